Background: an optimization exercise with open tools, aiming at small area, a short achievable clock period and few clock cycles. Do not read the settings as production practice. Where RTL was checked, it was by simulation tests only, not by an equivalence proof against the original. The runs stand in the order in which they began. Some may have run side by side, so a run need not build on the results above it, and the first need not be the original design. The series may have gaps, and a smaller design here may also do less where the tests do not look. For runs 2 to 8, 13 and 14, only the layout was checked, not whether the RTL still works. Power figures rest on the tool's default switching activity, not on a simulated workload.

===== run.sh =====
#!/bin/bash
# synth_recipe.tcl (not shown) runs the flow's synth.tcl, then flattens the netlist and writes it again
# the make line also repeats each setting of config.mk as NAME=value (left out here)
make -C /OpenROAD-flow-scripts/flow DESIGN_CONFIG=/design/flow/config.mk WORK_HOME=/design/flow/orfs CLKGATE_MAP_FILE= SYNTH_SCRIPT=/design/flow/synth_recipe.tcl finish

===== config.mk =====
export PLATFORM = sky130hd
export DESIGN_NAME = hxp_stream
export DESIGN_NICKNAME = hxp_stream
export VERILOG_FILES = /design/flow/design.v
export SDC_FILE = /design/flow/constraint.sdc
export NUM_CORES = 4
export LEC_CHECK = 0
export CAP_MARGIN = 20
export CORE_MARGIN = 2
export CORE_UTILIZATION = 40
export PLACE_DENSITY = 0.6
export SLEW_MARGIN = 20

===== constraint.sdc =====
create_clock -name core_clock -period 6.5 [get_ports {clk}]
set_input_delay 1.3000 -clock core_clock [delete_from_list [all_inputs] [get_ports {clk}]]
set_output_delay 1.3000 -clock core_clock [all_outputs]
set_load 0.01 [all_outputs]

===== design.v =====
module hxp_stream (
    input  wire        clk,
    input  wire        rst,
    input  wire        in_valid,
    output wire        in_ready,
    input  wire [7:0]  in_data,
    input  wire        in_end,
    output wire        out_valid,
    input  wire        out_ready,
    output wire [31:0] out_addr,
    output wire [7:0]  out_len,
    output wire [7:0]  out_data,
    output wire        out_last,
    output wire        done,
    output wire [3:0]  res_code,
    output wire [31:0] res_line,
    output wire [15:0] res_ext,
    output wire [7:0]  res_calc,
    output wire [7:0]  res_decl,
    output wire [1:0]  res_cause
);
    localparam [3:0] RES_OK       = 4'd0;
    localparam [3:0] RES_CHECKSUM = 4'd2;
    localparam [3:0] RES_FORMAT   = 4'd10;
    localparam [1:0] CAUSE_LENGTH  = 2'd0;
    localparam [1:0] CAUSE_DIGIT   = 2'd1;
    localparam [1:0] CAUSE_EXTSHORT = 2'd2;
    localparam [2:0] S_LINE  = 3'd0;   
    localparam [2:0] S_EVAL  = 3'd1;   
    localparam [2:0] S_DRAIN = 3'd2;   
    localparam [2:0] S_SKIP  = 3'd3;   
    localparam [2:0] S_DONE  = 3'd4;   
    reg [2:0] state;
    reg [15:0] ext;
    reg [31:0] line_no;
    reg        src_end;      
    reg [3:0]  code;
    reg [7:0]  err_calc;
    reg [7:0]  err_decl;
    reg [1:0]  err_cause;
    reg [9:0]  pos;          
    reg        cand;         
    reg [9:0]  len_nc;       
    reg        cr_pend;      
    reg [9:0]  cr_start;     
    reg        bad12;        
    reg        badrest;      
    reg [3:0]  hi_nib;
    reg [7:0]  bc, ah, al, rt, ck;
    reg [7:0]  sum;
    reg [7:0]  dbuf [0:254];
    reg [7:0]  rd_idx;
    wire       is_lf = (in_data == 8'h0A);
    wire       is_cr = (in_data == 8'h0D);
    reg        is_hex;
    reg [3:0]  hex_val;
    always @(*) begin
        is_hex  = 1'b1;
        hex_val = 4'd0;
        if (in_data >= "0" && in_data <= "9")
            hex_val = in_data[3:0];
        else if ((in_data >= "A" && in_data <= "F") || (in_data >= "a" && in_data <= "f"))
            hex_val = in_data[3:0] + 4'd9;
        else
            is_hex = 1'b0;
    end
    wire [7:0] cur_byte = {hi_nib, hex_val};
    wire [9:0] ck_pos   = 10'd10 + {1'b0, bc, 1'b0};    
    wire [9:0] rec_len  = 10'd11 + {1'b0, bc, 1'b0};    
    wire [9:0] pos_next = (pos == 10'h3FF) ? pos : pos + 10'd1;
    wire [9:0] wr_off   = pos - 10'd10;
    wire [7:0] wr_idx   = wr_off[8:1];
    wire       take = in_valid && in_ready;
    wire [7:0] calc = ~sum + 8'd1;
    assign in_ready  = (state == S_LINE) || (state == S_SKIP);
    assign out_valid = (state == S_DRAIN);
    assign out_addr  = {ext, ah, al};
    assign out_len   = bc;
    assign out_data  = dbuf[rd_idx];
    assign out_last  = (bc == 8'd0) || (rd_idx == bc - 8'd1);
    assign done      = (state == S_DONE);
    assign res_code  = code;
    assign res_line  = line_no;
    assign res_ext   = ext;
    assign res_calc  = err_calc;
    assign res_decl  = err_decl;
    assign res_cause = err_cause;
    task automatic new_line;
        begin
            pos     <= 10'd0;
            cand    <= 1'b0;
            len_nc  <= 10'd0;
            cr_pend <= 1'b0;
            bad12   <= 1'b0;
            badrest <= 1'b0;
            sum     <= 8'd0;
        end
    endtask
    task automatic line_finished;
        begin
            new_line;
            state <= src_end ? S_DONE : S_LINE;
        end
    endtask
    task automatic stop_stream(input [3:0] c);
        begin
            code  <= c;
            state <= src_end ? S_DONE : S_SKIP;
        end
    endtask
    always @(posedge clk) begin
        if (rst) begin
            state     <= S_LINE;
            ext       <= 16'd0;
            line_no   <= 32'd0;
            src_end   <= 1'b0;
            code      <= RES_OK;
            err_calc  <= 8'd0;
            err_decl  <= 8'd0;
            err_cause <= 2'd0;
            rd_idx    <= 8'd0;
            new_line;
        end else begin
            case (state)
            S_LINE: if (take) begin
                if (in_end) begin
                    src_end <= 1'b1;
                    if (pos != 10'd0) begin
                        line_no <= line_no + 32'd1;
                        state   <= S_EVAL;
                    end else begin
                        state   <= S_DONE;
                    end
                end else if (is_lf) begin
                    line_no <= line_no + 32'd1;
                    state   <= S_EVAL;
                end else begin
                    pos <= pos_next;
                    if (pos == 10'd0) begin
                        cand   <= (in_data == ":");
                        len_nc <= 10'd1;
                    end else if (cand) begin
                        if (is_cr) begin
                            if (!cr_pend) begin
                                cr_pend  <= 1'b1;
                                cr_start <= pos;
                            end
                        end else begin
                            if (cr_pend) begin
                                if (cr_start <= 10'd2) bad12   <= 1'b1;
                                if (pos > 10'd3)       badrest <= 1'b1;
                            end
                            cr_pend <= 1'b0;
                            len_nc  <= pos_next;
                            if (!is_hex) begin
                                if (pos <= 10'd2) bad12   <= 1'b1;
                                else              badrest <= 1'b1;
                            end
                        end
                        if (pos[0]) begin
                            hi_nib <= hex_val;
                        end else begin
                            case (pos)
                            10'd2: bc <= cur_byte;
                            10'd4: ah <= cur_byte;
                            10'd6: al <= cur_byte;
                            10'd8: rt <= cur_byte;
                            default: ;
                            endcase
                            if (pos >= 10'd10 && pos <= 10'd518)
                                dbuf[wr_idx] <= cur_byte;
                            if (pos == ck_pos && pos >= 10'd10)
                                ck <= cur_byte;
                            if (pos == 10'd2)
                                sum <= cur_byte;
                            else if (pos <= ck_pos - 10'd2)
                                sum <= sum + cur_byte;
                        end
                    end
                end
            end
            S_EVAL: begin
                if (!cand) begin
                    line_finished;
                end else if (len_nc < 10'd3) begin
                    err_cause <= CAUSE_LENGTH;
                    stop_stream(RES_FORMAT);
                end else if (bad12) begin
                    err_cause <= CAUSE_DIGIT;
                    stop_stream(RES_FORMAT);
                end else if (len_nc != rec_len) begin
                    err_cause <= CAUSE_LENGTH;
                    stop_stream(RES_FORMAT);
                end else if (badrest) begin
                    err_cause <= CAUSE_DIGIT;
                    stop_stream(RES_FORMAT);
                end else if (calc != ck) begin
                    err_calc <= calc;
                    err_decl <= ck;
                    stop_stream(RES_CHECKSUM);
                end else begin
                    case (rt)
                    8'h00: begin
                        rd_idx <= 8'd0;
                        state  <= S_DRAIN;
                    end
                    8'h01: stop_stream(RES_OK);
                    8'h04: begin
                        if (bc < 8'd2) begin
                            err_cause <= CAUSE_EXTSHORT;
                            stop_stream(RES_FORMAT);
                        end else begin
                            ext <= {dbuf[0], dbuf[1]};
                            line_finished;
                        end
                    end
                    default: line_finished;
                    endcase
                end
            end
            S_DRAIN: if (out_ready) begin
                if (out_last)
                    line_finished;
                else
                    rd_idx <= rd_idx + 8'd1;
            end
            S_SKIP: if (take && in_end) begin
                src_end <= 1'b1;
                state   <= S_DONE;
            end
            S_DONE: begin
                state   <= S_LINE;
                ext     <= 16'd0;
                line_no <= 32'd0;
                src_end <= 1'b0;
                code    <= RES_OK;
                new_line;
            end
            default: state <= S_LINE;
            endcase
        end
    end
endmodule

==> flow_summary.json, run 1 <==
{
  "worst_setup_path_end_kind": "primary output",
  "drt_pre_antenna_iters": 5,
  "layout.nets": 4660,
  "synth_top_area_share": 0.716,
  "drt_wl_total_mm": 209,
  "cp-start-kind": "flip-flop",
  "finalMaxSlewViolations": 0,
  "synth-main-ff-cell": "edfxtp_1",
  "post-cts-setup-buffers": 0,
  "total_power_mw": 28.9,
  "place_hpwl_mm": 127,
  "die-area_mm2": 0.224,
  "finalSetupViolations": 0,
  "p_per_area_mw_per_mm2": 286,
  "dieHeight_um": 473,
  "finalCritPeriodShare": 0.987,
  "ctsHoldBuffers": 0,
  "ant_nets": 0,
  "io_pins": 135,
  "fin_cells": 7659,
  "clock_sinks": 2222,
  "synth-seq-cells": 2222,
  "finalInstanceArea_mm2": 0.101,
  "path_buf_inv": 2,
  "slew_headroom": 0.108,
  "crit_required_ns": 5.20,
  "ys_seq_area_frac": 0.744,
  "vias": 43300,
  "wl_per_cell_um": 27.3,
  "dp_slack_ns": 0.791,
  "cp_data_arrival_time_ns": 5.11,
  "drc_errors": 0,
  "syn_inst": 4331,
  "synth_edf_count": 2102,
  "cts_root_buffer": "clkbuf_16",
  "ys_async_sr_fraction": 0,
  "total_leakage_power_nw": 27.9,
  "first_global_vias": 43900,
  "drv_cap": 0,
  "peakVddDrop_v": 0.000318,
  "cts_tree": "built",
  "pwr-share-seq": 0.539,
  "timing.fmax_mhz": 156,
  "io_buffers": 132,
  "drive_gt1_frac": 0.249,
  "p_comb_frac": 0.034,
  "yosysTopAreaCell": "edfxtp_1",
  "num_antenna_cells": 0,
  "row_count": 172,
  "power.internal_mw": 22.9,
  "clk_path_buf_depth": 3,
  "clkLatencyLatePin_ns": 0.87,
  "fin_setup_tns_ns": 0,
  "core_mm2": 0.219,
  "antenna_found_initial": 0,
  "die_x_um": 473,
  "place.gp.congestion": 0.824,
  "clkTransAtPathRegs_ns": 0.06,
  "vias_per_cell": 5.65,
  "synthTopCellsByArea": "edfxtp_1 72%, mux4_2 16%, dfxtp_1 2.7%",
  "worstMarginPinSlew_ns": 1.34,
  "synth.distinct_cells": 92,
  "grt_start_max_net_pins": 209,
  "hold_depth": 2,
  "fill_cells": 18000,
  "holdCritPathClass": "flip-flop to flip-flop",
  "critical_path.max_fanout": 20,
  "dp.cells": 7272,
  "grt.overflow.total": 0,
  "ys_warn_count": 1,
  "p_sw_mw": 6.01,
  "avgSynthCellArea_um2": 20.3,
  "path_cells": "buf_12 -> mux4_2 -> mux4_2 -> a22oi_1 -> nand2_1 -> a22oi_1 -> o221ai_1 -> clkdlybuf4s50_1",
  "grt_pass1_wl_mm": 307,
  "finalHoldViolations": 0,
  "crit_path_top_delay_cell": "dfxtp_4",
  "cts_max_level": 4,
  "grt_usage": 0.186,
  "run_status": "complete, no violations",
  "synth_common_cells": "2102 x edfxtp_1, 640 x mux4_2, 373 x nor2_1",
  "setup_ws_ns": 0.0872,
  "cts.repair.resized": 7,
  "crit_family": "compound AO/OA/AOI/OAI gates",
  "yosysMostFrequentCell": "edfxtp_1",
  "drtIter0Drc": 4643,
  "area_growth_pct": 14.5,
  "critPathMaxStageDelay_ns": 0.62,
  "dpl_cell_area_mm2": 0.0939,
  "reg2regPathDepth": 6,
  "syn-cell-area_mm2": 0.0881,
  "critical_path_depth": 8,
  "clkPwrFrac": 0.426,
  "critPathKind": "flip-flop to primary output",
  "cts-buffers-inserted": 214,
  "post-route-min-period_ns": 6.41,
  "initial_core_util": 0.402,
  "sw_frac_of_total": 0.208,
  "skew_ns": 0.0471
}
## worst register-to-register path: stages, from the launching register on
cell and delay, ns:
dfxtp_1 0.79, o21ai_0 0.39, nor2b_1 0.29, xnor2_1 0.39, nor2b_1 0.32, nand3_1 0.81, nor2_1 1.08
## cells in the final DEF (no fill, tap or decap), types with 34 or more instances in the layout
cell type and count:
a21oi_1 54, mux4_2 640, nand3_1 47, nor2_1 370
nand2_1 116, xnor2_1 41, a22oi_1 34, clkinv_2 39
edfxtp_1 2102, xor2_1 42, o21ai_0 37, dfxtp_1 116
clkdlybuf4s50_1 131, clkbuf_1 52, clkinv_1 38, buf_4 166
clkbuf_16 216
## path summary, 6_finish.rpt
path | start | to | slack [ns]
worst max-delay path | flip-flop | out_data[5] | 0.09
worst min-delay path | line_no[31]$_SDFFE_PP0P_ | line_no[31]$_SDFFE_PP0P_ | 0.49
worst max register to register | pos[1]$_SDFFE_PP0P_ | dbuf[198][7]$_DFFE_PP_ | 2.07
worst min register to register | line_no[31]$_SDFFE_PP0P_ | line_no[31]$_SDFFE_PP0P_ | 0.49
## state kept, by name, summed over array words and instances (netlist names), 10 cells and up, named ones only
register and count:
cr_start 10, dbuf 2048, ext 16, len_nc 10, line_no 32, pos 10
## metrics by stage
| step | util | hold slack (ns) |
|---|---|---|
| after floorplan | - | 0.435 |
| after global placement | 0.428 | 0.474 |
| after detailed placement | 0.428 | 0.485 |
| after CTS | 0.460 | 0.493 |
| after global routing | 0.460 | 0.509 |
| final | 0.460 | 0.486 |
## logic make-up (layout without fill, tap and decap cells)
group                    count (synthesis)  in the layout  synth area share
adder cells (fa/ha/maj)                 29             29           0.00420
multiplexers                           672            672             0.167
other                                    1             10         0.0000426
buffers and inverters                  298            746            0.0140
flip-flops                            2222           2222             0.744
AND/OR/NAND/NOR                        751            751            0.0400
XOR/XNOR                                85             85           0.00878
AO/OA/AOI/OAI                          273            273            0.0222
## routing by layer
metal,GRT usage,share of wire,vias to the layer above
li1,-,-,18400
met1,0.262,0.42,23200
met2,0.298,0.49,1411
met3,0.0347,0.064,253
met4,0.0487,0.023,0
met5,0,0,-
## power by group through the flow
stage	combinational, mW	clock (mW)	sequential (mW)
floorplan	0.731	0	15.9
global placement	0.989	0	15.9
detailed placement	0.997	0	15.9
CTS	1.00	12.6	15.6
global route	1.09	13.1	15.6
finish	0.995	12.3	15.6
## final cells by class
cell class / instances / area (um^2) / area share
Clock buffer: 268 / 5600 / 0.0555
Clock inverter: 118 / 1320 / 0.0131
Inverter: 29 / 109 / 0.00108
Multi-Input combinational cell: 1820 / 21500 / 0.213
Sequential cell: 2222 / 65500 / 0.649
Tap cell: 2871 / 3590 / 0.0356
Timing Repair Buffer: 331 / 3220 / 0.0319
Testbench counts, summed over its fixed seeds: cycles 118,076.
==> inputs of run 2 (changes only) <==
==> design.v (replaced) <==
module hxp_stream (
    input  wire        clk,
    input  wire        rst,
    input  wire        in_valid,
    output wire        in_ready,
    input  wire [7:0]  in_data,
    input  wire        in_end,
    output wire        out_valid,
    input  wire        out_ready,
    output wire [31:0] out_addr,
    output wire [7:0]  out_len,
    output wire [7:0]  out_data,
    output wire        out_last,
    output wire        done,
    output wire [3:0]  res_code,
    output wire [31:0] res_line,
    output wire [15:0] res_ext,
    output wire [7:0]  res_calc,
    output wire [7:0]  res_decl,
    output wire [1:0]  res_cause
);
    localparam integer RK  = 8;             
    localparam integer RKB = 3;             
    localparam integer NW  = 256 / RK;      
    localparam [10:0]  LEAD = 11'd9;        
    localparam [1:0] CAUSE_LENGTH   = 2'd0;
    localparam [1:0] CAUSE_DIGIT    = 2'd1;
    localparam [1:0] CAUSE_EXTSHORT = 2'd2;
    reg        a_valid, b_valid;
    reg [7:0]  a_data, b_data;
    reg        a_end, b_end;
    wire       accept;                      
    wire       pop_in = a_valid && accept;
    wire       take   = in_valid && !b_valid;
    assign in_ready = !b_valid;
    always @(posedge clk) begin
        if (rst) begin
            a_valid <= 1'b0;
            b_valid <= 1'b0;
        end else if (b_valid) begin
            if (pop_in) begin
                a_data  <= b_data;
                a_end   <= b_end;
                b_valid <= 1'b0;
            end
        end else if (take) begin
            if (!a_valid || pop_in) begin
                a_valid <= 1'b1;
                a_data  <= in_data;
                a_end   <= in_end;
            end else begin
                b_valid <= 1'b1;
                b_data  <= in_data;
                b_end   <= in_end;
            end
        end else if (pop_in) begin
            a_valid <= 1'b0;
        end
    end
    wire       c_lf = (a_data == 8'h0A);
    wire       c_cr = (a_data == 8'h0D);
    reg        c_hex;
    reg [3:0]  c_val;
    always @(*) begin
        c_hex = 1'b1;
        c_val = a_data[3:0];
        if (a_data >= "0" && a_data <= "9")
            c_val = a_data[3:0];
        else if ((a_data >= "A" && a_data <= "F") || (a_data >= "a" && a_data <= "f"))
            c_val = a_data[3:0] + 4'd9;
        else
            c_hex = 1'b0;
    end
    localparam [1:0] P_ACT  = 2'd0;   
    localparam [1:0] P_SKIP = 2'd1;   
    localparam [1:0] P_FIN  = 2'd2;   
    localparam [1:0] P_DONE = 2'd3;   
    reg [1:0]  pstate;
    reg        done_r;
    reg [15:0] ext;
    reg [31:0] line_no;
    reg        code3, code1;              
    reg [1:0]  cause;
    reg [3:0]  hp;           
    reg        odd;          
    reg        cand;         
    reg        cr12, cr3;    
    reg        bad12;        
    reg        badrest;      
    reg        ge3;          
    reg        lastck;       
    reg        beyond;       
    reg [9:0]  left;         
    reg [3:0]  hi_nib;
    reg [7:0]  bc, ah, al, rt, ck;
    reg [7:0]  nsum;         
    reg        alloc;        
    reg [7:0]  s0;           
    reg [7:0]  T;            
    reg [10:0] busy;         
    reg [2:0]  qcnt;
    reg [1:0]  qwp, qrp;
    reg [7:0]  q0, q1, q2, q3;
    reg [7:0]  wdist;        
    reg [2:0]  oldcnt;       
    wire       flushed = (oldcnt == 3'd0);
    reg        rd_armed;
    reg [7:0]  rdist;        
    reg [7:0]  rd_cnt;       
    reg [7:0]  rec_bc, rec_ah, rec_al;
    reg [15:0] rec_ext;
    reg        ov;           
    reg [7:0]  od;
    reg        ol;
    reg [2047:0] ring;
    wire reader_idle = !rd_armed && !ov;
    wire       is_end   = a_end;
    wire       is_lf    = !a_end && c_lf;
    wire       is_chr   = !a_end && !c_lf;
    wire [7:0] cur_byte = {hi_nib, c_val};
    wire       pos0     = (hp == 4'd0);
    wire       pos12    = (hp == 4'd1) || (hp == 4'd2);
    wire       pos_ge3  = !pos0 && !pos12;
    wire       even_b   = !odd && !pos0;            
    wire       is_ck_lo = (hp >= 4'd3) && !beyond && (left == 10'd0);
    wire       in_data_rgn = even_b && (hp >= 4'd10) && !beyond && (left != 10'd0);
    wire       line_end = is_lf || (is_end && !pos0);
    wire       cks_ok = (nsum == ck);
    wire       v_len1  = !ge3;
    wire       v_dig1  = ge3 && bad12;
    wire       v_len2  = ge3 && !bad12 && !lastck;
    wire       v_dig2  = ge3 && !bad12 && lastck && badrest;
    wire       v_good  = ge3 && !bad12 && lastck && !badrest;
    wire       v_cks   = v_good && !cks_ok;
    wire       v_ok    = v_good && cks_ok;
    wire       v_data  = v_ok && (rt == 8'h00);
    wire       v_eof   = v_ok && (rt == 8'h01);
    wire       v_ext   = v_ok && (rt == 8'h04);
    wire       v_xshort = v_ext && (bc < 8'd2);
    wire       v_stop  = v_len1 || v_dig1 || v_len2 || v_dig2 || v_cks || v_eof || v_xshort;
    wire       act      = (pstate == P_ACT);
    wire       do_alloc = act && is_chr && cand && (hp == 4'd9) && (rt == 8'h00);
    wire       do_push  = act && is_chr && cand && alloc && in_data_rgn;
    wire       do_disp  = act && line_end && cand && v_data;
    wire       q_empty  = (qcnt == 3'd0);
    assign accept =
        (pstate == P_SKIP) ||
        (act && !(do_disp && !reader_idle)
             && !(do_alloc && !q_empty)
             && !(do_push && qcnt[2]));
    wire       step = a_valid && accept;      
    wire [10:0] target = {2'b00, bc, 1'b0} + LEAD;
    wire [10:0] rsel   = (busy > target) ? busy : target;
    wire [10:0] busy_dec = (busy == 11'd0) ? 11'd0 : busy - 11'd1;
    reg  [7:0] qhead;
    always @(*) begin
        case (qrp)
        2'd0: qhead = q0;
        2'd1: qhead = q1;
        2'd2: qhead = q2;
        default: qhead = q3;
        endcase
    end
    wire [7:0] gdist   = wdist - rdist;
    wire       guard   = flushed && rd_armed && (gdist < rd_cnt);
    wire       q_write = !q_empty && (wdist[RKB-1:0] == {RKB{1'b0}}) && !guard;
    wire       push    = step && do_push;
    wire       can_load = !ov || out_ready;
    wire       rd_go    = rd_armed && flushed && (rdist == 8'd0) && can_load;
    genvar gi;
    generate
        for (gi = 0; gi < 256; gi = gi + 1) begin : g_ring
            localparam integer NXT = (gi + 1) % 256;
            if ((NXT % RK) == 0) begin : g_w
                wire sel = q_write && (wdist[7:RKB] == NXT / RK);
                always @(posedge clk)
                    ring[gi*8 +: 8] <= sel ? qhead : ring[NXT*8 +: 8];
            end else begin : g_s
                always @(posedge clk)
                    ring[gi*8 +: 8] <= ring[NXT*8 +: 8];
            end
        end
    endgenerate
    always @(posedge clk) begin
        T <= T + 8'd1;
        if (step && do_alloc) begin
            s0    <= T + rsel[7:0];
            wdist <= rsel[7:0] - 8'd1;
        end else begin
            wdist <= wdist - (q_write ? 8'd0 : 8'd1);
        end
        if (step && do_disp)
            rdist <= s0 - T - 8'd1;
        else
            rdist <= rdist - (rd_go ? 8'd0 : 8'd1);
    end
    always @(posedge clk) begin
        if (push) begin
            case (qwp)
            2'd0: q0 <= cur_byte;
            2'd1: q1 <= cur_byte;
            2'd2: q2 <= cur_byte;
            default: q3 <= cur_byte;
            endcase
        end
    end
    always @(posedge clk) begin
        if (rst) begin
            qcnt    <= 3'd0;
            qwp     <= 2'd0;
            qrp     <= 2'd0;
            oldcnt  <= 3'd0;
            busy    <= 11'd0;
        end else begin
            qcnt <= qcnt + (push ? 3'd1 : 3'd0) - (q_write ? 3'd1 : 3'd0);
            if (push)    qwp <= qwp + 2'd1;
            if (q_write) qrp <= qrp + 2'd1;
            if (step && do_alloc)
                busy <= rsel + {3'b000, bc} - 11'd1;
            else
                busy <= busy_dec;
            if (step && do_disp)
                oldcnt <= qcnt - (q_write ? 3'd1 : 3'd0);
            else if (q_write && oldcnt != 3'd0)
                oldcnt <= oldcnt - 3'd1;
        end
    end
    always @(posedge clk) begin
        if (rst) begin
            rd_armed <= 1'b0;
            ov       <= 1'b0;
        end else begin
            if (step && do_disp) begin
                rec_bc  <= bc;
                rec_ah  <= ah;
                rec_al  <= al;
                rec_ext <= ext;
                rd_cnt  <= bc;
                if (bc == 8'd0) begin
                    ov <= 1'b1;
                    ol <= 1'b1;
                end else begin
                    rd_armed <= 1'b1;
                end
            end else if (rd_go) begin
                ov     <= 1'b1;
                od     <= ring[7:0];
                ol     <= (rd_cnt == 8'd1);
                rd_cnt <= rd_cnt - 8'd1;
                if (rd_cnt == 8'd1)
                    rd_armed <= 1'b0;
            end else if (out_ready) begin
                ov <= 1'b0;
            end
        end
    end
    assign out_valid = ov;
    assign out_data  = od;
    assign out_last  = ol;
    assign out_addr  = {rec_ext, rec_ah, rec_al};
    assign out_len   = rec_bc;
    task automatic new_line;
        begin
            hp      <= 4'd0;
            odd     <= 1'b0;
            cand    <= 1'b0;
            cr12    <= 1'b0;
            cr3     <= 1'b0;
            bad12   <= 1'b0;
            badrest <= 1'b0;
            ge3     <= 1'b0;
            lastck  <= 1'b0;
            beyond  <= 1'b0;
            alloc   <= 1'b0;
        end
    endtask
    always @(posedge clk) begin
        if (rst) begin
            pstate  <= P_ACT;
            done_r  <= 1'b0;
            ext     <= 16'd0;
            line_no <= 32'd0;
            code3   <= 1'b0;
            code1   <= 1'b0;
            cause   <= 2'd0;
            new_line;
        end else begin
            done_r <= 1'b0;
            case (pstate)
            P_ACT: if (step) begin
                if (line_end) begin
                    line_no <= line_no + 32'd1;
                    new_line;
                    if (cand) begin
                        if (v_stop) begin
                            code3 <= !v_eof && !v_cks;
                            code1 <= !v_eof;
                            cause <= (v_len1 || v_len2) ? CAUSE_LENGTH :
                                     (v_dig1 || v_dig2) ? CAUSE_DIGIT : CAUSE_EXTSHORT;
                            pstate <= is_end ? P_FIN : P_SKIP;
                        end else begin
                            if (v_ext)
                                ext <= {ah, al};
                            if (is_end)
                                pstate <= P_FIN;
                        end
                    end else if (is_end) begin
                        pstate <= P_FIN;
                    end
                end else if (is_end) begin
                    pstate <= P_FIN;
                end else begin
                    hp  <= (hp == 4'd15) ? hp : hp + 4'd1;
                    odd <= !odd;
                    if (pos0) begin
                        cand <= (a_data == ":");
                    end else if (cand) begin
                        if (c_cr) begin
                            if (pos12) cr12 <= 1'b1;
                            else       cr3  <= 1'b1;
                        end else begin
                            if (cr12 || (pos12 && !c_hex))   bad12   <= 1'b1;
                            if (cr3 || (pos_ge3 && !c_hex))  badrest <= 1'b1;
                            if (!pos0 && hp != 4'd1)         ge3     <= 1'b1;
                            lastck <= is_ck_lo;
                        end
                        if (pos_ge3) begin
                            left <= left - 10'd1;
                            if (left == 10'd0) beyond <= 1'b1;
                        end
                        if (odd) begin
                            hi_nib <= c_val;
                        end else begin
                            case (hp)
                            4'd2: begin
                                bc   <= cur_byte;
                                nsum <= 8'd0 - cur_byte;
                                left <= {1'b0, cur_byte, 1'b0} + 10'd7;
                            end
                            4'd4: ah <= cur_byte;
                            4'd6: al <= cur_byte;
                            4'd8: rt <= cur_byte;
                            4'd10: if (rt == 8'h04 && in_data_rgn) ah <= cur_byte;
                            4'd12: if (rt == 8'h04 && in_data_rgn) al <= cur_byte;
                            default: ;
                            endcase
                            if (hp != 4'd2 && !beyond && left != 10'd0)
                                nsum <= nsum - cur_byte;
                            if (is_ck_lo)
                                ck <= cur_byte;
                        end
                        if (do_alloc)
                            alloc <= 1'b1;
                    end
                end
            end
            P_SKIP: if (step && is_end) begin
                pstate <= P_FIN;
            end
            P_FIN: if (reader_idle) begin
                pstate <= P_DONE;
                done_r <= 1'b1;
            end
            default: begin
                pstate  <= P_ACT;
                ext     <= 16'd0;
                line_no <= 32'd0;
                code3   <= 1'b0;
                code1   <= 1'b0;
                new_line;
            end
            endcase
        end
    end
    assign done      = done_r;
    assign res_code  = {code3, 1'b0, code1, 1'b0};
    assign res_line  = line_no;
    assign res_ext   = ext;
    assign res_calc  = nsum;
    assign res_decl  = ck;
    assign res_cause = cause;
endmodule
==> run 2 against run 1 <==
Against the previous run: highest routed layer unchanged; sequential cell count increased by 121; cell count is 19% lower; synthesized cell count shrank 11%; register-to-register slack got worse by 0.95 ns; global-route usage is 5.4 points lower; sequential power down 5%; area after synthesis shrank 32%; combinational power increased by 68%; via count decreased by 37%; still clean.
==> flow_summary.json, run 2 <==
{
  "timing.fmax_mhz": 186,
  "synth_edf_count": 177,
  "dieHeight_um": 390,
  "area_growth_pct": 18.2,
  "syn-cell-area_mm2": 0.0595,
  "total_leakage_power_nw": 27.8,
  "drt_pre_antenna_iters": 5,
  "clkTransAtPathRegs_ns": 0.06,
  "grt_start_max_net_pins": 60,
  "path_buf_inv": 4,
  "first_global_vias": 26800,
  "antenna_found_initial": 4,
  "p_per_area_mw_per_mm2": 407,
  "yosysTopAreaCell": "dfxtp_1",
  "synth.area.mux_share": 0.0535,
  "place_hpwl_mm": 57.4,
  "grt_usage": 0.132,
  "holdCritPathClass": "flip-flop to flip-flop",
  "drt_wl_total_mm": 99.9,
  "synthSimpleGateAreaFrac": 0.0464,
  "ys_seq_area_frac": 0.818,
  "clk_path_buf_depth": 3,
  "drc_errors": 0,
  "cts.repair.resized": 0,
  "row_count": 141,
  "io_pins": 135,
  "ys_warn_count": 1,
  "cts_max_level": 4,
  "drive_gt1_frac": 0.156,
  "largest_reg_flops": 2048,
  "rsz0062_at_grt": "no",
  "synth-main-ff-cell": "dfxtp_1",
  "cts-buffers-inserted": 204,
  "worstMarginPinSlew_ns": 1.05,
  "slew_headroom": 0.292,
  "avgSynthCellArea_um2": 15.5,
  "synth_compound_area_frac": 0.0296,
  "critical_path.max_fanout": 6,
  "die-area_mm2": 0.152,
  "critPathMostFrequentCell": "inv_1",
  "finalSetupViolations": 0,
  "final_cell_mix": "2166 x dfxtp_1, 267 x mux2_2, 213 x clkbuf_16, 177 x edfxtp_1, 138 x nand2_1",
  "ctsHoldBuffers": 0,
  "synth-seq-cells": 2343,
  "clock_sinks": 2343,
  "layout.nets": 4240,
  "final_common_cell": "dfxtp_1",
  "vias": 27200,
  "run_status": "complete, no violations",
  "drv_cap": 0,
  "syn_inst": 3844,
  "critPathKind": "flip-flop to flip-flop",
  "largestRegisters": "ring x2048, line_no x32",
  "grt_pass1_wl_mm": 155,
  "post-cts-setup-buffers": 0,
  "ys_async_sr_fraction": 0,
  "finalCritPeriodShare": 0.827,
  "synth-xor-area-share": 0.0156,
  "synth.distinct_cells": 79,
  "io_buffers": 132,
  "finalHoldViolations": 0,
  "peakVddDrop_v": 0.000256,
  "cts_root_buffer": "clkbuf_16",
  "fin_setup_tns_ns": 0,
  "cp-start-kind": "flip-flop",
  "drtIter0Drc": 1548,
  "vias_per_cell": 4.37,
  "clkLatencyLatePin_ns": 0.81,
  "wl_per_cell_um": 16.0,
  "die_x_um": 390,
  "ant_nets": 0,
  "holdWs_ns": 0.294,
  "place.gp.congestion": 0.827,
  "worst_setup_path_end_kind": "flip-flop",
  "largest-register": "ring",
  "synth_top_area_share": 0.728,
  "grt.overflow.total": 0,
  "initial_core_util": 0.403,
  "total_power_mw": 28.6,
  "synth_common_cells": "2166 x dfxtp_1, 267 x mux2_2, 177 x edfxtp_1",
  "crit_path_top_delay_cell": "edfxtp_1",
  "crit_required_ns": 7.24,
  "synth_fa_ha_area_frac": 0.0234,
  "core_mm2": 0.148,
  "synthTopCellsByArea": "dfxtp_1 73%, edfxtp_1 8.9%, mux2_2 5.1%",
  "cts_tree": "built",
  "critPathMaxStageDelay_ns": 0.46,
  "synth_comb_area_leader": "multiplexers",
  "skew_ns": 0.0430,
  "yosysMostFrequentCell": "dfxtp_1",
  "path_cells": "inv_1 -> nor3_1 -> nand3_1 -> xnor2_1 -> inv_1 -> ha_1 -> nand4_1 -> o41a_1 -> nor2_1 -> nor2_1 -> o21ai_0 -> inv_1 -> ha_1 -> inv_1 -> ha_1 -> fa_1 -> a21o_1 -> a21oi_1 -> o21bai_1 -> a21oi_1 -> o21ai_0 -> xor2_1 -> nand2_1 -> a21oi_1",
  "post-route-min-period_ns": 5.38,
  "crit_family": "compound AO/OA/AOI/OAI gates",
  "finalMaxSlewViolations": 0,
  "cp_data_arrival_time_ns": 6.11
}
[run 2: cell types whose count changed after synthesis, sizes merged, moves of 26 or more]
cell and delta:
dfxtp +2046, edfxtp -1925, mux4 -640, nor2 -278
mux2 +264, buf -94, inv +83, clkbuf -82
ha +72, a21oi +44, a22oi -42, xnor2 +30
nand3b -26
[run 2: power breakdown]
| part | internal, mW | total [mW] | switching, mW |
|---|---|---|---|
| clock | 7.02 | 12.1 | 5.12 |
| combinational | 0.592 | 1.67 | 1.08 |
| sequential | 14.7 | 14.8 | 0.151 |
| total | 22.3 | 28.6 | 6.35 |
[run 2: cell families (layout without fill, tap and decap cells)]
group	after synthesis	count (layout)
adders and majority gates	108	108
xor gates and xnor gates	106	106
AOI/OAI and AO/OA	274	274
other	1	6
and+or+nand+nor	521	521
buffers and inverters	206	653
muxes	285	285
DFF	2343	2343
[run 2: per-layer routing]
layer / part of all wire / global-route usage
met2: 0.42 / 0.189
met3: 0.038 / 0.0276
met4: 0.021 / 0.0459
met1: 0.52 / 0.195
met5: 0 / 0
[run 2: cell type report]
type                       count  area (um^2)
inverter                     113          424
timing repair buffer         163         1570
tap                         1930         2410
clock buffer                 307         6140
antenna                        4         10.0
clock inverter                70          900
multi-input combinational   1296        10200
fill                       12600        77300
sequential                  2343        48700
[run 2: per-stage QoR]
stage / util / area (um^2) / setup WS (ns) / std cells
floorplan: - / 59500 / 1.51 / 3845
global placement: 0.428 / 63200 / 1.13 / 5844
detailed placement: 0.428 / 63300 / 1.11 / 5845
CTS: 0.476 / 70300 / 1.11 / 6222
global route: 0.476 / 70300 / 0.596 / 6224
finish: 0.476 / 70300 / 1.12 / 6226
[run 2: final timing paths]
check                    start  slack [ns]  cells past startpoint            endpoint
max            bc[4]$_DFFE_PP_        1.12                     24  busy[9]$_SDFF_PP0_
min          ring[745]$_DFF_P_        0.29                      0   ring[737]$_DFF_P_
max reg2reg    bc[4]$_DFFE_PP_        1.12                     24  busy[9]$_SDFF_PP0_
min reg2reg  ring[745]$_DFF_P_        0.29                      0   ring[737]$_DFF_P_
==> inputs of run 3 (changes only) <==
==> design.v (replaced) <==
module hxp_stream (
    input  wire        clk,
    input  wire        rst,
    input  wire        in_valid,
    output wire        in_ready,
    input  wire [7:0]  in_data,
    input  wire        in_end,
    output wire        out_valid,
    input  wire        out_ready,
    output wire [31:0] out_addr,
    output wire [7:0]  out_len,
    output wire [7:0]  out_data,
    output wire        out_last,
    output wire        done,
    output wire [3:0]  res_code,
    output wire [31:0] res_line,
    output wire [15:0] res_ext,
    output wire [7:0]  res_calc,
    output wire [7:0]  res_decl,
    output wire [1:0]  res_cause
);
    localparam [10:0] LEAD = 11'd10;     
    localparam [1:0] CAUSE_LENGTH   = 2'd0;
    localparam [1:0] CAUSE_DIGIT    = 2'd1;
    localparam [1:0] CAUSE_EXTSHORT = 2'd2;
    reg        is_hex_in;
    reg [3:0]  val_in;
    always @(*) begin
        is_hex_in = 1'b1;
        val_in    = in_data[3:0];
        if (in_data >= "0" && in_data <= "9")
            val_in = in_data[3:0];
        else if ((in_data >= "A" && in_data <= "F") || (in_data >= "a" && in_data <= "f"))
            val_in = in_data[3:0] + 4'd9;
        else
            is_hex_in = 1'b0;
    end
    wire [7:0] cc_in = {in_data == ":", in_data == 8'h0D, in_data == 8'h0A, is_hex_in, val_in};
    reg        a_valid, b_valid, rdy;
    reg [7:0]  a_cc, b_cc;
    reg        a_end, b_end;
    wire       accept;                      
    wire       pop_in = a_valid && accept;
    wire       take   = in_valid && rdy;
    assign in_ready = rdy;
    always @(posedge clk) begin
        if (rst) begin
            a_valid <= 1'b0;
            b_valid <= 1'b0;
            rdy     <= 1'b1;
        end else if (b_valid) begin
            if (pop_in) begin
                a_cc    <= b_cc;
                a_end   <= b_end;
                b_valid <= 1'b0;
                rdy     <= 1'b1;
            end
        end else if (take) begin
            if (!a_valid || pop_in) begin
                a_valid <= 1'b1;
                a_cc    <= cc_in;
                a_end   <= in_end;
            end else begin
                b_valid <= 1'b1;
                rdy     <= 1'b0;
                b_cc    <= cc_in;
                b_end   <= in_end;
            end
        end else if (pop_in) begin
            a_valid <= 1'b0;
        end
    end
    wire       c_colon = a_cc[7];
    wire       c_cr    = a_cc[6];
    wire       c_lf    = a_cc[5];
    wire       c_hex   = a_cc[4];
    wire [3:0] c_val   = a_cc[3:0];
    localparam [1:0] P_ACT  = 2'd0;   
    localparam [1:0] P_SKIP = 2'd1;   
    localparam [1:0] P_FIN  = 2'd2;   
    localparam [1:0] P_DONE = 2'd3;   
    reg [1:0]  pstate;
    reg        done_r;
    reg [15:0] ext;
    reg [31:0] line_no;
    reg        code3, code1;             
    reg [1:0]  cause;
    reg [3:0]  hp;           
    reg        odd;          
    reg        cand;         
    reg        cr12, cr3;    
    reg        bad12;        
    reg        badrest;      
    reg        ge3;          
    reg        lastck;       
    reg        beyond;       
    reg [9:0]  left;         
    reg        left_z;       
    reg [3:0]  hi_nib;
    reg [7:0]  bc, ah, al, rt, ck;
    reg [7:0]  nsum;         
    reg        alloc;        
    reg [7:0]  s0;           
    reg [10:0] target;       
    reg        ev_pend;
    reg        e_ge3, e_bad12, e_lastck, e_badrest;
    reg [7:0]  T;            
    reg [10:0] busy;         
    reg [10:0] rsel;         
    reg [2:0]  qcnt;
    reg [1:0]  qwp, qrp;
    reg [7:0]  q0, q1, q2, q3;
    reg [7:0]  wdist;        
    reg        wen;          
    reg [4:0]  wsel;         
    reg [7:0]  wdat;
    reg [2:0]  oldcnt;       
    wire       flushed = (oldcnt == 3'd0);
    reg        rd_armed;
    reg        rd_started;
    reg        rd_missed;
    reg [7:0]  rdist;        
    reg        rdz;          
    reg [7:0]  rd_cnt;       
    reg [7:0]  rec_bc, rec_ah, rec_al;
    reg [15:0] rec_ext;
    reg        ov;
    reg [7:0]  od;
    reg        ol;
    reg [2047:0] ring;
    wire reader_idle = !rd_armed && !ov;
    wire       is_end   = a_end;
    wire       is_lf    = !a_end && c_lf;
    wire       is_chr   = !a_end && !c_lf;
    wire [7:0] cur_byte = {hi_nib, c_val};
    wire       pos0     = (hp == 4'd0);
    wire       pos12    = (hp == 4'd1) || (hp == 4'd2);
    wire       pos_ge3  = !pos0 && !pos12;
    wire       hp_ge10  = (hp >= 4'd10);
    wire       is_ck_lo = pos_ge3 && !beyond && left_z;
    wire       in_data_rgn = !odd && hp_ge10 && !beyond && !left_z;
    wire       act      = (pstate == P_ACT);
    wire       big      = rsel[8] || rsel[9] || rsel[10];
    wire       do_alloc = cand && (hp == 4'd9) && (rt == 8'h00);
    wire       do_push  = cand && alloc && in_data_rgn;
    wire       q_full   = qcnt[2];
    assign accept =
        (pstate == P_SKIP) ||
        (act && (is_chr ? !(ev_pend && !pos0 && hp != 4'd1)
                          && !(do_alloc && (qcnt != 3'd0 || (big && !reader_idle)))
                          && !(do_push && q_full && !q_pop)
                        : !ev_pend));
    wire       step = a_valid && accept;
    wire       push = step && act && is_chr && do_push;
    wire       cks_ok  = (nsum == ck);
    wire       v_len1  = !e_ge3;
    wire       v_dig1  = e_ge3 && e_bad12;
    wire       v_len2  = e_ge3 && !e_bad12 && !e_lastck;
    wire       v_dig2  = e_ge3 && !e_bad12 && e_lastck && e_badrest;
    wire       v_good  = e_ge3 && !e_bad12 && e_lastck && !e_badrest;
    wire       v_cks   = v_good && !cks_ok;
    wire       v_ok    = v_good && cks_ok;
    wire       v_data  = v_ok && (rt == 8'h00);
    wire       v_eof   = v_ok && (rt == 8'h01);
    wire       v_ext   = v_ok && (rt == 8'h04);
    wire       v_xshort = v_ext && (bc < 8'd2);
    wire       v_stop  = !v_good || v_cks || v_eof || v_xshort;
    wire       ev_go   = ev_pend && !(v_data && !reader_idle);
    wire       disp    = ev_go && v_data;
    reg  [7:0] qhead;
    always @(*) begin
        case (qrp)
        2'd0: qhead = q0;
        2'd1: qhead = q1;
        2'd2: qhead = q2;
        default: qhead = q3;
        endcase
    end
    wire       guard  = rd_armed && flushed && (!rd_started || rd_missed);
    wire       q_pop  = (qcnt != 3'd0) && (wdist[2:0] == 3'd1) && !guard;
    wire       can_load = !ov || out_ready;
    wire       rd_go    = rd_armed && flushed && rdz && can_load;
    wire [7:0] rd_init  = s0 - T - 8'd1;
    genvar gi;
    generate
        for (gi = 0; gi < 256; gi = gi + 1) begin : g_ring
            localparam integer NXT = (gi + 1) % 256;
            if ((NXT % 8) == 0) begin : g_w
                wire sel = wen && (wsel == NXT / 8);
                always @(posedge clk)
                    ring[gi*8 +: 8] <= sel ? wdat : ring[NXT*8 +: 8];
            end else begin : g_s
                always @(posedge clk)
                    ring[gi*8 +: 8] <= ring[NXT*8 +: 8];
            end
        end
    endgenerate
    always @(posedge clk) begin
        T <= T + 8'd1;
        target <= {2'b00, bc, 1'b0} + LEAD;
        rsel   <= (busy != 11'd0 && busy + 11'd1 > target) ? busy + 11'd1 : target;
        if (step && act && is_chr && do_alloc) begin
            s0    <= T + rsel[7:0];
            wdist <= rsel[7:0] - 8'd1;
        end else begin
            wdist <= wdist - (q_pop ? 8'd0 : 8'd1);
        end
        wsel <= wdist[7:3];
        wdat <= qhead;
        if (push) begin
            case (qwp)
            2'd0: q0 <= cur_byte;
            2'd1: q1 <= cur_byte;
            2'd2: q2 <= cur_byte;
            default: q3 <= cur_byte;
            endcase
        end
    end
    always @(posedge clk) begin
        if (rst) begin
            qcnt   <= 3'd0;
            qwp    <= 2'd0;
            qrp    <= 2'd0;
            wen    <= 1'b0;
            oldcnt <= 3'd0;
            busy   <= 11'd0;
        end else begin
            qcnt <= qcnt + (push ? 3'd1 : 3'd0) - (q_pop ? 3'd1 : 3'd0);
            if (push)  qwp <= qwp + 2'd1;
            if (q_pop) qrp <= qrp + 2'd1;
            wen <= q_pop;
            if (disp)
                oldcnt <= qcnt;
            else if (wen && !flushed)
                oldcnt <= oldcnt - 3'd1;
            if (step && act && is_chr && do_alloc)
                busy <= rsel + {3'b000, bc} - 11'd1;
            else if (busy != 11'd0)
                busy <= busy - 11'd1;
        end
    end
    always @(posedge clk) begin
        if (disp) begin
            rdist <= rd_init;
            rdz   <= (rd_init == 8'd0);
        end else if (!rd_go) begin
            rdist <= rdist - 8'd1;
            rdz   <= (rdist == 8'd1);
        end
    end
    always @(posedge clk) begin
        if (rst) begin
            rd_armed <= 1'b0;
            ov       <= 1'b0;
        end else begin
            if (disp) begin
                rec_bc     <= bc;
                rec_ah     <= ah;
                rec_al     <= al;
                rec_ext    <= ext;
                rd_cnt     <= bc;
                rd_started <= 1'b0;
                rd_missed  <= (busy <= {3'b000, bc});
                if (bc == 8'd0) begin
                    ov <= 1'b1;
                    ol <= 1'b1;
                end else begin
                    rd_armed <= 1'b1;
                end
            end else begin
                if (rd_go)
                    rd_started <= 1'b1;
                else if (rd_armed && rdz)
                    rd_missed <= 1'b1;
                if (rd_go) begin
                    ov     <= 1'b1;
                    od     <= ring[7:0];
                    ol     <= (rd_cnt == 8'd1);
                    rd_cnt <= rd_cnt - 8'd1;
                    if (rd_cnt == 8'd1)
                        rd_armed <= 1'b0;
                end else if (out_ready) begin
                    ov <= 1'b0;
                end
            end
        end
    end
    assign out_valid = ov;
    assign out_data  = od;
    assign out_last  = ol;
    assign out_addr  = {rec_ext, rec_ah, rec_al};
    assign out_len   = rec_bc;
    task automatic new_line;
        begin
            hp      <= 4'd0;
            odd     <= 1'b0;
            cand    <= 1'b0;
            cr12    <= 1'b0;
            cr3     <= 1'b0;
            bad12   <= 1'b0;
            badrest <= 1'b0;
            ge3     <= 1'b0;
            lastck  <= 1'b0;
            beyond  <= 1'b0;
            alloc   <= 1'b0;
        end
    endtask
    task automatic end_line;
        begin
            line_no   <= line_no + 32'd1;
            ev_pend   <= cand;
            e_ge3     <= ge3;
            e_bad12   <= bad12;
            e_lastck  <= lastck;
            e_badrest <= badrest;
            new_line;
        end
    endtask
    always @(posedge clk) begin
        if (rst) begin
            pstate  <= P_ACT;
            done_r  <= 1'b0;
            ev_pend <= 1'b0;
            ext     <= 16'd0;
            line_no <= 32'd0;
            code3   <= 1'b0;
            code1   <= 1'b0;
            cause   <= 2'd0;
            new_line;
        end else begin
            done_r <= 1'b0;
            if (ev_go) begin
                ev_pend <= 1'b0;
                if (v_stop) begin
                    code3 <= !v_eof && !v_cks;
                    code1 <= !v_eof;
                    cause <= (v_len1 || v_len2) ? CAUSE_LENGTH :
                             (v_dig1 || v_dig2) ? CAUSE_DIGIT : CAUSE_EXTSHORT;
                    if (pstate == P_ACT)
                        pstate <= P_SKIP;
                end else if (v_ext) begin
                    ext <= {ah, al};
                end
            end
            case (pstate)
            P_ACT: if (step) begin
                if (is_lf) begin
                    end_line;
                end else if (is_end) begin
                    if (!pos0)
                        end_line;
                    else
                        new_line;
                    pstate <= P_FIN;
                end else begin
                    hp  <= (hp == 4'd15) ? hp : hp + 4'd1;
                    odd <= !odd;
                    if (pos0) begin
                        cand <= c_colon;
                    end else if (cand) begin
                        if (c_cr) begin
                            if (pos12) cr12 <= 1'b1;
                            else       cr3  <= 1'b1;
                        end else begin
                            if (cr12 || (pos12 && !c_hex))   bad12   <= 1'b1;
                            if (cr3 || (pos_ge3 && !c_hex))  badrest <= 1'b1;
                            if (hp != 4'd1)                  ge3     <= 1'b1;
                            lastck <= is_ck_lo;
                        end
                        if (pos_ge3 && !beyond) begin
                            left   <= left - 10'd1;
                            left_z <= (left == 10'd1);
                            if (left_z) beyond <= 1'b1;
                        end
                        if (odd) begin
                            hi_nib <= c_val;
                        end else begin
                            case (hp)
                            4'd2: begin
                                bc     <= cur_byte;
                                nsum   <= 8'd0 - cur_byte;
                                left   <= {1'b0, cur_byte, 1'b0} + 10'd7;
                                left_z <= 1'b0;
                            end
                            4'd4: ah <= cur_byte;
                            4'd6: al <= cur_byte;
                            4'd8: rt <= cur_byte;
                            4'd10: if (rt == 8'h04 && in_data_rgn) ah <= cur_byte;
                            4'd12: if (rt == 8'h04 && in_data_rgn) al <= cur_byte;
                            default: ;
                            endcase
                            if (hp != 4'd2 && !beyond && !left_z)
                                nsum <= nsum - cur_byte;
                            if (is_ck_lo)
                                ck <= cur_byte;
                        end
                        if (do_alloc)
                            alloc <= 1'b1;
                    end
                end
            end
            P_SKIP: if (step && is_end) begin
                pstate <= P_FIN;
            end
            P_FIN: if (!ev_pend && reader_idle) begin
                pstate <= P_DONE;
                done_r <= 1'b1;
            end
            default: begin
                pstate  <= P_ACT;
                ext     <= 16'd0;
                line_no <= 32'd0;
                code3   <= 1'b0;
                code1   <= 1'b0;
                new_line;
            end
            endcase
        end
    end
    assign done      = done_r;
    assign res_code  = {code3, 1'b0, code1, 1'b0};
    assign res_line  = line_no;
    assign res_ext   = ext;
    assign res_calc  = nsum;
    assign res_decl  = ck;
    assign res_cause = cause;
endmodule
==> run 3 against run 2 <==
Against the previous run: still clean; area after synthesis grew 1.3%; clock power grew 6%; clock skew grew 0.010 ns; register-to-register slack gained 1.6 ns; critical path depth shrank 16; non-clock buffer count shrank 10; power grew 2.3%; core utilization is essentially flat; via count shrank 1.9%; fmax grew 42%; final area grew 1.5%; critical endpoint is now rec_al[6]$_DFFE_PP_; largest cell class unchanged.
==> flow_summary.json, run 3 <==
{
  "run_status": "complete, no violations",
  "holdCritPathClass": "flip-flop to flip-flop",
  "holdWs_ns": 0.290,
  "p_comb_frac": 0.045,
  "syn_inst": 3840,
  "synth.distinct_cells": 75,
  "avgSynthCellArea_um2": 15.7,
  "cts.repair.resized": 0,
  "largestRegisters": "ring x2048, line_no x32",
  "ctsHoldBuffers": 0,
  "pwr-share-seq": 0.520,
  "drtIter0Drc": 1381,
  "post-route-min-period_ns": 3.80,
  "final_common_cell": "dfxtp_1",
  "worst_setup_path_end_kind": "flip-flop",
  "post-cts-setup-buffers": 0,
  "drc_errors": 0,
  "critPathKind": "flip-flop to flip-flop",
  "ys_warn_count": 1,
  "die_x_um": 392,
  "finalHoldViolations": 0,
  "total_power_mw": 29.3,
  "core_mm2": 0.150,
  "p_per_area_mw_per_mm2": 411,
  "dp.cells": 5927,
  "yosysTopAreaCell": "dfxtp_1",
  "synth_edf_count": 193,
  "largest-register": "ring",
  "cts-buffers-inserted": 213,
  "clock_sinks": 2387,
  "grt_start_max_net_pins": 52,
  "place_hpwl_mm": 55.6,
  "rsz0062_at_grt": "no",
  "synth_top_area_share": 0.728,
  "dieHeight_um": 392,
  "dp_slack_ns": 2.70,
  "p_sw_mw": 6.30,
  "grt_usage": 0.126,
  "synth-main-ff-cell": "dfxtp_1",
  "first_global_vias": 26800,
  "finalCritPeriodShare": 0.584,
  "ys_async_sr_fraction": 0,
  "final_core_util": 0.477,
  "peakVddDrop_v": 0.000327,
  "cts_tree": "built",
  "synth_common_cells": "2194 x dfxtp_1, 276 x mux2_2, 193 x edfxtp_1",
  "synth-seq-cells": 2387,
  "fin_setup_tns_ns": 0,
  "crit_required_ns": 6.99,
  "initial_core_util": 0.403,
  "final_cell_mix": "2186 x dfxtp_1, 276 x mux2_2, 216 x clkbuf_16, 193 x edfxtp_1, 170 x nor2_1",
  "yosysMostFrequentCell": "dfxtp_1",
  "row_count": 142,
  "sw_frac_of_total": 0.215,
  "drv_cap": 0,
  "place.gp.congestion": 0.817,
  "die-area_mm2": 0.154,
  "total_leakage_power_nw": 28.2,
  "layout.nets": 4243,
  "antenna_found_initial": 1,
  "area_growth_pct": 18.4,
  "io_pins": 135,
  "clkLatencyLatePin_ns": 0.83,
  "dpl_cell_area_mm2": 0.0640,
  "ys_seq_area_frac": 0.825,
  "ant_nets": 0,
  "drive_gt1_frac": 0.156,
  "drt_pre_antenna_iters": 5,
  "cp_data_arrival_time_ns": 4.29,
  "finalSetupViolations": 0,
  "drt_wl_total_mm": 95.9,
  "grt_pass1_wl_mm": 152,
  "fin_cells": 6321,
  "clkTransAtPathRegs_ns": 0.06,
  "largest_reg_flops": 2048,
  "power.internal_mw": 23.0,
  "setup_ws_ns": 2.70,
  "io_buffers": 132,
  "finalInstanceArea_mm2": 0.0714,
  "syn-cell-area_mm2": 0.0603,
  "worstMarginPinSlew_ns": 0.999,
  "slew_headroom": 0.334,
  "synthTopCellsByArea": "dfxtp_1 73%, edfxtp_1 9.6%, mux2_2 5.2%",
  "cp-start-kind": "flip-flop",
  "critical_path.max_fanout": 25,
  "vias_per_cell": 4.22,
  "clk_path_buf_depth": 3,
  "skew_ns": 0.0530,
  "cts_root_buffer": "clkbuf_16",
  "cts_max_level": 4,
  "finalMaxSlewViolations": 0,
  "timing.fmax_mhz": 263,
  "clkPwrFrac": 0.435,
  "grt.overflow.total": 0,
  "fill_cells": 12700,
  "vias": 26700,
  "wl_per_cell_um": 15.2
}
[run 3: cell types whose count changed after synthesis, sizes merged, moves of 16 or more]
cell | before | now
edfxtp | 177 | 193
nand2 | 138 | 90
or4 | 27 | 3
xor2 | 35 | 58
nor2 | 95 | 172
dfxtp | 2166 | 2194
nand3 | 61 | 41
a21oi | 100 | 79
o21ai | 61 | 40
[run 3: cell families after synthesis]
kind of cell / count (synthesis) / share of synthesized area
compound gates: 197 / 0.0208
xor+xnor: 140 / 0.0203
fa+ha+maj: 104 / 0.0222
buf+inv: 196 / 0.0128
flops: 2387 / 0.825
mux: 307 / 0.0567
other cells: 1 / 0.0000622
simple gates: 508 / 0.0425
[run 3: power groups by stage]
stage | clock [mW] | combinational (mW) | sequential [mW]
floorplan | 0 | 1.05 | 15.4
global placement | 0 | 1.29 | 15.6
detailed placement | 0 | 1.30 | 15.6
CTS | 13.1 | 1.32 | 15.2
global route | 13.7 | 1.48 | 15.3
finish | 12.8 | 1.31 | 15.3
[run 3: per-layer routing]
| layer | GRT usage | part of all wire | wire, um | vias to the layer above |
|---|---|---|---|---|
| met2 | 0.192 | 0.44 | 42400 | 439 |
| met4 | 0.0494 | 0.029 | 2810 | 0 |
| met3 | 0.0311 | 0.042 | 4050 | 181 |
| li1 | - | - | - | 13300 |
| met5 | 0 | 0 | 0 | - |
| met1 | 0.173 | 0.49 | 46700 | 12700 |
[run 3: worst paths after layout]
check                    from             endpoint  slack, ns  cells after the start
max           ck[7]$_DFFE_PP_  rec_al[6]$_DFFE_PP_       2.70                      8
min          ring[55]$_DFF_P_     ring[47]$_DFF_P_       0.29                      0
max reg2reg   ck[7]$_DFFE_PP_  rec_al[6]$_DFFE_PP_       2.70                      8
min reg2reg  ring[55]$_DFF_P_     ring[47]$_DFF_P_       0.29                      0
[run 3: final cells by class]
type | count | area (um^2) | share of cell area
tap | 2016 | 2520 | 0.0353
multi-input combinational | 1258 | 9870 | 0.138
clock buffer | 310 | 6190 | 0.0867
sequential | 2387 | 49700 | 0.696
clock inverter | 81 | 1190 | 0.0167
timing repair buffer | 153 | 1470 | 0.0206
inverter | 113 | 424 | 0.00594
antenna | 3 | 7.51 | 0.000105
[run 3: critical path, cell delays in order, from the launching register on]
cell	delay, ns
edfxtp_1	0.41
xnor2_1	0.19
nand4_1	0.17
nor3_1	0.57
and4_1	0.27
buf_4	0.27
inv_1	0.39
nor2_4	0.77
buf_4	0.38
==> inputs of run 4 (changes only) <==
--- a/config.mk
+++ b/config.mk
@@ -9,4 +9,5 @@
 export CORE_MARGIN = 2
 export CORE_UTILIZATION = 40
 export PLACE_DENSITY = 0.6
+export SETUP_SLACK_MARGIN = 3.5
 export SLEW_MARGIN = 20
==> run 4 against run 3 <==
Against the previous run: still clean; sequential cell count unchanged; final area increased by 0.45%; die area unchanged; largest cell class unchanged; highest routed layer unchanged.
==> flow_summary.json, run 4 <==
{
  "finalHoldViolations": 0,
  "first_global_vias": 27100,
  "synth.area.mux_share": 0.0567,
  "ff_latch_area_mm2": 0.0498,
  "synth_fa_ha_area_frac": 0.0222,
  "place.gp.congestion": 0.810,
  "grt.overflow.total": 0,
  "cp-start-kind": "flip-flop",
  "largest-register": "ring",
  "die_x_um": 392,
  "cts_root_buffer": "clkbuf_16",
  "clk_path_buf_depth": 3,
  "cts_max_level": 4,
  "finalMaxSlewViolations": 0,
  "cp_data_arrival_time_ns": 3.81,
  "die-area_mm2": 0.154,
  "io_buffers": 132,
  "grt_start_max_net_pins": 54,
  "wl_per_cell_um": 15.1,
  "area_growth_pct": 19.0,
  "core_mm2": 0.150,
  "synth-main-ff-cell": "dfxtp_1",
  "p_per_area_mw_per_mm2": 407,
  "yosysMostFrequentCell": "dfxtp_1",
  "worstMarginPinSlew_ns": 0.999,
  "worst_setup_path_end_kind": "flip-flop",
  "synthTopCellsByArea": "dfxtp_1 73%, edfxtp_1 9.6%, mux2_2 5.2%",
  "critPathMostFrequentCell": "inv_2",
  "synth-seq-cells": 2387,
  "cts-buffers-inserted": 211,
  "drv_cap": 0,
  "ys_seq_area_frac": 0.825,
  "dieHeight_um": 392,
  "yosysTopAreaCell": "dfxtp_1",
  "row_count": 142,
  "total_power_mw": 29.2,
  "drc_errors": 0,
  "vias_per_cell": 4.25,
  "drt_pre_antenna_iters": 8,
  "slew_headroom": 0.334,
  "finalSetupViolations": 0,
  "run_status": "complete, no violations",
  "clkTransAtPathRegs_ns": 0.06,
  "synth_compound_area_frac": 0.0208,
  "crit_path_top_delay_cell": "edfxtp_1",
  "ys_warn_count": 1,
  "synth-xor-area-share": 0.0203,
  "synth.distinct_cells": 75,
  "critPathKind": "flip-flop to flip-flop",
  "final_cell_mix": "2169 x dfxtp_1, 276 x mux2_2, 214 x clkbuf_16, 193 x edfxtp_1, 165 x nor2_1",
  "drive_gt1_frac": 0.177,
  "antenna_found_initial": 2,
  "io_pins": 135,
  "holdCritPathClass": "flip-flop to flip-flop",
  "post-route-min-period_ns": 3.14,
  "syn_inst": 3840,
  "finalCritPeriodShare": 0.482,
  "layout.nets": 4277,
  "avgSynthCellArea_um2": 15.7,
  "critPathMaxStageDelay_ns": 0.45,
  "cts_tree": "built",
  "largest_reg_flops": 2048,
  "final_core_util": 0.479,
  "grt_usage": 0.126,
  "grt_pass1_wl_mm": 152,
  "ys_async_sr_fraction": 0,
  "drt_wl_total_mm": 96.3,
  "peakVddDrop_v": 0.000277,
  "synth_common_cells": "2194 x dfxtp_1, 276 x mux2_2, 193 x edfxtp_1",
  "synth_top_area_share": 0.728,
  "multiInputGateArea_mm2": 0.0101,
  "ant_nets": 0,
  "path_buf_inv": 3,
  "timing.fmax_mhz": 319,
  "clock_sinks": 2387,
  "clkLatencyLatePin_ns": 0.82,
  "largestRegisters": "ring x2048, line_no x32",
  "critical_path.max_fanout": 3,
  "rsz0062_at_grt": "yes",
  "crit_family": "simple AND/OR/NAND/NOR gates",
  "fill_cells": 12700,
  "synth_comb_area_leader": "multiplexers",
  "fin_setup_tns_ns": 0,
  "drtIter0Drc": 1229,
  "total_leakage_power_nw": 28.6,
  "synthSimpleGateAreaFrac": 0.0425,
  "synth_edf_count": 193,
  "syn-cell-area_mm2": 0.0603,
  "crit_required_ns": 7.17,
  "vias": 27000,
  "place_hpwl_mm": 55.3,
  "skew_ns": 0.0469,
  "path_cells": "nor4b_4 -> and4b_2 -> a32oi_4 -> a221oi_4 -> and4b_2 -> inv_2 -> ha_4 -> inv_2 -> ha_4 -> inv_2 -> fa_2 -> xor2_1 -> xnor2_1 -> nor2_1",
  "initial_core_util": 0.403,
  "final_common_cell": "dfxtp_1"
}
## run 4: cell counts after synthesis
No cell type changed its count.
## run 4: final cells by class
cell class / instances / share of cell area
multi-input combinational: 1260 / 0.141
timing repair buffer: 186 / 0.0223
timing repair inverter: 1 / 0.0000698
inverter: 113 / 0.00616
sequential: 2387 / 0.694
tap: 2016 / 0.0352
clock inverter: 92 / 0.0162
antenna: 3 / 0.000105
clock buffer: 299 / 0.0855
## run 4: power by group
part | internal, mW | leakage [nW] | switching, mW | total [mW]
clock network | 7.27 | 3.56 | 5.32 | 12.6
logic | 0.578 | 5.66 | 0.783 | 1.36
registers | 15.0 | 19.4 | 0.240 | 15.2
total | 22.9 | 28.6 | 6.34 | 29.2
## run 4: kinds of logic (layout without fill, tap and decap cells)
logic type               Yosys count  after routing
AO/OA/AOI/OAI                    197            197
adder cells (fa/ha/maj)          104            104
other                              1              5
AND/OR/NAND/NOR                  508            510
flip-flops                      2387           2387
buffers and inverters            196            691
XOR/XNOR                         140            140
multiplexers                     307            307
## run 4: layer usage
metal | part of all wire | vias up | global-route usage
met3 | 0.044 | 184 | 0.0310
met4 | 0.029 | 0 | 0.0467
li1 | - | 13400 | -
met1 | 0.48 | 13000 | 0.172
met5 | 0 | - | 0
met2 | 0.44 | 436 | 0.195
## run 4: what timing repair did
| item | in CTS | in global routing |
|---|---|---|
| setup buffers | 13 | 19 |
| resized for setup | 163 | 24 |
| cloned | 2 | 1 |
| setup endpoints to repair | 273 | 111 |
| hold buffers | 0 | 0 |
| pin swaps | 7 | 8 |
## run 4: worst reg2reg max path: cells and delay by family, from the launching register on
kind	cells	cell delay (ns)
fa+ha+maj	3	0.63
simple gates	4	0.97
compound gates	2	0.48
buf+inv	3	0.16
flops	1	0.45
xor+xnor	2	0.31
## run 4: final timing paths
check / startpoint / to / slack (ns) / depth (start not counted)
setup reg to reg: left_z$_DFFE_PP_ / qcnt[2]$_SDFF_PP0_ / 3.36 / 14
hold / removal: ring[1038]$_DFF_P_ / ring[1030]$_DFF_P_ / 0.30 / 0
hold reg to reg: ring[1038]$_DFF_P_ / ring[1030]$_DFF_P_ / 0.30 / 0
setup / recovery: left_z$_DFFE_PP_ / qcnt[2]$_SDFF_PP0_ / 3.36 / 14
## run 4: per-stage QoR
step / hold slack (ns) / std cells / cell area, um^2 / worst slack, ns
after floorplan: 0.310 / 3841 / 60400 / 3.40
after global placement: 0.310 / 5928 / 64100 / 2.83
after detailed placement: 0.312 / 5928 / 64100 / 2.77
after CTS: 0.296 / 6334 / 71500 / 3.37
after global routing: 0.305 / 6354 / 71700 / 3.25
final: 0.296 / 6357 / 71700 / 3.36
==> inputs of run 5 (changes only) <==
--- a/design.v
+++ b/design.v
@@ -97,13 +97,17 @@
     reg [9:0]  left;         
     reg        left_z;       
     reg [3:0]  hi_nib;
-    reg [7:0]  bc, ah, al, rt, ck;
+    reg [7:0]  bc, ah, al, ck;
+    reg        rt0, rt1, rt4;    
+    reg        bc_lt2;           
+    reg        cks_ok;           
     reg [7:0]  nsum;         
     reg        alloc;        
     reg [7:0]  s0;           
     reg [10:0] target;       
     reg        ev_pend;
-    reg        e_ge3, e_bad12, e_lastck, e_badrest;
+    reg        e_good;           
+    reg [1:0]  e_cause;          
     reg [7:0]  T;            
     reg [10:0] busy;         
     reg [10:0] rsel;         
@@ -141,30 +145,25 @@
     wire       in_data_rgn = !odd && hp_ge10 && !beyond && !left_z;
     wire       act      = (pstate == P_ACT);
     wire       big      = rsel[8] || rsel[9] || rsel[10];
-    wire       do_alloc = cand && (hp == 4'd9) && (rt == 8'h00);
+    wire       do_alloc = cand && (hp == 4'd9) && rt0;
     wire       do_push  = cand && alloc && in_data_rgn;
     wire       q_full   = qcnt[2];
+    wire       guard  = rd_armed && flushed && (!rd_started || rd_missed);
     assign accept =
         (pstate == P_SKIP) ||
         (act && (is_chr ? !(ev_pend && !pos0 && hp != 4'd1)
                           && !(do_alloc && (qcnt != 3'd0 || (big && !reader_idle)))
-                          && !(do_push && q_full && !q_pop)
+                          && !(do_push && q_full && !(wdist[2:0] == 3'd1 && !guard))
                         : !ev_pend));
     wire       step = a_valid && accept;
     wire       push = step && act && is_chr && do_push;
-    wire       cks_ok  = (nsum == ck);
-    wire       v_len1  = !e_ge3;
-    wire       v_dig1  = e_ge3 && e_bad12;
-    wire       v_len2  = e_ge3 && !e_bad12 && !e_lastck;
-    wire       v_dig2  = e_ge3 && !e_bad12 && e_lastck && e_badrest;
-    wire       v_good  = e_ge3 && !e_bad12 && e_lastck && !e_badrest;
-    wire       v_cks   = v_good && !cks_ok;
-    wire       v_ok    = v_good && cks_ok;
-    wire       v_data  = v_ok && (rt == 8'h00);
-    wire       v_eof   = v_ok && (rt == 8'h01);
-    wire       v_ext   = v_ok && (rt == 8'h04);
-    wire       v_xshort = v_ext && (bc < 8'd2);
-    wire       v_stop  = !v_good || v_cks || v_eof || v_xshort;
+    wire       v_cks   = e_good && !cks_ok;
+    wire       v_ok    = e_good && cks_ok;
+    wire       v_data  = v_ok && rt0;
+    wire       v_eof   = v_ok && rt1;
+    wire       v_ext   = v_ok && rt4;
+    wire       v_xshort = v_ext && bc_lt2;
+    wire       v_stop  = !e_good || v_cks || v_eof || v_xshort;
     wire       ev_go   = ev_pend && !(v_data && !reader_idle);
     wire       disp    = ev_go && v_data;
     reg  [7:0] qhead;
@@ -176,7 +175,6 @@
         default: qhead = q3;
         endcase
     end
-    wire       guard  = rd_armed && flushed && (!rd_started || rd_missed);
     wire       q_pop  = (qcnt != 3'd0) && (wdist[2:0] == 3'd1) && !guard;
     wire       can_load = !ov || out_ready;
     wire       rd_go    = rd_armed && flushed && rdz && can_load;
@@ -197,6 +195,7 @@
     endgenerate
     always @(posedge clk) begin
         T <= T + 8'd1;
+        cks_ok <= (nsum == ck);
         target <= {2'b00, bc, 1'b0} + LEAD;
         rsel   <= (busy != 11'd0 && busy + 11'd1 > target) ? busy + 11'd1 : target;
         if (step && act && is_chr && do_alloc) begin
@@ -309,10 +308,8 @@
         begin
             line_no   <= line_no + 32'd1;
             ev_pend   <= cand;
-            e_ge3     <= ge3;
-            e_bad12   <= bad12;
-            e_lastck  <= lastck;
-            e_badrest <= badrest;
+            e_good    <= ge3 && !bad12 && lastck && !badrest;
+            e_cause   <= (!ge3 || (!bad12 && !lastck)) ? CAUSE_LENGTH : CAUSE_DIGIT;
             new_line;
         end
     endtask
@@ -332,10 +329,9 @@
             if (ev_go) begin
                 ev_pend <= 1'b0;
                 if (v_stop) begin
-                    code3 <= !v_eof && !v_cks;
+                    code3 <= !e_good || v_xshort;
                     code1 <= !v_eof;
-                    cause <= (v_len1 || v_len2) ? CAUSE_LENGTH :
-                             (v_dig1 || v_dig2) ? CAUSE_DIGIT : CAUSE_EXTSHORT;
+                    cause <= e_good ? CAUSE_EXTSHORT : e_cause;
                     if (pstate == P_ACT)
                         pstate <= P_SKIP;
                 end else if (v_ext) begin
@@ -378,15 +374,20 @@
                             case (hp)
                             4'd2: begin
                                 bc     <= cur_byte;
+                                bc_lt2 <= (cur_byte < 8'd2);
                                 nsum   <= 8'd0 - cur_byte;
                                 left   <= {1'b0, cur_byte, 1'b0} + 10'd7;
                                 left_z <= 1'b0;
                             end
                             4'd4: ah <= cur_byte;
                             4'd6: al <= cur_byte;
-                            4'd8: rt <= cur_byte;
-                            4'd10: if (rt == 8'h04 && in_data_rgn) ah <= cur_byte;
-                            4'd12: if (rt == 8'h04 && in_data_rgn) al <= cur_byte;
+                            4'd8: begin
+                                rt0 <= (cur_byte == 8'h00);
+                                rt1 <= (cur_byte == 8'h01);
+                                rt4 <= (cur_byte == 8'h04);
+                            end
+                            4'd10: if (rt4 && in_data_rgn) ah <= cur_byte;
+                            4'd12: if (rt4 && in_data_rgn) al <= cur_byte;
                             default: ;
                             endcase
                             if (hp != 4'd2 && !beyond && !left_z)
--- a/config.mk
+++ b/config.mk
@@ -8,6 +8,8 @@
 export CAP_MARGIN = 20
 export CORE_MARGIN = 2
 export CORE_UTILIZATION = 40
+export CTS_BUF_LIST = sky130_fd_sc_hd__clkbuf_4 sky130_fd_sc_hd__clkbuf_8
+export CTS_CLUSTER_SIZE = 30
 export PLACE_DENSITY = 0.6
 export SETUP_SLACK_MARGIN = 3.5
 export SLEW_MARGIN = 20
==> run 5 against run 4 <==
Against the previous run: still clean; combinational power rose by 13%; area after synthesis hardly changed; core utilization about the same; sequential power about the same; worst setup slack better by 0.048 ns; critical path type unchanged; largest cell class unchanged; largest power group unchanged.
==> flow_summary.json, run 5 <==
{
  "run_status": "complete, no violations",
  "critPathMostFrequentCell": "ha_4",
  "syn_inst": 3876,
  "synthTopCellsByArea": "dfxtp_1 73%, edfxtp_1 9.3%, mux2_2 5.2%",
  "drt_pre_antenna_iters": 5,
  "yosysTopAreaCell": "dfxtp_1",
  "skew_ns": 0.0810,
  "dpl_cell_area_mm2": 0.0640,
  "die-area_mm2": 0.154,
  "synth_edf_count": 187,
  "antenna_found_initial": 4,
  "crit_path_top_delay_cell": "a221o_1",
  "finalMaxSlewViolations": 0,
  "finalHoldViolations": 0,
  "ctsHoldBuffers": 0,
  "cts_root_buffer": "clkbuf_8",
  "fin_cells": 6607,
  "finalSetupViolations": 0,
  "clkPwrFrac": 0.417,
  "final_common_cell": "dfxtp_1",
  "dp.cells": 5950,
  "io_buffers": 132,
  "cp-start-kind": "flip-flop",
  "grt_usage": 0.131,
  "initial_core_util": 0.403,
  "timing.fmax_mhz": 324,
  "ys_async_sr_fraction": 0,
  "wl_per_cell_um": 15.1,
  "crit_family": "adder cells",
  "p_sw_mw": 6.29,
  "drv_cap": 0,
  "drive_gt1_frac": 0.241,
  "critPathKind": "flip-flop to flip-flop",
  "drc_errors": 0,
  "holdWs_ns": 0.255,
  "crit_required_ns": 7.27,
  "synth_common_cells": "2195 x dfxtp_1, 277 x mux2_2, 187 x edfxtp_1",
  "area_growth_pct": 19.0,
  "vias_per_cell": 4.27,
  "pwr-share-seq": 0.530,
  "post-route-min-period_ns": 3.09,
  "grt.overflow.total": 0,
  "largestRegisters": "ring x2048, line_no x32",
  "cts_max_level": 5,
  "total_power_mw": 28.8,
  "grt_start_max_net_pins": 53,
  "peakVddDrop_v": 0.000204,
  "ant_nets": 0,
  "clk_path_buf_depth": 4,
  "cts_tree": "built",
  "synth_top_area_share": 0.729,
  "p_comb_frac": 0.053,
  "p_per_area_mw_per_mm2": 401,
  "clkTransAtPathRegs_ns": 0.06,
  "first_global_vias": 28900,
  "slew_headroom": 0.302,
  "synth.distinct_cells": 71,
  "finalInstanceArea_mm2": 0.0718,
  "holdCritPathClass": "flip-flop to flip-flop",
  "place.gp.congestion": 0.785,
  "drtIter0Drc": 1200,
  "drt_wl_total_mm": 99.9,
  "sw_frac_of_total": 0.218,
  "yosysMostFrequentCell": "dfxtp_1",
  "io_pins": 135,
  "cts-buffers-inserted": 354,
  "avgSynthCellArea_um2": 15.6,
  "path_cells": "inv_1 -> ha_1 -> nor4b_2 -> a221o_1 -> o21ai_2 -> and2_4 -> and3_4 -> inv_4 -> ha_4 -> inv_2 -> ha_4 -> fa_2 -> xnor2_2 -> xnor2_1 -> nor2_1",
  "row_count": 142,
  "core_mm2": 0.150,
  "fin_setup_tns_ns": 0,
  "layout.nets": 4454,
  "total_leakage_power_nw": 28.9,
  "ys_warn_count": 1,
  "vias": 28200,
  "ys_seq_area_frac": 0.822,
  "worstMarginPinSlew_ns": 1.05,
  "clkLatencyLatePin_ns": 0.96,
  "critPathMaxStageDelay_ns": 0.38,
  "place_hpwl_mm": 57.0,
  "power.internal_mw": 22.5,
  "synth-main-ff-cell": "dfxtp_1",
  "synth-seq-cells": 2382,
  "path_buf_inv": 3,
  "rsz0062_at_grt": "yes",
  "largest-register": "ring",
  "syn-cell-area_mm2": 0.0603,
  "finalCritPeriodShare": 0.475,
  "critical_path.max_fanout": 6,
  "dieHeight_um": 392,
  "die_x_um": 392,
  "largest_reg_flops": 2048,
  "grt_pass1_wl_mm": 159,
  "worst_setup_path_end_kind": "flip-flop",
  "clock_sinks": 2382,
  "cp_data_arrival_time_ns": 3.86,
  "final_cell_mix": "2152 x dfxtp_1, 440 x clkbuf_8, 277 x mux2_2, 187 x edfxtp_1, 137 x nor2_1"
}
## run 5: changes by cell type in the layout (fill, tap and decap cells not counted), moves of 20 or more
cell and change:
dlygate4sd2_1 -107, clkbuf_1 -39, nand2_1 +25, clkbuf_4 +136, clkbuf_8 +394, xor2_1 -24
nor2_1 -28, clkdlybuf4s15_2 +25, buf_2 +20, clkdlybuf4s15_1 +59, clkbuf_16 -214
## run 5: worst paths after layout
check | from | cells after the start | slack, ns | to
max | hp[1]$_SDFFE_PP0P_ | 15 | 3.41 | qcnt[2]$_SDFF_PP0_
min | ring[654]$_DFF_P_ | 0 | 0.26 | ring[646]$_DFF_P_
max reg2reg | hp[1]$_SDFFE_PP0P_ | 15 | 3.41 | qcnt[2]$_SDFF_PP0_
min reg2reg | ring[654]$_DFF_P_ | 0 | 0.26 | ring[646]$_DFF_P_
## run 5: layout make-up
cell class | instances | area [um^2]
inverters | 127 | 489
repair inverters | 1 | 7.51
multi-input cells | 1282 | 10200
repair buffers | 189 | 1680
flip-flops and latches | 2382 | 49600
well taps | 2016 | 2520
diodes | 2 | 5.00
fillers | 12900 | 78000
clock buffers | 576 | 7080
clock inverters | 32 | 199
## run 5: timing repair
item / in CTS / in global routing
pin swaps: 12 / 4
setup endpoints to repair: 227 / 86
setup buffers: 29 / 15
gates resized for setup: 364 / 18
gates cloned: 1 / 1
## run 5: power by group through the flow
| stage | clock (mW) | combinational, mW | sequential, mW |
|---|---|---|---|
| 2_1_floorplan | 0 | 1.20 | 15.4 |
| 3_3_place_gp | 0 | 1.44 | 15.6 |
| 3_5_place_dp | 0 | 1.46 | 15.6 |
| 4_1_cts | 12.4 | 1.52 | 15.3 |
| 5_1_grt | 13.1 | 1.71 | 15.3 |
| 6_report | 12.0 | 1.54 | 15.3 |
## run 5: cell families (layout without fill, tap and decap cells)
kind of cell    Yosys count  after routing  share of synthesized area
compound gates          214            215                     0.0223
xor+xnor                134            134                     0.0195
fa+ha+maj               104            104                     0.0222
buf+inv                 214            925                     0.0138
flops                  2382           2382                      0.822
mux                     308            308                     0.0569
other cells               1              4                  0.0000622
simple gates            519            519                     0.0434
## run 5: per-stage QoR
stage	utilization	setup WS (ns)
after floorplan	-	3.36
after global placement	0.427	2.71
after detailed placement	0.427	2.60
after CTS	0.478	3.40
after global routing	0.479	3.24
final	0.479	3.41
## run 5: worst reg2reg max path, stage by stage (launching register included)
cell	delay (ns)
dfxtp_4	0.37
inv_1	0.06
ha_1	0.23
nor4b_2	0.20
a221o_1	0.38
o21ai_2	0.16
and2_4	0.16
and3_4	0.20
inv_4	0.04
ha_4	0.25
inv_2	0.04
ha_4	0.15
fa_2	0.35
xnor2_2	0.17
xnor2_1	0.15
nor2_1	0.05
## run 5: per-layer routing
layer / part of all wire / global-route usage / vias up
met5: 0 / 0 / -
met4: 0.031 / 0.0612 / 0
met3: 0.055 / 0.0374 / 251
met2: 0.43 / 0.193 / 636
met1: 0.49 / 0.179 / 13400
li1: - / - / 13900
==> inputs of run 6 (changes only) <==
--- a/design.v
+++ b/design.v
@@ -103,12 +103,11 @@
     reg        cks_ok;           
     reg [7:0]  nsum;         
     reg        alloc;        
-    reg [7:0]  s0;           
+    reg [7:0]  s0d;          
     reg [10:0] target;       
     reg        ev_pend;
     reg        e_good;           
     reg [1:0]  e_cause;          
-    reg [7:0]  T;            
     reg [10:0] busy;         
     reg [10:0] rsel;         
     reg [2:0]  qcnt;
@@ -178,7 +177,7 @@
     wire       q_pop  = (qcnt != 3'd0) && (wdist[2:0] == 3'd1) && !guard;
     wire       can_load = !ov || out_ready;
     wire       rd_go    = rd_armed && flushed && rdz && can_load;
-    wire [7:0] rd_init  = s0 - T - 8'd1;
+    wire [7:0] rd_init  = s0d - 8'd1;
     genvar gi;
     generate
         for (gi = 0; gi < 256; gi = gi + 1) begin : g_ring
@@ -194,14 +193,14 @@
         end
     endgenerate
     always @(posedge clk) begin
-        T <= T + 8'd1;
         cks_ok <= (nsum == ck);
         target <= {2'b00, bc, 1'b0} + LEAD;
         rsel   <= (busy != 11'd0 && busy + 11'd1 > target) ? busy + 11'd1 : target;
         if (step && act && is_chr && do_alloc) begin
-            s0    <= T + rsel[7:0];
+            s0d   <= rsel[7:0] - 8'd1;
             wdist <= rsel[7:0] - 8'd1;
         end else begin
+            s0d   <= s0d - 8'd1;
             wdist <= wdist - (q_pop ? 8'd0 : 8'd1);
         end
         wsel <= wdist[7:3];
--- a/config.mk
+++ b/config.mk
@@ -8,8 +8,6 @@
 export CAP_MARGIN = 20
 export CORE_MARGIN = 2
 export CORE_UTILIZATION = 40
-export CTS_BUF_LIST = sky130_fd_sc_hd__clkbuf_4 sky130_fd_sc_hd__clkbuf_8
-export CTS_CLUSTER_SIZE = 30
 export PLACE_DENSITY = 0.6
-export SETUP_SLACK_MARGIN = 3.5
+export SETUP_SLACK_MARGIN = 4.5
 export SLEW_MARGIN = 20
==> run 6 against run 5 <==
Against the previous run: critical endpoint unchanged; largest power group unchanged; sequential share of layout area fell by 2.7 points; wire length rose by 1.6%; register-to-register slack improved by 0.13 ns; still clean on timing, DRC and antenna; sequential power barely moved; critical path type unchanged; non-clock buffer count rose by 242; fmax rose by 4.4%.
==> flow_summary.json, run 6 <==
{
  "die-area_mm2": 0.151,
  "avgSynthCellArea_um2": 15.8,
  "area_growth_pct": 25.7,
  "drc_errors": 0,
  "ys_seq_area_frac": 0.831,
  "row_count": 141,
  "skew_ns": 0.0708,
  "finalCritPeriodShare": 0.455,
  "post-route-min-period_ns": 2.96,
  "total_power_mw": 29.7,
  "ctsHoldBuffers": 0,
  "reg2regPathDepth": 18,
  "synth.distinct_cells": 74,
  "dieHeight_um": 389,
  "wl_per_cell_um": 15.8,
  "critPathMostFrequentCell": "ha_4",
  "p_comb_frac": 0.077,
  "drt_wl_total_mm": 102,
  "setup_ws_ns": 3.54,
  "synthTopCellsByArea": "dfxtp_1 74%, edfxtp_1 9.1%, mux2_2 5.2%",
  "power.internal_mw": 23.0,
  "vias": 27700,
  "first_global_vias": 28100,
  "core_mm2": 0.147,
  "crit_path_top_delay_cell": "dfxtp_4",
  "crit_family": "simple AND/OR/NAND/NOR gates",
  "drtIter0Drc": 1267,
  "yosysMostFrequentCell": "dfxtp_1",
  "finalHoldViolations": 0,
  "cp-start-kind": "flip-flop",
  "clock_sinks": 2374,
  "p_per_area_mw_per_mm2": 398,
  "p_sw_mw": 6.71,
  "run_status": "complete, no violations",
  "drv_cap": 0,
  "reg2reg_slack_ns": 3.54,
  "r2r-end": "qcnt[2]$_SDFF_PP0_",
  "holdCritPathClass": "flip-flop to flip-flop",
  "clkPwrFrac": 0.413,
  "path_buf_inv": 5,
  "largestRegisters": "ring x2048, line_no x32",
  "sw_frac_of_total": 0.226,
  "drive_gt1_frac": 0.315,
  "grt.overflow.total": 0,
  "reg2reg_from": "hp[0]$_SDFFE_PP0P_",
  "finalMaxSlewViolations": 0,
  "holdPathEnd": "ring[644]$_DFF_P_",
  "place_hpwl_mm": 52.9,
  "worstMarginPinSlew_ns": 0.765,
  "cts_max_level": 4,
  "rsz0062_at_grt": "yes",
  "critical_path.max_fanout": 4,
  "syn_inst": 3749,
  "cts_tree": "built",
  "crit_required_ns": 7.14,
  "largest-register": "ring",
  "final_core_util": 0.506,
  "holdWs_ns": 0.257,
  "cts-buffers-inserted": 206,
  "vias_per_cell": 4.31,
  "antenna_found_initial": 4,
  "final_common_cell": "dfxtp_1",
  "grt_start_max_net_pins": 45,
  "pwr-share-seq": 0.509,
  "clk_path_buf_depth": 3,
  "synth_edf_count": 179,
  "fill_cells": 12200,
  "min_from": "ring[652]$_DFF_P_",
  "layout.nets": 4423,
  "total_leakage_power_nw": 30.0,
  "die_x_um": 389,
  "worst_setup_path_end_kind": "flip-flop",
  "clkTransAtPathRegs_ns": 0.06,
  "ys_async_sr_fraction": 0,
  "synth-seq-cells": 2374,
  "cp_data_arrival_time_ns": 3.60,
  "synth_common_cells": "2195 x dfxtp_1, 276 x mux2_2, 179 x edfxtp_1",
  "grt_usage": 0.133,
  "finalSetupViolations": 0,
  "final_cell_mix": "2108 x dfxtp_1, 273 x mux2_2, 214 x buf_4, 211 x clkbuf_16, 179 x edfxtp_1",
  "timing.fmax_mhz": 338,
  "drt_pre_antenna_iters": 7,
  "ant_nets": 0,
  "io_pins": 135,
  "critPathMaxStageDelay_ns": 0.37,
  "synth-main-ff-cell": "dfxtp_1",
  "synth_top_area_share": 0.741,
  "grt_pass1_wl_mm": 159,
  "yosysTopAreaCell": "dfxtp_1",
  "largest_reg_flops": 2048,
  "syn-cell-area_mm2": 0.0593,
  "critPathKind": "flip-flop to flip-flop",
  "hold_depth": 0,
  "initial_core_util": 0.402,
  "dp_slack_ns": 2.86,
  "peakVddDrop_v": 0.000240,
  "fin_setup_tns_ns": 0,
  "slew_headroom": 0.488,
  "cts_root_buffer": "clkbuf_16",
  "place.gp.congestion": 0.817,
  "path_cells": "inv_4 -> ha_4 -> nor3_4 -> nor4_2 -> buf_4 -> and3_4 -> o21bai_4 -> and2_4 -> and3_4 -> inv_4 -> ha_4 -> inv_2 -> ha_4 -> inv_2 -> fa_2 -> xor2_1 -> xnor2_1 -> nor2_1",
  "io_buffers": 132,
  "clkLatencyLatePin_ns": 0.84,
  "ys_warn_count": 1
}
[run 6: worst max-delay path by stage]
stage	startpoint	to	slack (ns)	cells after the start
final	hp[0]$_SDFFE_PP0P_	qcnt[2]$_SDFF_PP0_	3.54	18
after global routing	hp[0]$_SDFFE_PP0P_	qcnt[2]$_SDFF_PP0_	3.42	18
after CTS	ov$_SDFFE_PP0P_	out_valid	3.58	1
after detailed placement	out_ready	ol$_SDFFCE_PP1P_	2.86	5
after global placement	in_data[0]	a_cc[1]$_DFFE_PP_	2.93	7
after floorplan	hp[1]$_SDFFE_PP0P_	qcnt[2]$_SDFF_PP0_	3.63	17
[run 6: kinds of logic (layout without fill, tap and decap cells)]
logic type	after synthesis	count (layout)	synth area share
other	1	3	0.0000632
AOI/OAI and AO/OA	168	169	0.0179
xor gates and xnor gates	127	127	0.0187
DFF	2374	2374	0.831
muxes	315	315	0.0590
adders and majority gates	89	89	0.0192
buffers and inverters	178	909	0.0120
and+or+nand+nor	497	504	0.0419
[run 6: cell type report]
| cell class | instances | area (um^2) | area share |
|---|---|---|---|
| diodes | 1 | 2.50 | 0.0000336 |
| clock buffers | 286 | 5880 | 0.0788 |
| clock inverters | 90 | 1200 | 0.0160 |
| inverters | 102 | 432 | 0.00579 |
| multi-input cells | 1206 | 11100 | 0.149 |
| flip-flops and latches | 2374 | 49500 | 0.664 |
| well taps | 1930 | 2410 | 0.0324 |
| repair buffers | 431 | 4020 | 0.0539 |
[run 6: stage by stage]
step	cells	instance area [um^2]
after floorplan	3750	60000
after global placement	5752	63400
after detailed placement	5752	63400
after CTS	6331	73100
after global routing	6419	74600
final	6420	74600
[run 6: repair_timing]
item	4_1_cts	5_1_grt
gates resized for setup	867	181
cloned	14	6
endpoints found under the setup margin	702	566
setup buffers	189	82
pin swaps	74	93
[run 6: per-layer routing]
| metal | track usage | share of wire | routed length, um | vias to the layer above |
|---|---|---|---|---|
| met5 | 0 | 0.00016 | 16 | - |
| met3 | 0.0305 | 0.043 | 4420 | 176 |
| li1 | - | - | - | 13600 |
| met4 | 0.0450 | 0.025 | 2560 | 2 |
| met1 | 0.184 | 0.48 | 49200 | 13500 |
| met2 | 0.205 | 0.45 | 45300 | 458 |
[run 6: power by group through the flow]
stage	Clock [mW]	Combinational [mW]	Sequential [mW]
after floorplan	0	1.18	15.3
after global placement	0	1.45	15.4
after detailed placement	0	1.47	15.4
after CTS	12.6	1.99	15.1
after global routing	13.2	2.48	15.1
final	12.3	2.30	15.1
==> inputs of run 7 (changes only) <==
--- a/design.v
+++ b/design.v
@@ -19,7 +19,7 @@
     output wire [7:0]  res_decl,
     output wire [1:0]  res_cause
 );
-    localparam [10:0] LEAD = 11'd10;     
+    localparam [10:0] LEAD = 11'd9;      
     localparam [1:0] CAUSE_LENGTH   = 2'd0;
     localparam [1:0] CAUSE_DIGIT    = 2'd1;
     localparam [1:0] CAUSE_EXTSHORT = 2'd2;
@@ -85,7 +85,8 @@
     reg [31:0] line_no;
     reg        code3, code1;             
     reg [1:0]  cause;
-    reg [3:0]  hp;           
+    reg [12:0] ps;           
+    reg        ps_hi;        
     reg        odd;          
     reg        cand;         
     reg        cr12, cr3;    
@@ -136,21 +137,21 @@
     wire       is_lf    = !a_end && c_lf;
     wire       is_chr   = !a_end && !c_lf;
     wire [7:0] cur_byte = {hi_nib, c_val};
-    wire       pos0     = (hp == 4'd0);
-    wire       pos12    = (hp == 4'd1) || (hp == 4'd2);
+    wire       pos0     = ps[0];
+    wire       pos12    = ps[1] || ps[2];
     wire       pos_ge3  = !pos0 && !pos12;
-    wire       hp_ge10  = (hp >= 4'd10);
+    wire       hp_ge10  = ps[10] || ps[11] || ps[12] || ps_hi;
     wire       is_ck_lo = pos_ge3 && !beyond && left_z;
     wire       in_data_rgn = !odd && hp_ge10 && !beyond && !left_z;
     wire       act      = (pstate == P_ACT);
     wire       big      = rsel[8] || rsel[9] || rsel[10];
-    wire       do_alloc = cand && (hp == 4'd9) && rt0;
+    wire       do_alloc = cand && ps[9] && rt0;
     wire       do_push  = cand && alloc && in_data_rgn;
     wire       q_full   = qcnt[2];
     wire       guard  = rd_armed && flushed && (!rd_started || rd_missed);
     assign accept =
         (pstate == P_SKIP) ||
-        (act && (is_chr ? !(ev_pend && !pos0 && hp != 4'd1)
+        (act && (is_chr ? !(ev_pend && !pos0 && !ps[1])
                           && !(do_alloc && (qcnt != 3'd0 || (big && !reader_idle)))
                           && !(do_push && q_full && !(wdist[2:0] == 3'd1 && !guard))
                         : !ev_pend));
@@ -223,7 +224,10 @@
             oldcnt <= 3'd0;
             busy   <= 11'd0;
         end else begin
-            qcnt <= qcnt + (push ? 3'd1 : 3'd0) - (q_pop ? 3'd1 : 3'd0);
+            if (push && !q_pop)
+                qcnt <= qcnt + 3'd1;
+            else if (q_pop && !push)
+                qcnt <= qcnt - 3'd1;
             if (push)  qwp <= qwp + 2'd1;
             if (q_pop) qrp <= qrp + 2'd1;
             wen <= q_pop;
@@ -290,7 +294,8 @@
     assign out_len   = rec_bc;
     task automatic new_line;
         begin
-            hp      <= 4'd0;
+            ps      <= 13'd1;
+            ps_hi   <= 1'b0;
             odd     <= 1'b0;
             cand    <= 1'b0;
             cr12    <= 1'b0;
@@ -348,7 +353,8 @@
                         new_line;
                     pstate <= P_FIN;
                 end else begin
-                    hp  <= (hp == 4'd15) ? hp : hp + 4'd1;
+                    ps    <= {ps[11:0], 1'b0};
+                    ps_hi <= ps_hi || ps[12];
                     odd <= !odd;
                     if (pos0) begin
                         cand <= c_colon;
@@ -359,7 +365,7 @@
                         end else begin
                             if (cr12 || (pos12 && !c_hex))   bad12   <= 1'b1;
                             if (cr3 || (pos_ge3 && !c_hex))  badrest <= 1'b1;
-                            if (hp != 4'd1)                  ge3     <= 1'b1;
+                            if (!ps[1])                      ge3     <= 1'b1;
                             lastck <= is_ck_lo;
                         end
                         if (pos_ge3 && !beyond) begin
@@ -370,26 +376,23 @@
                         if (odd) begin
                             hi_nib <= c_val;
                         end else begin
-                            case (hp)
-                            4'd2: begin
+                            if (ps[2]) begin
                                 bc     <= cur_byte;
                                 bc_lt2 <= (cur_byte < 8'd2);
                                 nsum   <= 8'd0 - cur_byte;
                                 left   <= {1'b0, cur_byte, 1'b0} + 10'd7;
                                 left_z <= 1'b0;
                             end
-                            4'd4: ah <= cur_byte;
-                            4'd6: al <= cur_byte;
-                            4'd8: begin
+                            if (ps[4]) ah <= cur_byte;
+                            if (ps[6]) al <= cur_byte;
+                            if (ps[8]) begin
                                 rt0 <= (cur_byte == 8'h00);
                                 rt1 <= (cur_byte == 8'h01);
                                 rt4 <= (cur_byte == 8'h04);
                             end
-                            4'd10: if (rt4 && in_data_rgn) ah <= cur_byte;
-                            4'd12: if (rt4 && in_data_rgn) al <= cur_byte;
-                            default: ;
-                            endcase
-                            if (hp != 4'd2 && !beyond && !left_z)
+                            if (ps[10] && rt4 && in_data_rgn) ah <= cur_byte;
+                            if (ps[12] && rt4 && in_data_rgn) al <= cur_byte;
+                            if (!ps[2] && !beyond && !left_z)
                                 nsum <= nsum - cur_byte;
                             if (is_ck_lo)
                                 ck <= cur_byte;
--- a/config.mk
+++ b/config.mk
@@ -7,7 +7,10 @@
 export LEC_CHECK = 0
 export CAP_MARGIN = 20
 export CORE_MARGIN = 2
-export CORE_UTILIZATION = 40
-export PLACE_DENSITY = 0.6
+export CORE_UTILIZATION = 60
+export CTS_BUF_LIST = sky130_fd_sc_hd__clkbuf_16 sky130_fd_sc_hd__clkbuf_8
+export CTS_CLUSTER_DIAMETER = 100
+export CTS_CLUSTER_SIZE = 24
+export PLACE_DENSITY = 0.75
 export SETUP_SLACK_MARGIN = 4.5
 export SLEW_MARGIN = 20
==> run 7 against run 6 <==
Against the previous run: still clean; die area fell by 32%; power fell by 13%; sequential power barely moved; worst setup slack improved by 0.050 ns; final area fell by 5.1%; largest power group unchanged; highest routed layer is now met4.
==> flow_summary.json, run 7 <==
{
  "met2_usage": 0.331,
  "place.gp.congestion": 0.823,
  "worstMarginPinSlew_ns": 1.07,
  "cp-start-kind": "flip-flop",
  "synth_edf_count": 179,
  "die_x_um": 320,
  "first_global_vias": 29300,
  "finalInstanceArea_mm2": 0.0708,
  "cp_data_arrival_time_ns": 3.55,
  "run_status": "complete, no violations",
  "fill_cells": 5832,
  "peakVddDrop_v": 0.000237,
  "ctsHoldBuffers": 0,
  "largest-register": "ring",
  "place_hpwl_mm": 55.1,
  "use_met1": 0.279,
  "min_from": "ring[1447]$_DFF_P_",
  "num_antenna_cells": 0,
  "synth-main-ff-cell": "dfxtp_1",
  "final_common_cell": "dfxtp_1",
  "setup_ws_ns": 3.59,
  "drive_gt1_frac": 0.280,
  "r2r-end": "qcnt[2]$_SDFFE_PP0P_",
  "yosysTopAreaCell": "dfxtp_1",
  "vias": 29500,
  "cts_max_level": 3,
  "slew_headroom": 0.287,
  "clkTransAtPathRegs_ns": 0.10,
  "total_leakage_power_nw": 28.3,
  "avgSynthCellArea_um2": 15.6,
  "drt_pre_antenna_iters": 8,
  "p_per_area_mw_per_mm2": 365,
  "synth-seq-cells": 2384,
  "synth.distinct_cells": 71,
  "dp_slack_ns": 2.81,
  "finalHoldViolations": 0,
  "synth_top_area_share": 0.735,
  "wl_per_cell_um": 19.9,
  "crit_required_ns": 7.14,
  "io_pins": 135,
  "synth_common_cells": "2205 x dfxtp_1, 276 x mux2_2, 179 x edfxtp_1",
  "core_mm2": 0.0997,
  "final_cell_mix": "2119 x dfxtp_1, 272 x mux2_2, 186 x buf_4, 179 x edfxtp_1, 138 x buf_6",
  "cts-buffers-inserted": 109,
  "clock_sinks": 2384,
  "drv_cap": 0,
  "antenna_found_initial": 0,
  "row_count": 116,
  "post-route-min-period_ns": 2.91,
  "io_buffers": 132,
  "top_usage_layer": "met2",
  "drc_errors": 0,
  "worst_setup_path_end_kind": "flip-flop",
  "finalSetupViolations": 0,
  "yosysMostFrequentCell": "dfxtp_1",
  "grt_start_max_net_pins": 40,
  "drt_wl_total_mm": 112,
  "clk_path_buf_depth": 3,
  "rsz0062_at_grt": "yes",
  "critPathKind": "flip-flop to flip-flop",
  "dieHeight_um": 320,
  "initial_core_util": 0.602,
  "reg2regPathDepth": 13,
  "largestRegisters": "ring x2048, line_no x32",
  "area_growth_pct": 17.8,
  "fin_setup_tns_ns": 0,
  "largest_reg_flops": 2048,
  "grt.overflow.total": 0,
  "grt_pass1_wl_mm": 165,
  "ys_seq_area_frac": 0.825,
  "ant_nets": 0,
  "dpl_cell_area_mm2": 0.0632,
  "finalMaxSlewViolations": 0,
  "grt_usage": 0.204,
  "clkLatencyLatePin_ns": 0.71,
  "grt_util_met3": 0.0351,
  "timing.fmax_mhz": 344,
  "vias_per_cell": 5.24,
  "die-area_mm2": 0.103,
  "critical_path.max_fanout": 3,
  "syn-cell-area_mm2": 0.0601,
  "hold_depth": 0,
  "reg2reg_from": "pstate[0]$_SDFF_PP0_",
  "cts_tree": "built",
  "cts_root_buffer": "clkbuf_16",
  "synthTopCellsByArea": "dfxtp_1 74%, edfxtp_1 9.0%, mux2_2 5.2%",
  "ys_warn_count": 1,
  "reg2reg_slack_ns": 3.59,
  "layout.nets": 4398,
  "syn_inst": 3852,
  "holdCritPathClass": "flip-flop to flip-flop",
  "drtIter0Drc": 2500,
  "finalCritPeriodShare": 0.447,
  "holdPathEnd": "ring[1439]$_DFF_P_",
  "ys_async_sr_fraction": 0,
  "skew_ns": 0.0341
}
## run 7: changes by cell type in the layout (fill, tap and decap cells not counted), sizes merged, moves of 10 or more
cell,delta
a21oi,+37
bufinv,-14
clkbuf,-179
clkinv,-58
dfxtp,+10
inv,+15
nand2b,+12
nand4,+23
nor2,-38
nor3,+10
o31ai,+19
or4,+13
xnor2,-13
xor2,-20
## run 7: worst max-delay path, cell delays in order, from the launching register on
cell,delay (ns)
dfxtp_2,0.34
inv_2,0.09
ha_4,0.15
nor3b_4,0.29
o311ai_4,0.16
a21oi_4,0.18
a22o_1,0.17
and3_4,0.26
ha_4,0.19
inv_2,0.05
fa_2,0.33
xor2_1,0.18
or3_1,0.33
a21oi_1,0.14
## run 7: per-stage QoR
stage	hold WS (ns)	std cells	utilization	total power [mW]
floorplan	0.310	3853	-	16.8
CTS	0.299	5555	0.694	25.2
global route	0.310	5623	0.710	26.6
detailed placement	0.312	5195	0.634	17.1
global placement	0.310	5195	0.634	17.0
finish	0.303	5623	0.710	25.8
## run 7: worst max-delay path by stage
stage | start | slack (ns) | to
finish | pstate[0]$_SDFF_PP0_ | 3.59 | qcnt[2]$_SDFFE_PP0P_
global route | ps[12]$_SDFFE_PP0P_ | 3.56 | qcnt[2]$_SDFFE_PP0P_
CTS | busy[0]$_SDFFE_PP0P_ | 3.73 | rsel[3]$_DFF_P_
detailed placement | out_ready | 2.81 | ol$_SDFFCE_PP1P_
global placement | out_ready | 2.84 | ol$_SDFFCE_PP1P_
floorplan | pstate[0]$_SDFF_PP0_ | 3.57 | qcnt[2]$_SDFFE_PP0P_
## run 7: area by class of cell
class / instances / area (um^2) / share of cell area
Clock buffer: 112 / 2800 / 0.0396
Clock inverter: 24 / 199 / 0.00281
Timing Repair Buffer: 427 / 4140 / 0.0586
Multi-Input combinational cell: 1271 / 11800 / 0.167
Tap cell: 1298 / 1620 / 0.0230
Inverter: 107 / 444 / 0.00628
Sequential cell: 2384 / 49700 / 0.703
## run 7: logic make-up after synthesis
logic type / count (synthesis) / synth area share
other cells: 1 / 0.0000624
simple gates: 515 / 0.0444
mux: 324 / 0.0598
buf+inv: 208 / 0.0139
compound gates: 241 / 0.0255
flops: 2384 / 0.825
fa+ha+maj: 85 / 0.0181
xor+xnor: 94 / 0.0137
## run 7: layer usage
layer | wire length, um | part of all wire
met1 | 48900 | 0.44
met2 | 51500 | 0.46
met3 | 6390 | 0.057
met4 | 5320 | 0.047
met5 | 0 | 0
## run 7: what timing repair did
item,in CTS,in global routing
setup endpoints to repair,717,575
gates cloned,23,3
gates resized for setup,935,206
setup buffers,201,65
pin swaps,123,114
## run 7: where the power goes
part | internal [mW] | switching [mW] | total [mW] | leakage, nW
clock network | 3.12 | 4.19 | 7.31 | 1.53
logic | 1.55 | 1.79 | 3.34 | 7.38
registers | 14.9 | 0.255 | 15.2 | 19.4
total | 19.6 | 6.24 | 25.8 | 28.3
==> inputs of run 8 (changes only) <==
--- a/config.mk
+++ b/config.mk
@@ -7,10 +7,10 @@
 export LEC_CHECK = 0
 export CAP_MARGIN = 20
 export CORE_MARGIN = 2
-export CORE_UTILIZATION = 60
+export CORE_UTILIZATION = 40
 export CTS_BUF_LIST = sky130_fd_sc_hd__clkbuf_16 sky130_fd_sc_hd__clkbuf_8
 export CTS_CLUSTER_DIAMETER = 100
 export CTS_CLUSTER_SIZE = 24
-export PLACE_DENSITY = 0.75
+export PLACE_DENSITY = 0.6
 export SETUP_SLACK_MARGIN = 4.5
 export SLEW_MARGIN = 20
==> run 8 against run 7 <==
Against the previous run: still clean; non-clock buffer count fell by 33; sequential cell count did not move; die area rose by 49%; critical endpoint is now rsel[3]$_DFF_P_; largest cell class unchanged; largest power group unchanged.
==> flow_summary.json, run 8 <==
{
  "drt_pre_antenna_iters": 6,
  "reg2reg_from": "busy[0]$_SDFFE_PP0P_",
  "core_mm2": 0.149,
  "crit_family": "simple AND/OR/NAND/NOR gates",
  "io_buffers": 132,
  "grt_pass1_wl_mm": 158,
  "worst_setup_path_end_kind": "flip-flop",
  "wl_per_cell_um": 16.4,
  "final_common_cell": "dfxtp_1",
  "vias": 27900,
  "yosysTopAreaCell": "dfxtp_1",
  "syn-cell-area_mm2": 0.0601,
  "place.gp.congestion": 0.792,
  "crit_path_top_delay_cell": "dfxtp_4",
  "avgSynthCellArea_um2": 15.6,
  "peakVddDrop_v": 0.000284,
  "clk_path_buf_depth": 3,
  "timing.fmax_mhz": 344,
  "worstMarginPinSlew_ns": 0.717,
  "setup_ws_ns": 3.59,
  "drc_errors": 0,
  "dp_slack_ns": 2.77,
  "cts_max_level": 3,
  "layout.nets": 4362,
  "path_buf_inv": 2,
  "drive_gt1_frac": 0.271,
  "largestRegisters": "ring x2048, line_no x32",
  "cts_root_buffer": "clkbuf_16",
  "die-area_mm2": 0.153,
  "critPathKind": "flip-flop to flip-flop",
  "fin_setup_tns_ns": 0,
  "post-route-min-period_ns": 2.91,
  "path_cells": "ha_4 -> nand3_4 -> nor2_4 -> buf_6 -> nand4_1 -> xnor2_1 -> ha_1 -> and2_4 -> nand4_1 -> or3_4 -> a31o_4 -> buf_12 -> mux2_2",
  "largest-register": "ring",
  "critical_path.max_fanout": 4,
  "run_status": "complete, no violations",
  "synth_edf_count": 179,
  "holdCritPathClass": "flip-flop to flip-flop",
  "grt.overflow.total": 0,
  "initial_core_util": 0.402,
  "syn_inst": 3852,
  "synth-seq-cells": 2384,
  "ant_nets": 0,
  "ff_latch_area_mm2": 0.0497,
  "crit_required_ns": 7.11,
  "critPathMaxStageDelay_ns": 0.41,
  "cp-start-kind": "flip-flop",
  "critical_path_depth": 13,
  "place_hpwl_mm": 54.8,
  "hold_depth": 0,
  "ys_warn_count": 1,
  "first_global_vias": 27700,
  "grt_start_max_net_pins": 34,
  "drv_cap": 0,
  "antenna_found_initial": 1,
  "finalMaxSlewViolations": 0,
  "ys_seq_area_frac": 0.825,
  "min_from": "ring[1633]$_DFF_P_",
  "row_count": 142,
  "cp_data_arrival_time_ns": 3.52,
  "vias_per_cell": 4.42,
  "ys_async_sr_fraction": 0,
  "skew_ns": 0.0604,
  "clock_sinks": 2384,
  "rsz0062_at_grt": "yes",
  "r2r-end": "rsel[3]$_DFF_P_",
  "cts-buffers-inserted": 110,
  "reg2regPathDepth": 13,
  "slew_headroom": 0.522,
  "synth_common_cells": "2205 x dfxtp_1, 276 x mux2_2, 179 x edfxtp_1",
  "synth-main-ff-cell": "dfxtp_1",
  "fill_cells": 12700,
  "synthTopCellsByArea": "dfxtp_1 74%, edfxtp_1 9.0%, mux2_2 5.2%",
  "finalCritPeriodShare": 0.447,
  "synth.distinct_cells": 71,
  "synth_top_area_share": 0.735,
  "reg2reg_slack_ns": 3.59,
  "yosysMostFrequentCell": "dfxtp_1",
  "drtIter0Drc": 1613,
  "dieHeight_um": 391,
  "largest_reg_flops": 2048,
  "die_x_um": 391,
  "io_pins": 135,
  "clkTransAtPathRegs_ns": 0.11,
  "clkLatencyLatePin_ns": 0.75,
  "critPathMostFrequentCell": "nand4_1",
  "final_cell_mix": "2120 x dfxtp_1, 271 x mux2_2, 179 x edfxtp_1, 177 x buf_4, 115 x clkbuf_16",
  "p_per_area_mw_per_mm2": 358,
  "finalSetupViolations": 0,
  "total_leakage_power_nw": 28.1,
  "holdPathEnd": "ring[1625]$_DFF_P_",
  "multiInputGateArea_mm2": 0.0116,
  "cts_tree": "built",
  "drt_wl_total_mm": 103,
  "finalHoldViolations": 0,
  "num_antenna_cells": 0,
  "grt_usage": 0.131,
  "area_growth_pct": 18.4
}
==> run 8: cell counts after synthesis <==
No cell type changed its count.
==> run 8: how the worst max path moves through the flow <==
| stage | startpoint | slack [ns] | endpoint |
|---|---|---|---|
| after floorplan | pstate[0]$_SDFF_PP0_ | 3.57 | qcnt[2]$_SDFFE_PP0P_ |
| after global placement | out_ready | 2.84 | ol$_SDFFCE_PP1P_ |
| after detailed placement | out_ready | 2.77 | ol$_SDFFCE_PP1P_ |
| after CTS | busy[0]$_SDFFE_PP0P_ | 3.69 | rsel[3]$_DFF_P_ |
| after global routing | busy[0]$_SDFFE_PP0P_ | 3.50 | rsel[6]$_DFF_P_ |
| final | busy[0]$_SDFFE_PP0P_ | 3.59 | rsel[3]$_DFF_P_ |
==> run 8: per-layer routing <==
| metal | GRT usage | vias to the layer above | share of wire | wire [um] |
|---|---|---|---|---|
| met5 | 0 | - | 0 | 0 |
| met4 | 0.0464 | 0 | 0.030 | 3150 |
| met3 | 0.0264 | 207 | 0.042 | 4380 |
| met2 | 0.203 | 525 | 0.44 | 45800 |
| met1 | 0.184 | 13500 | 0.48 | 49900 |
| li1 | - | 13600 | - | - |
==> run 8: layout make-up <==
class,instances,share of cell area
repair buffers,394,0.0533
flip-flops and latches,2384,0.699
clock buffers,111,0.0391
well taps,2016,0.0355
inverters,107,0.00628
multi-input cells,1267,0.163
clock inverters,25,0.00398
==> run 8: per-stage QoR <==
step | std cells | power, mW | cell area (um^2) | util | hold WS [ns]
5_1_grt | 6304 | 26.5 | 71100 | 0.476 | 0.295
4_1_cts | 6233 | 25.4 | 69700 | 0.466 | 0.289
6_report | 6304 | 25.5 | 71100 | 0.476 | 0.289
3_3_place_gp | 5919 | 17.1 | 64100 | 0.429 | 0.310
2_1_floorplan | 3853 | 16.8 | 60800 | - | 0.310
3_5_place_dp | 5919 | 17.1 | 64100 | 0.429 | 0.312
==> run 8: kinds of logic after synthesis <==
| logic type | count (synthesis) | synth area share |
|---|---|---|
| flops | 2384 | 0.825 |
| simple gates | 515 | 0.0444 |
| mux | 324 | 0.0598 |
| fa+ha+maj | 85 | 0.0181 |
| other cells | 1 | 0.0000624 |
| xor+xnor | 94 | 0.0137 |
| buf+inv | 208 | 0.0139 |
| compound gates | 241 | 0.0255 |
==> run 8: what timing repair did <==
action / in CTS / in global routing
gates resized for setup: 898 / 180
hold buffers: 0 / 0
cloned: 16 / 6
setup endpoints to repair: 724 / 459
pin swaps: 103 / 94
setup buffers: 162 / 65
==> run 8: worst register-to-register path: stages, from the launching register on <==
cell and delay, ns:
dfxtp_4 0.41, ha_4 0.16, nand3_4 0.09, nor2_4 0.15
buf_6 0.11, nand4_1 0.11, xnor2_1 0.19, ha_1 0.29
and2_4 0.14, nand4_1 0.12, or3_4 0.36, a31o_4 0.27
buf_12 0.13, mux2_2 0.26
==> run 8: where the power goes <==
group,total [mW],leakage (nW),internal (mW),switching [mW]
Combinational,2.94,7.11,1.31,1.63
Sequential,15.1,19.4,14.9,0.205
Clock,7.41,1.54,3.12,4.29
Total,25.5,28.1,19.3,6.13
==> inputs of run 9 (changes only) <==
--- a/design.v
+++ b/design.v
@@ -83,6 +83,7 @@
     reg        done_r;
     reg [15:0] ext;
     reg [31:0] line_no;
+    reg        lo_ff;        
     reg        code3, code1;             
     reg [1:0]  cause;
     reg [12:0] ps;           
@@ -109,17 +110,17 @@
     reg        ev_pend;
     reg        e_good;           
     reg [1:0]  e_cause;          
-    reg [10:0] busy;         
+    reg [10:0] busy1;        
     reg [10:0] rsel;         
-    reg [2:0]  qcnt;
+    reg [3:0]  qt;           
     reg [1:0]  qwp, qrp;
     reg [7:0]  q0, q1, q2, q3;
     reg [7:0]  wdist;        
     reg        wen;          
     reg [4:0]  wsel;         
     reg [7:0]  wdat;
-    reg [2:0]  oldcnt;       
-    wire       flushed = (oldcnt == 3'd0);
+    reg [3:0]  oldt;         
+    wire       flushed = !oldt[0];
     reg        rd_armed;
     reg        rd_started;
     reg        rd_missed;
@@ -147,16 +148,19 @@
     wire       big      = rsel[8] || rsel[9] || rsel[10];
     wire       do_alloc = cand && ps[9] && rt0;
     wire       do_push  = cand && alloc && in_data_rgn;
-    wire       q_full   = qcnt[2];
+    wire       q_full   = qt[3];
+    wire       q_nonempty = qt[0];
     wire       guard  = rd_armed && flushed && (!rd_started || rd_missed);
+    wire       pop_ok   = (wdist[2:0] == 3'd1) && !guard;
+    wire       push_ok  = !q_full || pop_ok;
     assign accept =
         (pstate == P_SKIP) ||
         (act && (is_chr ? !(ev_pend && !pos0 && !ps[1])
-                          && !(do_alloc && (qcnt != 3'd0 || (big && !reader_idle)))
-                          && !(do_push && q_full && !(wdist[2:0] == 3'd1 && !guard))
+                          && !(do_alloc && (q_nonempty || (big && !reader_idle)))
+                          && !(do_push && !push_ok)
                         : !ev_pend));
     wire       step = a_valid && accept;
-    wire       push = step && act && is_chr && do_push;
+    wire       push = a_valid && act && is_chr && do_push && !ev_pend && push_ok;
     wire       v_cks   = e_good && !cks_ok;
     wire       v_ok    = e_good && cks_ok;
     wire       v_data  = v_ok && rt0;
@@ -175,7 +179,7 @@
         default: qhead = q3;
         endcase
     end
-    wire       q_pop  = (qcnt != 3'd0) && (wdist[2:0] == 3'd1) && !guard;
+    wire       q_pop  = q_nonempty && pop_ok;
     wire       can_load = !ov || out_ready;
     wire       rd_go    = rd_armed && flushed && rdz && can_load;
     wire [7:0] rd_init  = s0d - 8'd1;
@@ -196,7 +200,7 @@
     always @(posedge clk) begin
         cks_ok <= (nsum == ck);
         target <= {2'b00, bc, 1'b0} + LEAD;
-        rsel   <= (busy != 11'd0 && busy + 11'd1 > target) ? busy + 11'd1 : target;
+        rsel   <= (busy1 > target) ? busy1 : target;
         if (step && act && is_chr && do_alloc) begin
             s0d   <= rsel[7:0] - 8'd1;
             wdist <= rsel[7:0] - 8'd1;
@@ -217,28 +221,28 @@
     end
     always @(posedge clk) begin
         if (rst) begin
-            qcnt   <= 3'd0;
+            qt     <= 4'd0;
             qwp    <= 2'd0;
             qrp    <= 2'd0;
             wen    <= 1'b0;
-            oldcnt <= 3'd0;
-            busy   <= 11'd0;
+            oldt   <= 4'd0;
+            busy1  <= 11'd1;
         end else begin
             if (push && !q_pop)
-                qcnt <= qcnt + 3'd1;
+                qt <= {qt[2:0], 1'b1};
             else if (q_pop && !push)
-                qcnt <= qcnt - 3'd1;
+                qt <= {1'b0, qt[3:1]};
             if (push)  qwp <= qwp + 2'd1;
             if (q_pop) qrp <= qrp + 2'd1;
             wen <= q_pop;
             if (disp)
-                oldcnt <= qcnt;
-            else if (wen && !flushed)
-                oldcnt <= oldcnt - 3'd1;
+                oldt <= qt;
+            else if (wen)
+                oldt <= {1'b0, oldt[3:1]};
             if (step && act && is_chr && do_alloc)
-                busy <= rsel + {3'b000, bc} - 11'd1;
-            else if (busy != 11'd0)
-                busy <= busy - 11'd1;
+                busy1 <= rsel + {3'b000, bc};
+            else if (busy1 != 11'd1)
+                busy1 <= busy1 - 11'd1;
         end
     end
     always @(posedge clk) begin
@@ -262,7 +266,7 @@
                 rec_ext    <= ext;
                 rd_cnt     <= bc;
                 rd_started <= 1'b0;
-                rd_missed  <= (busy <= {3'b000, bc});
+                rd_missed  <= (busy1 <= {3'b000, bc} + 11'd1);
                 if (bc == 8'd0) begin
                     ov <= 1'b1;
                     ol <= 1'b1;
@@ -310,7 +314,10 @@
     endtask
     task automatic end_line;
         begin
-            line_no   <= line_no + 32'd1;
+            line_no[7:0] <= line_no[7:0] + 8'd1;
+            if (lo_ff)
+                line_no[31:8] <= line_no[31:8] + 24'd1;
+            lo_ff     <= (line_no[7:0] == 8'hFE);
             ev_pend   <= cand;
             e_good    <= ge3 && !bad12 && lastck && !badrest;
             e_cause   <= (!ge3 || (!bad12 && !lastck)) ? CAUSE_LENGTH : CAUSE_DIGIT;
@@ -324,6 +331,7 @@
             ev_pend <= 1'b0;
             ext     <= 16'd0;
             line_no <= 32'd0;
+            lo_ff   <= 1'b0;
             code3   <= 1'b0;
             code1   <= 1'b0;
             cause   <= 2'd0;
@@ -413,6 +421,7 @@
                 pstate  <= P_ACT;
                 ext     <= 16'd0;
                 line_no <= 32'd0;
+            lo_ff   <= 1'b0;
                 code3   <= 1'b0;
                 code1   <= 1'b0;
                 new_line;
==> run 9 against run 8 <==
Against the previous run: clock skew is 0.019 ns lower; global-route usage is 0.057 points higher; non-clock buffer count is 33 higher; critical path type is now flip-flop to primary output; first-iteration DRC count is 22% lower; cell count is 0.54% higher; die area is 0.14% lower; sequential share of layout area is 0.49 points lower; wire length is 0.20% lower.
==> flow_summary.json, run 9 <==
{
  "cts-buffers-inserted": 112,
  "drt_wl_total_mm": 103,
  "critPathKind": "flip-flop to primary output",
  "cp_data_arrival_time_ns": 1.37,
  "timing.fmax_mhz": 374,
  "die_x_um": 391,
  "fin_setup_tns_ns": 0,
  "worstMarginPinSlew_ns": 0.914,
  "crit_family": "flip-flops",
  "yosysMostFrequentCell": "dfxtp_1",
  "io_buffers": 132,
  "total_leakage_power_nw": 28.2,
  "num_antenna_cells": 0,
  "first_global_vias": 27600,
  "synth_top_area_share": 0.737,
  "path_buf_inv": 1,
  "cts_max_level": 3,
  "p_comb_frac": 0.118,
  "area_growth_pct": 19.6,
  "clk_path_buf_depth": 3,
  "ant_nets": 0,
  "place_hpwl_mm": 55.2,
  "die-area_mm2": 0.153,
  "synth_edf_count": 179,
  "avgSynthCellArea_um2": 15.6,
  "fin_cells": 6338,
  "largest_reg_flops": 2048,
  "finalMaxSlewViolations": 0,
  "crit_path_top_delay_cell": "edfxtp_1",
  "syn-cell-area_mm2": 0.0600,
  "layout.nets": 4384,
  "p_per_area_mw_per_mm2": 359,
  "ctsHoldBuffers": 0,
  "drt_pre_antenna_iters": 5,
  "dieHeight_um": 391,
  "synth_common_cells": "2208 x dfxtp_1, 275 x mux2_2, 179 x edfxtp_1",
  "vias": 28100,
  "clock_sinks": 2387,
  "pwr-share-seq": 0.591,
  "antenna_found_initial": 2,
  "grt_pass1_wl_mm": 159,
  "dp.cells": 5899,
  "synthTopCellsByArea": "dfxtp_1 74%, edfxtp_1 9.0%, mux2_2 5.2%",
  "run_status": "complete, no violations",
  "wl_per_cell_um": 16.3,
  "yosysTopAreaCell": "dfxtp_1",
  "worst_setup_path_end_kind": "primary output",
  "sw_frac_of_total": 0.242,
  "cp-start-kind": "flip-flop",
  "clkLatencyLatePin_ns": 0.75,
  "final_common_cell": "dfxtp_1",
  "grt_usage": 0.132,
  "slew_headroom": 0.391,
  "clkPwrFrac": 0.291,
  "skew_ns": 0.0417,
  "crit_required_ns": 5.20,
  "largestRegisters": "ring x2048, line_no x32",
  "critPathMaxStageDelay_ns": 0.46,
  "largest-register": "ring",
  "syn_inst": 3841,
  "grt.overflow.total": 0,
  "ys_warn_count": 1,
  "post-route-min-period_ns": 2.67,
  "synth-seq-cells": 2387,
  "finalInstanceArea_mm2": 0.0717,
  "synth.distinct_cells": 70,
  "clkTransAtPathRegs_ns": 0.10,
  "dpl_cell_area_mm2": 0.0641,
  "drive_gt1_frac": 0.290,
  "row_count": 142,
  "final_cell_mix": "2109 x dfxtp_1, 263 x mux2_2, 205 x buf_4, 179 x edfxtp_1, 123 x nor2_1",
  "p_sw_mw": 6.24,
  "total_power_mw": 25.8,
  "grt_start_max_net_pins": 37,
  "finalHoldViolations": 0,
  "power.internal_mw": 19.5,
  "drc_errors": 0,
  "place.gp.congestion": 0.797,
  "drtIter0Drc": 1260,
  "critical_path.max_fanout": 2,
  "drv_cap": 0,
  "io_pins": 135,
  "finalCritPeriodShare": 0.411,
  "finalSetupViolations": 0,
  "core_mm2": 0.149,
  "cts_tree": "built",
  "vias_per_cell": 4.43,
  "cts_root_buffer": "clkbuf_16",
  "initial_core_util": 0.401,
  "ys_async_sr_fraction": 0,
  "ys_seq_area_frac": 0.827,
  "rsz0062_at_grt": "yes",
  "synth-main-ff-cell": "dfxtp_1",
  "holdCritPathClass": "flip-flop to flip-flop",
  "path_cells": "buf_2",
  "peakVddDrop_v": 0.000232
}
[run 9: path summary, 6_finish.rpt]
check / cells past startpoint / endpoint / slack (ns) / start
max reg2reg: 9 / rd_missed$_SDFFCE_PN1P_ / 3.93 / bc[5]$_DFFE_PP_
min: 0 / ring[939]$_DFF_P_ / 0.30 / ring[947]$_DFF_P_
min reg2reg: 0 / ring[939]$_DFF_P_ / 0.30 / ring[947]$_DFF_P_
max: 1 / res_calc[0] / 3.83 / nsum[0]$_DFFE_PP_
[run 9: routing by layer]
| metal | global-route usage | vias up | wire length [um] |
|---|---|---|---|
| met2 | 0.213 | 497 | 47300 |
| li1 | - | 13700 | - |
| met3 | 0.0225 | 186 | 3920 |
| met4 | 0.0478 | 0 | 3590 |
| met1 | 0.179 | 13700 | 48200 |
| met5 | 0 | - | 0 |
[run 9: repair_timing]
item | in CTS | in global routing
resized for setup | 961 | 152
setup buffers | 204 | 70
endpoints found under the setup margin | 724 | 547
pin swaps | 118 | 132
gates cloned | 23 | 2
[run 9: power groups by stage]
stage                     registers [mW]  logic (mW)  clock network (mW)
after detailed placement            15.5        1.57                   0
after global placement              15.5        1.54                   0
final                               15.2        3.05                7.50
after CTS                           15.2        2.69                7.77
after floorplan                     15.4        1.40                   0
after global routing                15.2        3.23                8.28
[run 9: kinds of logic after synthesis]
| group | after synthesis | synth area share |
|---|---|---|
| flops | 2387 | 0.827 |
| mux | 321 | 0.0594 |
| other cells | 1 | 0.0000625 |
| compound gates | 239 | 0.0254 |
| xor+xnor | 103 | 0.0150 |
| buf+inv | 178 | 0.0121 |
| simple gates | 537 | 0.0454 |
| fa+ha+maj | 75 | 0.0159 |
[run 9: area by class of cell]
type / count / area [um^2]
Timing Repair Buffer: 427 / 4040
Tap cell: 2016 / 2520
Clock buffer: 112 / 2800
Clock inverter: 28 / 327
Inverter: 74 / 330
Timing Repair inverter: 2 / 17.5
Sequential cell: 2387 / 49800
Multi-Input combinational cell: 1292 / 11900
Fill cell: 12700 / 77700
[run 9: per-stage QoR]
step	utilization	hold slack (ns)	setup WS, ns
2_1_floorplan	-	0.310	3.73
3_3_place_gp	0.429	0.310	2.39
6_report	0.480	0.300	3.83
3_5_place_dp	0.429	0.312	2.32
4_1_cts	0.472	0.304	3.77
5_1_grt	0.480	0.314	3.76
Testbench counts for the RTL of run 9, summed over its fixed seeds: cycles 85,465.
==> inputs of run 10 (changes only) <==
--- a/config.mk
+++ b/config.mk
@@ -12,5 +12,5 @@
 export CTS_CLUSTER_DIAMETER = 100
 export CTS_CLUSTER_SIZE = 24
 export PLACE_DENSITY = 0.6
-export SETUP_SLACK_MARGIN = 4.5
+export SETUP_SLACK_MARGIN = 3.6
 export SLEW_MARGIN = 20
==> run 10 against run 9 <==
Against the previous run: still clean; critical path depth stayed put; sequential cell count stayed put; non-clock buffer count is 257 lower; sequential power hardly changed; clock skew is 0.0074 ns higher; power is 6.6% lower; synthesized cell count stayed put; clock power is 1% lower; die area stayed put; fmax is 5.8% lower; combinational power is 52% lower; largest cell class unchanged.
==> flow_summary.json, run 10 <==
{
  "run_status": "complete, no violations",
  "finalSetupViolations": 0,
  "critical_path_depth": 1,
  "path_buf_inv": 1,
  "vias_per_cell": 4.33,
  "vias": 26300,
  "critPathKind": "flip-flop to primary output",
  "grt_util_met3": 0.0202,
  "cp_data_arrival_time_ns": 1.54,
  "drc_errors": 0,
  "cts_root_buffer": "clkbuf_16",
  "ff_latch_area_mm2": 0.0496,
  "critPathMaxStageDelay_ns": 0.47,
  "hold_depth": 0,
  "finalInstanceArea_mm2": 0.0669,
  "dp_slack_ns": 2.71,
  "synth-main-ff-cell": "dfxtp_1",
  "ys_async_sr_fraction": 0,
  "reg2regPathDepth": 6,
  "holdCritPathClass": "flip-flop to flip-flop",
  "synthTopCellsByArea": "dfxtp_1 74%, edfxtp_1 9.0%, mux2_2 5.2%",
  "first_global_vias": 25600,
  "rsz0062_at_grt": "yes",
  "worstMarginPinSlew_ns": 1.03,
  "cts_max_level": 3,
  "slew_headroom": 0.310,
  "antenna_found_initial": 4,
  "met2_usage": 0.187,
  "place_hpwl_mm": 54.6,
  "final_common_cell": "dfxtp_1",
  "area_growth_pct": 11.5,
  "largest-register": "ring",
  "cts_tree": "built",
  "use_met1": 0.174,
  "crit_required_ns": 5.20,
  "cts-buffers-inserted": 111,
  "dieHeight_um": 391,
  "die_x_um": 391,
  "drive_gt1_frac": 0.129,
  "io_pins": 135,
  "core_mm2": 0.149,
  "multiInputGateArea_mm2": 0.00983,
  "total_leakage_power_nw": 26.3,
  "worst_setup_path_end_kind": "primary output",
  "die-area_mm2": 0.153,
  "clk_path_buf_depth": 3,
  "grt.overflow.total": 0,
  "final_cell_mix": "2177 x dfxtp_1, 275 x mux2_2, 179 x edfxtp_1, 147 x nor2_1, 115 x dlygate4sd2_1",
  "skew_ns": 0.0491,
  "clkLatencyLatePin_ns": 0.75,
  "synth_top_area_share": 0.737,
  "ant_nets": 0,
  "finalCritPeriodShare": 0.437,
  "syn_inst": 3841,
  "finalHoldViolations": 0,
  "synth-seq-cells": 2387,
  "drv_cap": 0,
  "drtIter0Drc": 1190,
  "row_count": 142,
  "grt_usage": 0.121,
  "setup_ws_ns": 3.66,
  "initial_core_util": 0.401,
  "synth.distinct_cells": 70,
  "largestRegisters": "ring x2048, line_no x32",
  "cp-start-kind": "flip-flop",
  "layout.nets": 4109,
  "ys_warn_count": 1,
  "clock_sinks": 2387,
  "drt_wl_total_mm": 92.4,
  "path_cells": "dlygate4sd2_1",
  "timing.fmax_mhz": 352,
  "grt_start_max_net_pins": 67,
  "clkTransAtPathRegs_ns": 0.10,
  "dpl_cell_area_mm2": 0.0635,
  "synth_common_cells": "2208 x dfxtp_1, 275 x mux2_2, 179 x edfxtp_1",
  "post-route-min-period_ns": 2.84,
  "fill_cells": 13100,
  "crit_path_top_delay_cell": "edfxtp_1",
  "avgSynthCellArea_um2": 15.6,
  "critical_path.max_fanout": 1,
  "place.gp.congestion": 0.836,
  "p_per_area_mw_per_mm2": 360,
  "yosysTopAreaCell": "dfxtp_1",
  "syn-cell-area_mm2": 0.0600,
  "grt_pass1_wl_mm": 147,
  "wl_per_cell_um": 15.2,
  "yosysMostFrequentCell": "dfxtp_1",
  "peakVddDrop_v": 0.000243,
  "top_usage_layer": "met2",
  "fin_setup_tns_ns": 0,
  "final_core_util": 0.447,
  "finalMaxSlewViolations": 0,
  "ys_seq_area_frac": 0.827,
  "synth_edf_count": 179,
  "crit_family": "flip-flops",
  "io_buffers": 132,
  "drt_pre_antenna_iters": 7,
  "total_power_mw": 24.1,
  "largest_reg_flops": 2048
}
[run 10: cell types whose count changed in the layout (fill, tap and decap cells not counted), sizes merged, moves of 2 or more]
cell and delta:
clkbuf -3, clkdlybuf4s50 +8, clkdlybuf4s15 +4, buf -380, a41oi -3, clkinv -3, nor2 -2, or4 -3
dlygate4sd2 +115, a41o -3
[run 10: report_power, final]
part	switching [mW]	internal (mW)	total, mW
combinational	0.943	0.524	1.47
sequential	0.247	14.9	15.2
clock	4.26	3.15	7.41
[run 10: through the flow]
step / hold slack (ns) / cells
final: 0.302 / 6062
after floorplan: 0.310 / 3842
after CTS: 0.295 / 6048
after global routing: 0.300 / 6061
after detailed placement: 0.312 / 5902
after global placement: 0.310 / 5902
[run 10: final timing paths]
check | startpoint | endpoint | slack [ns]
worst min register to register | ring[1304]$_DFF_P_ | ring[1296]$_DFF_P_ | 0.30
worst max register to register | ev_pend$_SDFF_PP0_ | rec_al[6]$_DFFE_PP_ | 3.72
worst min-delay path | ring[1304]$_DFF_P_ | ring[1296]$_DFF_P_ | 0.30
worst max-delay path | rec_bc[0]$_DFFE_PP_ | out_len[0] | 3.66
[run 10: cell type report]
type                    instances  area share
flip-flops and latches       2387       0.742
multi-input cells            1277       0.147
clock buffers                 113      0.0420
well taps                    2016      0.0377
repair buffers                170      0.0226
inverters                      74     0.00421
clock inverters                24     0.00412
diodes                          1   0.0000374
[run 10: logic make-up after synthesis]
family,Yosys count,synth area share
multiplexers,321,0.0594
AO/OA/AOI/OAI,239,0.0254
adder cells (fa/ha/maj),75,0.0159
XOR/XNOR,103,0.0150
flip-flops,2387,0.827
buffers and inverters,178,0.0121
other,1,0.0000625
AND/OR/NAND/NOR,537,0.0454
[run 10: metal layers]
| layer | up-vias | wire, um |
|---|---|---|
| li1 | 13100 | - |
| met1 | 12700 | 46000 |
| met2 | 388 | 40700 |
| met3 | 123 | 3460 |
| met4 | 0 | 2200 |
| met5 | - | 0 |
[run 10: timing repair]
action	in CTS	in global routing
setup endpoints to repair	248	156
pin swaps	5	2
gates resized for setup	171	8
setup buffers	9	13
hold buffers	0	0
endpoints found under the hold margin	0	0
==> inputs of run 11 (changes only) <==
--- a/config.mk
+++ b/config.mk
@@ -12,5 +12,5 @@
 export CTS_CLUSTER_DIAMETER = 100
 export CTS_CLUSTER_SIZE = 24
 export PLACE_DENSITY = 0.6
-export SETUP_SLACK_MARGIN = 3.6
+export SETUP_SLACK_MARGIN = 3.9
 export SLEW_MARGIN = 20
==> run 11 against run 10 <==
Against the previous run: wire length is 2.7% higher; clock power is 0.9% higher; core utilization is 0.49 points higher; worst setup slack better by 0.13 ns; first-iteration DRC count is 16% higher; power is 0.76% higher; fmax is 4.8% higher; largest power group unchanged; highest routed layer is now met5.
==> flow_summary.json, run 11 <==
{
  "total_leakage_power_nw": 26.6,
  "crit_family": "flip-flops",
  "clkLatencyLatePin_ns": 0.74,
  "vias_per_cell": 4.33,
  "synthSimpleGateAreaFrac": 0.0454,
  "drv_cap": 0,
  "run_status": "complete, no violations",
  "p_per_area_mw_per_mm2": 359,
  "finalSetupViolations": 0,
  "clock_sinks": 2387,
  "synth_edf_count": 179,
  "final_cell_mix": "2139 x dfxtp_1, 273 x mux2_2, 179 x edfxtp_1, 135 x nor2_1, 113 x clkbuf_16",
  "ys_warn_count": 1,
  "worstMarginPinSlew_ns": 0.936,
  "critPathMaxStageDelay_ns": 0.47,
  "cts_root_buffer": "clkbuf_16",
  "path_buf_inv": 1,
  "drtIter0Drc": 1381,
  "cp-start-kind": "flip-flop",
  "drt_wl_total_mm": 95.0,
  "antenna_found_initial": 3,
  "ys_seq_area_frac": 0.827,
  "synth_compound_area_frac": 0.0254,
  "area_growth_pct": 12.7,
  "synthTopCellsByArea": "dfxtp_1 74%, edfxtp_1 9.0%, mux2_2 5.2%",
  "dp.cells": 5903,
  "top_usage_layer": "met2",
  "clkPwrFrac": 0.309,
  "peakVddDrop_v": 0.000244,
  "grt_pass1_wl_mm": 150,
  "skew_ns": 0.0372,
  "drive_gt1_frac": 0.192,
  "die_x_um": 391,
  "grt_usage": 0.124,
  "sw_frac_of_total": 0.229,
  "p_comb_frac": 0.065,
  "ctsHoldBuffers": 0,
  "crit_required_ns": 5.20,
  "row_count": 142,
  "cts_tree": "built",
  "path_cells": "buf_2",
  "met2_usage": 0.197,
  "place.gp.congestion": 0.788,
  "use_met1": 0.171,
  "power.internal_mw": 18.7,
  "ant_nets": 0,
  "core_mm2": 0.149,
  "crit_path_top_delay_cell": "edfxtp_1",
  "post-route-min-period_ns": 2.71,
  "ys_async_sr_fraction": 0,
  "yosysTopAreaCell": "dfxtp_1",
  "initial_core_util": 0.401,
  "clk_path_buf_depth": 3,
  "largest_reg_flops": 2048,
  "rsz0062_at_grt": "yes",
  "timing.fmax_mhz": 369,
  "cts_max_level": 3,
  "synth_fa_ha_area_frac": 0.0159,
  "synth.distinct_cells": 70,
  "critPathKind": "flip-flop to primary output",
  "p_sw_mw": 5.55,
  "synth-xor-area-share": 0.0150,
  "final_core_util": 0.452,
  "fin_cells": 6145,
  "first_global_vias": 26500,
  "final_common_cell": "dfxtp_1",
  "finalHoldViolations": 0,
  "wl_per_cell_um": 15.5,
  "dp_slack_ns": 2.32,
  "setup_ws_ns": 3.79,
  "syn-cell-area_mm2": 0.0600,
  "clkTransAtPathRegs_ns": 0.10,
  "worst_setup_path_end_kind": "primary output",
  "fin_setup_tns_ns": 0,
  "io_pins": 135,
  "finalCritPeriodShare": 0.417,
  "synth_comb_area_leader": "multiplexers",
  "grt_start_max_net_pins": 47,
  "holdCritPathClass": "flip-flop to flip-flop",
  "slew_headroom": 0.376,
  "drc_errors": 0,
  "grt.overflow.total": 0,
  "synth.area.mux_share": 0.0594,
  "largest-register": "ring",
  "finalMaxSlewViolations": 0,
  "pwr-share-seq": 0.626,
  "yosysMostFrequentCell": "dfxtp_1",
  "cp_data_arrival_time_ns": 1.41,
  "synth-seq-cells": 2387,
  "grt_util_met3": 0.0207,
  "synth_top_area_share": 0.737,
  "largestRegisters": "ring x2048, line_no x32",
  "layout.nets": 4191,
  "synth_common_cells": "2208 x dfxtp_1, 275 x mux2_2, 179 x edfxtp_1",
  "synth-main-ff-cell": "dfxtp_1",
  "avgSynthCellArea_um2": 15.6,
  "die-area_mm2": 0.153,
  "critical_path.max_fanout": 1,
  "dieHeight_um": 391,
  "drt_pre_antenna_iters": 6,
  "syn_inst": 3841,
  "io_buffers": 132,
  "place_hpwl_mm": 55.0,
  "cts-buffers-inserted": 112,
  "vias": 26600
}
## run 11: layer usage
layer | share of wire | wire length (um) | vias up
met5 | 0.00014 | 13 | -
met4 | 0.026 | 2490 | 2
met3 | 0.034 | 3270 | 144
met2 | 0.45 | 42900 | 360
met1 | 0.49 | 46300 | 12900
li1 | - | - | 13200
## run 11: through the flow
| stage | power [mW] | hold WS [ns] | instance area, um^2 |
|---|---|---|---|
| after floorplan | 16.6 | 0.310 | 60200 |
| after global placement | 16.9 | 0.310 | 63600 |
| after detailed placement | 16.9 | 0.312 | 63700 |
| after CTS | 24.4 | 0.290 | 67300 |
| after global routing | 25.2 | 0.295 | 67600 |
| final | 24.2 | 0.299 | 67600 |
## run 11: power groups by stage
stage | clock, mW | combinational [mW] | sequential (mW)
floorplan | 0 | 1.19 | 15.4
global placement | 0 | 1.40 | 15.5
detailed placement | 0 | 1.43 | 15.5
CTS | 7.77 | 1.51 | 15.2
global route | 8.30 | 1.75 | 15.2
finish | 7.48 | 1.58 | 15.2
## run 11: final timing paths
check	from	endpoint	slack, ns	cells past startpoint
worst max-delay path	ol$_SDFFCE_PP1P_	out_last	3.79	1
worst min-delay path	ring[414]$_DFF_P_	ring[406]$_DFF_P_	0.30	0
worst max register to register	wsel[1]$_DFF_P_	ring[1656]$_DFF_P_	3.92	4
worst min register to register	ring[414]$_DFF_P_	ring[406]$_DFF_P_	0.30	0
## run 11: logic make-up after synthesis
| group | after synthesis |
|---|---|
| simple gates | 537 |
| buf+inv | 178 |
| flops | 2387 |
| compound gates | 239 |
| mux | 321 |
| xor+xnor | 103 |
| other cells | 1 |
| fa+ha+maj | 75 |
## run 11: final cells by class
cell class              count  area [um^2]
clock buffers             113         2830
clock inverters            26          315
flip-flops and latches   2387        49700
well taps                2016         2520
inverters                  74          294
repair inverters            1         7.51
fillers                 13100        81800
diodes                      1         2.50
repair buffers            248         1870
multi-input cells        1279        10100
## run 11: repair_timing
item | 4_1_cts | 5_1_grt
setup buffers | 83 | 16
gates resized for setup | 610 | 37
pin swaps | 11 | 7
endpoints found under the setup margin | 412 | 336
cloned | 1 | 2
==> inputs of run 12 (changes only) <==
--- a/config.mk
+++ b/config.mk
@@ -10,7 +10,7 @@
 export CORE_UTILIZATION = 40
 export CTS_BUF_LIST = sky130_fd_sc_hd__clkbuf_16 sky130_fd_sc_hd__clkbuf_8
 export CTS_CLUSTER_DIAMETER = 100
-export CTS_CLUSTER_SIZE = 24
+export CTS_CLUSTER_SIZE = 30
 export PLACE_DENSITY = 0.6
 export SETUP_SLACK_MARGIN = 3.9
 export SLEW_MARGIN = 20
==> run 12 against run 11 <==
Against the previous run: power decreased by 2.5%; critical path type unchanged; critical path depth stayed put; die area did not move; sequential share of layout area rose by 0.61 points; worst setup slack improved by 0.010 ns; cell count down 0.36%; sequential power about the same; highest routed layer unchanged; clock power is 8.6% lower; clock-buffer cell count shrank 21; combinational power hardly changed; core utilization is 0.37 points lower; largest power group unchanged; global-route usage decreased by 0.11 points.
==> flow_summary.json, run 12 <==
{
  "synth_top_area_share": 0.737,
  "layout.nets": 4170,
  "dieHeight_um": 391,
  "place_hpwl_mm": 55.0,
  "cp_data_arrival_time_ns": 1.40,
  "die_x_um": 391,
  "synthTopCellsByArea": "dfxtp_1 74%, edfxtp_1 9.0%, mux2_2 5.2%",
  "yosysMostFrequentCell": "dfxtp_1",
  "crit_path_top_delay_cell": "edfxtp_1",
  "finalHoldViolations": 0,
  "p_comb_frac": 0.068,
  "grt_start_max_net_pins": 47,
  "drt_pre_antenna_iters": 5,
  "critPathMaxStageDelay_ns": 0.48,
  "drt_wl_total_mm": 94.1,
  "largest_reg_flops": 2048,
  "grt_usage": 0.123,
  "wl_per_cell_um": 15.4,
  "syn-cell-area_mm2": 0.0600,
  "ys_seq_area_frac": 0.827,
  "final_common_cell": "dfxtp_1",
  "cp-start-kind": "flip-flop",
  "clk_path_buf_depth": 3,
  "rsz0062_at_grt": "yes",
  "p_sw_mw": 5.45,
  "critPathKind": "flip-flop to primary output",
  "clock_sinks": 2387,
  "yosysTopAreaCell": "dfxtp_1",
  "synth_edf_count": 179,
  "drv_cap": 0,
  "clkLatencyLatePin_ns": 0.74,
  "synth_common_cells": "2208 x dfxtp_1, 275 x mux2_2, 179 x edfxtp_1",
  "grt_pass1_wl_mm": 148,
  "synth.distinct_cells": 70,
  "dpl_cell_area_mm2": 0.0637,
  "largestRegisters": "ring x2048, line_no x32",
  "crit_family": "flip-flops",
  "finalMaxSlewViolations": 0,
  "cts-buffers-inserted": 92,
  "fill_cells": 13100,
  "cts_tree": "built",
  "largest-register": "ring",
  "cts_max_level": 3,
  "clkTransAtPathRegs_ns": 0.12,
  "pwr-share-seq": 0.642,
  "ys_warn_count": 1,
  "skew_ns": 0.0522,
  "critical_path.max_fanout": 1,
  "reg2reg_slack_ns": 3.86,
  "sw_frac_of_total": 0.231,
  "drc_errors": 0,
  "ys_async_sr_fraction": 0,
  "drive_gt1_frac": 0.188,
  "path_cells": "buf_2",
  "avgSynthCellArea_um2": 15.6,
  "grt.overflow.total": 0,
  "vias_per_cell": 4.33,
  "place.gp.congestion": 0.788,
  "vias": 26500,
  "cts_root_buffer": "clkbuf_16",
  "path_buf_inv": 1,
  "antenna_found_initial": 3,
  "crit_required_ns": 5.20,
  "die-area_mm2": 0.153,
  "finalSetupViolations": 0,
  "total_leakage_power_nw": 26.4,
  "ant_nets": 0,
  "synth-seq-cells": 2387,
  "syn_inst": 3841,
  "row_count": 142,
  "core_mm2": 0.149,
  "drtIter0Drc": 1369,
  "worstMarginPinSlew_ns": 0.933,
  "io_buffers": 132,
  "fin_setup_tns_ns": 0,
  "run_status": "complete, no violations",
  "synth-main-ff-cell": "dfxtp_1",
  "initial_core_util": 0.401,
  "peakVddDrop_v": 0.000198,
  "slew_headroom": 0.378,
  "finalInstanceArea_mm2": 0.0670,
  "power.internal_mw": 18.2,
  "area_growth_pct": 11.8,
  "timing.fmax_mhz": 371,
  "clkPwrFrac": 0.290,
  "finalCritPeriodShare": 0.415,
  "worst_setup_path_end_kind": "primary output",
  "final_cell_mix": "2139 x dfxtp_1, 273 x mux2_2, 179 x edfxtp_1, 135 x nor2_1, 109 x nand2_1",
  "first_global_vias": 26200,
  "holdCritPathClass": "flip-flop to flip-flop",
  "p_per_area_mw_per_mm2": 352,
  "io_pins": 135,
  "post-route-min-period_ns": 2.70
}
run 12: cell counts after synthesis:
No cell type changed its count.
run 12: repair_timing:
item / CTS / global route
setup buffers: 75 / 24
gates resized for setup: 605 / 34
hold buffers: 0 / 0
cloned: 0 / 2
endpoints found under the setup margin: 414 / 265
pin swaps: 11 / 8
run 12: through the flow:
stage          total power [mW]  hold slack [ns]  instances  setup slack (ns)   util
3_3_place_gp               16.9            0.310       5902              2.39  0.426
4_1_cts                    23.8            0.286       6095              3.58  0.446
6_report                   23.6            0.297       6123              3.80  0.449
5_1_grt                    24.6            0.289       6121              3.73  0.449
2_1_floorplan              16.6            0.310       3842              3.73      -
3_5_place_dp               16.9            0.312       5903              2.32  0.426
run 12: cells by family after synthesis:
group,share of synthesized area
buffers and inverters,0.0121
muxes,0.0594
and+or+nand+nor,0.0454
other,0.0000625
adders and majority gates,0.0159
AOI/OAI and AO/OA,0.0254
DFF,0.827
xor gates and xnor gates,0.0150
run 12: worst register-to-register path, stage by stage, from the launching register on:
cell,delay (ns)
edfxtp_1,0.51
nand3_1,0.20
nor2_1,0.20
nand3_1,0.11
xor2_1,0.18
ha_1,0.31
a21o_1,0.21
a2111oi_4,0.41
nand2_1,0.09
o211ai_1,0.24
run 12: power groups by stage:
stage | clock (mW) | sequential, mW | combinational, mW
after global routing | 7.61 | 15.2 | 1.78
after CTS | 7.11 | 15.2 | 1.51
after global placement | 0 | 15.5 | 1.40
after detailed placement | 0 | 15.5 | 1.43
final | 6.84 | 15.2 | 1.60
after floorplan | 0 | 15.4 | 1.19
run 12: final cells by class:
type | count | area [um^2] | share of cell area
Clock buffer | 92 | 2300 | 0.0343
Clock inverter | 25 | 315 | 0.00470
Antenna cell | 2 | 5.00 | 0.0000747
Timing Repair Buffer | 248 | 1850 | 0.0276
Tap cell | 2016 | 2520 | 0.0376
Sequential cell | 2387 | 49700 | 0.741
Inverter | 74 | 294 | 0.00439
Multi-Input combinational cell | 1279 | 10000 | 0.150
run 12: path summary, 6_finish.rpt:
check / endpoint / cells after the start / startpoint
min reg2reg: ring[1259]$_DFF_P_ / 0 / ring[1267]$_DFF_P_
max: out_last / 1 / ol$_SDFFCE_PP1P_
min: ring[1259]$_DFF_P_ / 0 / ring[1267]$_DFF_P_
max reg2reg: rd_missed$_SDFFCE_PN1P_ / 9 / bc[4]$_DFFE_PP_
run 12: per-layer routing:
metal  track usage  up-vias  routed length, um
li1              -    13200                  -
met1         0.171    12800              45900
met2         0.196      370              42600
met3        0.0191      129               3410
met4        0.0371        2               2150
met5             0        -                 13
==> inputs of run 13 (changes only) <==
--- a/design.v
+++ b/design.v
@@ -106,7 +106,6 @@
     reg [7:0]  nsum;         
     reg        alloc;        
     reg [7:0]  s0d;          
-    reg [10:0] target;       
     reg        ev_pend;
     reg        e_good;           
     reg [1:0]  e_cause;          
@@ -145,6 +144,7 @@
     wire       is_ck_lo = pos_ge3 && !beyond && left_z;
     wire       in_data_rgn = !odd && hp_ge10 && !beyond && !left_z;
     wire       act      = (pstate == P_ACT);
+    wire [10:0] target  = {2'b00, bc, 1'b0} + LEAD;
     wire       big      = rsel[8] || rsel[9] || rsel[10];
     wire       do_alloc = cand && ps[9] && rt0;
     wire       do_push  = cand && alloc && in_data_rgn;
@@ -199,8 +199,7 @@
     endgenerate
     always @(posedge clk) begin
         cks_ok <= (nsum == ck);
-        target <= {2'b00, bc, 1'b0} + LEAD;
-        rsel   <= (busy1 > target) ? busy1 : target;
+        rsel   <= (busy1 > target) ? busy1 : target;    
         if (step && act && is_chr && do_alloc) begin
             s0d   <= rsel[7:0] - 8'd1;
             wdist <= rsel[7:0] - 8'd1;
--- a/config.mk
+++ b/config.mk
@@ -10,7 +10,7 @@
 export CORE_UTILIZATION = 40
 export CTS_BUF_LIST = sky130_fd_sc_hd__clkbuf_16 sky130_fd_sc_hd__clkbuf_8
 export CTS_CLUSTER_DIAMETER = 100
-export CTS_CLUSTER_SIZE = 30
+export CTS_CLUSTER_SIZE = 28
 export PLACE_DENSITY = 0.6
-export SETUP_SLACK_MARGIN = 3.9
+export SETUP_SLACK_MARGIN = 4.1
 export SLEW_MARGIN = 20
==> run 13 against run 12 <==
Against the previous run: critical path depth increased by 9; non-clock buffer count rose by 9; final area decreased by 0.36%; synthesized cell count decreased by 2.4%; clock skew grew 0.011 ns; power shrank 1.9%; die area fell by 1.2%; sequential cell count decreased by 9.
==> flow_summary.json, run 13 <==
{
  "final_cell_mix": "2135 x dfxtp_1, 264 x mux2_2, 179 x edfxtp_1, 159 x nor2_1, 115 x buf_4",
  "syn_inst": 3750,
  "crit_family": "simple AND/OR/NAND/NOR gates",
  "slew_headroom": 0.296,
  "initial_core_util": 0.402,
  "final_common_cell": "dfxtp_1",
  "critPathLaunch": "bc[3]$_DFFE_PP_",
  "finalSetupViolations": 0,
  "cts-buffers-inserted": 95,
  "antenna_found_initial": 4,
  "largest_reg_flops": 2048,
  "crit_required_ns": 7.08,
  "grt.overflow.total": 0,
  "path_buf_inv": 2,
  "clkPwrFrac": 0.295,
  "skew_ns": 0.0635,
  "largestRegisters": "ring x2048, line_no x32",
  "critPathMostFrequentCell": "ha_4",
  "ys_seq_area_frac": 0.833,
  "reg2regPathDepth": 10,
  "reg2reg_from": "bc[3]$_DFFE_PP_",
  "first_global_vias": 25900,
  "critical_path_depth": 10,
  "worst_setup_path_end_kind": "flip-flop",
  "fin_setup_tns_ns": 0,
  "vias": 26000,
  "synth_edf_count": 179,
  "rsz0062_at_grt": "yes",
  "avgSynthCellArea_um2": 15.8,
  "vias_per_cell": 4.35,
  "reg2reg_slack_ns": 3.77,
  "ant_nets": 0,
  "core_mm2": 0.147,
  "run_status": "complete, no violations",
  "power.internal_mw": 18.1,
  "post-route-min-period_ns": 2.73,
  "total_leakage_power_nw": 26.4,
  "drtIter0Drc": 1180,
  "row_count": 141,
  "clkLatencyLatePin_ns": 0.73,
  "clk_path_buf_depth": 3,
  "synth_common_cells": "2199 x dfxtp_1, 270 x mux2_2, 179 x edfxtp_1",
  "grt_usage": 0.123,
  "clkTransAtPathRegs_ns": 0.10,
  "critPathKind": "flip-flop to flip-flop",
  "drive_gt1_frac": 0.195,
  "cts_root_buffer": "clkbuf_16",
  "synth-seq-cells": 2378,
  "clock_sinks": 2378,
  "grt_start_max_net_pins": 41,
  "area_growth_pct": 12.7,
  "crit_end": "rsel[3]$_DFF_P_",
  "finalCritPeriodShare": 0.420,
  "drv_cap": 0,
  "io_pins": 135,
  "dp_slack_ns": 3.06,
  "synth-main-ff-cell": "dfxtp_1",
  "cp_data_arrival_time_ns": 3.31,
  "sw_frac_of_total": 0.218,
  "peakVddDrop_v": 0.000200,
  "layout.nets": 4107,
  "ys_async_sr_fraction": 0,
  "largest-register": "ring",
  "r2r-end": "rsel[3]$_DFF_P_",
  "finalMaxSlewViolations": 0,
  "timing.fmax_mhz": 366,
  "yosysMostFrequentCell": "dfxtp_1",
  "worstMarginPinSlew_ns": 1.06,
  "synth_top_area_share": 0.743,
  "pwr-share-seq": 0.649,
  "place_hpwl_mm": 53.9,
  "p_sw_mw": 5.06,
  "wl_per_cell_um": 15.6,
  "cts_max_level": 3,
  "cp-start-kind": "flip-flop",
  "dieHeight_um": 389,
  "critical_path.max_fanout": 5,
  "setup_ws_ns": 3.77,
  "synthTopCellsByArea": "dfxtp_1 74%, edfxtp_1 9.1%, mux2_2 5.1%",
  "drt_wl_total_mm": 93.0,
  "p_comb_frac": 0.055,
  "synth.distinct_cells": 71,
  "ys_warn_count": 1,
  "finalHoldViolations": 0,
  "syn-cell-area_mm2": 0.0593,
  "cts_tree": "built",
  "path_cells": "ha_4 -> nand3_2 -> nor2_4 -> inv_2 -> ha_4 -> nand4_1 -> or4_4 -> a21oi_4 -> buf_12 -> mux2_4",
  "crit_path_top_delay_cell": "edfxtp_1",
  "grt_pass1_wl_mm": 147,
  "drt_pre_antenna_iters": 5,
  "io_buffers": 132,
  "yosysTopAreaCell": "dfxtp_1",
  "holdCritPathClass": "flip-flop to flip-flop",
  "die_x_um": 389,
  "critPathMaxStageDelay_ns": 0.53,
  "die-area_mm2": 0.151,
  "p_per_area_mw_per_mm2": 347,
  "place.gp.congestion": 0.802,
  "drc_errors": 0
}
run 13: logic make-up after synthesis:
logic type               after synthesis  synth area share
other                                  1         0.0000633
buffers and inverters                163            0.0112
XOR/XNOR                             116            0.0171
multiplexers                         316            0.0591
adder cells (fa/ha/maj)               75            0.0161
AND/OR/NAND/NOR                      507            0.0420
flip-flops                          2378             0.833
AO/OA/AOI/OAI                        194            0.0210
run 13: cell type report:
cell class / instances / area (um^2)
sequential: 2378 / 49500
multi-input combinational: 1212 / 9770
inverter: 75 / 294
timing repair buffer: 257 / 2150
clock buffer: 98 / 2430
fill: 13000 / 80700
tap: 1930 / 2410
clock inverter: 21 / 203
antenna: 2 / 5.00
run 13: per-stage QoR:
step	cell area [um^2]	hold WS, ns	power [mW]	util	instances
floorplan	59500	0.310	16.2	-	3751
global placement	63000	0.310	16.5	0.427	5745
detailed placement	63000	0.312	16.5	0.427	5745
CTS	66400	0.275	23.4	0.450	5948
global route	66800	0.284	24.1	0.453	5972
finish	66800	0.279	23.2	0.453	5973
run 13: power by group through the flow:
stage	sequential (mW)	clock [mW]	combinational, mW
CTS	15.0	7.12	1.22
global route	15.1	7.64	1.40
finish	15.1	6.84	1.28
detailed placement	15.4	0	1.12
global placement	15.4	0	1.11
floorplan	15.3	0	0.845
run 13: timing repair:
item,CTS,global route
setup endpoints to repair,488,332
resized for setup,678,60
cloned,2,0
pin swaps,13,17
setup buffers,82,23
hold buffers,0,0
run 13: worst reg2reg max path, stage by stage, from the launching register on:
cell	delay [ns]
edfxtp_1	0.53
ha_4	0.24
nand3_2	0.10
nor2_4	0.15
inv_2	0.06
ha_4	0.26
nand4_1	0.14
or4_4	0.48
a21oi_4	0.20
buf_12	0.15
mux2_4	0.29
run 13: per-layer routing:
layer,global-route usage,part of all wire,up-vias
met3,0.0264,0.046,138
met2,0.183,0.42,406
li1,-,-,12800
met1,0.179,0.51,12600
met4,0.0365,0.024,2
met5,0,0.00014,-
run 13: worst min-delay path by stage:
stage / startpoint / endpoint / slack (ns) / depth (start not counted)
6_report: ring[1180]$_DFF_P_ / ring[1172]$_DFF_P_ / 0.28 / 0
5_1_grt: ring[720]$_DFF_P_ / ring[712]$_DFF_P_ / 0.28 / 0
4_1_cts: ring[1180]$_DFF_P_ / ring[1172]$_DFF_P_ / 0.28 / 0
3_5_place_dp: ring[1530]$_DFF_P_ / ring[1522]$_DFF_P_ / 0.31 / 0
3_3_place_gp: ring[1140]$_DFF_P_ / ring[1132]$_DFF_P_ / 0.31 / 0
2_1_floorplan: ring[8]$_DFF_P_ / ring[0]$_DFF_P_ / 0.31 / 0
==> inputs of run 14 (changes only) <==
--- a/config.mk
+++ b/config.mk
@@ -12,5 +12,5 @@
 export CTS_CLUSTER_DIAMETER = 100
 export CTS_CLUSTER_SIZE = 28
 export PLACE_DENSITY = 0.6
-export SETUP_SLACK_MARGIN = 4.1
+export SETUP_SLACK_MARGIN = 3.9
 export SLEW_MARGIN = 20
==> run 14 against run 13 <==
Against the previous run: die area unchanged; cell count hardly changed; clock-buffer cell count is 1 higher; critical endpoint is now res_calc[7].
==> flow_summary.json, run 14 <==
{
  "grt_usage": 0.122,
  "cts-buffers-inserted": 96,
  "clock_sinks": 2378,
  "reg2regPathDepth": 9,
  "final_core_util": 0.451,
  "crit_family": "flip-flops",
  "slew_headroom": 0.433,
  "r2r-end": "rsel[2]$_DFF_P_",
  "drtIter0Drc": 1276,
  "clk_path_buf_depth": 3,
  "critical_path.max_fanout": 2,
  "place_hpwl_mm": 53.8,
  "largestRegisters": "ring x2048, line_no x32",
  "synth.area.mux_share": 0.0591,
  "holdCritPathClass": "flip-flop to flip-flop",
  "cts_max_level": 3,
  "wl_per_cell_um": 15.6,
  "rsz0062_at_grt": "yes",
  "largest-register": "ring",
  "antenna_found_initial": 4,
  "path_cells": "buf_2",
  "row_count": 141,
  "finalMaxSlewViolations": 0,
  "dieHeight_um": 389,
  "die-area_mm2": 0.151,
  "dpl_cell_area_mm2": 0.0629,
  "synth_fa_ha_area_frac": 0.0161,
  "vias": 26100,
  "ff_latch_area_mm2": 0.0495,
  "ys_seq_area_frac": 0.833,
  "grt.overflow.total": 0,
  "initial_core_util": 0.402,
  "reg2reg_slack_ns": 3.78,
  "critPathKind": "flip-flop to primary output",
  "post-route-min-period_ns": 2.75,
  "syn-cell-area_mm2": 0.0593,
  "ys_warn_count": 1,
  "critical_path_depth": 1,
  "crit_required_ns": 5.20,
  "die_x_um": 389,
  "synth-main-ff-cell": "dfxtp_1",
  "skew_ns": 0.0499,
  "yosysMostFrequentCell": "dfxtp_1",
  "vias_per_cell": 4.36,
  "grt_pass1_wl_mm": 147,
  "cp_data_arrival_time_ns": 1.45,
  "core_mm2": 0.147,
  "synth-xor-area-share": 0.0171,
  "io_pins": 135,
  "p_per_area_mw_per_mm2": 349,
  "synth_common_cells": "2199 x dfxtp_1, 270 x mux2_2, 179 x edfxtp_1",
  "crit_path_top_delay_cell": "edfxtp_1",
  "path_buf_inv": 1,
  "crit_end": "res_calc[7]",
  "drv_cap": 0,
  "fill_cells": 13000,
  "area_growth_pct": 12.2,
  "synth-seq-cells": 2378,
  "ant_nets": 0,
  "drt_pre_antenna_iters": 5,
  "synth.distinct_cells": 71,
  "cp-start-kind": "flip-flop",
  "final_cell_mix": "2136 x dfxtp_1, 264 x mux2_2, 179 x edfxtp_1, 166 x nor2_1, 124 x buf_4",
  "dp_slack_ns": 3.06,
  "finalHoldViolations": 0,
  "fin_cells": 5974,
  "place.gp.congestion": 0.797,
  "critPathLaunch": "nsum[7]$_DFFE_PP_",
  "drt_wl_total_mm": 93.0,
  "dp.cells": 5746,
  "finalCritPeriodShare": 0.423,
  "cts_root_buffer": "clkbuf_16",
  "clkLatencyLatePin_ns": 0.74,
  "final_common_cell": "dfxtp_1",
  "synthTopCellsByArea": "dfxtp_1 74%, edfxtp_1 9.1%, mux2_2 5.1%",
  "synth_top_area_share": 0.743,
  "largest_reg_flops": 2048,
  "timing.fmax_mhz": 364,
  "ys_async_sr_fraction": 0,
  "avgSynthCellArea_um2": 15.8,
  "min_from": "ring[686]$_DFF_P_",
  "drive_gt1_frac": 0.189,
  "first_global_vias": 26000,
  "finalSetupViolations": 0,
  "cts_tree": "built",
  "synth_comb_area_leader": "multiplexers",
  "yosysTopAreaCell": "dfxtp_1",
  "grt_start_max_net_pins": 51,
  "run_status": "complete, no violations",
  "setup_ws_ns": 3.75,
  "reg2reg_from": "bc[3]$_DFFE_PP_",
  "total_leakage_power_nw": 26.3,
  "clkTransAtPathRegs_ns": 0.11,
  "syn_inst": 3750,
  "worstMarginPinSlew_ns": 0.847,
  "finalInstanceArea_mm2": 0.0665,
  "multiInputGateArea_mm2": 0.00961,
  "drc_errors": 0,
  "layout.nets": 4109,
  "synthSimpleGateAreaFrac": 0.0420,
  "synth_edf_count": 179,
  "peakVddDrop_v": 0.000224,
  "synth_compound_area_frac": 0.0210,
  "fin_setup_tns_ns": 0,
  "worst_setup_path_end_kind": "primary output",
  "io_buffers": 132,
  "critPathMaxStageDelay_ns": 0.51
}
[run 14: cell types whose count changed in the layout (fill, tap and decap cells not counted), sizes merged]
cell,change
diode,-1
nor2b,-1
buf,+3
dlymetal6s2s,-1
inv,+1
clkinv,-1
nand2,-1
clkdlybuf4s50,+2
[run 14: report_power, final]
part	internal, mW	leakage (nW)	switching, mW
Clock	2.79	1.35	4.13
Combinational	0.494	5.57	0.713
Sequential	14.9	19.4	0.194
Total	18.1	26.3	5.04
[run 14: final cells by class]
cell class | count | share of cell area
well taps | 1930 | 0.0363
flip-flops and latches | 2378 | 0.745
clock buffers | 99 | 0.0371
inverters | 75 | 0.00442
multi-input cells | 1210 | 0.145
diodes | 1 | 0.0000376
repair buffers | 260 | 0.0291
clock inverters | 21 | 0.00333
[run 14: repair_timing]
action,CTS,global route
resized for setup,626,44
hold buffers,0,0
endpoints found under the setup margin,300,204
setup buffers,75,32
pin swaps,9,11
[run 14: cell families after synthesis]
group / after synthesis
DFF: 2378
muxes: 316
and+or+nand+nor: 507
adders and majority gates: 75
other: 1
AOI/OAI and AO/OA: 194
buffers and inverters: 163
xor gates and xnor gates: 116
[run 14: worst min-delay path by stage]
stage,slack (ns),end,depth (start not counted)
after floorplan,0.31,ring[0]$_DFF_P_,0
after global placement,0.31,ring[1253]$_DFF_P_,0
after CTS,0.29,ring[678]$_DFF_P_,0
final,0.30,ring[678]$_DFF_P_,0
after global routing,0.30,ring[671]$_DFF_P_,0
after detailed placement,0.31,ring[1395]$_DFF_P_,0
[run 14: per-stage QoR]
| step | total power, mW | hold slack, ns |
|---|---|---|
| floorplan | 16.1 | 0.310 |
| global placement | 16.5 | 0.310 |
| detailed placement | 16.5 | 0.312 |
| CTS | 23.4 | 0.288 |
| global route | 24.1 | 0.304 |
| finish | 23.2 | 0.302 |
[run 14: per-layer routing]
layer / up-vias / part of all wire / global-route usage
li1: 12800 / - / -
met1: 12600 / 0.51 / 0.176
met2: 435 / 0.42 / 0.183
met3: 178 / 0.040 / 0.0240
met4: 0 / 0.034 / 0.0462
met5: - / 0 / 0
==> inputs of run 15 (changes only) <==
--- a/design.v
+++ b/design.v
@@ -106,6 +106,7 @@
     reg [7:0]  nsum;         
     reg        alloc;        
     reg [7:0]  s0d;          
+    reg [10:0] target;       
     reg        ev_pend;
     reg        e_good;           
     reg [1:0]  e_cause;          
@@ -144,7 +145,6 @@
     wire       is_ck_lo = pos_ge3 && !beyond && left_z;
     wire       in_data_rgn = !odd && hp_ge10 && !beyond && !left_z;
     wire       act      = (pstate == P_ACT);
-    wire [10:0] target  = {2'b00, bc, 1'b0} + LEAD;
     wire       big      = rsel[8] || rsel[9] || rsel[10];
     wire       do_alloc = cand && ps[9] && rt0;
     wire       do_push  = cand && alloc && in_data_rgn;
@@ -199,7 +199,8 @@
     endgenerate
     always @(posedge clk) begin
         cks_ok <= (nsum == ck);
-        rsel   <= (busy1 > target) ? busy1 : target;    
+        target <= {2'b00, bc, 1'b0} + LEAD;
+        rsel   <= (busy1 > target) ? busy1 : target;
         if (step && act && is_chr && do_alloc) begin
             s0d   <= rsel[7:0] - 8'd1;
             wdist <= rsel[7:0] - 8'd1;
@@ -257,6 +258,12 @@
         if (rst) begin
             rd_armed <= 1'b0;
             ov       <= 1'b0;
+            od       <= 8'd0;
+            ol       <= 1'b0;
+            rec_bc   <= 8'd0;
+            rec_ah   <= 8'd0;
+            rec_al   <= 8'd0;
+            rec_ext  <= 16'd0;
         end else begin
             if (disp) begin
                 rec_bc     <= bc;
@@ -334,6 +341,8 @@
             code3   <= 1'b0;
             code1   <= 1'b0;
             cause   <= 2'd0;
+            nsum    <= 8'd0;
+            ck      <= 8'd0;
             new_line;
         end else begin
             done_r <= 1'b0;
--- a/config.mk
+++ b/config.mk
@@ -10,7 +10,7 @@
 export CORE_UTILIZATION = 40
 export CTS_BUF_LIST = sky130_fd_sc_hd__clkbuf_16 sky130_fd_sc_hd__clkbuf_8
 export CTS_CLUSTER_DIAMETER = 100
-export CTS_CLUSTER_SIZE = 28
+export CTS_CLUSTER_SIZE = 30
 export PLACE_DENSITY = 0.6
-export SETUP_SLACK_MARGIN = 3.9
+export SETUP_SLACK_MARGIN = 4.2
 export SLEW_MARGIN = 20
==> run 15 against run 14 <==
Against the previous run: clock power rose by 0.7%; die area rose by 1.7%; register-to-register slack improved by 0.26 ns; core utilization increased by 1.6 points; clock-buffer cell count fell by 3; clock skew shrank 0.013 ns; final area up 5.1%; combinational power up 95%; largest cell class unchanged; critical path depth unchanged; still clean; largest power group unchanged; sequential cell count increased by 9; first-iteration DRC count is 35% higher; wire length increased by 15%.
==> flow_summary.json, run 15 <==
{
  "run_status": "complete, no violations",
  "place_hpwl_mm": 60.8,
  "largest-register": "ring",
  "synthTopCellsByArea": "dfxtp_1 76%, edfxtp_1 5.7%, mux2_2 5.1%",
  "synth_edf_count": 114,
  "grt_pass1_wl_mm": 163,
  "first_global_vias": 27800,
  "crit_end": "out_addr[17]",
  "final_common_cell": "dfxtp_1",
  "finalHoldViolations": 0,
  "syn_inst": 4068,
  "vias": 28600,
  "ant_nets": 0,
  "place.gp.congestion": 0.824,
  "path_cells": "buf_6",
  "worst_setup_path_end_kind": "primary output",
  "cts_root_buffer": "clkbuf_16",
  "vias_per_cell": 4.45,
  "final_core_util": 0.467,
  "power.internal_mw": 18.7,
  "sw_frac_of_total": 0.238,
  "critPathLaunch": "rec_ext[1]$_SDFFE_PP0P_",
  "reg2reg_slack_ns": 4.04,
  "hold_depth": 0,
  "worstMarginPinSlew_ns": 0.835,
  "path_buf_inv": 1,
  "drt_pre_antenna_iters": 5,
  "cts_max_level": 3,
  "layout.nets": 4473,
  "synth-main-ff-cell": "dfxtp_1",
  "total_leakage_power_nw": 27.4,
  "cts-buffers-inserted": 92,
  "die-area_mm2": 0.154,
  "slew_headroom": 0.443,
  "r2r-end": "bc_lt2$_DFFE_PP_",
  "p_comb_frac": 0.096,
  "io_buffers": 132,
  "clkTransAtPathRegs_ns": 0.12,
  "reg2reg_from": "ps[12]$_SDFFE_PP0P_",
  "avgSynthCellArea_um2": 14.8,
  "syn-cell-area_mm2": 0.0603,
  "final_cell_mix": "2124 x dfxtp_1, 273 x mux2_2, 203 x nand2_1, 166 x buf_4, 141 x buf_6",
  "critPathKind": "flip-flop to primary output",
  "holdCritPathClass": "flip-flop to flip-flop",
  "crit_family": "flip-flops",
  "timing.fmax_mhz": 387,
  "ys_async_sr_fraction": 0,
  "largestRegisters": "ring x2048, line_no x32",
  "wl_per_cell_um": 16.6,
  "grt_start_max_net_pins": 88,
  "core_mm2": 0.150,
  "ys_warn_count": 1,
  "post-route-min-period_ns": 2.59,
  "drtIter0Drc": 1724,
  "fin_setup_tns_ns": 0,
  "yosysMostFrequentCell": "dfxtp_1",
  "area_growth_pct": 16.0,
  "drive_gt1_frac": 0.237,
  "grt_usage": 0.137,
  "critical_path.max_fanout": 2,
  "grt.overflow.total": 0,
  "peakVddDrop_v": 0.000214,
  "p_per_area_mw_per_mm2": 351,
  "cp-start-kind": "flip-flop",
  "cts_tree": "built",
  "antenna_found_initial": 1,
  "row_count": 142,
  "rsz0062_at_grt": "yes",
  "crit_path_top_delay_cell": "dfxtp_4",
  "cp_data_arrival_time_ns": 1.29,
  "synth.distinct_cells": 77,
  "finalSetupViolations": 0,
  "crit_required_ns": 5.20,
  "drt_wl_total_mm": 107,
  "skew_ns": 0.0366,
  "finalMaxSlewViolations": 0,
  "critical_path_depth": 1,
  "synth_top_area_share": 0.755,
  "synth-seq-cells": 2387,
  "dieHeight_um": 392,
  "die_x_um": 392,
  "largest_reg_flops": 2048,
  "critPathMaxStageDelay_ns": 0.44,
  "synth_common_cells": "2273 x dfxtp_1, 275 x mux2_2, 211 x nand2_1",
  "clock_sinks": 2387,
  "drc_errors": 0,
  "pwr-share-seq": 0.620,
  "io_pins": 135,
  "finalCritPeriodShare": 0.398,
  "drv_cap": 0,
  "min_from": "ring[1200]$_DFF_P_",
  "yosysTopAreaCell": "dfxtp_1",
  "clk_path_buf_depth": 3,
  "initial_core_util": 0.402,
  "reg2regPathDepth": 10,
  "p_sw_mw": 5.83,
  "ys_seq_area_frac": 0.812,
  "fill_cells": 13000,
  "clkPwrFrac": 0.284,
  "clkLatencyLatePin_ns": 0.72
}
-- run 15: changes by cell type after synthesis, moves of 20 or more --
cell      change
o21ai_0      +36
clkbuf_1     +23
a21oi_1      +70
nand2_1     +114
dfxtp_1      +74
edfxtp_1     -65
nor2_1       -24
nand3_1      +32
nor3_1       +20
-- run 15: per-stage QoR --
| stage | area (um^2) | hold WS (ns) | total power [mW] | cells | worst slack (ns) |
|---|---|---|---|---|---|
| finish | 69900 | 0.298 | 24.5 | 6428 | 3.91 |
| global route | 69900 | 0.291 | 25.5 | 6423 | 3.84 |
| CTS | 69100 | 0.294 | 24.5 | 6387 | 3.86 |
| detailed placement | 64000 | 0.312 | 17.2 | 6117 | 2.57 |
| global placement | 64000 | 0.310 | 17.2 | 6117 | 2.67 |
| floorplan | 60600 | 0.310 | 16.7 | 4069 | 3.89 |
-- run 15: repair_timing --
action	4_1_cts	5_1_grt
gates cloned	7	3
resized for setup	937	122
pin swaps	60	51
endpoints found under the setup margin	568	399
hold buffers	0	0
setup buffers	147	33
-- run 15: layout make-up --
type                       count  area, um^2  area share
antenna                        5        12.5    0.000179
clock buffer                  96        2400      0.0344
clock inverter                20         262     0.00374
inverter                      77         325     0.00465
multi-input combinational   1483       11600       0.167
sequential                  2387       49200       0.705
tap                         2016        2520      0.0361
timing repair buffer         344        3480      0.0498
-- run 15: cells by family (layout without fill, tap and decap cells) --
| logic type | Yosys count | count (layout) | share of synthesized area |
|---|---|---|---|
| DFF | 2387 | 2387 | 0.812 |
| xor gates and xnor gates | 105 | 105 | 0.0153 |
| other | 1 | 7 | 0.0000622 |
| adders and majority gates | 75 | 75 | 0.0158 |
| buffers and inverters | 202 | 537 | 0.0135 |
| and+or+nand+nor | 676 | 678 | 0.0547 |
| muxes | 315 | 315 | 0.0580 |
| AOI/OAI and AO/OA | 307 | 308 | 0.0308 |
-- run 15: layer usage --
layer,GRT usage,part of all wire,up-vias
met5,0,0,-
met3,0.0243,0.039,161
met2,0.208,0.43,500
met1,0.200,0.50,13900
met4,0.0416,0.027,0
li1,-,-,14100
-- run 15: power groups by stage --
stage	combinational [mW]	clock (mW)	sequential [mW]
4_1_cts	2.09	7.22	15.2
2_1_floorplan	1.33	0	15.4
3_5_place_dp	1.69	0	15.5
3_3_place_gp	1.68	0	15.5
6_report	2.36	6.97	15.2
5_1_grt	2.55	7.74	15.3
-- run 15: how the worst min path moves through the flow --
stage / endpoint / slack, ns
2_1_floorplan: ring[0]$_DFF_P_ / 0.31
3_3_place_gp: ring[1990]$_DFF_P_ / 0.31
3_5_place_dp: ring[1365]$_DFF_P_ / 0.31
4_1_cts: ring[1192]$_DFF_P_ / 0.29
5_1_grt: ring[1192]$_DFF_P_ / 0.29
6_report: ring[1192]$_DFF_P_ / 0.30
Testbench counts for the RTL of run 15, summed over its fixed seeds: cycles 85,465.
==> inputs of run 16 (changes only) <==
--- a/config.mk
+++ b/config.mk
@@ -12,5 +12,5 @@
 export CTS_CLUSTER_DIAMETER = 100
 export CTS_CLUSTER_SIZE = 30
 export PLACE_DENSITY = 0.6
-export SETUP_SLACK_MARGIN = 4.2
+export SETUP_SLACK_MARGIN = 3.9
 export SLEW_MARGIN = 20
==> run 16 against run 15 <==
Against the previous run: still clean; combinational power decreased by about 20%; worst setup slack got worse by 0.013 ns; core utilization decreased by 1.6 points; sequential cell count unchanged; area after synthesis unchanged; clock skew decreased by 0.0029 ns; fmax decreased by 0.50%; sequential power about the same; final area decreased by 3.5%; synthesized cell count unchanged; worst hold slack improved by 0.011 ns; critical path type is now flip-flop to flip-flop.
==> flow_summary.json, run 16 <==
{
  "finalHoldViolations": 0,
  "place_hpwl_mm": 59.6,
  "vias": 27900,
  "ant_nets": 0,
  "io_buffers": 132,
  "finalSetupViolations": 0,
  "fin_cells": 6336,
  "drc_errors": 0,
  "die-area_mm2": 0.154,
  "worst_setup_path_end_kind": "flip-flop",
  "grt_pass1_wl_mm": 159,
  "path_cells": "buf_4 -> buf_4 -> nor4_4 -> a31oi_4 -> a221o_1 -> nand4_1 -> buf_4 -> nor3_1 -> buf_4",
  "ys_seq_area_frac": 0.812,
  "synth-main-ff-cell": "dfxtp_1",
  "initial_core_util": 0.402,
  "finalCritPeriodShare": 0.400,
  "fin_setup_tns_ns": 0,
  "synth_top_area_share": 0.755,
  "yosysTopAreaCell": "dfxtp_1",
  "ys_async_sr_fraction": 0,
  "worstMarginPinSlew_ns": 0.982,
  "synth_common_cells": "2273 x dfxtp_1, 275 x mux2_2, 211 x nand2_1",
  "drv_cap": 0,
  "syn-cell-area_mm2": 0.0603,
  "ff_latch_area_mm2": 0.0492,
  "cts_tree": "built",
  "largestRegisters": "ring x2048, line_no x32",
  "final_cell_mix": "2151 x dfxtp_1, 273 x mux2_2, 208 x nand2_1, 148 x a21oi_1, 134 x nor2_1",
  "critPathKind": "flip-flop to flip-flop",
  "cts_max_level": 3,
  "timing.fmax_mhz": 385,
  "drt_wl_total_mm": 103,
  "grt.overflow.total": 0,
  "largest-register": "ring",
  "critPathMaxStageDelay_ns": 0.48,
  "yosysMostFrequentCell": "dfxtp_1",
  "clkTransAtPathRegs_ns": 0.12,
  "cp_data_arrival_time_ns": 3.07,
  "avgSynthCellArea_um2": 14.8,
  "io_pins": 135,
  "place.gp.congestion": 0.828,
  "final_common_cell": "dfxtp_1",
  "run_status": "complete, no violations",
  "final_core_util": 0.451,
  "holdCritPathClass": "flip-flop to flip-flop",
  "layout.nets": 4387,
  "dp.cells": 6114,
  "syn_inst": 4068,
  "synthTopCellsByArea": "dfxtp_1 76%, edfxtp_1 5.7%, mux2_2 5.1%",
  "drt_pre_antenna_iters": 5,
  "cts-buffers-inserted": 92,
  "crit_path_top_delay_cell": "edfxtp_1",
  "finalMaxSlewViolations": 0,
  "grt_start_max_net_pins": 85,
  "fill_cells": 13200,
  "crit_required_ns": 6.97,
  "p_per_area_mw_per_mm2": 356,
  "slew_headroom": 0.345,
  "rsz0062_at_grt": "yes",
  "critical_path.max_fanout": 8,
  "antenna_found_initial": 3,
  "cp-start-kind": "flip-flop",
  "clkLatencyLatePin_ns": 0.72,
  "synth_edf_count": 114,
  "critPathMostFrequentCell": "buf_4",
  "core_mm2": 0.150,
  "peakVddDrop_v": 0.000209,
  "hold_depth": 0,
  "first_global_vias": 27300,
  "wl_per_cell_um": 16.3,
  "drive_gt1_frac": 0.196,
  "clock_sinks": 2387,
  "multiInputGateArea_mm2": 0.0110,
  "synth-seq-cells": 2387,
  "clk_path_buf_depth": 3,
  "synth.distinct_cells": 77,
  "area_growth_pct": 12.0,
  "dieHeight_um": 392,
  "largest_reg_flops": 2048,
  "cts_root_buffer": "clkbuf_16",
  "reg2regPathDepth": 9,
  "drtIter0Drc": 1378,
  "post-route-min-period_ns": 2.60,
  "total_leakage_power_nw": 26.6,
  "grt_usage": 0.133,
  "skew_ns": 0.0337,
  "ys_warn_count": 1,
  "vias_per_cell": 4.41,
  "row_count": 142,
  "die_x_um": 392
}
run 16: changes by cell type in the layout (fill, tap and decap cells not counted), moves of 10 or more:
cell / delta
buf_12: -15
buf_2: +92
dfxtp_1: +27
buf_4: -42
buf_6: -111
dfxtp_4: -16
ha_1: +13
dfxtp_2: -11
ha_4: -10
run 16: worst paths after layout:
path,from,end,slack (ns)
worst max-delay path,left_z$_DFFE_PP_,al[3]$_DFFE_PP_,3.90
worst min-delay path,ring[2010]$_DFF_P_,ring[2002]$_DFF_P_,0.31
worst max register to register,left_z$_DFFE_PP_,al[3]$_DFFE_PP_,3.90
worst min register to register,ring[2010]$_DFF_P_,ring[2002]$_DFF_P_,0.31
run 16: cell families (layout without fill, tap and decap cells):
logic type	count (synthesis)	in the layout	synth area share
AO/OA/AOI/OAI	307	307	0.0308
XOR/XNOR	105	105	0.0153
adder cells (fa/ha/maj)	75	75	0.0158
buffers and inverters	202	452	0.0135
flip-flops	2387	2387	0.812
multiplexers	315	315	0.0580
other	1	3	0.0000622
AND/OR/NAND/NOR	676	676	0.0547
run 16: critical path, delay by kind of cell (launching register included):
kind,cells,cell delay [ns]
compound gates,2,0.62
buf+inv,4,0.73
flops,1,0.48
simple gates,3,0.51
run 16: timing repair:
action                                 CTS  global route
setup buffers                           78            28
pin swaps                               16            13
hold buffers                             0             0
setup endpoints to repair              417           176
gates cloned                             0             1
endpoints found under the hold margin    0             0
gates resized for setup                698            51
run 16: power breakdown:
group	internal, mW	switching, mW
clock network	2.73	4.21
logic	0.742	1.15
registers	14.9	0.290
total	18.4	5.65
run 16: stage by stage:
stage | power [mW] | hold WS, ns | setup slack (ns) | instance area [um^2]
2_1_floorplan | 16.7 | 0.310 | 3.68 | 60300
3_3_place_gp | 17.2 | 0.310 | 2.65 | 63900
3_5_place_dp | 17.2 | 0.312 | 2.54 | 63900
4_1_cts | 24.2 | 0.297 | 3.66 | 67100
5_1_grt | 25.0 | 0.319 | 3.84 | 67500
6_report | 24.0 | 0.309 | 3.90 | 67500
run 16: cell type report:
class                           instances  area share
Timing Repair inverter                  1    0.000111
Antenna cell                            1   0.0000371
Clock inverter                         18     0.00345
Clock buffer                           96      0.0356
Sequential cell                      2387       0.729
Inverter                               77     0.00467
Timing Repair Buffer                  260      0.0279
Tap cell                             2016      0.0374
Multi-Input combinational cell       1480       0.162
run 16: metal layers:
layer  track usage  vias to the layer above  wire [um]
met2         0.200                      403      44200
met1         0.195                    13500      52700
met4        0.0364                        0       2540
met3        0.0231                      150       3610
li1              -                    13900          -
met5             0                        -          0
==> inputs of run 17 (changes only) <==
--- a/design.v
+++ b/design.v
@@ -307,15 +307,7 @@
             ps      <= 13'd1;
             ps_hi   <= 1'b0;
             odd     <= 1'b0;
-            cand    <= 1'b0;
-            cr12    <= 1'b0;
-            cr3     <= 1'b0;
-            bad12   <= 1'b0;
-            badrest <= 1'b0;
-            ge3     <= 1'b0;
-            lastck  <= 1'b0;
             beyond  <= 1'b0;
-            alloc   <= 1'b0;
         end
     endtask
     task automatic end_line;
@@ -342,7 +334,6 @@
             code1   <= 1'b0;
             cause   <= 2'd0;
             nsum    <= 8'd0;
-            ck      <= 8'd0;
             new_line;
         end else begin
             done_r <= 1'b0;
@@ -371,50 +362,22 @@
                 end else begin
                     ps    <= {ps[11:0], 1'b0};
                     ps_hi <= ps_hi || ps[12];
-                    odd <= !odd;
-                    if (pos0) begin
-                        cand <= c_colon;
-                    end else if (cand) begin
-                        if (c_cr) begin
-                            if (pos12) cr12 <= 1'b1;
-                            else       cr3  <= 1'b1;
-                        end else begin
-                            if (cr12 || (pos12 && !c_hex))   bad12   <= 1'b1;
-                            if (cr3 || (pos_ge3 && !c_hex))  badrest <= 1'b1;
-                            if (!ps[1])                      ge3     <= 1'b1;
-                            lastck <= is_ck_lo;
-                        end
+                    odd   <= !odd;
+                    if (!pos0 && cand) begin
                         if (pos_ge3 && !beyond) begin
                             left   <= left - 10'd1;
                             left_z <= (left == 10'd1);
                             if (left_z) beyond <= 1'b1;
                         end
-                        if (odd) begin
-                            hi_nib <= c_val;
-                        end else begin
+                        if (!odd) begin
                             if (ps[2]) begin
-                                bc     <= cur_byte;
-                                bc_lt2 <= (cur_byte < 8'd2);
                                 nsum   <= 8'd0 - cur_byte;
                                 left   <= {1'b0, cur_byte, 1'b0} + 10'd7;
                                 left_z <= 1'b0;
                             end
-                            if (ps[4]) ah <= cur_byte;
-                            if (ps[6]) al <= cur_byte;
-                            if (ps[8]) begin
-                                rt0 <= (cur_byte == 8'h00);
-                                rt1 <= (cur_byte == 8'h01);
-                                rt4 <= (cur_byte == 8'h04);
-                            end
-                            if (ps[10] && rt4 && in_data_rgn) ah <= cur_byte;
-                            if (ps[12] && rt4 && in_data_rgn) al <= cur_byte;
                             if (!ps[2] && !beyond && !left_z)
                                 nsum <= nsum - cur_byte;
-                            if (is_ck_lo)
-                                ck <= cur_byte;
                         end
-                        if (do_alloc)
-                            alloc <= 1'b1;
                     end
                 end
             end
@@ -437,6 +400,65 @@
             endcase
         end
     end
+    wire tryc     = a_valid && act && is_chr && !(ev_pend && !pos0 && !ps[1]);
+    wire line_clr = (a_valid && act && !is_chr && !ev_pend) || (pstate == P_DONE);
+    always @(posedge clk) begin
+        if (rst) begin
+            cand    <= 1'b0;
+            cr12    <= 1'b0;
+            cr3     <= 1'b0;
+            bad12   <= 1'b0;
+            badrest <= 1'b0;
+            ge3     <= 1'b0;
+            lastck  <= 1'b0;
+            alloc   <= 1'b0;
+            ck      <= 8'd0;
+        end else if (line_clr) begin
+            cand    <= 1'b0;
+            cr12    <= 1'b0;
+            cr3     <= 1'b0;
+            bad12   <= 1'b0;
+            badrest <= 1'b0;
+            ge3     <= 1'b0;
+            lastck  <= 1'b0;
+            alloc   <= 1'b0;
+        end else if (tryc) begin
+            if (pos0) begin
+                cand <= c_colon;
+            end else if (cand) begin
+                if (c_cr) begin
+                    if (pos12) cr12 <= 1'b1;
+                    else       cr3  <= 1'b1;
+                end else begin
+                    if (cr12 || (pos12 && !c_hex))   bad12   <= 1'b1;
+                    if (cr3 || (pos_ge3 && !c_hex))  badrest <= 1'b1;
+                    if (!ps[1])                      ge3     <= 1'b1;
+                    lastck <= is_ck_lo;
+                end
+                if (odd) begin
+                    hi_nib <= c_val;
+                end else begin
+                    if (ps[2]) begin
+                        bc     <= cur_byte;
+                        bc_lt2 <= (cur_byte < 8'd2);
+                    end
+                    if (ps[4]) ah <= cur_byte;
+                    if (ps[6]) al <= cur_byte;
+                    if (ps[8]) begin
+                        rt0 <= (cur_byte == 8'h00);
+                        rt1 <= (cur_byte == 8'h01);
+                        rt4 <= (cur_byte == 8'h04);
+                    end
+                    if (ps[10] && rt4 && in_data_rgn) ah <= cur_byte;
+                    if (ps[12] && rt4 && in_data_rgn) al <= cur_byte;
+                    if (is_ck_lo)
+                        ck <= cur_byte;
+                end
+                if (do_alloc)
+                    alloc <= 1'b1;
+            end
+        end
+    end
     assign done      = done_r;
     assign res_code  = {code3, 1'b0, code1, 1'b0};
     assign res_line  = line_no;
==> run 17 against run 16 <==
Against the previous run: combinational power is about 20% lower; wire length decreased by 4.2%; clock skew up 0.022 ns; synthesized cell count decreased by 2.3%; die area decreased by 0.89%; via count fell by 2.8%; fmax up 0.69%.
==> flow_summary.json, run 17 <==
{
  "synth_common_cells": "2273 x dfxtp_1, 273 x mux2_2, 214 x nand2_1",
  "yosysMostFrequentCell": "dfxtp_1",
  "ff_latch_area_mm2": 0.0492,
  "p_per_area_mw_per_mm2": 353,
  "reg2reg_slack_ns": 3.92,
  "initial_core_util": 0.403,
  "die_x_um": 390,
  "top_usage_layer": "met2",
  "largest-register": "ring",
  "peakVddDrop_v": 0.000208,
  "final_cell_mix": "2146 x dfxtp_1, 273 x mux2_2, 210 x nand2_1, 176 x nor2_1, 134 x a21oi_1",
  "dieHeight_um": 390,
  "critical_path_depth": 9,
  "slew_headroom": 0.299,
  "use_met1": 0.189,
  "crit_family": "simple AND/OR/NAND/NOR gates",
  "grt_pass1_wl_mm": 154,
  "path_cells": "nor3_4 -> nand4_1 -> or3b_4 -> a31oi_4 -> buf_6 -> nor4_2 -> buf_4 -> mux2i_1 -> o32ai_1",
  "critPathMaxStageDelay_ns": 0.57,
  "synth_edf_count": 114,
  "reg2regPathDepth": 9,
  "grt_usage": 0.128,
  "syn_inst": 3976,
  "post-route-min-period_ns": 2.58,
  "worst_setup_path_end_kind": "flip-flop",
  "ys_seq_area_frac": 0.819,
  "place.gp.congestion": 0.840,
  "grt_start_max_net_pins": 72,
  "rsz0062_at_grt": "yes",
  "drive_gt1_frac": 0.196,
  "critical_path.max_fanout": 11,
  "ys_warn_count": 1,
  "finalSetupViolations": 0,
  "finalCritPeriodShare": 0.397,
  "synth-main-ff-cell": "dfxtp_1",
  "reg2reg_from": "left_z$_DFFE_PP_",
  "largestRegisters": "ring x2048, line_no x32",
  "holdCritPathClass": "flip-flop to flip-flop",
  "largest_reg_flops": 2048,
  "first_global_vias": 26600,
  "dp_slack_ns": 2.09,
  "finalMaxSlewViolations": 0,
  "vias": 27100,
  "multiInputGateArea_mm2": 0.0105,
  "synth_top_area_share": 0.762,
  "total_leakage_power_nw": 26.5,
  "wl_per_cell_um": 16.0,
  "yosysTopAreaCell": "dfxtp_1",
  "drv_cap": 0,
  "r2r-end": "nsum[7]$_SDFFE_PP0P_",
  "clock_sinks": 2387,
  "finalInstanceArea_mm2": 0.0671,
  "synth-seq-cells": 2387,
  "drt_pre_antenna_iters": 5,
  "cp_data_arrival_time_ns": 3.19,
  "crit_required_ns": 7.11,
  "drtIter0Drc": 1387,
  "cts-buffers-inserted": 93,
  "cts_root_buffer": "clkbuf_16",
  "cts_tree": "built",
  "io_pins": 135,
  "ant_nets": 0,
  "antenna_found_initial": 4,
  "total_power_mw": 23.7,
  "final_common_cell": "dfxtp_1",
  "timing.fmax_mhz": 387,
  "area_growth_pct": 12.3,
  "ys_async_sr_fraction": 0,
  "critPathKind": "flip-flop to flip-flop",
  "syn-cell-area_mm2": 0.0597,
  "core_mm2": 0.148,
  "met2_usage": 0.193,
  "cp-start-kind": "flip-flop",
  "clkTransAtPathRegs_ns": 0.11,
  "clk_path_buf_depth": 3,
  "setup_ws_ns": 3.92,
  "drt_wl_total_mm": 98.8,
  "synth.distinct_cells": 75,
  "place_hpwl_mm": 57.7,
  "layout.nets": 4303,
  "die-area_mm2": 0.152,
  "grt_util_met3": 0.0247,
  "worstMarginPinSlew_ns": 1.05,
  "vias_per_cell": 4.40,
  "crit_end": "nsum[7]$_SDFFE_PP0P_",
  "fill_cells": 13100,
  "synthTopCellsByArea": "dfxtp_1 76%, edfxtp_1 5.7%, mux2_2 5.1%",
  "grt.overflow.total": 0,
  "dpl_cell_area_mm2": 0.0632,
  "path_buf_inv": 2,
  "row_count": 141,
  "critPathLaunch": "left_z$_DFFE_PP_",
  "fin_setup_tns_ns": 0,
  "crit_path_top_delay_cell": "edfxtp_1",
  "drc_errors": 0,
  "avgSynthCellArea_um2": 15.0,
  "skew_ns": 0.0558,
  "finalHoldViolations": 0,
  "cts_max_level": 3,
  "run_status": "complete, no violations",
  "io_buffers": 132,
  "clkLatencyLatePin_ns": 0.75
}
run 17: cell families after synthesis:
logic type                 after synthesis  share of synthesized area
AOI/OAI and AO/OA                      266                     0.0276
other                                    1                  0.0000628
DFF                                   2387                      0.819
muxes                                  319                     0.0592
adders and majority gates               75                     0.0160
and+or+nand+nor                        641                     0.0501
xor gates and xnor gates               108                     0.0158
buffers and inverters                  179                     0.0121
run 17: stage by stage:
step | util | hold WS (ns) | instances
after detailed placement | 0.427 | 0.312 | 5951
after global routing | 0.453 | 0.315 | 6170
after floorplan | - | 0.310 | 3977
final | 0.453 | 0.304 | 6172
after CTS | 0.450 | 0.294 | 6145
after global placement | 0.427 | 0.310 | 5951
run 17: metal layers:
layer	share of wire	vias to the layer above
met5	0	-
met3	0.038	140
met1	0.52	13100
met2	0.42	382
li1	-	13500
met4	0.024	0
run 17: timing repair:
item | 4_1_cts | 5_1_grt
gates resized for setup | 712 | 61
pin swaps | 10 | 19
cloned | 0 | 1
hold buffers | 0 | 0
endpoints found under the setup margin | 350 | 139
setup buffers | 74 | 24
run 17: layout make-up:
cell class | instances | area share
Inverter | 75 | 0.00425
Tap cell | 1930 | 0.0360
Multi-Input combinational cell | 1411 | 0.156
Timing Repair Buffer | 247 | 0.0294
Clock inverter | 24 | 0.00511
Clock buffer | 96 | 0.0357
Antenna cell | 2 | 0.0000746
Sequential cell | 2387 | 0.733
run 17: worst min-delay path by stage:
stage / startpoint / endpoint / slack (ns) / cells past startpoint
global route: ring[632]$_DFF_P_ / ring[624]$_DFF_P_ / 0.31 / 0
finish: ring[632]$_DFF_P_ / ring[624]$_DFF_P_ / 0.30 / 0
floorplan: ring[8]$_DFF_P_ / ring[0]$_DFF_P_ / 0.31 / 0
detailed placement: ring[1330]$_DFF_P_ / ring[1322]$_DFF_P_ / 0.31 / 0
CTS: ring[632]$_DFF_P_ / ring[624]$_DFF_P_ / 0.29 / 0
global placement: ring[1172]$_DFF_P_ / ring[1164]$_DFF_P_ / 0.31 / 0
run 17: where the power goes:
group	switching (mW)	total, mW	internal (mW)	leakage (nW)
clock	4.24	7.06	2.82	1.36
sequential	0.225	15.1	14.9	19.4
combinational	0.907	1.52	0.612	5.73
Testbench counts for the RTL of run 17, summed over its fixed seeds: cycles 85,465.
==> inputs of run 18 (changes only) <==
--- a/config.mk
+++ b/config.mk
@@ -12,5 +12,5 @@
 export CTS_CLUSTER_DIAMETER = 100
 export CTS_CLUSTER_SIZE = 30
 export PLACE_DENSITY = 0.6
-export SETUP_SLACK_MARGIN = 3.9
+export SETUP_SLACK_MARGIN = 4.1
 export SLEW_MARGIN = 20
==> run 18 against run 17 <==
Against the previous run: register-to-register slack worse by 0.04 ns; clock-buffer cell count down 5; wire length is 4.3% higher; first-iteration DRC count fell by 1.0%; critical endpoint is now nsum[1]$_SDFFE_PP0P_; largest power group unchanged.
==> flow_summary.json, run 18 <==
{
  "largest-register": "ring",
  "grt_pass1_wl_mm": 157,
  "dpl_cell_area_mm2": 0.0633,
  "total_power_mw": 24.0,
  "dieHeight_um": 390,
  "die_x_um": 390,
  "dp_slack_ns": 3.03,
  "drc_errors": 0,
  "cts_tree": "built",
  "fin_cells": 6243,
  "yosysMostFrequentCell": "dfxtp_1",
  "dp.cells": 5952,
  "synth-main-ff-cell": "dfxtp_1",
  "cp-start-kind": "flip-flop",
  "finalInstanceArea_mm2": 0.0689,
  "holdCritPathClass": "flip-flop to flip-flop",
  "final_cell_mix": "2136 x dfxtp_1, 272 x mux2_2, 205 x nand2_1, 160 x nor2_1, 147 x buf_6",
  "synth_top_area_share": 0.762,
  "largestRegisters": "ring x2048, line_no x32",
  "setup_ws_ns": 3.88,
  "holdWs_ns": 0.318,
  "drv_cap": 0,
  "finalMaxSlewViolations": 0,
  "rsz0062_at_grt": "yes",
  "avgSynthCellArea_um2": 15.0,
  "yosysTopAreaCell": "dfxtp_1",
  "num_antenna_cells": 0,
  "grt_start_max_net_pins": 72,
  "largest_reg_flops": 2048,
  "final_core_util": 0.465,
  "place_hpwl_mm": 58.0,
  "run_status": "complete, no violations",
  "cts_root_buffer": "clkbuf_16",
  "syn_inst": 3976,
  "vias_per_cell": 4.46,
  "ys_warn_count": 1,
  "synthTopCellsByArea": "dfxtp_1 76%, edfxtp_1 5.7%, mux2_2 5.1%",
  "finalSetupViolations": 0,
  "die-area_mm2": 0.152,
  "grt.overflow.total": 0,
  "clkLatencyLatePin_ns": 0.74,
  "io_buffers": 132,
  "total_leakage_power_nw": 27.1,
  "crit_required_ns": 7.13,
  "fin_setup_tns_ns": 0,
  "finalHoldViolations": 0,
  "io_pins": 135,
  "drtIter0Drc": 1373,
  "grt_usage": 0.132,
  "post-route-min-period_ns": 2.62,
  "row_count": 141,
  "place.gp.congestion": 0.831,
  "antenna_found_initial": 3,
  "skew_ns": 0.0467,
  "initial_core_util": 0.403,
  "drt_wl_total_mm": 103,
  "synth-seq-cells": 2387,
  "p_per_area_mw_per_mm2": 349,
  "peakVddDrop_v": 0.000211,
  "vias": 27800,
  "clkTransAtPathRegs_ns": 0.12,
  "cp_data_arrival_time_ns": 3.24,
  "critPathKind": "flip-flop to flip-flop",
  "timing.fmax_mhz": 382,
  "worstMarginPinSlew_ns": 0.774,
  "cts_max_level": 3,
  "ant_nets": 0,
  "synth_common_cells": "2273 x dfxtp_1, 273 x mux2_2, 214 x nand2_1",
  "worst_setup_path_end_kind": "flip-flop",
  "first_global_vias": 27300,
  "layout.nets": 4380,
  "clock_sinks": 2387,
  "core_mm2": 0.148,
  "slew_headroom": 0.482,
  "ys_seq_area_frac": 0.819,
  "critical_path.max_fanout": 6,
  "synth_edf_count": 114,
  "wl_per_cell_um": 16.5,
  "final_common_cell": "dfxtp_1",
  "area_growth_pct": 15.3,
  "cts-buffers-inserted": 91,
  "clk_path_buf_depth": 3,
  "synth.distinct_cells": 75,
  "syn-cell-area_mm2": 0.0597,
  "drive_gt1_frac": 0.235,
  "drt_pre_antenna_iters": 5,
  "finalCritPeriodShare": 0.402,
  "ys_async_sr_fraction": 0
}
## run 18: cell counts after synthesis
Identical to the previous run, type by type.
## run 18: cell families (layout without fill, tap and decap cells)
family,after synthesis,in the layout,synth area share
adder cells (fa/ha/maj),75,75,0.0160
buffers and inverters,179,504,0.0121
other,1,2,0.0000628
AND/OR/NAND/NOR,641,650,0.0501
AO/OA/AOI/OAI,266,268,0.0276
flip-flops,2387,2387,0.819
XOR/XNOR,108,108,0.0158
multiplexers,319,319,0.0592
## run 18: per-layer routing
metal | wire [um] | part of all wire | global-route usage | vias to the layer above
li1 | - | - | - | 13700
met1 | 51200 | 0.50 | 0.189 | 13500
met2 | 43700 | 0.42 | 0.198 | 470
met3 | 4420 | 0.043 | 0.0269 | 180
met4 | 3700 | 0.036 | 0.0481 | 0
met5 | 0 | 0 | 0 | -
## run 18: report_power, final
group          switching [mW]  internal, mW  leakage, nW  total, mW
Sequential              0.242          14.9         19.4       15.1
Clock                    4.20          2.65         1.28       6.84
Combinational            1.18         0.842         6.37       2.03
## run 18: area by class of cell
type,instances,area (um^2)
Timing Repair Buffer,315,3070
Clock buffer,91,2280
Tap cell,1930,2410
Fill cell,12800,79200
Clock inverter,23,292
Multi-Input combinational cell,1422,11300
Sequential cell,2387,49200
Inverter,75,309
## run 18: path summary, 6_finish.rpt
kind                 startpoint                    to  slack [ns]  cells past startpoint
max            left_z$_DFFE_PP_  nsum[1]$_SDFFE_PP0P_        3.88                     11
min          ring[1489]$_DFF_P_    ring[1481]$_DFF_P_        0.32                      0
max reg2reg    left_z$_DFFE_PP_  nsum[1]$_SDFFE_PP0P_        3.88                     11
min reg2reg  ring[1489]$_DFF_P_    ring[1481]$_DFF_P_        0.32                      0
## run 18: what timing repair did
action / in CTS / in global routing
gates resized for setup: 864 / 185
endpoints found under the setup margin: 494 / 429
hold buffers: 0 / 0
pin swaps: 38 / 100
gates cloned: 3 / 12
setup buffers: 113 / 49
endpoints found under the hold margin: 0 / 0
## run 18: worst max-delay path: stages (launching register included)
cell	delay [ns]
edfxtp_1	0.47
buf_4	0.17
buf_6	0.11
nor3_4	0.11
nand4_1	0.17
or3b_4	0.46
a31oi_4	0.26
buf_12	0.16
buf_8	0.10
nor4_4	0.04
buf_6	0.16
a211oi_1	0.28
==> inputs of run 19 (changes only) <==
--- a/config.mk
+++ b/config.mk
@@ -12,5 +12,5 @@
 export CTS_CLUSTER_DIAMETER = 100
 export CTS_CLUSTER_SIZE = 30
 export PLACE_DENSITY = 0.6
-export SETUP_SLACK_MARGIN = 4.1
+export SETUP_SLACK_MARGIN = 3.8
 export SLEW_MARGIN = 20
==> run 19 against run 18 <==
Against the previous run: worst setup slack worse by 0.13 ns; sequential power about the same; power down 2.4%; area after synthesis stayed put; combinational power fell by 29%; synthesized cell count unchanged; critical path type is now primary input to flip-flop; still clean on timing, DRC and antenna; clock skew fell by 0.020 ns; clock-buffer cell count increased by 2; non-clock buffer count fell by 104; wire length shrank 5.7%; largest power group unchanged; final area is 3.5% lower; core utilization decreased by 1.6 points.
==> flow_summary.json, run 19 <==
{
  "run_status": "complete, no violations",
  "area_growth_pct": 11.2,
  "dpl_cell_area_mm2": 0.0632,
  "clk_path_buf_depth": 3,
  "die_x_um": 390,
  "path_cells": "clkdlybuf4s50_1 -> nor4b_1 -> o311ai_4 -> inv_1 -> nand2_1 -> xnor2_1 -> mux2_2",
  "synth_top_area_share": 0.762,
  "yosysTopAreaCell": "dfxtp_1",
  "drv_cap": 0,
  "dp.cells": 5954,
  "synth_edf_count": 114,
  "final_cell_mix": "2182 x dfxtp_1, 273 x mux2_2, 213 x nand2_1, 178 x nor2_1, 134 x a21oi_1",
  "first_global_vias": 26500,
  "grt_pass1_wl_mm": 152,
  "post-route-min-period_ns": 2.75,
  "io_pins": 135,
  "synth.distinct_cells": 75,
  "syn-cell-area_mm2": 0.0597,
  "crit_path_top_delay_cell": "nor4b_1",
  "finalInstanceArea_mm2": 0.0664,
  "layout.nets": 4266,
  "critical_path.max_fanout": 5,
  "antenna_found_initial": 1,
  "largest_reg_flops": 2048,
  "cts_tree": "built",
  "grt.overflow.total": 0,
  "slew_headroom": 0.276,
  "place.gp.congestion": 0.818,
  "io_buffers": 132,
  "finalMaxSlewViolations": 0,
  "ctsHoldBuffers": 0,
  "vias": 27000,
  "synth-main-ff-cell": "dfxtp_1",
  "drt_pre_antenna_iters": 5,
  "finalHoldViolations": 0,
  "fill_cells": 13100,
  "total_leakage_power_nw": 26.0,
  "critPathMaxStageDelay_ns": 0.63,
  "drt_wl_total_mm": 97.1,
  "dp_slack_ns": 2.86,
  "crit_family": "simple AND/OR/NAND/NOR gates",
  "largest-register": "ring",
  "avgSynthCellArea_um2": 15.0,
  "ant_nets": 0,
  "die-area_mm2": 0.152,
  "setup_ws_ns": 3.75,
  "cp_data_arrival_time_ns": 3.24,
  "place_hpwl_mm": 57.4,
  "clkLatencyLatePin_ns": 0.74,
  "cts_root_buffer": "clkbuf_16",
  "fin_setup_tns_ns": 0,
  "drtIter0Drc": 1194,
  "clock_sinks": 2387,
  "synth_common_cells": "2273 x dfxtp_1, 273 x mux2_2, 214 x nand2_1",
  "worstMarginPinSlew_ns": 1.09,
  "cp-start-kind": "primary input",
  "total_power_mw": 23.4,
  "cts-buffers-inserted": 91,
  "syn_inst": 3976,
  "ys_seq_area_frac": 0.819,
  "final_common_cell": "dfxtp_1",
  "peakVddDrop_v": 0.000219,
  "core_mm2": 0.148,
  "yosysMostFrequentCell": "dfxtp_1",
  "initial_core_util": 0.403,
  "largestRegisters": "ring x2048, line_no x32",
  "critPathKind": "primary input to flip-flop",
  "row_count": 141,
  "p_per_area_mw_per_mm2": 353,
  "clkTransAtPathRegs_ns": 0.12,
  "finalSetupViolations": 0,
  "wl_per_cell_um": 15.8,
  "path_buf_inv": 2,
  "ys_warn_count": 1,
  "drive_gt1_frac": 0.168,
  "timing.fmax_mhz": 364,
  "dieHeight_um": 390,
  "rsz0062_at_grt": "yes",
  "grt_usage": 0.127,
  "finalCritPeriodShare": 0.423,
  "ys_async_sr_fraction": 0,
  "synth-seq-cells": 2387,
  "holdCritPathClass": "flip-flop to flip-flop",
  "drc_errors": 0,
  "grt_start_max_net_pins": 85,
  "crit_required_ns": 6.99,
  "cts_max_level": 3,
  "worst_setup_path_end_kind": "flip-flop",
  "fin_cells": 6132,
  "vias_per_cell": 4.40,
  "synthTopCellsByArea": "dfxtp_1 76%, edfxtp_1 5.7%, mux2_2 5.1%",
  "skew_ns": 0.0270
}
-- run 19: cell counts after synthesis --
No cell type changed its count.
-- run 19: logic make-up (layout without fill, tap and decap cells) --
| kind of cell | count (synthesis) | in the layout | synth area share |
|---|---|---|---|
| fa+ha+maj | 75 | 75 | 0.0160 |
| mux | 319 | 319 | 0.0592 |
| buf+inv | 179 | 401 | 0.0121 |
| simple gates | 641 | 642 | 0.0501 |
| other cells | 1 | 4 | 0.0000628 |
| flops | 2387 | 2387 | 0.819 |
| compound gates | 266 | 266 | 0.0276 |
| xor+xnor | 108 | 108 | 0.0158 |
-- run 19: path summary, 6_finish.rpt --
check / start / endpoint / slack [ns] / depth (start not counted)
setup reg to reg: left_z$_DFFE_PP_ / nsum[7]$_SDFFE_PP0P_ / 3.86 / 11
hold reg to reg: ring[665]$_DFF_P_ / ring[657]$_DFF_P_ / 0.32 / 0
hold / removal: ring[665]$_DFF_P_ / ring[657]$_DFF_P_ / 0.32 / 0
setup / recovery: in_data[3] / a_cc[2]$_DFFE_PP_ / 3.75 / 7
-- run 19: per-layer routing --
| layer | vias to the layer above | global-route usage | wire length, um |
|---|---|---|---|
| li1 | 13400 | - | - |
| met1 | 13000 | 0.183 | 49200 |
| met2 | 383 | 0.191 | 41400 |
| met3 | 154 | 0.0256 | 3750 |
| met4 | 0 | 0.0397 | 2790 |
| met5 | - | 0 | 0 |
-- run 19: repair_timing --
action / in CTS / in global routing
hold endpoints to repair: 0 / 0
cloned: 1 / 1
pin swaps: 7 / 6
endpoints found under the setup margin: 293 / 248
setup buffers: 34 / 25
gates resized for setup: 435 / 76
-- run 19: cell type report --
class	count	area [um^2]	area share
Multi-Input combinational cell	1412	10300	0.155
Clock buffer	93	2320	0.0349
Inverter	75	282	0.00424
Sequential cell	2387	49100	0.739
Clock inverter	22	279	0.00420
Antenna cell	2	5.00	0.0000753
Timing Repair Buffer	211	1720	0.0260
Tap cell	1930	2410	0.0363
-- run 19: report_power, final --
group	switching, mW	leakage (nW)	internal (mW)	total (mW)
clock network	4.19	1.29	2.68	6.87
registers	0.226	19.4	14.9	15.1
logic	0.866	5.34	0.583	1.45
-- run 19: through the flow --
stage	utilization	hold WS [ns]
floorplan	-	0.310
global placement	0.427	0.310
detailed placement	0.427	0.312
CTS	0.448	0.312
global route	0.449	0.319
finish	0.449	0.315
==> inputs of run 20 (changes only) <==
--- a/config.mk
+++ b/config.mk
@@ -5,6 +5,7 @@
 export SDC_FILE = /design/flow/constraint.sdc
 export NUM_CORES = 4
 export LEC_CHECK = 0
+export ABC_AREA = 1
 export CAP_MARGIN = 20
 export CORE_MARGIN = 2
 export CORE_UTILIZATION = 40
@@ -12,5 +13,5 @@
 export CTS_CLUSTER_DIAMETER = 100
 export CTS_CLUSTER_SIZE = 30
 export PLACE_DENSITY = 0.6
-export SETUP_SLACK_MARGIN = 3.8
+export SETUP_SLACK_MARGIN = 4.2
 export SLEW_MARGIN = 20
==> run 20 against run 19 <==
Against the previous run: worst hold slack got worse by 0.0022 ns; critical path depth fell by 6; global-route usage rose by 1.1 points; clock skew rose by 0.0075 ns; core utilization rose by 0.76 points; sequential share of layout area fell by 1.7 points; critical endpoint is now res_ext[10]; largest power group unchanged.
==> flow_summary.json, run 20 <==
{
  "run_status": "complete, no violations",
  "largest_reg_flops": 2048,
  "drt_pre_antenna_iters": 5,
  "grt_start_max_net_pins": 67,
  "grt_pass1_wl_mm": 166,
  "drtIter0Drc": 1656,
  "yosysTopAreaCell": "dfxtp_1",
  "synth_edf_count": 114,
  "cp_data_arrival_time_ns": 1.26,
  "holdCritPathClass": "flip-flop to flip-flop",
  "vias": 30300,
  "clk_path_buf_depth": 3,
  "slew_headroom": 0.308,
  "io_buffers": 132,
  "first_global_vias": 29200,
  "synth-seq-cells": 2387,
  "dieHeight_um": 391,
  "clock_sinks": 2387,
  "cts_tree": "built",
  "largest-register": "ring",
  "post-route-min-period_ns": 2.56,
  "fin_cells": 6860,
  "area_growth_pct": 13.7,
  "vias_per_cell": 4.42,
  "drv_cap": 0,
  "path_cells": "buf_6",
  "avgSynthCellArea_um2": 12.9,
  "antenna_found_initial": 5,
  "synthTopCellsByArea": "dfxtp_1 76%, edfxtp_1 5.7%, nand2_1 4.4%",
  "peakVddDrop_v": 0.000216,
  "fill_cells": 13400,
  "finalHoldViolations": 0,
  "critical_path.max_fanout": 2,
  "skew_ns": 0.0344,
  "syn-cell-area_mm2": 0.0599,
  "ctsHoldBuffers": 0,
  "ys_seq_area_frac": 0.816,
  "cts_root_buffer": "clkbuf_16",
  "final_core_util": 0.456,
  "cts_max_level": 3,
  "timing.fmax_mhz": 391,
  "final_cell_mix": "2146 x dfxtp_1, 690 x nand2_1, 354 x o21ai_0, 215 x nor2_1, 194 x inv_1",
  "synth_common_cells": "2273 x dfxtp_1, 704 x nand2_1, 360 x o21ai_0",
  "total_leakage_power_nw": 26.5,
  "die_x_um": 391,
  "crit_required_ns": 5.20,
  "drt_wl_total_mm": 106,
  "p_per_area_mw_per_mm2": 354,
  "io_pins": 135,
  "finalCritPeriodShare": 0.393,
  "wl_per_cell_um": 15.4,
  "synth-main-ff-cell": "dfxtp_1",
  "drc_errors": 0,
  "crit_path_top_delay_cell": "dfxtp_4",
  "clkTransAtPathRegs_ns": 0.11,
  "place_hpwl_mm": 62.1,
  "rsz0062_at_grt": "yes",
  "dp.cells": 6589,
  "drive_gt1_frac": 0.133,
  "critPathMaxStageDelay_ns": 0.41,
  "initial_core_util": 0.402,
  "largestRegisters": "ring x2048, line_no x32",
  "place.gp.congestion": 0.854,
  "fin_setup_tns_ns": 0,
  "finalMaxSlewViolations": 0,
  "ys_async_sr_fraction": 0,
  "final_common_cell": "dfxtp_1",
  "num_antenna_cells": 0,
  "ys_warn_count": 1,
  "die-area_mm2": 0.153,
  "clkLatencyLatePin_ns": 0.73,
  "core_mm2": 0.149,
  "grt_usage": 0.138,
  "ant_nets": 0,
  "yosysMostFrequentCell": "dfxtp_1",
  "finalSetupViolations": 0,
  "holdWs_ns": 0.313,
  "layout.nets": 4982,
  "row_count": 142,
  "crit_family": "flip-flops",
  "synth.distinct_cells": 56,
  "worstMarginPinSlew_ns": 1.04,
  "critPathKind": "flip-flop to primary output",
  "synth_top_area_share": 0.759,
  "cts-buffers-inserted": 92,
  "syn_inst": 4630,
  "grt.overflow.total": 0,
  "path_buf_inv": 1,
  "cp-start-kind": "flip-flop",
  "worst_setup_path_end_kind": "primary output"
}
## run 20: cell types whose count changed after synthesis, moves of 12 or more
cell,delta
nor2_1,+56
or3_1,-12
a21oi_1,+32
o21ai_0,+323
nand4_1,+35
mux2_2,-273
nand2_1,+490
inv_1,+137
xnor2_1,-31
and2_1,-16
and3_1,-12
nor2b_1,-14
xor2_1,+13
mux2i_1,-42
## run 20: through the flow
stage,instance area (um^2),power [mW],setup slack (ns)
after floorplan,60100,16.7,4.06
after global routing,68100,25.1,3.88
after detailed placement,63300,17.2,2.48
after global placement,63300,17.2,2.56
final,68100,24.1,3.94
after CTS,67700,24.2,3.88
## run 20: worst paths after layout
check,from,to,slack [ns],depth (start not counted)
max,ext[10]$_SDFFE_PP0P_,res_ext[10],3.94,1
min reg2reg,ring[1839]$_DFF_P_,ring[1831]$_DFF_P_,0.31,0
min,ring[1839]$_DFF_P_,ring[1831]$_DFF_P_,0.31,0
max reg2reg,bc[4]$_DFFE_PP_,rd_missed$_SDFFCE_PN1P_,4.07,10
## run 20: logic make-up after synthesis
group                    share of synthesized area
multiplexers                              0.000668
other                                    0.0000626
AO/OA/AOI/OAI                               0.0518
XOR/XNOR                                    0.0132
AND/OR/NAND/NOR                             0.0787
flip-flops                                   0.816
buffers and inverters                       0.0233
adder cells (fa/ha/maj)                     0.0159
## run 20: final cells by class
type / count / area, um^2 / share of cell area
multi-input cells: 1906 / 10200 / 0.150
repair buffers: 291 / 2850 / 0.0418
clock inverters: 24 / 297 / 0.00435
clock buffers: 92 / 2300 / 0.0338
inverters: 216 / 847 / 0.0124
well taps: 1944 / 2430 / 0.0357
flip-flops and latches: 2387 / 49200 / 0.722
## run 20: what timing repair did
item / 4_1_cts / 5_1_grt
setup buffers: 119 / 27
pin swaps: 19 / 19
resized for setup: 858 / 69
cloned: 6 / 3
setup endpoints to repair: 419 / 381
## run 20: report_power, final
part	leakage, nW	internal, mW	switching (mW)
logic	5.80	0.724	1.30
clock network	1.28	2.65	4.21
registers	19.5	15.0	0.263
## run 20: worst reg2reg max path, delay by kind of cell, from the launching register on
family          cells  cell delay (ns)
compound gates      1             0.23
simple gates        7             0.99
flops               1             0.64
xor+xnor            1             0.17
fa+ha+maj           1             0.29
## run 20: per-layer routing
metal,vias to the layer above,routed length (um),share of wire,global-route usage
met5,-,8,0.000076,0
met4,2,3000,0.028,0.0417
met2,489,44700,0.42,0.207
met3,165,4380,0.042,0.0255
li1,15300,-,-,-
met1,14400,53500,0.51,0.201
==> inputs of run 21 (changes only) <==
--- a/config.mk
+++ b/config.mk
@@ -13,5 +13,5 @@
 export CTS_CLUSTER_DIAMETER = 100
 export CTS_CLUSTER_SIZE = 30
 export PLACE_DENSITY = 0.6
-export SETUP_SLACK_MARGIN = 4.2
+export SETUP_SLACK_MARGIN = 3.9
 export SLEW_MARGIN = 20
==> run 21 against run 20 <==
Against the previous run: power fell by 1.1%; final area shrank 2.0%; global-route usage shrank 0.13 points; clock skew is 0.0030 ns lower; largest power group unchanged.
==> flow_summary.json, run 21 <==
{
  "cts_max_level": 3,
  "vias": 30200,
  "critical_path.max_fanout": 2,
  "total_power_mw": 23.8,
  "path_cells": "buf_6",
  "antenna_found_initial": 7,
  "slew_headroom": 0.351,
  "grt_usage": 0.136,
  "final_core_util": 0.448,
  "drv_cap": 0,
  "peakVddDrop_v": 0.000209,
  "finalSetupViolations": 0,
  "cts_root_buffer": "clkbuf_16",
  "finalCritPeriodShare": 0.394,
  "yosysTopAreaCell": "dfxtp_1",
  "rsz0062_at_grt": "yes",
  "crit_required_ns": 5.20,
  "total_leakage_power_nw": 26.1,
  "post-route-min-period_ns": 2.56,
  "dp_slack_ns": 2.99,
  "io_buffers": 132,
  "clock_sinks": 2387,
  "crit_family": "flip-flops",
  "fin_setup_tns_ns": 0,
  "initial_core_util": 0.402,
  "drt_pre_antenna_iters": 5,
  "critPathKind": "flip-flop to primary output",
  "largestRegisters": "ring x2048, line_no x32",
  "clk_path_buf_depth": 3,
  "p_comb_frac": 0.075,
  "yosysMostFrequentCell": "dfxtp_1",
  "place.gp.congestion": 0.863,
  "worstMarginPinSlew_ns": 0.973,
  "timing.fmax_mhz": 391,
  "die-area_mm2": 0.153,
  "synth-seq-cells": 2387,
  "power.internal_mw": 18.2,
  "synthTopCellsByArea": "dfxtp_1 76%, edfxtp_1 5.7%, nand2_1 4.4%",
  "die_x_um": 391,
  "final_cell_mix": "2156 x dfxtp_1, 699 x nand2_1, 356 x o21ai_0, 229 x nor2_1, 207 x inv_1",
  "drt_wl_total_mm": 105,
  "syn_inst": 4630,
  "worst_setup_path_end_kind": "primary output",
  "drc_errors": 0,
  "sw_frac_of_total": 0.237,
  "layout.nets": 4927,
  "synth_top_area_share": 0.759,
  "place_hpwl_mm": 63.1,
  "setup_ws_ns": 3.94,
  "finalHoldViolations": 0,
  "ys_seq_area_frac": 0.816,
  "dieHeight_um": 391,
  "clkTransAtPathRegs_ns": 0.12,
  "synth_common_cells": "2273 x dfxtp_1, 704 x nand2_1, 360 x o21ai_0",
  "finalMaxSlewViolations": 0,
  "ys_warn_count": 1,
  "path_buf_inv": 1,
  "crit_path_top_delay_cell": "dfxtp_4",
  "cp-start-kind": "flip-flop",
  "drtIter0Drc": 1986,
  "io_pins": 135,
  "ant_nets": 0,
  "grt.overflow.total": 0,
  "row_count": 142,
  "ctsHoldBuffers": 0,
  "synth-main-ff-cell": "dfxtp_1",
  "skew_ns": 0.0314,
  "syn-cell-area_mm2": 0.0599,
  "drive_gt1_frac": 0.109,
  "synth.distinct_cells": 56,
  "first_global_vias": 28800,
  "ys_async_sr_fraction": 0,
  "largest_reg_flops": 2048,
  "avgSynthCellArea_um2": 12.9,
  "vias_per_cell": 4.44,
  "wl_per_cell_um": 15.5,
  "clkPwrFrac": 0.287,
  "grt_pass1_wl_mm": 164,
  "synth_edf_count": 114,
  "holdCritPathClass": "flip-flop to flip-flop",
  "cts-buffers-inserted": 92,
  "clkLatencyLatePin_ns": 0.74,
  "run_status": "complete, no violations",
  "area_growth_pct": 11.4,
  "final_common_cell": "dfxtp_1",
  "p_per_area_mw_per_mm2": 357,
  "critPathMaxStageDelay_ns": 0.41,
  "reg2reg_slack_ns": 4.02,
  "pwr-share-seq": 0.638,
  "fin_cells": 6806,
  "grt_start_max_net_pins": 67,
  "core_mm2": 0.149,
  "p_sw_mw": 5.66,
  "cp_data_arrival_time_ns": 1.26,
  "cts_tree": "built",
  "largest-register": "ring",
  "dp.cells": 6590
}
## run 21: final cells by class
type                       instances  area, um^2
tap                             1944        2430
clock buffer                      92        2300
fill                           13500       82500
timing repair buffer             240        1890
antenna                            2        5.00
multi-input combinational       1902        9870
sequential                      2387       49200
clock inverter                    23         259
inverter                         216         831
## run 21: metrics by stage
stage | area (um^2) | hold slack, ns
2_1_floorplan | 60000 | 0.310
4_1_cts | 66500 | 0.300
3_3_place_gp | 63200 | 0.310
6_report | 66800 | 0.302
3_5_place_dp | 63200 | 0.312
5_1_grt | 66800 | 0.289
## run 21: cells by family after synthesis
kind of cell / after synthesis / synth area share
xor gates and xnor gates: 90 / 0.0132
buffers and inverters: 345 / 0.0233
other: 1 / 0.0000626
adders and majority gates: 75 / 0.0159
muxes: 4 / 0.000668
AOI/OAI and AO/OA: 591 / 0.0518
and+or+nand+nor: 1137 / 0.0787
DFF: 2387 / 0.816
## run 21: power by group through the flow
stage | Clock, mW | Sequential (mW) | Combinational [mW]
after floorplan | 0 | 15.5 | 1.29
after global placement | 0 | 15.6 | 1.61
after detailed placement | 0 | 15.6 | 1.61
after CTS | 7.09 | 15.2 | 1.71
after global routing | 7.60 | 15.2 | 2.01
final | 6.84 | 15.2 | 1.79
## run 21: worst paths after layout
check	from	endpoint	depth (start not counted)
hold / removal	ring[1513]$_DFF_P_	ring[1505]$_DFF_P_	0
setup reg to reg	bc[3]$_DFFE_PP_	rd_missed$_SDFFCE_PN1P_	12
setup / recovery	ext[3]$_SDFFE_PP0P_	res_ext[3]	1
hold reg to reg	ring[1513]$_DFF_P_	ring[1505]$_DFF_P_	0
## run 21: what timing repair did
item | CTS | global route
pin swaps | 4 | 11
resized for setup | 731 | 33
hold endpoints to repair | 0 | 0
endpoints found under the setup margin | 350 | 161
cloned | 2 | 1
setup buffers | 76 | 20
## run 21: per-layer routing
layer,track usage,vias up,routed length [um]
li1,-,15100,-
met1,0.199,14400,53100
met2,0.206,496,44800
met3,0.0249,153,4660
met4,0.0384,0,2620
met5,0,-,0
==> inputs of run 22 (changes only) <==
--- a/config.mk
+++ b/config.mk
@@ -11,7 +11,7 @@
 export CORE_UTILIZATION = 40
 export CTS_BUF_LIST = sky130_fd_sc_hd__clkbuf_16 sky130_fd_sc_hd__clkbuf_8
 export CTS_CLUSTER_DIAMETER = 100
-export CTS_CLUSTER_SIZE = 30
+export CTS_CLUSTER_SIZE = 28
 export PLACE_DENSITY = 0.6
 export SETUP_SLACK_MARGIN = 3.9
 export SLEW_MARGIN = 20
==> run 22 against run 21 <==
Against the previous run: critical path depth did not move; sequential power barely moved; sequential share of layout area fell by 0.51 points; register-to-register slack got worse by 0.04 ns; sequential cell count did not move; wire length rose by 0.30%.
==> flow_summary.json, run 22 <==
{
  "synthTopCellsByArea": "dfxtp_1 76%, edfxtp_1 5.7%, nand2_1 4.4%",
  "holdCritPathClass": "flip-flop to flip-flop",
  "die-area_mm2": 0.153,
  "area_growth_pct": 12.2,
  "synth-seq-cells": 2387,
  "drt_pre_antenna_iters": 7,
  "finalCritPeriodShare": 0.398,
  "clkPwrFrac": 0.295,
  "sw_frac_of_total": 0.235,
  "worst_setup_path_end_kind": "primary output",
  "met2_usage": 0.208,
  "crit_family": "flip-flops",
  "clkTransAtPathRegs_ns": 0.12,
  "drc_errors": 0,
  "finalHoldViolations": 0,
  "vias": 30200,
  "synth-main-ff-cell": "dfxtp_1",
  "dpl_cell_area_mm2": 0.0632,
  "die_x_um": 391,
  "ys_seq_area_frac": 0.816,
  "clkLatencyLatePin_ns": 0.77,
  "synth_compound_area_frac": 0.0518,
  "synth_top_area_share": 0.759,
  "power.internal_mw": 18.4,
  "synth_common_cells": "2273 x dfxtp_1, 704 x nand2_1, 360 x o21ai_0",
  "synth-xor-area-share": 0.0132,
  "cts_tree": "built",
  "largest_reg_flops": 2048,
  "total_leakage_power_nw": 26.3,
  "largest-register": "ring",
  "fin_setup_tns_ns": 0,
  "initial_core_util": 0.402,
  "io_buffers": 132,
  "avgSynthCellArea_um2": 12.9,
  "finalInstanceArea_mm2": 0.0673,
  "critical_path.max_fanout": 2,
  "drt_wl_total_mm": 105,
  "syn-cell-area_mm2": 0.0599,
  "grt_pass1_wl_mm": 165,
  "layout.nets": 4936,
  "dieHeight_um": 391,
  "crit_path_top_delay_cell": "dfxtp_4",
  "path_cells": "buf_6",
  "post-route-min-period_ns": 2.58,
  "vias_per_cell": 4.43,
  "largestRegisters": "ring x2048, line_no x32",
  "crit_required_ns": 5.20,
  "use_met1": 0.199,
  "row_count": 142,
  "clock_sinks": 2387,
  "synth_edf_count": 114,
  "place_hpwl_mm": 63.1,
  "p_per_area_mw_per_mm2": 359,
  "path_buf_inv": 1,
  "finalSetupViolations": 0,
  "core_mm2": 0.149,
  "place.gp.congestion": 0.863,
  "final_cell_mix": "2155 x dfxtp_1, 699 x nand2_1, 357 x o21ai_0, 229 x nor2_1, 209 x inv_1",
  "num_antenna_cells": 0,
  "synthSimpleGateAreaFrac": 0.0787,
  "cts_max_level": 3,
  "yosysTopAreaCell": "dfxtp_1",
  "drtIter0Drc": 1948,
  "cp_data_arrival_time_ns": 1.28,
  "worstMarginPinSlew_ns": 0.979,
  "antenna_found_initial": 7,
  "p_sw_mw": 5.67,
  "synth.area.mux_share": 0.000668,
  "critPathKind": "flip-flop to primary output",
  "grt_usage": 0.137,
  "pwr-share-seq": 0.630,
  "finalMaxSlewViolations": 0,
  "cp-start-kind": "flip-flop",
  "p_comb_frac": 0.074,
  "final_common_cell": "dfxtp_1",
  "rsz0062_at_grt": "yes",
  "run_status": "complete, no violations",
  "cts_root_buffer": "clkbuf_16",
  "clk_path_buf_depth": 3,
  "synth_comb_area_leader": "simple AND/OR/NAND/NOR gates",
  "ys_warn_count": 1,
  "grt_util_met3": 0.0260,
  "drv_cap": 0,
  "peakVddDrop_v": 0.000298,
  "grt_start_max_net_pins": 67,
  "first_global_vias": 29000,
  "wl_per_cell_um": 15.5,
  "critPathMaxStageDelay_ns": 0.41,
  "ant_nets": 0,
  "timing.fmax_mhz": 387,
  "drive_gt1_frac": 0.112,
  "grt.overflow.total": 0,
  "syn_inst": 4630,
  "synth.distinct_cells": 56,
  "skew_ns": 0.0551,
  "synth_fa_ha_area_frac": 0.0159,
  "ys_async_sr_fraction": 0,
  "io_pins": 135,
  "cts-buffers-inserted": 97,
  "top_usage_layer": "met2",
  "yosysMostFrequentCell": "dfxtp_1",
  "slew_headroom": 0.346
}
[run 22: cell counts after synthesis]
No cell type changed its count.
[run 22: kinds of logic after synthesis]
logic type | Yosys count
other | 1
flip-flops | 2387
multiplexers | 4
buffers and inverters | 345
XOR/XNOR | 90
AO/OA/AOI/OAI | 591
adder cells (fa/ha/maj) | 75
AND/OR/NAND/NOR | 1137
[run 22: layout make-up]
cell class              instances  area (um^2)
clock inverters                23          279
inverters                     216          831
well taps                    1944         2430
clock buffers                 100         2490
multi-input cells            1902         9880
repair buffers                244         2140
fillers                     13400        82000
flip-flops and latches       2387        49200
[run 22: path summary, 6_finish.rpt]
| check | to | cells after the start | startpoint | slack [ns] |
|---|---|---|---|---|
| setup / recovery | res_ext[3] | 1 | ext[3]$_SDFFE_PP0P_ | 3.92 |
| hold / removal | ring[2036]$_DFF_P_ | 0 | ring[2044]$_DFF_P_ | 0.30 |
| setup reg to reg | nsum[7]$_SDFFE_PP0P_ | 10 | left_z$_DFFE_PP_ | 3.98 |
| hold reg to reg | ring[2036]$_DFF_P_ | 0 | ring[2044]$_DFF_P_ | 0.30 |
[run 22: power groups by stage]
stage          registers [mW]  clock network [mW]  logic (mW)
2_1_floorplan            15.5                   0        1.29
3_3_place_gp             15.6                   0        1.61
3_5_place_dp             15.6                   0        1.61
4_1_cts                  15.2                7.38        1.72
5_1_grt                  15.2                7.89        2.02
6_report                 15.2                7.12        1.79
[run 22: routing by layer]
| layer | vias to the layer above | part of all wire |
|---|---|---|
| met1 | 14400 | 0.50 |
| met5 | - | 0 |
| met4 | 0 | 0.024 |
| li1 | 15200 | - |
| met2 | 454 | 0.43 |
| met3 | 148 | 0.043 |
[run 22: repair_timing]
item	in CTS	in global routing
setup endpoints to repair	353	168
gates cloned	2	1
hold buffers	0	0
setup buffers	80	20
resized for setup	773	34
pin swaps	4	9
[run 22: through the flow]
step	utilization	setup slack [ns]	instances	power, mW	hold WS, ns
after global routing	0.451	3.82	6816	25.1	0.314
after global placement	0.424	3.04	6590	17.2	0.310
final	0.451	3.92	6816	24.1	0.300
after floorplan	-	3.88	4631	16.7	0.310
after detailed placement	0.424	2.99	6590	17.2	0.312
after CTS	0.449	3.86	6795	24.3	0.299
==> inputs of run 23 (changes only) <==
--- a/config.mk
+++ b/config.mk
@@ -15,3 +15,4 @@
 export PLACE_DENSITY = 0.6
 export SETUP_SLACK_MARGIN = 3.9
 export SLEW_MARGIN = 20
+export TNS_END_PERCENT = 20
==> run 23 against run 22 <==
Against the previous run: sequential cell count stayed put; still clean on timing, DRC and antenna; critical path type unchanged; core utilization is 0.40 points lower; area after synthesis stayed put; first-iteration DRC count is 5.8% lower; register-to-register slack worse by 0.10 ns; sequential power hardly changed.
==> flow_summary.json, run 23 <==
{
  "run_status": "complete, no violations",
  "clock_sinks": 2387,
  "dpl_cell_area_mm2": 0.0632,
  "synth_comb_area_leader": "simple AND/OR/NAND/NOR gates",
  "syn-cell-area_mm2": 0.0599,
  "syn_inst": 4630,
  "yosysMostFrequentCell": "dfxtp_1",
  "drt_wl_total_mm": 104,
  "largest-register": "ring",
  "drt_pre_antenna_iters": 6,
  "synth_fa_ha_area_frac": 0.0159,
  "yosysTopAreaCell": "dfxtp_1",
  "post-route-min-period_ns": 2.76,
  "drc_errors": 0,
  "synth.distinct_cells": 56,
  "synth_edf_count": 114,
  "worst_setup_path_end_kind": "primary output",
  "clk_path_buf_depth": 3,
  "cp-start-kind": "flip-flop",
  "path_buf_inv": 1,
  "finalHoldViolations": 0,
  "vias": 30000,
  "critPathMaxStageDelay_ns": 0.40,
  "final_common_cell": "dfxtp_1",
  "synth-seq-cells": 2387,
  "grt.overflow.total": 0,
  "synth-xor-area-share": 0.0132,
  "timing.fmax_mhz": 362,
  "place_hpwl_mm": 64.1,
  "drtIter0Drc": 1835,
  "synth_top_area_share": 0.759,
  "area_growth_pct": 11.2,
  "drv_cap": 0,
  "final_cell_mix": "2204 x dfxtp_1, 698 x nand2_1, 357 x o21ai_0, 230 x nor2_1, 207 x inv_1",
  "worstMarginPinSlew_ns": 0.955,
  "total_power_mw": 23.9,
  "cp_data_arrival_time_ns": 1.46,
  "clkLatencyLatePin_ns": 0.75,
  "antenna_found_initial": 5,
  "critical_path.max_fanout": 5,
  "core_mm2": 0.149,
  "peakVddDrop_v": 0.000214,
  "synth-main-ff-cell": "dfxtp_1",
  "layout.nets": 4886,
  "grt_start_max_net_pins": 68,
  "total_leakage_power_nw": 26.2,
  "grt_pass1_wl_mm": 163,
  "finalInstanceArea_mm2": 0.0667,
  "row_count": 142,
  "critPathKind": "flip-flop to primary output",
  "avgSynthCellArea_um2": 12.9,
  "first_global_vias": 28800,
  "rsz0062_at_grt": "yes",
  "ys_async_sr_fraction": 0,
  "largestRegisters": "ring x2048, line_no x32",
  "synth.area.mux_share": 0.000668,
  "synth_common_cells": "2273 x dfxtp_1, 704 x nand2_1, 360 x o21ai_0",
  "cts_root_buffer": "clkbuf_16",
  "skew_ns": 0.0596,
  "clkTransAtPathRegs_ns": 0.12,
  "grt_usage": 0.135,
  "crit_family": "flip-flops",
  "initial_core_util": 0.402,
  "synthSimpleGateAreaFrac": 0.0787,
  "die-area_mm2": 0.153,
  "holdCritPathClass": "flip-flop to flip-flop",
  "synth_compound_area_frac": 0.0518,
  "p_per_area_mw_per_mm2": 359,
  "finalSetupViolations": 0,
  "dieHeight_um": 391,
  "place.gp.congestion": 0.842,
  "drive_gt1_frac": 0.0687,
  "cts-buffers-inserted": 97,
  "ctsHoldBuffers": 0,
  "wl_per_cell_um": 15.4,
  "path_cells": "dlygate4sd2_1",
  "ys_warn_count": 1,
  "finalMaxSlewViolations": 0,
  "fin_setup_tns_ns": 0,
  "cts_max_level": 3,
  "finalCritPeriodShare": 0.425,
  "synthTopCellsByArea": "dfxtp_1 76%, edfxtp_1 5.7%, nand2_1 4.4%",
  "crit_required_ns": 5.20,
  "slew_headroom": 0.362,
  "io_buffers": 132,
  "cts_tree": "built",
  "ant_nets": 0,
  "ys_seq_area_frac": 0.816,
  "io_pins": 135,
  "largest_reg_flops": 2048,
  "die_x_um": 391,
  "crit_path_top_delay_cell": "dfxtp_2",
  "vias_per_cell": 4.43
}
[run 23: kinds of logic after synthesis]
kind of cell	after synthesis
flip-flops	2387
AND/OR/NAND/NOR	1137
AO/OA/AOI/OAI	591
buffers and inverters	345
XOR/XNOR	90
adder cells (fa/ha/maj)	75
multiplexers	4
other	1
[run 23: final timing paths]
check                      startpoint                  to  slack, ns  cells past startpoint
max          line_no[10]$_SDFFE_PP0P_        res_line[10]       3.74                      1
min                ring[1701]$_DFF_P_  ring[1693]$_DFF_P_       0.30                      0
max reg2reg      pstate[1]$_SDFF_PP0_   b_cc[6]$_DFFE_PP_       3.88                     10
min reg2reg        ring[1701]$_DFF_P_  ring[1693]$_DFF_P_       0.30                      0
[run 23: timing repair]
item | in CTS | in global routing
setup buffers | 6 | 43
pin swaps | 3 | 17
resized for setup | 247 | 58
cloned | 2 | 1
endpoints found under the setup margin | 379 | 325
[run 23: through the flow]
step                      instances  hold slack, ns  utilization  setup WS (ns)
final                          6765           0.302        0.447           3.74
after global placement         6590           0.310        0.424           2.83
after detailed placement       6591           0.312        0.424           2.78
after global routing           6763           0.308        0.447           3.64
after floorplan                4631           0.310            -           3.75
after CTS                      6719           0.293        0.443           3.66
[run 23: metal layers]
metal / vias up / share of wire / track usage
li1: 15100 / - / -
met1: 14300 / 0.50 / 0.196
met2: 484 / 0.43 / 0.208
met3: 146 / 0.042 / 0.0251
met4: 0 / 0.022 / 0.0356
met5: - / 0 / 0
[run 23: cell type report]
class                   instances  area [um^2]
fillers                     13400        82600
flip-flops and latches       2387        49100
multi-input cells            1902         9890
clock buffers                  98         2440
well taps                    1944         2430
repair buffers                194         1740
inverters                     216          835
clock inverters                22          250
diodes                          2         5.00
[run 23: power breakdown]
part	internal [mW]	leakage [nW]	switching (mW)
Clock	2.77	1.34	4.21
Sequential	15.0	19.4	0.265
Combinational	0.575	5.46	1.17
==> inputs of run 24 (changes only) <==
--- a/config.mk
+++ b/config.mk
@@ -13,6 +13,6 @@
 export CTS_CLUSTER_DIAMETER = 100
 export CTS_CLUSTER_SIZE = 28
 export PLACE_DENSITY = 0.6
-export SETUP_SLACK_MARGIN = 3.9
+export SETUP_SLACK_MARGIN = 4.2
 export SLEW_MARGIN = 20
 export TNS_END_PERCENT = 20
==> run 24 against run 23 <==
Against the previous run: worst setup slack improved by 0.21 ns; sequential power barely moved; global-route usage rose by 0.095 points; register-to-register slack improved by 0.13 ns; still clean on timing, DRC and antenna; clock skew fell by 0.022 ns; area after synthesis did not move; non-clock buffer count rose by 76; synthesized cell count did not move; critical path type unchanged; critical path depth did not move; fmax rose by 8.1%; critical endpoint is now res_line[0]; largest power group unchanged; sequential cell count did not move.
==> flow_summary.json, run 24 <==
{
  "drtIter0Drc": 1797,
  "cts-buffers-inserted": 96,
  "cts_max_level": 3,
  "syn-cell-area_mm2": 0.0599,
  "post-route-min-period_ns": 2.56,
  "place.gp.congestion": 0.858,
  "finalSetupViolations": 0,
  "final_cell_mix": "2155 x dfxtp_1, 697 x nand2_1, 353 x o21ai_0, 222 x nor2_1, 203 x inv_1",
  "cts_tree": "built",
  "critPathKind": "flip-flop to primary output",
  "reg2reg_from": "bc[0]$_DFFE_PP_",
  "place_hpwl_mm": 61.8,
  "reg2reg_slack_ns": 4.01,
  "ys_warn_count": 1,
  "vias_per_cell": 4.42,
  "drt_wl_total_mm": 104,
  "crit_path_top_delay_cell": "dfxtp_4",
  "avgSynthCellArea_um2": 12.9,
  "grt_pass1_wl_mm": 165,
  "timing.fmax_mhz": 391,
  "peakVddDrop_v": 0.000257,
  "cp_data_arrival_time_ns": 1.26,
  "synth-seq-cells": 2387,
  "io_buffers": 132,
  "total_leakage_power_nw": 26.5,
  "grt_start_max_net_pins": 57,
  "grt_usage": 0.136,
  "worstMarginPinSlew_ns": 1.02,
  "clkTransAtPathRegs_ns": 0.12,
  "core_mm2": 0.149,
  "finalMaxSlewViolations": 0,
  "antenna_found_initial": 2,
  "area_growth_pct": 12.6,
  "run_status": "complete, no violations",
  "ys_async_sr_fraction": 0,
  "largest_reg_flops": 2048,
  "dieHeight_um": 391,
  "p_per_area_mw_per_mm2": 355,
  "synth-main-ff-cell": "dfxtp_1",
  "synth_top_area_share": 0.759,
  "critPathMaxStageDelay_ns": 0.38,
  "path_buf_inv": 1,
  "holdWs_ns": 0.314,
  "die_x_um": 391,
  "cts_root_buffer": "clkbuf_16",
  "clkLatencyLatePin_ns": 0.75,
  "drive_gt1_frac": 0.122,
  "largest-register": "ring",
  "critical_path.max_fanout": 4,
  "r2r-end": "rd_missed$_SDFFCE_PN1P_",
  "cp-start-kind": "flip-flop",
  "ant_nets": 0,
  "crit_required_ns": 5.20,
  "largestRegisters": "ring x2048, line_no x32",
  "worst_setup_path_end_kind": "primary output",
  "synth_common_cells": "2273 x dfxtp_1, 704 x nand2_1, 360 x o21ai_0",
  "reg2regPathDepth": 12,
  "rsz0062_at_grt": "yes",
  "fill_cells": 13400,
  "dpl_cell_area_mm2": 0.0633,
  "critical_path_depth": 1,
  "die-area_mm2": 0.153,
  "io_pins": 135,
  "layout.nets": 4963,
  "drv_cap": 0,
  "synthTopCellsByArea": "dfxtp_1 76%, edfxtp_1 5.7%, nand2_1 4.4%",
  "synth.distinct_cells": 56,
  "finalCritPeriodShare": 0.393,
  "clock_sinks": 2387,
  "yosysMostFrequentCell": "dfxtp_1",
  "fin_setup_tns_ns": 0,
  "wl_per_cell_um": 15.3,
  "holdPathEnd": "ring[1775]$_DFF_P_",
  "ys_seq_area_frac": 0.816,
  "drt_pre_antenna_iters": 6,
  "final_core_util": 0.452,
  "finalHoldViolations": 0,
  "crit_family": "flip-flops",
  "total_power_mw": 24.0,
  "holdCritPathClass": "flip-flop to flip-flop",
  "min_from": "ring[1783]$_DFF_P_",
  "clk_path_buf_depth": 3,
  "path_cells": "buf_6",
  "syn_inst": 4630,
  "drc_errors": 0,
  "row_count": 142,
  "final_common_cell": "dfxtp_1",
  "slew_headroom": 0.317,
  "hold_depth": 0,
  "finalInstanceArea_mm2": 0.0675,
  "initial_core_util": 0.402,
  "synth_edf_count": 114,
  "grt.overflow.total": 0,
  "first_global_vias": 29100,
  "skew_ns": 0.0374,
  "yosysTopAreaCell": "dfxtp_1",
  "vias": 30300
}
==> run 24: area by class of cell <==
cell class / count / area [um^2] / share of cell area
antenna: 1 / 2.50 / 0.0000371
inverter: 216 / 826 / 0.0122
timing repair buffer: 270 / 2320 / 0.0344
clock buffer: 96 / 2400 / 0.0356
sequential: 2387 / 49200 / 0.729
multi-input combinational: 1904 / 10100 / 0.149
tap: 1944 / 2430 / 0.0360
clock inverter: 23 / 239 / 0.00354
==> run 24: how the worst max path moves through the flow <==
stage                                        start                   to
after detailed placement                 out_ready  rd_cnt[3]$_DFFE_PP_
final                      line_no[0]$_SDFFE_PP0P_          res_line[0]
after floorplan                                rst  hi_nib[0]$_DFFE_PP_
after global routing       line_no[0]$_SDFFE_PP0P_          res_line[0]
after CTS                 line_no[19]$_SDFFE_PP0P_         res_line[19]
after global placement                   out_ready  rd_cnt[3]$_DFFE_PP_
==> run 24: metrics by stage <==
stage | cells | worst slack [ns]
finish | 6841 | 3.95
global route | 6840 | 3.87
CTS | 6796 | 3.87
detailed placement | 6590 | 2.25
global placement | 6589 | 2.38
floorplan | 4631 | 4.06
==> run 24: worst register-to-register path, stage by stage (launching register included) <==
cell and delay (ns):
edfxtp_1 0.53, buf_6 0.18, ha_4 0.17, xnor2_2 0.13, ha_1 0.32, nand2_2 0.08
o21ai_2 0.13, nand3_1 0.08, nand2_1 0.07, a21boi_1 0.06, o21ai_1 0.18, a21oi_2 0.09
or2_4 0.23
==> run 24: logic make-up (layout without fill, tap and decap cells) <==
kind of cell | Yosys count | after routing | share of synthesized area
simple gates | 1137 | 1141 | 0.0787
other cells | 1 | 3 | 0.0000626
flops | 2387 | 2387 | 0.816
mux | 4 | 4 | 0.000668
compound gates | 591 | 592 | 0.0518
fa+ha+maj | 75 | 75 | 0.0159
buf+inv | 345 | 605 | 0.0233
xor+xnor | 90 | 90 | 0.0132
==> run 24: per-layer routing <==
metal / vias up / wire length [um] / GRT usage
met3: 176 / 4470 / 0.0245
met2: 515 / 43700 / 0.203
met5: - / 0 / 0
met1: 14300 / 53200 / 0.201
met4: 0 / 3110 / 0.0438
li1: 15200 / - / -
==> run 24: timing repair <==
action | CTS | global route
endpoints found under the hold margin | 0 | 0
setup endpoints to repair | 436 | 396
hold buffers | 0 | 0
gates resized for setup | 724 | 114
gates cloned | 6 | 1
pin swaps | 10 | 21
setup buffers | 81 | 43
==> run 24: report_power, final <==
group          total [mW]  switching, mW  internal, mW
Clock                6.93           4.18          2.75
Sequential           15.2          0.255          14.9
Combinational        1.86           1.22         0.643
==> inputs of run 25 (changes only) <==
==> config.mk (replaced) <==
export PLATFORM = sky130hd
export DESIGN_NAME = hxp_stream
export DESIGN_NICKNAME = hxp_stream
export VERILOG_FILES = /design/flow/design.v
export SDC_FILE = /design/flow/constraint.sdc
export NUM_CORES = 4
export LEC_CHECK = 0
export ABC_AREA = 1
export CAP_MARGIN = 5
export CORE_MARGIN = 2
export CORE_UTILIZATION = 40
export CTS_BUF_LIST = sky130_fd_sc_hd__clkbuf_16 sky130_fd_sc_hd__clkbuf_8
export CTS_CLUSTER_DIAMETER = 100
export CTS_CLUSTER_SIZE = 30
export PLACE_DENSITY = 0.6
export SETUP_SLACK_MARGIN = 3.9
export SLEW_MARGIN = 5
==> run 25 against run 24 <==
Against the previous run: power down 0.63%; global-route usage about the same; clock-buffer cell count down 4; combinational power down 4%; worst hold slack worse by 0.012 ns.
==> flow_summary.json, run 25 <==
{
  "p_sw_mw": 5.66,
  "critPathKind": "flip-flop to primary output",
  "ys_seq_area_frac": 0.816,
  "power.internal_mw": 18.2,
  "finalCritPeriodShare": 0.394,
  "pwr-share-seq": 0.638,
  "slew_headroom": 0.351,
  "synth-main-ff-cell": "dfxtp_1",
  "path_buf_inv": 1,
  "layout.nets": 4927,
  "die-area_mm2": 0.153,
  "total_power_mw": 23.8,
  "fin_cells": 6806,
  "multiInputGateArea_mm2": 0.00987,
  "run_status": "complete, no violations",
  "critPathMaxStageDelay_ns": 0.41,
  "dieHeight_um": 391,
  "io_buffers": 132,
  "ff_latch_area_mm2": 0.0492,
  "yosysMostFrequentCell": "dfxtp_1",
  "drv_cap": 0,
  "ys_async_sr_fraction": 0,
  "crit_path_top_delay_cell": "dfxtp_4",
  "ant_nets": 0,
  "synthTopCellsByArea": "dfxtp_1 76%, edfxtp_1 5.7%, nand2_1 4.4%",
  "initial_core_util": 0.402,
  "vias": 30200,
  "io_pins": 135,
  "wl_per_cell_um": 15.5,
  "finalSetupViolations": 0,
  "sw_frac_of_total": 0.237,
  "grt.overflow.total": 0,
  "cts-buffers-inserted": 92,
  "die_x_um": 391,
  "synth_top_area_share": 0.759,
  "crit_family": "flip-flops",
  "syn_inst": 4630,
  "clk_path_buf_depth": 3,
  "peakVddDrop_v": 0.000209,
  "p_per_area_mw_per_mm2": 357,
  "drive_gt1_frac": 0.109,
  "worstMarginPinSlew_ns": 0.973,
  "drt_wl_total_mm": 105,
  "rsz0062_at_grt": "yes",
  "path_cells": "buf_6",
  "cts_tree": "built",
  "ys_warn_count": 1,
  "finalMaxSlewViolations": 0,
  "p_comb_frac": 0.075,
  "synth.distinct_cells": 56,
  "synth_common_cells": "2273 x dfxtp_1, 704 x nand2_1, 360 x o21ai_0",
  "avgSynthCellArea_um2": 12.9,
  "worst_setup_path_end_kind": "primary output",
  "cts_root_buffer": "clkbuf_16",
  "crit_required_ns": 5.20,
  "skew_ns": 0.0314,
  "vias_per_cell": 4.44,
  "holdCritPathClass": "flip-flop to flip-flop",
  "critical_path.max_fanout": 2,
  "clkPwrFrac": 0.287,
  "place.gp.congestion": 0.863,
  "row_count": 142,
  "place_hpwl_mm": 63.1,
  "final_cell_mix": "2156 x dfxtp_1, 699 x nand2_1, 356 x o21ai_0, 229 x nor2_1, 207 x inv_1",
  "final_common_cell": "dfxtp_1",
  "largest-register": "ring",
  "cp_data_arrival_time_ns": 1.26,
  "cp-start-kind": "flip-flop",
  "syn-cell-area_mm2": 0.0599,
  "core_mm2": 0.149,
  "drt_pre_antenna_iters": 5,
  "total_leakage_power_nw": 26.1,
  "fin_setup_tns_ns": 0,
  "drtIter0Drc": 1986,
  "grt_start_max_net_pins": 67,
  "clock_sinks": 2387,
  "yosysTopAreaCell": "dfxtp_1",
  "grt_pass1_wl_mm": 164,
  "largest_reg_flops": 2048,
  "synth_edf_count": 114,
  "drc_errors": 0,
  "clkTransAtPathRegs_ns": 0.12,
  "post-route-min-period_ns": 2.56,
  "dp.cells": 6590,
  "cts_max_level": 3,
  "clkLatencyLatePin_ns": 0.74,
  "antenna_found_initial": 7,
  "fill_cells": 13500,
  "area_growth_pct": 11.4,
  "timing.fmax_mhz": 391,
  "reg2reg_slack_ns": 4.02,
  "finalHoldViolations": 0,
  "synth-seq-cells": 2387,
  "largestRegisters": "ring x2048, line_no x32",
  "grt_usage": 0.136,
  "final_core_util": 0.448,
  "first_global_vias": 28800
}
run 25: area by class of cell:
type	instances	share of cell area
flip-flops and latches	2387	0.737
multi-input cells	1902	0.148
well taps	1944	0.0364
clock buffers	92	0.0345
repair buffers	240	0.0283
inverters	216	0.0124
clock inverters	23	0.00388
diodes	2	0.0000749
run 25: power by group through the flow:
stage | clock network (mW) | registers (mW) | logic, mW
after global routing | 7.60 | 15.2 | 2.01
final | 6.84 | 15.2 | 1.79
after detailed placement | 0 | 15.6 | 1.61
after global placement | 0 | 15.6 | 1.61
after CTS | 7.09 | 15.2 | 1.71
after floorplan | 0 | 15.5 | 1.29
run 25: metrics by stage:
stage | setup slack (ns) | area [um^2] | hold slack (ns)
2_1_floorplan | 3.88 | 60000 | 0.310
3_3_place_gp | 3.04 | 63200 | 0.310
3_5_place_dp | 2.99 | 63200 | 0.312
4_1_cts | 3.88 | 66500 | 0.300
5_1_grt | 3.88 | 66800 | 0.289
6_report | 3.94 | 66800 | 0.302
run 25: cells by family after synthesis:
kind of cell               Yosys count  share of synthesized area
AOI/OAI and AO/OA                  591                     0.0518
DFF                               2387                      0.816
and+or+nand+nor                   1137                     0.0787
buffers and inverters              345                     0.0233
xor gates and xnor gates            90                     0.0132
adders and majority gates           75                     0.0159
muxes                                4                   0.000668
other                                1                  0.0000626
run 25: timing repair:
action,4_1_cts,5_1_grt
resized for setup,731,33
pin swaps,4,11
cloned,2,1
hold buffers,0,0
setup buffers,76,20
setup endpoints to repair,350,161
run 25: worst paths after layout:
path	startpoint	endpoint	cells past startpoint
min	ring[1513]$_DFF_P_	ring[1505]$_DFF_P_	0
min reg2reg	ring[1513]$_DFF_P_	ring[1505]$_DFF_P_	0
max reg2reg	bc[3]$_DFFE_PP_	rd_missed$_SDFFCE_PN1P_	12
max	ext[3]$_SDFFE_PP0P_	res_ext[3]	1
run 25: metal layers:
metal / part of all wire / up-vias / routed length (um) / GRT usage
met5: 0 / - / 0 / 0
met1: 0.50 / 14400 / 53100 / 0.199
li1: - / 15100 / - / -
met2: 0.43 / 496 / 44800 / 0.206
met3: 0.044 / 153 / 4660 / 0.0249
met4: 0.025 / 0 / 2620 / 0.0384
==> inputs of run 26 (changes only) <==
--- a/config.mk
+++ b/config.mk
@@ -6,12 +6,13 @@
 export NUM_CORES = 4
 export LEC_CHECK = 0
 export ABC_AREA = 1
-export CAP_MARGIN = 5
+export CAP_MARGIN = 20
 export CORE_MARGIN = 2
 export CORE_UTILIZATION = 40
 export CTS_BUF_LIST = sky130_fd_sc_hd__clkbuf_16 sky130_fd_sc_hd__clkbuf_8
 export CTS_CLUSTER_DIAMETER = 100
-export CTS_CLUSTER_SIZE = 30
+export CTS_CLUSTER_SIZE = 28
 export PLACE_DENSITY = 0.6
-export SETUP_SLACK_MARGIN = 3.9
-export SLEW_MARGIN = 5
+export SETUP_SLACK_MARGIN = 4.5
+export SLEW_MARGIN = 20
+export TNS_END_PERCENT = 20
==> run 26 against run 25 <==
Against the previous run: core utilization is 1.2 points higher; die area unchanged; final area is 2.7% higher; sequential power barely moved; combinational power up 26%; worst setup slack got worse by 0.013 ns; global-route usage is 0.47 points higher; critical path type unchanged; highest routed layer unchanged.
==> flow_summary.json, run 26 <==
{
  "rsz0062_at_grt": "yes",
  "clkTransAtPathRegs_ns": 0.12,
  "grt.overflow.total": 0,
  "pwr-share-seq": 0.621,
  "cp-start-kind": "flip-flop",
  "finalSetupViolations": 0,
  "io_buffers": 132,
  "avgSynthCellArea_um2": 12.9,
  "largestRegisters": "ring x2048, line_no x32",
  "ys_async_sr_fraction": 0,
  "crit_end": "res_line[8]",
  "grt_start_max_net_pins": 55,
  "drc_errors": 0,
  "cts_root_buffer": "clkbuf_16",
  "wl_per_cell_um": 15.7,
  "dpl_cell_area_mm2": 0.0633,
  "finalInstanceArea_mm2": 0.0686,
  "vias": 30700,
  "worst_setup_path_end_kind": "primary output",
  "crit_path_top_delay_cell": "dfxtp_4",
  "ctsHoldBuffers": 0,
  "p_sw_mw": 5.92,
  "row_count": 142,
  "holdWs_ns": 0.308,
  "hold_depth": 0,
  "cts_tree": "built",
  "synth_common_cells": "2273 x dfxtp_1, 704 x nand2_1, 360 x o21ai_0",
  "place.gp.congestion": 0.861,
  "p_comb_frac": 0.092,
  "core_mm2": 0.149,
  "finalCritPeriodShare": 0.395,
  "holdCritPathClass": "flip-flop to flip-flop",
  "vias_per_cell": 4.46,
  "worstMarginPinSlew_ns": 1.05,
  "critPathKind": "flip-flop to primary output",
  "cp_data_arrival_time_ns": 1.27,
  "yosysTopAreaCell": "dfxtp_1",
  "synth-seq-cells": 2387,
  "sw_frac_of_total": 0.242,
  "clock_sinks": 2387,
  "fin_setup_tns_ns": 0,
  "reg2reg_slack_ns": 4.00,
  "drtIter0Drc": 1981,
  "p_per_area_mw_per_mm2": 357,
  "synth-main-ff-cell": "dfxtp_1",
  "final_core_util": 0.459,
  "place_hpwl_mm": 62.2,
  "r2r-end": "rd_missed$_SDFFCE_PN1P_",
  "path_buf_inv": 1,
  "largest_reg_flops": 2048,
  "fin_cells": 6890,
  "area_growth_pct": 14.4,
  "synthTopCellsByArea": "dfxtp_1 76%, edfxtp_1 5.7%, nand2_1 4.4%",
  "run_status": "complete, no violations",
  "clkPwrFrac": 0.287,
  "path_cells": "buf_6",
  "synth_edf_count": 114,
  "cts_max_level": 3,
  "clk_path_buf_depth": 3,
  "die_x_um": 391,
  "final_common_cell": "dfxtp_1",
  "critical_path_depth": 1,
  "drt_wl_total_mm": 108,
  "synth_top_area_share": 0.759,
  "yosysMostFrequentCell": "dfxtp_1",
  "skew_ns": 0.0534,
  "finalMaxSlewViolations": 0,
  "dp.cells": 6588,
  "timing.fmax_mhz": 389,
  "antenna_found_initial": 3,
  "crit_family": "flip-flops",
  "setup_ws_ns": 3.93,
  "die-area_mm2": 0.153,
  "peakVddDrop_v": 0.000205,
  "clkLatencyLatePin_ns": 0.76,
  "grt_pass1_wl_mm": 169,
  "crit_required_ns": 5.20,
  "grt_usage": 0.141,
  "drt_pre_antenna_iters": 5,
  "critical_path.max_fanout": 2,
  "synth.distinct_cells": 56,
  "drive_gt1_frac": 0.135,
  "post-route-min-period_ns": 2.57,
  "slew_headroom": 0.296,
  "ys_warn_count": 1,
  "total_power_mw": 24.5,
  "power.internal_mw": 18.6,
  "cts-buffers-inserted": 97,
  "first_global_vias": 29600,
  "dp_slack_ns": 2.43,
  "critPathLaunch": "line_no[8]$_SDFFE_PP0P_",
  "critPathMaxStageDelay_ns": 0.38,
  "total_leakage_power_nw": 26.8,
  "ant_nets": 0,
  "reg2reg_from": "bc[2]$_DFFE_PP_",
  "syn-cell-area_mm2": 0.0599,
  "finalHoldViolations": 0,
  "final_cell_mix": "2148 x dfxtp_1, 693 x nand2_1, 353 x o21ai_0, 218 x nor2_1, 201 x inv_1",
  "drv_cap": 0,
  "ys_seq_area_frac": 0.816,
  "initial_core_util": 0.402,
  "reg2regPathDepth": 11,
  "layout.nets": 5012,
  "largest-register": "ring",
  "dieHeight_um": 391,
  "io_pins": 135,
  "syn_inst": 4630
}
==> run 26: cell counts after synthesis <==
Identical to the previous run, type by type.
==> run 26: layout make-up <==
class	count	area (um^2)
inverter	216	840
sequential	2387	49200
clock buffer	98	2440
timing repair inverter	1	7.51
tap	1944	2430
multi-input combinational	1914	10300
fill	13300	80700
clock inverter	22	293
antenna	1	2.50
timing repair buffer	307	3010
==> run 26: routing by layer <==
layer  vias up  part of all wire  track usage
met5         -                 0            0
met4         0             0.027       0.0442
met3       181             0.052       0.0287
met2       561              0.43        0.213
met1     14600              0.50        0.202
li1      15300                 -            -
==> run 26: power by group through the flow <==
stage	combinational [mW]	clock [mW]	sequential [mW]
floorplan	1.29	0	15.5
global placement	1.60	0	15.6
detailed placement	1.61	0	15.6
CTS	2.12	7.28	15.2
global route	2.47	7.82	15.2
finish	2.25	7.02	15.2
==> run 26: cells by family after synthesis <==
| family | Yosys count | synth area share |
|---|---|---|
| multiplexers | 4 | 0.000668 |
| AND/OR/NAND/NOR | 1137 | 0.0787 |
| AO/OA/AOI/OAI | 591 | 0.0518 |
| buffers and inverters | 345 | 0.0233 |
| adder cells (fa/ha/maj) | 75 | 0.0159 |
| other | 1 | 0.0000626 |
| XOR/XNOR | 90 | 0.0132 |
| flip-flops | 2387 | 0.816 |
==> run 26: how the worst min path moves through the flow <==
stage | startpoint | endpoint | slack (ns)
finish | ring[2009]$_DFF_P_ | ring[2001]$_DFF_P_ | 0.31
global route | ring[502]$_DFF_P_ | ring[494]$_DFF_P_ | 0.32
CTS | ring[502]$_DFF_P_ | ring[494]$_DFF_P_ | 0.31
detailed placement | ring[1108]$_DFF_P_ | ring[1100]$_DFF_P_ | 0.31
global placement | ring[1931]$_DFF_P_ | ring[1923]$_DFF_P_ | 0.31
floorplan | ring[8]$_DFF_P_ | ring[0]$_DFF_P_ | 0.31
==> run 26: repair_timing <==
item | 4_1_cts | 5_1_grt
cloned | 19 | 1
pin swaps | 32 | 16
resized for setup | 796 | 142
setup buffers | 120 | 41
setup endpoints to repair | 579 | 634
==> inputs of run 27 (changes only) <==
--- a/config.mk
+++ b/config.mk
@@ -8,11 +8,10 @@
 export ABC_AREA = 1
 export CAP_MARGIN = 20
 export CORE_MARGIN = 2
-export CORE_UTILIZATION = 40
+export CORE_UTILIZATION = 45
 export CTS_BUF_LIST = sky130_fd_sc_hd__clkbuf_16 sky130_fd_sc_hd__clkbuf_8
 export CTS_CLUSTER_DIAMETER = 100
 export CTS_CLUSTER_SIZE = 28
-export PLACE_DENSITY = 0.6
-export SETUP_SLACK_MARGIN = 4.5
+export PLACE_DENSITY = 0.68
+export SETUP_SLACK_MARGIN = 3.9
 export SLEW_MARGIN = 20
-export TNS_END_PERCENT = 20
==> run 27 against run 26 <==
Against the previous run: worst setup slack gained 0.035 ns; highest routed layer unchanged; clock skew shrank 0.021 ns; fmax grew 1.4%; final area shrank 3.1%; core utilization grew 4.5 points; sequential cell count is the same; die area shrank 11%; combinational power shrank 21%; critical path depth is the same; clock power shrank 0.6%; still clean.
==> flow_summary.json, run 27 <==
{
  "synth.distinct_cells": 56,
  "row_count": 133,
  "path_buf_inv": 1,
  "min_from": "ring[2000]$_DFF_P_",
  "die_x_um": 369,
  "drt_pre_antenna_iters": 5,
  "ys_seq_area_frac": 0.816,
  "synth_common_cells": "2273 x dfxtp_1, 704 x nand2_1, 360 x o21ai_0",
  "grt.overflow.total": 0,
  "holdCritPathClass": "flip-flop to flip-flop",
  "final_common_cell": "dfxtp_1",
  "timing.fmax_mhz": 394,
  "run_status": "complete, no violations",
  "skew_ns": 0.0321,
  "ys_async_sr_fraction": 0,
  "drc_errors": 0,
  "initial_core_util": 0.455,
  "clkPwrFrac": 0.291,
  "crit_required_ns": 5.20,
  "finalMaxSlewViolations": 0,
  "fin_cells": 6629,
  "slew_headroom": 0.301,
  "clkTransAtPathRegs_ns": 0.11,
  "critPathKind": "flip-flop to primary output",
  "total_leakage_power_nw": 26.2,
  "layout.nets": 4941,
  "finalCritPeriodShare": 0.390,
  "post-route-min-period_ns": 2.54,
  "p_sw_mw": 5.59,
  "crit_family": "flip-flops",
  "dieHeight_um": 369,
  "cp-start-kind": "flip-flop",
  "synth_top_area_share": 0.759,
  "critPathMaxStageDelay_ns": 0.39,
  "peakVddDrop_v": 0.000263,
  "vias": 30100,
  "pwr-share-seq": 0.635,
  "finalSetupViolations": 0,
  "synth_edf_count": 114,
  "syn_inst": 4630,
  "largestRegisters": "ring x2048, line_no x32",
  "io_pins": 135,
  "largest-register": "ring",
  "yosysMostFrequentCell": "dfxtp_1",
  "cp_data_arrival_time_ns": 1.24,
  "p_per_area_mw_per_mm2": 360,
  "critPathLaunch": "cause[0]$_SDFFE_PP0P_",
  "path_cells": "buf_2",
  "ant_nets": 0,
  "drtIter0Drc": 2051,
  "cts_max_level": 3,
  "area_growth_pct": 10.9,
  "clk_path_buf_depth": 3,
  "vias_per_cell": 4.54,
  "final_cell_mix": "2165 x dfxtp_1, 698 x nand2_1, 357 x o21ai_0, 229 x nor2_1, 204 x inv_1",
  "cts_tree": "built",
  "dp.cells": 6400,
  "worst_setup_path_end_kind": "primary output",
  "sw_frac_of_total": 0.233,
  "holdWs_ns": 0.311,
  "critical_path.max_fanout": 2,
  "avgSynthCellArea_um2": 12.9,
  "cts_root_buffer": "clkbuf_16",
  "drive_gt1_frac": 0.111,
  "clock_sinks": 2387,
  "place_hpwl_mm": 62.3,
  "yosysTopAreaCell": "dfxtp_1",
  "antenna_found_initial": 2,
  "p_comb_frac": 0.074,
  "crit_path_top_delay_cell": "dfxtp_2",
  "cts-buffers-inserted": 97,
  "synthTopCellsByArea": "dfxtp_1 76%, edfxtp_1 5.7%, nand2_1 4.4%",
  "rsz0062_at_grt": "yes",
  "clkLatencyLatePin_ns": 0.70,
  "io_buffers": 132,
  "grt_usage": 0.151,
  "core_mm2": 0.132,
  "grt_pass1_wl_mm": 163,
  "reg2reg_from": "bc[3]$_DFFE_PP_",
  "ys_warn_count": 1,
  "wl_per_cell_um": 15.6,
  "power.internal_mw": 18.4,
  "fin_setup_tns_ns": 0,
  "worstMarginPinSlew_ns": 1.05,
  "largest_reg_flops": 2048,
  "synth-main-ff-cell": "dfxtp_1",
  "drt_wl_total_mm": 104,
  "final_core_util": 0.504,
  "place.gp.congestion": 0.883,
  "grt_start_max_net_pins": 84,
  "die-area_mm2": 0.136,
  "drv_cap": 0,
  "syn-cell-area_mm2": 0.0599,
  "finalHoldViolations": 0,
  "synth-seq-cells": 2387,
  "first_global_vias": 29400
}
[run 27: power groups by stage]
stage / clock (mW) / sequential (mW) / combinational [mW]
CTS: 7.18 / 15.2 / 1.69
detailed placement: 0 / 15.6 / 1.60
global route: 7.68 / 15.2 / 2.00
finish: 6.98 / 15.2 / 1.77
floorplan: 0 / 15.5 / 1.29
global placement: 0 / 15.6 / 1.59
[run 27: timing repair]
action | CTS | global route
setup buffers | 76 | 29
cloned | 2 | 2
resized for setup | 661 | 31
pin swaps | 3 | 17
setup endpoints to repair | 305 | 119
hold buffers | 0 | 0
[run 27: worst paths after layout]
| kind | end | slack [ns] | cells past startpoint |
|---|---|---|---|
| max | res_cause[0] | 3.96 | 1 |
| min | ring[1992]$_DFF_P_ | 0.31 | 0 |
| max reg2reg | rd_missed$_SDFFCE_PN1P_ | 4.00 | 11 |
| min reg2reg | ring[1992]$_DFF_P_ | 0.31 | 0 |
[run 27: layer usage]
layer	global-route usage	wire length [um]
met1	0.221	52300
met2	0.230	44400
met3	0.0259	4210
met4	0.0424	2670
met5	0	0
[run 27: cells by family (layout without fill, tap and decap cells)]
logic type                 count (synthesis)  after routing  synth area share
AOI/OAI and AO/OA                        591            592            0.0518
buffers and inverters                    345            582            0.0233
and+or+nand+nor                         1137           1140            0.0787
DFF                                     2387           2387             0.816
other                                      1              4         0.0000626
muxes                                      4              4          0.000668
xor gates and xnor gates                  90             90            0.0132
adders and majority gates                 75             75            0.0159
[run 27: metrics by stage]
stage | instance area, um^2 | setup WS, ns | total power, mW
2_1_floorplan | 60000 | 3.88 | 16.7
3_3_place_gp | 63000 | 3.15 | 17.2
3_5_place_dp | 63000 | 3.07 | 17.2
4_1_cts | 66100 | 3.90 | 24.1
5_1_grt | 66500 | 3.87 | 24.9
6_report | 66500 | 3.96 | 24.0
[run 27: area by class of cell]
class	instances	area [um^2]
clock inverters	16	186
repair buffers	248	1650
fillers	11300	65300
inverters	216	833
multi-input cells	1903	9890
diodes	2	5.00
well taps	1755	2200
flip-flops and latches	2387	49200
clock buffers	102	2530
==> inputs of run 28 (changes only) <==
--- a/config.mk
+++ b/config.mk
@@ -8,10 +8,10 @@
 export ABC_AREA = 1
 export CAP_MARGIN = 20
 export CORE_MARGIN = 2
-export CORE_UTILIZATION = 45
+export CORE_UTILIZATION = 40
 export CTS_BUF_LIST = sky130_fd_sc_hd__clkbuf_16 sky130_fd_sc_hd__clkbuf_8
-export CTS_CLUSTER_DIAMETER = 100
-export CTS_CLUSTER_SIZE = 28
-export PLACE_DENSITY = 0.68
+export CTS_CLUSTER_DIAMETER = 80
+export CTS_CLUSTER_SIZE = 34
+export PLACE_DENSITY = 0.6
 export SETUP_SLACK_MARGIN = 3.9
 export SLEW_MARGIN = 20
==> run 28 against run 27 <==
Against the previous run: worst setup slack got worse by 0.044 ns; worst hold slack worse by 0.0048 ns; first-iteration DRC count decreased by 5.7%; clock skew rose by 0.0082 ns; core utilization shrank 5.2 points; global-route usage fell by 1.4 points; fmax decreased by 1.7%; via count rose by 0.54%; critical path depth did not move; critical endpoint is now res_ext[3]; final area grew 1.6%; clock-buffer cell count down 5; still clean; clock power rose by 9.0%.
==> flow_summary.json, run 28 <==
{
  "post-route-min-period_ns": 2.58,
  "grt_start_max_net_pins": 67,
  "largest_reg_flops": 2048,
  "synth-seq-cells": 2387,
  "worst_setup_path_end_kind": "primary output",
  "synth_edf_count": 114,
  "final_common_cell": "dfxtp_1",
  "dp_slack_ns": 2.99,
  "critPathKind": "flip-flop to primary output",
  "finalHoldViolations": 0,
  "path_buf_inv": 1,
  "path_cells": "buf_6",
  "fin_setup_tns_ns": 0,
  "vias_per_cell": 4.43,
  "antenna_found_initial": 6,
  "vias": 30300,
  "slew_headroom": 0.362,
  "syn_inst": 4630,
  "hold_depth": 0,
  "timing.fmax_mhz": 388,
  "largest-register": "ring",
  "reg2regPathDepth": 11,
  "power.internal_mw": 18.7,
  "skew_ns": 0.0403,
  "cts_tree": "built",
  "synthTopCellsByArea": "dfxtp_1 76%, edfxtp_1 5.7%, nand2_1 4.4%",
  "io_buffers": 132,
  "ys_warn_count": 1,
  "crit_family": "flip-flops",
  "syn-cell-area_mm2": 0.0599,
  "dieHeight_um": 391,
  "cts_max_level": 3,
  "crit_required_ns": 5.20,
  "pwr-share-seq": 0.619,
  "die_x_um": 391,
  "r2r-end": "line_no[23]$_SDFFE_PP0P_",
  "clkLatencyLatePin_ns": 0.75,
  "finalCritPeriodShare": 0.397,
  "area_growth_pct": 12.7,
  "p_comb_frac": 0.072,
  "avgSynthCellArea_um2": 12.9,
  "synth.distinct_cells": 56,
  "setup_ws_ns": 3.92,
  "grt_usage": 0.137,
  "grt_pass1_wl_mm": 164,
  "p_per_area_mw_per_mm2": 364,
  "place_hpwl_mm": 63.1,
  "worstMarginPinSlew_ns": 0.955,
  "layout.nets": 4931,
  "initial_core_util": 0.402,
  "drt_pre_antenna_iters": 5,
  "total_power_mw": 24.6,
  "critical_path.max_fanout": 2,
  "total_leakage_power_nw": 26.4,
  "drv_cap": 0,
  "grt.overflow.total": 0,
  "holdPathEnd": "ring[459]$_DFF_P_",
  "clkPwrFrac": 0.310,
  "row_count": 142,
  "finalSetupViolations": 0,
  "clock_sinks": 2387,
  "wl_per_cell_um": 15.4,
  "cp_data_arrival_time_ns": 1.28,
  "clkTransAtPathRegs_ns": 0.12,
  "sw_frac_of_total": 0.241,
  "place.gp.congestion": 0.863,
  "first_global_vias": 28800,
  "die-area_mm2": 0.153,
  "io_pins": 135,
  "cp-start-kind": "flip-flop",
  "critPathMaxStageDelay_ns": 0.41,
  "reg2reg_slack_ns": 4.01,
  "min_from": "ring[467]$_DFF_P_",
  "synth-main-ff-cell": "dfxtp_1",
  "cts-buffers-inserted": 92,
  "yosysMostFrequentCell": "dfxtp_1",
  "peakVddDrop_v": 0.000219,
  "rsz0062_at_grt": "yes",
  "drive_gt1_frac": 0.116,
  "drt_wl_total_mm": 105,
  "drtIter0Drc": 1935,
  "ant_nets": 0,
  "ys_async_sr_fraction": 0,
  "synth_common_cells": "2273 x dfxtp_1, 704 x nand2_1, 360 x o21ai_0",
  "core_mm2": 0.149,
  "p_sw_mw": 5.93,
  "run_status": "complete, no violations",
  "reg2reg_from": "pstate[0]$_SDFF_PP0_",
  "clk_path_buf_depth": 3,
  "drc_errors": 0,
  "ys_seq_area_frac": 0.816,
  "finalMaxSlewViolations": 0,
  "yosysTopAreaCell": "dfxtp_1",
  "crit_path_top_delay_cell": "dfxtp_4",
  "synth_top_area_share": 0.759,
  "final_cell_mix": "2154 x dfxtp_1, 700 x nand2_1, 356 x o21ai_0, 228 x nor2_1, 202 x inv_1",
  "largestRegisters": "ring x2048, line_no x32",
  "cts_root_buffer": "clkbuf_16",
  "holdCritPathClass": "flip-flop to flip-flop"
}
-- run 28: cell counts after synthesis --
Identical to the previous run, type by type.
-- run 28: final cells by class --
type                       count  area (um^2)
tap                         1944         2430
inverter                     216          831
multi-input combinational   1902         9860
timing repair buffer         244         2020
clock inverter                40          808
fill                       13400        81700
sequential                  2387        49200
clock buffer                  97         2370
antenna                        1         2.50
-- run 28: metal layers --
| metal | global-route usage | share of wire | vias to the layer above | wire, um |
|---|---|---|---|---|
| met4 | 0.0426 | 0.029 | 0 | 3000 |
| met2 | 0.205 | 0.42 | 491 | 44600 |
| met1 | 0.199 | 0.51 | 14400 | 53400 |
| li1 | - | - | 15200 | - |
| met5 | 0 | 0 | - | 0 |
| met3 | 0.0253 | 0.039 | 179 | 4120 |
-- run 28: worst max-delay path by stage --
stage                                to  cells past startpoint  slack [ns]                 from
floorplan               al[0]$_DFFE_PP_                      4        3.88                  rst
global placement    rd_cnt[4]$_DFFE_PP_                      6        3.04            out_ready
detailed placement  rd_cnt[3]$_DFFE_PP_                      6        2.99            out_ready
CTS                          res_ext[4]                      1        3.86  ext[4]$_SDFFE_PP0P_
global route          b_cc[1]$_DFFE_PP_                     10        3.84     left_z$_DFFE_PP_
finish                       res_ext[3]                      1        3.92  ext[3]$_SDFFE_PP0P_
-- run 28: repair_timing --
| item | CTS | global route |
|---|---|---|
| setup endpoints to repair | 345 | 144 |
| setup buffers | 76 | 24 |
| pin swaps | 5 | 11 |
| hold buffers | 0 | 0 |
| gates cloned | 2 | 1 |
| resized for setup | 765 | 24 |
-- run 28: per-stage QoR --
step	util	hold WS, ns	std cells	area, um^2
floorplan	-	0.310	4631	60000
global placement	0.424	0.310	6590	63200
detailed placement	0.424	0.312	6590	63200
CTS	0.451	0.307	6805	67300
global route	0.453	0.297	6830	67500
finish	0.453	0.306	6831	67500
-- run 28: cells by family after synthesis --
kind of cell / count (synthesis) / synth area share
flops: 2387 / 0.816
simple gates: 1137 / 0.0787
compound gates: 591 / 0.0518
buf+inv: 345 / 0.0233
xor+xnor: 90 / 0.0132
fa+ha+maj: 75 / 0.0159
mux: 4 / 0.000668
other cells: 1 / 0.0000626
-- run 28: power groups by stage --
stage          Combinational [mW]  Clock, mW  Sequential (mW)
3_5_place_dp                 1.61          0             15.6
5_1_grt                      1.99       8.37             15.2
3_3_place_gp                 1.61          0             15.6
4_1_cts                      1.71       7.86             15.2
2_1_floorplan                1.29          0             15.5
6_report                     1.77       7.61             15.2
==> inputs of run 29 (changes only) <==
--- a/config.mk
+++ b/config.mk
@@ -8,10 +8,10 @@
 export ABC_AREA = 1
 export CAP_MARGIN = 20
 export CORE_MARGIN = 2
-export CORE_UTILIZATION = 40
+export CORE_UTILIZATION = 45
 export CTS_BUF_LIST = sky130_fd_sc_hd__clkbuf_16 sky130_fd_sc_hd__clkbuf_8
-export CTS_CLUSTER_DIAMETER = 80
-export CTS_CLUSTER_SIZE = 34
-export PLACE_DENSITY = 0.6
+export CTS_CLUSTER_DIAMETER = 100
+export CTS_CLUSTER_SIZE = 30
+export PLACE_DENSITY = 0.68
 export SETUP_SLACK_MARGIN = 3.9
 export SLEW_MARGIN = 20
==> run 29 against run 28 <==
Against the previous run: highest routed layer unchanged; global-route usage is 1.5 points higher; largest cell class unchanged; combinational power is essentially flat; sequential share of layout area increased by 1.3 points; fmax up 0.51%; power shrank 3.2%; register-to-register slack got worse by 0.08 ns.
==> flow_summary.json, run 29 <==
{
  "cts-buffers-inserted": 92,
  "finalMaxSlewViolations": 0,
  "drive_gt1_frac": 0.108,
  "total_power_mw": 23.8,
  "syn-cell-area_mm2": 0.0599,
  "io_pins": 135,
  "dieHeight_um": 369,
  "synthSimpleGateAreaFrac": 0.0787,
  "largest-register": "ring",
  "yosysTopAreaCell": "dfxtp_1",
  "vias": 30100,
  "place_hpwl_mm": 62.3,
  "multiInputGateArea_mm2": 0.00986,
  "largestRegisters": "ring x2048, line_no x32",
  "synthTopCellsByArea": "dfxtp_1 76%, edfxtp_1 5.7%, nand2_1 4.4%",
  "first_global_vias": 29300,
  "run_status": "complete, no violations",
  "synth_comb_area_leader": "simple AND/OR/NAND/NOR gates",
  "final_common_cell": "dfxtp_1",
  "fill_cells": 11300,
  "crit_required_ns": 6.98,
  "ys_warn_count": 1,
  "drt_pre_antenna_iters": 5,
  "synth.distinct_cells": 56,
  "clkLatencyLatePin_ns": 0.72,
  "cts_max_level": 3,
  "clock_sinks": 2387,
  "cp-start-kind": "flip-flop",
  "finalCritPeriodShare": 0.395,
  "die-area_mm2": 0.136,
  "ys_seq_area_frac": 0.816,
  "grt_pass1_wl_mm": 163,
  "clkTransAtPathRegs_ns": 0.11,
  "area_growth_pct": 10.7,
  "layout.nets": 4936,
  "yosysMostFrequentCell": "dfxtp_1",
  "drc_errors": 0,
  "syn_inst": 4630,
  "cp_data_arrival_time_ns": 3.04,
  "total_leakage_power_nw": 26.1,
  "synth_edf_count": 114,
  "io_buffers": 132,
  "synth_compound_area_frac": 0.0518,
  "critical_path.max_fanout": 5,
  "skew_ns": 0.0378,
  "synth-xor-area-share": 0.0132,
  "setup_ws_ns": 3.93,
  "cts_tree": "built",
  "clk_path_buf_depth": 3,
  "final_cell_mix": "2166 x dfxtp_1, 699 x nand2_1, 358 x o21ai_0, 234 x nor2_1, 204 x inv_1",
  "grt.overflow.total": 0,
  "fin_setup_tns_ns": 0,
  "worst_setup_path_end_kind": "flip-flop",
  "antenna_found_initial": 1,
  "drt_wl_total_mm": 104,
  "ff_latch_area_mm2": 0.0492,
  "synth_fa_ha_area_frac": 0.0159,
  "peakVddDrop_v": 0.000251,
  "synth-main-ff-cell": "dfxtp_1",
  "finalSetupViolations": 0,
  "initial_core_util": 0.455,
  "finalHoldViolations": 0,
  "avgSynthCellArea_um2": 12.9,
  "synth_top_area_share": 0.759,
  "ant_nets": 0,
  "fin_cells": 6623,
  "vias_per_cell": 4.55,
  "drv_cap": 0,
  "synth-seq-cells": 2387,
  "die_x_um": 369,
  "drtIter0Drc": 2062,
  "place.gp.congestion": 0.883,
  "dp.cells": 6400,
  "holdCritPathClass": "flip-flop to flip-flop",
  "synth.area.mux_share": 0.000668,
  "wl_per_cell_um": 15.6,
  "core_mm2": 0.132,
  "row_count": 133,
  "rsz0062_at_grt": "yes",
  "grt_usage": 0.151,
  "dp_slack_ns": 3.07,
  "critPathKind": "flip-flop to flip-flop",
  "ys_async_sr_fraction": 0,
  "timing.fmax_mhz": 390,
  "worstMarginPinSlew_ns": 1.03,
  "post-route-min-period_ns": 2.57,
  "grt_start_max_net_pins": 84,
  "largest_reg_flops": 2048,
  "p_per_area_mw_per_mm2": 359,
  "slew_headroom": 0.310,
  "synth_common_cells": "2273 x dfxtp_1, 704 x nand2_1, 360 x o21ai_0",
  "cts_root_buffer": "clkbuf_16"
}
-- run 29: worst max-delay path: stages (launching register included) --
cell and delay, ns:
edfxtp_1 0.49, ha_1 0.33, xnor2_1 0.16, ha_1 0.29, nand2_1 0.07, o21ai_0 0.16
nand3_1 0.10, nand2_1 0.07, a21boi_0 0.07, o21ai_1 0.18, a21oi_1 0.12, or2_2 0.30
-- run 29: final timing paths --
kind / from / end / slack, ns / depth (start not counted)
setup reg to reg: bc[0]$_DFFE_PP_ / rd_missed$_SDFFCE_PN1P_ / 3.93 / 11
hold reg to reg: ring[1493]$_DFF_P_ / ring[1485]$_DFF_P_ / 0.30 / 0
hold / removal: ring[1493]$_DFF_P_ / ring[1485]$_DFF_P_ / 0.30 / 0
setup / recovery: bc[0]$_DFFE_PP_ / rd_missed$_SDFFCE_PN1P_ / 3.93 / 11
-- run 29: kinds of logic after synthesis --
kind of cell / Yosys count
DFF: 2387
and+or+nand+nor: 1137
AOI/OAI and AO/OA: 591
buffers and inverters: 345
xor gates and xnor gates: 90
adders and majority gates: 75
muxes: 4
other: 1
-- run 29: final cells by class --
type | instances | area share
antenna | 2 | 0.0000754
clock buffer | 92 | 0.0347
clock inverter | 20 | 0.00409
inverter | 216 | 0.0126
multi-input combinational | 1904 | 0.149
sequential | 2387 | 0.741
tap | 1755 | 0.0331
timing repair buffer | 247 | 0.0257
-- run 29: power breakdown --
group / switching (mW) / leakage (nW) / total (mW) / internal [mW]
clock network: 4.13 / 1.27 / 6.80 / 2.67
logic: 1.19 / 5.41 / 1.79 / 0.598
registers: 0.263 / 19.4 / 15.2 / 14.9
total: 5.59 / 26.1 / 23.8 / 18.2
-- run 29: per-layer routing --
layer / vias up / track usage / routed length, um / share of wire
li1: 15200 / - / - / -
met5: - / 0 / 0 / 0
met3: 180 / 0.0279 / 4600 / 0.044
met1: 14300 / 0.220 / 51900 / 0.50
met2: 502 / 0.230 / 44300 / 0.43
met4: 0 / 0.0444 / 2750 / 0.027
-- run 29: stage by stage --
stage	instance area (um^2)	hold slack (ns)	util
5_1_grt	66300	0.297	0.503
4_1_cts	66000	0.295	0.501
6_report	66300	0.296	0.503
3_3_place_gp	63000	0.310	0.478
3_5_place_dp	63000	0.312	0.478
2_1_floorplan	60000	0.310	-
-- run 29: what timing repair did --
| action | 4_1_cts | 5_1_grt |
|---|---|---|
| setup buffers | 72 | 32 |
| resized for setup | 669 | 22 |
| gates cloned | 2 | 3 |
| pin swaps | 3 | 10 |
| setup endpoints to repair | 305 | 127 |
| hold buffers | 0 | 0 |
==> inputs of run 30 (changes only) <==
--- a/config.mk
+++ b/config.mk
@@ -11,7 +11,7 @@
 export CORE_UTILIZATION = 45
 export CTS_BUF_LIST = sky130_fd_sc_hd__clkbuf_16 sky130_fd_sc_hd__clkbuf_8
 export CTS_CLUSTER_DIAMETER = 100
-export CTS_CLUSTER_SIZE = 30
+export CTS_CLUSTER_SIZE = 28
 export PLACE_DENSITY = 0.68
-export SETUP_SLACK_MARGIN = 3.9
+export SETUP_SLACK_MARGIN = 4.0
 export SLEW_MARGIN = 20
==> run 30 against run 29 <==
Against the previous run: fmax rose by 0.41%; synthesized cell count is the same; combinational power up 6%; area after synthesis unchanged; non-clock buffer count rose by 23; sequential share of layout area is 1.2 points lower; critical endpoint is now res_line[23].
==> flow_summary.json, run 30 <==
{
  "grt.overflow.total": 0,
  "synth_edf_count": 114,
  "skew_ns": 0.0446,
  "ys_warn_count": 1,
  "grt_pass1_wl_mm": 165,
  "fin_setup_tns_ns": 0,
  "largest-register": "ring",
  "finalCritPeriodShare": 0.393,
  "crit_required_ns": 5.20,
  "holdWs_ns": 0.300,
  "die_x_um": 369,
  "clkTransAtPathRegs_ns": 0.11,
  "io_buffers": 132,
  "worst_setup_path_end_kind": "primary output",
  "grt_usage": 0.154,
  "critPathKind": "flip-flop to primary output",
  "place.gp.congestion": 0.872,
  "final_cell_mix": "2153 x dfxtp_1, 694 x nand2_1, 357 x o21ai_0, 224 x nor2_1, 204 x inv_1",
  "yosysTopAreaCell": "dfxtp_1",
  "drtIter0Drc": 1910,
  "wl_per_cell_um": 15.9,
  "syn-cell-area_mm2": 0.0599,
  "core_mm2": 0.132,
  "cts_max_level": 3,
  "top_usage_layer": "met2",
  "met2_usage": 0.236,
  "crit_path_top_delay_cell": "dfxtp_4",
  "drive_gt1_frac": 0.122,
  "dieHeight_um": 369,
  "largestRegisters": "ring x2048, line_no x32",
  "cts_tree": "built",
  "synth-main-ff-cell": "dfxtp_1",
  "cts-buffers-inserted": 97,
  "reg2reg_slack_ns": 4.04,
  "timing.fmax_mhz": 391,
  "synthTopCellsByArea": "dfxtp_1 76%, edfxtp_1 5.7%, nand2_1 4.4%",
  "ant_nets": 0,
  "cp-start-kind": "flip-flop",
  "drt_wl_total_mm": 106,
  "drc_errors": 0,
  "avgSynthCellArea_um2": 12.9,
  "grt_util_met3": 0.0291,
  "vias_per_cell": 4.56,
  "yosysMostFrequentCell": "dfxtp_1",
  "peakVddDrop_v": 0.000204,
  "first_global_vias": 29700,
  "ys_async_sr_fraction": 0,
  "layout.nets": 4965,
  "area_growth_pct": 12.6,
  "cts_root_buffer": "clkbuf_16",
  "io_pins": 135,
  "die-area_mm2": 0.136,
  "run_status": "complete, no violations",
  "synth-seq-cells": 2387,
  "synth_common_cells": "2273 x dfxtp_1, 704 x nand2_1, 360 x o21ai_0",
  "critical_path.max_fanout": 5,
  "clkLatencyLatePin_ns": 0.74,
  "rsz0062_at_grt": "yes",
  "finalHoldViolations": 0,
  "largest_reg_flops": 2048,
  "path_cells": "buf_6",
  "row_count": 133,
  "synth_top_area_share": 0.759,
  "finalSetupViolations": 0,
  "clk_path_buf_depth": 3,
  "drv_cap": 0,
  "holdCritPathClass": "flip-flop to flip-flop",
  "grt_start_max_net_pins": 67,
  "syn_inst": 4630,
  "use_met1": 0.221,
  "synth.distinct_cells": 56,
  "initial_core_util": 0.455,
  "drt_pre_antenna_iters": 7,
  "vias": 30300,
  "antenna_found_initial": 2,
  "ctsHoldBuffers": 0,
  "ys_seq_area_frac": 0.816,
  "crit_family": "flip-flops",
  "finalMaxSlewViolations": 0,
  "p_per_area_mw_per_mm2": 357,
  "cp_data_arrival_time_ns": 1.26,
  "path_buf_inv": 1,
  "slew_headroom": 0.290,
  "clock_sinks": 2387,
  "final_common_cell": "dfxtp_1",
  "worstMarginPinSlew_ns": 1.06,
  "fill_cells": 11100,
  "place_hpwl_mm": 62.6,
  "total_leakage_power_nw": 26.5,
  "critPathMaxStageDelay_ns": 0.40,
  "post-route-min-period_ns": 2.56
}
[run 30: cell count changes in the layout (fill, tap and decap cells not counted), sizes merged]
cell / previous run / this run
clkinv: 8 / 5
clkinvlp: 5 / 4
inv: 222 / 228
nand2: 711 / 712
buf: 236 / 259
diode: 2 / 1
clkbuf: 92 / 99
bufinv: 1 / 0
[run 30: stage by stage]
step / worst slack [ns] / power (mW) / cells / utilization / instance area [um^2]
6_report: 3.94 / 24.1 / 6654 / 0.512 / 67500
5_1_grt: 3.88 / 25.1 / 6653 / 0.512 / 67500
4_1_cts: 3.89 / 24.1 / 6615 / 0.508 / 67000
3_5_place_dp: 3.01 / 17.2 / 6401 / 0.478 / 63000
3_3_place_gp: 3.07 / 17.2 / 6401 / 0.478 / 63000
2_1_floorplan: 3.91 / 16.7 / 4631 / - / 60000
[run 30: cell type report]
class	count	area (um^2)	area share
timing repair buffer	270	2570	0.0381
antenna	1	2.50	0.0000371
tap	1755	2200	0.0325
inverter	216	832	0.0123
clock inverter	21	199	0.00295
clock buffer	99	2480	0.0367
sequential	2387	49200	0.729
multi-input combinational	1905	10000	0.148
[run 30: path summary, 6_finish.rpt]
path                            depth (start not counted)                startpoint                 endpoint
worst min-delay path                                    0          ring[49]$_DFF_P_         ring[41]$_DFF_P_
worst min register to register                          0          ring[49]$_DFF_P_         ring[41]$_DFF_P_
worst max register to register                         12           bc[0]$_DFFE_PP_  rd_missed$_SDFFCE_PN1P_
worst max-delay path                                    1  line_no[23]$_SDFFE_PP0P_             res_line[23]
[run 30: report_power, final]
part	leakage, nW	switching, mW	internal [mW]	total (mW)
clock network	1.35	4.18	2.80	6.98
logic	5.65	1.23	0.666	1.89
registers	19.4	0.261	14.9	15.2
[run 30: logic make-up (layout without fill, tap and decap cells)]
| family | count (synthesis) | count (layout) | synth area share |
|---|---|---|---|
| other | 1 | 3 | 0.0000626 |
| buffers and inverters | 345 | 606 | 0.0233 |
| muxes | 4 | 4 | 0.000668 |
| AOI/OAI and AO/OA | 591 | 592 | 0.0518 |
| adders and majority gates | 75 | 75 | 0.0159 |
| DFF | 2387 | 2387 | 0.816 |
| xor gates and xnor gates | 90 | 90 | 0.0132 |
| and+or+nand+nor | 1137 | 1142 | 0.0787 |
[run 30: timing repair]
action / in CTS / in global routing
gates cloned: 3 / 3
gates resized for setup: 831 / 51
pin swaps: 10 / 26
endpoints found under the hold margin: 0 / 0
endpoints found under the setup margin: 358 / 290
setup buffers: 91 / 35
[run 30: per-layer routing]
metal	wire, um	share of wire	up-vias
met5	0	0	-
met4	2920	0.028	0
met3	5190	0.049	179
met2	45700	0.43	601
met1	52200	0.49	14300
li1	-	-	15200
==> inputs of run 31 (changes only) <==
--- a/config.mk
+++ b/config.mk
@@ -8,10 +8,10 @@
 export ABC_AREA = 1
 export CAP_MARGIN = 20
 export CORE_MARGIN = 2
-export CORE_UTILIZATION = 45
+export CORE_UTILIZATION = 50
 export CTS_BUF_LIST = sky130_fd_sc_hd__clkbuf_16 sky130_fd_sc_hd__clkbuf_8
 export CTS_CLUSTER_DIAMETER = 100
 export CTS_CLUSTER_SIZE = 28
-export PLACE_DENSITY = 0.68
-export SETUP_SLACK_MARGIN = 4.0
+export PLACE_DENSITY = 0.75
+export SETUP_SLACK_MARGIN = 3.9
 export SLEW_MARGIN = 20
==> run 31 against run 30 <==
Against the previous run: non-clock buffer count is 38 lower; global-route usage increased by 1.8 points; final area is 2.0% lower; register-to-register slack worse by 0.14 ns; clock skew shrank 0.0017 ns; clock power about the same; worst setup slack got worse by 0.048 ns; core utilization is 4.2 points higher; sequential power about the same; via count grew 0.73%; still clean; critical path depth up 11.
==> flow_summary.json, run 31 <==
{
  "clock_sinks": 2387,
  "cts_tree": "built",
  "largestRegisters": "ring x2048, line_no x32",
  "critPathKind": "flip-flop to flip-flop",
  "core_mm2": 0.119,
  "clkPwrFrac": 0.291,
  "wl_per_cell_um": 16.5,
  "run_status": "complete, no violations",
  "yosysTopAreaCell": "dfxtp_1",
  "syn_inst": 4630,
  "area_growth_pct": 10.3,
  "row_count": 127,
  "grt_start_max_net_pins": 79,
  "die-area_mm2": 0.123,
  "cts_root_buffer": "clkbuf_16",
  "drv_cap": 0,
  "total_leakage_power_nw": 26.1,
  "io_buffers": 132,
  "critPathMaxStageDelay_ns": 0.57,
  "synth_edf_count": 114,
  "path_buf_inv": 1,
  "finalInstanceArea_mm2": 0.0661,
  "ant_nets": 0,
  "grt.overflow.total": 0,
  "skew_ns": 0.0429,
  "finalMaxSlewViolations": 0,
  "final_cell_mix": "2161 x dfxtp_1, 696 x nand2_1, 356 x o21ai_0, 228 x nor2_1, 206 x inv_1",
  "first_global_vias": 29900,
  "largest_reg_flops": 2048,
  "p_comb_frac": 0.074,
  "p_sw_mw": 5.64,
  "dpl_cell_area_mm2": 0.0628,
  "finalCritPeriodShare": 0.401,
  "initial_core_util": 0.502,
  "fin_setup_tns_ns": 0,
  "critPathMostFrequentCell": "o21ai_1",
  "sw_frac_of_total": 0.235,
  "synth_top_area_share": 0.759,
  "crit_path_top_delay_cell": "edfxtp_1",
  "peakVddDrop_v": 0.000237,
  "vias": 30500,
  "layout.nets": 4924,
  "p_per_area_mw_per_mm2": 363,
  "drc_errors": 0,
  "crit_family": "flip-flops",
  "ys_seq_area_frac": 0.816,
  "clk_path_buf_depth": 3,
  "finalSetupViolations": 0,
  "path_cells": "buf_6 -> ha_4 -> xnor2_2 -> ha_1 -> nand2_2 -> o21ai_1 -> nand3_1 -> nand2_1 -> a21boi_1 -> o21ai_1 -> a21oi_2 -> or2_4",
  "antenna_found_initial": 2,
  "final_common_cell": "dfxtp_1",
  "cp_data_arrival_time_ns": 3.08,
  "die_x_um": 350,
  "synth-main-ff-cell": "dfxtp_1",
  "num_antenna_cells": 0,
  "cts-buffers-inserted": 97,
  "drt_wl_total_mm": 107,
  "synth_common_cells": "2273 x dfxtp_1, 704 x nand2_1, 360 x o21ai_0",
  "crit_required_ns": 6.97,
  "slew_headroom": 0.303,
  "pwr-share-seq": 0.634,
  "ys_warn_count": 1,
  "yosysMostFrequentCell": "dfxtp_1",
  "drive_gt1_frac": 0.109,
  "critical_path.max_fanout": 5,
  "post-route-min-period_ns": 2.60,
  "synth-seq-cells": 2387,
  "drt_pre_antenna_iters": 6,
  "dieHeight_um": 350,
  "clkLatencyLatePin_ns": 0.72,
  "cp-start-kind": "flip-flop",
  "synthTopCellsByArea": "dfxtp_1 76%, edfxtp_1 5.7%, nand2_1 4.4%",
  "place_hpwl_mm": 62.4,
  "clkTransAtPathRegs_ns": 0.11,
  "power.internal_mw": 18.3,
  "ys_async_sr_fraction": 0,
  "place.gp.congestion": 0.899,
  "cts_max_level": 3,
  "drtIter0Drc": 2194,
  "grt_usage": 0.172,
  "holdCritPathClass": "flip-flop to flip-flop",
  "finalHoldViolations": 0,
  "grt_pass1_wl_mm": 166,
  "largest-register": "ring",
  "avgSynthCellArea_um2": 12.9,
  "rsz0062_at_grt": "yes",
  "syn-cell-area_mm2": 0.0599,
  "worst_setup_path_end_kind": "flip-flop",
  "synth.distinct_cells": 56,
  "timing.fmax_mhz": 384,
  "vias_per_cell": 4.72,
  "io_pins": 135,
  "worstMarginPinSlew_ns": 1.04
}
run 31: final cells by class:
cell class	count	area, um^2
fill	9448	53200
sequential	2387	49200
multi-input combinational	1902	9890
clock buffer	98	2450
tap	1612	2020
timing repair buffer	232	1510
inverter	216	835
clock inverter	20	240
run 31: final timing paths:
path	slack [ns]	startpoint	cells past startpoint	endpoint
worst max-delay path	3.90	bc[0]$_DFFE_PP_	12	rd_missed$_SDFFCE_PN1P_
worst min-delay path	0.30	ring[1459]$_DFF_P_	0	ring[1451]$_DFF_P_
worst max register to register	3.90	bc[0]$_DFFE_PP_	12	rd_missed$_SDFFCE_PN1P_
worst min register to register	0.30	ring[1459]$_DFF_P_	0	ring[1451]$_DFF_P_
run 31: kinds of logic (layout without fill, tap and decap cells):
family          count (synthesis)  in the layout  synth area share
compound gates                591            592            0.0518
other cells                     1              2         0.0000626
xor+xnor                       90             90            0.0132
mux                             4              4          0.000668
simple gates                 1137           1139            0.0787
flops                        2387           2387             0.816
fa+ha+maj                      75             75            0.0159
buf+inv                       345            566            0.0233
run 31: timing repair:
action | CTS | global route
resized for setup | 667 | 42
hold endpoints to repair | 0 | 0
cloned | 1 | 2
hold buffers | 0 | 0
endpoints found under the setup margin | 308 | 127
setup buffers | 65 | 25
pin swaps | 2 | 17
run 31: per-layer routing:
| layer | vias to the layer above | wire [um] | global-route usage |
|---|---|---|---|
| met5 | - | 0 | 0 |
| met1 | 14600 | 50600 | 0.243 |
| met4 | 0 | 3270 | 0.0587 |
| met3 | 178 | 5400 | 0.0280 |
| met2 | 680 | 47300 | 0.271 |
| li1 | 15100 | - | - |
run 31: stage by stage:
stage / hold WS, ns / util / setup slack (ns) / power (mW) / cells
floorplan: 0.310 / - / 3.88 / 16.7 / 4631
global placement: 0.310 / 0.526 / 3.12 / 17.1 / 6256
detailed placement: 0.312 / 0.526 / 3.10 / 17.2 / 6256
CTS: 0.305 / 0.551 / 3.87 / 24.0 / 6440
global route: 0.309 / 0.554 / 3.84 / 24.9 / 6467
finish: 0.303 / 0.554 / 3.90 / 24.0 / 6467
run 31: power groups by stage:
stage | combinational [mW] | clock [mW] | sequential (mW)
finish | 1.79 | 6.98 | 15.2
global route | 1.99 | 7.65 | 15.2
CTS | 1.67 | 7.16 | 15.2
detailed placement | 1.58 | 0 | 15.6
global placement | 1.56 | 0 | 15.6
floorplan | 1.29 | 0 | 15.5
==> inputs of run 32 (changes only) <==
--- a/design.v
+++ b/design.v
@@ -19,7 +19,7 @@
     output wire [7:0]  res_decl,
     output wire [1:0]  res_cause
 );
-    localparam [10:0] LEAD = 11'd9;      
+    localparam [9:0]  LEAD = 10'd9;      
     localparam [1:0] CAUSE_LENGTH   = 2'd0;
     localparam [1:0] CAUSE_DIGIT    = 2'd1;
     localparam [1:0] CAUSE_EXTSHORT = 2'd2;
@@ -106,12 +106,11 @@
     reg [7:0]  nsum;         
     reg        alloc;        
     reg [7:0]  s0d;          
-    reg [10:0] target;       
     reg        ev_pend;
     reg        e_good;           
     reg [1:0]  e_cause;          
-    reg [10:0] busy1;        
-    reg [10:0] rsel;         
+    reg [9:0]  busy1;        
+    reg [9:0]  rsel;         
     reg [3:0]  qt;           
     reg [1:0]  qwp, qrp;
     reg [7:0]  q0, q1, q2, q3;
@@ -145,7 +144,8 @@
     wire       is_ck_lo = pos_ge3 && !beyond && left_z;
     wire       in_data_rgn = !odd && hp_ge10 && !beyond && !left_z;
     wire       act      = (pstate == P_ACT);
-    wire       big      = rsel[8] || rsel[9] || rsel[10];
+    wire       big      = rsel[8] || rsel[9];
+    wire [9:0] target   = {1'b0, bc, 1'b0} + LEAD;
     wire       do_alloc = cand && ps[9] && rt0;
     wire       do_push  = cand && alloc && in_data_rgn;
     wire       q_full   = qt[3];
@@ -199,7 +199,6 @@
     endgenerate
     always @(posedge clk) begin
         cks_ok <= (nsum == ck);
-        target <= {2'b00, bc, 1'b0} + LEAD;
         rsel   <= (busy1 > target) ? busy1 : target;
         if (step && act && is_chr && do_alloc) begin
             s0d   <= rsel[7:0] - 8'd1;
@@ -226,7 +225,7 @@
             qrp    <= 2'd0;
             wen    <= 1'b0;
             oldt   <= 4'd0;
-            busy1  <= 11'd1;
+            busy1  <= 10'd1;
         end else begin
             if (push && !q_pop)
                 qt <= {qt[2:0], 1'b1};
@@ -240,9 +239,11 @@
             else if (wen)
                 oldt <= {1'b0, oldt[3:1]};
             if (step && act && is_chr && do_alloc)
-                busy1 <= rsel + {3'b000, bc};
-            else if (busy1 != 11'd1)
-                busy1 <= busy1 - 11'd1;
+                busy1 <= rsel + {2'b00, bc};
+            else if (pstate == P_DONE || busy1 == 10'd1)
+                busy1 <= 10'd1;
+            else
+                busy1 <= busy1 - 10'd1;
         end
     end
     always @(posedge clk) begin
@@ -272,7 +273,7 @@
                 rec_ext    <= ext;
                 rd_cnt     <= bc;
                 rd_started <= 1'b0;
-                rd_missed  <= (busy1 <= {3'b000, bc} + 11'd1);
+                rd_missed  <= (busy1 <= {2'b00, bc} + 10'd1);
                 if (bc == 8'd0) begin
                     ov <= 1'b1;
                     ol <= 1'b1;
--- a/config.mk
+++ b/config.mk
@@ -8,10 +8,10 @@
 export ABC_AREA = 1
 export CAP_MARGIN = 20
 export CORE_MARGIN = 2
-export CORE_UTILIZATION = 50
+export CORE_UTILIZATION = 40
 export CTS_BUF_LIST = sky130_fd_sc_hd__clkbuf_16 sky130_fd_sc_hd__clkbuf_8
 export CTS_CLUSTER_DIAMETER = 100
-export CTS_CLUSTER_SIZE = 28
-export PLACE_DENSITY = 0.75
+export CTS_CLUSTER_SIZE = 30
+export PLACE_DENSITY = 0.6
 export SETUP_SLACK_MARGIN = 3.9
 export SLEW_MARGIN = 20
==> run 32 against run 31 <==
Against the previous run: worst setup slack gained 0.064 ns; worst hold slack gained 0.016 ns; register-to-register slack gained 0.13 ns; first-iteration DRC count shrank 23%; via count shrank 2.7%; combinational power grew about 10%; non-clock buffer count grew 10; critical endpoint is now in_ready; largest power group unchanged.
==> flow_summary.json, run 32 <==
{
  "run_status": "complete, no violations",
  "final_cell_mix": "2156 x dfxtp_1, 685 x nand2_1, 378 x o21ai_0, 249 x nor2_1, 216 x inv_1",
  "drtIter0Drc": 1686,
  "synth-seq-cells": 2376,
  "synthTopCellsByArea": "dfxtp_1 76%, edfxtp_1 5.8%, nand2_1 4.3%",
  "min_from": "ring[362]$_DFF_P_",
  "critical_path.max_fanout": 3,
  "rsz0062_at_grt": "yes",
  "reg2reg_from": "bc[0]$_DFFE_PP_",
  "finalMaxSlewViolations": 0,
  "syn-cell-area_mm2": 0.0595,
  "peakVddDrop_v": 0.000245,
  "clk_path_buf_depth": 3,
  "wl_per_cell_um": 15.0,
  "place.gp.congestion": 0.824,
  "total_leakage_power_nw": 26.2,
  "avgSynthCellArea_um2": 12.9,
  "critical_path_depth": 1,
  "drv_cap": 0,
  "final_common_cell": "dfxtp_1",
  "cts_tree": "built",
  "crit_path_top_delay_cell": "dfxtp_4",
  "finalCritPeriodShare": 0.391,
  "clock_sinks": 2376,
  "layout.nets": 4909,
  "antenna_found_initial": 2,
  "finalHoldViolations": 0,
  "clkLatencyLatePin_ns": 0.73,
  "yosysMostFrequentCell": "dfxtp_1",
  "worst_setup_path_end_kind": "primary output",
  "fin_setup_tns_ns": 0,
  "timing.fmax_mhz": 394,
  "crit_required_ns": 5.20,
  "post-route-min-period_ns": 2.54,
  "cts-buffers-inserted": 90,
  "slew_headroom": 0.360,
  "path_buf_inv": 1,
  "grt.overflow.total": 0,
  "r2r-end": "rd_missed$_SDFFCE_PN1P_",
  "finalSetupViolations": 0,
  "grt_usage": 0.133,
  "cp-start-kind": "flip-flop",
  "drive_gt1_frac": 0.106,
  "skew_ns": 0.0339,
  "p_per_area_mw_per_mm2": 362,
  "cts_root_buffer": "clkbuf_16",
  "path_cells": "buf_6",
  "syn_inst": 4610,
  "crit_family": "flip-flops",
  "critPathMaxStageDelay_ns": 0.38,
  "core_mm2": 0.148,
  "first_global_vias": 28800,
  "ys_warn_count": 1,
  "setup_ws_ns": 3.96,
  "critPathLaunch": "rdy$_SDFFE_PP1P_",
  "clkTransAtPathRegs_ns": 0.12,
  "ant_nets": 0,
  "row_count": 141,
  "largest-register": "ring",
  "reg2reg_slack_ns": 4.03,
  "synth-main-ff-cell": "dfxtp_1",
  "io_pins": 135,
  "place_hpwl_mm": 60.7,
  "dieHeight_um": 390,
  "area_growth_pct": 11.1,
  "grt_start_max_net_pins": 67,
  "synth_top_area_share": 0.761,
  "die_x_um": 390,
  "holdCritPathClass": "flip-flop to flip-flop",
  "drt_pre_antenna_iters": 5,
  "drt_wl_total_mm": 102,
  "ys_seq_area_frac": 0.819,
  "drc_errors": 0,
  "synth_edf_count": 114,
  "grt_pass1_wl_mm": 161,
  "io_buffers": 132,
  "synth.distinct_cells": 54,
  "die-area_mm2": 0.152,
  "crit_end": "in_ready",
  "vias": 29700,
  "reg2regPathDepth": 11,
  "yosysTopAreaCell": "dfxtp_1",
  "worstMarginPinSlew_ns": 0.959,
  "largestRegisters": "ring x2048, line_no x32",
  "fill_cells": 13400,
  "dp_slack_ns": 3.00,
  "synth_common_cells": "2262 x dfxtp_1, 689 x nand2_1, 383 x o21ai_0",
  "largest_reg_flops": 2048,
  "cp_data_arrival_time_ns": 1.24,
  "critPathKind": "flip-flop to primary output",
  "cts_max_level": 3,
  "ys_async_sr_fraction": 0,
  "vias_per_cell": 4.39,
  "ctsHoldBuffers": 0,
  "initial_core_util": 0.403
}
## run 32: changes by cell type in the layout (fill, tap and decap cells not counted), moves of 19 or more
cell     delta
buf_2      -42
nor2_1     +21
nand4_1    -19
buf_6      +32
o21ai_0    +22
## run 32: worst min-delay path by stage
stage / to / cells past startpoint
after floorplan: ring[0]$_DFF_P_ / 0
after CTS: ring[752]$_DFF_P_ / 0
final: ring[354]$_DFF_P_ / 0
after global routing: ring[752]$_DFF_P_ / 0
after global placement: ring[1553]$_DFF_P_ / 0
after detailed placement: ring[1684]$_DFF_P_ / 0
## run 32: power by group
part | internal, mW | total [mW] | switching, mW
combinational | 0.721 | 1.97 | 1.25
clock | 2.63 | 6.76 | 4.12
sequential | 14.9 | 15.2 | 0.291
total | 18.3 | 24.0 | 5.66
## run 32: cell type report
class,count,area [um^2],area share
Sequential cell,2376,48900,0.740
Antenna cell,1,2.50,0.0000378
Multi-Input combinational cell,1880,9540,0.144
Tap cell,1930,2410,0.0365
Clock buffer,93,2320,0.0350
Clock inverter,17,206,0.00312
Timing Repair Buffer,242,1840,0.0279
Inverter,231,885,0.0134
## run 32: what timing repair did
action	CTS	global route
setup buffers	73	23
pin swaps	2	7
endpoints found under the setup margin	381	221
resized for setup	637	76
## run 32: stage by stage
stage | power, mW | instance area (um^2) | util | hold slack, ns | instances
floorplan | 16.8 | 59600 | - | 0.310 | 4611
CTS | 24.1 | 65700 | 0.445 | 0.309 | 6746
global placement | 17.4 | 62900 | 0.426 | 0.310 | 6563
detailed placement | 17.4 | 62900 | 0.426 | 0.312 | 6563
global route | 25.0 | 66100 | 0.448 | 0.322 | 6769
finish | 24.0 | 66100 | 0.448 | 0.319 | 6770
## run 32: metal layers
| metal | routed length, um | part of all wire | GRT usage | up-vias |
|---|---|---|---|---|
| met3 | 3670 | 0.036 | 0.0235 | 128 |
| met1 | 52300 | 0.51 | 0.195 | 14200 |
| met2 | 43500 | 0.43 | 0.204 | 396 |
| met4 | 2070 | 0.020 | 0.0330 | 0 |
| li1 | - | - | - | 15000 |
| met5 | 0 | 0 | 0 | - |
## run 32: kinds of logic after synthesis
group | count (synthesis) | share of synthesized area
buffers and inverters | 355 | 0.0243
other | 1 | 0.0000630
flip-flops | 2376 | 0.819
adder cells (fa/ha/maj) | 75 | 0.0160
AND/OR/NAND/NOR | 1125 | 0.0770
AO/OA/AOI/OAI | 606 | 0.0533
multiplexers | 2 | 0.000336
XOR/XNOR | 70 | 0.0103
Testbench counts for the RTL of run 32, summed over its fixed seeds: cycles 85,465.
==> inputs of run 33 (changes only) <==
--- a/config.mk
+++ b/config.mk
@@ -8,10 +8,10 @@
 export ABC_AREA = 1
 export CAP_MARGIN = 20
 export CORE_MARGIN = 2
-export CORE_UTILIZATION = 40
+export CORE_UTILIZATION = 45
 export CTS_BUF_LIST = sky130_fd_sc_hd__clkbuf_16 sky130_fd_sc_hd__clkbuf_8
 export CTS_CLUSTER_DIAMETER = 100
-export CTS_CLUSTER_SIZE = 30
-export PLACE_DENSITY = 0.6
+export CTS_CLUSTER_SIZE = 28
+export PLACE_DENSITY = 0.68
 export SETUP_SLACK_MARGIN = 3.9
 export SLEW_MARGIN = 20
==> run 33 against run 32 <==
Against the previous run: still clean; power grew 0.23%; first-iteration DRC count grew 14%; sequential cell count is the same; clock power grew 1%; via count is essentially flat; wire length is essentially flat; cell count shrank 2.7%; critical path depth is the same; sequential share of layout area grew 0.30 points; clock-buffer cell count grew 5; combinational power is essentially flat; highest routed layer unchanged.
==> flow_summary.json, run 33 <==
{
  "cp_data_arrival_time_ns": 1.25,
  "vias_per_cell": 4.51,
  "peakVddDrop_v": 0.000223,
  "synth_common_cells": "2262 x dfxtp_1, 689 x nand2_1, 383 x o21ai_0",
  "timing.fmax_mhz": 393,
  "avgSynthCellArea_um2": 12.9,
  "drive_gt1_frac": 0.105,
  "syn_inst": 4610,
  "io_pins": 135,
  "synth.distinct_cells": 54,
  "path_cells": "clkdlybuf4s15_2",
  "critPathKind": "flip-flop to primary output",
  "critical_path.max_fanout": 2,
  "rsz0062_at_grt": "yes",
  "die-area_mm2": 0.135,
  "drv_cap": 0,
  "synth_edf_count": 114,
  "layout.nets": 4905,
  "dp.cells": 6386,
  "clkLatencyLatePin_ns": 0.72,
  "skew_ns": 0.0516,
  "path_buf_inv": 1,
  "finalSetupViolations": 0,
  "dieHeight_um": 368,
  "cts_tree": "built",
  "post-route-min-period_ns": 2.55,
  "grt_start_max_net_pins": 67,
  "ctsHoldBuffers": 0,
  "crit_required_ns": 5.20,
  "fin_cells": 6590,
  "total_leakage_power_nw": 26.2,
  "p_per_area_mw_per_mm2": 365,
  "ys_async_sr_fraction": 0,
  "die_x_um": 368,
  "syn-cell-area_mm2": 0.0595,
  "crit_family": "flip-flops",
  "yosysMostFrequentCell": "dfxtp_1",
  "critPathMaxStageDelay_ns": 0.34,
  "synth-seq-cells": 2376,
  "drtIter0Drc": 1928,
  "cts_root_buffer": "clkbuf_16",
  "ys_seq_area_frac": 0.819,
  "clock_sinks": 2376,
  "final_core_util": 0.501,
  "largest-register": "ring",
  "worstMarginPinSlew_ns": 1.15,
  "final_cell_mix": "2166 x dfxtp_1, 686 x nand2_1, 379 x o21ai_0, 248 x nor2_1, 216 x inv_1",
  "antenna_found_initial": 3,
  "io_buffers": 132,
  "final_common_cell": "dfxtp_1",
  "synth_top_area_share": 0.761,
  "core_mm2": 0.131,
  "largestRegisters": "ring x2048, line_no x32",
  "finalHoldViolations": 0,
  "wl_per_cell_um": 15.4,
  "crit_path_top_delay_cell": "dfxtp_2",
  "fill_cells": 11200,
  "ys_warn_count": 1,
  "holdCritPathClass": "flip-flop to flip-flop",
  "area_growth_pct": 10.6,
  "total_power_mw": 24.0,
  "first_global_vias": 28900,
  "cts_max_level": 3,
  "worst_setup_path_end_kind": "primary output",
  "slew_headroom": 0.237,
  "drt_wl_total_mm": 102,
  "place_hpwl_mm": 60.4,
  "ant_nets": 0,
  "fin_setup_tns_ns": 0,
  "place.gp.congestion": 0.830,
  "holdWs_ns": 0.294,
  "synthTopCellsByArea": "dfxtp_1 76%, edfxtp_1 5.8%, nand2_1 4.3%",
  "run_status": "complete, no violations",
  "grt_pass1_wl_mm": 161,
  "vias": 29700,
  "clk_path_buf_depth": 3,
  "largest_reg_flops": 2048,
  "cp-start-kind": "flip-flop",
  "drc_errors": 0,
  "clkTransAtPathRegs_ns": 0.11,
  "finalMaxSlewViolations": 0,
  "synth-main-ff-cell": "dfxtp_1",
  "row_count": 133,
  "cts-buffers-inserted": 95,
  "initial_core_util": 0.453,
  "drt_pre_antenna_iters": 7,
  "grt_usage": 0.148,
  "finalCritPeriodShare": 0.392,
  "grt.overflow.total": 0,
  "yosysTopAreaCell": "dfxtp_1",
  "num_antenna_cells": 0
}
-- run 33: cell counts after synthesis --
Identical to the previous run, type by type.
-- run 33: worst paths after layout --
kind	startpoint	to	slack [ns]	cells after the start
min	ring[2033]$_DFF_P_	ring[2025]$_DFF_P_	0.29	0
max reg2reg	pstate[0]$_SDFF_PP0_	q1[0]$_DFFE_PP_	4.05	6
min reg2reg	ring[2033]$_DFF_P_	ring[2025]$_DFF_P_	0.29	0
max	rec_ext[5]$_SDFFE_PP0P_	out_addr[21]	3.95	1
-- run 33: what timing repair did --
action / 4_1_cts / 5_1_grt
setup buffers: 73 / 14
cloned: 1 / 1
pin swaps: 5 / 7
endpoints found under the setup margin: 408 / 204
resized for setup: 615 / 61
-- run 33: final cells by class --
class	instances	area, um^2	share of cell area
Timing Repair Buffer	232	1590	0.0242
Clock buffer	98	2440	0.0371
Clock inverter	17	171	0.00260
Tap cell	1755	2200	0.0334
Multi-Input combinational cell	1881	9630	0.146
Sequential cell	2376	48900	0.743
Inverter	231	893	0.0136
-- run 33: cell families after synthesis --
logic type / Yosys count / synth area share
compound gates: 606 / 0.0533
xor+xnor: 70 / 0.0103
fa+ha+maj: 75 / 0.0160
buf+inv: 355 / 0.0243
flops: 2376 / 0.819
mux: 2 / 0.000336
other cells: 1 / 0.0000630
simple gates: 1125 / 0.0770
-- run 33: where the power goes --
group | total [mW] | switching [mW] | internal [mW]
sequential | 15.2 | 0.276 | 14.9
combinational | 1.94 | 1.26 | 0.686
clock | 6.85 | 4.08 | 2.78
-- run 33: stage by stage --
stage	area [um^2]	setup WS (ns)
finish	65800	3.95
global route	65800	3.84
CTS	65600	3.89
detailed placement	62600	2.40
global placement	62600	2.54
floorplan	59600	3.92
-- run 33: routing by layer --
metal / track usage / up-vias / share of wire
met5: 0 / - / 0
met3: 0.0230 / 167 / 0.040
met4: 0.0466 / 0 / 0.030
met1: 0.213 / 14000 / 0.50
li1: - / 15000 / -
met2: 0.230 / 475 / 0.43
==> inputs of run 34 (changes only) <==
--- a/config.mk
+++ b/config.mk
@@ -13,5 +13,5 @@
 export CTS_CLUSTER_DIAMETER = 100
 export CTS_CLUSTER_SIZE = 28
 export PLACE_DENSITY = 0.68
-export SETUP_SLACK_MARGIN = 3.9
+export SETUP_SLACK_MARGIN = 4.0
 export SLEW_MARGIN = 20
==> run 34 against run 33 <==
Against the previous run: still clean; wire length increased by 0.91%; final area increased by 1.5%; fmax about the same; worst hold slack improved by 0.0097 ns; worst setup slack got worse by 0.0023 ns; critical endpoint is now res_line[20]; largest power group unchanged; highest routed layer unchanged.
==> flow_summary.json, run 34 <==
{
  "grt_pass1_wl_mm": 160,
  "skew_ns": 0.0640,
  "cp_data_arrival_time_ns": 1.25,
  "reg2reg_from": "bc[2]$_DFFE_PP_",
  "critPathKind": "flip-flop to primary output",
  "final_cell_mix": "2142 x dfxtp_1, 685 x nand2_1, 378 x o21ai_0, 244 x nor2_1, 213 x inv_1",
  "clkLatencyLatePin_ns": 0.75,
  "run_status": "complete, no violations",
  "ys_seq_area_frac": 0.819,
  "place.gp.congestion": 0.824,
  "rsz0062_at_grt": "yes",
  "cts-buffers-inserted": 95,
  "hold_depth": 0,
  "grt.overflow.total": 0,
  "final_common_cell": "dfxtp_1",
  "slew_headroom": 0.305,
  "crit_path_top_delay_cell": "dfxtp_4",
  "syn_inst": 4610,
  "ys_warn_count": 1,
  "place_hpwl_mm": 60.9,
  "crit_family": "flip-flops",
  "worst_setup_path_end_kind": "primary output",
  "worstMarginPinSlew_ns": 1.04,
  "setup_ws_ns": 3.95,
  "ctsHoldBuffers": 0,
  "ant_nets": 0,
  "die-area_mm2": 0.135,
  "post-route-min-period_ns": 2.55,
  "drtIter0Drc": 2052,
  "finalCritPeriodShare": 0.392,
  "first_global_vias": 28700,
  "row_count": 133,
  "top_usage_layer": "met2",
  "min_from": "ring[11]$_DFF_P_",
  "die_x_um": 368,
  "finalInstanceArea_mm2": 0.0668,
  "synth-main-ff-cell": "dfxtp_1",
  "drt_pre_antenna_iters": 6,
  "syn-cell-area_mm2": 0.0595,
  "dieHeight_um": 368,
  "total_power_mw": 24.1,
  "avgSynthCellArea_um2": 12.9,
  "drv_cap": 0,
  "core_mm2": 0.131,
  "synth_top_area_share": 0.761,
  "initial_core_util": 0.453,
  "r2r-end": "rd_missed$_SDFFCE_PN1P_",
  "drt_wl_total_mm": 103,
  "wl_per_cell_um": 15.5,
  "cp-start-kind": "flip-flop",
  "io_buffers": 132,
  "p_per_area_mw_per_mm2": 360,
  "cts_max_level": 3,
  "timing.fmax_mhz": 392,
  "cts_tree": "built",
  "drive_gt1_frac": 0.116,
  "critical_path.max_fanout": 5,
  "layout.nets": 4934,
  "clock_sinks": 2376,
  "total_leakage_power_nw": 26.4,
  "synth_common_cells": "2262 x dfxtp_1, 689 x nand2_1, 383 x o21ai_0",
  "largest-register": "ring",
  "fin_setup_tns_ns": 0,
  "clk_path_buf_depth": 3,
  "crit_required_ns": 5.20,
  "path_buf_inv": 1,
  "yosysTopAreaCell": "dfxtp_1",
  "vias_per_cell": 4.53,
  "reg2regPathDepth": 10,
  "dpl_cell_area_mm2": 0.0626,
  "cts_root_buffer": "clkbuf_16",
  "critical_path_depth": 1,
  "synth.distinct_cells": 54,
  "synthTopCellsByArea": "dfxtp_1 76%, edfxtp_1 5.8%, nand2_1 4.3%",
  "grt_start_max_net_pins": 79,
  "critPathMaxStageDelay_ns": 0.40,
  "use_met1": 0.213,
  "finalHoldViolations": 0,
  "reg2reg_slack_ns": 3.96,
  "ys_async_sr_fraction": 0,
  "holdPathEnd": "ring[3]$_DFF_P_",
  "met2_usage": 0.231,
  "holdCritPathClass": "flip-flop to flip-flop",
  "fill_cells": 11000,
  "io_pins": 135,
  "antenna_found_initial": 3,
  "area_growth_pct": 12.3,
  "yosysMostFrequentCell": "dfxtp_1",
  "grt_usage": 0.148,
  "synth_edf_count": 114,
  "path_cells": "buf_6",
  "finalMaxSlewViolations": 0,
  "largest_reg_flops": 2048,
  "drc_errors": 0,
  "largestRegisters": "ring x2048, line_no x32",
  "clkTransAtPathRegs_ns": 0.10,
  "grt_util_met3": 0.0250,
  "synth-seq-cells": 2376,
  "finalSetupViolations": 0,
  "peakVddDrop_v": 0.000224,
  "vias": 30000,
  "dp_slack_ns": 2.40
}
==> run 34: per-layer routing <==
layer	vias to the layer above	routed length [um]
li1	15100	-
met1	14200	51000
met2	503	45200
met3	157	3910
met4	0	2400
met5	-	0
==> run 34: area by class of cell <==
cell class | instances | area [um^2] | share of cell area
flip-flops and latches | 2376 | 48900 | 0.732
multi-input cells | 1881 | 9640 | 0.144
repair buffers | 260 | 2530 | 0.0379
clock buffers | 97 | 2430 | 0.0363
well taps | 1755 | 2200 | 0.0329
inverters | 231 | 896 | 0.0134
clock inverters | 18 | 168 | 0.00251
repair inverters | 1 | 8.76 | 0.000131
diodes | 2 | 5.00 | 0.0000749
==> run 34: how the worst max path moves through the flow <==
stage	slack, ns	endpoint	startpoint
3_3_place_gp	2.48	rd_cnt[5]$_DFFE_PP_	out_ready
5_1_grt	3.81	rd_missed$_SDFFCE_PN1P_	bc[3]$_DFFE_PP_
2_1_floorplan	3.97	ah[0]$_DFFE_PP_	rst
6_report	3.95	res_line[20]	line_no[20]$_SDFFE_PP0P_
4_1_cts	3.89	res_calc[2]	nsum[2]$_SDFFE_PP0P_
3_5_place_dp	2.40	rd_cnt[3]$_DFFE_PP_	out_ready
==> run 34: stage by stage <==
step | util | instances | hold WS (ns)
after floorplan | - | 4611 | 0.310
after global placement | 0.477 | 6387 | 0.310
after detailed placement | 0.477 | 6387 | 0.312
after CTS | 0.505 | 6579 | 0.309
after global routing | 0.509 | 6620 | 0.318
final | 0.509 | 6621 | 0.304
==> run 34: what timing repair did <==
action	in CTS	in global routing
setup buffers	77	36
resized for setup	802	42
endpoints found under the setup margin	423	292
cloned	0	4
pin swaps	6	5
==> run 34: cells by family (layout without fill, tap and decap cells) <==
family / after synthesis / count (layout) / share of synthesized area
DFF: 2376 / 2376 / 0.819
and+or+nand+nor: 1125 / 1126 / 0.0770
AOI/OAI and AO/OA: 606 / 606 / 0.0533
buffers and inverters: 355 / 607 / 0.0243
adders and majority gates: 75 / 75 / 0.0160
xor gates and xnor gates: 70 / 70 / 0.0103
muxes: 2 / 2 / 0.000336
other: 1 / 4 / 0.0000630
==> run 34: power breakdown <==
part / switching [mW] / internal, mW / total, mW
combinational: 1.27 / 0.762 / 2.03
clock: 4.06 / 2.74 / 6.81
sequential: 0.278 / 14.9 / 15.2
total: 5.61 / 18.4 / 24.1
==> inputs of run 35 (changes only) <==
--- a/config.mk
+++ b/config.mk
@@ -12,6 +12,7 @@
 export CTS_BUF_LIST = sky130_fd_sc_hd__clkbuf_16 sky130_fd_sc_hd__clkbuf_8
 export CTS_CLUSTER_DIAMETER = 100
 export CTS_CLUSTER_SIZE = 28
+export GPL_ROUTABILITY_DRIVEN = 0
 export PLACE_DENSITY = 0.68
-export SETUP_SLACK_MARGIN = 4.0
+export SETUP_SLACK_MARGIN = 3.9
 export SLEW_MARGIN = 20
==> run 35 against run 34 <==
Against the previous run: non-clock buffer count down 28; worst hold slack worse by 0.0032 ns; critical endpoint unchanged; cell count down 0.50%.
==> flow_summary.json, run 35 <==
{
  "drtIter0Drc": 1938,
  "drt_pre_antenna_iters": 5,
  "drv_cap": 0,
  "dieHeight_um": 368,
  "total_leakage_power_nw": 26.1,
  "finalSetupViolations": 0,
  "vias": 30000,
  "initial_core_util": 0.453,
  "io_buffers": 132,
  "grt_pass1_wl_mm": 159,
  "peakVddDrop_v": 0.000238,
  "largestRegisters": "ring x2048, line_no x32",
  "die_x_um": 368,
  "area_growth_pct": 10.6,
  "place_hpwl_mm": 59.5,
  "cp_data_arrival_time_ns": 1.25,
  "synth-seq-cells": 2376,
  "antenna_found_initial": 1,
  "cts_max_level": 3,
  "ant_nets": 0,
  "finalInstanceArea_mm2": 0.0658,
  "cp-start-kind": "flip-flop",
  "clkLatencyLatePin_ns": 0.74,
  "core_mm2": 0.131,
  "finalMaxSlewViolations": 0,
  "critPathKind": "flip-flop to primary output",
  "synth_edf_count": 114,
  "dp.cells": 6387,
  "worst_setup_path_end_kind": "primary output",
  "skew_ns": 0.0503,
  "ff_latch_area_mm2": 0.0489,
  "clk_path_buf_depth": 3,
  "first_global_vias": 29000,
  "num_antenna_cells": 0,
  "largest-register": "ring",
  "clock_sinks": 2376,
  "path_cells": "buf_6",
  "grt.overflow.total": 0,
  "yosysTopAreaCell": "dfxtp_1",
  "worstMarginPinSlew_ns": 0.968,
  "dpl_cell_area_mm2": 0.0626,
  "synth.distinct_cells": 54,
  "critPathMaxStageDelay_ns": 0.41,
  "grt_start_max_net_pins": 78,
  "wl_per_cell_um": 15.2,
  "avgSynthCellArea_um2": 12.9,
  "drc_errors": 0,
  "drive_gt1_frac": 0.104,
  "synthTopCellsByArea": "dfxtp_1 76%, edfxtp_1 5.8%, nand2_1 4.3%",
  "cts_root_buffer": "clkbuf_16",
  "fin_cells": 6588,
  "cts-buffers-inserted": 95,
  "multiInputGateArea_mm2": 0.00956,
  "layout.nets": 4904,
  "largest_reg_flops": 2048,
  "finalHoldViolations": 0,
  "path_buf_inv": 1,
  "p_per_area_mw_per_mm2": 363,
  "io_pins": 135,
  "holdWs_ns": 0.300,
  "run_status": "complete, no violations",
  "holdCritPathClass": "flip-flop to flip-flop",
  "row_count": 133,
  "final_cell_mix": "2157 x dfxtp_1, 685 x nand2_1, 381 x o21ai_0, 250 x nor2_1, 218 x inv_1",
  "grt_usage": 0.146,
  "finalCritPeriodShare": 0.392,
  "fill_cells": 11200,
  "fin_setup_tns_ns": 0,
  "final_common_cell": "dfxtp_1",
  "ys_async_sr_fraction": 0,
  "vias_per_cell": 4.55,
  "synth_top_area_share": 0.761,
  "synth-main-ff-cell": "dfxtp_1",
  "slew_headroom": 0.355,
  "crit_path_top_delay_cell": "dfxtp_4",
  "rsz0062_at_grt": "yes",
  "yosysMostFrequentCell": "dfxtp_1",
  "timing.fmax_mhz": 392,
  "post-route-min-period_ns": 2.55,
  "ys_seq_area_frac": 0.819,
  "crit_family": "flip-flops",
  "syn_inst": 4610,
  "crit_required_ns": 5.20,
  "ctsHoldBuffers": 0,
  "critical_path.max_fanout": 5,
  "cts_tree": "built",
  "ys_warn_count": 1,
  "syn-cell-area_mm2": 0.0595,
  "synth_common_cells": "2262 x dfxtp_1, 689 x nand2_1, 383 x o21ai_0",
  "drt_wl_total_mm": 100,
  "clkTransAtPathRegs_ns": 0.11,
  "die-area_mm2": 0.135
}
## run 35: worst paths after layout
kind / from / end / slack [ns] / depth (start not counted)
setup / recovery: line_no[20]$_SDFFE_PP0P_ / res_line[20] / 3.95 / 1
hold / removal: ring[1561]$_DFF_P_ / ring[1553]$_DFF_P_ / 0.30 / 0
setup reg to reg: bc[2]$_DFFE_PP_ / rd_missed$_SDFFCE_PN1P_ / 3.98 / 11
hold reg to reg: ring[1561]$_DFF_P_ / ring[1553]$_DFF_P_ / 0.30 / 0
## run 35: where the power goes
part           leakage, nW  switching (mW)  internal, mW
registers             19.3           0.277          14.9
clock network         1.29            4.07          2.70
logic                 5.51            1.21         0.684
## run 35: final cells by class
class                           instances  share of cell area
Inverter                              231              0.0136
Clock buffer                           96              0.0365
Timing Repair Buffer                  232              0.0251
Sequential cell                      2376               0.744
Tap cell                             1755              0.0334
Clock inverter                         18             0.00243
Multi-Input combinational cell       1880               0.145
## run 35: worst register-to-register path, stage by stage, from the launching register on
cell and delay [ns]:
edfxtp_1 0.49, buf_6 0.14, nand3_4 0.07, nor3_4 0.21, nand3_2 0.09, xor2_1 0.16, ha_1 0.31, nand4_1 0.14
nor3_2 0.22, o21ai_1 0.10, o2111ai_1 0.12, nand3_1 0.18
## run 35: kinds of logic (layout without fill, tap and decap cells)
kind of cell    Yosys count  count (layout)  synth area share
compound gates          606             606            0.0533
mux                       2               2          0.000336
buf+inv                 355             577            0.0243
fa+ha+maj                75              75            0.0160
xor+xnor                 70              70            0.0103
other cells               1               2         0.0000630
simple gates           1125            1125            0.0770
flops                  2376            2376             0.819
## run 35: repair_timing
action                                  4_1_cts  5_1_grt
pin swaps                                     4       10
endpoints found under the setup margin      403      232
resized for setup                           635       60
gates cloned                                  0        0
setup buffers                                72       15
## run 35: through the flow
stage / worst slack (ns) / total power, mW / utilization
final: 3.95 / 23.9 / 0.501
after CTS: 3.78 / 24.0 / 0.498
after floorplan: 3.92 / 16.8 / -
after detailed placement: 2.38 / 17.3 / 0.477
after global placement: 2.57 / 17.3 / 0.477
after global routing: 3.80 / 24.9 / 0.501
## run 35: layer usage
layer,track usage,share of wire,up-vias
li1,-,-,15000
met1,0.210,0.49,14200
met2,0.227,0.44,566
met3,0.0252,0.041,152
met4,0.0407,0.024,0
met5,0,0,-
==> inputs of run 36 (changes only) <==
--- a/config.mk
+++ b/config.mk
@@ -12,7 +12,6 @@
 export CTS_BUF_LIST = sky130_fd_sc_hd__clkbuf_16 sky130_fd_sc_hd__clkbuf_8
 export CTS_CLUSTER_DIAMETER = 100
 export CTS_CLUSTER_SIZE = 28
-export GPL_ROUTABILITY_DRIVEN = 0
-export PLACE_DENSITY = 0.68
+export PLACE_DENSITY = 0.62
 export SETUP_SLACK_MARGIN = 3.9
 export SLEW_MARGIN = 20
==> run 36 against run 35 <==
Against the previous run: core utilization barely moved; fmax grew 0.41%; worst setup slack improved by 0.010 ns; clock-buffer cell count up 2; global-route usage grew 0.24 points; sequential share of layout area decreased by 0.064 points; combinational power rose by 3%; critical endpoint is now out_data[6]; largest cell class unchanged.
==> flow_summary.json, run 36 <==
{
  "run_status": "complete, no violations",
  "drv_cap": 0,
  "holdCritPathClass": "flip-flop to flip-flop",
  "grt_start_max_net_pins": 67,
  "clock_sinks": 2376,
  "top_usage_layer": "met2",
  "cts_tree": "built",
  "ys_async_sr_fraction": 0,
  "synth_edf_count": 114,
  "ys_seq_area_frac": 0.819,
  "critPathMaxStageDelay_ns": 0.40,
  "syn-cell-area_mm2": 0.0595,
  "ant_nets": 0,
  "core_mm2": 0.131,
  "finalSetupViolations": 0,
  "cp_data_arrival_time_ns": 1.24,
  "critPathKind": "flip-flop to primary output",
  "grt_usage": 0.149,
  "finalHoldViolations": 0,
  "antenna_found_initial": 2,
  "synth.distinct_cells": 54,
  "worstMarginPinSlew_ns": 1.03,
  "clkLatencyLatePin_ns": 0.72,
  "clk_path_buf_depth": 3,
  "finalMaxSlewViolations": 0,
  "synth-main-ff-cell": "dfxtp_1",
  "synth_top_area_share": 0.761,
  "drt_pre_antenna_iters": 5,
  "synthTopCellsByArea": "dfxtp_1 76%, edfxtp_1 5.8%, nand2_1 4.3%",
  "place.gp.congestion": 0.816,
  "total_power_mw": 24.0,
  "cts_root_buffer": "clkbuf_16",
  "ys_warn_count": 1,
  "crit_family": "flip-flops",
  "worst_setup_path_end_kind": "primary output",
  "drive_gt1_frac": 0.106,
  "crit_required_ns": 5.20,
  "fin_setup_tns_ns": 0,
  "setup_ws_ns": 3.96,
  "p_per_area_mw_per_mm2": 364,
  "die_x_um": 368,
  "vias_per_cell": 4.52,
  "final_cell_mix": "2165 x dfxtp_1, 684 x nand2_1, 380 x o21ai_0, 249 x nor2_1, 217 x inv_1",
  "skew_ns": 0.0243,
  "die-area_mm2": 0.135,
  "grt_util_met3": 0.0245,
  "layout.nets": 4915,
  "syn_inst": 4610,
  "synth_common_cells": "2262 x dfxtp_1, 689 x nand2_1, 383 x o21ai_0",
  "avgSynthCellArea_um2": 12.9,
  "yosysTopAreaCell": "dfxtp_1",
  "io_pins": 135,
  "cts-buffers-inserted": 95,
  "cts_max_level": 3,
  "crit_path_top_delay_cell": "dfxtp_4",
  "total_leakage_power_nw": 26.2,
  "path_buf_inv": 1,
  "dieHeight_um": 368,
  "finalCritPeriodShare": 0.391,
  "path_cells": "buf_2",
  "io_buffers": 132,
  "final_common_cell": "dfxtp_1",
  "grt_pass1_wl_mm": 160,
  "timing.fmax_mhz": 394,
  "rsz0062_at_grt": "yes",
  "vias": 29800,
  "hold_depth": 0,
  "critical_path_depth": 1,
  "holdWs_ns": 0.319,
  "drt_wl_total_mm": 101,
  "ctsHoldBuffers": 0,
  "post-route-min-period_ns": 2.54,
  "wl_per_cell_um": 15.4,
  "critical_path.max_fanout": 2,
  "reg2regPathDepth": 11,
  "drc_errors": 0,
  "area_growth_pct": 10.6,
  "largest_reg_flops": 2048,
  "grt.overflow.total": 0,
  "row_count": 133,
  "largest-register": "ring",
  "peakVddDrop_v": 0.000213,
  "first_global_vias": 28300,
  "drtIter0Drc": 1933,
  "initial_core_util": 0.453,
  "use_met1": 0.215,
  "met2_usage": 0.229,
  "clkTransAtPathRegs_ns": 0.10,
  "place_hpwl_mm": 60.9,
  "slew_headroom": 0.315,
  "largestRegisters": "ring x2048, line_no x32",
  "yosysMostFrequentCell": "dfxtp_1",
  "cp-start-kind": "flip-flop",
  "dp_slack_ns": 2.41,
  "synth-seq-cells": 2376
}
run 36: changes by cell type in the layout (fill, tap and decap cells not counted), moves of 2 or more:
cell | before | now
buf_2 | 94 | 109
dfxtp_4 | 33 | 27
dfxtp_2 | 72 | 70
dfxtp_1 | 2157 | 2165
buf_4 | 103 | 114
buf_6 | 21 | 4
clkinv_8 | 4 | 1
clkbuf_16 | 96 | 98
run 36: worst paths after layout:
kind / startpoint / endpoint / slack (ns)
worst max register to register: bc[3]$_DFFE_PP_ / rd_missed$_SDFFCE_PN1P_ / 3.97
worst min-delay path: ring[796]$_DFF_P_ / ring[788]$_DFF_P_ / 0.32
worst max-delay path: od[6]$_SDFFE_PP0P_ / out_data[6] / 3.96
worst min register to register: ring[796]$_DFF_P_ / ring[788]$_DFF_P_ / 0.32
run 36: kinds of logic (layout without fill, tap and decap cells):
kind of cell	after synthesis	in the layout	share of synthesized area
XOR/XNOR	70	70	0.0103
buffers and inverters	355	588	0.0243
AND/OR/NAND/NOR	1125	1125	0.0770
AO/OA/AOI/OAI	606	606	0.0533
other	1	3	0.0000630
multiplexers	2	2	0.000336
flip-flops	2376	2376	0.819
adder cells (fa/ha/maj)	75	75	0.0160
run 36: final cells by class:
type / count / area (um^2)
multi-input combinational: 1880 / 9570
fill: 11300 / 65500
antenna: 1 / 2.50
sequential: 2376 / 48900
timing repair buffer: 243 / 1640
clock buffer: 98 / 2450
inverter: 231 / 891
tap: 1755 / 2200
clock inverter: 16 / 153
run 36: power breakdown:
| group | leakage (nW) | switching [mW] | internal [mW] | total (mW) |
|---|---|---|---|---|
| logic | 5.58 | 1.25 | 0.691 | 1.94 |
| clock network | 1.31 | 4.08 | 2.75 | 6.82 |
| registers | 19.3 | 0.281 | 14.9 | 15.2 |
| total | 26.2 | 5.60 | 18.4 | 24.0 |
run 36: metal layers:
layer | wire, um | up-vias
li1 | - | 15100
met1 | 50900 | 14200
met2 | 44300 | 427
met3 | 3540 | 155
met4 | 2600 | 0
met5 | 0 | -
run 36: repair_timing:
item,CTS,global route
setup buffers,70,29
setup endpoints to repair,402,185
cloned,0,0
pin swaps,1,15
gates resized for setup,624,43
run 36: stage by stage:
step / util / area (um^2) / std cells
CTS: 0.498 / 65400 / 6570
global route: 0.501 / 65800 / 6600
floorplan: - / 59600 / 4611
detailed placement: 0.477 / 62600 / 6386
finish: 0.501 / 65800 / 6600
global placement: 0.477 / 62600 / 6386

[what the ideal ports hide]
In the flow no input, the clock included, has a driving cell. The finished layouts below were timed again as built, in two steps.
Step 1: set_driving_cell puts a clkbuf_16 on clk and a buf_2 on each other input, an assumption about the parent block.
Step 2 adds t to the input delays and takes it off the output delays; t is the mean of the earliest and latest rising clock arrival at the registers after step 1. Input paths then give back, and output paths get back, about the clock's delay inside the block.
Three values: no drivers, after step 1, after step 2; two values: the first two.
run	t, ns	slack for setup (ns)	worst hold slack (ns)
run 1	0.931	0.087 / 0.002 / 0.841	0.486 / 0.486 / 0.486
run 2	0.865	1.124 / 1.124 / 1.124	0.294 / 0.294 / 0.294
run 3	0.871	2.701 / 2.701 / 2.701	0.290 / 0.290 / 0.290
run 4	0.859	3.364 / 3.364 / 3.071	0.296 / 0.296 / 0.296
run 5	0.997	3.412 / 3.412 / 2.639	0.255 / 0.255 / 0.255
run 6	0.871	3.542 / 3.542 / 3.301	0.257 / 0.257 / 0.257
run 7	0.756	3.592 / 3.592 / 3.524	0.303 / 0.303 / 0.303
run 8	0.800	3.592 / 3.592 / 3.380	0.289 / 0.289 / 0.289
run 9	0.802	3.826 / 3.756 / 3.451	0.300 / 0.300 / 0.300
run 10	0.795	3.661 / 3.592 / 3.147	0.302 / 0.302 / 0.302
run 11	0.788	3.791 / 3.725 / 3.272	0.299 / 0.299 / 0.299
run 12	0.775	3.802 / 3.736 / 3.288	0.297 / 0.297 / 0.297
run 13	0.780	3.771 / 3.737 / 3.418	0.279 / 0.279 / 0.279
run 14	0.797	3.750 / 3.670 / 3.251	0.302 / 0.302 / 0.302
run 15	0.777	3.914 / 3.840 / 3.495	0.298 / 0.298 / 0.298
run 16	0.780	3.901 / 3.851 / 3.315	0.309 / 0.309 / 0.309
run 17	0.799	3.919 / 3.874 / 3.235	0.304 / 0.304 / 0.304
run 18	0.796	3.884 / 3.877 / 3.419	0.318 / 0.318 / 0.318
run 19	0.796	3.750 / 3.801 / 3.005	0.315 / 0.315 / 0.315
run 20	0.795	3.944 / 3.867 / 3.484	0.313 / 0.313 / 0.313
run 21	0.791	3.942 / 3.867 / 3.266	0.302 / 0.302 / 0.302
run 22	0.818	3.916 / 3.840 / 3.239	0.300 / 0.300 / 0.300
run 23	0.795	3.738 / 3.663 / 3.088	0.302 / 0.302 / 0.302
run 24	0.802	3.945 / 3.868 / 3.352	0.314 / 0.314 / 0.314
run 25	0.791	3.942 / 3.867 / 3.266	0.302 / 0.302 / 0.302
run 26	0.811	3.930 / 3.854 / 3.363	0.308 / 0.308 / 0.308
run 27	0.762	3.965 / 3.891 / 3.275	0.311 / 0.311 / 0.311
run 28	0.806	3.921 / 3.845 / 3.263	0.306 / 0.306 / 0.306
run 29	0.776	3.934 / 3.877 / 3.246	0.296 / 0.296 / 0.296
run 30	0.794	3.944 / 3.868 / 3.305	0.300 / 0.300 / 0.300
run 31	0.774	3.896 / 3.867 / 3.239	0.303 / 0.303 / 0.303
run 32	0.784	3.961 / 3.891 / 3.194	0.319 / 0.319 / 0.319
run 33	0.765	3.954 / 3.887 / 3.294	0.294 / 0.294 / 0.294
run 34	0.781	3.952 / 3.884 / 3.320	0.304 / 0.304 / 0.304
run 35	0.782	3.951 / 3.885 / 3.311	0.300 / 0.300 / 0.300
run 36	0.775	3.962 / 3.891 / 3.336	0.319 / 0.319 / 0.319
After both steps every run listed still meets setup and hold. The setup slack of run 5, which loses most, moves by 0.000 ns with the drivers and by -0.773 ns with both steps.
